Background: an optimization exercise with open tools, aiming at small area, a short achievable clock period and few clock cycles. Do not read the settings as production practice.
At most, simulation tests tie the RTL to the original design; equivalence was not proved.
Order is by start time. A run may have started before the one above it ended, and the first run may already hold edits.
Some runs may be left out. An edit can pass the tests and still lose a function that they never use.
No functional check of the RTL was part of runs 4, 5, 10, 11, 13, 14, 16, 17 and 19.

==> design/flow/design.v <==
module psram_alu (
  input             clk,
  input             rst,
  input             in_valid,
  output            in_ready,
  input      [31:0] in_cmd,
  input      [63:0] in_a,
  input      [63:0] in_b,
  input      [63:0] in_c,
  input             in_rnd,
  output reg        out_valid,
  output reg [63:0] out_result,
  output reg        out_illegal
);
  localparam OP_SAT     = 8'h01;
  localparam OP_SADD    = 8'h02;
  localparam OP_SSUB    = 8'h03;
  localparam OP_SMUL    = 8'h04;
  localparam OP_SSHL    = 8'h05;
  localparam OP_SSHR    = 8'h06;
  localparam OP_REQUANT = 8'h07;
  wire [7:0] op   = in_cmd[31:24];
  wire [1:0] wsel = in_cmd[7:6];
  wire [5:0] imm  = in_cmd[5:0];
  reg legal;
  always @(*) begin
    case (op)
      OP_SAT:     legal = (in_cmd & 32'hFF00FFC0) == 32'h01000000;
      OP_SADD:    legal = ((in_cmd & 32'hFF000F3F) == 32'h02000000) && (wsel != 2'd3);
      OP_SSUB:    legal = ((in_cmd & 32'hFF000F3F) == 32'h03000000) && (wsel != 2'd3);
      OP_SMUL:    legal = ((in_cmd & 32'hFF000F00) == 32'h04000000) && (wsel != 2'd3);
      OP_SSHL:    legal = ((in_cmd & 32'hFF000F3F) == 32'h05000000) && (wsel != 2'd3);
      OP_SSHR:    legal = ((in_cmd & 32'hFF000F3F) == 32'h06000000) && (wsel != 2'd3);
      OP_REQUANT: legal = ((in_cmd & 32'hFF00003F) == 32'h07000000) && (wsel != 2'd3);
      default:    legal = 1'b0;
    endcase
  end
  wire d_sat = legal & (op == OP_SAT);
  wire d_add = legal & (op == OP_SADD);
  wire d_sub = legal & (op == OP_SSUB);
  wire d_mul = legal & (op == OP_SMUL);
  wire d_shl = legal & (op == OP_SSHL);
  wire d_shr = legal & (op == OP_SSHR);
  wire d_rq  = legal & (op == OP_REQUANT);
  wire [31:0] a_w = (wsel == 2'd0) ? {{24{in_a[7]}},  in_a[7:0]}  :
                    (wsel == 2'd1) ? {{16{in_a[15]}}, in_a[15:0]} : in_a[31:0];
  wire [31:0] b_w = (wsel == 2'd0) ? {{24{in_b[7]}},  in_b[7:0]}  :
                    (wsel == 2'd1) ? {{16{in_b[15]}}, in_b[15:0]} : in_b[31:0];
  wire [31:0] d_y = (d_mul | d_add | d_sub) ? b_w :
                    d_rq                    ? in_b[31:0] :
                    (d_shl | d_shr)         ? a_w : 32'd0;
  wire [63:0] d_a = (d_sat | d_rq) ? in_a : {{32{a_w[31]}}, a_w};
  wire [5:0] shr_n = (|in_b[63:6]) ? 6'd63 : in_b[5:0];
  wire [6:0] rq_n  = ((|in_c[63:7]) | (in_c[6] & in_c[5])) ? 7'd96 : in_c[6:0];
  wire [4:0] d_k   = (|in_b[63:5]) ? 5'd31 : in_b[4:0];
  wire [6:0] s_raw = d_rq ? rq_n : d_mul ? {1'b0, imm} : d_shr ? {1'b0, shr_n} : 7'd0;
  wire       d_snz = |s_raw;
  wire [6:0] d_amt = d_sat ? {1'b0, imm} : d_rq ? rq_n : (s_raw + 7'd32);
  wire [6:0] h     = d_amt - 7'd1;
  wire       d_hhi = h[6] | h[5];
  wire [5:0] d_hp  = h[6] ? {1'b1, h[4:0]} : h[5] ? {1'b0, h[4:0]} : {1'b0, h[4:0]};
  reg        v1, pass;
  reg [63:0] a1;
  reg [31:0] y1;
  reg        sat1, add1, sub1, mul1, shl1, shr1, rq1, legal1, rnd1, snz1, hhi1;
  reg [1:0]  wsel1;
  reg [6:0]  amt1;
  reg [5:0]  hp1;
  reg [4:0]  k1;
  assign in_ready = ~(v1 & rq1 & ~pass);
  always @(posedge clk) begin
    if (rst) begin
      v1   <= 1'b0;
      pass <= 1'b0;
    end else begin
      pass <= ~in_ready;
      if (in_ready) v1 <= in_valid;
    end
    if (in_ready) begin
      a1 <= d_a;     y1 <= d_y;
      sat1 <= d_sat; add1 <= d_add; sub1 <= d_sub; mul1 <= d_mul;
      shl1 <= d_shl; shr1 <= d_shr; rq1 <= d_rq;   legal1 <= legal;
      rnd1 <= in_rnd; snz1 <= d_snz; hhi1 <= d_hhi;
      wsel1 <= wsel; amt1 <= d_amt; hp1 <= d_hp; k1 <= d_k;
    end
  end
  wire [32:0] x1 = rq1  ? (pass ? {a1[63], a1[63:32]} : {1'b0, a1[31:0]}) :
                   mul1 ? a1[32:0] :
                   shl1 ? ({1'b0, 32'd1} << k1) :
                   sub1 ? {33{1'b1}} : 33'd1;
  wire        half_en = snz1 & (~rq1 | (hhi1 == pass));
  wire [64:0] r1 = (sat1 | add1 | sub1) ? {a1[63], a1} :
                   half_en ? ({1'b0, 64'd1} << hp1) : 65'd0;
  wire [64:0] s1, c1;
  psram_mul_cs u_mul (.x(x1), .y(y1), .r(r1), .s(s1), .c(c1));
  reg        v2, sat2, rq2, pass2, legal2, tie2;
  reg [1:0]  wsel2;
  reg [6:0]  amt2;
  reg [64:0] s2, c2;
  always @(posedge clk) begin
    if (rst) v2 <= 1'b0;
    else     v2 <= v1;
    s2 <= s1; c2 <= c1;
    sat2 <= sat1; rq2 <= rq1; pass2 <= pass; legal2 <= legal1;
    tie2 <= rnd1 & snz1; wsel2 <= wsel1; amt2 <= amt1;
  end
  reg [64:0] vh3;
  reg [31:0] l3;
  wire        acc  = rq2 & pass2;
  wire [64:0] add3 = acc ? {{32{vh3[64]}}, vh3[64:32]} : 65'd0;
  wire [64:0] vsum = s2 + c2 + add3;
  reg        v3, sat3, legal3, tie3;
  reg [1:0]  wsel3;
  reg [6:0]  amt3;
  always @(posedge clk) begin
    if (rst) v3 <= 1'b0;
    else     v3 <= v2 & ~(rq2 & ~pass2);
    vh3 <= vsum;
    l3  <= acc ? vh3[31:0] : 32'd0;
    sat3 <= sat2; legal3 <= legal2; tie3 <= tie2; wsel3 <= wsel2; amt3 <= amt2;
  end
  wire [96:0] v97  = {vh3, l3};
  wire [96:0] fsh  = $signed(v97) >>> amt3;
  wire [32:0] f    = fsh[32:0];
  wire        sgn  = vh3[64];
  wire [64:0] dh   = vh3 ^ {65{sgn}};
  wire        hi_ok = ~|(dh & ({65{1'b1}} << amt3));
  wire        tie  = tie3 & ~|(v97 & ~({97{1'b1}} << amt3));
  wire [32:0] q    = {f[32:1], f[0] & ~tie};
  wire ok8  = hi_ok & ((&q[32:7])  | ~(|q[32:7]));
  wire ok16 = hi_ok & ((&q[32:15]) | ~(|q[32:15]));
  wire ok32 = hi_ok & ((&q[32:31]) | ~(|q[32:31]));
  wire [63:0] y8  = ok8  ? {{56{q[7]}},  q[7:0]}  : (sgn ? 64'hFFFF_FFFF_FFFF_FF80 : 64'h0000_0000_0000_007F);
  wire [63:0] y16 = ok16 ? {{48{q[15]}}, q[15:0]} : (sgn ? 64'hFFFF_FFFF_FFFF_8000 : 64'h0000_0000_0000_7FFF);
  wire [63:0] y32 = ok32 ? {{32{q[31]}}, q[31:0]} : (sgn ? 64'hFFFF_FFFF_8000_0000 : 64'h0000_0000_7FFF_FFFF);
  wire [63:0] yw  = (wsel3 == 2'd0) ? y8 : (wsel3 == 2'd1) ? y16 : y32;
  wire [63:0] t       = vh3[63:0];
  wire [63:0] sat_lim = {64{1'b1}} << amt3[5:0];
  wire        sat_ok  = ~|((t ^ {64{t[63]}}) & sat_lim);
  wire [63:0] res_sat = sat_ok ? t : (t[63] ? sat_lim : ~sat_lim);
  wire [63:0] result = ~legal3 ? 64'd0 : sat3 ? res_sat : yw;
  always @(posedge clk) begin
    if (rst) out_valid <= 1'b0;
    else     out_valid <= v3;
    out_result  <= result;
    out_illegal <= ~legal3;
  end
endmodule
module psram_mul_cs (
  input  [32:0] x,
  input  [31:0] y,
  input  [64:0] r,
  output [64:0] s,
  output [64:0] c
);
  wire hs1;
  wire hc2;
  wire hs3;
  wire hc4;
  wire fs5;
  wire fc6;
  wire hs7;
  wire hc8;
  wire fs9;
  wire fc10;
  wire hs11;
  wire hc12;
  wire fs13;
  wire fc14;
  wire fs15;
  wire fc16;
  wire hs17;
  wire hc18;
  wire fs19;
  wire fc20;
  wire fs21;
  wire fc22;
  wire hs23;
  wire hc24;
  wire fs25;
  wire fc26;
  wire fs27;
  wire fc28;
  wire fs29;
  wire fc30;
  wire hs31;
  wire hc32;
  wire fs33;
  wire fc34;
  wire fs35;
  wire fc36;
  wire fs37;
  wire fc38;
  wire hs39;
  wire hc40;
  wire fs41;
  wire fc42;
  wire fs43;
  wire fc44;
  wire fs45;
  wire fc46;
  wire fs47;
  wire fc48;
  wire hs49;
  wire hc50;
  wire fs51;
  wire fc52;
  wire fs53;
  wire fc54;
  wire fs55;
  wire fc56;
  wire fs57;
  wire fc58;
  wire hs59;
  wire hc60;
  wire fs61;
  wire fc62;
  wire fs63;
  wire fc64;
  wire fs65;
  wire fc66;
  wire fs67;
  wire fc68;
  wire hs69;
  wire hc70;
  wire fs71;
  wire fc72;
  wire fs73;
  wire fc74;
  wire fs75;
  wire fc76;
  wire fs77;
  wire fc78;
  wire fs79;
  wire fc80;
  wire fs81;
  wire fc82;
  wire fs83;
  wire fc84;
  wire fs85;
  wire fc86;
  wire fs87;
  wire fc88;
  wire hs89;
  wire hc90;
  wire fs91;
  wire fc92;
  wire fs93;
  wire fc94;
  wire fs95;
  wire fc96;
  wire fs97;
  wire fc98;
  wire fs99;
  wire fc100;
  wire fs101;
  wire fc102;
  wire fs103;
  wire fc104;
  wire hs105;
  wire hc106;
  wire fs107;
  wire fc108;
  wire fs109;
  wire fc110;
  wire fs111;
  wire fc112;
  wire fs113;
  wire fc114;
  wire fs115;
  wire fc116;
  wire hs117;
  wire hc118;
  wire fs119;
  wire fc120;
  wire fs121;
  wire fc122;
  wire fs123;
  wire fc124;
  wire hs125;
  wire hc126;
  wire fs127;
  wire fc128;
  wire hs129;
  wire hc130;
  wire hs131;
  wire hc132;
  wire hs133;
  wire hc134;
  wire fs135;
  wire fc136;
  wire hs137;
  wire hc138;
  wire fs139;
  wire fc140;
  wire hs141;
  wire hc142;
  wire fs143;
  wire fc144;
  wire fs145;
  wire fc146;
  wire hs147;
  wire hc148;
  wire fs149;
  wire fc150;
  wire fs151;
  wire fc152;
  wire hs153;
  wire hc154;
  wire fs155;
  wire fc156;
  wire fs157;
  wire fc158;
  wire fs159;
  wire fc160;
  wire hs161;
  wire hc162;
  wire fs163;
  wire fc164;
  wire fs165;
  wire fc166;
  wire fs167;
  wire fc168;
  wire hs169;
  wire hc170;
  wire fs171;
  wire fc172;
  wire fs173;
  wire fc174;
  wire fs175;
  wire fc176;
  wire fs177;
  wire fc178;
  wire fs179;
  wire fc180;
  wire fs181;
  wire fc182;
  wire fs183;
  wire fc184;
  wire fs185;
  wire fc186;
  wire fs187;
  wire fc188;
  wire fs189;
  wire fc190;
  wire fs191;
  wire fc192;
  wire fs193;
  wire fc194;
  wire fs195;
  wire fc196;
  wire fs197;
  wire fc198;
  wire fs199;
  wire fc200;
  wire fs201;
  wire fc202;
  wire fs203;
  wire fc204;
  wire fs205;
  wire fc206;
  wire fs207;
  wire fc208;
  wire fs209;
  wire fc210;
  wire fs211;
  wire fc212;
  wire fs213;
  wire fc214;
  wire fs215;
  wire fc216;
  wire fs217;
  wire fc218;
  wire fs219;
  wire fc220;
  wire fs221;
  wire fc222;
  wire fs223;
  wire fc224;
  wire fs225;
  wire fc226;
  wire fs227;
  wire fc228;
  wire fs229;
  wire fc230;
  wire fs231;
  wire fc232;
  wire fs233;
  wire fc234;
  wire fs235;
  wire fc236;
  wire fs237;
  wire fc238;
  wire fs239;
  wire fc240;
  wire fs241;
  wire fc242;
  wire fs243;
  wire fc244;
  wire fs245;
  wire fc246;
  wire fs247;
  wire fc248;
  wire fs249;
  wire fc250;
  wire fs251;
  wire fc252;
  wire fs253;
  wire fc254;
  wire fs255;
  wire fc256;
  wire fs257;
  wire fc258;
  wire fs259;
  wire fc260;
  wire fs261;
  wire fc262;
  wire fs263;
  wire fc264;
  wire fs265;
  wire fc266;
  wire fs267;
  wire fc268;
  wire fs269;
  wire fc270;
  wire fs271;
  wire fc272;
  wire fs273;
  wire fc274;
  wire fs275;
  wire fc276;
  wire fs277;
  wire fc278;
  wire fs279;
  wire fc280;
  wire fs281;
  wire fc282;
  wire fs283;
  wire fc284;
  wire fs285;
  wire fc286;
  wire fs287;
  wire fc288;
  wire fs289;
  wire fc290;
  wire fs291;
  wire fc292;
  wire fs293;
  wire fc294;
  wire fs295;
  wire fc296;
  wire fs297;
  wire fc298;
  wire fs299;
  wire fc300;
  wire fs301;
  wire fc302;
  wire fs303;
  wire fc304;
  wire fs305;
  wire fc306;
  wire fs307;
  wire fc308;
  wire fs309;
  wire fc310;
  wire fs311;
  wire fc312;
  wire fs313;
  wire fc314;
  wire fs315;
  wire fc316;
  wire fs317;
  wire fc318;
  wire fs319;
  wire fc320;
  wire fs321;
  wire fc322;
  wire fs323;
  wire fc324;
  wire fs325;
  wire fc326;
  wire fs327;
  wire fc328;
  wire fs329;
  wire fc330;
  wire fs331;
  wire fc332;
  wire fs333;
  wire fc334;
  wire fs335;
  wire fc336;
  wire fs337;
  wire fc338;
  wire fs339;
  wire fc340;
  wire fs341;
  wire fc342;
  wire fs343;
  wire fc344;
  wire fs345;
  wire fc346;
  wire fs347;
  wire fc348;
  wire fs349;
  wire fc350;
  wire fs351;
  wire fc352;
  wire hs353;
  wire hc354;
  wire fs355;
  wire fc356;
  wire fs357;
  wire fc358;
  wire fs359;
  wire fc360;
  wire fs361;
  wire fc362;
  wire fs363;
  wire fc364;
  wire hs365;
  wire hc366;
  wire fs367;
  wire fc368;
  wire fs369;
  wire fc370;
  wire fs371;
  wire fc372;
  wire hs373;
  wire hc374;
  wire fs375;
  wire fc376;
  wire hs377;
  wire hc378;
  wire hs379;
  wire hc380;
  wire hs381;
  wire hc382;
  wire fs383;
  wire fc384;
  wire hs385;
  wire hc386;
  wire fs387;
  wire fc388;
  wire hs389;
  wire hc390;
  wire fs391;
  wire fc392;
  wire fs393;
  wire fc394;
  wire hs395;
  wire hc396;
  wire fs397;
  wire fc398;
  wire fs399;
  wire fc400;
  wire hs401;
  wire hc402;
  wire fs403;
  wire fc404;
  wire fs405;
  wire fc406;
  wire fs407;
  wire fc408;
  wire fs409;
  wire fc410;
  wire fs411;
  wire fc412;
  wire fs413;
  wire fc414;
  wire fs415;
  wire fc416;
  wire fs417;
  wire fc418;
  wire fs419;
  wire fc420;
  wire fs421;
  wire fc422;
  wire fs423;
  wire fc424;
  wire fs425;
  wire fc426;
  wire fs427;
  wire fc428;
  wire fs429;
  wire fc430;
  wire fs431;
  wire fc432;
  wire fs433;
  wire fc434;
  wire fs435;
  wire fc436;
  wire fs437;
  wire fc438;
  wire fs439;
  wire fc440;
  wire fs441;
  wire fc442;
  wire fs443;
  wire fc444;
  wire fs445;
  wire fc446;
  wire fs447;
  wire fc448;
  wire fs449;
  wire fc450;
  wire fs451;
  wire fc452;
  wire fs453;
  wire fc454;
  wire fs455;
  wire fc456;
  wire fs457;
  wire fc458;
  wire fs459;
  wire fc460;
  wire fs461;
  wire fc462;
  wire fs463;
  wire fc464;
  wire fs465;
  wire fc466;
  wire fs467;
  wire fc468;
  wire fs469;
  wire fc470;
  wire fs471;
  wire fc472;
  wire fs473;
  wire fc474;
  wire fs475;
  wire fc476;
  wire fs477;
  wire fc478;
  wire fs479;
  wire fc480;
  wire fs481;
  wire fc482;
  wire fs483;
  wire fc484;
  wire fs485;
  wire fc486;
  wire fs487;
  wire fc488;
  wire fs489;
  wire fc490;
  wire fs491;
  wire fc492;
  wire fs493;
  wire fc494;
  wire fs495;
  wire fc496;
  wire fs497;
  wire fc498;
  wire fs499;
  wire fc500;
  wire fs501;
  wire fc502;
  wire fs503;
  wire fc504;
  wire fs505;
  wire fc506;
  wire fs507;
  wire fc508;
  wire fs509;
  wire fc510;
  wire fs511;
  wire fc512;
  wire fs513;
  wire fc514;
  wire fs515;
  wire fc516;
  wire fs517;
  wire fc518;
  wire fs519;
  wire fc520;
  wire fs521;
  wire fc522;
  wire fs523;
  wire fc524;
  wire fs525;
  wire fc526;
  wire fs527;
  wire fc528;
  wire fs529;
  wire fc530;
  wire fs531;
  wire fc532;
  wire fs533;
  wire fc534;
  wire fs535;
  wire fc536;
  wire fs537;
  wire fc538;
  wire fs539;
  wire fc540;
  wire fs541;
  wire fc542;
  wire fs543;
  wire fc544;
  wire fs545;
  wire fc546;
  wire fs547;
  wire fc548;
  wire fs549;
  wire fc550;
  wire fs551;
  wire fc552;
  wire fs553;
  wire fc554;
  wire fs555;
  wire fc556;
  wire fs557;
  wire fc558;
  wire fs559;
  wire fc560;
  wire fs561;
  wire fc562;
  wire fs563;
  wire fc564;
  wire fs565;
  wire fc566;
  wire fs567;
  wire fc568;
  wire fs569;
  wire fc570;
  wire fs571;
  wire fc572;
  wire fs573;
  wire fc574;
  wire fs575;
  wire fc576;
  wire fs577;
  wire fc578;
  wire fs579;
  wire fc580;
  wire fs581;
  wire fc582;
  wire fs583;
  wire fc584;
  wire fs585;
  wire fc586;
  wire fs587;
  wire fc588;
  wire fs589;
  wire fc590;
  wire fs591;
  wire fc592;
  wire fs593;
  wire fc594;
  wire fs595;
  wire fc596;
  wire fs597;
  wire fc598;
  wire fs599;
  wire fc600;
  wire fs601;
  wire fc602;
  wire fs603;
  wire fc604;
  wire fs605;
  wire fc606;
  wire fs607;
  wire fc608;
  wire fs609;
  wire fc610;
  wire fs611;
  wire fc612;
  wire fs613;
  wire fc614;
  wire fs615;
  wire fc616;
  wire fs617;
  wire fc618;
  wire fs619;
  wire fc620;
  wire fs621;
  wire fc622;
  wire fs623;
  wire fc624;
  wire fs625;
  wire fc626;
  wire fs627;
  wire fc628;
  wire fs629;
  wire fc630;
  wire fs631;
  wire fc632;
  wire fs633;
  wire fc634;
  wire hs635;
  wire hc636;
  wire fs637;
  wire fc638;
  wire fs639;
  wire fc640;
  wire fs641;
  wire fc642;
  wire hs643;
  wire hc644;
  wire fs645;
  wire fc646;
  wire hs647;
  wire hc648;
  wire hs649;
  wire hc650;
  wire hs651;
  wire hc652;
  wire fs653;
  wire fc654;
  wire hs655;
  wire hc656;
  wire fs657;
  wire fc658;
  wire hs659;
  wire hc660;
  wire fs661;
  wire fc662;
  wire fs663;
  wire fc664;
  wire fs665;
  wire fc666;
  wire fs667;
  wire fc668;
  wire fs669;
  wire fc670;
  wire fs671;
  wire fc672;
  wire fs673;
  wire fc674;
  wire fs675;
  wire fc676;
  wire fs677;
  wire fc678;
  wire fs679;
  wire fc680;
  wire fs681;
  wire fc682;
  wire fs683;
  wire fc684;
  wire fs685;
  wire fc686;
  wire fs687;
  wire fc688;
  wire fs689;
  wire fc690;
  wire fs691;
  wire fc692;
  wire fs693;
  wire fc694;
  wire fs695;
  wire fc696;
  wire fs697;
  wire fc698;
  wire fs699;
  wire fc700;
  wire fs701;
  wire fc702;
  wire fs703;
  wire fc704;
  wire fs705;
  wire fc706;
  wire fs707;
  wire fc708;
  wire fs709;
  wire fc710;
  wire fs711;
  wire fc712;
  wire fs713;
  wire fc714;
  wire fs715;
  wire fc716;
  wire fs717;
  wire fc718;
  wire fs719;
  wire fc720;
  wire fs721;
  wire fc722;
  wire fs723;
  wire fc724;
  wire fs725;
  wire fc726;
  wire fs727;
  wire fc728;
  wire fs729;
  wire fc730;
  wire fs731;
  wire fc732;
  wire fs733;
  wire fc734;
  wire fs735;
  wire fc736;
  wire fs737;
  wire fc738;
  wire fs739;
  wire fc740;
  wire fs741;
  wire fc742;
  wire fs743;
  wire fc744;
  wire fs745;
  wire fc746;
  wire fs747;
  wire fc748;
  wire fs749;
  wire fc750;
  wire fs751;
  wire fc752;
  wire fs753;
  wire fc754;
  wire fs755;
  wire fc756;
  wire fs757;
  wire fc758;
  wire fs759;
  wire fc760;
  wire fs761;
  wire fc762;
  wire fs763;
  wire fc764;
  wire fs765;
  wire fc766;
  wire fs767;
  wire fc768;
  wire fs769;
  wire fc770;
  wire fs771;
  wire fc772;
  wire fs773;
  wire fc774;
  wire fs775;
  wire fc776;
  wire fs777;
  wire fc778;
  wire fs779;
  wire fc780;
  wire fs781;
  wire fc782;
  wire fs783;
  wire fc784;
  wire fs785;
  wire fc786;
  wire fs787;
  wire fc788;
  wire fs789;
  wire fc790;
  wire fs791;
  wire fc792;
  wire fs793;
  wire fc794;
  wire fs795;
  wire fc796;
  wire fs797;
  wire fc798;
  wire fs799;
  wire fc800;
  wire fs801;
  wire fc802;
  wire fs803;
  wire fc804;
  wire fs805;
  wire fc806;
  wire fs807;
  wire fc808;
  wire fs809;
  wire fc810;
  wire fs811;
  wire fc812;
  wire fs813;
  wire fc814;
  wire fs815;
  wire fc816;
  wire fs817;
  wire fc818;
  wire fs819;
  wire fc820;
  wire fs821;
  wire fc822;
  wire fs823;
  wire fc824;
  wire fs825;
  wire fc826;
  wire fs827;
  wire fc828;
  wire fs829;
  wire fc830;
  wire fs831;
  wire fc832;
  wire fs833;
  wire fc834;
  wire fs835;
  wire fc836;
  wire fs837;
  wire fc838;
  wire fs839;
  wire fc840;
  wire fs841;
  wire fc842;
  wire fs843;
  wire fc844;
  wire fs845;
  wire fc846;
  wire fs847;
  wire fc848;
  wire fs849;
  wire fc850;
  wire fs851;
  wire fc852;
  wire fs853;
  wire fc854;
  wire fs855;
  wire fc856;
  wire fs857;
  wire fc858;
  wire fs859;
  wire fc860;
  wire fs861;
  wire fc862;
  wire hs863;
  wire hc864;
  wire fs865;
  wire fc866;
  wire hs867;
  wire hc868;
  wire hs869;
  wire hc870;
  wire hs871;
  wire hc872;
  wire fs873;
  wire fc874;
  wire fs875;
  wire fc876;
  wire fs877;
  wire fc878;
  wire fs879;
  wire fc880;
  wire fs881;
  wire fc882;
  wire fs883;
  wire fc884;
  wire fs885;
  wire fc886;
  wire fs887;
  wire fc888;
  wire fs889;
  wire fc890;
  wire fs891;
  wire fc892;
  wire fs893;
  wire fc894;
  wire fs895;
  wire fc896;
  wire fs897;
  wire fc898;
  wire fs899;
  wire fc900;
  wire fs901;
  wire fc902;
  wire fs903;
  wire fc904;
  wire fs905;
  wire fc906;
  wire fs907;
  wire fc908;
  wire fs909;
  wire fc910;
  wire fs911;
  wire fc912;
  wire fs913;
  wire fc914;
  wire fs915;
  wire fc916;
  wire fs917;
  wire fc918;
  wire fs919;
  wire fc920;
  wire fs921;
  wire fc922;
  wire fs923;
  wire fc924;
  wire fs925;
  wire fc926;
  wire fs927;
  wire fc928;
  wire fs929;
  wire fc930;
  wire fs931;
  wire fc932;
  wire fs933;
  wire fc934;
  wire fs935;
  wire fc936;
  wire fs937;
  wire fc938;
  wire fs939;
  wire fc940;
  wire fs941;
  wire fc942;
  wire fs943;
  wire fc944;
  wire fs945;
  wire fc946;
  wire fs947;
  wire fc948;
  wire fs949;
  wire fc950;
  wire fs951;
  wire fc952;
  wire fs953;
  wire fc954;
  wire fs955;
  wire fc956;
  wire fs957;
  wire fc958;
  wire fs959;
  wire fc960;
  wire fs961;
  wire fc962;
  wire fs963;
  wire fc964;
  wire fs965;
  wire fc966;
  wire fs967;
  wire fc968;
  wire fs969;
  wire fc970;
  wire fs971;
  wire fc972;
  wire fs973;
  wire fc974;
  wire fs975;
  wire fc976;
  wire fs977;
  wire fc978;
  wire fs979;
  wire fc980;
  wire fs981;
  wire fc982;
  wire fs983;
  wire fc984;
  wire fs985;
  wire fc986;
  wire fs987;
  wire fc988;
  wire hs989;
  wire hc990;
  wire hs991;
  wire hc992;
  wire hs993;
  wire hc994;
  wire fs995;
  wire fc996;
  wire fs997;
  wire fc998;
  wire fs999;
  wire fc1000;
  wire fs1001;
  wire fc1002;
  wire fs1003;
  wire fc1004;
  wire fs1005;
  wire fc1006;
  wire fs1007;
  wire fc1008;
  wire fs1009;
  wire fc1010;
  wire fs1011;
  wire fc1012;
  wire fs1013;
  wire fc1014;
  wire fs1015;
  wire fc1016;
  wire fs1017;
  wire fc1018;
  wire fs1019;
  wire fc1020;
  wire fs1021;
  wire fc1022;
  wire fs1023;
  wire fc1024;
  wire fs1025;
  wire fc1026;
  wire fs1027;
  wire fc1028;
  wire fs1029;
  wire fc1030;
  wire fs1031;
  wire fc1032;
  wire fs1033;
  wire fc1034;
  wire fs1035;
  wire fc1036;
  wire fs1037;
  wire fc1038;
  wire fs1039;
  wire fc1040;
  wire fs1041;
  wire fc1042;
  wire fs1043;
  wire fc1044;
  wire fs1045;
  wire fc1046;
  wire fs1047;
  wire fc1048;
  wire fs1049;
  wire fc1050;
  wire fs1051;
  wire fc1052;
  wire fs1053;
  wire fc1054;
  wire fs1055;
  wire fc1056;
  wire fs1057;
  wire fc1058;
  wire fs1059;
  wire fc1060;
  wire fs1061;
  wire fc1062;
  wire fs1063;
  wire fc1064;
  wire fs1065;
  wire fc1066;
  wire fs1067;
  wire fc1068;
  wire fs1069;
  wire fc1070;
  wire fs1071;
  wire fc1072;
  wire fs1073;
  wire fc1074;
  wire fs1075;
  wire fc1076;
  wire fs1077;
  wire fc1078;
  wire fs1079;
  wire fc1080;
  wire fs1081;
  wire fc1082;
  wire fs1083;
  wire fc1084;
  wire fs1085;
  wire fc1086;
  wire fs1087;
  wire fc1088;
  wire fs1089;
  wire fc1090;
  wire fs1091;
  wire fc1092;
  wire fs1093;
  wire fc1094;
  wire fs1095;
  wire fc1096;
  wire fs1097;
  wire fc1098;
  wire fs1099;
  wire fc1100;
  wire fs1101;
  wire fc1102;
  wire fs1103;
  wire fc1104;
  wire fs1105;
  wire fc1106;
  wire fs1107;
  wire fc1108;
  wire fs1109;
  wire fc1110;
  wire fs1111;
  wire fc1112;
  wire fs1113;
  wire fc1114;
  wire fs1115;
  wire fc1116;
  wire fs1117;
  wire fc1118;
  wire hs1119;
  wire hc1120;
  wire one0 = y[0] ^ 1'b0;
  wire two0 = (y[1] & ~y[0] & ~1'b0) | (~y[1] & y[0] & 1'b0);
  wire neg0 = y[1];
  wire e0_0 = (one0 & x[0]) ^ neg0;
  wire e0_1 = ((one0 & x[1]) | (two0 & x[0])) ^ neg0;
  wire e0_2 = ((one0 & x[2]) | (two0 & x[1])) ^ neg0;
  wire e0_3 = ((one0 & x[3]) | (two0 & x[2])) ^ neg0;
  wire e0_4 = ((one0 & x[4]) | (two0 & x[3])) ^ neg0;
  wire e0_5 = ((one0 & x[5]) | (two0 & x[4])) ^ neg0;
  wire e0_6 = ((one0 & x[6]) | (two0 & x[5])) ^ neg0;
  wire e0_7 = ((one0 & x[7]) | (two0 & x[6])) ^ neg0;
  wire e0_8 = ((one0 & x[8]) | (two0 & x[7])) ^ neg0;
  wire e0_9 = ((one0 & x[9]) | (two0 & x[8])) ^ neg0;
  wire e0_10 = ((one0 & x[10]) | (two0 & x[9])) ^ neg0;
  wire e0_11 = ((one0 & x[11]) | (two0 & x[10])) ^ neg0;
  wire e0_12 = ((one0 & x[12]) | (two0 & x[11])) ^ neg0;
  wire e0_13 = ((one0 & x[13]) | (two0 & x[12])) ^ neg0;
  wire e0_14 = ((one0 & x[14]) | (two0 & x[13])) ^ neg0;
  wire e0_15 = ((one0 & x[15]) | (two0 & x[14])) ^ neg0;
  wire e0_16 = ((one0 & x[16]) | (two0 & x[15])) ^ neg0;
  wire e0_17 = ((one0 & x[17]) | (two0 & x[16])) ^ neg0;
  wire e0_18 = ((one0 & x[18]) | (two0 & x[17])) ^ neg0;
  wire e0_19 = ((one0 & x[19]) | (two0 & x[18])) ^ neg0;
  wire e0_20 = ((one0 & x[20]) | (two0 & x[19])) ^ neg0;
  wire e0_21 = ((one0 & x[21]) | (two0 & x[20])) ^ neg0;
  wire e0_22 = ((one0 & x[22]) | (two0 & x[21])) ^ neg0;
  wire e0_23 = ((one0 & x[23]) | (two0 & x[22])) ^ neg0;
  wire e0_24 = ((one0 & x[24]) | (two0 & x[23])) ^ neg0;
  wire e0_25 = ((one0 & x[25]) | (two0 & x[24])) ^ neg0;
  wire e0_26 = ((one0 & x[26]) | (two0 & x[25])) ^ neg0;
  wire e0_27 = ((one0 & x[27]) | (two0 & x[26])) ^ neg0;
  wire e0_28 = ((one0 & x[28]) | (two0 & x[27])) ^ neg0;
  wire e0_29 = ((one0 & x[29]) | (two0 & x[28])) ^ neg0;
  wire e0_30 = ((one0 & x[30]) | (two0 & x[29])) ^ neg0;
  wire e0_31 = ((one0 & x[31]) | (two0 & x[30])) ^ neg0;
  wire e0_32 = ((one0 & x[32]) | (two0 & x[31])) ^ neg0;
  wire e0_33 = ((one0 & x[32]) | (two0 & x[32])) ^ neg0;
  wire one1 = y[2] ^ y[1];
  wire two1 = (y[3] & ~y[2] & ~y[1]) | (~y[3] & y[2] & y[1]);
  wire neg1 = y[3];
  wire e1_0 = (one1 & x[0]) ^ neg1;
  wire e1_1 = ((one1 & x[1]) | (two1 & x[0])) ^ neg1;
  wire e1_2 = ((one1 & x[2]) | (two1 & x[1])) ^ neg1;
  wire e1_3 = ((one1 & x[3]) | (two1 & x[2])) ^ neg1;
  wire e1_4 = ((one1 & x[4]) | (two1 & x[3])) ^ neg1;
  wire e1_5 = ((one1 & x[5]) | (two1 & x[4])) ^ neg1;
  wire e1_6 = ((one1 & x[6]) | (two1 & x[5])) ^ neg1;
  wire e1_7 = ((one1 & x[7]) | (two1 & x[6])) ^ neg1;
  wire e1_8 = ((one1 & x[8]) | (two1 & x[7])) ^ neg1;
  wire e1_9 = ((one1 & x[9]) | (two1 & x[8])) ^ neg1;
  wire e1_10 = ((one1 & x[10]) | (two1 & x[9])) ^ neg1;
  wire e1_11 = ((one1 & x[11]) | (two1 & x[10])) ^ neg1;
  wire e1_12 = ((one1 & x[12]) | (two1 & x[11])) ^ neg1;
  wire e1_13 = ((one1 & x[13]) | (two1 & x[12])) ^ neg1;
  wire e1_14 = ((one1 & x[14]) | (two1 & x[13])) ^ neg1;
  wire e1_15 = ((one1 & x[15]) | (two1 & x[14])) ^ neg1;
  wire e1_16 = ((one1 & x[16]) | (two1 & x[15])) ^ neg1;
  wire e1_17 = ((one1 & x[17]) | (two1 & x[16])) ^ neg1;
  wire e1_18 = ((one1 & x[18]) | (two1 & x[17])) ^ neg1;
  wire e1_19 = ((one1 & x[19]) | (two1 & x[18])) ^ neg1;
  wire e1_20 = ((one1 & x[20]) | (two1 & x[19])) ^ neg1;
  wire e1_21 = ((one1 & x[21]) | (two1 & x[20])) ^ neg1;
  wire e1_22 = ((one1 & x[22]) | (two1 & x[21])) ^ neg1;
  wire e1_23 = ((one1 & x[23]) | (two1 & x[22])) ^ neg1;
  wire e1_24 = ((one1 & x[24]) | (two1 & x[23])) ^ neg1;
  wire e1_25 = ((one1 & x[25]) | (two1 & x[24])) ^ neg1;
  wire e1_26 = ((one1 & x[26]) | (two1 & x[25])) ^ neg1;
  wire e1_27 = ((one1 & x[27]) | (two1 & x[26])) ^ neg1;
  wire e1_28 = ((one1 & x[28]) | (two1 & x[27])) ^ neg1;
  wire e1_29 = ((one1 & x[29]) | (two1 & x[28])) ^ neg1;
  wire e1_30 = ((one1 & x[30]) | (two1 & x[29])) ^ neg1;
  wire e1_31 = ((one1 & x[31]) | (two1 & x[30])) ^ neg1;
  wire e1_32 = ((one1 & x[32]) | (two1 & x[31])) ^ neg1;
  wire e1_33 = ((one1 & x[32]) | (two1 & x[32])) ^ neg1;
  wire one2 = y[4] ^ y[3];
  wire two2 = (y[5] & ~y[4] & ~y[3]) | (~y[5] & y[4] & y[3]);
  wire neg2 = y[5];
  wire e2_0 = (one2 & x[0]) ^ neg2;
  wire e2_1 = ((one2 & x[1]) | (two2 & x[0])) ^ neg2;
  wire e2_2 = ((one2 & x[2]) | (two2 & x[1])) ^ neg2;
  wire e2_3 = ((one2 & x[3]) | (two2 & x[2])) ^ neg2;
  wire e2_4 = ((one2 & x[4]) | (two2 & x[3])) ^ neg2;
  wire e2_5 = ((one2 & x[5]) | (two2 & x[4])) ^ neg2;
  wire e2_6 = ((one2 & x[6]) | (two2 & x[5])) ^ neg2;
  wire e2_7 = ((one2 & x[7]) | (two2 & x[6])) ^ neg2;
  wire e2_8 = ((one2 & x[8]) | (two2 & x[7])) ^ neg2;
  wire e2_9 = ((one2 & x[9]) | (two2 & x[8])) ^ neg2;
  wire e2_10 = ((one2 & x[10]) | (two2 & x[9])) ^ neg2;
  wire e2_11 = ((one2 & x[11]) | (two2 & x[10])) ^ neg2;
  wire e2_12 = ((one2 & x[12]) | (two2 & x[11])) ^ neg2;
  wire e2_13 = ((one2 & x[13]) | (two2 & x[12])) ^ neg2;
  wire e2_14 = ((one2 & x[14]) | (two2 & x[13])) ^ neg2;
  wire e2_15 = ((one2 & x[15]) | (two2 & x[14])) ^ neg2;
  wire e2_16 = ((one2 & x[16]) | (two2 & x[15])) ^ neg2;
  wire e2_17 = ((one2 & x[17]) | (two2 & x[16])) ^ neg2;
  wire e2_18 = ((one2 & x[18]) | (two2 & x[17])) ^ neg2;
  wire e2_19 = ((one2 & x[19]) | (two2 & x[18])) ^ neg2;
  wire e2_20 = ((one2 & x[20]) | (two2 & x[19])) ^ neg2;
  wire e2_21 = ((one2 & x[21]) | (two2 & x[20])) ^ neg2;
  wire e2_22 = ((one2 & x[22]) | (two2 & x[21])) ^ neg2;
  wire e2_23 = ((one2 & x[23]) | (two2 & x[22])) ^ neg2;
  wire e2_24 = ((one2 & x[24]) | (two2 & x[23])) ^ neg2;
  wire e2_25 = ((one2 & x[25]) | (two2 & x[24])) ^ neg2;
  wire e2_26 = ((one2 & x[26]) | (two2 & x[25])) ^ neg2;
  wire e2_27 = ((one2 & x[27]) | (two2 & x[26])) ^ neg2;
  wire e2_28 = ((one2 & x[28]) | (two2 & x[27])) ^ neg2;
  wire e2_29 = ((one2 & x[29]) | (two2 & x[28])) ^ neg2;
  wire e2_30 = ((one2 & x[30]) | (two2 & x[29])) ^ neg2;
  wire e2_31 = ((one2 & x[31]) | (two2 & x[30])) ^ neg2;
  wire e2_32 = ((one2 & x[32]) | (two2 & x[31])) ^ neg2;
  wire e2_33 = ((one2 & x[32]) | (two2 & x[32])) ^ neg2;
  wire one3 = y[6] ^ y[5];
  wire two3 = (y[7] & ~y[6] & ~y[5]) | (~y[7] & y[6] & y[5]);
  wire neg3 = y[7];
  wire e3_0 = (one3 & x[0]) ^ neg3;
  wire e3_1 = ((one3 & x[1]) | (two3 & x[0])) ^ neg3;
  wire e3_2 = ((one3 & x[2]) | (two3 & x[1])) ^ neg3;
  wire e3_3 = ((one3 & x[3]) | (two3 & x[2])) ^ neg3;
  wire e3_4 = ((one3 & x[4]) | (two3 & x[3])) ^ neg3;
  wire e3_5 = ((one3 & x[5]) | (two3 & x[4])) ^ neg3;
  wire e3_6 = ((one3 & x[6]) | (two3 & x[5])) ^ neg3;
  wire e3_7 = ((one3 & x[7]) | (two3 & x[6])) ^ neg3;
  wire e3_8 = ((one3 & x[8]) | (two3 & x[7])) ^ neg3;
  wire e3_9 = ((one3 & x[9]) | (two3 & x[8])) ^ neg3;
  wire e3_10 = ((one3 & x[10]) | (two3 & x[9])) ^ neg3;
  wire e3_11 = ((one3 & x[11]) | (two3 & x[10])) ^ neg3;
  wire e3_12 = ((one3 & x[12]) | (two3 & x[11])) ^ neg3;
  wire e3_13 = ((one3 & x[13]) | (two3 & x[12])) ^ neg3;
  wire e3_14 = ((one3 & x[14]) | (two3 & x[13])) ^ neg3;
  wire e3_15 = ((one3 & x[15]) | (two3 & x[14])) ^ neg3;
  wire e3_16 = ((one3 & x[16]) | (two3 & x[15])) ^ neg3;
  wire e3_17 = ((one3 & x[17]) | (two3 & x[16])) ^ neg3;
  wire e3_18 = ((one3 & x[18]) | (two3 & x[17])) ^ neg3;
  wire e3_19 = ((one3 & x[19]) | (two3 & x[18])) ^ neg3;
  wire e3_20 = ((one3 & x[20]) | (two3 & x[19])) ^ neg3;
  wire e3_21 = ((one3 & x[21]) | (two3 & x[20])) ^ neg3;
  wire e3_22 = ((one3 & x[22]) | (two3 & x[21])) ^ neg3;
  wire e3_23 = ((one3 & x[23]) | (two3 & x[22])) ^ neg3;
  wire e3_24 = ((one3 & x[24]) | (two3 & x[23])) ^ neg3;
  wire e3_25 = ((one3 & x[25]) | (two3 & x[24])) ^ neg3;
  wire e3_26 = ((one3 & x[26]) | (two3 & x[25])) ^ neg3;
  wire e3_27 = ((one3 & x[27]) | (two3 & x[26])) ^ neg3;
  wire e3_28 = ((one3 & x[28]) | (two3 & x[27])) ^ neg3;
  wire e3_29 = ((one3 & x[29]) | (two3 & x[28])) ^ neg3;
  wire e3_30 = ((one3 & x[30]) | (two3 & x[29])) ^ neg3;
  wire e3_31 = ((one3 & x[31]) | (two3 & x[30])) ^ neg3;
  wire e3_32 = ((one3 & x[32]) | (two3 & x[31])) ^ neg3;
  wire e3_33 = ((one3 & x[32]) | (two3 & x[32])) ^ neg3;
  wire one4 = y[8] ^ y[7];
  wire two4 = (y[9] & ~y[8] & ~y[7]) | (~y[9] & y[8] & y[7]);
  wire neg4 = y[9];
  wire e4_0 = (one4 & x[0]) ^ neg4;
  wire e4_1 = ((one4 & x[1]) | (two4 & x[0])) ^ neg4;
  wire e4_2 = ((one4 & x[2]) | (two4 & x[1])) ^ neg4;
  wire e4_3 = ((one4 & x[3]) | (two4 & x[2])) ^ neg4;
  wire e4_4 = ((one4 & x[4]) | (two4 & x[3])) ^ neg4;
  wire e4_5 = ((one4 & x[5]) | (two4 & x[4])) ^ neg4;
  wire e4_6 = ((one4 & x[6]) | (two4 & x[5])) ^ neg4;
  wire e4_7 = ((one4 & x[7]) | (two4 & x[6])) ^ neg4;
  wire e4_8 = ((one4 & x[8]) | (two4 & x[7])) ^ neg4;
  wire e4_9 = ((one4 & x[9]) | (two4 & x[8])) ^ neg4;
  wire e4_10 = ((one4 & x[10]) | (two4 & x[9])) ^ neg4;
  wire e4_11 = ((one4 & x[11]) | (two4 & x[10])) ^ neg4;
  wire e4_12 = ((one4 & x[12]) | (two4 & x[11])) ^ neg4;
  wire e4_13 = ((one4 & x[13]) | (two4 & x[12])) ^ neg4;
  wire e4_14 = ((one4 & x[14]) | (two4 & x[13])) ^ neg4;
  wire e4_15 = ((one4 & x[15]) | (two4 & x[14])) ^ neg4;
  wire e4_16 = ((one4 & x[16]) | (two4 & x[15])) ^ neg4;
  wire e4_17 = ((one4 & x[17]) | (two4 & x[16])) ^ neg4;
  wire e4_18 = ((one4 & x[18]) | (two4 & x[17])) ^ neg4;
  wire e4_19 = ((one4 & x[19]) | (two4 & x[18])) ^ neg4;
  wire e4_20 = ((one4 & x[20]) | (two4 & x[19])) ^ neg4;
  wire e4_21 = ((one4 & x[21]) | (two4 & x[20])) ^ neg4;
  wire e4_22 = ((one4 & x[22]) | (two4 & x[21])) ^ neg4;
  wire e4_23 = ((one4 & x[23]) | (two4 & x[22])) ^ neg4;
  wire e4_24 = ((one4 & x[24]) | (two4 & x[23])) ^ neg4;
  wire e4_25 = ((one4 & x[25]) | (two4 & x[24])) ^ neg4;
  wire e4_26 = ((one4 & x[26]) | (two4 & x[25])) ^ neg4;
  wire e4_27 = ((one4 & x[27]) | (two4 & x[26])) ^ neg4;
  wire e4_28 = ((one4 & x[28]) | (two4 & x[27])) ^ neg4;
  wire e4_29 = ((one4 & x[29]) | (two4 & x[28])) ^ neg4;
  wire e4_30 = ((one4 & x[30]) | (two4 & x[29])) ^ neg4;
  wire e4_31 = ((one4 & x[31]) | (two4 & x[30])) ^ neg4;
  wire e4_32 = ((one4 & x[32]) | (two4 & x[31])) ^ neg4;
  wire e4_33 = ((one4 & x[32]) | (two4 & x[32])) ^ neg4;
  wire one5 = y[10] ^ y[9];
  wire two5 = (y[11] & ~y[10] & ~y[9]) | (~y[11] & y[10] & y[9]);
  wire neg5 = y[11];
  wire e5_0 = (one5 & x[0]) ^ neg5;
  wire e5_1 = ((one5 & x[1]) | (two5 & x[0])) ^ neg5;
  wire e5_2 = ((one5 & x[2]) | (two5 & x[1])) ^ neg5;
  wire e5_3 = ((one5 & x[3]) | (two5 & x[2])) ^ neg5;
  wire e5_4 = ((one5 & x[4]) | (two5 & x[3])) ^ neg5;
  wire e5_5 = ((one5 & x[5]) | (two5 & x[4])) ^ neg5;
  wire e5_6 = ((one5 & x[6]) | (two5 & x[5])) ^ neg5;
  wire e5_7 = ((one5 & x[7]) | (two5 & x[6])) ^ neg5;
  wire e5_8 = ((one5 & x[8]) | (two5 & x[7])) ^ neg5;
  wire e5_9 = ((one5 & x[9]) | (two5 & x[8])) ^ neg5;
  wire e5_10 = ((one5 & x[10]) | (two5 & x[9])) ^ neg5;
  wire e5_11 = ((one5 & x[11]) | (two5 & x[10])) ^ neg5;
  wire e5_12 = ((one5 & x[12]) | (two5 & x[11])) ^ neg5;
  wire e5_13 = ((one5 & x[13]) | (two5 & x[12])) ^ neg5;
  wire e5_14 = ((one5 & x[14]) | (two5 & x[13])) ^ neg5;
  wire e5_15 = ((one5 & x[15]) | (two5 & x[14])) ^ neg5;
  wire e5_16 = ((one5 & x[16]) | (two5 & x[15])) ^ neg5;
  wire e5_17 = ((one5 & x[17]) | (two5 & x[16])) ^ neg5;
  wire e5_18 = ((one5 & x[18]) | (two5 & x[17])) ^ neg5;
  wire e5_19 = ((one5 & x[19]) | (two5 & x[18])) ^ neg5;
  wire e5_20 = ((one5 & x[20]) | (two5 & x[19])) ^ neg5;
  wire e5_21 = ((one5 & x[21]) | (two5 & x[20])) ^ neg5;
  wire e5_22 = ((one5 & x[22]) | (two5 & x[21])) ^ neg5;
  wire e5_23 = ((one5 & x[23]) | (two5 & x[22])) ^ neg5;
  wire e5_24 = ((one5 & x[24]) | (two5 & x[23])) ^ neg5;
  wire e5_25 = ((one5 & x[25]) | (two5 & x[24])) ^ neg5;
  wire e5_26 = ((one5 & x[26]) | (two5 & x[25])) ^ neg5;
  wire e5_27 = ((one5 & x[27]) | (two5 & x[26])) ^ neg5;
  wire e5_28 = ((one5 & x[28]) | (two5 & x[27])) ^ neg5;
  wire e5_29 = ((one5 & x[29]) | (two5 & x[28])) ^ neg5;
  wire e5_30 = ((one5 & x[30]) | (two5 & x[29])) ^ neg5;
  wire e5_31 = ((one5 & x[31]) | (two5 & x[30])) ^ neg5;
  wire e5_32 = ((one5 & x[32]) | (two5 & x[31])) ^ neg5;
  wire e5_33 = ((one5 & x[32]) | (two5 & x[32])) ^ neg5;
  wire one6 = y[12] ^ y[11];
  wire two6 = (y[13] & ~y[12] & ~y[11]) | (~y[13] & y[12] & y[11]);
  wire neg6 = y[13];
  wire e6_0 = (one6 & x[0]) ^ neg6;
  wire e6_1 = ((one6 & x[1]) | (two6 & x[0])) ^ neg6;
  wire e6_2 = ((one6 & x[2]) | (two6 & x[1])) ^ neg6;
  wire e6_3 = ((one6 & x[3]) | (two6 & x[2])) ^ neg6;
  wire e6_4 = ((one6 & x[4]) | (two6 & x[3])) ^ neg6;
  wire e6_5 = ((one6 & x[5]) | (two6 & x[4])) ^ neg6;
  wire e6_6 = ((one6 & x[6]) | (two6 & x[5])) ^ neg6;
  wire e6_7 = ((one6 & x[7]) | (two6 & x[6])) ^ neg6;
  wire e6_8 = ((one6 & x[8]) | (two6 & x[7])) ^ neg6;
  wire e6_9 = ((one6 & x[9]) | (two6 & x[8])) ^ neg6;
  wire e6_10 = ((one6 & x[10]) | (two6 & x[9])) ^ neg6;
  wire e6_11 = ((one6 & x[11]) | (two6 & x[10])) ^ neg6;
  wire e6_12 = ((one6 & x[12]) | (two6 & x[11])) ^ neg6;
  wire e6_13 = ((one6 & x[13]) | (two6 & x[12])) ^ neg6;
  wire e6_14 = ((one6 & x[14]) | (two6 & x[13])) ^ neg6;
  wire e6_15 = ((one6 & x[15]) | (two6 & x[14])) ^ neg6;
  wire e6_16 = ((one6 & x[16]) | (two6 & x[15])) ^ neg6;
  wire e6_17 = ((one6 & x[17]) | (two6 & x[16])) ^ neg6;
  wire e6_18 = ((one6 & x[18]) | (two6 & x[17])) ^ neg6;
  wire e6_19 = ((one6 & x[19]) | (two6 & x[18])) ^ neg6;
  wire e6_20 = ((one6 & x[20]) | (two6 & x[19])) ^ neg6;
  wire e6_21 = ((one6 & x[21]) | (two6 & x[20])) ^ neg6;
  wire e6_22 = ((one6 & x[22]) | (two6 & x[21])) ^ neg6;
  wire e6_23 = ((one6 & x[23]) | (two6 & x[22])) ^ neg6;
  wire e6_24 = ((one6 & x[24]) | (two6 & x[23])) ^ neg6;
  wire e6_25 = ((one6 & x[25]) | (two6 & x[24])) ^ neg6;
  wire e6_26 = ((one6 & x[26]) | (two6 & x[25])) ^ neg6;
  wire e6_27 = ((one6 & x[27]) | (two6 & x[26])) ^ neg6;
  wire e6_28 = ((one6 & x[28]) | (two6 & x[27])) ^ neg6;
  wire e6_29 = ((one6 & x[29]) | (two6 & x[28])) ^ neg6;
  wire e6_30 = ((one6 & x[30]) | (two6 & x[29])) ^ neg6;
  wire e6_31 = ((one6 & x[31]) | (two6 & x[30])) ^ neg6;
  wire e6_32 = ((one6 & x[32]) | (two6 & x[31])) ^ neg6;
  wire e6_33 = ((one6 & x[32]) | (two6 & x[32])) ^ neg6;
  wire one7 = y[14] ^ y[13];
  wire two7 = (y[15] & ~y[14] & ~y[13]) | (~y[15] & y[14] & y[13]);
  wire neg7 = y[15];
  wire e7_0 = (one7 & x[0]) ^ neg7;
  wire e7_1 = ((one7 & x[1]) | (two7 & x[0])) ^ neg7;
  wire e7_2 = ((one7 & x[2]) | (two7 & x[1])) ^ neg7;
  wire e7_3 = ((one7 & x[3]) | (two7 & x[2])) ^ neg7;
  wire e7_4 = ((one7 & x[4]) | (two7 & x[3])) ^ neg7;
  wire e7_5 = ((one7 & x[5]) | (two7 & x[4])) ^ neg7;
  wire e7_6 = ((one7 & x[6]) | (two7 & x[5])) ^ neg7;
  wire e7_7 = ((one7 & x[7]) | (two7 & x[6])) ^ neg7;
  wire e7_8 = ((one7 & x[8]) | (two7 & x[7])) ^ neg7;
  wire e7_9 = ((one7 & x[9]) | (two7 & x[8])) ^ neg7;
  wire e7_10 = ((one7 & x[10]) | (two7 & x[9])) ^ neg7;
  wire e7_11 = ((one7 & x[11]) | (two7 & x[10])) ^ neg7;
  wire e7_12 = ((one7 & x[12]) | (two7 & x[11])) ^ neg7;
  wire e7_13 = ((one7 & x[13]) | (two7 & x[12])) ^ neg7;
  wire e7_14 = ((one7 & x[14]) | (two7 & x[13])) ^ neg7;
  wire e7_15 = ((one7 & x[15]) | (two7 & x[14])) ^ neg7;
  wire e7_16 = ((one7 & x[16]) | (two7 & x[15])) ^ neg7;
  wire e7_17 = ((one7 & x[17]) | (two7 & x[16])) ^ neg7;
  wire e7_18 = ((one7 & x[18]) | (two7 & x[17])) ^ neg7;
  wire e7_19 = ((one7 & x[19]) | (two7 & x[18])) ^ neg7;
  wire e7_20 = ((one7 & x[20]) | (two7 & x[19])) ^ neg7;
  wire e7_21 = ((one7 & x[21]) | (two7 & x[20])) ^ neg7;
  wire e7_22 = ((one7 & x[22]) | (two7 & x[21])) ^ neg7;
  wire e7_23 = ((one7 & x[23]) | (two7 & x[22])) ^ neg7;
  wire e7_24 = ((one7 & x[24]) | (two7 & x[23])) ^ neg7;
  wire e7_25 = ((one7 & x[25]) | (two7 & x[24])) ^ neg7;
  wire e7_26 = ((one7 & x[26]) | (two7 & x[25])) ^ neg7;
  wire e7_27 = ((one7 & x[27]) | (two7 & x[26])) ^ neg7;
  wire e7_28 = ((one7 & x[28]) | (two7 & x[27])) ^ neg7;
  wire e7_29 = ((one7 & x[29]) | (two7 & x[28])) ^ neg7;
  wire e7_30 = ((one7 & x[30]) | (two7 & x[29])) ^ neg7;
  wire e7_31 = ((one7 & x[31]) | (two7 & x[30])) ^ neg7;
  wire e7_32 = ((one7 & x[32]) | (two7 & x[31])) ^ neg7;
  wire e7_33 = ((one7 & x[32]) | (two7 & x[32])) ^ neg7;
  wire one8 = y[16] ^ y[15];
  wire two8 = (y[17] & ~y[16] & ~y[15]) | (~y[17] & y[16] & y[15]);
  wire neg8 = y[17];
  wire e8_0 = (one8 & x[0]) ^ neg8;
  wire e8_1 = ((one8 & x[1]) | (two8 & x[0])) ^ neg8;
  wire e8_2 = ((one8 & x[2]) | (two8 & x[1])) ^ neg8;
  wire e8_3 = ((one8 & x[3]) | (two8 & x[2])) ^ neg8;
  wire e8_4 = ((one8 & x[4]) | (two8 & x[3])) ^ neg8;
  wire e8_5 = ((one8 & x[5]) | (two8 & x[4])) ^ neg8;
  wire e8_6 = ((one8 & x[6]) | (two8 & x[5])) ^ neg8;
  wire e8_7 = ((one8 & x[7]) | (two8 & x[6])) ^ neg8;
  wire e8_8 = ((one8 & x[8]) | (two8 & x[7])) ^ neg8;
  wire e8_9 = ((one8 & x[9]) | (two8 & x[8])) ^ neg8;
  wire e8_10 = ((one8 & x[10]) | (two8 & x[9])) ^ neg8;
  wire e8_11 = ((one8 & x[11]) | (two8 & x[10])) ^ neg8;
  wire e8_12 = ((one8 & x[12]) | (two8 & x[11])) ^ neg8;
  wire e8_13 = ((one8 & x[13]) | (two8 & x[12])) ^ neg8;
  wire e8_14 = ((one8 & x[14]) | (two8 & x[13])) ^ neg8;
  wire e8_15 = ((one8 & x[15]) | (two8 & x[14])) ^ neg8;
  wire e8_16 = ((one8 & x[16]) | (two8 & x[15])) ^ neg8;
  wire e8_17 = ((one8 & x[17]) | (two8 & x[16])) ^ neg8;
  wire e8_18 = ((one8 & x[18]) | (two8 & x[17])) ^ neg8;
  wire e8_19 = ((one8 & x[19]) | (two8 & x[18])) ^ neg8;
  wire e8_20 = ((one8 & x[20]) | (two8 & x[19])) ^ neg8;
  wire e8_21 = ((one8 & x[21]) | (two8 & x[20])) ^ neg8;
  wire e8_22 = ((one8 & x[22]) | (two8 & x[21])) ^ neg8;
  wire e8_23 = ((one8 & x[23]) | (two8 & x[22])) ^ neg8;
  wire e8_24 = ((one8 & x[24]) | (two8 & x[23])) ^ neg8;
  wire e8_25 = ((one8 & x[25]) | (two8 & x[24])) ^ neg8;
  wire e8_26 = ((one8 & x[26]) | (two8 & x[25])) ^ neg8;
  wire e8_27 = ((one8 & x[27]) | (two8 & x[26])) ^ neg8;
  wire e8_28 = ((one8 & x[28]) | (two8 & x[27])) ^ neg8;
  wire e8_29 = ((one8 & x[29]) | (two8 & x[28])) ^ neg8;
  wire e8_30 = ((one8 & x[30]) | (two8 & x[29])) ^ neg8;
  wire e8_31 = ((one8 & x[31]) | (two8 & x[30])) ^ neg8;
  wire e8_32 = ((one8 & x[32]) | (two8 & x[31])) ^ neg8;
  wire e8_33 = ((one8 & x[32]) | (two8 & x[32])) ^ neg8;
  wire one9 = y[18] ^ y[17];
  wire two9 = (y[19] & ~y[18] & ~y[17]) | (~y[19] & y[18] & y[17]);
  wire neg9 = y[19];
  wire e9_0 = (one9 & x[0]) ^ neg9;
  wire e9_1 = ((one9 & x[1]) | (two9 & x[0])) ^ neg9;
  wire e9_2 = ((one9 & x[2]) | (two9 & x[1])) ^ neg9;
  wire e9_3 = ((one9 & x[3]) | (two9 & x[2])) ^ neg9;
  wire e9_4 = ((one9 & x[4]) | (two9 & x[3])) ^ neg9;
  wire e9_5 = ((one9 & x[5]) | (two9 & x[4])) ^ neg9;
  wire e9_6 = ((one9 & x[6]) | (two9 & x[5])) ^ neg9;
  wire e9_7 = ((one9 & x[7]) | (two9 & x[6])) ^ neg9;
  wire e9_8 = ((one9 & x[8]) | (two9 & x[7])) ^ neg9;
  wire e9_9 = ((one9 & x[9]) | (two9 & x[8])) ^ neg9;
  wire e9_10 = ((one9 & x[10]) | (two9 & x[9])) ^ neg9;
  wire e9_11 = ((one9 & x[11]) | (two9 & x[10])) ^ neg9;
  wire e9_12 = ((one9 & x[12]) | (two9 & x[11])) ^ neg9;
  wire e9_13 = ((one9 & x[13]) | (two9 & x[12])) ^ neg9;
  wire e9_14 = ((one9 & x[14]) | (two9 & x[13])) ^ neg9;
  wire e9_15 = ((one9 & x[15]) | (two9 & x[14])) ^ neg9;
  wire e9_16 = ((one9 & x[16]) | (two9 & x[15])) ^ neg9;
  wire e9_17 = ((one9 & x[17]) | (two9 & x[16])) ^ neg9;
  wire e9_18 = ((one9 & x[18]) | (two9 & x[17])) ^ neg9;
  wire e9_19 = ((one9 & x[19]) | (two9 & x[18])) ^ neg9;
  wire e9_20 = ((one9 & x[20]) | (two9 & x[19])) ^ neg9;
  wire e9_21 = ((one9 & x[21]) | (two9 & x[20])) ^ neg9;
  wire e9_22 = ((one9 & x[22]) | (two9 & x[21])) ^ neg9;
  wire e9_23 = ((one9 & x[23]) | (two9 & x[22])) ^ neg9;
  wire e9_24 = ((one9 & x[24]) | (two9 & x[23])) ^ neg9;
  wire e9_25 = ((one9 & x[25]) | (two9 & x[24])) ^ neg9;
  wire e9_26 = ((one9 & x[26]) | (two9 & x[25])) ^ neg9;
  wire e9_27 = ((one9 & x[27]) | (two9 & x[26])) ^ neg9;
  wire e9_28 = ((one9 & x[28]) | (two9 & x[27])) ^ neg9;
  wire e9_29 = ((one9 & x[29]) | (two9 & x[28])) ^ neg9;
  wire e9_30 = ((one9 & x[30]) | (two9 & x[29])) ^ neg9;
  wire e9_31 = ((one9 & x[31]) | (two9 & x[30])) ^ neg9;
  wire e9_32 = ((one9 & x[32]) | (two9 & x[31])) ^ neg9;
  wire e9_33 = ((one9 & x[32]) | (two9 & x[32])) ^ neg9;
  wire one10 = y[20] ^ y[19];
  wire two10 = (y[21] & ~y[20] & ~y[19]) | (~y[21] & y[20] & y[19]);
  wire neg10 = y[21];
  wire e10_0 = (one10 & x[0]) ^ neg10;
  wire e10_1 = ((one10 & x[1]) | (two10 & x[0])) ^ neg10;
  wire e10_2 = ((one10 & x[2]) | (two10 & x[1])) ^ neg10;
  wire e10_3 = ((one10 & x[3]) | (two10 & x[2])) ^ neg10;
  wire e10_4 = ((one10 & x[4]) | (two10 & x[3])) ^ neg10;
  wire e10_5 = ((one10 & x[5]) | (two10 & x[4])) ^ neg10;
  wire e10_6 = ((one10 & x[6]) | (two10 & x[5])) ^ neg10;
  wire e10_7 = ((one10 & x[7]) | (two10 & x[6])) ^ neg10;
  wire e10_8 = ((one10 & x[8]) | (two10 & x[7])) ^ neg10;
  wire e10_9 = ((one10 & x[9]) | (two10 & x[8])) ^ neg10;
  wire e10_10 = ((one10 & x[10]) | (two10 & x[9])) ^ neg10;
  wire e10_11 = ((one10 & x[11]) | (two10 & x[10])) ^ neg10;
  wire e10_12 = ((one10 & x[12]) | (two10 & x[11])) ^ neg10;
  wire e10_13 = ((one10 & x[13]) | (two10 & x[12])) ^ neg10;
  wire e10_14 = ((one10 & x[14]) | (two10 & x[13])) ^ neg10;
  wire e10_15 = ((one10 & x[15]) | (two10 & x[14])) ^ neg10;
  wire e10_16 = ((one10 & x[16]) | (two10 & x[15])) ^ neg10;
  wire e10_17 = ((one10 & x[17]) | (two10 & x[16])) ^ neg10;
  wire e10_18 = ((one10 & x[18]) | (two10 & x[17])) ^ neg10;
  wire e10_19 = ((one10 & x[19]) | (two10 & x[18])) ^ neg10;
  wire e10_20 = ((one10 & x[20]) | (two10 & x[19])) ^ neg10;
  wire e10_21 = ((one10 & x[21]) | (two10 & x[20])) ^ neg10;
  wire e10_22 = ((one10 & x[22]) | (two10 & x[21])) ^ neg10;
  wire e10_23 = ((one10 & x[23]) | (two10 & x[22])) ^ neg10;
  wire e10_24 = ((one10 & x[24]) | (two10 & x[23])) ^ neg10;
  wire e10_25 = ((one10 & x[25]) | (two10 & x[24])) ^ neg10;
  wire e10_26 = ((one10 & x[26]) | (two10 & x[25])) ^ neg10;
  wire e10_27 = ((one10 & x[27]) | (two10 & x[26])) ^ neg10;
  wire e10_28 = ((one10 & x[28]) | (two10 & x[27])) ^ neg10;
  wire e10_29 = ((one10 & x[29]) | (two10 & x[28])) ^ neg10;
  wire e10_30 = ((one10 & x[30]) | (two10 & x[29])) ^ neg10;
  wire e10_31 = ((one10 & x[31]) | (two10 & x[30])) ^ neg10;
  wire e10_32 = ((one10 & x[32]) | (two10 & x[31])) ^ neg10;
  wire e10_33 = ((one10 & x[32]) | (two10 & x[32])) ^ neg10;
  wire one11 = y[22] ^ y[21];
  wire two11 = (y[23] & ~y[22] & ~y[21]) | (~y[23] & y[22] & y[21]);
  wire neg11 = y[23];
  wire e11_0 = (one11 & x[0]) ^ neg11;
  wire e11_1 = ((one11 & x[1]) | (two11 & x[0])) ^ neg11;
  wire e11_2 = ((one11 & x[2]) | (two11 & x[1])) ^ neg11;
  wire e11_3 = ((one11 & x[3]) | (two11 & x[2])) ^ neg11;
  wire e11_4 = ((one11 & x[4]) | (two11 & x[3])) ^ neg11;
  wire e11_5 = ((one11 & x[5]) | (two11 & x[4])) ^ neg11;
  wire e11_6 = ((one11 & x[6]) | (two11 & x[5])) ^ neg11;
  wire e11_7 = ((one11 & x[7]) | (two11 & x[6])) ^ neg11;
  wire e11_8 = ((one11 & x[8]) | (two11 & x[7])) ^ neg11;
  wire e11_9 = ((one11 & x[9]) | (two11 & x[8])) ^ neg11;
  wire e11_10 = ((one11 & x[10]) | (two11 & x[9])) ^ neg11;
  wire e11_11 = ((one11 & x[11]) | (two11 & x[10])) ^ neg11;
  wire e11_12 = ((one11 & x[12]) | (two11 & x[11])) ^ neg11;
  wire e11_13 = ((one11 & x[13]) | (two11 & x[12])) ^ neg11;
  wire e11_14 = ((one11 & x[14]) | (two11 & x[13])) ^ neg11;
  wire e11_15 = ((one11 & x[15]) | (two11 & x[14])) ^ neg11;
  wire e11_16 = ((one11 & x[16]) | (two11 & x[15])) ^ neg11;
  wire e11_17 = ((one11 & x[17]) | (two11 & x[16])) ^ neg11;
  wire e11_18 = ((one11 & x[18]) | (two11 & x[17])) ^ neg11;
  wire e11_19 = ((one11 & x[19]) | (two11 & x[18])) ^ neg11;
  wire e11_20 = ((one11 & x[20]) | (two11 & x[19])) ^ neg11;
  wire e11_21 = ((one11 & x[21]) | (two11 & x[20])) ^ neg11;
  wire e11_22 = ((one11 & x[22]) | (two11 & x[21])) ^ neg11;
  wire e11_23 = ((one11 & x[23]) | (two11 & x[22])) ^ neg11;
  wire e11_24 = ((one11 & x[24]) | (two11 & x[23])) ^ neg11;
  wire e11_25 = ((one11 & x[25]) | (two11 & x[24])) ^ neg11;
  wire e11_26 = ((one11 & x[26]) | (two11 & x[25])) ^ neg11;
  wire e11_27 = ((one11 & x[27]) | (two11 & x[26])) ^ neg11;
  wire e11_28 = ((one11 & x[28]) | (two11 & x[27])) ^ neg11;
  wire e11_29 = ((one11 & x[29]) | (two11 & x[28])) ^ neg11;
  wire e11_30 = ((one11 & x[30]) | (two11 & x[29])) ^ neg11;
  wire e11_31 = ((one11 & x[31]) | (two11 & x[30])) ^ neg11;
  wire e11_32 = ((one11 & x[32]) | (two11 & x[31])) ^ neg11;
  wire e11_33 = ((one11 & x[32]) | (two11 & x[32])) ^ neg11;
  wire one12 = y[24] ^ y[23];
  wire two12 = (y[25] & ~y[24] & ~y[23]) | (~y[25] & y[24] & y[23]);
  wire neg12 = y[25];
  wire e12_0 = (one12 & x[0]) ^ neg12;
  wire e12_1 = ((one12 & x[1]) | (two12 & x[0])) ^ neg12;
  wire e12_2 = ((one12 & x[2]) | (two12 & x[1])) ^ neg12;
  wire e12_3 = ((one12 & x[3]) | (two12 & x[2])) ^ neg12;
  wire e12_4 = ((one12 & x[4]) | (two12 & x[3])) ^ neg12;
  wire e12_5 = ((one12 & x[5]) | (two12 & x[4])) ^ neg12;
  wire e12_6 = ((one12 & x[6]) | (two12 & x[5])) ^ neg12;
  wire e12_7 = ((one12 & x[7]) | (two12 & x[6])) ^ neg12;
  wire e12_8 = ((one12 & x[8]) | (two12 & x[7])) ^ neg12;
  wire e12_9 = ((one12 & x[9]) | (two12 & x[8])) ^ neg12;
  wire e12_10 = ((one12 & x[10]) | (two12 & x[9])) ^ neg12;
  wire e12_11 = ((one12 & x[11]) | (two12 & x[10])) ^ neg12;
  wire e12_12 = ((one12 & x[12]) | (two12 & x[11])) ^ neg12;
  wire e12_13 = ((one12 & x[13]) | (two12 & x[12])) ^ neg12;
  wire e12_14 = ((one12 & x[14]) | (two12 & x[13])) ^ neg12;
  wire e12_15 = ((one12 & x[15]) | (two12 & x[14])) ^ neg12;
  wire e12_16 = ((one12 & x[16]) | (two12 & x[15])) ^ neg12;
  wire e12_17 = ((one12 & x[17]) | (two12 & x[16])) ^ neg12;
  wire e12_18 = ((one12 & x[18]) | (two12 & x[17])) ^ neg12;
  wire e12_19 = ((one12 & x[19]) | (two12 & x[18])) ^ neg12;
  wire e12_20 = ((one12 & x[20]) | (two12 & x[19])) ^ neg12;
  wire e12_21 = ((one12 & x[21]) | (two12 & x[20])) ^ neg12;
  wire e12_22 = ((one12 & x[22]) | (two12 & x[21])) ^ neg12;
  wire e12_23 = ((one12 & x[23]) | (two12 & x[22])) ^ neg12;
  wire e12_24 = ((one12 & x[24]) | (two12 & x[23])) ^ neg12;
  wire e12_25 = ((one12 & x[25]) | (two12 & x[24])) ^ neg12;
  wire e12_26 = ((one12 & x[26]) | (two12 & x[25])) ^ neg12;
  wire e12_27 = ((one12 & x[27]) | (two12 & x[26])) ^ neg12;
  wire e12_28 = ((one12 & x[28]) | (two12 & x[27])) ^ neg12;
  wire e12_29 = ((one12 & x[29]) | (two12 & x[28])) ^ neg12;
  wire e12_30 = ((one12 & x[30]) | (two12 & x[29])) ^ neg12;
  wire e12_31 = ((one12 & x[31]) | (two12 & x[30])) ^ neg12;
  wire e12_32 = ((one12 & x[32]) | (two12 & x[31])) ^ neg12;
  wire e12_33 = ((one12 & x[32]) | (two12 & x[32])) ^ neg12;
  wire one13 = y[26] ^ y[25];
  wire two13 = (y[27] & ~y[26] & ~y[25]) | (~y[27] & y[26] & y[25]);
  wire neg13 = y[27];
  wire e13_0 = (one13 & x[0]) ^ neg13;
  wire e13_1 = ((one13 & x[1]) | (two13 & x[0])) ^ neg13;
  wire e13_2 = ((one13 & x[2]) | (two13 & x[1])) ^ neg13;
  wire e13_3 = ((one13 & x[3]) | (two13 & x[2])) ^ neg13;
  wire e13_4 = ((one13 & x[4]) | (two13 & x[3])) ^ neg13;
  wire e13_5 = ((one13 & x[5]) | (two13 & x[4])) ^ neg13;
  wire e13_6 = ((one13 & x[6]) | (two13 & x[5])) ^ neg13;
  wire e13_7 = ((one13 & x[7]) | (two13 & x[6])) ^ neg13;
  wire e13_8 = ((one13 & x[8]) | (two13 & x[7])) ^ neg13;
  wire e13_9 = ((one13 & x[9]) | (two13 & x[8])) ^ neg13;
  wire e13_10 = ((one13 & x[10]) | (two13 & x[9])) ^ neg13;
  wire e13_11 = ((one13 & x[11]) | (two13 & x[10])) ^ neg13;
  wire e13_12 = ((one13 & x[12]) | (two13 & x[11])) ^ neg13;
  wire e13_13 = ((one13 & x[13]) | (two13 & x[12])) ^ neg13;
  wire e13_14 = ((one13 & x[14]) | (two13 & x[13])) ^ neg13;
  wire e13_15 = ((one13 & x[15]) | (two13 & x[14])) ^ neg13;
  wire e13_16 = ((one13 & x[16]) | (two13 & x[15])) ^ neg13;
  wire e13_17 = ((one13 & x[17]) | (two13 & x[16])) ^ neg13;
  wire e13_18 = ((one13 & x[18]) | (two13 & x[17])) ^ neg13;
  wire e13_19 = ((one13 & x[19]) | (two13 & x[18])) ^ neg13;
  wire e13_20 = ((one13 & x[20]) | (two13 & x[19])) ^ neg13;
  wire e13_21 = ((one13 & x[21]) | (two13 & x[20])) ^ neg13;
  wire e13_22 = ((one13 & x[22]) | (two13 & x[21])) ^ neg13;
  wire e13_23 = ((one13 & x[23]) | (two13 & x[22])) ^ neg13;
  wire e13_24 = ((one13 & x[24]) | (two13 & x[23])) ^ neg13;
  wire e13_25 = ((one13 & x[25]) | (two13 & x[24])) ^ neg13;
  wire e13_26 = ((one13 & x[26]) | (two13 & x[25])) ^ neg13;
  wire e13_27 = ((one13 & x[27]) | (two13 & x[26])) ^ neg13;
  wire e13_28 = ((one13 & x[28]) | (two13 & x[27])) ^ neg13;
  wire e13_29 = ((one13 & x[29]) | (two13 & x[28])) ^ neg13;
  wire e13_30 = ((one13 & x[30]) | (two13 & x[29])) ^ neg13;
  wire e13_31 = ((one13 & x[31]) | (two13 & x[30])) ^ neg13;
  wire e13_32 = ((one13 & x[32]) | (two13 & x[31])) ^ neg13;
  wire e13_33 = ((one13 & x[32]) | (two13 & x[32])) ^ neg13;
  wire one14 = y[28] ^ y[27];
  wire two14 = (y[29] & ~y[28] & ~y[27]) | (~y[29] & y[28] & y[27]);
  wire neg14 = y[29];
  wire e14_0 = (one14 & x[0]) ^ neg14;
  wire e14_1 = ((one14 & x[1]) | (two14 & x[0])) ^ neg14;
  wire e14_2 = ((one14 & x[2]) | (two14 & x[1])) ^ neg14;
  wire e14_3 = ((one14 & x[3]) | (two14 & x[2])) ^ neg14;
  wire e14_4 = ((one14 & x[4]) | (two14 & x[3])) ^ neg14;
  wire e14_5 = ((one14 & x[5]) | (two14 & x[4])) ^ neg14;
  wire e14_6 = ((one14 & x[6]) | (two14 & x[5])) ^ neg14;
  wire e14_7 = ((one14 & x[7]) | (two14 & x[6])) ^ neg14;
  wire e14_8 = ((one14 & x[8]) | (two14 & x[7])) ^ neg14;
  wire e14_9 = ((one14 & x[9]) | (two14 & x[8])) ^ neg14;
  wire e14_10 = ((one14 & x[10]) | (two14 & x[9])) ^ neg14;
  wire e14_11 = ((one14 & x[11]) | (two14 & x[10])) ^ neg14;
  wire e14_12 = ((one14 & x[12]) | (two14 & x[11])) ^ neg14;
  wire e14_13 = ((one14 & x[13]) | (two14 & x[12])) ^ neg14;
  wire e14_14 = ((one14 & x[14]) | (two14 & x[13])) ^ neg14;
  wire e14_15 = ((one14 & x[15]) | (two14 & x[14])) ^ neg14;
  wire e14_16 = ((one14 & x[16]) | (two14 & x[15])) ^ neg14;
  wire e14_17 = ((one14 & x[17]) | (two14 & x[16])) ^ neg14;
  wire e14_18 = ((one14 & x[18]) | (two14 & x[17])) ^ neg14;
  wire e14_19 = ((one14 & x[19]) | (two14 & x[18])) ^ neg14;
  wire e14_20 = ((one14 & x[20]) | (two14 & x[19])) ^ neg14;
  wire e14_21 = ((one14 & x[21]) | (two14 & x[20])) ^ neg14;
  wire e14_22 = ((one14 & x[22]) | (two14 & x[21])) ^ neg14;
  wire e14_23 = ((one14 & x[23]) | (two14 & x[22])) ^ neg14;
  wire e14_24 = ((one14 & x[24]) | (two14 & x[23])) ^ neg14;
  wire e14_25 = ((one14 & x[25]) | (two14 & x[24])) ^ neg14;
  wire e14_26 = ((one14 & x[26]) | (two14 & x[25])) ^ neg14;
  wire e14_27 = ((one14 & x[27]) | (two14 & x[26])) ^ neg14;
  wire e14_28 = ((one14 & x[28]) | (two14 & x[27])) ^ neg14;
  wire e14_29 = ((one14 & x[29]) | (two14 & x[28])) ^ neg14;
  wire e14_30 = ((one14 & x[30]) | (two14 & x[29])) ^ neg14;
  wire e14_31 = ((one14 & x[31]) | (two14 & x[30])) ^ neg14;
  wire e14_32 = ((one14 & x[32]) | (two14 & x[31])) ^ neg14;
  wire e14_33 = ((one14 & x[32]) | (two14 & x[32])) ^ neg14;
  wire one15 = y[30] ^ y[29];
  wire two15 = (y[31] & ~y[30] & ~y[29]) | (~y[31] & y[30] & y[29]);
  wire neg15 = y[31];
  wire e15_0 = (one15 & x[0]) ^ neg15;
  wire e15_1 = ((one15 & x[1]) | (two15 & x[0])) ^ neg15;
  wire e15_2 = ((one15 & x[2]) | (two15 & x[1])) ^ neg15;
  wire e15_3 = ((one15 & x[3]) | (two15 & x[2])) ^ neg15;
  wire e15_4 = ((one15 & x[4]) | (two15 & x[3])) ^ neg15;
  wire e15_5 = ((one15 & x[5]) | (two15 & x[4])) ^ neg15;
  wire e15_6 = ((one15 & x[6]) | (two15 & x[5])) ^ neg15;
  wire e15_7 = ((one15 & x[7]) | (two15 & x[6])) ^ neg15;
  wire e15_8 = ((one15 & x[8]) | (two15 & x[7])) ^ neg15;
  wire e15_9 = ((one15 & x[9]) | (two15 & x[8])) ^ neg15;
  wire e15_10 = ((one15 & x[10]) | (two15 & x[9])) ^ neg15;
  wire e15_11 = ((one15 & x[11]) | (two15 & x[10])) ^ neg15;
  wire e15_12 = ((one15 & x[12]) | (two15 & x[11])) ^ neg15;
  wire e15_13 = ((one15 & x[13]) | (two15 & x[12])) ^ neg15;
  wire e15_14 = ((one15 & x[14]) | (two15 & x[13])) ^ neg15;
  wire e15_15 = ((one15 & x[15]) | (two15 & x[14])) ^ neg15;
  wire e15_16 = ((one15 & x[16]) | (two15 & x[15])) ^ neg15;
  wire e15_17 = ((one15 & x[17]) | (two15 & x[16])) ^ neg15;
  wire e15_18 = ((one15 & x[18]) | (two15 & x[17])) ^ neg15;
  wire e15_19 = ((one15 & x[19]) | (two15 & x[18])) ^ neg15;
  wire e15_20 = ((one15 & x[20]) | (two15 & x[19])) ^ neg15;
  wire e15_21 = ((one15 & x[21]) | (two15 & x[20])) ^ neg15;
  wire e15_22 = ((one15 & x[22]) | (two15 & x[21])) ^ neg15;
  wire e15_23 = ((one15 & x[23]) | (two15 & x[22])) ^ neg15;
  wire e15_24 = ((one15 & x[24]) | (two15 & x[23])) ^ neg15;
  wire e15_25 = ((one15 & x[25]) | (two15 & x[24])) ^ neg15;
  wire e15_26 = ((one15 & x[26]) | (two15 & x[25])) ^ neg15;
  wire e15_27 = ((one15 & x[27]) | (two15 & x[26])) ^ neg15;
  wire e15_28 = ((one15 & x[28]) | (two15 & x[27])) ^ neg15;
  wire e15_29 = ((one15 & x[29]) | (two15 & x[28])) ^ neg15;
  wire e15_30 = ((one15 & x[30]) | (two15 & x[29])) ^ neg15;
  wire e15_31 = ((one15 & x[31]) | (two15 & x[30])) ^ neg15;
  wire e15_32 = ((one15 & x[32]) | (two15 & x[31])) ^ neg15;
  wire e15_33 = ((one15 & x[32]) | (two15 & x[32])) ^ neg15;
  assign hs1 = e0_22 ^ e1_20;
  assign hc2 = e0_22 & e1_20;
  assign hs3 = e0_23 ^ e1_21;
  assign hc4 = e0_23 & e1_21;
  assign fs5 = e0_24 ^ e1_22 ^ e2_20;
  assign fc6 = (e0_24 & e1_22) | (e0_24 & e2_20) | (e1_22 & e2_20);
  assign hs7 = e3_18 ^ e4_16;
  assign hc8 = e3_18 & e4_16;
  assign fs9 = e0_25 ^ e1_23 ^ e2_21;
  assign fc10 = (e0_25 & e1_23) | (e0_25 & e2_21) | (e1_23 & e2_21);
  assign hs11 = e3_19 ^ e4_17;
  assign hc12 = e3_19 & e4_17;
  assign fs13 = e0_26 ^ e1_24 ^ e2_22;
  assign fc14 = (e0_26 & e1_24) | (e0_26 & e2_22) | (e1_24 & e2_22);
  assign fs15 = e3_20 ^ e4_18 ^ e5_16;
  assign fc16 = (e3_20 & e4_18) | (e3_20 & e5_16) | (e4_18 & e5_16);
  assign hs17 = e6_14 ^ e7_12;
  assign hc18 = e6_14 & e7_12;
  assign fs19 = e0_27 ^ e1_25 ^ e2_23;
  assign fc20 = (e0_27 & e1_25) | (e0_27 & e2_23) | (e1_25 & e2_23);
  assign fs21 = e3_21 ^ e4_19 ^ e5_17;
  assign fc22 = (e3_21 & e4_19) | (e3_21 & e5_17) | (e4_19 & e5_17);
  assign hs23 = e6_15 ^ e7_13;
  assign hc24 = e6_15 & e7_13;
  assign fs25 = e0_28 ^ e1_26 ^ e2_24;
  assign fc26 = (e0_28 & e1_26) | (e0_28 & e2_24) | (e1_26 & e2_24);
  assign fs27 = e3_22 ^ e4_20 ^ e5_18;
  assign fc28 = (e3_22 & e4_20) | (e3_22 & e5_18) | (e4_20 & e5_18);
  assign fs29 = e6_16 ^ e7_14 ^ e8_12;
  assign fc30 = (e6_16 & e7_14) | (e6_16 & e8_12) | (e7_14 & e8_12);
  assign hs31 = e9_10 ^ e10_8;
  assign hc32 = e9_10 & e10_8;
  assign fs33 = e0_29 ^ e1_27 ^ e2_25;
  assign fc34 = (e0_29 & e1_27) | (e0_29 & e2_25) | (e1_27 & e2_25);
  assign fs35 = e3_23 ^ e4_21 ^ e5_19;
  assign fc36 = (e3_23 & e4_21) | (e3_23 & e5_19) | (e4_21 & e5_19);
  assign fs37 = e6_17 ^ e7_15 ^ e8_13;
  assign fc38 = (e6_17 & e7_15) | (e6_17 & e8_13) | (e7_15 & e8_13);
  assign hs39 = e9_11 ^ e10_9;
  assign hc40 = e9_11 & e10_9;
  assign fs41 = e0_30 ^ e1_28 ^ e2_26;
  assign fc42 = (e0_30 & e1_28) | (e0_30 & e2_26) | (e1_28 & e2_26);
  assign fs43 = e3_24 ^ e4_22 ^ e5_20;
  assign fc44 = (e3_24 & e4_22) | (e3_24 & e5_20) | (e4_22 & e5_20);
  assign fs45 = e6_18 ^ e7_16 ^ e8_14;
  assign fc46 = (e6_18 & e7_16) | (e6_18 & e8_14) | (e7_16 & e8_14);
  assign fs47 = e9_12 ^ e10_10 ^ e11_8;
  assign fc48 = (e9_12 & e10_10) | (e9_12 & e11_8) | (e10_10 & e11_8);
  assign hs49 = e12_6 ^ e13_4;
  assign hc50 = e12_6 & e13_4;
  assign fs51 = e0_31 ^ e1_29 ^ e2_27;
  assign fc52 = (e0_31 & e1_29) | (e0_31 & e2_27) | (e1_29 & e2_27);
  assign fs53 = e3_25 ^ e4_23 ^ e5_21;
  assign fc54 = (e3_25 & e4_23) | (e3_25 & e5_21) | (e4_23 & e5_21);
  assign fs55 = e6_19 ^ e7_17 ^ e8_15;
  assign fc56 = (e6_19 & e7_17) | (e6_19 & e8_15) | (e7_17 & e8_15);
  assign fs57 = e9_13 ^ e10_11 ^ e11_9;
  assign fc58 = (e9_13 & e10_11) | (e9_13 & e11_9) | (e10_11 & e11_9);
  assign hs59 = e12_7 ^ e13_5;
  assign hc60 = e12_7 & e13_5;
  assign fs61 = e0_32 ^ e1_30 ^ e2_28;
  assign fc62 = (e0_32 & e1_30) | (e0_32 & e2_28) | (e1_30 & e2_28);
  assign fs63 = e3_26 ^ e4_24 ^ e5_22;
  assign fc64 = (e3_26 & e4_24) | (e3_26 & e5_22) | (e4_24 & e5_22);
  assign fs65 = e6_20 ^ e7_18 ^ e8_16;
  assign fc66 = (e6_20 & e7_18) | (e6_20 & e8_16) | (e7_18 & e8_16);
  assign fs67 = e9_14 ^ e10_12 ^ e11_10;
  assign fc68 = (e9_14 & e10_12) | (e9_14 & e11_10) | (e10_12 & e11_10);
  assign hs69 = e12_8 ^ e13_6;
  assign hc70 = e12_8 & e13_6;
  assign fs71 = ~e0_33 ^ e1_31 ^ e2_29;
  assign fc72 = (~e0_33 & e1_31) | (~e0_33 & e2_29) | (e1_31 & e2_29);
  assign fs73 = e3_27 ^ e4_25 ^ e5_23;
  assign fc74 = (e3_27 & e4_25) | (e3_27 & e5_23) | (e4_25 & e5_23);
  assign fs75 = e6_21 ^ e7_19 ^ e8_17;
  assign fc76 = (e6_21 & e7_19) | (e6_21 & e8_17) | (e7_19 & e8_17);
  assign fs77 = e9_15 ^ e10_13 ^ e11_11;
  assign fc78 = (e9_15 & e10_13) | (e9_15 & e11_11) | (e10_13 & e11_11);
  assign fs79 = e12_9 ^ e13_7 ^ e14_5;
  assign fc80 = (e12_9 & e13_7) | (e12_9 & e14_5) | (e13_7 & e14_5);
  assign fs81 = e1_32 ^ e2_30 ^ e3_28;
  assign fc82 = (e1_32 & e2_30) | (e1_32 & e3_28) | (e2_30 & e3_28);
  assign fs83 = e4_26 ^ e5_24 ^ e6_22;
  assign fc84 = (e4_26 & e5_24) | (e4_26 & e6_22) | (e5_24 & e6_22);
  assign fs85 = e7_20 ^ e8_18 ^ e9_16;
  assign fc86 = (e7_20 & e8_18) | (e7_20 & e9_16) | (e8_18 & e9_16);
  assign fs87 = e10_14 ^ e11_12 ^ e12_10;
  assign fc88 = (e10_14 & e11_12) | (e10_14 & e12_10) | (e11_12 & e12_10);
  assign hs89 = e13_8 ^ e14_6;
  assign hc90 = e13_8 & e14_6;
  assign fs91 = ~e1_33 ^ e2_31 ^ e3_29;
  assign fc92 = (~e1_33 & e2_31) | (~e1_33 & e3_29) | (e2_31 & e3_29);
  assign fs93 = e4_27 ^ e5_25 ^ e6_23;
  assign fc94 = (e4_27 & e5_25) | (e4_27 & e6_23) | (e5_25 & e6_23);
  assign fs95 = e7_21 ^ e8_19 ^ e9_17;
  assign fc96 = (e7_21 & e8_19) | (e7_21 & e9_17) | (e8_19 & e9_17);
  assign fs97 = e10_15 ^ e11_13 ^ e12_11;
  assign fc98 = (e10_15 & e11_13) | (e10_15 & e12_11) | (e11_13 & e12_11);
  assign fs99 = e2_32 ^ e3_30 ^ e4_28;
  assign fc100 = (e2_32 & e3_30) | (e2_32 & e4_28) | (e3_30 & e4_28);
  assign fs101 = e5_26 ^ e6_24 ^ e7_22;
  assign fc102 = (e5_26 & e6_24) | (e5_26 & e7_22) | (e6_24 & e7_22);
  assign fs103 = e8_20 ^ e9_18 ^ e10_16;
  assign fc104 = (e8_20 & e9_18) | (e8_20 & e10_16) | (e9_18 & e10_16);
  assign hs105 = e11_14 ^ e12_12;
  assign hc106 = e11_14 & e12_12;
  assign fs107 = ~e2_33 ^ e3_31 ^ e4_29;
  assign fc108 = (~e2_33 & e3_31) | (~e2_33 & e4_29) | (e3_31 & e4_29);
  assign fs109 = e5_27 ^ e6_25 ^ e7_23;
  assign fc110 = (e5_27 & e6_25) | (e5_27 & e7_23) | (e6_25 & e7_23);
  assign fs111 = e8_21 ^ e9_19 ^ e10_17;
  assign fc112 = (e8_21 & e9_19) | (e8_21 & e10_17) | (e9_19 & e10_17);
  assign fs113 = e3_32 ^ e4_30 ^ e5_28;
  assign fc114 = (e3_32 & e4_30) | (e3_32 & e5_28) | (e4_30 & e5_28);
  assign fs115 = e6_26 ^ e7_24 ^ e8_22;
  assign fc116 = (e6_26 & e7_24) | (e6_26 & e8_22) | (e7_24 & e8_22);
  assign hs117 = e9_20 ^ e10_18;
  assign hc118 = e9_20 & e10_18;
  assign fs119 = ~e3_33 ^ e4_31 ^ e5_29;
  assign fc120 = (~e3_33 & e4_31) | (~e3_33 & e5_29) | (e4_31 & e5_29);
  assign fs121 = e6_27 ^ e7_25 ^ e8_23;
  assign fc122 = (e6_27 & e7_25) | (e6_27 & e8_23) | (e7_25 & e8_23);
  assign fs123 = e4_32 ^ e5_30 ^ e6_28;
  assign fc124 = (e4_32 & e5_30) | (e4_32 & e6_28) | (e5_30 & e6_28);
  assign hs125 = e7_26 ^ e8_24;
  assign hc126 = e7_26 & e8_24;
  assign fs127 = ~e4_33 ^ e5_31 ^ e6_29;
  assign fc128 = (~e4_33 & e5_31) | (~e4_33 & e6_29) | (e5_31 & e6_29);
  assign hs129 = e5_32 ^ e6_30;
  assign hc130 = e5_32 & e6_30;
  assign hs131 = e0_14 ^ e1_12;
  assign hc132 = e0_14 & e1_12;
  assign hs133 = e0_15 ^ e1_13;
  assign hc134 = e0_15 & e1_13;
  assign fs135 = e0_16 ^ e1_14 ^ e2_12;
  assign fc136 = (e0_16 & e1_14) | (e0_16 & e2_12) | (e1_14 & e2_12);
  assign hs137 = e3_10 ^ e4_8;
  assign hc138 = e3_10 & e4_8;
  assign fs139 = e0_17 ^ e1_15 ^ e2_13;
  assign fc140 = (e0_17 & e1_15) | (e0_17 & e2_13) | (e1_15 & e2_13);
  assign hs141 = e3_11 ^ e4_9;
  assign hc142 = e3_11 & e4_9;
  assign fs143 = e0_18 ^ e1_16 ^ e2_14;
  assign fc144 = (e0_18 & e1_16) | (e0_18 & e2_14) | (e1_16 & e2_14);
  assign fs145 = e3_12 ^ e4_10 ^ e5_8;
  assign fc146 = (e3_12 & e4_10) | (e3_12 & e5_8) | (e4_10 & e5_8);
  assign hs147 = e6_6 ^ e7_4;
  assign hc148 = e6_6 & e7_4;
  assign fs149 = e0_19 ^ e1_17 ^ e2_15;
  assign fc150 = (e0_19 & e1_17) | (e0_19 & e2_15) | (e1_17 & e2_15);
  assign fs151 = e3_13 ^ e4_11 ^ e5_9;
  assign fc152 = (e3_13 & e4_11) | (e3_13 & e5_9) | (e4_11 & e5_9);
  assign hs153 = e6_7 ^ e7_5;
  assign hc154 = e6_7 & e7_5;
  assign fs155 = e0_20 ^ e1_18 ^ e2_16;
  assign fc156 = (e0_20 & e1_18) | (e0_20 & e2_16) | (e1_18 & e2_16);
  assign fs157 = e3_14 ^ e4_12 ^ e5_10;
  assign fc158 = (e3_14 & e4_12) | (e3_14 & e5_10) | (e4_12 & e5_10);
  assign fs159 = e6_8 ^ e7_6 ^ e8_4;
  assign fc160 = (e6_8 & e7_6) | (e6_8 & e8_4) | (e7_6 & e8_4);
  assign hs161 = e9_2 ^ e10_0;
  assign hc162 = e9_2 & e10_0;
  assign fs163 = e0_21 ^ e1_19 ^ e2_17;
  assign fc164 = (e0_21 & e1_19) | (e0_21 & e2_17) | (e1_19 & e2_17);
  assign fs165 = e3_15 ^ e4_13 ^ e5_11;
  assign fc166 = (e3_15 & e4_13) | (e3_15 & e5_11) | (e4_13 & e5_11);
  assign fs167 = e6_9 ^ e7_7 ^ e8_5;
  assign fc168 = (e6_9 & e7_7) | (e6_9 & e8_5) | (e7_7 & e8_5);
  assign hs169 = e9_3 ^ e10_1;
  assign hc170 = e9_3 & e10_1;
  assign fs171 = e2_18 ^ e3_16 ^ e4_14;
  assign fc172 = (e2_18 & e3_16) | (e2_18 & e4_14) | (e3_16 & e4_14);
  assign fs173 = e5_12 ^ e6_10 ^ e7_8;
  assign fc174 = (e5_12 & e6_10) | (e5_12 & e7_8) | (e6_10 & e7_8);
  assign fs175 = e8_6 ^ e9_4 ^ e10_2;
  assign fc176 = (e8_6 & e9_4) | (e8_6 & e10_2) | (e9_4 & e10_2);
  assign fs177 = e11_0 ^ neg11 ^ r[22];
  assign fc178 = (e11_0 & neg11) | (e11_0 & r[22]) | (neg11 & r[22]);
  assign fs179 = e2_19 ^ e3_17 ^ e4_15;
  assign fc180 = (e2_19 & e3_17) | (e2_19 & e4_15) | (e3_17 & e4_15);
  assign fs181 = e5_13 ^ e6_11 ^ e7_9;
  assign fc182 = (e5_13 & e6_11) | (e5_13 & e7_9) | (e6_11 & e7_9);
  assign fs183 = e8_7 ^ e9_5 ^ e10_3;
  assign fc184 = (e8_7 & e9_5) | (e8_7 & e10_3) | (e9_5 & e10_3);
  assign fs185 = e11_1 ^ r[23] ^ hc2;
  assign fc186 = (e11_1 & r[23]) | (e11_1 & hc2) | (r[23] & hc2);
  assign fs187 = e5_14 ^ e6_12 ^ e7_10;
  assign fc188 = (e5_14 & e6_12) | (e5_14 & e7_10) | (e6_12 & e7_10);
  assign fs189 = e8_8 ^ e9_6 ^ e10_4;
  assign fc190 = (e8_8 & e9_6) | (e8_8 & e10_4) | (e9_6 & e10_4);
  assign fs191 = e11_2 ^ e12_0 ^ neg12;
  assign fc192 = (e11_2 & e12_0) | (e11_2 & neg12) | (e12_0 & neg12);
  assign fs193 = r[24] ^ hc4 ^ fs5;
  assign fc194 = (r[24] & hc4) | (r[24] & fs5) | (hc4 & fs5);
  assign fs195 = e5_15 ^ e6_13 ^ e7_11;
  assign fc196 = (e5_15 & e6_13) | (e5_15 & e7_11) | (e6_13 & e7_11);
  assign fs197 = e8_9 ^ e9_7 ^ e10_5;
  assign fc198 = (e8_9 & e9_7) | (e8_9 & e10_5) | (e9_7 & e10_5);
  assign fs199 = e11_3 ^ e12_1 ^ r[25];
  assign fc200 = (e11_3 & e12_1) | (e11_3 & r[25]) | (e12_1 & r[25]);
  assign fs201 = fc6 ^ hc8 ^ fs9;
  assign fc202 = (fc6 & hc8) | (fc6 & fs9) | (hc8 & fs9);
  assign fs203 = e8_10 ^ e9_8 ^ e10_6;
  assign fc204 = (e8_10 & e9_8) | (e8_10 & e10_6) | (e9_8 & e10_6);
  assign fs205 = e11_4 ^ e12_2 ^ e13_0;
  assign fc206 = (e11_4 & e12_2) | (e11_4 & e13_0) | (e12_2 & e13_0);
  assign fs207 = neg13 ^ r[26] ^ fc10;
  assign fc208 = (neg13 & r[26]) | (neg13 & fc10) | (r[26] & fc10);
  assign fs209 = hc12 ^ fs13 ^ fs15;
  assign fc210 = (hc12 & fs13) | (hc12 & fs15) | (fs13 & fs15);
  assign fs211 = e8_11 ^ e9_9 ^ e10_7;
  assign fc212 = (e8_11 & e9_9) | (e8_11 & e10_7) | (e9_9 & e10_7);
  assign fs213 = e11_5 ^ e12_3 ^ e13_1;
  assign fc214 = (e11_5 & e12_3) | (e11_5 & e13_1) | (e12_3 & e13_1);
  assign fs215 = r[27] ^ fc14 ^ fc16;
  assign fc216 = (r[27] & fc14) | (r[27] & fc16) | (fc14 & fc16);
  assign fs217 = hc18 ^ fs19 ^ fs21;
  assign fc218 = (hc18 & fs19) | (hc18 & fs21) | (fs19 & fs21);
  assign fs219 = e11_6 ^ e12_4 ^ e13_2;
  assign fc220 = (e11_6 & e12_4) | (e11_6 & e13_2) | (e12_4 & e13_2);
  assign fs221 = e14_0 ^ neg14 ^ r[28];
  assign fc222 = (e14_0 & neg14) | (e14_0 & r[28]) | (neg14 & r[28]);
  assign fs223 = fc20 ^ fc22 ^ hc24;
  assign fc224 = (fc20 & fc22) | (fc20 & hc24) | (fc22 & hc24);
  assign fs225 = fs25 ^ fs27 ^ fs29;
  assign fc226 = (fs25 & fs27) | (fs25 & fs29) | (fs27 & fs29);
  assign fs227 = e11_7 ^ e12_5 ^ e13_3;
  assign fc228 = (e11_7 & e12_5) | (e11_7 & e13_3) | (e12_5 & e13_3);
  assign fs229 = e14_1 ^ r[29] ^ fc26;
  assign fc230 = (e14_1 & r[29]) | (e14_1 & fc26) | (r[29] & fc26);
  assign fs231 = fc28 ^ fc30 ^ hc32;
  assign fc232 = (fc28 & fc30) | (fc28 & hc32) | (fc30 & hc32);
  assign fs233 = fs33 ^ fs35 ^ fs37;
  assign fc234 = (fs33 & fs35) | (fs33 & fs37) | (fs35 & fs37);
  assign fs235 = e14_2 ^ e15_0 ^ neg15;
  assign fc236 = (e14_2 & e15_0) | (e14_2 & neg15) | (e15_0 & neg15);
  assign fs237 = r[30] ^ fc34 ^ fc36;
  assign fc238 = (r[30] & fc34) | (r[30] & fc36) | (fc34 & fc36);
  assign fs239 = fc38 ^ hc40 ^ fs41;
  assign fc240 = (fc38 & hc40) | (fc38 & fs41) | (hc40 & fs41);
  assign fs241 = fs43 ^ fs45 ^ fs47;
  assign fc242 = (fs43 & fs45) | (fs43 & fs47) | (fs45 & fs47);
  assign fs243 = e14_3 ^ e15_1 ^ r[31];
  assign fc244 = (e14_3 & e15_1) | (e14_3 & r[31]) | (e15_1 & r[31]);
  assign fs245 = fc42 ^ fc44 ^ fc46;
  assign fc246 = (fc42 & fc44) | (fc42 & fc46) | (fc44 & fc46);
  assign fs247 = fc48 ^ hc50 ^ fs51;
  assign fc248 = (fc48 & hc50) | (fc48 & fs51) | (hc50 & fs51);
  assign fs249 = fs53 ^ fs55 ^ fs57;
  assign fc250 = (fs53 & fs55) | (fs53 & fs57) | (fs55 & fs57);
  assign fs251 = e14_4 ^ e15_2 ^ r[32];
  assign fc252 = (e14_4 & e15_2) | (e14_4 & r[32]) | (e15_2 & r[32]);
  assign fs253 = fc52 ^ fc54 ^ fc56;
  assign fc254 = (fc52 & fc54) | (fc52 & fc56) | (fc54 & fc56);
  assign fs255 = fc58 ^ hc60 ^ fs61;
  assign fc256 = (fc58 & hc60) | (fc58 & fs61) | (hc60 & fs61);
  assign fs257 = fs63 ^ fs65 ^ fs67;
  assign fc258 = (fs63 & fs65) | (fs63 & fs67) | (fs65 & fs67);
  assign fs259 = e15_3 ^ 1'b1 ^ r[33];
  assign fc260 = (e15_3 & 1'b1) | (e15_3 & r[33]) | (1'b1 & r[33]);
  assign fs261 = fc62 ^ fc64 ^ fc66;
  assign fc262 = (fc62 & fc64) | (fc62 & fc66) | (fc64 & fc66);
  assign fs263 = fc68 ^ hc70 ^ fs71;
  assign fc264 = (fc68 & hc70) | (fc68 & fs71) | (hc70 & fs71);
  assign fs265 = fs73 ^ fs75 ^ fs77;
  assign fc266 = (fs73 & fs75) | (fs73 & fs77) | (fs75 & fs77);
  assign fs267 = e15_4 ^ 1'b1 ^ r[34];
  assign fc268 = (e15_4 & 1'b1) | (e15_4 & r[34]) | (1'b1 & r[34]);
  assign fs269 = fc72 ^ fc74 ^ fc76;
  assign fc270 = (fc72 & fc74) | (fc72 & fc76) | (fc74 & fc76);
  assign fs271 = fc78 ^ fc80 ^ fs81;
  assign fc272 = (fc78 & fc80) | (fc78 & fs81) | (fc80 & fs81);
  assign fs273 = fs83 ^ fs85 ^ fs87;
  assign fc274 = (fs83 & fs85) | (fs83 & fs87) | (fs85 & fs87);
  assign fs275 = e13_9 ^ e14_7 ^ e15_5;
  assign fc276 = (e13_9 & e14_7) | (e13_9 & e15_5) | (e14_7 & e15_5);
  assign fs277 = r[35] ^ fc82 ^ fc84;
  assign fc278 = (r[35] & fc82) | (r[35] & fc84) | (fc82 & fc84);
  assign fs279 = fc86 ^ fc88 ^ hc90;
  assign fc280 = (fc86 & fc88) | (fc86 & hc90) | (fc88 & hc90);
  assign fs281 = fs91 ^ fs93 ^ fs95;
  assign fc282 = (fs91 & fs93) | (fs91 & fs95) | (fs93 & fs95);
  assign fs283 = e13_10 ^ e14_8 ^ e15_6;
  assign fc284 = (e13_10 & e14_8) | (e13_10 & e15_6) | (e14_8 & e15_6);
  assign fs285 = 1'b1 ^ r[36] ^ fc92;
  assign fc286 = (1'b1 & r[36]) | (1'b1 & fc92) | (r[36] & fc92);
  assign fs287 = fc94 ^ fc96 ^ fc98;
  assign fc288 = (fc94 & fc96) | (fc94 & fc98) | (fc96 & fc98);
  assign fs289 = fs99 ^ fs101 ^ fs103;
  assign fc290 = (fs99 & fs101) | (fs99 & fs103) | (fs101 & fs103);
  assign fs291 = e11_15 ^ e12_13 ^ e13_11;
  assign fc292 = (e11_15 & e12_13) | (e11_15 & e13_11) | (e12_13 & e13_11);
  assign fs293 = e14_9 ^ e15_7 ^ r[37];
  assign fc294 = (e14_9 & e15_7) | (e14_9 & r[37]) | (e15_7 & r[37]);
  assign fs295 = fc100 ^ fc102 ^ fc104;
  assign fc296 = (fc100 & fc102) | (fc100 & fc104) | (fc102 & fc104);
  assign fs297 = hc106 ^ fs107 ^ fs109;
  assign fc298 = (hc106 & fs107) | (hc106 & fs109) | (fs107 & fs109);
  assign fs299 = e11_16 ^ e12_14 ^ e13_12;
  assign fc300 = (e11_16 & e12_14) | (e11_16 & e13_12) | (e12_14 & e13_12);
  assign fs301 = e14_10 ^ e15_8 ^ 1'b1;
  assign fc302 = (e14_10 & e15_8) | (e14_10 & 1'b1) | (e15_8 & 1'b1);
  assign fs303 = r[38] ^ fc108 ^ fc110;
  assign fc304 = (r[38] & fc108) | (r[38] & fc110) | (fc108 & fc110);
  assign fs305 = fc112 ^ fs113 ^ fs115;
  assign fc306 = (fc112 & fs113) | (fc112 & fs115) | (fs113 & fs115);
  assign fs307 = e9_21 ^ e10_19 ^ e11_17;
  assign fc308 = (e9_21 & e10_19) | (e9_21 & e11_17) | (e10_19 & e11_17);
  assign fs309 = e12_15 ^ e13_13 ^ e14_11;
  assign fc310 = (e12_15 & e13_13) | (e12_15 & e14_11) | (e13_13 & e14_11);
  assign fs311 = e15_9 ^ r[39] ^ fc114;
  assign fc312 = (e15_9 & r[39]) | (e15_9 & fc114) | (r[39] & fc114);
  assign fs313 = fc116 ^ hc118 ^ fs119;
  assign fc314 = (fc116 & hc118) | (fc116 & fs119) | (hc118 & fs119);
  assign fs315 = e9_22 ^ e10_20 ^ e11_18;
  assign fc316 = (e9_22 & e10_20) | (e9_22 & e11_18) | (e10_20 & e11_18);
  assign fs317 = e12_16 ^ e13_14 ^ e14_12;
  assign fc318 = (e12_16 & e13_14) | (e12_16 & e14_12) | (e13_14 & e14_12);
  assign fs319 = e15_10 ^ 1'b1 ^ r[40];
  assign fc320 = (e15_10 & 1'b1) | (e15_10 & r[40]) | (1'b1 & r[40]);
  assign fs321 = fc120 ^ fc122 ^ fs123;
  assign fc322 = (fc120 & fc122) | (fc120 & fs123) | (fc122 & fs123);
  assign fs323 = e7_27 ^ e8_25 ^ e9_23;
  assign fc324 = (e7_27 & e8_25) | (e7_27 & e9_23) | (e8_25 & e9_23);
  assign fs325 = e10_21 ^ e11_19 ^ e12_17;
  assign fc326 = (e10_21 & e11_19) | (e10_21 & e12_17) | (e11_19 & e12_17);
  assign fs327 = e13_15 ^ e14_13 ^ e15_11;
  assign fc328 = (e13_15 & e14_13) | (e13_15 & e15_11) | (e14_13 & e15_11);
  assign fs329 = r[41] ^ fc124 ^ hc126;
  assign fc330 = (r[41] & fc124) | (r[41] & hc126) | (fc124 & hc126);
  assign fs331 = e7_28 ^ e8_26 ^ e9_24;
  assign fc332 = (e7_28 & e8_26) | (e7_28 & e9_24) | (e8_26 & e9_24);
  assign fs333 = e10_22 ^ e11_20 ^ e12_18;
  assign fc334 = (e10_22 & e11_20) | (e10_22 & e12_18) | (e11_20 & e12_18);
  assign fs335 = e13_16 ^ e14_14 ^ e15_12;
  assign fc336 = (e13_16 & e14_14) | (e13_16 & e15_12) | (e14_14 & e15_12);
  assign fs337 = 1'b1 ^ r[42] ^ fc128;
  assign fc338 = (1'b1 & r[42]) | (1'b1 & fc128) | (r[42] & fc128);
  assign fs339 = ~e5_33 ^ e6_31 ^ e7_29;
  assign fc340 = (~e5_33 & e6_31) | (~e5_33 & e7_29) | (e6_31 & e7_29);
  assign fs341 = e8_27 ^ e9_25 ^ e10_23;
  assign fc342 = (e8_27 & e9_25) | (e8_27 & e10_23) | (e9_25 & e10_23);
  assign fs343 = e11_21 ^ e12_19 ^ e13_17;
  assign fc344 = (e11_21 & e12_19) | (e11_21 & e13_17) | (e12_19 & e13_17);
  assign fs345 = e14_15 ^ e15_13 ^ r[43];
  assign fc346 = (e14_15 & e15_13) | (e14_15 & r[43]) | (e15_13 & r[43]);
  assign fs347 = e6_32 ^ e7_30 ^ e8_28;
  assign fc348 = (e6_32 & e7_30) | (e6_32 & e8_28) | (e7_30 & e8_28);
  assign fs349 = e9_26 ^ e10_24 ^ e11_22;
  assign fc350 = (e9_26 & e10_24) | (e9_26 & e11_22) | (e10_24 & e11_22);
  assign fs351 = e12_20 ^ e13_18 ^ e14_16;
  assign fc352 = (e12_20 & e13_18) | (e12_20 & e14_16) | (e13_18 & e14_16);
  assign hs353 = e15_14 ^ 1'b1;
  assign hc354 = e15_14 & 1'b1;
  assign fs355 = ~e6_33 ^ e7_31 ^ e8_29;
  assign fc356 = (~e6_33 & e7_31) | (~e6_33 & e8_29) | (e7_31 & e8_29);
  assign fs357 = e9_27 ^ e10_25 ^ e11_23;
  assign fc358 = (e9_27 & e10_25) | (e9_27 & e11_23) | (e10_25 & e11_23);
  assign fs359 = e12_21 ^ e13_19 ^ e14_17;
  assign fc360 = (e12_21 & e13_19) | (e12_21 & e14_17) | (e13_19 & e14_17);
  assign fs361 = e7_32 ^ e8_30 ^ e9_28;
  assign fc362 = (e7_32 & e8_30) | (e7_32 & e9_28) | (e8_30 & e9_28);
  assign fs363 = e10_26 ^ e11_24 ^ e12_22;
  assign fc364 = (e10_26 & e11_24) | (e10_26 & e12_22) | (e11_24 & e12_22);
  assign hs365 = e13_20 ^ e14_18;
  assign hc366 = e13_20 & e14_18;
  assign fs367 = ~e7_33 ^ e8_31 ^ e9_29;
  assign fc368 = (~e7_33 & e8_31) | (~e7_33 & e9_29) | (e8_31 & e9_29);
  assign fs369 = e10_27 ^ e11_25 ^ e12_23;
  assign fc370 = (e10_27 & e11_25) | (e10_27 & e12_23) | (e11_25 & e12_23);
  assign fs371 = e8_32 ^ e9_30 ^ e10_28;
  assign fc372 = (e8_32 & e9_30) | (e8_32 & e10_28) | (e9_30 & e10_28);
  assign hs373 = e11_26 ^ e12_24;
  assign hc374 = e11_26 & e12_24;
  assign fs375 = ~e8_33 ^ e9_31 ^ e10_29;
  assign fc376 = (~e8_33 & e9_31) | (~e8_33 & e10_29) | (e9_31 & e10_29);
  assign hs377 = e9_32 ^ e10_30;
  assign hc378 = e9_32 & e10_30;
  assign hs379 = e0_8 ^ e1_6;
  assign hc380 = e0_8 & e1_6;
  assign hs381 = e0_9 ^ e1_7;
  assign hc382 = e0_9 & e1_7;
  assign fs383 = e0_10 ^ e1_8 ^ e2_6;
  assign fc384 = (e0_10 & e1_8) | (e0_10 & e2_6) | (e1_8 & e2_6);
  assign hs385 = e3_4 ^ e4_2;
  assign hc386 = e3_4 & e4_2;
  assign fs387 = e0_11 ^ e1_9 ^ e2_7;
  assign fc388 = (e0_11 & e1_9) | (e0_11 & e2_7) | (e1_9 & e2_7);
  assign hs389 = e3_5 ^ e4_3;
  assign hc390 = e3_5 & e4_3;
  assign fs391 = e0_12 ^ e1_10 ^ e2_8;
  assign fc392 = (e0_12 & e1_10) | (e0_12 & e2_8) | (e1_10 & e2_8);
  assign fs393 = e3_6 ^ e4_4 ^ e5_2;
  assign fc394 = (e3_6 & e4_4) | (e3_6 & e5_2) | (e4_4 & e5_2);
  assign hs395 = e6_0 ^ neg6;
  assign hc396 = e6_0 & neg6;
  assign fs397 = e0_13 ^ e1_11 ^ e2_9;
  assign fc398 = (e0_13 & e1_11) | (e0_13 & e2_9) | (e1_11 & e2_9);
  assign fs399 = e3_7 ^ e4_5 ^ e5_3;
  assign fc400 = (e3_7 & e4_5) | (e3_7 & e5_3) | (e4_5 & e5_3);
  assign hs401 = e6_1 ^ r[13];
  assign hc402 = e6_1 & r[13];
  assign fs403 = e2_10 ^ e3_8 ^ e4_6;
  assign fc404 = (e2_10 & e3_8) | (e2_10 & e4_6) | (e3_8 & e4_6);
  assign fs405 = e5_4 ^ e6_2 ^ e7_0;
  assign fc406 = (e5_4 & e6_2) | (e5_4 & e7_0) | (e6_2 & e7_0);
  assign fs407 = neg7 ^ r[14] ^ hs131;
  assign fc408 = (neg7 & r[14]) | (neg7 & hs131) | (r[14] & hs131);
  assign fs409 = e2_11 ^ e3_9 ^ e4_7;
  assign fc410 = (e2_11 & e3_9) | (e2_11 & e4_7) | (e3_9 & e4_7);
  assign fs411 = e5_5 ^ e6_3 ^ e7_1;
  assign fc412 = (e5_5 & e6_3) | (e5_5 & e7_1) | (e6_3 & e7_1);
  assign fs413 = r[15] ^ hc132 ^ hs133;
  assign fc414 = (r[15] & hc132) | (r[15] & hs133) | (hc132 & hs133);
  assign fs415 = e5_6 ^ e6_4 ^ e7_2;
  assign fc416 = (e5_6 & e6_4) | (e5_6 & e7_2) | (e6_4 & e7_2);
  assign fs417 = e8_0 ^ neg8 ^ r[16];
  assign fc418 = (e8_0 & neg8) | (e8_0 & r[16]) | (neg8 & r[16]);
  assign fs419 = hc134 ^ fs135 ^ hs137;
  assign fc420 = (hc134 & fs135) | (hc134 & hs137) | (fs135 & hs137);
  assign fs421 = e5_7 ^ e6_5 ^ e7_3;
  assign fc422 = (e5_7 & e6_5) | (e5_7 & e7_3) | (e6_5 & e7_3);
  assign fs423 = e8_1 ^ r[17] ^ fc136;
  assign fc424 = (e8_1 & r[17]) | (e8_1 & fc136) | (r[17] & fc136);
  assign fs425 = hc138 ^ fs139 ^ hs141;
  assign fc426 = (hc138 & fs139) | (hc138 & hs141) | (fs139 & hs141);
  assign fs427 = e8_2 ^ e9_0 ^ neg9;
  assign fc428 = (e8_2 & e9_0) | (e8_2 & neg9) | (e9_0 & neg9);
  assign fs429 = r[18] ^ fc140 ^ hc142;
  assign fc430 = (r[18] & fc140) | (r[18] & hc142) | (fc140 & hc142);
  assign fs431 = fs143 ^ fs145 ^ hs147;
  assign fc432 = (fs143 & fs145) | (fs143 & hs147) | (fs145 & hs147);
  assign fs433 = e8_3 ^ e9_1 ^ r[19];
  assign fc434 = (e8_3 & e9_1) | (e8_3 & r[19]) | (e9_1 & r[19]);
  assign fs435 = fc144 ^ fc146 ^ hc148;
  assign fc436 = (fc144 & fc146) | (fc144 & hc148) | (fc146 & hc148);
  assign fs437 = fs149 ^ fs151 ^ hs153;
  assign fc438 = (fs149 & fs151) | (fs149 & hs153) | (fs151 & hs153);
  assign fs439 = neg10 ^ r[20] ^ fc150;
  assign fc440 = (neg10 & r[20]) | (neg10 & fc150) | (r[20] & fc150);
  assign fs441 = fc152 ^ hc154 ^ fs155;
  assign fc442 = (fc152 & hc154) | (fc152 & fs155) | (hc154 & fs155);
  assign fs443 = fs157 ^ fs159 ^ hs161;
  assign fc444 = (fs157 & fs159) | (fs157 & hs161) | (fs159 & hs161);
  assign fs445 = r[21] ^ fc156 ^ fc158;
  assign fc446 = (r[21] & fc156) | (r[21] & fc158) | (fc156 & fc158);
  assign fs447 = fc160 ^ hc162 ^ fs163;
  assign fc448 = (fc160 & hc162) | (fc160 & fs163) | (hc162 & fs163);
  assign fs449 = fs165 ^ fs167 ^ hs169;
  assign fc450 = (fs165 & fs167) | (fs165 & hs169) | (fs167 & hs169);
  assign fs451 = hs1 ^ fc164 ^ fc166;
  assign fc452 = (hs1 & fc164) | (hs1 & fc166) | (fc164 & fc166);
  assign fs453 = fc168 ^ hc170 ^ fs171;
  assign fc454 = (fc168 & hc170) | (fc168 & fs171) | (hc170 & fs171);
  assign fs455 = fs173 ^ fs175 ^ fs177;
  assign fc456 = (fs173 & fs175) | (fs173 & fs177) | (fs175 & fs177);
  assign fs457 = hs3 ^ fc172 ^ fc174;
  assign fc458 = (hs3 & fc172) | (hs3 & fc174) | (fc172 & fc174);
  assign fs459 = fc176 ^ fc178 ^ fs179;
  assign fc460 = (fc176 & fc178) | (fc176 & fs179) | (fc178 & fs179);
  assign fs461 = fs181 ^ fs183 ^ fs185;
  assign fc462 = (fs181 & fs183) | (fs181 & fs185) | (fs183 & fs185);
  assign fs463 = hs7 ^ fc180 ^ fc182;
  assign fc464 = (hs7 & fc180) | (hs7 & fc182) | (fc180 & fc182);
  assign fs465 = fc184 ^ fc186 ^ fs187;
  assign fc466 = (fc184 & fc186) | (fc184 & fs187) | (fc186 & fs187);
  assign fs467 = fs189 ^ fs191 ^ fs193;
  assign fc468 = (fs189 & fs191) | (fs189 & fs193) | (fs191 & fs193);
  assign fs469 = hs11 ^ fc188 ^ fc190;
  assign fc470 = (hs11 & fc188) | (hs11 & fc190) | (fc188 & fc190);
  assign fs471 = fc192 ^ fc194 ^ fs195;
  assign fc472 = (fc192 & fc194) | (fc192 & fs195) | (fc194 & fs195);
  assign fs473 = fs197 ^ fs199 ^ fs201;
  assign fc474 = (fs197 & fs199) | (fs197 & fs201) | (fs199 & fs201);
  assign fs475 = hs17 ^ fc196 ^ fc198;
  assign fc476 = (hs17 & fc196) | (hs17 & fc198) | (fc196 & fc198);
  assign fs477 = fc200 ^ fc202 ^ fs203;
  assign fc478 = (fc200 & fc202) | (fc200 & fs203) | (fc202 & fs203);
  assign fs479 = fs205 ^ fs207 ^ fs209;
  assign fc480 = (fs205 & fs207) | (fs205 & fs209) | (fs207 & fs209);
  assign fs481 = hs23 ^ fc204 ^ fc206;
  assign fc482 = (hs23 & fc204) | (hs23 & fc206) | (fc204 & fc206);
  assign fs483 = fc208 ^ fc210 ^ fs211;
  assign fc484 = (fc208 & fc210) | (fc208 & fs211) | (fc210 & fs211);
  assign fs485 = fs213 ^ fs215 ^ fs217;
  assign fc486 = (fs213 & fs215) | (fs213 & fs217) | (fs215 & fs217);
  assign fs487 = hs31 ^ fc212 ^ fc214;
  assign fc488 = (hs31 & fc212) | (hs31 & fc214) | (fc212 & fc214);
  assign fs489 = fc216 ^ fc218 ^ fs219;
  assign fc490 = (fc216 & fc218) | (fc216 & fs219) | (fc218 & fs219);
  assign fs491 = fs221 ^ fs223 ^ fs225;
  assign fc492 = (fs221 & fs223) | (fs221 & fs225) | (fs223 & fs225);
  assign fs493 = hs39 ^ fc220 ^ fc222;
  assign fc494 = (hs39 & fc220) | (hs39 & fc222) | (fc220 & fc222);
  assign fs495 = fc224 ^ fc226 ^ fs227;
  assign fc496 = (fc224 & fc226) | (fc224 & fs227) | (fc226 & fs227);
  assign fs497 = fs229 ^ fs231 ^ fs233;
  assign fc498 = (fs229 & fs231) | (fs229 & fs233) | (fs231 & fs233);
  assign fs499 = hs49 ^ fc228 ^ fc230;
  assign fc500 = (hs49 & fc228) | (hs49 & fc230) | (fc228 & fc230);
  assign fs501 = fc232 ^ fc234 ^ fs235;
  assign fc502 = (fc232 & fc234) | (fc232 & fs235) | (fc234 & fs235);
  assign fs503 = fs237 ^ fs239 ^ fs241;
  assign fc504 = (fs237 & fs239) | (fs237 & fs241) | (fs239 & fs241);
  assign fs505 = hs59 ^ fc236 ^ fc238;
  assign fc506 = (hs59 & fc236) | (hs59 & fc238) | (fc236 & fc238);
  assign fs507 = fc240 ^ fc242 ^ fs243;
  assign fc508 = (fc240 & fc242) | (fc240 & fs243) | (fc242 & fs243);
  assign fs509 = fs245 ^ fs247 ^ fs249;
  assign fc510 = (fs245 & fs247) | (fs245 & fs249) | (fs247 & fs249);
  assign fs511 = hs69 ^ fc244 ^ fc246;
  assign fc512 = (hs69 & fc244) | (hs69 & fc246) | (fc244 & fc246);
  assign fs513 = fc248 ^ fc250 ^ fs251;
  assign fc514 = (fc248 & fc250) | (fc248 & fs251) | (fc250 & fs251);
  assign fs515 = fs253 ^ fs255 ^ fs257;
  assign fc516 = (fs253 & fs255) | (fs253 & fs257) | (fs255 & fs257);
  assign fs517 = fs79 ^ fc252 ^ fc254;
  assign fc518 = (fs79 & fc252) | (fs79 & fc254) | (fc252 & fc254);
  assign fs519 = fc256 ^ fc258 ^ fs259;
  assign fc520 = (fc256 & fc258) | (fc256 & fs259) | (fc258 & fs259);
  assign fs521 = fs261 ^ fs263 ^ fs265;
  assign fc522 = (fs261 & fs263) | (fs261 & fs265) | (fs263 & fs265);
  assign fs523 = hs89 ^ fc260 ^ fc262;
  assign fc524 = (hs89 & fc260) | (hs89 & fc262) | (fc260 & fc262);
  assign fs525 = fc264 ^ fc266 ^ fs267;
  assign fc526 = (fc264 & fc266) | (fc264 & fs267) | (fc266 & fs267);
  assign fs527 = fs269 ^ fs271 ^ fs273;
  assign fc528 = (fs269 & fs271) | (fs269 & fs273) | (fs271 & fs273);
  assign fs529 = fs97 ^ fc268 ^ fc270;
  assign fc530 = (fs97 & fc268) | (fs97 & fc270) | (fc268 & fc270);
  assign fs531 = fc272 ^ fc274 ^ fs275;
  assign fc532 = (fc272 & fc274) | (fc272 & fs275) | (fc274 & fs275);
  assign fs533 = fs277 ^ fs279 ^ fs281;
  assign fc534 = (fs277 & fs279) | (fs277 & fs281) | (fs279 & fs281);
  assign fs535 = hs105 ^ fc276 ^ fc278;
  assign fc536 = (hs105 & fc276) | (hs105 & fc278) | (fc276 & fc278);
  assign fs537 = fc280 ^ fc282 ^ fs283;
  assign fc538 = (fc280 & fc282) | (fc280 & fs283) | (fc282 & fs283);
  assign fs539 = fs285 ^ fs287 ^ fs289;
  assign fc540 = (fs285 & fs287) | (fs285 & fs289) | (fs287 & fs289);
  assign fs541 = fs111 ^ fc284 ^ fc286;
  assign fc542 = (fs111 & fc284) | (fs111 & fc286) | (fc284 & fc286);
  assign fs543 = fc288 ^ fc290 ^ fs291;
  assign fc544 = (fc288 & fc290) | (fc288 & fs291) | (fc290 & fs291);
  assign fs545 = fs293 ^ fs295 ^ fs297;
  assign fc546 = (fs293 & fs295) | (fs293 & fs297) | (fs295 & fs297);
  assign fs547 = hs117 ^ fc292 ^ fc294;
  assign fc548 = (hs117 & fc292) | (hs117 & fc294) | (fc292 & fc294);
  assign fs549 = fc296 ^ fc298 ^ fs299;
  assign fc550 = (fc296 & fc298) | (fc296 & fs299) | (fc298 & fs299);
  assign fs551 = fs301 ^ fs303 ^ fs305;
  assign fc552 = (fs301 & fs303) | (fs301 & fs305) | (fs303 & fs305);
  assign fs553 = fs121 ^ fc300 ^ fc302;
  assign fc554 = (fs121 & fc300) | (fs121 & fc302) | (fc300 & fc302);
  assign fs555 = fc304 ^ fc306 ^ fs307;
  assign fc556 = (fc304 & fc306) | (fc304 & fs307) | (fc306 & fs307);
  assign fs557 = fs309 ^ fs311 ^ fs313;
  assign fc558 = (fs309 & fs311) | (fs309 & fs313) | (fs311 & fs313);
  assign fs559 = hs125 ^ fc308 ^ fc310;
  assign fc560 = (hs125 & fc308) | (hs125 & fc310) | (fc308 & fc310);
  assign fs561 = fc312 ^ fc314 ^ fs315;
  assign fc562 = (fc312 & fc314) | (fc312 & fs315) | (fc314 & fs315);
  assign fs563 = fs317 ^ fs319 ^ fs321;
  assign fc564 = (fs317 & fs319) | (fs317 & fs321) | (fs319 & fs321);
  assign fs565 = fs127 ^ fc316 ^ fc318;
  assign fc566 = (fs127 & fc316) | (fs127 & fc318) | (fc316 & fc318);
  assign fs567 = fc320 ^ fc322 ^ fs323;
  assign fc568 = (fc320 & fc322) | (fc320 & fs323) | (fc322 & fs323);
  assign fs569 = fs325 ^ fs327 ^ fs329;
  assign fc570 = (fs325 & fs327) | (fs325 & fs329) | (fs327 & fs329);
  assign fs571 = hs129 ^ fc324 ^ fc326;
  assign fc572 = (hs129 & fc324) | (hs129 & fc326) | (fc324 & fc326);
  assign fs573 = fc328 ^ fc330 ^ fs331;
  assign fc574 = (fc328 & fc330) | (fc328 & fs331) | (fc330 & fs331);
  assign fs575 = fs333 ^ fs335 ^ fs337;
  assign fc576 = (fs333 & fs335) | (fs333 & fs337) | (fs335 & fs337);
  assign fs577 = hc130 ^ fc332 ^ fc334;
  assign fc578 = (hc130 & fc332) | (hc130 & fc334) | (fc332 & fc334);
  assign fs579 = fc336 ^ fc338 ^ fs339;
  assign fc580 = (fc336 & fc338) | (fc336 & fs339) | (fc338 & fs339);
  assign fs581 = fs341 ^ fs343 ^ fs345;
  assign fc582 = (fs341 & fs343) | (fs341 & fs345) | (fs343 & fs345);
  assign fs583 = r[44] ^ fc340 ^ fc342;
  assign fc584 = (r[44] & fc340) | (r[44] & fc342) | (fc340 & fc342);
  assign fs585 = fc344 ^ fc346 ^ fs347;
  assign fc586 = (fc344 & fc346) | (fc344 & fs347) | (fc346 & fs347);
  assign fs587 = fs349 ^ fs351 ^ hs353;
  assign fc588 = (fs349 & fs351) | (fs349 & hs353) | (fs351 & hs353);
  assign fs589 = e15_15 ^ r[45] ^ fc348;
  assign fc590 = (e15_15 & r[45]) | (e15_15 & fc348) | (r[45] & fc348);
  assign fs591 = fc350 ^ fc352 ^ hc354;
  assign fc592 = (fc350 & fc352) | (fc350 & hc354) | (fc352 & hc354);
  assign fs593 = fs355 ^ fs357 ^ fs359;
  assign fc594 = (fs355 & fs357) | (fs355 & fs359) | (fs357 & fs359);
  assign fs595 = e15_16 ^ 1'b1 ^ r[46];
  assign fc596 = (e15_16 & 1'b1) | (e15_16 & r[46]) | (1'b1 & r[46]);
  assign fs597 = fc356 ^ fc358 ^ fc360;
  assign fc598 = (fc356 & fc358) | (fc356 & fc360) | (fc358 & fc360);
  assign fs599 = fs361 ^ fs363 ^ hs365;
  assign fc600 = (fs361 & fs363) | (fs361 & hs365) | (fs363 & hs365);
  assign fs601 = e13_21 ^ e14_19 ^ e15_17;
  assign fc602 = (e13_21 & e14_19) | (e13_21 & e15_17) | (e14_19 & e15_17);
  assign fs603 = r[47] ^ fc362 ^ fc364;
  assign fc604 = (r[47] & fc362) | (r[47] & fc364) | (fc362 & fc364);
  assign fs605 = hc366 ^ fs367 ^ fs369;
  assign fc606 = (hc366 & fs367) | (hc366 & fs369) | (fs367 & fs369);
  assign fs607 = e13_22 ^ e14_20 ^ e15_18;
  assign fc608 = (e13_22 & e14_20) | (e13_22 & e15_18) | (e14_20 & e15_18);
  assign fs609 = 1'b1 ^ r[48] ^ fc368;
  assign fc610 = (1'b1 & r[48]) | (1'b1 & fc368) | (r[48] & fc368);
  assign fs611 = fc370 ^ fs371 ^ hs373;
  assign fc612 = (fc370 & fs371) | (fc370 & hs373) | (fs371 & hs373);
  assign fs613 = e11_27 ^ e12_25 ^ e13_23;
  assign fc614 = (e11_27 & e12_25) | (e11_27 & e13_23) | (e12_25 & e13_23);
  assign fs615 = e14_21 ^ e15_19 ^ r[49];
  assign fc616 = (e14_21 & e15_19) | (e14_21 & r[49]) | (e15_19 & r[49]);
  assign fs617 = fc372 ^ hc374 ^ fs375;
  assign fc618 = (fc372 & hc374) | (fc372 & fs375) | (hc374 & fs375);
  assign fs619 = e11_28 ^ e12_26 ^ e13_24;
  assign fc620 = (e11_28 & e12_26) | (e11_28 & e13_24) | (e12_26 & e13_24);
  assign fs621 = e14_22 ^ e15_20 ^ 1'b1;
  assign fc622 = (e14_22 & e15_20) | (e14_22 & 1'b1) | (e15_20 & 1'b1);
  assign fs623 = r[50] ^ fc376 ^ hs377;
  assign fc624 = (r[50] & fc376) | (r[50] & hs377) | (fc376 & hs377);
  assign fs625 = ~e9_33 ^ e10_31 ^ e11_29;
  assign fc626 = (~e9_33 & e10_31) | (~e9_33 & e11_29) | (e10_31 & e11_29);
  assign fs627 = e12_27 ^ e13_25 ^ e14_23;
  assign fc628 = (e12_27 & e13_25) | (e12_27 & e14_23) | (e13_25 & e14_23);
  assign fs629 = e15_21 ^ r[51] ^ hc378;
  assign fc630 = (e15_21 & r[51]) | (e15_21 & hc378) | (r[51] & hc378);
  assign fs631 = e10_32 ^ e11_30 ^ e12_28;
  assign fc632 = (e10_32 & e11_30) | (e10_32 & e12_28) | (e11_30 & e12_28);
  assign fs633 = e13_26 ^ e14_24 ^ e15_22;
  assign fc634 = (e13_26 & e14_24) | (e13_26 & e15_22) | (e14_24 & e15_22);
  assign hs635 = 1'b1 ^ r[52];
  assign hc636 = 1'b1 & r[52];
  assign fs637 = ~e10_33 ^ e11_31 ^ e12_29;
  assign fc638 = (~e10_33 & e11_31) | (~e10_33 & e12_29) | (e11_31 & e12_29);
  assign fs639 = e13_27 ^ e14_25 ^ e15_23;
  assign fc640 = (e13_27 & e14_25) | (e13_27 & e15_23) | (e14_25 & e15_23);
  assign fs641 = e11_32 ^ e12_30 ^ e13_28;
  assign fc642 = (e11_32 & e12_30) | (e11_32 & e13_28) | (e12_30 & e13_28);
  assign hs643 = e14_26 ^ e15_24;
  assign hc644 = e14_26 & e15_24;
  assign fs645 = ~e11_33 ^ e12_31 ^ e13_29;
  assign fc646 = (~e11_33 & e12_31) | (~e11_33 & e13_29) | (e12_31 & e13_29);
  assign hs647 = e12_32 ^ e13_30;
  assign hc648 = e12_32 & e13_30;
  assign hs649 = e0_4 ^ e1_2;
  assign hc650 = e0_4 & e1_2;
  assign hs651 = e0_5 ^ e1_3;
  assign hc652 = e0_5 & e1_3;
  assign fs653 = e0_6 ^ e1_4 ^ e2_2;
  assign fc654 = (e0_6 & e1_4) | (e0_6 & e2_2) | (e1_4 & e2_2);
  assign hs655 = e3_0 ^ neg3;
  assign hc656 = e3_0 & neg3;
  assign fs657 = e0_7 ^ e1_5 ^ e2_3;
  assign fc658 = (e0_7 & e1_5) | (e0_7 & e2_3) | (e1_5 & e2_3);
  assign hs659 = e3_1 ^ r[7];
  assign hc660 = e3_1 & r[7];
  assign fs661 = e2_4 ^ e3_2 ^ e4_0;
  assign fc662 = (e2_4 & e3_2) | (e2_4 & e4_0) | (e3_2 & e4_0);
  assign fs663 = neg4 ^ r[8] ^ hs379;
  assign fc664 = (neg4 & r[8]) | (neg4 & hs379) | (r[8] & hs379);
  assign fs665 = e2_5 ^ e3_3 ^ e4_1;
  assign fc666 = (e2_5 & e3_3) | (e2_5 & e4_1) | (e3_3 & e4_1);
  assign fs667 = r[9] ^ hc380 ^ hs381;
  assign fc668 = (r[9] & hc380) | (r[9] & hs381) | (hc380 & hs381);
  assign fs669 = e5_0 ^ neg5 ^ r[10];
  assign fc670 = (e5_0 & neg5) | (e5_0 & r[10]) | (neg5 & r[10]);
  assign fs671 = hc382 ^ fs383 ^ hs385;
  assign fc672 = (hc382 & fs383) | (hc382 & hs385) | (fs383 & hs385);
  assign fs673 = e5_1 ^ r[11] ^ fc384;
  assign fc674 = (e5_1 & r[11]) | (e5_1 & fc384) | (r[11] & fc384);
  assign fs675 = hc386 ^ fs387 ^ hs389;
  assign fc676 = (hc386 & fs387) | (hc386 & hs389) | (fs387 & hs389);
  assign fs677 = r[12] ^ fc388 ^ hc390;
  assign fc678 = (r[12] & fc388) | (r[12] & hc390) | (fc388 & hc390);
  assign fs679 = fs391 ^ fs393 ^ hs395;
  assign fc680 = (fs391 & fs393) | (fs391 & hs395) | (fs393 & hs395);
  assign fs681 = fc392 ^ fc394 ^ hc396;
  assign fc682 = (fc392 & fc394) | (fc392 & hc396) | (fc394 & hc396);
  assign fs683 = fs397 ^ fs399 ^ hs401;
  assign fc684 = (fs397 & fs399) | (fs397 & hs401) | (fs399 & hs401);
  assign fs685 = fc398 ^ fc400 ^ hc402;
  assign fc686 = (fc398 & fc400) | (fc398 & hc402) | (fc400 & hc402);
  assign fs687 = fs403 ^ fs405 ^ fs407;
  assign fc688 = (fs403 & fs405) | (fs403 & fs407) | (fs405 & fs407);
  assign fs689 = fc404 ^ fc406 ^ fc408;
  assign fc690 = (fc404 & fc406) | (fc404 & fc408) | (fc406 & fc408);
  assign fs691 = fs409 ^ fs411 ^ fs413;
  assign fc692 = (fs409 & fs411) | (fs409 & fs413) | (fs411 & fs413);
  assign fs693 = fc410 ^ fc412 ^ fc414;
  assign fc694 = (fc410 & fc412) | (fc410 & fc414) | (fc412 & fc414);
  assign fs695 = fs415 ^ fs417 ^ fs419;
  assign fc696 = (fs415 & fs417) | (fs415 & fs419) | (fs417 & fs419);
  assign fs697 = fc416 ^ fc418 ^ fc420;
  assign fc698 = (fc416 & fc418) | (fc416 & fc420) | (fc418 & fc420);
  assign fs699 = fs421 ^ fs423 ^ fs425;
  assign fc700 = (fs421 & fs423) | (fs421 & fs425) | (fs423 & fs425);
  assign fs701 = fc422 ^ fc424 ^ fc426;
  assign fc702 = (fc422 & fc424) | (fc422 & fc426) | (fc424 & fc426);
  assign fs703 = fs427 ^ fs429 ^ fs431;
  assign fc704 = (fs427 & fs429) | (fs427 & fs431) | (fs429 & fs431);
  assign fs705 = fc428 ^ fc430 ^ fc432;
  assign fc706 = (fc428 & fc430) | (fc428 & fc432) | (fc430 & fc432);
  assign fs707 = fs433 ^ fs435 ^ fs437;
  assign fc708 = (fs433 & fs435) | (fs433 & fs437) | (fs435 & fs437);
  assign fs709 = fc434 ^ fc436 ^ fc438;
  assign fc710 = (fc434 & fc436) | (fc434 & fc438) | (fc436 & fc438);
  assign fs711 = fs439 ^ fs441 ^ fs443;
  assign fc712 = (fs439 & fs441) | (fs439 & fs443) | (fs441 & fs443);
  assign fs713 = fc440 ^ fc442 ^ fc444;
  assign fc714 = (fc440 & fc442) | (fc440 & fc444) | (fc442 & fc444);
  assign fs715 = fs445 ^ fs447 ^ fs449;
  assign fc716 = (fs445 & fs447) | (fs445 & fs449) | (fs447 & fs449);
  assign fs717 = fc446 ^ fc448 ^ fc450;
  assign fc718 = (fc446 & fc448) | (fc446 & fc450) | (fc448 & fc450);
  assign fs719 = fs451 ^ fs453 ^ fs455;
  assign fc720 = (fs451 & fs453) | (fs451 & fs455) | (fs453 & fs455);
  assign fs721 = fc452 ^ fc454 ^ fc456;
  assign fc722 = (fc452 & fc454) | (fc452 & fc456) | (fc454 & fc456);
  assign fs723 = fs457 ^ fs459 ^ fs461;
  assign fc724 = (fs457 & fs459) | (fs457 & fs461) | (fs459 & fs461);
  assign fs725 = fc458 ^ fc460 ^ fc462;
  assign fc726 = (fc458 & fc460) | (fc458 & fc462) | (fc460 & fc462);
  assign fs727 = fs463 ^ fs465 ^ fs467;
  assign fc728 = (fs463 & fs465) | (fs463 & fs467) | (fs465 & fs467);
  assign fs729 = fc464 ^ fc466 ^ fc468;
  assign fc730 = (fc464 & fc466) | (fc464 & fc468) | (fc466 & fc468);
  assign fs731 = fs469 ^ fs471 ^ fs473;
  assign fc732 = (fs469 & fs471) | (fs469 & fs473) | (fs471 & fs473);
  assign fs733 = fc470 ^ fc472 ^ fc474;
  assign fc734 = (fc470 & fc472) | (fc470 & fc474) | (fc472 & fc474);
  assign fs735 = fs475 ^ fs477 ^ fs479;
  assign fc736 = (fs475 & fs477) | (fs475 & fs479) | (fs477 & fs479);
  assign fs737 = fc476 ^ fc478 ^ fc480;
  assign fc738 = (fc476 & fc478) | (fc476 & fc480) | (fc478 & fc480);
  assign fs739 = fs481 ^ fs483 ^ fs485;
  assign fc740 = (fs481 & fs483) | (fs481 & fs485) | (fs483 & fs485);
  assign fs741 = fc482 ^ fc484 ^ fc486;
  assign fc742 = (fc482 & fc484) | (fc482 & fc486) | (fc484 & fc486);
  assign fs743 = fs487 ^ fs489 ^ fs491;
  assign fc744 = (fs487 & fs489) | (fs487 & fs491) | (fs489 & fs491);
  assign fs745 = fc488 ^ fc490 ^ fc492;
  assign fc746 = (fc488 & fc490) | (fc488 & fc492) | (fc490 & fc492);
  assign fs747 = fs493 ^ fs495 ^ fs497;
  assign fc748 = (fs493 & fs495) | (fs493 & fs497) | (fs495 & fs497);
  assign fs749 = fc494 ^ fc496 ^ fc498;
  assign fc750 = (fc494 & fc496) | (fc494 & fc498) | (fc496 & fc498);
  assign fs751 = fs499 ^ fs501 ^ fs503;
  assign fc752 = (fs499 & fs501) | (fs499 & fs503) | (fs501 & fs503);
  assign fs753 = fc500 ^ fc502 ^ fc504;
  assign fc754 = (fc500 & fc502) | (fc500 & fc504) | (fc502 & fc504);
  assign fs755 = fs505 ^ fs507 ^ fs509;
  assign fc756 = (fs505 & fs507) | (fs505 & fs509) | (fs507 & fs509);
  assign fs757 = fc506 ^ fc508 ^ fc510;
  assign fc758 = (fc506 & fc508) | (fc506 & fc510) | (fc508 & fc510);
  assign fs759 = fs511 ^ fs513 ^ fs515;
  assign fc760 = (fs511 & fs513) | (fs511 & fs515) | (fs513 & fs515);
  assign fs761 = fc512 ^ fc514 ^ fc516;
  assign fc762 = (fc512 & fc514) | (fc512 & fc516) | (fc514 & fc516);
  assign fs763 = fs517 ^ fs519 ^ fs521;
  assign fc764 = (fs517 & fs519) | (fs517 & fs521) | (fs519 & fs521);
  assign fs765 = fc518 ^ fc520 ^ fc522;
  assign fc766 = (fc518 & fc520) | (fc518 & fc522) | (fc520 & fc522);
  assign fs767 = fs523 ^ fs525 ^ fs527;
  assign fc768 = (fs523 & fs525) | (fs523 & fs527) | (fs525 & fs527);
  assign fs769 = fc524 ^ fc526 ^ fc528;
  assign fc770 = (fc524 & fc526) | (fc524 & fc528) | (fc526 & fc528);
  assign fs771 = fs529 ^ fs531 ^ fs533;
  assign fc772 = (fs529 & fs531) | (fs529 & fs533) | (fs531 & fs533);
  assign fs773 = fc530 ^ fc532 ^ fc534;
  assign fc774 = (fc530 & fc532) | (fc530 & fc534) | (fc532 & fc534);
  assign fs775 = fs535 ^ fs537 ^ fs539;
  assign fc776 = (fs535 & fs537) | (fs535 & fs539) | (fs537 & fs539);
  assign fs777 = fc536 ^ fc538 ^ fc540;
  assign fc778 = (fc536 & fc538) | (fc536 & fc540) | (fc538 & fc540);
  assign fs779 = fs541 ^ fs543 ^ fs545;
  assign fc780 = (fs541 & fs543) | (fs541 & fs545) | (fs543 & fs545);
  assign fs781 = fc542 ^ fc544 ^ fc546;
  assign fc782 = (fc542 & fc544) | (fc542 & fc546) | (fc544 & fc546);
  assign fs783 = fs547 ^ fs549 ^ fs551;
  assign fc784 = (fs547 & fs549) | (fs547 & fs551) | (fs549 & fs551);
  assign fs785 = fc548 ^ fc550 ^ fc552;
  assign fc786 = (fc548 & fc550) | (fc548 & fc552) | (fc550 & fc552);
  assign fs787 = fs553 ^ fs555 ^ fs557;
  assign fc788 = (fs553 & fs555) | (fs553 & fs557) | (fs555 & fs557);
  assign fs789 = fc554 ^ fc556 ^ fc558;
  assign fc790 = (fc554 & fc556) | (fc554 & fc558) | (fc556 & fc558);
  assign fs791 = fs559 ^ fs561 ^ fs563;
  assign fc792 = (fs559 & fs561) | (fs559 & fs563) | (fs561 & fs563);
  assign fs793 = fc560 ^ fc562 ^ fc564;
  assign fc794 = (fc560 & fc562) | (fc560 & fc564) | (fc562 & fc564);
  assign fs795 = fs565 ^ fs567 ^ fs569;
  assign fc796 = (fs565 & fs567) | (fs565 & fs569) | (fs567 & fs569);
  assign fs797 = fc566 ^ fc568 ^ fc570;
  assign fc798 = (fc566 & fc568) | (fc566 & fc570) | (fc568 & fc570);
  assign fs799 = fs571 ^ fs573 ^ fs575;
  assign fc800 = (fs571 & fs573) | (fs571 & fs575) | (fs573 & fs575);
  assign fs801 = fc572 ^ fc574 ^ fc576;
  assign fc802 = (fc572 & fc574) | (fc572 & fc576) | (fc574 & fc576);
  assign fs803 = fs577 ^ fs579 ^ fs581;
  assign fc804 = (fs577 & fs579) | (fs577 & fs581) | (fs579 & fs581);
  assign fs805 = fc578 ^ fc580 ^ fc582;
  assign fc806 = (fc578 & fc580) | (fc578 & fc582) | (fc580 & fc582);
  assign fs807 = fs583 ^ fs585 ^ fs587;
  assign fc808 = (fs583 & fs585) | (fs583 & fs587) | (fs585 & fs587);
  assign fs809 = fc584 ^ fc586 ^ fc588;
  assign fc810 = (fc584 & fc586) | (fc584 & fc588) | (fc586 & fc588);
  assign fs811 = fs589 ^ fs591 ^ fs593;
  assign fc812 = (fs589 & fs591) | (fs589 & fs593) | (fs591 & fs593);
  assign fs813 = fc590 ^ fc592 ^ fc594;
  assign fc814 = (fc590 & fc592) | (fc590 & fc594) | (fc592 & fc594);
  assign fs815 = fs595 ^ fs597 ^ fs599;
  assign fc816 = (fs595 & fs597) | (fs595 & fs599) | (fs597 & fs599);
  assign fs817 = fc596 ^ fc598 ^ fc600;
  assign fc818 = (fc596 & fc598) | (fc596 & fc600) | (fc598 & fc600);
  assign fs819 = fs601 ^ fs603 ^ fs605;
  assign fc820 = (fs601 & fs603) | (fs601 & fs605) | (fs603 & fs605);
  assign fs821 = fc602 ^ fc604 ^ fc606;
  assign fc822 = (fc602 & fc604) | (fc602 & fc606) | (fc604 & fc606);
  assign fs823 = fs607 ^ fs609 ^ fs611;
  assign fc824 = (fs607 & fs609) | (fs607 & fs611) | (fs609 & fs611);
  assign fs825 = fc608 ^ fc610 ^ fc612;
  assign fc826 = (fc608 & fc610) | (fc608 & fc612) | (fc610 & fc612);
  assign fs827 = fs613 ^ fs615 ^ fs617;
  assign fc828 = (fs613 & fs615) | (fs613 & fs617) | (fs615 & fs617);
  assign fs829 = fc614 ^ fc616 ^ fc618;
  assign fc830 = (fc614 & fc616) | (fc614 & fc618) | (fc616 & fc618);
  assign fs831 = fs619 ^ fs621 ^ fs623;
  assign fc832 = (fs619 & fs621) | (fs619 & fs623) | (fs621 & fs623);
  assign fs833 = fc620 ^ fc622 ^ fc624;
  assign fc834 = (fc620 & fc622) | (fc620 & fc624) | (fc622 & fc624);
  assign fs835 = fs625 ^ fs627 ^ fs629;
  assign fc836 = (fs625 & fs627) | (fs625 & fs629) | (fs627 & fs629);
  assign fs837 = fc626 ^ fc628 ^ fc630;
  assign fc838 = (fc626 & fc628) | (fc626 & fc630) | (fc628 & fc630);
  assign fs839 = fs631 ^ fs633 ^ hs635;
  assign fc840 = (fs631 & fs633) | (fs631 & hs635) | (fs633 & hs635);
  assign fs841 = r[53] ^ fc632 ^ fc634;
  assign fc842 = (r[53] & fc632) | (r[53] & fc634) | (fc632 & fc634);
  assign fs843 = hc636 ^ fs637 ^ fs639;
  assign fc844 = (hc636 & fs637) | (hc636 & fs639) | (fs637 & fs639);
  assign fs845 = 1'b1 ^ r[54] ^ fc638;
  assign fc846 = (1'b1 & r[54]) | (1'b1 & fc638) | (r[54] & fc638);
  assign fs847 = fc640 ^ fs641 ^ hs643;
  assign fc848 = (fc640 & fs641) | (fc640 & hs643) | (fs641 & hs643);
  assign fs849 = e14_27 ^ e15_25 ^ r[55];
  assign fc850 = (e14_27 & e15_25) | (e14_27 & r[55]) | (e15_25 & r[55]);
  assign fs851 = fc642 ^ hc644 ^ fs645;
  assign fc852 = (fc642 & hc644) | (fc642 & fs645) | (hc644 & fs645);
  assign fs853 = e14_28 ^ e15_26 ^ 1'b1;
  assign fc854 = (e14_28 & e15_26) | (e14_28 & 1'b1) | (e15_26 & 1'b1);
  assign fs855 = r[56] ^ fc646 ^ hs647;
  assign fc856 = (r[56] & fc646) | (r[56] & hs647) | (fc646 & hs647);
  assign fs857 = ~e12_33 ^ e13_31 ^ e14_29;
  assign fc858 = (~e12_33 & e13_31) | (~e12_33 & e14_29) | (e13_31 & e14_29);
  assign fs859 = e15_27 ^ r[57] ^ hc648;
  assign fc860 = (e15_27 & r[57]) | (e15_27 & hc648) | (r[57] & hc648);
  assign fs861 = e13_32 ^ e14_30 ^ e15_28;
  assign fc862 = (e13_32 & e14_30) | (e13_32 & e15_28) | (e14_30 & e15_28);
  assign hs863 = 1'b1 ^ r[58];
  assign hc864 = 1'b1 & r[58];
  assign fs865 = ~e13_33 ^ e14_31 ^ e15_29;
  assign fc866 = (~e13_33 & e14_31) | (~e13_33 & e15_29) | (e14_31 & e15_29);
  assign hs867 = e14_32 ^ e15_30;
  assign hc868 = e14_32 & e15_30;
  assign hs869 = e0_2 ^ e1_0;
  assign hc870 = e0_2 & e1_0;
  assign hs871 = e0_3 ^ e1_1;
  assign hc872 = e0_3 & e1_1;
  assign fs873 = e2_0 ^ neg2 ^ r[4];
  assign fc874 = (e2_0 & neg2) | (e2_0 & r[4]) | (neg2 & r[4]);
  assign fs875 = e2_1 ^ r[5] ^ hc650;
  assign fc876 = (e2_1 & r[5]) | (e2_1 & hc650) | (r[5] & hc650);
  assign fs877 = r[6] ^ hc652 ^ fs653;
  assign fc878 = (r[6] & hc652) | (r[6] & fs653) | (hc652 & fs653);
  assign fs879 = fc654 ^ hc656 ^ fs657;
  assign fc880 = (fc654 & hc656) | (fc654 & fs657) | (hc656 & fs657);
  assign fs881 = fc658 ^ hc660 ^ fs661;
  assign fc882 = (fc658 & hc660) | (fc658 & fs661) | (hc660 & fs661);
  assign fs883 = fc662 ^ fc664 ^ fs665;
  assign fc884 = (fc662 & fc664) | (fc662 & fs665) | (fc664 & fs665);
  assign fs885 = fc666 ^ fc668 ^ fs669;
  assign fc886 = (fc666 & fc668) | (fc666 & fs669) | (fc668 & fs669);
  assign fs887 = fc670 ^ fc672 ^ fs673;
  assign fc888 = (fc670 & fc672) | (fc670 & fs673) | (fc672 & fs673);
  assign fs889 = fc674 ^ fc676 ^ fs677;
  assign fc890 = (fc674 & fc676) | (fc674 & fs677) | (fc676 & fs677);
  assign fs891 = fc678 ^ fc680 ^ fs681;
  assign fc892 = (fc678 & fc680) | (fc678 & fs681) | (fc680 & fs681);
  assign fs893 = fc682 ^ fc684 ^ fs685;
  assign fc894 = (fc682 & fc684) | (fc682 & fs685) | (fc684 & fs685);
  assign fs895 = fc686 ^ fc688 ^ fs689;
  assign fc896 = (fc686 & fc688) | (fc686 & fs689) | (fc688 & fs689);
  assign fs897 = fc690 ^ fc692 ^ fs693;
  assign fc898 = (fc690 & fc692) | (fc690 & fs693) | (fc692 & fs693);
  assign fs899 = fc694 ^ fc696 ^ fs697;
  assign fc900 = (fc694 & fc696) | (fc694 & fs697) | (fc696 & fs697);
  assign fs901 = fc698 ^ fc700 ^ fs701;
  assign fc902 = (fc698 & fc700) | (fc698 & fs701) | (fc700 & fs701);
  assign fs903 = fc702 ^ fc704 ^ fs705;
  assign fc904 = (fc702 & fc704) | (fc702 & fs705) | (fc704 & fs705);
  assign fs905 = fc706 ^ fc708 ^ fs709;
  assign fc906 = (fc706 & fc708) | (fc706 & fs709) | (fc708 & fs709);
  assign fs907 = fc710 ^ fc712 ^ fs713;
  assign fc908 = (fc710 & fc712) | (fc710 & fs713) | (fc712 & fs713);
  assign fs909 = fc714 ^ fc716 ^ fs717;
  assign fc910 = (fc714 & fc716) | (fc714 & fs717) | (fc716 & fs717);
  assign fs911 = fc718 ^ fc720 ^ fs721;
  assign fc912 = (fc718 & fc720) | (fc718 & fs721) | (fc720 & fs721);
  assign fs913 = fc722 ^ fc724 ^ fs725;
  assign fc914 = (fc722 & fc724) | (fc722 & fs725) | (fc724 & fs725);
  assign fs915 = fc726 ^ fc728 ^ fs729;
  assign fc916 = (fc726 & fc728) | (fc726 & fs729) | (fc728 & fs729);
  assign fs917 = fc730 ^ fc732 ^ fs733;
  assign fc918 = (fc730 & fc732) | (fc730 & fs733) | (fc732 & fs733);
  assign fs919 = fc734 ^ fc736 ^ fs737;
  assign fc920 = (fc734 & fc736) | (fc734 & fs737) | (fc736 & fs737);
  assign fs921 = fc738 ^ fc740 ^ fs741;
  assign fc922 = (fc738 & fc740) | (fc738 & fs741) | (fc740 & fs741);
  assign fs923 = fc742 ^ fc744 ^ fs745;
  assign fc924 = (fc742 & fc744) | (fc742 & fs745) | (fc744 & fs745);
  assign fs925 = fc746 ^ fc748 ^ fs749;
  assign fc926 = (fc746 & fc748) | (fc746 & fs749) | (fc748 & fs749);
  assign fs927 = fc750 ^ fc752 ^ fs753;
  assign fc928 = (fc750 & fc752) | (fc750 & fs753) | (fc752 & fs753);
  assign fs929 = fc754 ^ fc756 ^ fs757;
  assign fc930 = (fc754 & fc756) | (fc754 & fs757) | (fc756 & fs757);
  assign fs931 = fc758 ^ fc760 ^ fs761;
  assign fc932 = (fc758 & fc760) | (fc758 & fs761) | (fc760 & fs761);
  assign fs933 = fc762 ^ fc764 ^ fs765;
  assign fc934 = (fc762 & fc764) | (fc762 & fs765) | (fc764 & fs765);
  assign fs935 = fc766 ^ fc768 ^ fs769;
  assign fc936 = (fc766 & fc768) | (fc766 & fs769) | (fc768 & fs769);
  assign fs937 = fc770 ^ fc772 ^ fs773;
  assign fc938 = (fc770 & fc772) | (fc770 & fs773) | (fc772 & fs773);
  assign fs939 = fc774 ^ fc776 ^ fs777;
  assign fc940 = (fc774 & fc776) | (fc774 & fs777) | (fc776 & fs777);
  assign fs941 = fc778 ^ fc780 ^ fs781;
  assign fc942 = (fc778 & fc780) | (fc778 & fs781) | (fc780 & fs781);
  assign fs943 = fc782 ^ fc784 ^ fs785;
  assign fc944 = (fc782 & fc784) | (fc782 & fs785) | (fc784 & fs785);
  assign fs945 = fc786 ^ fc788 ^ fs789;
  assign fc946 = (fc786 & fc788) | (fc786 & fs789) | (fc788 & fs789);
  assign fs947 = fc790 ^ fc792 ^ fs793;
  assign fc948 = (fc790 & fc792) | (fc790 & fs793) | (fc792 & fs793);
  assign fs949 = fc794 ^ fc796 ^ fs797;
  assign fc950 = (fc794 & fc796) | (fc794 & fs797) | (fc796 & fs797);
  assign fs951 = fc798 ^ fc800 ^ fs801;
  assign fc952 = (fc798 & fc800) | (fc798 & fs801) | (fc800 & fs801);
  assign fs953 = fc802 ^ fc804 ^ fs805;
  assign fc954 = (fc802 & fc804) | (fc802 & fs805) | (fc804 & fs805);
  assign fs955 = fc806 ^ fc808 ^ fs809;
  assign fc956 = (fc806 & fc808) | (fc806 & fs809) | (fc808 & fs809);
  assign fs957 = fc810 ^ fc812 ^ fs813;
  assign fc958 = (fc810 & fc812) | (fc810 & fs813) | (fc812 & fs813);
  assign fs959 = fc814 ^ fc816 ^ fs817;
  assign fc960 = (fc814 & fc816) | (fc814 & fs817) | (fc816 & fs817);
  assign fs961 = fc818 ^ fc820 ^ fs821;
  assign fc962 = (fc818 & fc820) | (fc818 & fs821) | (fc820 & fs821);
  assign fs963 = fc822 ^ fc824 ^ fs825;
  assign fc964 = (fc822 & fc824) | (fc822 & fs825) | (fc824 & fs825);
  assign fs965 = fc826 ^ fc828 ^ fs829;
  assign fc966 = (fc826 & fc828) | (fc826 & fs829) | (fc828 & fs829);
  assign fs967 = fc830 ^ fc832 ^ fs833;
  assign fc968 = (fc830 & fc832) | (fc830 & fs833) | (fc832 & fs833);
  assign fs969 = fc834 ^ fc836 ^ fs837;
  assign fc970 = (fc834 & fc836) | (fc834 & fs837) | (fc836 & fs837);
  assign fs971 = fc838 ^ fc840 ^ fs841;
  assign fc972 = (fc838 & fc840) | (fc838 & fs841) | (fc840 & fs841);
  assign fs973 = fc842 ^ fc844 ^ fs845;
  assign fc974 = (fc842 & fc844) | (fc842 & fs845) | (fc844 & fs845);
  assign fs975 = fc846 ^ fc848 ^ fs849;
  assign fc976 = (fc846 & fc848) | (fc846 & fs849) | (fc848 & fs849);
  assign fs977 = fc850 ^ fc852 ^ fs853;
  assign fc978 = (fc850 & fc852) | (fc850 & fs853) | (fc852 & fs853);
  assign fs979 = fc854 ^ fc856 ^ fs857;
  assign fc980 = (fc854 & fc856) | (fc854 & fs857) | (fc856 & fs857);
  assign fs981 = fc858 ^ fc860 ^ fs861;
  assign fc982 = (fc858 & fc860) | (fc858 & fs861) | (fc860 & fs861);
  assign fs983 = r[59] ^ fc862 ^ hc864;
  assign fc984 = (r[59] & fc862) | (r[59] & hc864) | (fc862 & hc864);
  assign fs985 = 1'b1 ^ r[60] ^ fc866;
  assign fc986 = (1'b1 & r[60]) | (1'b1 & fc866) | (r[60] & fc866);
  assign fs987 = ~e14_33 ^ e15_31 ^ r[61];
  assign fc988 = (~e14_33 & e15_31) | (~e14_33 & r[61]) | (e15_31 & r[61]);
  assign hs989 = e15_32 ^ 1'b1;
  assign hc990 = e15_32 & 1'b1;
  assign hs991 = e0_0 ^ neg0;
  assign hc992 = e0_0 & neg0;
  assign hs993 = e0_1 ^ r[1];
  assign hc994 = e0_1 & r[1];
  assign fs995 = neg1 ^ r[2] ^ hs869;
  assign fc996 = (neg1 & r[2]) | (neg1 & hs869) | (r[2] & hs869);
  assign fs997 = r[3] ^ hc870 ^ hs871;
  assign fc998 = (r[3] & hc870) | (r[3] & hs871) | (hc870 & hs871);
  assign fs999 = hs649 ^ hc872 ^ fs873;
  assign fc1000 = (hs649 & hc872) | (hs649 & fs873) | (hc872 & fs873);
  assign fs1001 = hs651 ^ fc874 ^ fs875;
  assign fc1002 = (hs651 & fc874) | (hs651 & fs875) | (fc874 & fs875);
  assign fs1003 = hs655 ^ fc876 ^ fs877;
  assign fc1004 = (hs655 & fc876) | (hs655 & fs877) | (fc876 & fs877);
  assign fs1005 = hs659 ^ fc878 ^ fs879;
  assign fc1006 = (hs659 & fc878) | (hs659 & fs879) | (fc878 & fs879);
  assign fs1007 = fs663 ^ fc880 ^ fs881;
  assign fc1008 = (fs663 & fc880) | (fs663 & fs881) | (fc880 & fs881);
  assign fs1009 = fs667 ^ fc882 ^ fs883;
  assign fc1010 = (fs667 & fc882) | (fs667 & fs883) | (fc882 & fs883);
  assign fs1011 = fs671 ^ fc884 ^ fs885;
  assign fc1012 = (fs671 & fc884) | (fs671 & fs885) | (fc884 & fs885);
  assign fs1013 = fs675 ^ fc886 ^ fs887;
  assign fc1014 = (fs675 & fc886) | (fs675 & fs887) | (fc886 & fs887);
  assign fs1015 = fs679 ^ fc888 ^ fs889;
  assign fc1016 = (fs679 & fc888) | (fs679 & fs889) | (fc888 & fs889);
  assign fs1017 = fs683 ^ fc890 ^ fs891;
  assign fc1018 = (fs683 & fc890) | (fs683 & fs891) | (fc890 & fs891);
  assign fs1019 = fs687 ^ fc892 ^ fs893;
  assign fc1020 = (fs687 & fc892) | (fs687 & fs893) | (fc892 & fs893);
  assign fs1021 = fs691 ^ fc894 ^ fs895;
  assign fc1022 = (fs691 & fc894) | (fs691 & fs895) | (fc894 & fs895);
  assign fs1023 = fs695 ^ fc896 ^ fs897;
  assign fc1024 = (fs695 & fc896) | (fs695 & fs897) | (fc896 & fs897);
  assign fs1025 = fs699 ^ fc898 ^ fs899;
  assign fc1026 = (fs699 & fc898) | (fs699 & fs899) | (fc898 & fs899);
  assign fs1027 = fs703 ^ fc900 ^ fs901;
  assign fc1028 = (fs703 & fc900) | (fs703 & fs901) | (fc900 & fs901);
  assign fs1029 = fs707 ^ fc902 ^ fs903;
  assign fc1030 = (fs707 & fc902) | (fs707 & fs903) | (fc902 & fs903);
  assign fs1031 = fs711 ^ fc904 ^ fs905;
  assign fc1032 = (fs711 & fc904) | (fs711 & fs905) | (fc904 & fs905);
  assign fs1033 = fs715 ^ fc906 ^ fs907;
  assign fc1034 = (fs715 & fc906) | (fs715 & fs907) | (fc906 & fs907);
  assign fs1035 = fs719 ^ fc908 ^ fs909;
  assign fc1036 = (fs719 & fc908) | (fs719 & fs909) | (fc908 & fs909);
  assign fs1037 = fs723 ^ fc910 ^ fs911;
  assign fc1038 = (fs723 & fc910) | (fs723 & fs911) | (fc910 & fs911);
  assign fs1039 = fs727 ^ fc912 ^ fs913;
  assign fc1040 = (fs727 & fc912) | (fs727 & fs913) | (fc912 & fs913);
  assign fs1041 = fs731 ^ fc914 ^ fs915;
  assign fc1042 = (fs731 & fc914) | (fs731 & fs915) | (fc914 & fs915);
  assign fs1043 = fs735 ^ fc916 ^ fs917;
  assign fc1044 = (fs735 & fc916) | (fs735 & fs917) | (fc916 & fs917);
  assign fs1045 = fs739 ^ fc918 ^ fs919;
  assign fc1046 = (fs739 & fc918) | (fs739 & fs919) | (fc918 & fs919);
  assign fs1047 = fs743 ^ fc920 ^ fs921;
  assign fc1048 = (fs743 & fc920) | (fs743 & fs921) | (fc920 & fs921);
  assign fs1049 = fs747 ^ fc922 ^ fs923;
  assign fc1050 = (fs747 & fc922) | (fs747 & fs923) | (fc922 & fs923);
  assign fs1051 = fs751 ^ fc924 ^ fs925;
  assign fc1052 = (fs751 & fc924) | (fs751 & fs925) | (fc924 & fs925);
  assign fs1053 = fs755 ^ fc926 ^ fs927;
  assign fc1054 = (fs755 & fc926) | (fs755 & fs927) | (fc926 & fs927);
  assign fs1055 = fs759 ^ fc928 ^ fs929;
  assign fc1056 = (fs759 & fc928) | (fs759 & fs929) | (fc928 & fs929);
  assign fs1057 = fs763 ^ fc930 ^ fs931;
  assign fc1058 = (fs763 & fc930) | (fs763 & fs931) | (fc930 & fs931);
  assign fs1059 = fs767 ^ fc932 ^ fs933;
  assign fc1060 = (fs767 & fc932) | (fs767 & fs933) | (fc932 & fs933);
  assign fs1061 = fs771 ^ fc934 ^ fs935;
  assign fc1062 = (fs771 & fc934) | (fs771 & fs935) | (fc934 & fs935);
  assign fs1063 = fs775 ^ fc936 ^ fs937;
  assign fc1064 = (fs775 & fc936) | (fs775 & fs937) | (fc936 & fs937);
  assign fs1065 = fs779 ^ fc938 ^ fs939;
  assign fc1066 = (fs779 & fc938) | (fs779 & fs939) | (fc938 & fs939);
  assign fs1067 = fs783 ^ fc940 ^ fs941;
  assign fc1068 = (fs783 & fc940) | (fs783 & fs941) | (fc940 & fs941);
  assign fs1069 = fs787 ^ fc942 ^ fs943;
  assign fc1070 = (fs787 & fc942) | (fs787 & fs943) | (fc942 & fs943);
  assign fs1071 = fs791 ^ fc944 ^ fs945;
  assign fc1072 = (fs791 & fc944) | (fs791 & fs945) | (fc944 & fs945);
  assign fs1073 = fs795 ^ fc946 ^ fs947;
  assign fc1074 = (fs795 & fc946) | (fs795 & fs947) | (fc946 & fs947);
  assign fs1075 = fs799 ^ fc948 ^ fs949;
  assign fc1076 = (fs799 & fc948) | (fs799 & fs949) | (fc948 & fs949);
  assign fs1077 = fs803 ^ fc950 ^ fs951;
  assign fc1078 = (fs803 & fc950) | (fs803 & fs951) | (fc950 & fs951);
  assign fs1079 = fs807 ^ fc952 ^ fs953;
  assign fc1080 = (fs807 & fc952) | (fs807 & fs953) | (fc952 & fs953);
  assign fs1081 = fs811 ^ fc954 ^ fs955;
  assign fc1082 = (fs811 & fc954) | (fs811 & fs955) | (fc954 & fs955);
  assign fs1083 = fs815 ^ fc956 ^ fs957;
  assign fc1084 = (fs815 & fc956) | (fs815 & fs957) | (fc956 & fs957);
  assign fs1085 = fs819 ^ fc958 ^ fs959;
  assign fc1086 = (fs819 & fc958) | (fs819 & fs959) | (fc958 & fs959);
  assign fs1087 = fs823 ^ fc960 ^ fs961;
  assign fc1088 = (fs823 & fc960) | (fs823 & fs961) | (fc960 & fs961);
  assign fs1089 = fs827 ^ fc962 ^ fs963;
  assign fc1090 = (fs827 & fc962) | (fs827 & fs963) | (fc962 & fs963);
  assign fs1091 = fs831 ^ fc964 ^ fs965;
  assign fc1092 = (fs831 & fc964) | (fs831 & fs965) | (fc964 & fs965);
  assign fs1093 = fs835 ^ fc966 ^ fs967;
  assign fc1094 = (fs835 & fc966) | (fs835 & fs967) | (fc966 & fs967);
  assign fs1095 = fs839 ^ fc968 ^ fs969;
  assign fc1096 = (fs839 & fc968) | (fs839 & fs969) | (fc968 & fs969);
  assign fs1097 = fs843 ^ fc970 ^ fs971;
  assign fc1098 = (fs843 & fc970) | (fs843 & fs971) | (fc970 & fs971);
  assign fs1099 = fs847 ^ fc972 ^ fs973;
  assign fc1100 = (fs847 & fc972) | (fs847 & fs973) | (fc972 & fs973);
  assign fs1101 = fs851 ^ fc974 ^ fs975;
  assign fc1102 = (fs851 & fc974) | (fs851 & fs975) | (fc974 & fs975);
  assign fs1103 = fs855 ^ fc976 ^ fs977;
  assign fc1104 = (fs855 & fc976) | (fs855 & fs977) | (fc976 & fs977);
  assign fs1105 = fs859 ^ fc978 ^ fs979;
  assign fc1106 = (fs859 & fc978) | (fs859 & fs979) | (fc978 & fs979);
  assign fs1107 = hs863 ^ fc980 ^ fs981;
  assign fc1108 = (hs863 & fc980) | (hs863 & fs981) | (fc980 & fs981);
  assign fs1109 = fs865 ^ fc982 ^ fs983;
  assign fc1110 = (fs865 & fc982) | (fs865 & fs983) | (fc982 & fs983);
  assign fs1111 = hs867 ^ fc984 ^ fs985;
  assign fc1112 = (hs867 & fc984) | (hs867 & fs985) | (fc984 & fs985);
  assign fs1113 = hc868 ^ fc986 ^ fs987;
  assign fc1114 = (hc868 & fc986) | (hc868 & fs987) | (fc986 & fs987);
  assign fs1115 = r[62] ^ fc988 ^ hs989;
  assign fc1116 = (r[62] & fc988) | (r[62] & hs989) | (fc988 & hs989);
  assign fs1117 = ~e15_33 ^ r[63] ^ hc990;
  assign fc1118 = (~e15_33 & r[63]) | (~e15_33 & hc990) | (r[63] & hc990);
  assign hs1119 = 1'b1 ^ r[64];
  assign hc1120 = 1'b1 & r[64];
  assign s = {fc1118, fc1116, fc1114, fc1112, fc1110, fc1108, fc1106, fc1104, fc1102, fc1100, fc1098, fc1096, fc1094, fc1092, fc1090, fc1088, fc1086, fc1084, fc1082, fc1080, fc1078, fc1076, fc1074, fc1072, fc1070, fc1068, fc1066, fc1064, fc1062, fc1060, fc1058, fc1056, fc1054, fc1052, fc1050, fc1048, fc1046, fc1044, fc1042, fc1040, fc1038, fc1036, fc1034, fc1032, fc1030, fc1028, fc1026, fc1024, fc1022, fc1020, fc1018, fc1016, fc1014, fc1012, fc1010, fc1008, fc1006, fc1004, fc1002, fc1000, fc998, fc996, hc994, hc992, r[0]};
  assign c = {hs1119, fs1117, fs1115, fs1113, fs1111, fs1109, fs1107, fs1105, fs1103, fs1101, fs1099, fs1097, fs1095, fs1093, fs1091, fs1089, fs1087, fs1085, fs1083, fs1081, fs1079, fs1077, fs1075, fs1073, fs1071, fs1069, fs1067, fs1065, fs1063, fs1061, fs1059, fs1057, fs1055, fs1053, fs1051, fs1049, fs1047, fs1045, fs1043, fs1041, fs1039, fs1037, fs1035, fs1033, fs1031, fs1029, fs1027, fs1025, fs1023, fs1021, fs1019, fs1017, fs1015, fs1013, fs1011, fs1009, fs1007, fs1005, fs1003, fs1001, fs999, fs997, fs995, hs993, hs991};
endmodule
==> design/flow/run.sh <==
#!/bin/bash
# synth_recipe.tcl (not shown) runs the flow's synth.tcl, then flattens the netlist and writes it again
# the make line also repeats each setting of config.mk as NAME=value (left out here)
make -C /OpenROAD-flow-scripts/flow DESIGN_CONFIG=/design/flow/config.mk WORK_HOME=/design/flow/orfs CLKGATE_MAP_FILE= SYNTH_SCRIPT=/design/flow/synth_recipe.tcl finish
==> design/flow/config.mk <==
export PLATFORM = sky130hd
export DESIGN_NAME = psram_alu
export DESIGN_NICKNAME = psram_alu
export VERILOG_FILES = /design/flow/design.v
export SDC_FILE = /design/flow/constraint.sdc
export NUM_CORES = 4
export LEC_CHECK = 0
export CAP_MARGIN = 20
export CORE_MARGIN = 2
export CORE_UTILIZATION = 25
export PLACE_DENSITY = 0.35
export SLEW_MARGIN = 20
==> design/flow/constraint.sdc <==
create_clock -name core_clock -period 20.0 [get_ports {clk}]
set_input_delay 4.0000 -clock core_clock [delete_from_list [all_inputs] [get_ports {clk}]]
set_output_delay 4.0000 -clock core_clock [all_outputs]
set_load 0.01 [all_outputs]
==> results by group, run 1 <==
Synth
  – Top post-synthesis cells by area: fa_1 16%, dfxtp_1 9.3%, nand2_1 7.2%
  – Ys flop type: dfxtp_1
  – Post-synth ARST share: 0
  – Mapped Area: 0.0698 sq mm
  – Synth Warn #: 1
  – Synth Area per Inst: approximately 7.5 sq um
  – Number of synthesized flops with an enable pin: between 100 and 150
  – Synth Register Bits: about 450
  – Synth cell types: 93
  – Post-synth top area share: 0.159
  – Post-synth top area cell: fa_1
  – Synth Instances: 9,336
  – Post-synth net total: 10,242
  – Seq/Total Area, Yosys: 0.147

CTS
  – Setup bufs post-CTS: 0
  – Clk Latency, worst-skew pair: around 800 ps
  – Root Buffer: clkbuf_16
  – Clk sinks: approximately 450
  – Post-CTS sizing: 0
  – TritonCTS Buffers: a little over 60
  – Clock transition at path regs: 60 ps
  – CTS H-Tree Depth: 2
  – Cts hold-fix bufs: 0
  – CTS tree: built
  – Clk buf depth: 3

GRT
  – Initial antenna violation count: 28
  – Tot GR Track Use: 0.281
  – GR Util met3: 0.0327
  – Largest net degree at the start of global routing: 163
  – First-pass GRT wire length: 571 mm
  – GRT busiest layer: met2
  – Met2 Usage GRT: 0.465
  – Total grt overflow: 0
  – Routing usage on met1: 0.352
  – Vias in the first global route: 70,689

Min path
  – Hold Path Depth: 0
  – Worst Min Path Start: amt2[4]
  – Hold endpoint: amt3[4]
  – Hold crit path type: flip-flop to flip-flop

Setup path
  – CP startpoint kind: flip-flop
  – Crit Path Max Fanout: 35
  – Critical Path AT: 7990 ps
  – WP data required: 20,560 ps
  – Critical path type: flip-flop to flip-flop
  – Internal reg-to-reg setup slack: 12,560 ps
  – Worst setup EP type: flip-flop
  – R2r startpoint: amt3[3]
  – Reg2reg path depth: 15
  – Reg2reg end: out_result[3]

Routing
  – Drt initial violations: 7,376
  – Residual DRC: 0
  – Pre-Repair DR Iteration Count: 8
  – DR vias: 73,666
  – Routed len/inst: between 30 and 40 microns
  – Final wirelength: between 400 and 500 mm
  – Final ANT Viol Nets: 0
  – Vias/cell: approximately 5.8

Timing
  – Max-slew violation count: 0
  – Worst-Margin Slew: about 1300 ps
  – Final min period: 7440 ps
  – Max Freq: 134 MHz
  – Relative slew margins: 0.116
  – Worst-case clock skew: 93.2 ps
  – Final setup violation count: 0
  – Fin. Hold Viols: 0
  – Tcrit/Tclk final: 0.372
  – Setup TNS: 0 ps
  – RSZ-0062 raised after global routing: false

Finish
  – Post-route core utilization: 0.281
  – Area growth, synth to finish: 12.3%
  – Fillers: 30,468
  – Nets: 9,809
  – Share of layout cells above drive strength 1: 0.0861
  – Post-route cell area: 0.0784 sq mm

Floorplanning
  – Initial Util: 0.251
  – Ports: around 300
  – Die width: 533 microns
  – Die Ht: approximately 530 microns
  – Core area: between 0.2 and 0.3 sq mm
  – Die area: 0.284 sq mm
  – Row count: ~190

Place
  – HPWL after detailed placement: 292 mm
  – Final GP Congestion: 0.964
  – Placed instance area: 0.0762 sq mm
  – Buffers on Ports: approximately 290

Run
  – Max-Cap Viols: 0

Outcome
  – Run status: complete, no violations
-- cells in the mapped netlist (11+ instances only) --
master     number
inv_1         525
o211ai_1      124
dfxtp_1       323
o21a_1         25
and2_1         32
nor2_1        818
o2111ai_1      14
mux4_2         98
o31ai_1       130
nor4_1         51
o21ai_0       618
and3_1         91
xnor2_1       137
nand3_1       137
nand2b_1       45
or2_2          18
buf_6          12
o22ai_1       219
mux2i_1       100
clkbuf_1      905
xor2_1         41
a21boi_0       11
buf_1         155
maj3_1        464
a221oi_1       44
nand2_1      1347
o21bai_1       13
a31oi_1       120
nor3_1         70
a21o_1        112
a31o_2         12
a211oi_1       65
o31a_1         35
buf_2          21
o221ai_1      288
ha_1          122
fa_1          556
a22o_1         35
nand4_1        35
or3_1          25
a22oi_1        65
mux2_2        119
a21oi_1       819
nor2b_1        30
edfxtp_1      126
-- layer usage --
layer	vias to the layer above	wire length [microns]
met2	3244	193000
met3	833	24600
met5	-	22
met4	4	27700
li1	32209	-
met1	37376	169000
-- state kept, by name, summed over array words and instances, names as in the netlist, 5 cells and up --
name and count:
vh3 65, c2 65, k1 5, amt3 7, amt1 7, l3 32, out_result 64, hp1 6
a1 64, amt2 7, y1 32, s2 65
-- through the flow --
step	std cells	setup slack [ps]	hold WS, ps
3_3_place_gp	12560	11940	311
5_1_grt	12680	12260	302
2_1_floorplan	9336	11770	310
3_5_place_dp	12563	11950	312
6_report	12691	12560	301
4_1_cts	12678	12700	296
-- area by class of cell --
cell class | instances | area (sq um) | area share
multi-input combinational | 7253 | 53800 | 0.686
sequential | 449 | 10300 | 0.131
tap | 3724 | 4660 | 0.0594
antenna | 12 | 30.0 | 0.000383
timing repair buffer | 606 | 5450 | 0.0695
clock buffer | 74 | 1690 | 0.0215
clock inverter | 41 | 490 | 0.00626
inverter | 532 | 2000 | 0.0255
-- worst max-delay path: stages (launching register included) --
cell       delay, ps
dfxtp_4          620
buf_4            460
buf_4            490
o21a_1           310
a31oi_1          220
a2111oi_0       1100
nand3_1          290
o22a_1           260
a2111oi_0        630
a41oi_2          650
nor3_1           380
buf_4            230
nor2_1           210
and2_1           290
nor4b_1          890
a221oi_1         170
-- cell families after synthesis --
kind of cell    share of synthesized area
compound gates                      0.262
xor+xnor                           0.0223
fa+ha+maj                           0.248
buf+inv                            0.0900
flops                               0.147
mux                                0.0651
simple gates                        0.166
-- how the worst max path moves through the flow --
stage                          start             to  slack [ps]  depth (start not counted)
after global placement    in_cmd[11]           hhi1       11940                         14
after detailed placement  in_cmd[11]           hhi1       11950                         14
final                        amt3[3]  out_result[3]       12560                         15
after floorplan                  rq1       in_ready       11770                          4
after global routing      in_cmd[11]           hhi1       12260                         14
after CTS                 in_cmd[11]           hhi1       12700                         14
-- placed cells by master, fill, tap and decap left out, types with 35 or more instances in the layout --
cell type | Yosys | routed
nand2_1 | 1347 | 1346
a21oi_1 | 819 | 817
nor2_1 | 818 | 813
o21ai_0 | 618 | 618
fa_1 | 556 | 556
inv_1 | 525 | 521
maj3_1 | 464 | 464
dfxtp_1 | 323 | 311
buf_4 | 9 | 302
o221ai_1 | 288 | 288
clkdlybuf4s50_1 | 0 | 286
o22ai_1 | 219 | 219
xnor2_1 | 137 | 137
nand3_1 | 137 | 136
edfxtp_1 | 126 | 126
o211ai_1 | 124 | 124
ha_1 | 122 | 122
a31oi_1 | 120 | 119
mux2_2 | 119 | 119
a21o_1 | 112 | 112
mux2i_1 | 100 | 100
o31ai_1 | 130 | 99
mux4_2 | 98 | 98
and3_1 | 91 | 90
nor3_1 | 70 | 68
a211oi_1 | 65 | 65
a22oi_1 | 65 | 65
clkbuf_16 | 0 | 63
nor4_1 | 51 | 51
nand2b_1 | 45 | 45
a221oi_1 | 44 | 44
xor2_1 | 41 | 41
nand4_1 | 35 | 35
a22o_1 | 35 | 35
Testbench counts, summed over its fixed seeds: cycles 26,788.
Power of run 1 is not shown: the default activity estimate is doubtful for this run.
==> run 2: changes to the inputs <==
--- a/design/flow/config.mk
+++ b/design/flow/config.mk
@@ -6,4 +6,5 @@
 export NUM_CORES = 4
 export LEC_CHECK = 0
+export ABC_AREA = 1
 export CAP_MARGIN = 20
 export CORE_MARGIN = 2
==> run 2 against run 1 <==
Critical path type is now input pin to flip-flop. Critical endpoint is now a1[51]. Design area is 21% lower. Highest routed layer unchanged. Critical path depth unchanged. Cell count fell by 20%. Register-to-register slack worse by 80 ps. Area after synthesis fell by 22%. Routed wire length shrank 29%. Non-clock buffer count down 155.
==> results by group, run 2 <==
Routing
  – Drt initial violations: 4,907 (-33%)
  – Residual DRC: 0 (unchanged)
  – Routed len/inst: 29.0 microns (-11%)
  – Final wirelength: 294 mm (-29%)
  – DR vias: 53,568 (-27%)
  – Pre-Repair DR Iteration Count: 6 (-2)
  – Final ANT Viol Nets: 0 (unchanged)
  – Vias/cell: 5.28 (-9.0%)

Timing
  – Relative slew margins: 0.212 (+0.0965)
  – RSZ-0062 raised after global routing: false
  – Worst-case clock skew: 98.9 ps (+5.65 ps)
  – Final min period: 8000 ps (+567 ps)
  – Fin. Hold Viols: 0 (unchanged)
  – Final setup violation count: 0 (unchanged)
  – Setup WS post-layout: 12,000 ps (-567 ps)
  – Tcrit/Tclk final: 0.400 (+0.0283)
  – Max Freq: 125 MHz (-7.1%)
  – Worst-Margin Slew: 1180 ps (-136 ps)
  – Setup TNS: 0 ps (unchanged)
  – Max-slew violation count: 0 (unchanged)

CTS
  – Clk sinks: 449 (unchanged)
  – Clk Latency, worst-skew pair: 760 ps (-40 ps)
  – Setup bufs post-CTS: 0 (unchanged)
  – Clk buf depth: 3 (unchanged)
  – Post-CTS sizing: 0 (unchanged)
  – CTS H-Tree Depth: 2 (unchanged)
  – CTS tree: built
  – Cts hold-fix bufs: 0 (unchanged)
  – Clock transition at path regs: 60 ps (about the same)
  – Root Buffer: clkbuf_16
  – TritonCTS Buffers: 58 (-4.9%)

Setup path
  – Critical Path Max Stage Delay: 720 ps (-380 ps)
  – Delay-heaviest family, CP: buffers and inverters
  – Critical Path AT: 8380 ps (+390 ps)
  – CP startpoint kind: input pin
  – Crit Path Max Fanout: 70 (+100%)
  – WP data required: 20,380 ps (-180 ps)
  – Critical-path cell list: clkdlybuf4s50_1, inv_1, or2_2, nor3_1, nand3_1, nand2_1, nand2_1, buf_4, inv_1, nor2_1, buf_4, inv_2, buf_4, or2_2, nand2_1
  – Worst Path Buf+Inv: 7 (+4)
  – Worst setup EP type: flip-flop
  – Slowest-stage cell, CP: or2_2
  – Critical path type: input pin to flip-flop

Finish
  – Footprint of the multi-input gates: 0.0387 sq mm (-28%)
  – Register area: 0.0103 sq mm (about the same)
  – Commonest cells after routing, fill and taps aside: 1,049 x nand2_1, 862 x inv_1, 739 x nand3_1, 614 x xor2_1, 556 x fa_1
  – Nets: 8,145 (-17%)
  – Fillers: 23,701 (-22%)
  – Share of layout cells above drive strength 1: 0.0570 (-0.0291)
  – Top Registers: c2 x65, s2 x65, vh3 x65
  – Commonest non-fill, non-tap cell in the layout: nand2_1
  – Area growth, synth to finish: 14.0%

Synth
  – Count leader, synth: nand2_1
  – Synth Register Bits: 449 (unchanged)
  – Top post-synthesis cells by area: fa_1 20%, dfxtp_1 12%, xor2_1 9.9%
  – Synth Area per Inst: 7.51 sq um (+0.41%)
  – Post-synth net total: 8,169 (-20%)
  – Seq/Total Area, Yosys: 0.188 (+0.0411)
  – Ys flop type: dfxtp_1
  – Mapped Area: 0.0546 sq mm (-22%)
  – Post-synth top area share: 0.204 (+0.0447)
  – Synth Warn #: 1 (unchanged)
  – Synth Instances: 7,263 (-22%)
  – Top cells by count, synth: 1,050 x nand2_1, 877 x inv_1, 740 x nand3_1
  – Post-synth top area cell: fa_1
  – Post-synth ARST share: 0 (unchanged)
  – Synth cell types: 68 (-27%)
  – Number of synthesized flops with an enable pin: 126 (unchanged)

Place
  – Setup WS pre-CTS: 11,280 ps (-667 ps)
  – Final GP Congestion: 0.917 (-4.8%)
  – Buffers on Ports: 286 (unchanged)
  – HPWL after detailed placement: 221 mm (-24%)

Floorplanning
  – Core area: 0.217 sq mm (-22%)
  – Ports: 295 (unchanged)
  – Die width: 471 microns (-12%)
  – Row count: 171 (-12%)
  – Die area: 0.222 sq mm (-22%)
  – Initial Util: 0.251 (+0.000835)
  – Die Ht: 471 microns (-12%)

GRT
  – Tot GR Track Use: 0.258 (-0.0229)
  – Initial antenna violation count: 19 (-32%)
  – Vias in the first global route: 53,773 (-24%)
  – First-pass GRT wire length: 415 mm (-27%)
  – Total grt overflow: 0 (unchanged)
  – Largest net degree at the start of global routing: 89 (-45%)

Min path
  – Hold crit path type: flip-flop to flip-flop

Outcome
  – Run status: complete, no violations

Run
  – Max-Cap Viols: 0 (unchanged)
[run 2: cell types whose count changed after synthesis, sizes merged, moves of 377 or more]
cell	delta
nand3	+604
xor2	+573
clkbuf	-507
a21oi	-497
maj3	-464
inv	+377
[run 2: cells by family after synthesis]
| family | after synthesis | share of synthesized area |
|---|---|---|
| XOR/XNOR | 693 | 0.111 |
| AND/OR/NAND/NOR | 2431 | 0.192 |
| multiplexers | 2 | 0.000367 |
| AO/OA/AOI/OAI | 1546 | 0.171 |
| flip-flops | 449 | 0.188 |
| buffers and inverters | 1464 | 0.105 |
| adder cells (fa/ha/maj) | 678 | 0.232 |
[run 2: final timing paths]
kind,slack (ps),cells past startpoint,to,from
min,330,0,amt3[1],amt2[1]
min reg2reg,330,0,amt3[1],amt2[1]
max reg2reg,12480,17,out_result[51],amt3[5]
max,12000,15,a1[51],in_cmd[24]
[run 2: cell type report]
| class | count | area share |
|---|---|---|
| multi-input combinational | 5350 | 0.622 |
| clock inverter | 27 | 0.00565 |
| timing repair buffer | 451 | 0.0663 |
| antenna | 4 | 0.000161 |
| sequential | 449 | 0.165 |
| clock buffer | 80 | 0.0268 |
| inverter | 929 | 0.0561 |
| tap | 2854 | 0.0574 |
[run 2: metal layers]
metal  wire length (microns)  part of all wire  GRT usage
met5                      21          0.000071          0
met4                   16700             0.057      0.126
met3                   19400             0.066     0.0438
met2                  134000              0.46      0.419
met1                  124000              0.42      0.331
[run 2: worst reg2reg max path, delay by kind of cell, from the launching register on]
family	cells	cell delay, ps
DFF	1	320
AOI/OAI and AO/OA	2	380
buffers and inverters	2	1300
and+or+nand+nor	13	5510
[run 2: through the flow]
step / utilization / hold slack, ps / instances / instance area (sq um)
2_1_floorplan: - / 310 / 7263 / 54600
3_3_place_gp: 0.277 / 312 / 10029 / 60100
3_5_place_dp: 0.277 / 312 / 10032 / 60100
4_1_cts: 0.287 / 326 / 10139 / 62200
5_1_grt: 0.287 / 336 / 10142 / 62200
6_report: 0.287 / 325 / 10144 / 62200
Power of run 2 is not shown: the default activity estimate is doubtful for this run.
==> run 3: changes to the inputs <==
==> design/flow/flow/run.sh (new file) <==
#!/bin/bash
# Standard layout, with the timing repair steps asked to leave a setup margin
# so that they shorten the critical paths well below the 20 ns clock period.
set -o pipefail
echo "=== standard.sh ==="; cat standard.sh
export SETUP_SLACK_MARGIN=13
bash standard.sh > standard.log 2>&1
rc=$?
tail -50 standard.log
exit $rc
==> design/flow/standard.sh (new file) <==
#!/bin/bash
# synth_recipe.tcl (not shown) runs the flow's synth.tcl, then flattens the netlist and writes it again
# the make line also repeats each setting of config.mk as NAME=value (left out here)
make -C /OpenROAD-flow-scripts/flow DESIGN_CONFIG=/design/flow/config.mk WORK_HOME=/design/flow/orfs CLKGATE_MAP_FILE= SYNTH_SCRIPT=/design/flow/synth_recipe.tcl "${@:-finish}"
removed: design/flow/run.sh
==> run 3 against run 2 <==
Still clean. Critical path depth down 1. Cell count up 0.12%. Worst hold slack worse by 5.2 ps. Global-route usage up 0.056 points. Maximum frequency up 17%. Flip-flop and latch count unchanged. Critical path type unchanged. Critical endpoint is now y1[0]. Largest cell class unchanged.
==> results by group, run 3 <==
Setup path
  – Reg2reg path depth: 16 (-1)
  – Worst setup EP type: flip-flop
  – Critical Path AT: 7210 ps (-1170 ps)
  – Critical path type: input pin to flip-flop
  – R2r startpoint: amt3[2]
  – CP startpoint kind: input pin
  – WP data required: 20,380 ps (about the same)
  – Reg2reg end: out_result[12]
  – Crit Path Max Fanout: 30 (-57%)
  – Worst setup startpoint: in_cmd[7]
  – Internal reg-to-reg setup slack: 13,230 ps (+750 ps)

Timing
  – Worst-case clock skew: 91.6 ps (-7.30 ps)
  – Worst-Margin Slew: 1250 ps (+70.3 ps)
  – Relative slew margins: 0.160 (-0.0522)
  – Tcrit/Tclk final: 0.341 (-0.0587)
  – Max-slew violation count: 0 (unchanged)
  – RSZ-0062 raised after global routing: true
  – Final min period: 6830 ps (-1170 ps)
  – Fin. Hold Viols: 0 (unchanged)
  – Max Freq: 146 MHz (+17%)
  – Setup TNS: 0 ps (unchanged)
  – Final setup violation count: 0 (unchanged)

Synth
  – Synth Instances: 7,263 (unchanged)
  – Top post-synthesis cells by area: fa_1 20%, dfxtp_1 12%, xor2_1 9.9%
  – Ys flop type: dfxtp_1
  – Synth cell types: 68 (unchanged)
  – Number of synthesized flops with an enable pin: 126 (unchanged)
  – Count leader, synth: nand2_1
  – Post-synth ARST share: 0 (unchanged)
  – Post-synth net total: 8,169 (unchanged)
  – Seq/Total Area, Yosys: 0.188 (unchanged)
  – Synth Area per Inst: 7.51 sq um (unchanged)
  – Mapped Area: 0.0546 sq mm (unchanged)
  – Post-synth top area share: 0.204 (unchanged)
  – Top cells by count, synth: 1,050 x nand2_1, 877 x inv_1, 740 x nand3_1
  – Synth Register Bits: 449 (unchanged)
  – Post-synth top area cell: fa_1
  – Synth Warn #: 1 (unchanged)

Place
  – Final GP Congestion: 0.945 (+3.0%)
  – Buffers on Ports: 286 (unchanged)
  – Placed instance area: 0.0601 sq mm (about the same)
  – HPWL after detailed placement: 221 mm (-0.10%)

CTS
  – Clk Latency, worst-skew pair: 730 ps (-30 ps)
  – Root Buffer: clkbuf_16
  – Clk buf depth: 3 (unchanged)
  – Clk sinks: 449 (unchanged)
  – CTS H-Tree Depth: 2 (unchanged)
  – Cts hold-fix bufs: 0 (unchanged)
  – Clock transition at path regs: 60 ps (about the same)
  – TritonCTS Buffers: 59 (+1.7%)
  – CTS tree: built

Routing
  – Final ANT Viol Nets: 0 (unchanged)
  – DR vias: 53,730 (+0.30%)
  – Routed len/inst: 29.1 microns (+0.35%)
  – Drt initial violations: 4,962 (+1.1%)
  – Residual DRC: 0 (unchanged)
  – Vias/cell: 5.29 (+0.18%)
  – Pre-Repair DR Iteration Count: 7 (+1)
  – Final wirelength: 296 mm (+0.47%)

Floorplanning
  – Row count: 171 (unchanged)
  – Initial Util: 0.251 (unchanged)
  – Die Ht: 471 microns (unchanged)
  – Ports: 295 (unchanged)
  – Core area: 0.217 sq mm (unchanged)
  – Die width: 471 microns (unchanged)
  – Die area: 0.222 sq mm (unchanged)

Finish
  – Nets: 8,150 (+0.061%)
  – Area growth, synth to finish: 14.3%
  – Post-route core utilization: 0.287 (+0.000796)
  – Post-route cell area: 0.0624 sq mm (+0.28%)
  – Commonest cells after routing, fill and taps aside: 1,046 x nand2_1, 859 x inv_1, 738 x nand3_1, 614 x xor2_1, 556 x fa_1
  – Commonest non-fill, non-tap cell in the layout: nand2_1
  – Top Registers: c2 x65, s2 x65, vh3 x65
  – Share of layout cells above drive strength 1: 0.0602 (+0.00324)

Min path
  – Hold crit path type: flip-flop to flip-flop
  – Hold Path Depth: 0 (unchanged)
  – Hold endpoint: legal3
  – Worst Min Path Start: legal2

GRT
  – Vias in the first global route: 54,245 (+0.88%)
  – Total grt overflow: 0 (unchanged)
  – Tot GR Track Use: 0.259 (+0.000565)
  – First-pass GRT wire length: 416 mm (+0.28%)
  – Initial antenna violation count: 18 (-1)
  – Largest net degree at the start of global routing: 99 (+11%)

Outcome
  – Run status: complete, no violations

Run
  – Max-Cap Viols: 0 (unchanged)
## run 3: logic make-up (layout without fill, tap and decap cells)
| logic type | Yosys count | after routing | share of synthesized area |
|---|---|---|---|
| other cells | 0 | 9 | 0 |
| buf+inv | 1464 | 1493 | 0.105 |
| mux | 2 | 2 | 0.000367 |
| flops | 449 | 449 | 0.188 |
| xor+xnor | 693 | 693 | 0.111 |
| compound gates | 1546 | 1546 | 0.171 |
| simple gates | 2431 | 2432 | 0.192 |
| fa+ha+maj | 678 | 678 | 0.232 |
## run 3: what timing repair did
| item | 4_1_cts | 5_1_grt |
|---|---|---|
| endpoints found under the hold margin | 0 | 0 |
| resized for setup | 13 | 18 |
| setup buffers | 1 | 6 |
| endpoints found under the setup margin | 75 | 125 |
| gates cloned | 1 | 1 |
| pin swaps | 3 | 2 |
## run 3: final cells by class
cell class | instances | area, sq um
inverter | 929 | 3500
clock inverter | 38 | 445
antenna | 9 | 22.5
tap | 2854 | 3570
sequential | 449 | 10300
timing repair buffer | 453 | 4140
fill | 23827 | 155000
clock buffer | 72 | 1620
multi-input combinational | 5351 | 38800
timing repair inverter | 1 | 7.51
## run 3: per-layer routing
layer,track usage,part of all wire
met5,0,0.00020
met4,0.126,0.057
met3,0.0351,0.063
met2,0.425,0.46
met1,0.333,0.42
## run 3: how the worst max path moves through the flow
stage / slack [ps] / to
2_1_floorplan: 13120 / in_ready
5_1_grt: 12880 / a1[36]
3_3_place_gp: 11590 / a1[35]
6_report: 13170 / y1[0]
3_5_place_dp: 11530 / a1[36]
4_1_cts: 13000 / hhi1
## run 3: worst max-delay path, stage by stage
cell	delay, ps
clkdlybuf4s50_1	490
buf_8	230
nor2_1	110
and3_1	210
nand3_2	90
nand2_2	100
inv_1	120
nor2_4	60
buf_4	140
nor3_2	110
buf_4	260
clkinv_1	540
nor2_1	490
o21ai_0	230
## run 3: per-stage QoR
step	cells	hold WS, ps	setup WS (ps)
floorplan	7263	310	13120
global placement	10028	312	11590
detailed placement	10028	312	11530
CTS	10140	321	13000
global route	10149	323	12880
finish	10156	320	13170
Power of run 3 is not shown: the default activity estimate is doubtful for this run.
==> run 4: changes to the inputs <==
--- a/design/flow/design.v
+++ b/design/flow/design.v
@@ -36,28 +36,30 @@
     endcase
   end
-  wire d_sat = legal & (op == OP_SAT);
-  wire d_add = legal & (op == OP_SADD);
-  wire d_sub = legal & (op == OP_SSUB);
-  wire d_mul = legal & (op == OP_SMUL);
-  wire d_shl = legal & (op == OP_SSHL);
-  wire d_shr = legal & (op == OP_SSHR);
-  wire d_rq  = legal & (op == OP_REQUANT);
+  wire o_sat = (op == OP_SAT);
+  wire o_add = (op == OP_SADD);
+  wire o_sub = (op == OP_SSUB);
+  wire o_mul = (op == OP_SMUL);
+  wire o_shl = (op == OP_SSHL);
+  wire o_shr = (op == OP_SSHR);
+  wire o_rq  = (op == OP_REQUANT);
   wire [31:0] a_w = (wsel == 2'd0) ? {{24{in_a[7]}},  in_a[7:0]}  :
                     (wsel == 2'd1) ? {{16{in_a[15]}}, in_a[15:0]} : in_a[31:0];
   wire [31:0] b_w = (wsel == 2'd0) ? {{24{in_b[7]}},  in_b[7:0]}  :
                     (wsel == 2'd1) ? {{16{in_b[15]}}, in_b[15:0]} : in_b[31:0];
-  wire [31:0] d_y = (d_mul | d_add | d_sub) ? b_w :
-                    d_rq                    ? in_b[31:0] :
-                    (d_shl | d_shr)         ? a_w : 32'd0;
-  wire [63:0] d_a = (d_sat | d_rq) ? in_a : {{32{a_w[31]}}, a_w};
+  wire [31:0] d_y = o_rq            ? in_b[31:0] :
+                    (o_shl | o_shr) ? a_w :
+                    o_sat           ? 32'd0 : b_w;
+  wire [63:0] d_a = (o_sat | o_rq) ? in_a : {{32{a_w[31]}}, a_w};
   wire [5:0] shr_n = (|in_b[63:6]) ? 6'd63 : in_b[5:0];
   wire [6:0] rq_n  = ((|in_c[63:7]) | (in_c[6] & in_c[5])) ? 7'd96 : in_c[6:0];
   wire [4:0] d_k   = (|in_b[63:5]) ? 5'd31 : in_b[4:0];
-  wire [6:0] s_raw = d_rq ? rq_n : d_mul ? {1'b0, imm} : d_shr ? {1'b0, shr_n} : 7'd0;
-  wire       d_snz = |s_raw;
-  wire [6:0] d_amt = d_sat ? {1'b0, imm} : d_rq ? rq_n : (s_raw + 7'd32);
-  wire [6:0] h     = d_amt - 7'd1;
-  wire       d_hhi = h[6] | h[5];
-  wire [5:0] d_hp  = h[6] ? {1'b1, h[4:0]} : h[5] ? {1'b0, h[4:0]} : {1'b0, h[4:0]};
+  wire [5:0] s_1   = o_mul ? imm : shr_n;         
+  wire       d_snz = o_rq ? (|rq_n) : (o_mul | o_shr) & (|s_1);
+  wire [6:0] d_amt = o_sat ? {1'b0, imm} : o_rq ? rq_n :
+                     (o_mul | o_shr) ? ({1'b0, s_1} + 7'd32) : 7'd32;
+  wire [6:0] h_rq  = rq_n - 7'd1;
+  wire [5:0] h_1   = s_1 - 6'd1;
+  wire       d_hhi = o_rq ? (h_rq[6] | h_rq[5]) : 1'b1;
+  wire [5:0] d_hp  = o_rq ? {h_rq[6], h_rq[4:0]} : h_1;
   reg        v1, pass;
   reg [63:0] a1;
@@ -79,6 +81,7 @@
     if (in_ready) begin
       a1 <= d_a;     y1 <= d_y;
-      sat1 <= d_sat; add1 <= d_add; sub1 <= d_sub; mul1 <= d_mul;
-      shl1 <= d_shl; shr1 <= d_shr; rq1 <= d_rq;   legal1 <= legal;
+      sat1 <= legal & o_sat; add1 <= legal & o_add; sub1 <= legal & o_sub;
+      mul1 <= legal & o_mul; shl1 <= legal & o_shl; shr1 <= legal & o_shr;
+      rq1  <= legal & o_rq;  legal1 <= legal;
       rnd1 <= in_rnd; snz1 <= d_snz; hhi1 <= d_hhi;
       wsel1 <= wsel; amt1 <= d_amt; hp1 <= d_hp; k1 <= d_k;
@@ -112,5 +115,5 @@
   reg        v3, sat3, legal3, tie3;
   reg [1:0]  wsel3;
-  reg [6:0]  amt3;
+  reg [6:0]  amt3, thr3;
   always @(posedge clk) begin
     if (rst) v3 <= 1'b0;
@@ -119,20 +122,17 @@
     l3  <= acc ? vh3[31:0] : 32'd0;
     sat3 <= sat2; legal3 <= legal2; tie3 <= tie2; wsel3 <= wsel2; amt3 <= amt2;
+    thr3 <= amt2 + ((wsel2 == 2'd0) ? 7'd7 : (wsel2 == 2'd1) ? 7'd15 : 7'd31);
   end
   wire [96:0] v97  = {vh3, l3};
-  wire [96:0] fsh  = $signed(v97) >>> amt3;
-  wire [32:0] f    = fsh[32:0];
   wire        sgn  = vh3[64];
-  wire [64:0] dh   = vh3 ^ {65{sgn}};
-  wire        hi_ok = ~|(dh & ({65{1'b1}} << amt3));
+  wire [96:0] fsh  = $signed(v97) >>> amt3;
   wire        tie  = tie3 & ~|(v97 & ~({97{1'b1}} << amt3));
-  wire [32:0] q    = {f[32:1], f[0] & ~tie};
-  wire ok8  = hi_ok & ((&q[32:7])  | ~(|q[32:7]));
-  wire ok16 = hi_ok & ((&q[32:15]) | ~(|q[32:15]));
-  wire ok32 = hi_ok & ((&q[32:31]) | ~(|q[32:31]));
-  wire [63:0] y8  = ok8  ? {{56{q[7]}},  q[7:0]}  : (sgn ? 64'hFFFF_FFFF_FFFF_FF80 : 64'h0000_0000_0000_007F);
-  wire [63:0] y16 = ok16 ? {{48{q[15]}}, q[15:0]} : (sgn ? 64'hFFFF_FFFF_FFFF_8000 : 64'h0000_0000_0000_7FFF);
-  wire [63:0] y32 = ok32 ? {{32{q[31]}}, q[31:0]} : (sgn ? 64'hFFFF_FFFF_8000_0000 : 64'h0000_0000_7FFF_FFFF);
-  wire [63:0] yw  = (wsel3 == 2'd0) ? y8 : (wsel3 == 2'd1) ? y16 : y32;
+  wire [31:0] q    = {fsh[31:1], fsh[0] & ~tie};
+  wire        ok   = ~|((v97 ^ {97{sgn}}) & ({97{1'b1}} << thr3));
+  wire [63:0] qw  = (wsel3 == 2'd0) ? {{56{q[7]}},  q[7:0]}  :
+                    (wsel3 == 2'd1) ? {{48{q[15]}}, q[15:0]} : {{32{q[31]}}, q[31:0]};
+  wire [63:0] lim = (wsel3 == 2'd0) ? 64'h0000_0000_0000_007F :
+                    (wsel3 == 2'd1) ? 64'h0000_0000_0000_7FFF : 64'h0000_0000_7FFF_FFFF;
+  wire [63:0] yw  = ok ? qw : (sgn ? ~lim : lim);
   wire [63:0] t       = vh3[63:0];
   wire [63:0] sat_lim = {64{1'b1}} << amt3[5:0];
--- a/design/flow/flow/run.sh
+++ b/design/flow/flow/run.sh
@@ -4,5 +4,5 @@
 set -o pipefail
 echo "=== standard.sh ==="; cat standard.sh
-export SETUP_SLACK_MARGIN=13
+export SETUP_SLACK_MARGIN=15
 bash standard.sh > standard.log 2>&1
 rc=$?
==> run 4 against run 3 <==
Still clean. Design area rose by 16%. Register-to-register slack improved by 1400 ps. Critical path depth decreased by 11. Flip-flop and latch count rose by 7. Count of clock-buffer cells in the layout up 13. Synthesized cell count up 5.9%. Maximum frequency up 21%. Worst hold slack improved by 3.3 ps. Area after synthesis grew 3.3%. Cell count is 8.7% higher. First-iteration DRC count rose by 8.5%. Highest routed layer unchanged.
==> results by group, run 4 <==
Finish
  – Register area: 0.0105 sq mm (+1.9%)
  – Area growth, synth to finish: 28.6%
  – Fillers: 24,016 (+0.79%)
  – Nets: 8,901 (+9.2%)
  – Share of layout cells above drive strength 1: 0.198 (+0.138)
  – Commonest cells after routing, fill and taps aside: 1,147 x nand2_1, 847 x nand3_1, 783 x inv_1, 650 x xor2_1, 523 x nor2_1
  – Footprint of the multi-input gates: 0.0438 sq mm (+13%)
  – Top Registers: c2 x65, s2 x65, vh3 x65
  – Commonest non-fill, non-tap cell in the layout: nand2_1

Min path
  – Hold Path Depth: 0 (unchanged)
  – Hold crit path type: flip-flop to flip-flop

Outcome
  – Run status: complete, no violations

Timing
  – Max Freq: 177 MHz (+21%)
  – Worst-Margin Slew: 1230 ps (-13.8 ps)
  – Setup TNS: 0 ps (unchanged)
  – Setup WS post-layout: 14,360 ps (+1190 ps)
  – Final min period: 5640 ps (-1190 ps)
  – Final setup violation count: 0 (unchanged)
  – Worst-case clock skew: 112 ps (+20.1 ps)
  – Fin. Hold Viols: 0 (unchanged)
  – Tcrit/Tclk final: 0.282 (-0.0597)
  – Max-slew violation count: 0 (unchanged)
  – RSZ-0062 raised after global routing: true
  – Relative slew margins: 0.178 (+0.0180)

CTS
  – Clock transition at path regs: 60 ps (about the same)
  – CTS H-Tree Depth: 2 (unchanged)
  – Cts hold-fix bufs: 0 (unchanged)
  – Clk buf depth: 3 (unchanged)
  – Clk sinks: 456 (+1.6%)
  – Clk Latency, worst-skew pair: 750 ps (+20 ps)
  – TritonCTS Buffers: 59 (unchanged)
  – Root Buffer: clkbuf_16
  – CTS tree: built

Routing
  – Final wirelength: 346 mm (+17%)
  – Drt initial violations: 5,382 (+8.5%)
  – Vias/cell: 5.33 (+0.66%)
  – Final ANT Viol Nets: 0 (unchanged)
  – Residual DRC: 0 (unchanged)
  – Routed len/inst: 31.3 microns (+7.6%)
  – Pre-Repair DR Iteration Count: 10 (+3)
  – DR vias: 58,790 (+9.4%)

Synth
  – Post-synth top area share: 0.198 (-0.00654)
  – Ys flop type: dfxtp_1
  – Multiplexer share of the synthesized area: 0.000355 (-0.0000118)
  – Synth Area per Inst: 7.33 sq um (-2.4%)
  – Top cells by count, synth: 1,247 x nand2_1, 893 x inv_1, 864 x nand3_1
  – Post-synth top area cell: fa_1
  – Post-synthesis compound-gate area fraction: 0.153 (-0.0175)
  – Largest family of logic cells by synthesized area: adder cells
  – Mapped Area: 0.0564 sq mm (+3.3%)
  – Synth Instances: 7,688 (+5.9%)
  – XOR/XNOR share of the synthesized area: 0.115 (+0.00421)
  – Simple-gate share of the synthesized area: 0.217 (+0.0246)
  – Count leader, synth: nand2_1
  – Adder-cell share of the synthesized area: 0.225 (-0.00677)
  – Top post-synthesis cells by area: fa_1 20%, dfxtp_1 12%, xor2_1 11%
  – Number of synthesized flops with an enable pin: 126 (unchanged)
  – Seq/Total Area, Yosys: 0.184 (-0.00353)
  – Post-synth net total: 8,597 (+5.2%)
  – Synth Warn #: 1 (unchanged)
  – Post-synth ARST share: 0 (unchanged)
  – Synth cell types: 64 (-5.9%)
  – Synth Register Bits: 456 (+1.6%)

GRT
  – Largest net degree at the start of global routing: 81 (-18%)
  – Initial antenna violation count: 24 (+6)
  – Tot GR Track Use: 0.290 (+0.0315)
  – Total grt overflow: 0 (unchanged)
  – Vias in the first global route: 58,544 (+7.9%)
  – First-pass GRT wire length: 473 mm (+14%)

Floorplanning
  – Initial Util: 0.251 (-0.000366)
  – Row count: 174 (+1.8%)
  – Die area: 0.229 sq mm (+3.3%)
  – Ports: 295 (unchanged)
  – Core area: 0.224 sq mm (+3.5%)
  – Die Ht: 479 microns (+1.6%)
  – Die width: 479 microns (+1.6%)

Setup path
  – Worst Path Buf+Inv: 2 (-4)
  – CP Depth: 3 (-11)
  – Slowest-stage cell, CP: edfxtp_1
  – Delay-heaviest family, CP: flip-flops
  – Critical path type: flip-flop to primary output
  – Worst setup EP type: primary output
  – CP startpoint kind: flip-flop
  – WP data required: 16,000 ps (-4380 ps)
  – Crit Path Max Fanout: 2 (-93%)
  – Critical-path cell list: buf_12, nand3_4, buf_6
  – Reg2reg path depth: 21 (+5)
  – Critical Path AT: 1640 ps (-5570 ps)
  – Critical Path Max Stage Delay: 520 ps (-20 ps)

Place
  – Final GP Congestion: 0.941 (-0.44%)
  – Setup WS pre-CTS: 12,630 ps (+1090 ps)
  – HPWL after detailed placement: 243 mm (+9.7%)
  – Buffers on Ports: 286 (unchanged)

Run
  – Max-Cap Viols: 0 (unchanged)
run 4: per-layer routing:
| layer | vias up | global-route usage | share of wire |
|---|---|---|---|
| met1 | 29287 | 0.368 | 0.41 |
| li1 | 25970 | - | - |
| met4 | 20 | 0.162 | 0.072 |
| met3 | 753 | 0.0534 | 0.073 |
| met5 | - | 0 | 0.00061 |
| met2 | 2760 | 0.464 | 0.45 |
run 4: layout make-up:
type / count / area share
multi-input combinational: 5742 / 0.605
sequential: 456 / 0.145
timing repair buffer: 791 / 0.119
tap: 2992 / 0.0517
inverter: 936 / 0.0507
clock buffer: 85 / 0.0236
clock inverter: 25 / 0.00418
timing repair inverter: 6 / 0.00102
antenna: 7 / 0.000242
run 4: per-stage QoR:
| stage | util | area (sq um) | hold WS [ps] | instances |
|---|---|---|---|---|
| after global routing | 0.323 | 72400 | 325 | 11034 |
| after detailed placement | 0.278 | 62400 | 316 | 10605 |
| after floorplan | - | 56600 | 310 | 7688 |
| after global placement | 0.278 | 62400 | 318 | 10602 |
| final | 0.323 | 72500 | 323 | 11040 |
| after CTS | 0.311 | 69900 | 325 | 10945 |
run 4: worst paths after layout:
check	startpoint	endpoint	slack, ps
worst min register to register	sat2	sat3	320
worst max register to register	k1[1]	c2[39]	14600
worst max-delay path	rq1	in_ready	14360
worst min-delay path	sat2	sat3	320
run 4: cell families (layout without fill, tap and decap cells):
logic type / count (synthesis) / after routing
XOR/XNOR: 743 / 743
adder cells (fa/ha/maj): 681 / 681
flip-flops: 456 / 456
buffers and inverters: 1495 / 1843
multiplexers: 2 / 2
AND/OR/NAND/NOR: 2847 / 2851
other: 0 / 7
AO/OA/AOI/OAI: 1464 / 1465
run 4: what timing repair did:
action                     in CTS  in global routing
setup endpoints to repair     313                289
gates cloned                   51                 12
gates resized for setup      1377                488
setup buffers                 179                 75
pin swaps                     235                234
Power of run 4 is not shown: the default activity estimate is doubtful for this run.
==> run 5: changes to the inputs <==
--- a/design/flow/flow/run.sh
+++ b/design/flow/flow/run.sh
@@ -4,5 +4,5 @@
 set -o pipefail
 echo "=== standard.sh ==="; cat standard.sh
-export SETUP_SLACK_MARGIN=15
+export SETUP_SLACK_MARGIN=17
 bash standard.sh > standard.log 2>&1
 rc=$?
==> run 5 against run 4 <==
Still clean. Count of clock-buffer cells in the layout decreased by 14. First-iteration DRC count increased by 11%. Clock skew decreased by 24 ps. Maximum frequency decreased by 0.34%. Critical path depth increased by 2. Setup slack got worse by 19 ps. Global-route usage increased by 1.7 points. Worst hold slack improved by 5.2 ps. Critical endpoint unchanged. Highest routed layer unchanged.
==> results by group, run 5 <==
Synth
  – Post-synth top area cell: fa_1
  – Seq/Total Area, Yosys: 0.184 (unchanged)
  – Top cells by count, synth: 1,247 x nand2_1, 893 x inv_1, 864 x nand3_1
  – Synth Instances: 7,688 (unchanged)
  – Synth Warn #: 1 (unchanged)
  – Synth Register Bits: 456 (unchanged)
  – Post-synth net total: 8,597 (unchanged)
  – Synth Area per Inst: 7.33 sq um (unchanged)
  – Post-synth ARST share: 0 (unchanged)
  – Top post-synthesis cells by area: fa_1 20%, dfxtp_1 12%, xor2_1 11%
  – Ys flop type: dfxtp_1
  – Count leader, synth: nand2_1
  – Synth cell types: 64 (unchanged)
  – Number of synthesized flops with an enable pin: 126 (unchanged)
  – Post-synth top area share: 0.198 (unchanged)
  – Mapped Area: 0.0564 sq mm (unchanged)

Timing
  – RSZ-0062 raised after global routing: true
  – WHS: 329 ps (+5.17 ps)
  – Max-slew violation count: 0 (unchanged)
  – Relative slew margins: 0.221 (+0.0428)
  – Fin. Hold Viols: 0 (unchanged)
  – Final setup violation count: 0 (unchanged)
  – Setup TNS: 0 ps (unchanged)
  – Final min period: 5650 ps (+19.4 ps)
  – Max Freq: 177 MHz (-0.34%)
  – Worst-case clock skew: 87.3 ps (-24.3 ps)
  – Tcrit/Tclk final: 0.283 (+0.000970)
  – Worst-Margin Slew: 1170 ps (-64.3 ps)

GRT
  – First-pass GRT wire length: 499 mm (+5.4%)
  – Initial antenna violation count: 20 (-17%)
  – Tot GR Track Use: 0.307 (+0.0174)
  – Largest net degree at the start of global routing: 69 (-15%)
  – Total grt overflow: 0 (unchanged)
  – Vias in the first global route: 61,415 (+4.9%)

Routing
  – DR vias: 61,828 (+5.2%)
  – Routed len/inst: 31.9 microns (+1.8%)
  – Pre-Repair DR Iteration Count: 6 (-4)
  – Final ANT Viol Nets: 0 (unchanged)
  – Residual DRC: 0 (unchanged)
  – Final wirelength: 366 mm (+6.0%)
  – Vias/cell: 5.38 (+1.0%)
  – Drt initial violations: 5,990 (+11%)

Floorplanning
  – Initial Util: 0.251 (unchanged)
  – Die Ht: 479 microns (unchanged)
  – Core area: 0.224 sq mm (unchanged)
  – Die area: 0.229 sq mm (unchanged)
  – Ports: 295 (unchanged)
  – Row count: 174 (unchanged)
  – Die width: 479 microns (unchanged)

Outcome
  – Run status: complete, no violations

CTS
  – CTS tree: built
  – Clk sinks: 456 (unchanged)
  – Clock transition at path regs: 60 ps (about the same)
  – TritonCTS Buffers: 60 (+1.7%)
  – Clk Latency, worst-skew pair: 760 ps (about the same)
  – Root Buffer: clkbuf_16
  – CTS H-Tree Depth: 2 (unchanged)
  – Cts hold-fix bufs: 0 (unchanged)
  – Clk buf depth: 3 (unchanged)

Setup path
  – CP startpoint kind: flip-flop
  – Critical path type: flip-flop to primary output
  – Crit Path Max Fanout: 2 (unchanged)
  – Critical Path AT: 1650 ps (about the same)
  – WP data required: 16,000 ps (about the same)
  – Worst setup EP type: primary output

Finish
  – Fillers: 23,025 (-4.1%)
  – Top Registers: c2 x65, s2 x65, vh3 x65
  – Share of layout cells above drive strength 1: 0.367 (+0.169)
  – Area growth, synth to finish: 49.3%
  – Commonest cells after routing, fill and taps aside: 1,012 x nand2_1, 784 x nand3_1, 655 x xor2_1, 628 x inv_1, 519 x buf_4
  – Commonest non-fill, non-tap cell in the layout: nand2_1
  – Nets: 9,346 (+5.0%)

Run
  – Max-Cap Viols: 0 (unchanged)

Place
  – Buffers on Ports: 286 (unchanged)
  – HPWL after detailed placement: 241 mm (-0.55%)
  – Final GP Congestion: 1.01 (+7.0%)

Min path
  – Hold crit path type: flip-flop to flip-flop
run 5: changes by cell type in the layout (fill, tap and decap cells not counted), sizes merged, moves of 6 or more:
| cell | change |
|---|---|
| buf | +427 |
| clkinvlp | +28 |
| clkdlybuf4s50 | -22 |
| inv | -19 |
| bufbuf | +18 |
| clkbuf | -10 |
| clkdlybuf4s15 | +8 |
| diode | +6 |
run 5: layer usage:
layer	GRT usage	wire length (microns)	vias up
met5	0	316	-
met4	0.219	32900	14
met3	0.0544	26400	1014
met2	0.486	162000	3074
met1	0.378	144000	30764
li1	-	-	26962
run 5: critical path, cell delays in order (launching register included):
cell and delay (ps):
dfxtp_4 350, buf_12 140, clkinvlp_4 90, buf_12 120
nand3_4 110, buf_6 160
run 5: layout make-up:
cell class	instances	area, sq um	area share
flip-flops and latches	456	10600	0.126
repair inverters	9	83.8	0.000996
repair buffers	1230	14500	0.172
clock inverters	40	508	0.00604
diodes	13	32.5	0.000387
clock buffers	71	1650	0.0197
inverters	936	3940	0.0468
multi-input cells	5744	49100	0.584
well taps	2992	3740	0.0445
run 5: final timing paths:
path                            slack, ps  cells after the start  startpoint        to
worst max-delay path                14350                      5        pass  in_ready
worst min-delay path                  330                      0      legal2    legal3
worst max register to register      14600                     16       y1[9]    c2[39]
worst min register to register        330                      0      legal2    legal3
run 5: through the flow:
stage	utilization	area (sq um)	worst slack (ps)	cells
2_1_floorplan	-	59600	14120	7688
3_3_place_gp	0.288	64600	12570	10596
3_5_place_dp	0.288	64600	12500	10596
4_1_cts	0.352	79100	14270	11278
5_1_grt	0.375	84100	14260	11479
6_report	0.375	84100	14350	11491
run 5: timing repair:
action	CTS	global route
setup endpoints to repair	509	435
setup buffers	484	182
pin swaps	382	494
endpoints found under the hold margin	0	0
gates resized for setup	2285	901
cloned	87	15
run 5: logic make-up (layout without fill, tap and decap cells):
| family | Yosys count | in the layout | share of synthesized area |
|---|---|---|---|
| buffers and inverters | 1495 | 2286 | 0.104 |
| XOR/XNOR | 743 | 743 | 0.115 |
| AO/OA/AOI/OAI | 1464 | 1466 | 0.153 |
| AND/OR/NAND/NOR | 2847 | 2852 | 0.217 |
| other | 0 | 13 | 0 |
| multiplexers | 2 | 2 | 0.000355 |
| adder cells (fa/ha/maj) | 681 | 681 | 0.225 |
| flip-flops | 456 | 456 | 0.184 |
Power of run 5 is not shown: the default activity estimate is doubtful for this run.
==> run 6: changes to the inputs <==
--- a/design/flow/design.v
+++ b/design/flow/design.v
@@ -70,14 +70,18 @@
   reg [5:0]  hp1;
   reg [4:0]  k1;
-  assign in_ready = ~(v1 & rq1 & ~pass);
+  wire       take = ~(v1 & rq1 & ~pass);
+  reg        rdy;
+  assign in_ready = rdy;
   always @(posedge clk) begin
     if (rst) begin
       v1   <= 1'b0;
       pass <= 1'b0;
+      rdy  <= 1'b1;
     end else begin
-      pass <= ~in_ready;
-      if (in_ready) v1 <= in_valid;
+      pass <= ~take;
+      if (take) v1 <= in_valid;
+      rdy  <= ~take | ~(in_valid & legal & o_rq);
     end
-    if (in_ready) begin
+    if (take) begin
       a1 <= d_a;     y1 <= d_y;
       sat1 <= legal & o_sat; add1 <= legal & o_add; sub1 <= legal & o_sub;
--- a/design/flow/flow/run.sh
+++ b/design/flow/flow/run.sh
@@ -4,5 +4,5 @@
 set -o pipefail
 echo "=== standard.sh ==="; cat standard.sh
-export SETUP_SLACK_MARGIN=17
+export SETUP_SLACK_MARGIN=15
 bash standard.sh > standard.log 2>&1
 rc=$?
==> run 6 against run 5 <==
Still clean on timing, DRC and antenna. Flip-flop and latch count up 1. Worst hold slack better by 13 ps. Routed wire length is 4.3% lower. Critical path type is now input pin to flip-flop. Highest routed layer unchanged.
==> results by group, run 6 <==
Outcome
  – Run status: complete, no violations

Synth
  – Mapped Area: 0.0559 sq mm (-0.78%)
  – Count leader, synth: nand2_1
  – Post-synth top area cell: fa_1
  – Synth cell types: 55 (-14%)
  – Ys flop type: dfxtp_1
  – Number of synthesized flops with an enable pin: 126 (unchanged)
  – Synth Register Bits: 457 (+0.22%)
  – Top cells by count, synth: 1,199 x nand2_1, 899 x inv_1, 860 x nand3_1
  – Seq/Total Area, Yosys: 0.186 (+0.00181)
  – Synth Instances: 7,619 (-0.90%)
  – Post-synth top area share: 0.199 (+0.00156)
  – Post-synth ARST share: 0 (unchanged)
  – Top post-synthesis cells by area: fa_1 20%, dfxtp_1 12%, xor2_1 11%
  – Synth Area per Inst: 7.34 sq um (+0.11%)
  – Synth Warn #: 1 (unchanged)
  – Post-synth net total: 8,528 (-0.80%)

Floorplanning
  – Initial Util: 0.252 (+0.000448)
  – Row count: 173 (-0.57%)
  – Die width: 477 microns (-0.39%)
  – Core area: 0.222 sq mm (-0.96%)
  – Ports: 295 (unchanged)
  – Die area: 0.227 sq mm (-0.78%)
  – Die Ht: 477 microns (-0.39%)

Timing
  – Setup TNS: 0 ps (unchanged)
  – Worst-case clock skew: 39.4 ps (-47.9 ps)
  – Max-slew violation count: 0 (unchanged)
  – Tcrit/Tclk final: 0.266 (-0.0165)
  – Max Freq: 188 MHz (+6.2%)
  – RSZ-0062 raised after global routing: true
  – Fin. Hold Viols: 0 (unchanged)
  – Final min period: 5330 ps (-329 ps)
  – Final setup violation count: 0 (unchanged)
  – Worst-Margin Slew: 1100 ps (-67.8 ps)
  – Relative slew margins: 0.266 (+0.0452)

Routing
  – DR vias: 58,949 (-4.7%)
  – Residual DRC: 0 (unchanged)
  – Drt initial violations: 6,176 (+3.1%)
  – Pre-Repair DR Iteration Count: 8 (+2)
  – Final wirelength: 351 mm (-4.3%)
  – Routed len/inst: 31.9 microns (+0.13%)
  – Final ANT Viol Nets: 0 (unchanged)
  – Vias/cell: 5.37 (-0.25%)

Run
  – Max-Cap Viols: 0 (unchanged)

Setup path
  – Critical Path AT: 5780 ps (+4130 ps)
  – Worst setup EP type: flip-flop
  – Crit Path Max Fanout: 4 (+2)
  – CP startpoint kind: input pin
  – WP data required: 20,450 ps (+4450 ps)
  – Critical path type: input pin to flip-flop

Finish
  – Commonest cells after routing, fill and taps aside: 1,136 x nand2_1, 848 x nand3_1, 790 x inv_1, 667 x xor2_1, 519 x nor2_1
  – Commonest non-fill, non-tap cell in the layout: nand2_1
  – Footprint of the multi-input gates: 0.0428 sq mm (-13%)
  – Top Registers: c2 x65, s2 x65, vh3 x65
  – Fillers: 23,954 (+4.0%)
  – Share of layout cells above drive strength 1: 0.186 (-0.181)
  – Register area: 0.0105 sq mm (-0.90%)
  – Area growth, synth to finish: 27.9%
  – Post-route cell area: 0.0715 sq mm (-15%)
  – Nets: 8,867 (-5.1%)

CTS
  – Root Buffer: clkbuf_16
  – Clk Latency, worst-skew pair: 740 ps (-20 ps)
  – Clk sinks: 457 (+0.22%)
  – CTS H-Tree Depth: 2 (unchanged)
  – Clk buf depth: 3 (unchanged)
  – TritonCTS Buffers: 60 (unchanged)
  – Clock transition at path regs: 60 ps (about the same)
  – CTS tree: built

GRT
  – Largest net degree at the start of global routing: 80 (+16%)
  – Total grt overflow: 0 (unchanged)
  – Tot GR Track Use: 0.297 (-0.0100)
  – Initial antenna violation count: 19 (-5.0%)
  – Vias in the first global route: 59,078 (-3.8%)
  – First-pass GRT wire length: 480 mm (-3.7%)

Place
  – Buffers on Ports: 286 (unchanged)
  – Final GP Congestion: 0.969 (-3.7%)
  – HPWL after detailed placement: 249 mm (+3.1%)
  – Placed instance area: 0.0623 sq mm (-3.6%)

Min path
  – Hold crit path type: flip-flop to flip-flop
run 6: metal layers:
layer	vias to the layer above	wire length (microns)	global-route usage	share of wire
li1	25892	-	-	-
met2	2803	156000	0.468	0.44
met1	29495	142000	0.372	0.40
met4	10	28700	0.198	0.082
met3	749	24600	0.0521	0.070
met5	-	70	0	0.00020
run 6: path summary, 6_finish.rpt:
| check | slack, ps | depth (start not counted) | startpoint | endpoint |
|---|---|---|---|---|
| worst max register to register | 14710 | 14 | y1[23] | c2[32] |
| worst min-delay path | 340 | 0 | tie2 | tie3 |
| worst max-delay path | 14670 | 12 | in_b[44] | snz1 |
| worst min register to register | 340 | 0 | tie2 | tie3 |
run 6: critical path, stage by stage:
cell and delay, ps:
dlygate4sd2_1 230, nor2_1 80, nand4_1 90, nand3b_1 200, nor2_4 150, buf_12 150, nand2_8 70, o21ai_4 230
ha_4 170, nand4_1 80, o21ai_1 200, o21ai_1 110
run 6: timing repair:
| item | in CTS | in global routing |
|---|---|---|
| setup buffers | 233 | 55 |
| endpoints found under the setup margin | 296 | 257 |
| pin swaps | 208 | 197 |
| gates cloned | 40 | 6 |
| endpoints found under the hold margin | 0 | 0 |
| hold buffers | 0 | 0 |
| resized for setup | 1327 | 418 |
run 6: cell families (layout without fill, tap and decap cells):
logic type,Yosys count,after routing,share of synthesized area
and+or+nand+nor,2765,2769,0.211
other,0,5,0
buffers and inverters,1483,1863,0.102
muxes,2,2,0.000358
AOI/OAI and AO/OA,1490,1490,0.156
adders and majority gates,681,681,0.227
xor gates and xnor gates,741,741,0.116
DFF,457,457,0.186
run 6: metrics by stage:
stage / utilization / hold slack [ps] / setup WS (ps) / std cells
final: 0.322 / 342 / 14670 / 10983
after global routing: 0.322 / 356 / 14580 / 10980
after CTS: 0.313 / 347 / 14710 / 10917
after detailed placement: 0.280 / 329 / 12780 / 10537
after global placement: 0.280 / 317 / 12770 / 10536
after floorplan: - / 310 / 14420 / 7619
run 6: layout make-up:
cell class	count	area share
repair buffers	810	0.121
repair inverters	7	0.000857
well taps	2975	0.0521
multi-input cells	5683	0.599
clock buffers	85	0.0240
flip-flops and latches	457	0.147
diodes	5	0.000175
inverters	939	0.0527
clock inverters	22	0.00334
Testbench counts for the RTL of run 6, summed over its fixed seeds: cycles 26,788.
Power of run 6 is not shown: the default activity estimate is doubtful for this run.
==> run 7: changes to the inputs <==
--- a/design/flow/config.mk
+++ b/design/flow/config.mk
@@ -12,2 +12,3 @@
 export PLACE_DENSITY = 0.35
 export SLEW_MARGIN = 20
+export TNS_END_PERCENT = 0
==> run 7 against run 6 <==
Still clean. Synthesized cell count did not move. Worst hold slack got worse by 13 ps. Via count fell by 1.9%. Design area fell by 5.4%. Cell count fell by 0.99%.
==> results by group, run 7 <==
CTS
  – Clk Latency, worst-skew pair: 740 ps (about the same)
  – Root Buffer: clkbuf_16
  – TritonCTS Buffers: 61 (+1.7%)
  – CTS H-Tree Depth: 2 (unchanged)
  – Clk buf depth: 3 (unchanged)
  – Clk sinks: 457 (unchanged)
  – CTS tree: built
  – Clock transition at path regs: 60 ps (about the same)

Synth
  – Mapped Area: 0.0559 sq mm (unchanged)
  – Count leader, synth: nand2_1
  – Top post-synthesis cells by area: fa_1 20%, dfxtp_1 12%, xor2_1 11%
  – Post-synth top area cell: fa_1
  – Synth Warn #: 1 (unchanged)
  – Adder-cell share of the synthesized area: 0.227 (unchanged)
  – Seq/Total Area, Yosys: 0.186 (unchanged)
  – Post-synth ARST share: 0 (unchanged)
  – Number of synthesized flops with an enable pin: 126 (unchanged)
  – Post-synth net total: 8,528 (unchanged)
  – Largest family of logic cells by synthesized area: adder cells
  – Post-synth top area share: 0.199 (unchanged)
  – Ys flop type: dfxtp_1
  – Synth cell types: 55 (unchanged)
  – Post-synthesis compound-gate area fraction: 0.156 (unchanged)
  – Synth Instances: 7,619 (unchanged)
  – Synth Area per Inst: 7.34 sq um (unchanged)
  – Simple-gate share of the synthesized area: 0.211 (unchanged)
  – XOR/XNOR share of the synthesized area: 0.116 (unchanged)
  – Multiplexer share of the synthesized area: 0.000358 (unchanged)
  – Top cells by count, synth: 1,199 x nand2_1, 899 x inv_1, 860 x nand3_1
  – Synth Register Bits: 457 (unchanged)

Timing
  – Max Freq: 186 MHz (-0.86%)
  – RSZ-0062 raised after global routing: true
  – Final min period: 5370 ps (+46.1 ps)
  – Fin. Hold Viols: 0 (unchanged)
  – Max-slew violation count: 0 (unchanged)
  – Tcrit/Tclk final: 0.269 (+0.00230)
  – Relative slew margins: 0.177 (-0.0892)
  – Setup TNS: 0 ps (unchanged)
  – Worst-case clock skew: 47.7 ps (+8.34 ps)
  – Worst-Margin Slew: 1230 ps (+134 ps)
  – Final setup violation count: 0 (unchanged)

Routing
  – Vias/cell: 5.32 (-0.96%)
  – DR vias: 57,801 (-1.9%)
  – Routed len/inst: 30.8 microns (-3.6%)
  – Final wirelength: 335 mm (-4.5%)
  – Pre-Repair DR Iteration Count: 8 (unchanged)
  – Final ANT Viol Nets: 0 (unchanged)
  – Residual DRC: 0 (unchanged)
  – Drt initial violations: 6,044 (-2.1%)

Run
  – Max-Cap Viols: 0 (unchanged)

Place
  – Final GP Congestion: 0.998 (+3.0%)
  – HPWL after detailed placement: 245 mm (-1.6%)
  – Buffers on Ports: 286 (unchanged)

Finish
  – Commonest non-fill, non-tap cell in the layout: nand2_1
  – Footprint of the multi-input gates: 0.0410 sq mm (-4.2%)
  – Top Registers: c2 x65, s2 x65, vh3 x65
  – Commonest cells after routing, fill and taps aside: 1,166 x nand2_1, 856 x inv_1, 855 x nand3_1, 682 x xor2_1, 533 x fa_1
  – Area growth, synth to finish: 20.9%
  – Nets: 8,749 (-1.3%)
  – Share of layout cells above drive strength 1: 0.117 (-0.0691)
  – Register area: 0.0105 sq mm (-0.33%)
  – Fillers: 24,299 (+1.4%)

Min path
  – Hold crit path type: flip-flop to flip-flop

Floorplanning
  – Die width: 477 microns (unchanged)
  – Die Ht: 477 microns (unchanged)
  – Die area: 0.227 sq mm (unchanged)
  – Initial Util: 0.252 (unchanged)
  – Ports: 295 (unchanged)
  – Core area: 0.222 sq mm (unchanged)
  – Row count: 173 (unchanged)

GRT
  – Largest net degree at the start of global routing: 80 (unchanged)
  – First-pass GRT wire length: 463 mm (-3.6%)
  – Tot GR Track Use: 0.285 (-0.0121)
  – Total grt overflow: 0 (unchanged)
  – Routing usage on met1: 0.363 (-0.00982)
  – Met2 Usage GRT: 0.453 (-0.0152)
  – Initial antenna violation count: 15 (-4)
  – GRT busiest layer: met2
  – Vias in the first global route: 57,939 (-1.9%)
  – GR Util met3: 0.0536 (+0.00149)

Setup path
  – Crit Path Max Fanout: 19 (+15)
  – Critical Path AT: 5950 ps (+170 ps)
  – Critical path type: flip-flop to flip-flop
  – Worst setup EP type: flip-flop
  – CP startpoint kind: flip-flop
  – WP data required: 20,580 ps (+130 ps)

Outcome
  – Run status: complete, no violations
[run 7: metrics by stage]
step                      worst slack, ps  cell area [sq um]  std cells  hold slack [ps]  utilization
after floorplan                     14400              56000       7619              310            -
after global placement              12910              62200      10546              317        0.280
after detailed placement            12890              62200      10548              320        0.280
after CTS                           14740              67100      10850              332        0.302
after global routing                14520              67600      10867              334        0.304
final                               14630              67600      10874              328        0.304
[run 7: repair_timing]
item | in CTS | in global routing
cloned | 22 | 0
setup buffers | 167 | 14
hold buffers | 0 | 0
resized for setup | 875 | 80
endpoints found under the setup margin | 278 | 273
hold endpoints to repair | 0 | 0
pin swaps | 127 | 54
[run 7: kinds of logic after synthesis]
group / Yosys count
AO/OA/AOI/OAI: 1490
AND/OR/NAND/NOR: 2765
XOR/XNOR: 741
flip-flops: 457
adder cells (fa/ha/maj): 681
buffers and inverters: 1483
multiplexers: 2
[run 7: worst max-delay path, cell delays in order (launching register included)]
cell and delay [ps]:
edfxtp_1 520, buf_6 180, buf_4 130, nor3_4 190, nand2_2 100, o21ai_1 130, o211ai_1 120, o21ai_1 120
buf_6 140, inv_6 80, buf_12 180, o22ai_4 140, xor2_2 100, fa_1 580, fa_1 490, fa_2 540
inv_1 60, fa_1 350, inv_1 80, fa_1 430, inv_2 90, fa_1 460
[run 7: worst paths after layout]
check,to,startpoint,cells past startpoint,slack [ps]
worst min-delay path,sat3,sat2,0,330
worst max-delay path,c2[33],k1[1],21,14630
worst min register to register,sat3,sat2,0,330
worst max register to register,c2[33],k1[1],21,14630
[run 7: cell type report]
cell class | instances | share of cell area
diodes | 9 | 0.000333
repair inverters | 2 | 0.000185
repair buffers | 700 | 0.0981
inverters | 939 | 0.0548
well taps | 2975 | 0.0551
flip-flops and latches | 457 | 0.155
clock buffers | 81 | 0.0249
multi-input cells | 5679 | 0.606
clock inverters | 32 | 0.00557
[run 7: layer usage]
metal	vias to the layer above	wire (microns)
met5	-	50
met4	8	21800
met3	686	24800
met2	2886	150000
met1	28595	138000
li1	25626	-
Power of run 7 is not shown: the default activity estimate is doubtful for this run.
==> run 8: changes to the inputs <==
==> design/flow/flow/run.sh (replaced) <==
#!/bin/bash
# Standard layout (standard.sh: standard synthesis, ORFS place and
# route), with the timing repair steps asked to leave a setup margin so that
# they shorten the critical paths well below the 20 ns clock period.
# The clock period and constraints are unchanged.
set -o pipefail
export SETUP_SLACK_MARGIN=15
bash standard.sh > standard.log 2>&1
rc=$?
tail -50 standard.log
exit $rc
==> run 8 against run 7 <==
Die area is the same. Flip-flop and latch count is the same. Register-to-register slack about the same. Critical endpoint unchanged. Via count stayed put. Sequential share of layout area did not move. First-iteration DRC count unchanged. Maximum frequency is the same. Still clean on timing, DRC and antenna. Largest cell class unchanged. Global-route usage unchanged. Design area did not move. Non-clock buffer count stayed put.
==> results by group, run 8 <==
CTS
  – Clock transition at path regs: 60 ps (about the same)
  – Clk sinks: 457 (unchanged)
  – Clk Latency, worst-skew pair: 740 ps (about the same)
  – Root Buffer: clkbuf_16
  – Clk buf depth: 3 (unchanged)
  – CTS H-Tree Depth: 2 (unchanged)
  – CTS tree: built
  – TritonCTS Buffers: 61 (unchanged)

Timing
  – Max Freq: 186 MHz (unchanged)
  – RSZ-0062 raised after global routing: true
  – Setup TNS: 0 ps (unchanged)
  – Max-slew violation count: 0 (unchanged)
  – Tcrit/Tclk final: 0.269 (unchanged)
  – Final setup violation count: 0 (unchanged)
  – Relative slew margins: 0.177 (unchanged)
  – Setup WS post-layout: 14,630 ps (unchanged)
  – Fin. Hold Viols: 0 (unchanged)
  – Worst-case clock skew: 47.7 ps (unchanged)
  – Worst-Margin Slew: 1230 ps (unchanged)
  – Final min period: 5370 ps (unchanged)

Place
  – Final GP Congestion: 0.998 (unchanged)
  – HPWL after detailed placement: 245 mm (unchanged)
  – Setup WS pre-CTS: 12,890 ps (unchanged)
  – Buffers on Ports: 286 (unchanged)
  – Placed instance area: 0.0622 sq mm (unchanged)

GRT
  – Initial antenna violation count: 15 (unchanged)
  – Vias in the first global route: 57,939 (unchanged)
  – Met2 Usage GRT: 0.453 (unchanged)
  – Routing usage on met1: 0.363 (unchanged)
  – Tot GR Track Use: 0.285 (unchanged)
  – Largest net degree at the start of global routing: 80 (unchanged)
  – Total grt overflow: 0 (unchanged)
  – GRT busiest layer: met2
  – First-pass GRT wire length: 463 mm (unchanged)
  – GR Util met3: 0.0536 (unchanged)

Setup path
  – Most used cell, CP: fa_1
  – CP startpoint kind: flip-flop
  – Critical Path AT: 5950 ps (about the same)
  – Worst Path Buf+Inv: 8 (unchanged)
  – Worst setup EP type: flip-flop
  – Critical-path cell list: buf_6, buf_4, nor3_4, nand2_2, o21ai_1, o211ai_1, o21ai_1, buf_6, inv_6, buf_12, o22ai_4, xor2_2, fa_1, fa_1, fa_2, inv_1, fa_1, inv_1, fa_1, inv_2, fa_1
  – Critical Path Max Stage Delay: 580 ps (about the same)
  – Slowest-stage cell, CP: fa_1
  – Crit Path Max Fanout: 19 (unchanged)
  – Delay-heaviest family, CP: adder cells
  – WP data required: 20,580 ps (about the same)
  – Critical path type: flip-flop to flip-flop

Finish
  – Post-route core utilization: 0.304 (unchanged)
  – Area growth, synth to finish: 20.9% (unchanged)
  – Commonest cells after routing, fill and taps aside: 1,166 x nand2_1, 856 x inv_1, 855 x nand3_1, 682 x xor2_1, 533 x fa_1
  – Top Registers: c2 x65, s2 x65, vh3 x65
  – Post-route cell area: 0.0676 sq mm (unchanged)
  – Nets: 8,749 (unchanged)
  – Commonest non-fill, non-tap cell in the layout: nand2_1
  – Share of layout cells above drive strength 1: 0.117 (unchanged)

Floorplanning
  – Die Ht: 477 microns (unchanged)
  – Die area: 0.227 sq mm (unchanged)
  – Core area: 0.222 sq mm (unchanged)
  – Row count: 173 (unchanged)
  – Initial Util: 0.252 (unchanged)
  – Die width: 477 microns (unchanged)
  – Ports: 295 (unchanged)

Synth
  – Post-synth net total: 8,528 (unchanged)
  – Post-synth top area cell: fa_1
  – Synth Register Bits: 457 (unchanged)
  – Synth Instances: 7,619 (unchanged)
  – Synth cell types: 55 (unchanged)
  – Seq/Total Area, Yosys: 0.186 (unchanged)
  – Top cells by count, synth: 1,199 x nand2_1, 899 x inv_1, 860 x nand3_1
  – Ys flop type: dfxtp_1
  – Post-synth top area share: 0.199 (unchanged)
  – Mapped Area: 0.0559 sq mm (unchanged)
  – Number of synthesized flops with an enable pin: 126 (unchanged)
  – Count leader, synth: nand2_1
  – Synth Warn #: 1 (unchanged)
  – Post-synth ARST share: 0 (unchanged)
  – Top post-synthesis cells by area: fa_1 20%, dfxtp_1 12%, xor2_1 11%
  – Synth Area per Inst: 7.34 sq um (unchanged)

Routing
  – Pre-Repair DR Iteration Count: 8 (unchanged)
  – Routed len/inst: 30.8 microns (unchanged)
  – Vias/cell: 5.32 (unchanged)
  – Final ANT Viol Nets: 0 (unchanged)
  – Drt initial violations: 6,044 (unchanged)
  – Residual DRC: 0 (unchanged)
  – Final wirelength: 335 mm (unchanged)
  – DR vias: 57,801 (unchanged)

Min path
  – Hold crit path type: flip-flop to flip-flop

Run
  – Max-Cap Viols: 0 (unchanged)

Outcome
  – Run status: complete, no violations
==> run 8: cell counts in the layout (fill, tap and decap cells not counted) <==
No cell type changed its count.
==> run 8: worst paths after layout <==
kind                            start      to  slack, ps  depth (start not counted)
worst max-delay path            k1[1]  c2[33]      14630                         21
worst max register to register  k1[1]  c2[33]      14630                         21
worst min register to register   sat2    sat3        330                          0
worst min-delay path             sat2    sat3        330                          0
==> run 8: per-stage QoR <==
stage          hold slack, ps  cells
3_5_place_dp              320  10548
6_report                  328  10874
5_1_grt                   334  10867
3_3_place_gp              317  10546
4_1_cts                   332  10850
2_1_floorplan             310   7619
==> run 8: area by class of cell <==
cell class / instances / area [sq um]
Clock inverter: 32 / 377
Tap cell: 2975 / 3720
Fill cell: 24299 / 155000
Multi-Input combinational cell: 5679 / 41000
Timing Repair inverter: 2 / 12.5
Clock buffer: 81 / 1680
Sequential cell: 457 / 10500
Antenna cell: 9 / 22.5
Timing Repair Buffer: 700 / 6630
Inverter: 939 / 3700
==> run 8: routing by layer <==
layer | up-vias | share of wire
li1 | 25626 | -
met5 | - | 0.00015
met2 | 2886 | 0.45
met1 | 28595 | 0.41
met3 | 686 | 0.074
met4 | 8 | 0.065
==> run 8: kinds of logic (layout without fill, tap and decap cells) <==
group,Yosys count,after routing,synth area share
muxes,2,2,0.000358
xor gates and xnor gates,741,741,0.116
DFF,457,457,0.186
buffers and inverters,1483,1754,0.102
other,0,9,0
and+or+nand+nor,2765,2765,0.211
adders and majority gates,681,681,0.227
AOI/OAI and AO/OA,1490,1490,0.156
==> run 8: repair_timing <==
action | CTS | global route
pin swaps | 127 | 54
setup buffers | 167 | 14
setup endpoints to repair | 278 | 273
gates resized for setup | 875 | 80
cloned | 22 | 0
hold buffers | 0 | 0
Power of run 8 is not shown: the default activity estimate is doubtful for this run.
==> run 9: changes to the inputs <==
--- a/design/flow/config.mk
+++ b/design/flow/config.mk
@@ -9,6 +9,6 @@
 export CAP_MARGIN = 20
 export CORE_MARGIN = 2
-export CORE_UTILIZATION = 25
-export PLACE_DENSITY = 0.35
+export CORE_UTILIZATION = 45
+export PLACE_DENSITY = 0.6
 export SLEW_MARGIN = 20
 export TNS_END_PERCENT = 0
==> run 9 against run 8 <==
Still clean on timing, DRC and antenna. Worst hold slack worse by 2.7 ps. First-iteration DRC count is 39% higher. Core utilization increased by 22 points. Design area down 3.7%. Non-clock buffer count fell by 74. Clock skew is 18 ps lower. Count of clock-buffer cells in the layout down 14. Die area fell by 44%. Largest cell class unchanged.
==> results by group, run 9 <==
Routing
  – Final wirelength: 300 mm (-10%)
  – Residual DRC: 0 (unchanged)
  – Final ANT Viol Nets: 0 (unchanged)
  – Drt initial violations: 8,429 (+39%)
  – Pre-Repair DR Iteration Count: 7 (-1)
  – Routed len/inst: 31.7 microns (+3.1%)
  – Vias/cell: 6.31 (+19%)
  – DR vias: 59,691 (+3.3%)

Finish
  – Nets: 8,672 (-0.88%)
  – Area growth, synth to finish: 16.4%
  – Commonest cells after routing, fill and taps aside: 1,167 x nand2_1, 854 x nand3_1, 851 x inv_1, 688 x xor2_1, 538 x fa_1
  – Fillers: 12,055 (-50%)
  – Share of layout cells above drive strength 1: 0.106 (-0.0110)
  – Top Registers: c2 x65, s2 x65, vh3 x65
  – Commonest non-fill, non-tap cell in the layout: nand2_1

Run
  – Max-Cap Viols: 0 (unchanged)

GRT
  – Vias in the first global route: 57,490 (-0.77%)
  – Initial antenna violation count: 16 (+1)
  – Tot GR Track Use: 0.461 (+0.176)
  – Largest net degree at the start of global routing: 80 (unchanged)
  – First-pass GRT wire length: 418 mm (-9.6%)
  – Total grt overflow: 0 (unchanged)

CTS
  – Cts hold-fix bufs: 0 (unchanged)
  – Clk sinks: 457 (unchanged)
  – CTS tree: built
  – CTS H-Tree Depth: 2 (unchanged)
  – Clk buf depth: 3 (unchanged)
  – TritonCTS Buffers: 56 (-8.2%)
  – Root Buffer: clkbuf_16
  – Clk Latency, worst-skew pair: 680 ps (-60 ps)
  – Clock transition at path regs: 60 ps (about the same)

Timing
  – Relative slew margins: 0.0995 (-0.0775)
  – Final setup violation count: 0 (unchanged)
  – Worst-case clock skew: 29.4 ps (-18.3 ps)
  – Tcrit/Tclk final: 0.271 (+0.00194)
  – Fin. Hold Viols: 0 (unchanged)
  – Max Freq: 185 MHz (-0.71%)
  – RSZ-0062 raised after global routing: true
  – Max-slew violation count: 0 (unchanged)
  – Worst-Margin Slew: 1340 ps (+102 ps)
  – Setup TNS: 0 ps (unchanged)
  – Final min period: 5410 ps (+38.7 ps)

Synth
  – Post-synth net total: 8,528 (unchanged)
  – Simple-gate share of the synthesized area: 0.211 (unchanged)
  – Synth cell types: 55 (unchanged)
  – XOR/XNOR share of the synthesized area: 0.116 (unchanged)
  – Ys flop type: dfxtp_1
  – Synth Warn #: 1 (unchanged)
  – Post-synth ARST share: 0 (unchanged)
  – Top post-synthesis cells by area: fa_1 20%, dfxtp_1 12%, xor2_1 11%
  – Post-synth top area share: 0.199 (unchanged)
  – Post-synthesis compound-gate area fraction: 0.156 (unchanged)
  – Top cells by count, synth: 1,199 x nand2_1, 899 x inv_1, 860 x nand3_1
  – Synth Instances: 7,619 (unchanged)
  – Multiplexer share of the synthesized area: 0.000358 (unchanged)
  – Post-synth top area cell: fa_1
  – Count leader, synth: nand2_1
  – Largest family of logic cells by synthesized area: adder cells
  – Synth Area per Inst: 7.34 sq um (unchanged)
  – Number of synthesized flops with an enable pin: 126 (unchanged)
  – Synth Register Bits: 457 (unchanged)
  – Seq/Total Area, Yosys: 0.186 (unchanged)
  – Adder-cell share of the synthesized area: 0.227 (unchanged)
  – Mapped Area: 0.0559 sq mm (unchanged)

Place
  – Buffers on Ports: 286 (unchanged)
  – HPWL after detailed placement: 214 mm (-13%)
  – Final GP Congestion: 1.09 (+9.4%)

Setup path
  – WP data required: 20,520 ps (-60 ps)
  – Worst setup EP type: flip-flop
  – Critical Path AT: 5930 ps (-20 ps)
  – Slowest-stage cell, CP: dfxtp_4
  – CP startpoint kind: flip-flop
  – Delay-heaviest family, CP: simple AND/OR/NAND/NOR gates
  – Critical-path cell list: inv_2, nand2_1, nor2_1, nand2_1, a21oi_1, nor2_1, nand3_1, nor2_1, nand2_1, nor2_4, buf_4, nand2_2, buf_4, nand2_1, nand3_1, a21oi_1
  – Critical path type: flip-flop to flip-flop
  – Most used cell, CP: nand2_1
  – Worst Path Buf+Inv: 3 (-5)
  – Crit Path Max Fanout: 66 (+47)
  – Critical Path Max Stage Delay: 760 ps (+180 ps)

Floorplanning
  – Die width: 357 microns (-25%)
  – Row count: 129 (-25%)
  – Initial Util: 0.453 (+0.201)
  – Die area: 0.127 sq mm (-44%)
  – Die Ht: 357 microns (-25%)
  – Ports: 295 (unchanged)
  – Core area: 0.123 sq mm (-44%)

Outcome
  – Run status: complete, no violations

Min path
  – Hold crit path type: flip-flop to flip-flop
run 9: area by class of cell:
class	instances	area, sq um	share of cell area
Timing Repair Buffer	626	6070	0.0933
Tap cell	1637	2050	0.0315
Multi-Input combinational cell	5682	41000	0.630
Timing Repair inverter	1	5.00	0.0000769
Sequential cell	457	10400	0.160
Antenna cell	6	15.0	0.000231
Clock buffer	67	1500	0.0231
Inverter	939	3650	0.0560
Clock inverter	38	362	0.00556
run 9: metal layers:
metal  up-vias  GRT usage  wire length (microns)
met5         -          0                     80
met4        12      0.419                  34600
met3      1272      0.122                  34200
met2      4466      0.698                 128000
met1     28446      0.534                 103000
li1      25495          -                      -
run 9: logic make-up after synthesis:
family | Yosys count
simple gates | 2765
compound gates | 1490
buf+inv | 1483
xor+xnor | 741
fa+ha+maj | 681
flops | 457
mux | 2
run 9: worst paths after layout:
path           start             end  slack [ps]  depth (start not counted)
min reg2reg     sat2            sat3         330                          0
max          amt3[2]  out_result[38]       14590                         16
min             sat2            sat3         330                          0
max reg2reg  amt3[2]  out_result[38]       14590                         16
run 9: worst register-to-register path: cells and delay by family (launching register included):
| kind | cells | cell delay [ps] |
|---|---|---|
| flip-flops | 1 | 760 |
| buffers and inverters | 3 | 1590 |
| AND/OR/NAND/NOR | 11 | 2380 |
| AO/OA/AOI/OAI | 2 | 550 |
run 9: metrics by stage:
step / utilization / hold slack (ps) / cells / setup WS (ps) / cell area (sq um)
global placement: 0.489 / 312 / 9193 / 12210 / 60400
detailed placement: 0.489 / 312 / 9194 / 12560 / 60400
global route: 0.527 / 332 / 9448 / 14520 / 65100
finish: 0.527 / 326 / 9453 / 14590 / 65100
floorplan: - / 310 / 7619 / 14400 / 56000
CTS: 0.521 / 326 / 9415 / 14790 / 64300
run 9: what timing repair did:
item | 4_1_cts | 5_1_grt
pin swaps | 103 | 52
gates cloned | 16 | 3
gates resized for setup | 751 | 113
setup buffers | 100 | 25
endpoints found under the setup margin | 297 | 300
Power of run 9 is not shown: the default activity estimate is doubtful for this run.
==> run 10: changes to the inputs <==
--- a/design/flow/design.v
+++ b/design/flow/design.v
@@ -48,6 +48,6 @@
                     (wsel == 2'd1) ? {{16{in_b[15]}}, in_b[15:0]} : in_b[31:0];
   wire [31:0] d_y = o_rq            ? in_b[31:0] :
-                    (o_shl | o_shr) ? a_w :
-                    o_sat           ? 32'd0 : b_w;
+                    o_shr           ? a_w :
+                    (o_sat | o_shl) ? 32'd0 : b_w;
   wire [63:0] d_a = (o_sat | o_rq) ? in_a : {{32{a_w[31]}}, a_w};
   wire [5:0] shr_n = (|in_b[63:6]) ? 6'd63 : in_b[5:0];
@@ -57,5 +57,6 @@
   wire       d_snz = o_rq ? (|rq_n) : (o_mul | o_shr) & (|s_1);
   wire [6:0] d_amt = o_sat ? {1'b0, imm} : o_rq ? rq_n :
-                     (o_mul | o_shr) ? ({1'b0, s_1} + 7'd32) : 7'd32;
+                     (o_mul | o_shr) ? ({1'b0, s_1} + 7'd32) :
+                     o_shl ? (7'd32 - {2'b0, d_k}) : 7'd32;
   wire [6:0] h_rq  = rq_n - 7'd1;
   wire [5:0] h_1   = s_1 - 6'd1;
@@ -69,5 +70,4 @@
   reg [6:0]  amt1;
   reg [5:0]  hp1;
-  reg [4:0]  k1;
   wire       take = ~(v1 & rq1 & ~pass);
   reg        rdy;
@@ -89,13 +89,12 @@
       rq1  <= legal & o_rq;  legal1 <= legal;
       rnd1 <= in_rnd; snz1 <= d_snz; hhi1 <= d_hhi;
-      wsel1 <= wsel; amt1 <= d_amt; hp1 <= d_hp; k1 <= d_k;
+      wsel1 <= wsel; amt1 <= d_amt; hp1 <= d_hp;
     end
   end
   wire [32:0] x1 = rq1  ? (pass ? {a1[63], a1[63:32]} : {1'b0, a1[31:0]}) :
                    mul1 ? a1[32:0] :
-                   shl1 ? ({1'b0, 32'd1} << k1) :
                    sub1 ? {33{1'b1}} : 33'd1;
   wire        half_en = snz1 & (~rq1 | (hhi1 == pass));
-  wire [64:0] r1 = (sat1 | add1 | sub1) ? {a1[63], a1} :
+  wire [64:0] r1 = (sat1 | add1 | sub1 | shl1) ? {a1[63], a1} :
                    half_en ? ({1'b0, 64'd1} << hp1) : 65'd0;
   wire [64:0] s1, c1;
@@ -126,5 +125,5 @@
     l3  <= acc ? vh3[31:0] : 32'd0;
     sat3 <= sat2; legal3 <= legal2; tie3 <= tie2; wsel3 <= wsel2; amt3 <= amt2;
-    thr3 <= amt2 + ((wsel2 == 2'd0) ? 7'd7 : (wsel2 == 2'd1) ? 7'd15 : 7'd31);
+    thr3 <= amt2 + (sat2 ? 7'd32 : (wsel2 == 2'd0) ? 7'd7 : (wsel2 == 2'd1) ? 7'd15 : 7'd31);
   end
   wire [96:0] v97  = {vh3, l3};
@@ -141,6 +140,5 @@
   wire [63:0] t       = vh3[63:0];
   wire [63:0] sat_lim = {64{1'b1}} << amt3[5:0];
-  wire        sat_ok  = ~|((t ^ {64{t[63]}}) & sat_lim);
-  wire [63:0] res_sat = sat_ok ? t : (t[63] ? sat_lim : ~sat_lim);
+  wire [63:0] res_sat = ok ? t : (t[63] ? sat_lim : ~sat_lim);
   wire [63:0] result = ~legal3 ? 64'd0 : sat3 ? res_sat : yw;
   always @(posedge clk) begin
--- a/design/flow/flow/run.sh
+++ b/design/flow/flow/run.sh
@@ -5,5 +5,5 @@
 # The clock period and constraints are unchanged.
 set -o pipefail
-export SETUP_SLACK_MARGIN=15
+export SETUP_SLACK_MARGIN=16
 bash standard.sh > standard.log 2>&1
 rc=$?
--- a/design/flow/config.mk
+++ b/design/flow/config.mk
@@ -9,6 +9,6 @@
 export CAP_MARGIN = 20
 export CORE_MARGIN = 2
-export CORE_UTILIZATION = 45
-export PLACE_DENSITY = 0.6
+export CORE_UTILIZATION = 25
+export PLACE_DENSITY = 0.35
 export SLEW_MARGIN = 20
 export TNS_END_PERCENT = 0
==> run 10 against run 9 <==
Still clean on timing, DRC and antenna. Synthesized cell count down 3.1%. Global-route usage down 18 points. Cell count up 10%. Via count down 6.2%. Area after synthesis down 2.0%. Core utilization down 23 points. Flip-flop and latch count down 5. Clock skew up 8.6 ps. Routed wire length up 7.2%. Register-to-register slack worse by 30 ps. Die area up 75%. Worst hold slack better by 7.2 ps.
==> results by group, run 10 <==
Place
  – Buffers on Ports: 286 (unchanged)
  – Final GP Congestion: 0.962 (-12%)
  – HPWL after detailed placement: 234 mm (+9.3%)
  – Placed instance area: 0.0609 sq mm (+0.81%)

CTS
  – CTS tree: built
  – Clk Latency, worst-skew pair: 720 ps (+40 ps)
  – Root Buffer: clkbuf_16
  – Clk buf depth: 3 (unchanged)
  – Cts hold-fix bufs: 0 (unchanged)
  – CTS H-Tree Depth: 3 (+1)
  – Clock transition at path regs: 50 ps (about the same)
  – TritonCTS Buffers: 67 (+20%)
  – Clk sinks: 452 (-1.1%)

Floorplanning
  – Row count: 171 (+33%)
  – Core area: 0.218 sq mm (+76%)
  – Die width: 472 microns (+32%)
  – Initial Util: 0.252 (-0.201)
  – Die Ht: 472 microns (+32%)
  – Ports: 295 (unchanged)
  – Die area: 0.223 sq mm (+75%)

Synth
  – Post-synth top area share: 0.204 (+0.00447)
  – Synth Instances: 7,380 (-3.1%)
  – Count leader, synth: nand2_1
  – Synth Register Bits: 452 (-1.1%)
  – Post-synth ARST share: 0 (unchanged)
  – Synth Warn #: 1 (unchanged)
  – Post-synth top area cell: fa_1
  – Seq/Total Area, Yosys: 0.187 (+0.00109)
  – Top post-synthesis cells by area: fa_1 20%, dfxtp_1 12%, xor2_1 12%
  – Ys flop type: dfxtp_1
  – Post-synth net total: 8,294 (-2.7%)
  – Top cells by count, synth: 1,114 x nand2_1, 886 x nand3_1, 829 x inv_1
  – Number of synthesized flops with an enable pin: 121 (-4.0%)
  – Synth cell types: 52 (-5.5%)
  – Mapped Area: 0.0548 sq mm (-2.0%)
  – Synth Area per Inst: 7.42 sq um (+1.2%)

Finish
  – Fillers: 23,685 (+96%)
  – Area growth, synth to finish: 19.0%
  – Commonest non-fill, non-tap cell in the layout: nand2_1
  – Register area: 0.0103 sq mm (-1.5%)
  – Share of layout cells above drive strength 1: 0.0967 (-0.00917)
  – Commonest cells after routing, fill and taps aside: 1,091 x nand2_1, 879 x nand3_1, 795 x inv_1, 730 x xor2_1, 556 x fa_1
  – Top Registers: c2 x65, s2 x65, vh3 x65
  – Footprint of the multi-input gates: 0.0399 sq mm (-2.7%)
  – Post-route cell area: 0.0652 sq mm (+0.14%)
  – Nets: 8,431 (-2.8%)

Timing
  – Max-slew violation count: 0 (unchanged)
  – Relative slew margins: 0.229 (+0.130)
  – Max Freq: 184 MHz (-0.54%)
  – RSZ-0062 raised after global routing: true
  – Final min period: 5440 ps (+29.6 ps)
  – WHS: 333 ps (+7.23 ps)
  – Worst-Margin Slew: 1140 ps (-192 ps)
  – Tcrit/Tclk final: 0.272 (+0.00148)
  – Setup TNS: 0 ps (unchanged)
  – Fin. Hold Viols: 0 (unchanged)
  – Worst-case clock skew: 38.0 ps (+8.60 ps)
  – Final setup violation count: 0 (unchanged)

Min path
  – Hold endpoint: tie3
  – Hold crit path type: flip-flop to flip-flop
  – Worst Min Path Start: tie2
  – Hold Path Depth: 0 (unchanged)

Routing
  – Drt initial violations: 5,296 (-37%)
  – Residual DRC: 0 (unchanged)
  – Routed len/inst: 30.8 microns (-2.9%)
  – Final ANT Viol Nets: 0 (unchanged)
  – Final wirelength: 322 mm (+7.2%)
  – DR vias: 55,972 (-6.2%)
  – Pre-Repair DR Iteration Count: 7 (unchanged)
  – Vias/cell: 5.36 (-15%)

GRT
  – Largest net degree at the start of global routing: 98 (+23%)
  – Tot GR Track Use: 0.282 (-0.179)
  – First-pass GRT wire length: 447 mm (+6.9%)
  – Vias in the first global route: 56,311 (-2.1%)
  – Initial antenna violation count: 29 (+13)
  – Total grt overflow: 0 (unchanged)

Outcome
  – Run status: complete, no violations

Setup path
  – WP data required: 20,530 ps (about the same)
  – Reg2reg end: c2[30]
  – CP startpoint kind: flip-flop
  – R2r startpoint: y1[12]
  – Reg2reg path depth: 15 (-1)
  – Critical path type: flip-flop to flip-flop
  – Critical Path AT: 5970 ps (+40 ps)
  – Worst setup EP type: flip-flop
  – Crit Path Max Fanout: 32 (-52%)
  – Internal reg-to-reg setup slack: 14,560 ps (-30 ps)

Run
  – Max-Cap Viols: 0 (unchanged)
## run 10: per-stage QoR
stage	util	instances	setup slack (ps)
final	0.300	10440	14560
after global routing	0.299	10426	14500
after CTS	0.299	10417	14720
after detailed placement	0.280	10187	12400
after floorplan	-	7380	14220
after global placement	0.280	10186	12380
## run 10: cell type report
class | count | share of cell area
multi-input cells | 5524 | 0.612
flip-flops and latches | 452 | 0.158
repair buffers | 597 | 0.0871
well taps | 2854 | 0.0548
inverters | 870 | 0.0514
clock buffers | 90 | 0.0286
clock inverters | 30 | 0.00703
diodes | 18 | 0.000691
repair inverters | 5 | 0.000653
## run 10: routing by layer
metal,share of wire,track usage,up-vias
met1,0.41,0.357,27907
li1,-,-,24718
met4,0.063,0.155,6
met2,0.45,0.451,2675
met5,0.00015,0,-
met3,0.072,0.0524,666
## run 10: cells by family after synthesis
| group | Yosys count | synth area share |
|---|---|---|
| AOI/OAI and AO/OA | 1396 | 0.150 |
| xor gates and xnor gates | 755 | 0.121 |
| adders and majority gates | 686 | 0.233 |
| buffers and inverters | 1406 | 0.0983 |
| DFF | 452 | 0.187 |
| muxes | 2 | 0.000388 |
| and+or+nand+nor | 2683 | 0.210 |
## run 10: worst max path at each step
stage	start	end	slack, ps	depth (start not counted)
final	y1[12]	c2[30]	14560	15
after CTS	out_result[51]	out_result[51]	14720	1
after global placement	in_cmd[7]	y1[29]	12380	8
after detailed placement	in_cmd[7]	y1[29]	12400	8
after floorplan	in_b[31]	amt1[4]	14220	12
after global routing	mul1	c2[34]	14500	21
## run 10: critical path, stage by stage, from the launching register on
cell and delay, ps:
edfxtp_1 610, xor2_1 260, inv_1 410, buf_6 430
o22ai_1 170, xor2_1 180, fa_1 560, inv_1 50
fa_1 510, fa_1 510, inv_1 50, fa_1 350
inv_1 90, fa_1 440, inv_1 100, fa_1 500
## run 10: timing repair
action | in CTS | in global routing
setup endpoints to repair | 415 | 418
gates cloned | 16 | 1
setup buffers | 94 | 3
gates resized for setup | 819 | 9
pin swaps | 86 | 7
Power of run 10 is not shown: the default activity estimate is doubtful for this run.
==> run 11: changes to the inputs <==
--- a/design/flow/flow/run.sh
+++ b/design/flow/flow/run.sh
@@ -5,5 +5,5 @@
 # The clock period and constraints are unchanged.
 set -o pipefail
-export SETUP_SLACK_MARGIN=16
+export SETUP_SLACK_MARGIN=17
 bash standard.sh > standard.log 2>&1
 rc=$?
==> run 11 against run 10 <==
Die area is the same. Setup slack is the same. Global-route usage is the same. Cell count is the same. Sequential share of layout area is the same. Area after synthesis is the same. Via count is the same. Maximum frequency is the same. Design area is the same. Clock skew is the same. Routed wire length is the same.
==> results by group, run 11 <==
Outcome
  – Run status: complete, no violations

Routing
  – Final ANT Viol Nets: 0 (unchanged)
  – Vias/cell: 5.36 (unchanged)
  – WL met1: 133 mm (unchanged)
  – Routed len/inst: 30.8 microns (unchanged)
  – Drt initial violations: 5,296 (unchanged)
  – Residual DRC: 0 (unchanged)
  – Metal3 WL: 23.2 mm (unchanged)
  – Metal2 WL: 145 mm (unchanged)
  – DR vias: 55,972 (unchanged)
  – Final wirelength: 322 mm (unchanged)
  – Pre-Repair DR Iteration Count: 7 (unchanged)
  – DR top layer: met5

Min path
  – Hold Path Depth: 0 (unchanged)
  – Hold crit path type: flip-flop to flip-flop

Finish
  – Commonest cells after routing, fill and taps aside: 1,091 x nand2_1, 879 x nand3_1, 795 x inv_1, 730 x xor2_1, 556 x fa_1
  – Nets: 8,431 (unchanged)
  – Fillers: 23,685 (unchanged)
  – Share of layout cells above drive strength 1: 0.0967 (unchanged)
  – Area growth, synth to finish: 19.0% (unchanged)
  – Top Registers: c2 x65, s2 x65, vh3 x65
  – Commonest non-fill, non-tap cell in the layout: nand2_1

Run
  – Max-Cap Viols: 0 (unchanged)

Timing
  – Relative slew margins: 0.229 (unchanged)
  – Worst-Margin Slew: 1140 ps (unchanged)
  – Final setup violation count: 0 (unchanged)
  – Max Freq: 184 MHz (unchanged)
  – Tcrit/Tclk final: 0.272 (unchanged)
  – Setup TNS: 0 ps (unchanged)
  – RSZ-0062 raised after global routing: true
  – Worst-case clock skew: 38.0 ps (unchanged)
  – Fin. Hold Viols: 0 (unchanged)
  – Final min period: 5440 ps (unchanged)
  – Max-slew violation count: 0 (unchanged)

Synth
  – Post-synth top area cell: fa_1
  – Multiplexer share of the synthesized area: 0.000388 (unchanged)
  – Post-synth top area share: 0.204 (unchanged)
  – Post-synth ARST share: 0 (unchanged)
  – XOR/XNOR share of the synthesized area: 0.121 (unchanged)
  – Post-synth net total: 8,294 (unchanged)
  – Synth cell types: 52 (unchanged)
  – Count leader, synth: nand2_1
  – Simple-gate share of the synthesized area: 0.210 (unchanged)
  – Ys flop type: dfxtp_1
  – Seq/Total Area, Yosys: 0.187 (unchanged)
  – Top cells by count, synth: 1,114 x nand2_1, 886 x nand3_1, 829 x inv_1
  – Adder-cell share of the synthesized area: 0.233 (unchanged)
  – Synth Instances: 7,380 (unchanged)
  – Largest family of logic cells by synthesized area: adder cells
  – Post-synthesis compound-gate area fraction: 0.150 (unchanged)
  – Synth Area per Inst: 7.42 sq um (unchanged)
  – Synth Register Bits: 452 (unchanged)
  – Number of synthesized flops with an enable pin: 121 (unchanged)
  – Mapped Area: 0.0548 sq mm (unchanged)
  – Top post-synthesis cells by area: fa_1 20%, dfxtp_1 12%, xor2_1 12%
  – Synth Warn #: 1 (unchanged)

GRT
  – Initial antenna violation count: 29 (unchanged)
  – Vias in the first global route: 56,311 (unchanged)
  – Tot GR Track Use: 0.282 (unchanged)
  – Total grt overflow: 0 (unchanged)
  – Largest net degree at the start of global routing: 98 (unchanged)
  – First-pass GRT wire length: 447 mm (unchanged)

Floorplanning
  – Core area: 0.218 sq mm (unchanged)
  – Ports: 295 (unchanged)
  – Die area: 0.223 sq mm (unchanged)
  – Row count: 171 (unchanged)
  – Die width: 472 microns (unchanged)
  – Die Ht: 472 microns (unchanged)
  – Initial Util: 0.252 (unchanged)

Setup path
  – Worst setup startpoint: y1[12]
  – R2r startpoint: y1[12]
  – Reg2reg end: c2[30]
  – Crit Path Max Fanout: 32 (unchanged)
  – Critical path type: flip-flop to flip-flop
  – Reg2reg path depth: 15 (unchanged)
  – CP startpoint kind: flip-flop
  – Crit path capture: c2[30]
  – Worst setup EP type: flip-flop
  – Internal reg-to-reg setup slack: 14,560 ps (about the same)
  – WP data required: 20,530 ps (about the same)
  – Critical Path AT: 5970 ps (about the same)

CTS
  – Clock transition at path regs: 50 ps (about the same)
  – CTS H-Tree Depth: 3 (unchanged)
  – TritonCTS Buffers: 67 (unchanged)
  – CTS tree: built
  – Clk Latency, worst-skew pair: 720 ps (about the same)
  – Cts hold-fix bufs: 0 (unchanged)
  – Clk buf depth: 3 (unchanged)
  – Clk sinks: 452 (unchanged)
  – Root Buffer: clkbuf_16

Place
  – HPWL after detailed placement: 234 mm (unchanged)
  – Final GP Congestion: 0.962 (unchanged)
  – Buffers on Ports: 286 (unchanged)
-- run 11: cell counts in the layout (fill, tap and decap cells not counted) --
Identical to the previous run, type by type.
-- run 11: cell families (layout without fill, tap and decap cells) --
kind of cell               after synthesis  after routing
AOI/OAI and AO/OA                     1396           1396
xor gates and xnor gates               755            755
adders and majority gates              686            686
buffers and inverters                 1406           1592
DFF                                    452            452
muxes                                    2              2
other                                    0             18
and+or+nand+nor                       2683           2685
-- run 11: final cells by class --
| cell class | instances | area [sq um] | share of cell area |
|---|---|---|---|
| sequential | 452 | 10300 | 0.158 |
| tap | 2854 | 3570 | 0.0548 |
| clock buffer | 90 | 1860 | 0.0286 |
| multi-input combinational | 5524 | 39900 | 0.612 |
| antenna | 18 | 45.0 | 0.000691 |
| clock inverter | 30 | 458 | 0.00703 |
| timing repair buffer | 597 | 5680 | 0.0871 |
| timing repair inverter | 5 | 42.5 | 0.000653 |
| inverter | 870 | 3350 | 0.0514 |
-- run 11: what timing repair did --
action | 4_1_cts | 5_1_grt
setup buffers | 94 | 3
pin swaps | 86 | 7
hold endpoints to repair | 0 | 0
cloned | 16 | 1
setup endpoints to repair | 527 | 444
gates resized for setup | 819 | 9
-- run 11: how the worst min path moves through the flow --
stage,from,endpoint,slack [ps]
floorplan,legal2,legal3,310
global placement,legal2,legal3,320
detailed placement,tie2,tie3,330
CTS,legal2,legal3,330
global route,legal2,legal3,340
finish,tie2,tie3,330
-- run 11: worst max-delay path, cell delays in order, from the launching register on --
cell	delay, ps
edfxtp_1	610
xor2_1	260
inv_1	410
buf_6	430
o22ai_1	170
xor2_1	180
fa_1	560
inv_1	50
fa_1	510
fa_1	510
inv_1	50
fa_1	350
inv_1	90
fa_1	440
inv_1	100
fa_1	500
-- run 11: through the flow --
stage	worst slack, ps	utilization	hold WS (ps)	instances	cell area (sq um)
2_1_floorplan	14220	-	310	7380	54900
3_3_place_gp	12380	0.280	319	10186	60900
3_5_place_dp	12400	0.280	327	10187	60900
4_1_cts	14720	0.299	330	10417	65000
5_1_grt	14500	0.299	338	10426	65100
6_report	14560	0.300	333	10440	65200
-- run 11: layer usage --
layer  GRT usage  vias to the layer above
met3      0.0524                      666
met1       0.357                    27907
met5           0                        -
met2       0.451                     2675
li1            -                    24718
met4       0.155                        6
Power of run 11 is not shown: the default activity estimate is doubtful for this run.
==> run 12: changes to the inputs <==
--- a/design/flow/design.v
+++ b/design/flow/design.v
@@ -129,17 +129,21 @@
   wire [96:0] v97  = {vh3, l3};
   wire        sgn  = vh3[64];
-  wire [96:0] fsh  = $signed(v97) >>> amt3;
-  wire        tie  = tie3 & ~|(v97 & ~({97{1'b1}} << amt3));
+  wire [94:0] sh6 = amt3[6] ? {{62{sgn}}, v97[96:64]} : v97[94:0];
+  wire [62:0] sh5 = amt3[5] ? sh6[94:32] : sh6[62:0];
+  wire [46:0] sh4 = amt3[4] ? sh5[62:16] : sh5[46:0];
+  wire [38:0] sh3 = amt3[3] ? sh4[46:8]  : sh4[38:0];
+  wire [34:0] sh2 = amt3[2] ? sh3[38:4]  : sh3[34:0];
+  wire [32:0] sh1 = amt3[1] ? sh2[34:2]  : sh2[32:0];
+  wire [31:0] fsh = amt3[0] ? sh1[32:1]  : sh1[31:0];
+  wire [96:0] lo_m = {97{1'b1}} << amt3;
+  wire        tie  = tie3 & ~|(v97 & ~lo_m);
   wire [31:0] q    = {fsh[31:1], fsh[0] & ~tie};
   wire        ok   = ~|((v97 ^ {97{sgn}}) & ({97{1'b1}} << thr3));
-  wire [63:0] qw  = (wsel3 == 2'd0) ? {{56{q[7]}},  q[7:0]}  :
-                    (wsel3 == 2'd1) ? {{48{q[15]}}, q[15:0]} : {{32{q[31]}}, q[31:0]};
-  wire [63:0] lim = (wsel3 == 2'd0) ? 64'h0000_0000_0000_007F :
-                    (wsel3 == 2'd1) ? 64'h0000_0000_0000_7FFF : 64'h0000_0000_7FFF_FFFF;
-  wire [63:0] yw  = ok ? qw : (sgn ? ~lim : lim);
-  wire [63:0] t       = vh3[63:0];
-  wire [63:0] sat_lim = {64{1'b1}} << amt3[5:0];
-  wire [63:0] res_sat = ok ? t : (t[63] ? sat_lim : ~sat_lim);
-  wire [63:0] result = ~legal3 ? 64'd0 : sat3 ? res_sat : yw;
+  wire [63:0] t   = vh3[63:0];
+  wire [63:0] d   = sat3 ? t : {{32{sgn}}, q};
+  wire [63:0] m   = sat3 ? lo_m[63:0] :                
+                    (wsel3 == 2'd0) ? {{57{1'b1}}, 7'd0} :
+                    (wsel3 == 2'd1) ? {{49{1'b1}}, 15'd0} : {{33{1'b1}}, 31'd0};
+  wire [63:0] result = {64{legal3}} & (ok ? d : ~(m ^ {64{sgn}}));
   always @(posedge clk) begin
     if (rst) out_valid <= 1'b0;
--- a/design/flow/flow/run.sh
+++ b/design/flow/flow/run.sh
@@ -5,5 +5,5 @@
 # The clock period and constraints are unchanged.
 set -o pipefail
-export SETUP_SLACK_MARGIN=17
+export SETUP_SLACK_MARGIN=14.5
 bash standard.sh > standard.log 2>&1
 rc=$?
==> run 12 against run 11 <==
Still clean on timing, DRC and antenna. Worst hold slack lost 1.3 ps. Die area down 3.2%. Register-to-register slack lost 150 ps. Core utilization is 0.70 points lower. Area after synthesis is 3.2% lower. Clock skew down 3.0 ps. Critical path depth is the same. Via count fell by 8.2%. Design area fell by 5.1%. Non-clock buffer count is 105 lower. Count of clock-buffer cells in the layout is 12 lower. Global-route usage fell by 1.7 points. Critical path type is now input pin to flip-flop. Largest cell class unchanged.
==> results by group, run 12 <==
Outcome
  – Run status: complete, no violations

Synth
  – Synth Warn #: 1 (unchanged)
  – Top post-synthesis cells by area: fa_1 21%, dfxtp_1 12%, xor2_1 12%
  – Count leader, synth: nand2_1
  – Ys flop type: dfxtp_1
  – Synth Area per Inst: 7.48 sq um (+0.76%)
  – Post-synth ARST share: 0 (unchanged)
  – Synth Register Bits: 452 (unchanged)
  – Mapped Area: 0.0530 sq mm (-3.2%)
  – Top cells by count, synth: 1,186 x nand2_1, 873 x inv_1, 728 x xor2_1
  – Seq/Total Area, Yosys: 0.194 (+0.00624)
  – Post-synth top area share: 0.210 (+0.00678)
  – Synth cell types: 53 (+1.9%)
  – Synth Instances: 7,088 (-4.0%)
  – Post-synth net total: 8,002 (-3.5%)
  – Number of synthesized flops with an enable pin: 121 (unchanged)
  – Post-synth top area cell: fa_1

CTS
  – Clk sinks: 452 (unchanged)
  – Clk Latency, worst-skew pair: 700 ps (-20 ps)
  – Clock transition at path regs: 60 ps (about the same)
  – Root Buffer: clkbuf_16
  – Cts hold-fix bufs: 0 (unchanged)
  – CTS tree: built
  – CTS H-Tree Depth: 2 (-1)
  – TritonCTS Buffers: 59 (-12%)
  – Clk buf depth: 3 (unchanged)

GRT
  – Total grt overflow: 0 (unchanged)
  – Vias in the first global route: 52,358 (-7.0%)
  – Initial antenna violation count: 16 (-45%)
  – Largest net degree at the start of global routing: 80 (-18%)
  – First-pass GRT wire length: 409 mm (-8.5%)
  – Tot GR Track Use: 0.265 (-0.0169)

Timing
  – Relative slew margins: 0.346 (+0.117)
  – Max-slew violation count: 0 (unchanged)
  – Final min period: 5650 ps (+210 ps)
  – Worst-case clock skew: 35.0 ps (-2.99 ps)
  – RSZ-0062 raised after global routing: true
  – Worst-Margin Slew: 980 ps (-165 ps)
  – Setup TNS: 0 ps (unchanged)
  – Max Freq: 177 MHz (-3.7%)
  – Setup WS post-layout: 14,350 ps (-210 ps)
  – Fin. Hold Viols: 0 (unchanged)
  – Final setup violation count: 0 (unchanged)
  – WHS: 331 ps (-1.29 ps)
  – Tcrit/Tclk final: 0.282 (+0.0105)

Finish
  – Area growth, synth to finish: 16.7%
  – Register area: 0.0103 sq mm (-0.11%)
  – Footprint of the multi-input gates: 0.0378 sq mm (-5.2%)
  – Commonest non-fill, non-tap cell in the layout: nand2_1
  – Commonest cells after routing, fill and taps aside: 1,161 x nand2_1, 843 x inv_1, 728 x xor2_1, 594 x nand3_1, 587 x nor2_1
  – Post-route cell area: 0.0619 sq mm (-5.1%)
  – Share of layout cells above drive strength 1: 0.0675 (-0.0293)
  – Fillers: 23,369 (-1.3%)
  – Top Registers: c2 x65, s2 x65, vh3 x65
  – Nets: 8,071 (-4.3%)

Routing
  – Final ANT Viol Nets: 0 (unchanged)
  – DR vias: 51,371 (-8.2%)
  – Residual DRC: 0 (unchanged)
  – Metal3 WL: 18.4 mm (-21%)
  – Pre-Repair DR Iteration Count: 6 (-1)
  – Final wirelength: 294 mm (-8.5%)
  – Vias/cell: 5.12 (-4.5%)
  – Metal2 WL: 136 mm (-5.8%)
  – Routed len/inst: 29.3 microns (-4.8%)
  – DR top layer: met5
  – Drt initial violations: 4,539 (-14%)
  – WL met1: 121 mm (-9.4%)

Floorplanning
  – Ports: 295 (unchanged)
  – Die width: 465 microns (-1.6%)
  – Row count: 169 (-1.2%)
  – Die Ht: 465 microns (-1.6%)
  – Core area: 0.211 sq mm (-2.8%)
  – Initial Util: 0.251 (-0.00104)
  – Die area: 0.216 sq mm (-3.2%)

Setup path
  – CP startpoint kind: input pin
  – R2r startpoint: mul1
  – Critical path type: input pin to flip-flop
  – Internal reg-to-reg setup slack: 14,410 ps (-150 ps)
  – Reg2reg end: c2[31]
  – Crit Path Max Fanout: 4 (-88%)
  – Worst setup startpoint: in_b[15]
  – Critical Path AT: 6070 ps (+100 ps)
  – WP data required: 20,420 ps (-110 ps)
  – Reg2reg path depth: 18 (+3)
  – Worst setup EP type: flip-flop
  – Crit path capture: amt1[1]

Place
  – Placed instance area: 0.0588 sq mm (-3.3%)
  – Final GP Congestion: 0.975 (+1.3%)
  – Setup WS pre-CTS: 12,870 ps (+467 ps)
  – Buffers on Ports: 286 (unchanged)
  – HPWL after detailed placement: 222 mm (-5.3%)

Run
  – Max-Cap Viols: 0 (unchanged)

Min path
  – Hold crit path type: flip-flop to flip-flop
-- run 12: cell types whose count changed in the layout (fill, tap and decap cells not counted), sizes merged, moves of 13 or more --
| cell | previous run | this run |
|---|---|---|
| clkdlybuf4s50 | 93 | 277 |
| o211ai | 71 | 22 |
| nor4 | 27 | 6 |
| dlygate4sd2 | 45 | 5 |
| inv | 843 | 896 |
| diode | 18 | 5 |
| nand3 | 886 | 595 |
| clkdlybuf4s15 | 69 | 0 |
| buf | 381 | 197 |
| o21ai | 422 | 364 |
| nand2 | 1117 | 1190 |
| nor2 | 546 | 618 |
-- run 12: what timing repair did --
action,in CTS,in global routing
pin swaps,5,27
setup buffers,8,27
cloned,3,7
setup endpoints to repair,222,232
hold endpoints to repair,0,0
resized for setup,66,128
-- run 12: worst min-delay path by stage --
| stage | start | to | slack [ps] | cells past startpoint |
|---|---|---|---|---|
| detailed placement | tie2 | tie3 | 320 | 0 |
| floorplan | legal2 | legal3 | 310 | 0 |
| finish | tie2 | tie3 | 330 | 0 |
| global placement | tie2 | tie3 | 320 | 0 |
| CTS | tie2 | tie3 | 340 | 0 |
| global route | tie2 | tie3 | 340 | 0 |
-- run 12: layer usage --
metal | vias up | global-route usage
li1 | 23157 | -
met1 | 25454 | 0.331
met2 | 2196 | 0.438
met3 | 562 | 0.0401
met4 | 2 | 0.139
met5 | - | 0
-- run 12: final cells by class --
cell class,count,area share
clock inverter,31,0.00518
multi-input combinational,5236,0.611
tap,2821,0.0571
timing repair inverter,4,0.000364
clock buffer,78,0.0263
sequential,452,0.166
inverter,912,0.0559
antenna,5,0.000202
timing repair buffer,492,0.0777
-- run 12: cell families after synthesis --
group,synth area share
AND/OR/NAND/NOR,0.198
buffers and inverters,0.102
AO/OA/AOI/OAI,0.140
XOR/XNOR,0.124
adder cells (fa/ha/maj),0.241
flip-flops,0.194
multiplexers,0.000755
-- run 12: critical path, stage by stage --
cell and delay (ps):
clkdlybuf4s50_1 450, inv_2 110, nand4_1 120, nor2_2 150
nand2_2 80, nor2_4 170, nand2_2 100, nor2_4 130
nand2_2 70, inv_2 60, ha_2 260, nand2_2 60
o21ai_2 60, a21oi_2 140, o21ai_2 80
-- run 12: per-stage QoR --
stage,std cells,utilization
6_report,10031,0.293
5_1_grt,10028,0.292
4_1_cts,9992,0.289
3_5_place_dp,9872,0.278
3_3_place_gp,9871,0.278
2_1_floorplan,7088,-
Testbench counts for the RTL of run 12, summed over its fixed seeds: cycles 26,788.
Power of run 12 is not shown: the default activity estimate is doubtful for this run.
==> run 13: changes to the inputs <==
--- a/design/flow/design.v
+++ b/design/flow/design.v
@@ -118,5 +118,5 @@
   reg        v3, sat3, legal3, tie3;
   reg [1:0]  wsel3;
-  reg [6:0]  amt3, thr3;
+  reg [6:0]  amt3;
   always @(posedge clk) begin
     if (rst) v3 <= 1'b0;
@@ -125,5 +125,4 @@
     l3  <= acc ? vh3[31:0] : 32'd0;
     sat3 <= sat2; legal3 <= legal2; tie3 <= tie2; wsel3 <= wsel2; amt3 <= amt2;
-    thr3 <= amt2 + (sat2 ? 7'd32 : (wsel2 == 2'd0) ? 7'd7 : (wsel2 == 2'd1) ? 7'd15 : 7'd31);
   end
   wire [96:0] v97  = {vh3, l3};
@@ -139,5 +138,8 @@
   wire        tie  = tie3 & ~|(v97 & ~lo_m);
   wire [31:0] q    = {fsh[31:1], fsh[0] & ~tie};
-  wire        ok   = ~|((v97 ^ {97{sgn}}) & ({97{1'b1}} << thr3));
+  wire        hi_ok = ~|((vh3 ^ {65{sgn}}) & lo_m[64:0]);
+  wire [31:0] fd    = fsh ^ {32{sgn}};
+  wire        ok    = hi_ok & (sat3 | ((wsel3 == 2'd0) ? ~|fd[31:7] :
+                                       (wsel3 == 2'd1) ? ~|fd[31:15] : ~fd[31]));
   wire [63:0] t   = vh3[63:0];
   wire [63:0] d   = sat3 ? t : {{32{sgn}}, q};
--- a/design/flow/flow/run.sh
+++ b/design/flow/flow/run.sh
@@ -5,5 +5,5 @@
 # The clock period and constraints are unchanged.
 set -o pipefail
-export SETUP_SLACK_MARGIN=14.5
+export SETUP_SLACK_MARGIN=16
 bash standard.sh > standard.log 2>&1
 rc=$?
==> run 13 against run 12 <==
Still clean on timing, DRC and antenna. Design area down 1.4%. Die area decreased by 2.5%. Worst hold slack lost 41 ps. Sequential share of layout area about the same. Critical path type unchanged. Largest cell class unchanged.
==> results by group, run 13 <==
Outcome
  – Run status: complete, no violations

Finish
  – Commonest cells after routing, fill and taps aside: 1,062 x nand2_1, 859 x inv_1, 663 x xor2_1, 556 x fa_1, 529 x o22ai_1
  – Post-route cell area: 0.0610 sq mm (-1.4%)
  – Nets: 7,840 (-2.9%)
  – Top Registers: c2 x65, s2 x65, vh3 x65
  – Share of layout cells above drive strength 1: 0.0867 (+0.0192)
  – Commonest non-fill, non-tap cell in the layout: nand2_1
  – Post-route core utilization: 0.298 (+0.00508)
  – Post-route insts no fill: 9,676 (-3.5%)
  – Area growth, synth to finish: 18.1%

Synth
  – Top post-synthesis cells by area: fa_1 22%, dfxtp_1 13%, xor2_1 11%
  – Post-synth net total: 7,709 (-3.7%)
  – Synth Instances: 6,802 (-4.0%)
  – Synth cell types: 62 (+17%)
  – Ys flop type: dfxtp_1
  – Count leader, synth: nand2_1
  – Synth Area per Inst: 7.60 sq um (+1.5%)
  – Synth Warn #: 1 (unchanged)
  – Post-synth top area share: 0.215 (+0.00511)
  – Top cells by count, synth: 1,075 x nand2_1, 915 x inv_1, 664 x xor2_1
  – Number of synthesized flops with an enable pin: 121 (unchanged)
  – Post-synth ARST share: 0 (unchanged)
  – Post-synth top area cell: fa_1
  – Mapped Area: 0.0517 sq mm (-2.5%)
  – Seq/Total Area, Yosys: 0.196 (+0.00235)
  – Synth Register Bits: 445 (-1.5%)

Timing
  – Worst-case clock skew: 44.1 ps (+9.07 ps)
  – RSZ-0062 raised after global routing: true
  – Max-slew violation count: 0 (unchanged)
  – Relative slew margins: 0.282 (-0.0647)
  – Tcrit/Tclk final: 0.288 (+0.00538)
  – Setup TNS: 0 ps (unchanged)
  – Max Freq: 174 MHz (-1.9%)
  – Final setup violation count: 0 (unchanged)
  – Fin. Hold Viols: 0 (unchanged)
  – Worst-Margin Slew: 1080 ps (+98.1 ps)
  – Final min period: 5760 ps (+107 ps)

Setup path
  – Critical Path Max Stage Delay: 280 ps (-170 ps)
  – Critical path type: input pin to flip-flop
  – Critical-path cell list: buf_6, inv_2, buf_4, buf_4, buf_4, buf_4, buf_4, buf_4, buf_4, buf_4, buf_4, buf_4, buf_4, buf_4, buf_4, o21ai_2, nand2_1, a22oi_2
  – Worst setup startpoint: in_b[24]
  – Critical Path AT: 6220 ps (+150 ps)
  – Reg2reg path depth: 18 (unchanged)
  – Worst setup EP type: flip-flop
  – Crit Path Max Fanout: 2 (-2)
  – CP startpoint kind: input pin
  – Most used cell, CP: buf_4
  – Slowest-stage cell, CP: a22oi_2
  – R2r startpoint: y1[19]
  – WP data required: 20,460 ps (+40 ps)

Place
  – Buffers on Ports: 286 (unchanged)
  – Dpl cells: 9,452 (-4.3%)
  – Placed instance area: 0.0573 sq mm (-2.6%)
  – Final GP Congestion: 0.945 (-3.1%)
  – HPWL after detailed placement: 200 mm (-9.8%)

GRT
  – Initial antenna violation count: 17 (+1)
  – GR Util met3: 0.0395 (-0.000604)
  – First-pass GRT wire length: 389 mm (-4.9%)
  – Routing usage on met1: 0.336 (+0.00478)
  – Met2 Usage GRT: 0.406 (-0.0320)
  – Total grt overflow: 0 (unchanged)
  – Vias in the first global route: 51,251 (-2.1%)
  – Largest net degree at the start of global routing: 76 (-5.0%)
  – Tot GR Track Use: 0.256 (-0.00869)
  – GRT busiest layer: met2

CTS
  – Root Buffer: clkbuf_16
  – CTS H-Tree Depth: 2 (unchanged)
  – Clk sinks: 445 (-1.5%)
  – TritonCTS Buffers: 60 (+1.7%)
  – Clock transition at path regs: 60 ps (about the same)
  – CTS tree: built
  – Clk Latency, worst-skew pair: 720 ps (+20 ps)
  – Clk buf depth: 3 (unchanged)

Min path
  – Hold Path Depth: 0 (unchanged)
  – Hold crit path type: flip-flop to flip-flop
  – Worst Min Path Start: amt2[2]

Routing
  – Pre-Repair DR Iteration Count: 6 (unchanged)
  – Final ANT Viol Nets: 0 (unchanged)
  – Vias/cell: 5.20 (+1.6%)
  – Residual DRC: 0 (unchanged)
  – Routed len/inst: 28.5 microns (-2.8%)
  – Drt initial violations: 4,437 (-2.2%)
  – Final wirelength: 276 mm (-6.3%)
  – DR vias: 50,344 (-2.0%)

Run
  – Max-Cap Viols: 0 (unchanged)

Floorplanning
  – Die Ht: 459 microns (-1.3%)
  – Die width: 459 microns (-1.3%)
  – Initial Util: 0.252 (+0.00130)
  – Row count: 166 (-1.8%)
  – Ports: 295 (unchanged)
  – Core area: 0.205 sq mm (-3.1%)
  – Die area: 0.210 sq mm (-2.5%)
-- run 13: timing repair --
item,in CTS,in global routing
gates cloned,4,0
hold buffers,0,0
gates resized for setup,302,85
setup buffers,94,9
pin swaps,62,36
endpoints found under the setup margin,410,414
-- run 13: cell families (layout without fill, tap and decap cells) --
| logic type | Yosys count | in the layout | share of synthesized area |
|---|---|---|---|
| AOI/OAI and AO/OA | 1401 | 1401 | 0.159 |
| muxes | 4 | 4 | 0.000847 |
| xor gates and xnor gates | 700 | 700 | 0.119 |
| DFF | 445 | 445 | 0.196 |
| and+or+nand+nor | 2139 | 2140 | 0.172 |
| buffers and inverters | 1434 | 1613 | 0.108 |
| adders and majority gates | 679 | 679 | 0.245 |
| other | 0 | 6 | 0 |
-- run 13: worst max-delay path, delay by kind of cell --
| family | cells | cell delay (ps) |
|---|---|---|
| buffers and inverters | 15 | 1710 |
| AOI/OAI and AO/OA | 2 | 400 |
| and+or+nand+nor | 1 | 90 |
-- run 13: through the flow --
step	hold slack [ps]	setup slack [ps]
finish	290	14240
global placement	312	12040
CTS	305	14350
global route	322	14220
floorplan	310	14010
detailed placement	312	11970
-- run 13: path summary, 6_finish.rpt --
kind	end	slack, ps
worst min register to register	amt3[2]	290
worst min-delay path	amt3[2]	290
worst max register to register	c2[34]	14330
worst max-delay path	y1[24]	14240
-- run 13: area by class of cell --
type	count	area [sq um]
Clock buffer	80	1650
Antenna cell	6	15.0
Inverter	947	3620
Tap cell	2688	3360
Clock inverter	31	364
Fill cell	22277	144000
Timing Repair inverter	2	21.3
Multi-Input combinational cell	4924	36800
Sequential cell	445	10100
Timing Repair Buffer	553	5080
-- run 13: layer usage --
layer | share of wire | wire length, microns
met2 | 0.45 | 123000
met4 | 0.059 | 16200
met3 | 0.067 | 18400
met1 | 0.43 | 118000
met5 | 0.00014 | 38
Power of run 13 is not shown: the default activity estimate is doubtful for this run.
==> run 14: changes to the inputs <==
--- a/design/flow/flow/run.sh
+++ b/design/flow/flow/run.sh
@@ -5,5 +5,5 @@
 # The clock period and constraints are unchanged.
 set -o pipefail
-export SETUP_SLACK_MARGIN=16
+export SETUP_SLACK_MARGIN=18
 bash standard.sh > standard.log 2>&1
 rc=$?
==> run 14 against run 13 <==
Die area unchanged. Area after synthesis unchanged. Maximum frequency unchanged. Cell count unchanged. Register-to-register slack about the same. First-iteration DRC count unchanged. Global-route usage unchanged. Routed wire length unchanged. Core utilization unchanged. Critical path depth unchanged. Critical endpoint unchanged. Largest cell class unchanged.
==> results by group, run 14 <==
Outcome
  – Run status: complete, no violations

Timing
  – Max-slew violation count: 0 (unchanged)
  – Max Freq: 174 MHz (unchanged)
  – Final setup violation count: 0 (unchanged)
  – RSZ-0062 raised after global routing: true
  – Setup WS post-layout: 14,240 ps (unchanged)
  – Setup TNS: 0 ps (unchanged)
  – Fin. Hold Viols: 0 (unchanged)
  – Relative slew margins: 0.282 (unchanged)
  – Tcrit/Tclk final: 0.288 (unchanged)
  – Worst-case clock skew: 44.1 ps (unchanged)
  – Final min period: 5760 ps (unchanged)
  – Worst-Margin Slew: 1080 ps (unchanged)

CTS
  – CTS tree: built
  – Clk Latency, worst-skew pair: 720 ps (about the same)
  – CTS H-Tree Depth: 2 (unchanged)
  – Cts hold-fix bufs: 0 (unchanged)
  – Clk sinks: 445 (unchanged)
  – Clk buf depth: 3 (unchanged)
  – Root Buffer: clkbuf_16
  – Clock transition at path regs: 60 ps (about the same)
  – TritonCTS Buffers: 60 (unchanged)

Synth
  – Ys flop type: dfxtp_1
  – Post-synth top area cell: fa_1
  – Top cells by count, synth: 1,075 x nand2_1, 915 x inv_1, 664 x xor2_1
  – Synth Instances: 6,802 (unchanged)
  – Synth cell types: 62 (unchanged)
  – Post-synth ARST share: 0 (unchanged)
  – Seq/Total Area, Yosys: 0.196 (unchanged)
  – Mapped Area: 0.0517 sq mm (unchanged)
  – Count leader, synth: nand2_1
  – Synth Area per Inst: 7.60 sq um (unchanged)
  – Synth Warn #: 1 (unchanged)
  – Number of synthesized flops with an enable pin: 121 (unchanged)
  – Synth Register Bits: 445 (unchanged)
  – Top post-synthesis cells by area: fa_1 22%, dfxtp_1 13%, xor2_1 11%
  – Post-synth top area share: 0.215 (unchanged)
  – Post-synth net total: 7,709 (unchanged)

Finish
  – Area growth, synth to finish: 18.1% (unchanged)
  – Share of layout cells above drive strength 1: 0.0867 (unchanged)
  – Top Registers: c2 x65, s2 x65, vh3 x65
  – Footprint of the multi-input gates: 0.0368 sq mm (unchanged)
  – Commonest cells after routing, fill and taps aside: 1,062 x nand2_1, 859 x inv_1, 663 x xor2_1, 556 x fa_1, 529 x o22ai_1
  – Commonest non-fill, non-tap cell in the layout: nand2_1
  – Register area: 0.0101 sq mm (unchanged)
  – Nets: 7,840 (unchanged)
  – Fillers: 22,277 (unchanged)
  – Post-route cell area: 0.0610 sq mm (unchanged)

Routing
  – Drt initial violations: 4,437 (unchanged)
  – Pre-Repair DR Iteration Count: 6 (unchanged)
  – Final wirelength: 276 mm (unchanged)
  – Final ANT Viol Nets: 0 (unchanged)
  – Vias/cell: 5.20 (unchanged)
  – Residual DRC: 0 (unchanged)
  – DR vias: 50,344 (unchanged)
  – Routed len/inst: 28.5 microns (unchanged)

Place
  – Placed instance area: 0.0573 sq mm (unchanged)
  – HPWL after detailed placement: 200 mm (unchanged)
  – Setup WS pre-CTS: 11,970 ps (unchanged)
  – Final GP Congestion: 0.945 (unchanged)
  – Buffers on Ports: 286 (unchanged)

Setup path
  – Critical path type: input pin to flip-flop
  – Crit Path Max Fanout: 2 (unchanged)
  – Most used cell, CP: buf_4
  – Critical Path Max Stage Delay: 280 ps (about the same)
  – CP startpoint kind: input pin
  – Worst setup EP type: flip-flop
  – Critical Path AT: 6220 ps (about the same)
  – Slowest-stage cell, CP: a22oi_2
  – Delay-heaviest family, CP: buffers and inverters
  – Critical-path cell list: buf_6, inv_2, buf_4, buf_4, buf_4, buf_4, buf_4, buf_4, buf_4, buf_4, buf_4, buf_4, buf_4, buf_4, buf_4, o21ai_2, nand2_1, a22oi_2
  – WP data required: 20,460 ps (about the same)
  – Worst Path Buf+Inv: 15 (unchanged)

GRT
  – Largest net degree at the start of global routing: 76 (unchanged)
  – Total grt overflow: 0 (unchanged)
  – Initial antenna violation count: 17 (unchanged)
  – Tot GR Track Use: 0.256 (unchanged)
  – First-pass GRT wire length: 389 mm (unchanged)
  – Vias in the first global route: 51,251 (unchanged)

Min path
  – Hold crit path type: flip-flop to flip-flop

Floorplanning
  – Core area: 0.205 sq mm (unchanged)
  – Die Ht: 459 microns (unchanged)
  – Initial Util: 0.252 (unchanged)
  – Die width: 459 microns (unchanged)
  – Die area: 0.210 sq mm (unchanged)
  – Row count: 166 (unchanged)
  – Ports: 295 (unchanged)

Run
  – Max-Cap Viols: 0 (unchanged)
-- run 14: path summary, 6_finish.rpt --
kind                                from  endpoint  slack [ps]  cells past startpoint
worst min register to register   amt2[2]   amt3[2]         290                      0
worst max-delay path            in_b[24]    y1[24]       14240                     18
worst min-delay path             amt2[2]   amt3[2]         290                      0
worst max register to register    y1[19]    c2[34]       14330                     18
-- run 14: kinds of logic after synthesis --
kind of cell               count (synthesis)  share of synthesized area
muxes                                      4                   0.000847
adders and majority gates                679                      0.245
xor gates and xnor gates                 700                      0.119
and+or+nand+nor                         2139                      0.172
DFF                                      445                      0.196
buffers and inverters                   1434                      0.108
AOI/OAI and AO/OA                       1401                      0.159
-- run 14: per-layer routing --
layer | up-vias | track usage | share of wire
met5 | - | 0 | 0.00014
met4 | 6 | 0.131 | 0.059
met3 | 545 | 0.0395 | 0.067
met2 | 2263 | 0.406 | 0.45
met1 | 25043 | 0.336 | 0.43
li1 | 22487 | - | -
-- run 14: what timing repair did --
item	in CTS	in global routing
cloned	4	0
setup buffers	94	9
endpoints found under the setup margin	572	572
pin swaps	62	36
resized for setup	302	85
-- run 14: area by class of cell --
class	instances	area share
clock buffer	80	0.0270
multi-input combinational	4924	0.602
timing repair buffer	553	0.0833
inverter	947	0.0594
timing repair inverter	2	0.000349
clock inverter	31	0.00597
sequential	445	0.166
antenna	6	0.000246
tap	2688	0.0551
-- run 14: through the flow --
step,cells,hold WS (ps),utilization
2_1_floorplan,6802,310,-
3_3_place_gp,9452,312,0.279
3_5_place_dp,9452,312,0.280
4_1_cts,9661,305,0.296
5_1_grt,9671,322,0.298
6_report,9676,290,0.298
Power of run 14 is not shown: the default activity estimate is doubtful for this run.
==> run 15: changes to the inputs <==
--- a/design/flow/design.v
+++ b/design/flow/design.v
@@ -118,5 +118,5 @@
   reg        v3, sat3, legal3, tie3;
   reg [1:0]  wsel3;
-  reg [6:0]  amt3;
+  reg [6:0]  amt3, thr3;
   always @(posedge clk) begin
     if (rst) v3 <= 1'b0;
@@ -125,4 +125,5 @@
     l3  <= acc ? vh3[31:0] : 32'd0;
     sat3 <= sat2; legal3 <= legal2; tie3 <= tie2; wsel3 <= wsel2; amt3 <= amt2;
+    thr3 <= amt2 + (sat2 ? 7'd32 : (wsel2 == 2'd0) ? 7'd7 : (wsel2 == 2'd1) ? 7'd15 : 7'd31);
   end
   wire [96:0] v97  = {vh3, l3};
@@ -138,8 +139,5 @@
   wire        tie  = tie3 & ~|(v97 & ~lo_m);
   wire [31:0] q    = {fsh[31:1], fsh[0] & ~tie};
-  wire        hi_ok = ~|((vh3 ^ {65{sgn}}) & lo_m[64:0]);
-  wire [31:0] fd    = fsh ^ {32{sgn}};
-  wire        ok    = hi_ok & (sat3 | ((wsel3 == 2'd0) ? ~|fd[31:7] :
-                                       (wsel3 == 2'd1) ? ~|fd[31:15] : ~fd[31]));
+  wire        ok   = ~|((v97 ^ {97{sgn}}) & ({97{1'b1}} << thr3));
   wire [63:0] t   = vh3[63:0];
   wire [63:0] d   = sat3 ? t : {{32{sgn}}, q};
--- a/design/flow/flow/run.sh
+++ b/design/flow/flow/run.sh
@@ -5,5 +5,5 @@
 # The clock period and constraints are unchanged.
 set -o pipefail
-export SETUP_SLACK_MARGIN=18
+export SETUP_SLACK_MARGIN=16
 bash standard.sh > standard.log 2>&1
 rc=$?
--- a/design/flow/config.mk
+++ b/design/flow/config.mk
@@ -12,3 +12,3 @@
 export PLACE_DENSITY = 0.35
 export SLEW_MARGIN = 20
-export TNS_END_PERCENT = 0
+export TNS_END_PERCENT = 10
==> run 15 against run 14 <==
Still clean. Register-to-register slack gained 500 ps. Via count grew 7.2%. Sequential share of layout area shrank 1.5 points. First-iteration DRC count grew 15%. Die area grew 2.6%. Non-clock buffer count grew 207.
==> results by group, run 15 <==
CTS
  – TritonCTS Buffers: 59 (-1.7%)
  – Clk sinks: 452 (+1.6%)
  – CTS H-Tree Depth: 2 (unchanged)
  – CTS tree: built
  – Cts hold-fix bufs: 0 (unchanged)
  – Clock transition at path regs: 60 ps (about the same)
  – Root Buffer: clkbuf_16
  – Clk buf depth: 3 (unchanged)
  – Clk Latency, worst-skew pair: 700 ps (-20 ps)

Finish
  – Commonest cells after routing, fill and taps aside: 1,108 x nand2_1, 778 x inv_1, 698 x xor2_1, 584 x nand3_1, 572 x nor2_1
  – Commonest non-fill, non-tap cell in the layout: nand2_1
  – Fillers: 22,978 (+3.1%)
  – Post-route insts no fill: 10,306 (+6.5%)
  – Area growth, synth to finish: 28.3%
  – Share of layout cells above drive strength 1: 0.176 (+0.0889)
  – Nets: 8,346 (+6.5%)
  – Top Registers: c2 x65, s2 x65, vh3 x65

Timing
  – Worst-case clock skew: 38.7 ps (-5.36 ps)
  – Relative slew margins: 0.231 (-0.0501)
  – Worst-Margin Slew: 1140 ps (+60.7 ps)
  – Max Freq: 190 MHz (+9.6%)
  – Max-slew violation count: 0 (unchanged)
  – Tcrit/Tclk final: 0.263 (-0.0253)
  – RSZ-0062 raised after global routing: true
  – Fin. Hold Viols: 0 (unchanged)
  – Setup TNS: 0 ps (unchanged)
  – WHS: 335 ps (+44.9 ps)
  – Final setup violation count: 0 (unchanged)
  – Final min period: 5250 ps (-505 ps)

Synth
  – Mapped Area: 0.0530 sq mm (+2.6%)
  – Post-synth top area share: 0.210 (-0.00511)
  – Seq/Total Area, Yosys: 0.194 (-0.00235)
  – Top cells by count, synth: 1,186 x nand2_1, 873 x inv_1, 728 x xor2_1
  – Number of synthesized flops with an enable pin: 121 (unchanged)
  – Post-synth net total: 8,002 (+3.8%)
  – Synth cell types: 53 (-15%)
  – Ys flop type: dfxtp_1
  – Synth Instances: 7,088 (+4.2%)
  – Synth Warn #: 1 (unchanged)
  – Post-synth ARST share: 0 (unchanged)
  – Synth Register Bits: 452 (+1.6%)
  – Synth Area per Inst: 7.48 sq um (-1.5%)
  – Top post-synthesis cells by area: fa_1 21%, dfxtp_1 12%, xor2_1 12%
  – Count leader, synth: nand2_1
  – Post-synth top area cell: fa_1

Routing
  – Vias/cell: 5.24 (+0.62%)
  – Residual DRC: 0 (unchanged)
  – Final wirelength: 322 mm (+17%)
  – Drt initial violations: 5,106 (+15%)
  – DR vias: 53,952 (+7.2%)
  – Final ANT Viol Nets: 0 (unchanged)
  – Routed len/inst: 31.2 microns (+9.4%)
  – Pre-Repair DR Iteration Count: 6 (unchanged)

Place
  – HPWL after detailed placement: 222 mm (+11%)
  – Dpl cells: 9,862 (+4.3%)
  – Final GP Congestion: 0.986 (+4.3%)
  – Buffers on Ports: 286 (unchanged)

Setup path
  – Critical Path AT: 5690 ps (-530 ps)
  – Worst setup EP type: flip-flop
  – Critical Path Max Stage Delay: 190 ps (-90 ps)
  – Worst Path Buf+Inv: 3 (-12)
  – Critical path type: input pin to flip-flop
  – Reg2reg end: c2[50]
  – Internal reg-to-reg setup slack: 14,830 ps (+500 ps)
  – Worst setup startpoint: in_b[28]
  – Critical-path cell list: buf_2, inv_2, nand4_1, nor2_1, nand2_1, nor2_4, nand2_2, nor2_2, nand2_1, inv_2, ha_4, nand2_2, o21ai_2, a21oi_2, o21ai_2
  – Crit Path Max Fanout: 2 (unchanged)
  – CP startpoint kind: input pin
  – Reg2reg path depth: 21 (+3)
  – R2r startpoint: mul1
  – Slowest-stage cell, CP: ha_4
  – WP data required: 20,440 ps (-20 ps)
  – Delay-heaviest family, CP: simple AND/OR/NAND/NOR gates

Min path
  – Hold crit path type: flip-flop to flip-flop
  – Worst Min Path Start: tie2
  – Hold endpoint: tie3
  – Hold Path Depth: 0 (unchanged)

GRT
  – Initial antenna violation count: 18 (+1)
  – Total grt overflow: 0 (unchanged)
  – Vias in the first global route: 53,962 (+5.3%)
  – First-pass GRT wire length: 426 mm (+9.6%)
  – Tot GR Track Use: 0.277 (+0.0212)
  – Largest net degree at the start of global routing: 80 (+5.3%)

Floorplanning
  – Die width: 465 microns (+1.3%)
  – Row count: 169 (+1.8%)
  – Core area: 0.211 sq mm (+3.1%)
  – Die area: 0.216 sq mm (+2.6%)
  – Initial Util: 0.251 (-0.00130)
  – Die Ht: 465 microns (+1.3%)
  – Ports: 295 (unchanged)

Run
  – Max-Cap Viols: 0 (unchanged)

Outcome
  – Run status: complete, no violations
-- run 15: cell types whose count changed in the layout (fill, tap and decap cells not counted), moves of 52 or more --
cell,delta
fa_2,+94
o22ai_2,+73
o22ai_1,-104
nor2_1,+103
clkdlybuf4s50_1,-115
o21ai_0,-65
fa_1,-93
buf_2,+69
inv_1,-81
nand2_2,+52
buf_12,+93
nand3_1,+139
-- run 15: layout make-up --
class / count / area [sq um] / area share
diodes: 7 / 17.5 / 0.000258
clock buffers: 70 / 1570 / 0.0230
clock inverters: 37 / 520 / 0.00765
inverters: 912 / 3580 / 0.0526
multi-input cells: 5242 / 39900 / 0.586
flip-flops and latches: 452 / 10300 / 0.151
well taps: 2821 / 3530 / 0.0519
repair buffers: 760 / 8600 / 0.126
repair inverters: 5 / 53.8 / 0.000791
-- run 15: kinds of logic (layout without fill, tap and decap cells) --
group	after synthesis	count (layout)	synth area share
mux	4	4	0.000755
simple gates	2518	2525	0.198
flops	452	452	0.194
buf+inv	1401	1784	0.102
other cells	0	7	0
fa+ha+maj	686	686	0.241
compound gates	1274	1274	0.140
xor+xnor	753	753	0.124
-- run 15: per-layer routing --
metal	routed length (microns)	GRT usage	part of all wire	vias up
met5	66	0	0.00021	-
met4	26200	0.165	0.081	6
met3	21900	0.0392	0.068	765
met2	147000	0.459	0.46	2617
met1	126000	0.342	0.39	26828
li1	-	-	-	23736
-- run 15: how the worst max path moves through the flow --
stage | to | slack, ps | cells after the start
after floorplan | amt1[1] | 14280 | 13
after global placement | a1[31] | 12520 | 8
after detailed placement | y1[25] | 12700 | 8
after CTS | amt1[1] | 14750 | 14
after global routing | amt1[2] | 14600 | 14
final | amt1[1] | 14750 | 15
-- run 15: per-stage QoR --
stage          instance area [sq um]   util  worst slack (ps)
2_1_floorplan                  53300      -             14280
3_3_place_gp                   58900  0.279             12520
3_5_place_dp                   58900  0.279             12700
4_1_cts                        63800  0.302             14750
5_1_grt                        68000  0.322             14600
6_report                       68000  0.322             14750
-- run 15: what timing repair did --
| action | in CTS | in global routing |
|---|---|---|
| setup buffers | 130 | 124 |
| pin swaps | 140 | 230 |
| gates cloned | 34 | 42 |
| resized for setup | 920 | 650 |
| endpoints found under the setup margin | 418 | 411 |
Testbench counts for the RTL of run 15, summed over its fixed seeds: cycles 26,788.
Power of run 15 is not shown: the default activity estimate is doubtful for this run.
==> run 16: changes to the inputs <==
--- a/design/flow/design.v
+++ b/design/flow/design.v
@@ -50,5 +50,4 @@
                     o_shr           ? a_w :
                     (o_sat | o_shl) ? 32'd0 : b_w;
-  wire [63:0] d_a = (o_sat | o_rq) ? in_a : {{32{a_w[31]}}, a_w};
   wire [5:0] shr_n = (|in_b[63:6]) ? 6'd63 : in_b[5:0];
   wire [6:0] rq_n  = ((|in_c[63:7]) | (in_c[6] & in_c[5])) ? 7'd96 : in_c[6:0];
@@ -84,5 +83,5 @@
     end
     if (take) begin
-      a1 <= d_a;     y1 <= d_y;
+      a1 <= in_a;    y1 <= d_y;
       sat1 <= legal & o_sat; add1 <= legal & o_add; sub1 <= legal & o_sub;
       mul1 <= legal & o_mul; shl1 <= legal & o_shl; shr1 <= legal & o_shr;
@@ -92,9 +91,12 @@
     end
   end
+  wire [31:0] aw1 = (wsel1 == 2'd0) ? {{24{a1[7]}},  a1[7:0]}  :
+                    (wsel1 == 2'd1) ? {{16{a1[15]}}, a1[15:0]} : a1[31:0];
   wire [32:0] x1 = rq1  ? (pass ? {a1[63], a1[63:32]} : {1'b0, a1[31:0]}) :
-                   mul1 ? a1[32:0] :
+                   mul1 ? {aw1[31], aw1} :
                    sub1 ? {33{1'b1}} : 33'd1;
   wire        half_en = snz1 & (~rq1 | (hhi1 == pass));
-  wire [64:0] r1 = (sat1 | add1 | sub1 | shl1) ? {a1[63], a1} :
+  wire [64:0] r1 = sat1 ? {a1[63], a1} :
+                   (add1 | sub1 | shl1) ? {{33{aw1[31]}}, aw1} :
                    half_en ? ({1'b0, 64'd1} << hp1) : 65'd0;
   wire [64:0] s1, c1;
@@ -118,5 +120,5 @@
   reg        v3, sat3, legal3, tie3;
   reg [1:0]  wsel3;
-  reg [6:0]  amt3, thr3;
+  reg [6:0]  amt3;
   always @(posedge clk) begin
     if (rst) v3 <= 1'b0;
@@ -125,5 +127,4 @@
     l3  <= acc ? vh3[31:0] : 32'd0;
     sat3 <= sat2; legal3 <= legal2; tie3 <= tie2; wsel3 <= wsel2; amt3 <= amt2;
-    thr3 <= amt2 + (sat2 ? 7'd32 : (wsel2 == 2'd0) ? 7'd7 : (wsel2 == 2'd1) ? 7'd15 : 7'd31);
   end
   wire [96:0] v97  = {vh3, l3};
@@ -139,5 +140,8 @@
   wire        tie  = tie3 & ~|(v97 & ~lo_m);
   wire [31:0] q    = {fsh[31:1], fsh[0] & ~tie};
-  wire        ok   = ~|((v97 ^ {97{sgn}}) & ({97{1'b1}} << thr3));
+  wire        hi_ok = ~|((vh3 ^ {65{sgn}}) & lo_m[64:0]);
+  wire [31:0] fd    = fsh ^ {32{sgn}};
+  wire        ok    = hi_ok & (sat3 | ((wsel3 == 2'd0) ? ~|fd[31:7] :
+                                       (wsel3 == 2'd1) ? ~|fd[31:15] : ~fd[31]));
   wire [63:0] t   = vh3[63:0];
   wire [63:0] d   = sat3 ? t : {{32{sgn}}, q};
==> run 16 against run 15 <==
Still clean. Area after synthesis down 3.0%. Maximum frequency down 6.4%. Register-to-register slack worse by 320 ps. Critical endpoint is now out_result[58]. Largest cell class unchanged.
==> results by group, run 16 <==
Routing
  – Drt initial violations: 5,441 (+6.6%)
  – DR vias: 52,165 (-3.3%)
  – Final ANT Viol Nets: 0 (unchanged)
  – Vias/cell: 5.26 (+0.57%)
  – Routed len/inst: 30.4 microns (-2.7%)
  – Residual DRC: 0 (unchanged)
  – Final wirelength: 301 mm (-6.4%)
  – Pre-Repair DR Iteration Count: 5 (-1)

Setup path
  – Worst setup EP type: primary output
  – Critical path type: flip-flop to primary output
  – Critical-path cell list: clkdlybuf4s50_1
  – Critical Path AT: 1610 ps (-4080 ps)
  – CP startpoint kind: flip-flop
  – Crit Path Max Fanout: 1 (-1)
  – WP data required: 16,000 ps (-4440 ps)
  – Critical Path Max Stage Delay: 550 ps (+360 ps)
  – Delay-heaviest family, CP: buffers and inverters
  – Worst Path Buf+Inv: 1 (-2)
  – Slowest-stage cell, CP: clkdlybuf4s50_1

Synth
  – Post-synth ARST share: 0 (unchanged)
  – Top cells by count, synth: 995 x nand2_1, 949 x inv_1, 642 x xor2_1
  – Number of synthesized flops with an enable pin: 121 (unchanged)
  – Post-synth top area share: 0.216 (+0.00611)
  – Seq/Total Area, Yosys: 0.197 (+0.00326)
  – Mapped Area: 0.0514 sq mm (-3.0%)
  – Ys flop type: dfxtp_1
  – Count leader, synth: nand2_1
  – Top post-synthesis cells by area: fa_1 22%, dfxtp_1 13%, xor2_1 11%
  – Synth Register Bits: 445 (-1.5%)
  – Post-synth top area cell: fa_1
  – Post-synth net total: 7,645 (-4.5%)
  – Synth Warn #: 1 (unchanged)
  – Synth cell types: 69 (+30%)
  – Synth Area per Inst: 7.63 sq um (+2.0%)
  – Synth Instances: 6,738 (-4.9%)

GRT
  – Vias in the first global route: 52,492 (-2.7%)
  – First-pass GRT wire length: 413 mm (-3.1%)
  – Tot GR Track Use: 0.276 (-0.00125)
  – Largest net degree at the start of global routing: 89 (+11%)
  – Initial antenna violation count: 24 (+6)
  – Total grt overflow: 0 (unchanged)

Floorplanning
  – Die area: 0.209 sq mm (-3.0%)
  – Ports: 295 (unchanged)
  – Row count: 166 (-1.8%)
  – Die Ht: 458 microns (-1.5%)
  – Core area: 0.205 sq mm (-3.2%)
  – Die width: 458 microns (-1.5%)
  – Initial Util: 0.251 (+0.000646)

CTS
  – CTS H-Tree Depth: 2 (unchanged)
  – CTS tree: built
  – Clk buf depth: 3 (unchanged)
  – Cts hold-fix bufs: 0 (unchanged)
  – Clock transition at path regs: 70 ps (about the same)
  – Root Buffer: clkbuf_16
  – TritonCTS Buffers: 58 (-1.7%)
  – Clk sinks: 445 (-1.5%)
  – Clk Latency, worst-skew pair: 740 ps (+40 ps)

Finish
  – Top Registers: c2 x65, s2 x65, vh3 x65
  – Commonest cells after routing, fill and taps aside: 947 x nand2_1, 850 x inv_1, 636 x xor2_1, 485 x o22ai_1, 471 x nor2_1
  – Commonest non-fill, non-tap cell in the layout: nand2_1
  – Nets: 8,075 (-3.2%)
  – Post-route core utilization: 0.328 (+0.00610)
  – Fillers: 21,722 (-5.5%)
  – Area growth, synth to finish: 30.4%
  – Share of layout cells above drive strength 1: 0.175 (-0.000301)

Timing
  – Worst-Margin Slew: 1140 ps (-2.85 ps)
  – Worst-case clock skew: 66.9 ps (+28.2 ps)
  – Setup TNS: 0 ps (unchanged)
  – Fin. Hold Viols: 0 (unchanged)
  – Tcrit/Tclk final: 0.280 (+0.0179)
  – Max-slew violation count: 0 (unchanged)
  – Final setup violation count: 0 (unchanged)
  – WHS: 323 ps (-12.0 ps)
  – Max Freq: 178 MHz (-6.4%)
  – RSZ-0062 raised after global routing: true
  – Final min period: 5610 ps (+357 ps)
  – Relative slew margins: 0.235 (+0.00353)

Run
  – Max-Cap Viols: 0 (unchanged)

Place
  – HPWL after detailed placement: 204 mm (-8.2%)
  – Final GP Congestion: 0.944 (-4.3%)
  – Buffers on Ports: 286 (unchanged)

Outcome
  – Run status: complete, no violations

Min path
  – Hold crit path type: flip-flop to flip-flop
-- run 16: cell types whose count changed in the layout (fill, tap and decap cells not counted), sizes merged, moves of 41 or more --
| cell | before | now |
|---|---|---|
| nand2 | 1195 | 1002 |
| nand3 | 595 | 442 |
| nor2 | 619 | 525 |
| xor2 | 728 | 642 |
| clkdlybuf4s50 | 91 | 169 |
| inv | 892 | 965 |
| a21oi | 236 | 300 |
| a22oi | 64 | 7 |
| dlymetal6s2s | 6 | 62 |
| clkbuf | 140 | 94 |
| clkdlybuf4s15 | 47 | 6 |
-- run 16: final timing paths --
kind / startpoint / cells past startpoint / endpoint / slack, ps
max reg2reg: wsel1[0] / 27 / c2[19] / 14510
max: out_result[58] / 1 / out_result[58] / 14390
min: sat2 / 0 / sat3 / 320
min reg2reg: sat2 / 0 / sat3 / 320
-- run 16: kinds of logic (layout without fill, tap and decap cells) --
logic type	count (synthesis)	in the layout	share of synthesized area
fa+ha+maj	679	679	0.246
compound gates	1380	1380	0.158
buf+inv	1442	1916	0.110
xor+xnor	687	687	0.117
simple gates	2098	2103	0.170
mux	7	7	0.00146
other cells	0	3	0
flops	445	445	0.197
-- run 16: cell type report --
class                           instances  area, sq um  area share
Multi-Input combinational cell       4856        38300       0.571
Timing Repair inverter                  2         16.3    0.000243
Clock buffer                           71         1550      0.0232
Sequential cell                       445        10200       0.151
Clock inverter                         38          434     0.00647
Inverter                              977         3810      0.0568
Tap cell                             2688         3360      0.0502
Timing Repair Buffer                  828         9410       0.140
Antenna cell                            3         7.51    0.000112
-- run 16: metal layers --
metal | global-route usage | routed length (microns) | share of wire | vias up
li1 | - | - | - | 22958
met4 | 0.169 | 21900 | 0.073 | 12
met5 | 0 | 172 | 0.00057 | -
met1 | 0.351 | 122000 | 0.41 | 25801
met3 | 0.0567 | 24500 | 0.082 | 756
met2 | 0.429 | 132000 | 0.44 | 2638
-- run 16: timing repair --
item | 4_1_cts | 5_1_grt
endpoints found under the setup margin | 450 | 384
cloned | 36 | 14
setup buffers | 275 | 58
pin swaps | 201 | 81
gates resized for setup | 788 | 373
-- run 16: through the flow --
step           instances  area, sq um  worst slack, ps
2_1_floorplan       6738        51600            14070
3_3_place_gp        9413        57400            12460
3_5_place_dp        9413        57400            12460
4_1_cts             9833        65100            14280
5_1_grt             9905        67100            14330
6_report            9908        67100            14390
Power of run 16 is not shown: the default activity estimate is doubtful for this run.
==> run 17: changes to the inputs <==
--- a/design/flow/config.mk
+++ b/design/flow/config.mk
@@ -12,3 +12,3 @@
 export PLACE_DENSITY = 0.35
 export SLEW_MARGIN = 20
-export TNS_END_PERCENT = 10
+export TNS_END_PERCENT = 0
==> run 17 against run 16 <==
Area after synthesis did not move. Flip-flop and latch count did not move. Design area down 8.1%. Still clean. Highest routed layer unchanged. Register-to-register slack got worse by 160 ps. Global-route usage fell by 1.8 points. Count of clock-buffer cells in the layout up 5. Worst hold slack worse by 8.1 ps. Die area unchanged. Clock skew is 16 ps lower. Setup slack lost 74 ps. Critical path depth up 19. Maximum frequency shrank 1.3%.
==> results by group, run 17 <==
Synth
  – Post-synth top area share: 0.216 (unchanged)
  – Synth Register Bits: 445 (unchanged)
  – Synth Warn #: 1 (unchanged)
  – Post-synth ARST share: 0 (unchanged)
  – Multiplexer share of the synthesized area: 0.00146 (unchanged)
  – Post-synthesis compound-gate area fraction: 0.158 (unchanged)
  – Simple-gate share of the synthesized area: 0.170 (unchanged)
  – Mapped Area: 0.0514 sq mm (unchanged)
  – Largest family of logic cells by synthesized area: adder cells
  – Synth Area per Inst: 7.63 sq um (unchanged)
  – Ys flop type: dfxtp_1
  – Synth cell types: 69 (unchanged)
  – Post-synth top area cell: fa_1
  – Top post-synthesis cells by area: fa_1 22%, dfxtp_1 13%, xor2_1 11%
  – Top cells by count, synth: 995 x nand2_1, 949 x inv_1, 642 x xor2_1
  – Count leader, synth: nand2_1
  – Synth Instances: 6,738 (unchanged)
  – Post-synth net total: 7,645 (unchanged)
  – Number of synthesized flops with an enable pin: 121 (unchanged)
  – Seq/Total Area, Yosys: 0.197 (unchanged)
  – XOR/XNOR share of the synthesized area: 0.117 (unchanged)
  – Adder-cell share of the synthesized area: 0.246 (unchanged)

Routing
  – Routed len/inst: 29.0 microns (-4.7%)
  – Vias/cell: 5.16 (-2.0%)
  – Final ANT Viol Nets: 0 (unchanged)
  – Final wirelength: 280 mm (-7.1%)
  – Residual DRC: 0 (unchanged)
  – Drt initial violations: 4,439 (-18%)
  – Pre-Repair DR Iteration Count: 6 (+1)
  – DR vias: 49,834 (-4.5%)

Setup path
  – Critical Path AT: 6240 ps (+4630 ps)
  – Most used cell, CP: buf_4
  – Slowest-stage cell, CP: buf_4
  – Critical Path Max Stage Delay: 130 ps (-420 ps)
  – Worst Path Buf+Inv: 19 (+18)
  – CP Depth: 20 (+19)
  – Delay-heaviest family, CP: buffers and inverters
  – Internal reg-to-reg setup slack: 14,350 ps (-160 ps)
  – Crit Path Max Fanout: 2 (+1)
  – Critical-path cell list: buf_6, inv_2, buf_4, buf_4, buf_4, buf_4, buf_6, buf_4, buf_4, buf_4, buf_4, buf_4, buf_4, buf_4, buf_4, buf_4, buf_4, buf_4, buf_4, o21ai_2
  – Reg2reg path depth: 15 (-44%)
  – R2r startpoint: rq1
  – Crit path capture: y1[23]
  – Worst setup EP type: flip-flop
  – Reg2reg end: c2[24]
  – Worst setup startpoint: in_b[23]
  – WP data required: 20,560 ps (+4560 ps)
  – CP startpoint kind: input pin
  – Critical path type: input pin to flip-flop

CTS
  – Clk sinks: 445 (unchanged)
  – Root Buffer: clkbuf_16
  – Clock transition at path regs: 60 ps (about the same)
  – Cts hold-fix bufs: 0 (unchanged)
  – CTS tree: built
  – Clk Latency, worst-skew pair: 710 ps (-30 ps)
  – Clk buf depth: 3 (unchanged)
  – TritonCTS Buffers: 59 (+1.7%)
  – CTS H-Tree Depth: 2 (unchanged)

GRT
  – First-pass GRT wire length: 389 mm (-5.8%)
  – Total grt overflow: 0 (unchanged)
  – Initial antenna violation count: 16 (-33%)
  – Vias in the first global route: 50,577 (-3.6%)
  – Largest net degree at the start of global routing: 83 (-6.7%)
  – Tot GR Track Use: 0.258 (-0.0179)

Timing
  – Setup TNS: 0 ps (unchanged)
  – Setup WS post-layout: 14,320 ps (-74.1 ps)
  – Max Freq: 176 MHz (-1.3%)
  – Worst-case clock skew: 50.6 ps (-16.3 ps)
  – Max-slew violation count: 0 (unchanged)
  – Fin. Hold Viols: 0 (unchanged)
  – Final min period: 5680 ps (+74.1 ps)
  – RSZ-0062 raised after global routing: true
  – Relative slew margins: 0.172 (-0.0634)
  – Tcrit/Tclk final: 0.284 (+0.00370)
  – Final setup violation count: 0 (unchanged)
  – Worst-Margin Slew: 1230 ps (+94.1 ps)

Place
  – Placed instance area: 0.0574 sq mm (about the same)
  – HPWL after detailed placement: 205 mm (+0.60%)
  – Setup WS pre-CTS: 12,540 ps (+82.7 ps)
  – Buffers on Ports: 286 (unchanged)
  – Final GP Congestion: 0.964 (+2.2%)

Finish
  – Area growth, synth to finish: 19.9%
  – Commonest cells after routing, fill and taps aside: 977 x nand2_1, 892 x inv_1, 640 x xor2_1, 552 x o22ai_1, 552 x fa_1
  – Post-route core utilization: 0.301 (-0.0265)
  – Top Registers: c2 x65, s2 x65, vh3 x65
  – Commonest non-fill, non-tap cell in the layout: nand2_1
  – Post-route cell area: 0.0616 sq mm (-8.1%)
  – Fillers: 22,115 (+1.8%)
  – Share of layout cells above drive strength 1: 0.0955 (-0.0798)
  – Nets: 7,821 (-3.1%)

Floorplanning
  – Core area: 0.205 sq mm (unchanged)
  – Die width: 458 microns (unchanged)
  – Ports: 295 (unchanged)
  – Initial Util: 0.251 (unchanged)
  – Row count: 166 (unchanged)
  – Die area: 0.209 sq mm (unchanged)
  – Die Ht: 458 microns (unchanged)

Run
  – Max-Cap Viols: 0 (unchanged)

Outcome
  – Run status: complete, no violations

Min path
  – Hold crit path type: flip-flop to flip-flop
run 17: cell counts after synthesis:
Identical to the previous run, type by type.
run 17: cell type report:
type	instances	area [sq um]	share of cell area
clock inverter	36	453	0.00735
timing repair buffer	578	5530	0.0898
multi-input combinational	4852	36800	0.596
tap	2688	3360	0.0546
inverter	977	3730	0.0606
timing repair inverter	1	7.51	0.000122
clock buffer	76	1660	0.0269
antenna	2	5.00	0.0000812
sequential	445	10100	0.164
run 17: per-layer routing:
metal  global-route usage  part of all wire
met2                0.416              0.45
met5                    0           0.00010
met1                0.334              0.42
met4                0.124             0.058
met3               0.0431             0.068
run 17: timing repair:
item | CTS | global route
endpoints found under the setup margin | 364 | 377
pin swaps | 40 | 73
setup buffers | 80 | 31
cloned | 1 | 6
resized for setup | 212 | 222
run 17: how the worst min path moves through the flow:
stage          startpoint  cells past startpoint  endpoint
6_report          amt2[4]                      0   amt3[4]
5_1_grt           amt2[4]                      0   amt3[4]
4_1_cts           amt2[3]                      0   amt3[3]
3_5_place_dp      amt2[3]                      0   amt3[3]
3_3_place_gp       legal2                      0    legal3
2_1_floorplan     amt2[0]                      0   amt3[0]
run 17: logic make-up (layout without fill, tap and decap cells):
kind of cell / after synthesis / count (layout)
AO/OA/AOI/OAI: 1380 / 1381
XOR/XNOR: 687 / 687
adder cells (fa/ha/maj): 679 / 679
buffers and inverters: 1442 / 1668
flip-flops: 445 / 445
multiplexers: 7 / 7
other: 0 / 2
AND/OR/NAND/NOR: 2098 / 2098
run 17: worst register-to-register path: stages, from the launching register on:
cell      delay [ps]
edfxtp_1         350
buf_4            200
inv_1            210
nor2_4            80
buf_4            290
o21ai_0          700
o21ai_2          470
buf_6            360
o22ai_1          200
xor2_1           120
fa_1             600
fa_1             480
fa_1             440
fa_1             520
inv_1             50
fa_1             450
run 17: metrics by stage:
step           std cells  hold slack [ps]
6_report            9655              315
5_1_grt             9653              327
4_1_cts             9616              326
3_5_place_dp        9423              312
3_3_place_gp        9423              313
2_1_floorplan       6738              310
Power of run 17 is not shown: the default activity estimate is doubtful for this run.
==> run 18: changes to the inputs <==
--- a/design/flow/design.v
+++ b/design/flow/design.v
@@ -50,4 +50,5 @@
                     o_shr           ? a_w :
                     (o_sat | o_shl) ? 32'd0 : b_w;
+  wire [63:0] d_a = (o_sat | o_rq) ? in_a : {{32{a_w[31]}}, a_w};
   wire [5:0] shr_n = (|in_b[63:6]) ? 6'd63 : in_b[5:0];
   wire [6:0] rq_n  = ((|in_c[63:7]) | (in_c[6] & in_c[5])) ? 7'd96 : in_c[6:0];
@@ -83,5 +84,5 @@
     end
     if (take) begin
-      a1 <= in_a;    y1 <= d_y;
+      a1 <= d_a;     y1 <= d_y;
       sat1 <= legal & o_sat; add1 <= legal & o_add; sub1 <= legal & o_sub;
       mul1 <= legal & o_mul; shl1 <= legal & o_shl; shr1 <= legal & o_shr;
@@ -91,12 +92,9 @@
     end
   end
-  wire [31:0] aw1 = (wsel1 == 2'd0) ? {{24{a1[7]}},  a1[7:0]}  :
-                    (wsel1 == 2'd1) ? {{16{a1[15]}}, a1[15:0]} : a1[31:0];
   wire [32:0] x1 = rq1  ? (pass ? {a1[63], a1[63:32]} : {1'b0, a1[31:0]}) :
-                   mul1 ? {aw1[31], aw1} :
+                   mul1 ? a1[32:0] :
                    sub1 ? {33{1'b1}} : 33'd1;
   wire        half_en = snz1 & (~rq1 | (hhi1 == pass));
-  wire [64:0] r1 = sat1 ? {a1[63], a1} :
-                   (add1 | sub1 | shl1) ? {{33{aw1[31]}}, aw1} :
+  wire [64:0] r1 = (sat1 | add1 | sub1 | shl1) ? {a1[63], a1} :
                    half_en ? ({1'b0, 64'd1} << hp1) : 65'd0;
   wire [64:0] s1, c1;
@@ -120,5 +118,5 @@
   reg        v3, sat3, legal3, tie3;
   reg [1:0]  wsel3;
-  reg [6:0]  amt3;
+  reg [6:0]  amt3, thr3;
   always @(posedge clk) begin
     if (rst) v3 <= 1'b0;
@@ -127,4 +125,5 @@
     l3  <= acc ? vh3[31:0] : 32'd0;
     sat3 <= sat2; legal3 <= legal2; tie3 <= tie2; wsel3 <= wsel2; amt3 <= amt2;
+    thr3 <= amt2 + (sat2 ? 7'd32 : (wsel2 == 2'd0) ? 7'd7 : (wsel2 == 2'd1) ? 7'd15 : 7'd31);
   end
   wire [96:0] v97  = {vh3, l3};
@@ -140,8 +139,5 @@
   wire        tie  = tie3 & ~|(v97 & ~lo_m);
   wire [31:0] q    = {fsh[31:1], fsh[0] & ~tie};
-  wire        hi_ok = ~|((vh3 ^ {65{sgn}}) & lo_m[64:0]);
-  wire [31:0] fd    = fsh ^ {32{sgn}};
-  wire        ok    = hi_ok & (sat3 | ((wsel3 == 2'd0) ? ~|fd[31:7] :
-                                       (wsel3 == 2'd1) ? ~|fd[31:15] : ~fd[31]));
+  wire        ok   = ~|((v97 ^ {97{sgn}}) & ({97{1'b1}} << thr3));
   wire [63:0] t   = vh3[63:0];
   wire [63:0] d   = sat3 ? t : {{32{sgn}}, q};
==> run 18 against run 17 <==
Die area up 3.1%. Still clean on timing, DRC and antenna. Global-route usage grew 1.5 points. Critical endpoint is now amt1[1]. Setup slack gained 410 ps. Area after synthesis up 3.1%. Design area rose by 3.1%. Worst hold slack better by 16 ps. Routed wire length increased by 8.3%. Register-to-register slack gained 400 ps. Clock skew decreased by 14 ps.
==> results by group, run 18 <==
Outcome
  – Run status: complete, no violations

Floorplanning
  – Die Ht: 465 microns (+1.5%)
  – Row count: 169 (+1.8%)
  – Die area: 0.216 sq mm (+3.1%)
  – Ports: 295 (unchanged)
  – Core area: 0.211 sq mm (+3.4%)
  – Die width: 465 microns (+1.5%)
  – Initial Util: 0.251 (-0.000646)

Timing
  – Worst-case clock skew: 36.7 ps (-13.8 ps)
  – Max Freq: 190 MHz (+7.7%)
  – Setup WS post-layout: 14,720 ps (+408 ps)
  – Worst-Margin Slew: 942 ps (-288 ps)
  – RSZ-0062 raised after global routing: true
  – Fin. Hold Viols: 0 (unchanged)
  – WHS: 331 ps (+16.4 ps)
  – Final setup violation count: 0 (unchanged)
  – Max-slew violation count: 0 (unchanged)
  – Relative slew margins: 0.371 (+0.200)
  – Tcrit/Tclk final: 0.264 (-0.0204)
  – Final min period: 5280 ps (-408 ps)
  – Setup TNS: 0 ps (unchanged)

Synth
  – Post-synth top area share: 0.210 (-0.00611)
  – Synth Area per Inst: 7.48 sq um (-2.0%)
  – Count leader, synth: nand2_1
  – Seq/Total Area, Yosys: 0.194 (-0.00326)
  – Top cells by count, synth: 1,186 x nand2_1, 873 x inv_1, 728 x xor2_1
  – Post-synth top area cell: fa_1
  – Synth Warn #: 1 (unchanged)
  – Synth cell types: 53 (-23%)
  – Mapped Area: 0.0530 sq mm (+3.1%)
  – Number of synthesized flops with an enable pin: 121 (unchanged)
  – Post-synth ARST share: 0 (unchanged)
  – Synth Instances: 7,088 (+5.2%)
  – Synth Register Bits: 452 (+1.6%)
  – Ys flop type: dfxtp_1
  – Post-synth net total: 8,002 (+4.7%)
  – Top post-synthesis cells by area: fa_1 21%, dfxtp_1 12%, xor2_1 12%

Setup path
  – Critical-path cell list: buf_6, or2_4, nor3_4, nand2_2, nor2_4, nand2_2, inv_2, nand2_2, nor2_4, ha_4, nand2_2, o21ai_2, a21oi_2, o21ai_2
  – Critical path type: input pin to flip-flop
  – Delay-heaviest family, CP: simple AND/OR/NAND/NOR gates
  – Crit Path Max Fanout: 2 (unchanged)
  – Worst setup EP type: flip-flop
  – Most used cell, CP: nand2_2
  – Worst Path Buf+Inv: 2 (-17)
  – Critical Path AT: 5700 ps (-540 ps)
  – Internal reg-to-reg setup slack: 14,750 ps (+400 ps)
  – CP startpoint kind: input pin
  – Slowest-stage cell, CP: or2_4
  – WP data required: 20,420 ps (-140 ps)
  – Critical Path Max Stage Delay: 240 ps (+110 ps)

Finish
  – Commonest cells after routing, fill and taps aside: 1,146 x nand2_1, 823 x inv_1, 728 x xor2_1, 590 x nand3_1, 572 x nor2_1
  – Share of layout cells above drive strength 1: 0.110 (+0.0147)
  – Commonest non-fill, non-tap cell in the layout: nand2_1
  – Area growth, synth to finish: 19.8% (about the same)
  – Fillers: 23,323 (+5.5%)
  – Post-route core utilization: 0.300 (-0.000836)
  – Nets: 8,193 (+4.8%)
  – Top Registers: c2 x65, s2 x65, vh3 x65

CTS
  – TritonCTS Buffers: 59 (unchanged)
  – CTS H-Tree Depth: 2 (unchanged)
  – CTS tree: built
  – Clock transition at path regs: 60 ps (about the same)
  – Root Buffer: clkbuf_16
  – Clk Latency, worst-skew pair: 700 ps (about the same)
  – Clk sinks: 452 (+1.6%)
  – Clk buf depth: 3 (unchanged)
  – Cts hold-fix bufs: 0 (unchanged)

GRT
  – Total grt overflow: 0 (unchanged)
  – Routing usage on met1: 0.338 (+0.00409)
  – Initial antenna violation count: 18 (+2)
  – Tot GR Track Use: 0.273 (+0.0149)
  – GRT busiest layer: met2
  – First-pass GRT wire length: 421 mm (+8.1%)
  – Vias in the first global route: 53,325 (+5.4%)
  – GR Util met3: 0.0412 (-0.00184)
  – Largest net degree at the start of global routing: 80 (-3.6%)
  – Met2 Usage GRT: 0.452 (+0.0354)

Min path
  – Hold crit path type: flip-flop to flip-flop

Routing
  – DR vias: 52,203 (+4.8%)
  – Pre-Repair DR Iteration Count: 6 (unchanged)
  – Drt initial violations: 4,695 (+5.8%)
  – Vias/cell: 5.14 (-0.40%)
  – Final wirelength: 303 mm (+8.3%)
  – Residual DRC: 0 (unchanged)
  – Final ANT Viol Nets: 0 (unchanged)
  – Routed len/inst: 29.8 microns (+3.0%)

Place
  – Final GP Congestion: 0.975 (+1.1%)
  – Setup WS pre-CTS: 12,870 ps (+330 ps)
  – HPWL after detailed placement: 222 mm (+7.9%)
  – Buffers on Ports: 286 (unchanged)

Run
  – Max-Cap Viols: 0 (unchanged)
run 18: cell types whose count changed after synthesis, moves of 21 or more:
cell and delta:
buf_1 +49, a22oi_1 +57, xor2_1 +86, buf_4 -26
o221ai_1 -21, nand2_1 +191, a221oi_1 -26, a21oi_1 -63
nand3_1 +153, nor2_1 +93, o22ai_1 -35, inv_1 -76
nor4_1 -28
run 18: cell families after synthesis:
logic type      count (synthesis)  share of synthesized area
xor+xnor                      753                      0.124
mux                             4                   0.000755
buf+inv                      1401                      0.102
simple gates                 2518                      0.198
compound gates               1274                      0.140
flops                         452                      0.194
fa+ha+maj                     686                      0.241
run 18: area by class of cell:
class / instances / area (sq um) / share of cell area
timing repair buffer: 614 / 6140 / 0.0966
timing repair inverter: 4 / 25.0 / 0.000394
sequential: 452 / 10300 / 0.162
antenna: 7 / 17.5 / 0.000276
clock buffer: 78 / 1630 / 0.0256
inverter: 912 / 3490 / 0.0549
tap: 2821 / 3530 / 0.0556
multi-input combinational: 5236 / 38100 / 0.600
clock inverter: 31 / 320 / 0.00504
run 18: repair_timing:
item | in CTS | in global routing
setup endpoints to repair | 411 | 413
pin swaps | 121 | 81
setup buffers | 119 | 22
gates cloned | 24 | 2
resized for setup | 843 | 178
run 18: worst reg2reg max path: cells and delay by family (launching register included):
| kind | cells | cell delay [ps] |
|---|---|---|
| fa+ha+maj | 6 | 2740 |
| flops | 1 | 370 |
| compound gates | 2 | 380 |
| buf+inv | 8 | 1280 |
| simple gates | 1 | 150 |
| xor+xnor | 1 | 170 |
run 18: worst paths after layout:
| check | startpoint | end | cells after the start |
|---|---|---|---|
| hold / removal | tie2 | tie3 | 0 |
| setup reg to reg | y1[17] | c2[31] | 18 |
| hold reg to reg | tie2 | tie3 | 0 |
| setup / recovery | in_b[35] | amt1[1] | 14 |
run 18: metal layers:
| layer | vias up | wire length (microns) | share of wire |
|---|---|---|---|
| met3 | 596 | 18600 | 0.062 |
| li1 | 23421 | - | - |
| met2 | 2240 | 140000 | 0.46 |
| met5 | - | 54 | 0.00018 |
| met1 | 25938 | 123000 | 0.41 |
| met4 | 8 | 20500 | 0.068 |
run 18: metrics by stage:
step	cell area, sq um	cells
5_1_grt	63500	10150
4_1_cts	63000	10124
3_3_place_gp	58800	9871
2_1_floorplan	53100	7088
3_5_place_dp	58800	9872
6_report	63500	10155
Testbench counts for the RTL of run 18, summed over its fixed seeds: cycles 26,788.
Power of run 18 is not shown: the default activity estimate is doubtful for this run.
==> run 19: changes to the inputs <==
--- a/design/flow/design.v
+++ b/design/flow/design.v
@@ -50,5 +50,4 @@
                     o_shr           ? a_w :
                     (o_sat | o_shl) ? 32'd0 : b_w;
-  wire [63:0] d_a = (o_sat | o_rq) ? in_a : {{32{a_w[31]}}, a_w};
   wire [5:0] shr_n = (|in_b[63:6]) ? 6'd63 : in_b[5:0];
   wire [6:0] rq_n  = ((|in_c[63:7]) | (in_c[6] & in_c[5])) ? 7'd96 : in_c[6:0];
@@ -84,5 +83,5 @@
     end
     if (take) begin
-      a1 <= d_a;     y1 <= d_y;
+      a1 <= in_a;    y1 <= d_y;
       sat1 <= legal & o_sat; add1 <= legal & o_add; sub1 <= legal & o_sub;
       mul1 <= legal & o_mul; shl1 <= legal & o_shl; shr1 <= legal & o_shr;
@@ -92,9 +91,12 @@
     end
   end
+  wire [31:0] aw1 = (wsel1 == 2'd0) ? {{24{a1[7]}},  a1[7:0]}  :
+                    (wsel1 == 2'd1) ? {{16{a1[15]}}, a1[15:0]} : a1[31:0];
   wire [32:0] x1 = rq1  ? (pass ? {a1[63], a1[63:32]} : {1'b0, a1[31:0]}) :
-                   mul1 ? a1[32:0] :
+                   mul1 ? {aw1[31], aw1} :
                    sub1 ? {33{1'b1}} : 33'd1;
   wire        half_en = snz1 & (~rq1 | (hhi1 == pass));
-  wire [64:0] r1 = (sat1 | add1 | sub1 | shl1) ? {a1[63], a1} :
+  wire [64:0] r1 = sat1 ? {a1[63], a1} :
+                   (add1 | sub1 | shl1) ? {{33{aw1[31]}}, aw1} :
                    half_en ? ({1'b0, 64'd1} << hp1) : 65'd0;
   wire [64:0] s1, c1;
==> run 19 against run 18 <==
Setup slack worse by 100 ps. Die area is 0.52% lower. First-iteration DRC count is 8.9% higher. Clock skew is 1.1 ps higher. Global-route usage is 0.59 points lower. Design area is 0.56% higher. Flip-flop and latch count stayed put. Routed wire length is 1.2% lower. Critical endpoint is now y1[24]. Largest cell class unchanged. Highest routed layer unchanged.
==> results by group, run 19 <==
GRT
  – Tot GR Track Use: 0.267 (-0.00589)
  – Total grt overflow: 0 (unchanged)
  – Vias in the first global route: 53,185 (-0.26%)
  – Largest net degree at the start of global routing: 82 (+2.5%)
  – Initial antenna violation count: 17 (-1)
  – First-pass GRT wire length: 412 mm (-2.0%)

Finish
  – Nets: 8,234 (+0.50%)
  – Area growth, synth to finish: 21.1%
  – Commonest non-fill, non-tap cell in the layout: nand2_1
  – Register area: 0.0103 sq mm (about the same)
  – Share of layout cells above drive strength 1: 0.114 (+0.00415)
  – Post-route core utilization: 0.305 (+0.00441)
  – Fillers: 22,767 (-2.4%)
  – Footprint of the multi-input gates: 0.0381 sq mm (about the same)
  – Commonest cells after routing, fill and taps aside: 1,100 x nand2_1, 859 x inv_1, 680 x xor2_1, 640 x nand3_1, 578 x nor2_1
  – Top Registers: c2 x65, s2 x65, vh3 x65

Routing
  – Drt initial violations: 5,112 (+8.9%)
  – Residual DRC: 0 (unchanged)
  – Final wirelength: 299 mm (-1.2%)
  – Routed len/inst: 29.4 microns (-1.5%)
  – Final ANT Viol Nets: 0 (unchanged)
  – DR vias: 52,709 (+0.97%)
  – Vias/cell: 5.18 (+0.69%)
  – Pre-Repair DR Iteration Count: 6 (unchanged)

Synth
  – Synth Register Bits: 452 (unchanged)
  – Synth Area per Inst: 7.46 sq um (-0.28%)
  – Synth Warn #: 1 (unchanged)
  – Count leader, synth: nand2_1
  – Synth cell types: 49 (-7.5%)
  – Post-synth top area share: 0.211 (+0.00112)
  – Post-synth ARST share: 0 (unchanged)
  – Post-synth top area cell: fa_1
  – Post-synth net total: 7,984 (-0.22%)
  – Top cells by count, synth: 1,140 x nand2_1, 917 x inv_1, 681 x xor2_1
  – Seq/Total Area, Yosys: 0.195 (+0.00103)
  – Ys flop type: dfxtp_1
  – Mapped Area: 0.0527 sq mm (-0.53%)
  – Synth Instances: 7,070 (-0.25%)
  – Number of synthesized flops with an enable pin: 121 (unchanged)
  – Top post-synthesis cells by area: fa_1 21%, dfxtp_1 13%, xor2_1 11%

Run
  – Max-Cap Viols: 0 (unchanged)

Floorplanning
  – Row count: 168 (-0.59%)
  – Die Ht: 463 microns (-0.26%)
  – Die width: 463 microns (-0.26%)
  – Die area: 0.215 sq mm (-0.52%)
  – Initial Util: 0.252 (+0.000914)
  – Ports: 295 (unchanged)
  – Core area: 0.210 sq mm (-0.89%)

Timing
  – Final setup violation count: 0 (unchanged)
  – Tcrit/Tclk final: 0.269 (+0.00500)
  – Worst-case clock skew: 37.8 ps (+1.10 ps)
  – Max-slew violation count: 0 (unchanged)
  – Fin. Hold Viols: 0 (unchanged)
  – Setup WS post-layout: 14,620 ps (-100 ps)
  – Relative slew margins: 0.215 (-0.156)
  – Setup TNS: 0 ps (unchanged)
  – Final min period: 5380 ps (+100 ps)
  – Max Freq: 186 MHz (-1.9%)
  – RSZ-0062 raised after global routing: true
  – Worst-Margin Slew: 1170 ps (+228 ps)
  – WHS: 331 ps (-0.442 ps)

Setup path
  – WP data required: 20,500 ps (+80 ps)
  – CP startpoint kind: input pin
  – Delay-heaviest family, CP: buffers and inverters
  – Reg2reg path depth: 10 (-8)
  – Worst Path Buf+Inv: 13 (+11)
  – Slowest-stage cell, CP: a22oi_2
  – Critical Path Max Stage Delay: 240 ps (about the same)
  – R2r startpoint: hp1[3]
  – Critical-path cell list: buf_6, inv_2, buf_4, buf_4, buf_4, buf_4, buf_4, buf_4, buf_4, buf_4, buf_4, buf_4, buf_4, o21ai_2, nand2_1, a22oi_2
  – Most used cell, CP: buf_4
  – Crit Path Max Fanout: 2 (unchanged)
  – Critical path type: input pin to flip-flop
  – Critical Path AT: 5880 ps (+180 ps)
  – Worst setup EP type: flip-flop
  – Internal reg-to-reg setup slack: 14,630 ps (-120 ps)
  – Reg2reg end: c2[37]

CTS
  – CTS tree: built
  – TritonCTS Buffers: 59 (unchanged)
  – Root Buffer: clkbuf_16
  – Clk sinks: 452 (unchanged)
  – Clk buf depth: 3 (unchanged)
  – CTS H-Tree Depth: 2 (unchanged)
  – Clock transition at path regs: 60 ps (about the same)
  – Clk Latency, worst-skew pair: 730 ps (+30 ps)

Outcome
  – Run status: complete, no violations

Place
  – Final GP Congestion: 0.935 (-4.2%)
  – Setup WS pre-CTS: 12,260 ps (-609 ps)
  – Buffers on Ports: 286 (unchanged)
  – HPWL after detailed placement: 212 mm (-4.2%)

Min path
  – Hold Path Depth: 0 (unchanged)
  – Hold crit path type: flip-flop to flip-flop
  – Hold endpoint: legal3
  – Worst Min Path Start: legal2
[run 19: cell count changes in the layout (fill, tap and decap cells not counted), moves of 20 or more]
cell             delta
buf_4              +72
buf_2              -61
o22ai_1            -54
nand3_1            +50
xor2_1             -48
nand2_1            -46
a22oi_1            -39
clkdlybuf4s15_2    +36
inv_1              +36
buf_12             -32
fa_1               -22
fa_2               +22
clkbuf_2           -20
[run 19: worst max path at each step]
stage,start,to,slack [ps],cells past startpoint
final,in_b[24],y1[24],14620,16
after floorplan,in_b[51],amt1[1],14270,13
after global placement,wsel1[1],c2[36],12190,18
after CTS,in_b[23],amt1[4],14690,17
after detailed placement,wsel1[1],c2[41],12260,20
after global routing,wsel1[0],c2[38],14570,23
[run 19: layout make-up]
class / instances / share of cell area
Antenna cell: 11 / 0.000431
Clock buffer: 78 / 0.0253
Clock inverter: 30 / 0.00474
Inverter: 950 / 0.0573
Multi-Input combinational cell: 5203 / 0.596
Sequential cell: 452 / 0.161
Tap cell: 2805 / 0.0549
Timing Repair Buffer: 652 / 0.100
Timing Repair inverter: 2 / 0.000235
[run 19: stage by stage]
step	instances	cell area, sq um
3_3_place_gp	9865	58700
6_report	10183	63900
2_1_floorplan	7070	52800
4_1_cts	10125	62800
5_1_grt	10173	63900
3_5_place_dp	9865	58700
[run 19: timing repair]
item                       in CTS  in global routing
pin swaps                     116                101
cloned                         20                 10
hold buffers                    0                  0
resized for setup             628                211
setup buffers                 132                 37
setup endpoints to repair     341                379
[run 19: cell families after synthesis]
family	Yosys count	share of synthesized area
compound gates	1268	0.140
fa+ha+maj	686	0.242
simple gates	2522	0.200
xor+xnor	717	0.119
buf+inv	1421	0.104
flops	452	0.195
mux	4	0.000759
[run 19: routing by layer]
layer | share of wire | global-route usage | vias to the layer above
met5 | 0.00025 | 0 | -
met4 | 0.061 | 0.137 | 10
met3 | 0.073 | 0.0506 | 606
met2 | 0.45 | 0.427 | 2411
met1 | 0.42 | 0.342 | 26161
li1 | - | - | 23521
Power of run 19 is not shown: the default activity estimate is doubtful for this run.
==> run 20: changes to the inputs <==
--- a/design/flow/design.v
+++ b/design/flow/design.v
@@ -50,4 +50,5 @@
                     o_shr           ? a_w :
                     (o_sat | o_shl) ? 32'd0 : b_w;
+  wire [63:0] d_a = (o_sat | o_rq) ? in_a : {{32{a_w[31]}}, a_w};
   wire [5:0] shr_n = (|in_b[63:6]) ? 6'd63 : in_b[5:0];
   wire [6:0] rq_n  = ((|in_c[63:7]) | (in_c[6] & in_c[5])) ? 7'd96 : in_c[6:0];
@@ -83,5 +84,5 @@
     end
     if (take) begin
-      a1 <= in_a;    y1 <= d_y;
+      a1 <= d_a;     y1 <= d_y;
       sat1 <= legal & o_sat; add1 <= legal & o_add; sub1 <= legal & o_sub;
       mul1 <= legal & o_mul; shl1 <= legal & o_shl; shr1 <= legal & o_shr;
@@ -91,12 +92,9 @@
     end
   end
-  wire [31:0] aw1 = (wsel1 == 2'd0) ? {{24{a1[7]}},  a1[7:0]}  :
-                    (wsel1 == 2'd1) ? {{16{a1[15]}}, a1[15:0]} : a1[31:0];
   wire [32:0] x1 = rq1  ? (pass ? {a1[63], a1[63:32]} : {1'b0, a1[31:0]}) :
-                   mul1 ? {aw1[31], aw1} :
+                   mul1 ? a1[32:0] :
                    sub1 ? {33{1'b1}} : 33'd1;
   wire        half_en = snz1 & (~rq1 | (hhi1 == pass));
-  wire [64:0] r1 = sat1 ? {a1[63], a1} :
-                   (add1 | sub1 | shl1) ? {{33{aw1[31]}}, aw1} :
+  wire [64:0] r1 = (sat1 | add1 | sub1 | shl1) ? {a1[63], a1} :
                    half_en ? ({1'b0, 64'd1} << hp1) : 65'd0;
   wire [64:0] s1, c1;
--- a/design/flow/config.mk
+++ b/design/flow/config.mk
@@ -9,6 +9,6 @@
 export CAP_MARGIN = 20
 export CORE_MARGIN = 2
-export CORE_UTILIZATION = 25
-export PLACE_DENSITY = 0.35
+export CORE_UTILIZATION = 35
+export PLACE_DENSITY = 0.45
 export SLEW_MARGIN = 20
 export TNS_END_PERCENT = 0
==> run 20 against run 19 <==
Clock skew increased by 32 ps. First-iteration DRC count increased by 6.5%. Global-route usage is 8.4 points higher. Routed wire length fell by 7.3%. Die area decreased by 28%. Cell count down 7.6%. Maximum frequency about the same. Non-clock buffer count grew 26. Setup slack gained 2.5 ps. Worst hold slack worse by 37 ps. Count of clock-buffer cells in the layout down 6. Critical path type unchanged. Critical endpoint is now y1[30].
==> results by group, run 20 <==
Outcome
  – Run status: complete, no violations

Synth
  – Synth Warn #: 1 (unchanged)
  – Synth Area per Inst: 7.48 sq um (+0.28%)
  – Synth Register Bits: 452 (unchanged)
  – Post-synth top area share: 0.210 (-0.00112)
  – Synth cell types: 53 (+8.2%)
  – Number of synthesized flops with an enable pin: 121 (unchanged)
  – Top cells by count, synth: 1,186 x nand2_1, 873 x inv_1, 728 x xor2_1
  – Top post-synthesis cells by area: fa_1 21%, dfxtp_1 12%, xor2_1 12%
  – Count leader, synth: nand2_1
  – Post-synth net total: 8,002 (+0.23%)
  – Mapped Area: 0.0530 sq mm (+0.53%)
  – Post-synth ARST share: 0 (unchanged)
  – Ys flop type: dfxtp_1
  – Post-synth top area cell: fa_1
  – Synth Instances: 7,088 (+0.25%)
  – Seq/Total Area, Yosys: 0.194 (-0.00103)

CTS
  – Clk Latency, worst-skew pair: 710 ps (-20 ps)
  – Cts hold-fix bufs: 0 (unchanged)
  – Clk sinks: 452 (unchanged)
  – CTS H-Tree Depth: 2 (unchanged)
  – TritonCTS Buffers: 55 (-6.8%)
  – Root Buffer: clkbuf_16
  – CTS tree: built
  – Clk buf depth: 3 (unchanged)
  – Clock transition at path regs: 60 ps (about the same)

Routing
  – DR vias: 53,583 (+1.7%)
  – Final wirelength: 278 mm (-7.3%)
  – Residual DRC: 0 (unchanged)
  – Drt initial violations: 5,446 (+6.5%)
  – Final ANT Viol Nets: 0 (unchanged)
  – Vias/cell: 5.70 (+10%)
  – Pre-Repair DR Iteration Count: 8 (+2)
  – Routed len/inst: 29.5 microns (+0.40%)

Setup path
  – Crit Path Max Fanout: 2 (unchanged)
  – R2r startpoint: y1[11]
  – Critical path type: input pin to flip-flop
  – WP data required: 20,490 ps (about the same)
  – CP startpoint kind: input pin
  – Worst setup EP type: flip-flop
  – Reg2reg end: c2[30]
  – Critical Path AT: 5870 ps (about the same)
  – Reg2reg path depth: 18 (+8)
  – Internal reg-to-reg setup slack: 14,670 ps (+40 ps)

GRT
  – Vias in the first global route: 53,387 (+0.38%)
  – Initial antenna violation count: 14 (-3)
  – Tot GR Track Use: 0.351 (+0.0843)
  – Routing usage on met1: 0.419 (+0.0770)
  – First-pass GRT wire length: 389 mm (-5.6%)
  – Met2 Usage GRT: 0.559 (+0.132)
  – GR Util met3: 0.0720 (+0.0214)
  – Total grt overflow: 0 (unchanged)
  – Largest net degree at the start of global routing: 80 (-2.4%)
  – GRT busiest layer: met2

Floorplanning
  – Die Ht: 393 microns (-15%)
  – Die width: 393 microns (-15%)
  – Ports: 295 (unchanged)
  – Core area: 0.150 sq mm (-28%)
  – Row count: 142 (-15%)
  – Initial Util: 0.353 (+0.102)
  – Die area: 0.155 sq mm (-28%)

Finish
  – Commonest cells after routing, fill and taps aside: 1,146 x nand2_1, 825 x inv_1, 723 x xor2_1, 591 x nand3_1, 576 x nor2_1
  – Nets: 8,256 (+0.27%)
  – Top Registers: c2 x65, s2 x65, vh3 x65
  – Share of layout cells above drive strength 1: 0.113 (-0.000925)
  – Fillers: 15,638 (-31%)
  – Footprint of the multi-input gates: 0.0384 sq mm (+0.81%)
  – Area growth, synth to finish: 19.7%
  – Commonest non-fill, non-tap cell in the layout: nand2_1
  – Register area: 0.0103 sq mm (about the same)

Timing
  – Max Freq: 186 MHz (about the same)
  – Worst-Margin Slew: 1120 ps (-46.1 ps)
  – Max-slew violation count: 0 (unchanged)
  – Final min period: 5370 ps (-2.50 ps)
  – Setup TNS: 0 ps (unchanged)
  – Fin. Hold Viols: 0 (unchanged)
  – Tcrit/Tclk final: 0.269 (about the same)
  – Worst-case clock skew: 70.1 ps (+32.3 ps)
  – RSZ-0062 raised after global routing: true
  – Relative slew margins: 0.251 (+0.0360)
  – Final setup violation count: 0 (unchanged)

Place
  – Buffers on Ports: 286 (unchanged)
  – Final GP Congestion: 1.08 (+16%)
  – HPWL after detailed placement: 195 mm (-8.3%)

Run
  – Max-Cap Viols: 0 (unchanged)

Min path
  – Hold crit path type: flip-flop to flip-flop
  – Worst Min Path Start: tie2
  – Hold endpoint: tie3
  – Hold Path Depth: 0 (unchanged)
==> run 20: cell count changes after synthesis, moves of 30 or more <==
| cell | previous run | this run |
|---|---|---|
| xor2_1 | 681 | 728 |
| a22oi_1 | 22 | 64 |
| inv_1 | 917 | 873 |
| nand2_1 | 1140 | 1186 |
| o21ai_0 | 374 | 329 |
| buf_1 | 71 | 101 |
| nand3_1 | 647 | 595 |
| o22ai_1 | 481 | 519 |
==> run 20: timing repair <==
action | 4_1_cts | 5_1_grt
setup buffers | 157 | 54
pin swaps | 108 | 120
resized for setup | 563 | 288
endpoints found under the setup margin | 394 | 406
cloned | 19 | 6
==> run 20: worst max path at each step <==
| stage | end | slack, ps | cells after the start | from |
|---|---|---|---|---|
| global placement | a1[50] | 12230 | 9 | in_cmd[7] |
| finish | y1[30] | 14630 | 16 | in_b[30] |
| global route | hp1[5] | 14580 | 15 | in_cmd[25] |
| detailed placement | a1[63] | 12220 | 9 | in_cmd[7] |
| floorplan | amt1[1] | 14280 | 13 | in_b[35] |
| CTS | amt1[1] | 14660 | 14 | in_b[48] |
==> run 20: critical path, stage by stage <==
cell,delay (ps)
buf_2,90
inv_2,40
buf_4,120
buf_4,120
buf_4,120
buf_4,130
buf_4,130
buf_4,130
buf_4,120
buf_4,140
buf_4,130
buf_4,130
buf_4,130
o21ai_1,120
nand2_1,60
a22oi_1,150
==> run 20: kinds of logic after synthesis <==
family          share of synthesized area
compound gates                      0.140
simple gates                        0.198
mux                              0.000755
fa+ha+maj                           0.241
buf+inv                             0.102
flops                               0.194
xor+xnor                            0.124
==> run 20: final cells by class <==
cell class	instances	share of cell area
Clock inverter	26	0.00552
Timing Repair Buffer	678	0.107
Timing Repair inverter	4	0.000493
Tap cell	2016	0.0397
Sequential cell	452	0.162
Multi-Input combinational cell	5239	0.605
Inverter	912	0.0558
Clock buffer	72	0.0239
Antenna cell	6	0.000237
==> run 20: layer usage <==
layer  routed length (microns)  vias up  share of wire
met2                    124000     3150           0.45
met3                     24300      870          0.088
met1                    104000    26016           0.37
met4                     25900        4          0.093
met5                        22        -       0.000079
li1                          -    23543              -
==> run 20: per-stage QoR <==
| stage | setup slack (ps) | area (sq um) | utilization | instances | hold slack (ps) |
|---|---|---|---|---|---|
| 2_1_floorplan | 14280 | 53100 | - | 7088 | 310 |
| 6_report | 14630 | 63500 | 0.423 | 9405 | 294 |
| 3_5_place_dp | 12220 | 57800 | 0.385 | 9063 | 324 |
| 4_1_cts | 14660 | 62100 | 0.413 | 9337 | 288 |
| 5_1_grt | 14580 | 63500 | 0.423 | 9401 | 306 |
| 3_3_place_gp | 12230 | 57800 | 0.385 | 9062 | 315 |
Testbench counts for the RTL of run 20, summed over its fixed seeds: cycles 26,788.
Power of run 20 is not shown: the default activity estimate is doubtful for this run.
==> run 21: changes to the inputs <==
--- a/design/flow/config.mk
+++ b/design/flow/config.mk
@@ -7,8 +7,8 @@
 export LEC_CHECK = 0
 export ABC_AREA = 1
-export CAP_MARGIN = 20
+export CAP_MARGIN = 0
 export CORE_MARGIN = 2
-export CORE_UTILIZATION = 35
-export PLACE_DENSITY = 0.45
-export SLEW_MARGIN = 20
+export CORE_UTILIZATION = 25
+export PLACE_DENSITY = 0.35
+export SLEW_MARGIN = 0
 export TNS_END_PERCENT = 0
==> run 21 against run 20 <==
Routed wire length rose by 12%. Clock skew rose by 16 ps. Flip-flop and latch count did not move. Setup slack improved by 44 ps. Critical endpoint is now amt1[1]. Highest routed layer unchanged.
==> results by group, run 21 <==
Setup path
  – Slowest-stage cell, CP: or2_4
  – Crit path capture: amt1[1]
  – Critical path type: input pin to flip-flop
  – Reg2reg path depth: 16 (-2)
  – Worst setup startpoint: in_b[47]
  – CP startpoint kind: input pin
  – Critical Path AT: 5790 ps (-80 ps)
  – R2r startpoint: y1[0]
  – CP Depth: 14 (-2)
  – WP data required: 20,470 ps (-20 ps)
  – Worst setup EP type: flip-flop
  – Reg2reg end: c2[31]
  – Most used cell, CP: nand2_2
  – Critical Path Max Stage Delay: 250 ps (+100 ps)
  – Internal reg-to-reg setup slack: 14,750 ps (+80 ps)
  – Delay-heaviest family, CP: simple AND/OR/NAND/NOR gates
  – Crit Path Max Fanout: 2 (unchanged)
  – Critical-path cell list: clkdlybuf4s15_1, or2_4, nor3_4, nand2_2, nor2_4, nand2_2, inv_2, nand2_2, nor2_4, ha_4, nand2_2, o21ai_2, a21oi_2, o21ai_1
  – Worst Path Buf+Inv: 2 (-11)

Finish
  – Register area: 0.0103 sq mm (about the same)
  – Nets: 8,255 (-0.012%)
  – Fillers: 23,122 (+48%)
  – Commonest cells after routing, fill and taps aside: 1,135 x nand2_1, 822 x inv_1, 721 x xor2_1, 589 x nand3_1, 574 x nor2_1
  – Share of layout cells above drive strength 1: 0.119 (+0.00610)
  – Commonest non-fill, non-tap cell in the layout: nand2_1
  – Area growth, synth to finish: 23.3%
  – Footprint of the multi-input gates: 0.0385 sq mm (+0.33%)
  – Top Registers: c2 x65, s2 x65, vh3 x65

Synth
  – Synth Area per Inst: 7.48 sq um (unchanged)
  – Post-synth top area cell: fa_1
  – Count leader, synth: nand2_1
  – Synth cell types: 53 (unchanged)
  – Post-synth ARST share: 0 (unchanged)
  – Number of synthesized flops with an enable pin: 121 (unchanged)
  – Post-synth net total: 8,002 (unchanged)
  – Ys flop type: dfxtp_1
  – Synth Instances: 7,088 (unchanged)
  – Post-synth top area share: 0.210 (unchanged)
  – Top cells by count, synth: 1,186 x nand2_1, 873 x inv_1, 728 x xor2_1
  – Seq/Total Area, Yosys: 0.194 (unchanged)
  – Mapped Area: 0.0530 sq mm (unchanged)
  – Top post-synthesis cells by area: fa_1 21%, dfxtp_1 12%, xor2_1 12%
  – Synth Register Bits: 452 (unchanged)
  – Synth Warn #: 1 (unchanged)

Routing
  – DR top layer: met5
  – Metal2 WL: 142 mm (+15%)
  – Final ANT Viol Nets: 0 (unchanged)
  – Final wirelength: 311 mm (+12%)
  – Pre-Repair DR Iteration Count: 6 (-2)
  – Metal3 WL: 21.0 mm (-13%)
  – Drt initial violations: 4,699 (-14%)
  – Vias/cell: 5.17 (-9.2%)
  – WL met1: 125 mm (+20%)
  – Routed len/inst: 30.5 microns (+3.2%)
  – Residual DRC: 0 (unchanged)
  – DR vias: 52,859 (-1.4%)

CTS
  – Root Buffer: clkbuf_16
  – Clk Latency, worst-skew pair: 760 ps (+50 ps)
  – CTS tree: built
  – CTS H-Tree Depth: 2 (unchanged)
  – Clk buf depth: 3 (unchanged)
  – TritonCTS Buffers: 60 (+9.1%)
  – Clk sinks: 452 (unchanged)
  – Clock transition at path regs: 60 ps (about the same)

Min path
  – Hold crit path type: flip-flop to flip-flop

Floorplanning
  – Die area: 0.216 sq mm (+40%)
  – Initial Util: 0.251 (-0.102)
  – Die width: 465 microns (+18%)
  – Row count: 169 (+19%)
  – Core area: 0.211 sq mm (+41%)
  – Ports: 295 (unchanged)
  – Die Ht: 465 microns (+18%)

GRT
  – Largest net degree at the start of global routing: 80 (unchanged)
  – Vias in the first global route: 53,732 (+0.65%)
  – Total grt overflow: 0 (unchanged)
  – First-pass GRT wire length: 426 mm (+9.4%)
  – Tot GR Track Use: 0.277 (-0.0745)
  – Initial antenna violation count: 18 (+4)

Run
  – Max-Cap Viols: 0 (unchanged)

Timing
  – Tcrit/Tclk final: 0.266 (-0.00222)
  – Worst-Margin Slew: 1190 ps (+66.9 ps)
  – Relative slew margins: 0.198 (-0.0530)
  – Max Freq: 188 MHz (+0.83%)
  – Worst-case clock skew: 86.1 ps (+16.0 ps)
  – Final setup violation count: 0 (unchanged)
  – Setup TNS: 0 ps (unchanged)
  – Max-slew violation count: 0 (unchanged)
  – RSZ-0062 raised after global routing: true
  – Final min period: 5330 ps (-44.4 ps)
  – Fin. Hold Viols: 0 (unchanged)

Place
  – HPWL after detailed placement: 222 mm (+14%)
  – Buffers on Ports: 286 (unchanged)
  – Final GP Congestion: 0.975 (-9.7%)

Outcome
  – Run status: complete, no violations
## run 21: cell counts after synthesis
No cell type changed its count.
## run 21: final cells by class
cell class / count / area share
multi-input cells: 5243 / 0.589
clock inverters: 27 / 0.00553
clock buffers: 85 / 0.0277
repair inverters: 3 / 0.000268
flip-flops and latches: 452 / 0.157
inverters: 912 / 0.0534
diodes: 6 / 0.000230
repair buffers: 669 / 0.112
well taps: 2821 / 0.0540
## run 21: layer usage
| metal | global-route usage | vias to the layer above |
|---|---|---|
| met3 | 0.0435 | 677 |
| li1 | - | 23557 |
| met2 | 0.454 | 2495 |
| met5 | 0 | - |
| met4 | 0.162 | 6 |
| met1 | 0.343 | 26124 |
## run 21: cell families (layout without fill, tap and decap cells)
group                      count (synthesis)  after routing  synth area share
and+or+nand+nor                         2518           2526             0.198
muxes                                      4              4          0.000755
adders and majority gates                686            686             0.241
DFF                                      452            452             0.194
xor gates and xnor gates                 753            753             0.124
other                                      0              6                 0
buffers and inverters                   1401           1696             0.102
AOI/OAI and AO/OA                       1274           1274             0.140
## run 21: timing repair
item	4_1_cts	5_1_grt
hold buffers	0	0
resized for setup	732	281
pin swaps	105	118
endpoints found under the setup margin	407	407
gates cloned	38	16
setup buffers	111	64
## run 21: worst register-to-register path, delay by kind of cell (launching register included)
kind	cells	cell delay, ps
compound gates	1	220
flops	1	660
xor+xnor	1	190
buf+inv	7	1040
simple gates	1	170
fa+ha+maj	6	2790
## run 21: worst min path at each step
stage,end,depth (start not counted),start
final,tie3,0,tie2
after global routing,tie3,0,tie2
after CTS,tie3,0,tie2
after detailed placement,tie3,0,tie2
after global placement,tie3,0,tie2
after floorplan,legal3,0,legal2
## run 21: metrics by stage
step / cell area, sq um / utilization / hold slack (ps) / cells / setup slack (ps)
6_report: 65400 / 0.309 / 332 / 10218 / 14670
2_1_floorplan: 53100 / - / 310 / 7088 / 14280
4_1_cts: 63700 / 0.301 / 335 / 10132 / 14680
5_1_grt: 65400 / 0.309 / 340 / 10212 / 14680
3_5_place_dp: 58800 / 0.278 / 321 / 9871 / 12630
3_3_place_gp: 58800 / 0.278 / 320 / 9871 / 12690
Power of run 21 is not shown: the default activity estimate is doubtful for this run.
==> run 22: changes to the inputs <==
--- a/design/flow/flow/run.sh
+++ b/design/flow/flow/run.sh
@@ -5,5 +5,5 @@
 # The clock period and constraints are unchanged.
 set -o pipefail
-export SETUP_SLACK_MARGIN=16
+export SETUP_SLACK_MARGIN=15.5
 bash standard.sh > standard.log 2>&1
 rc=$?
--- a/design/flow/config.mk
+++ b/design/flow/config.mk
@@ -7,8 +7,8 @@
 export LEC_CHECK = 0
 export ABC_AREA = 1
-export CAP_MARGIN = 0
+export CAP_MARGIN = 20
 export CORE_MARGIN = 2
 export CORE_UTILIZATION = 25
 export PLACE_DENSITY = 0.35
-export SLEW_MARGIN = 0
+export SLEW_MARGIN = 20
 export TNS_END_PERCENT = 0
==> run 22 against run 21 <==
Critical path depth unchanged. Global-route usage decreased by 0.39 points. First-iteration DRC count about the same. Area after synthesis unchanged. Core utilization decreased by 0.87 points. Critical path type unchanged. Critical endpoint unchanged. Largest cell class unchanged. Highest routed layer unchanged.
==> results by group, run 22 <==
Synth
  – Post-synth net total: 8,002 (unchanged)
  – Synth Area per Inst: 7.48 sq um (unchanged)
  – Post-synth top area share: 0.210 (unchanged)
  – Post-synth ARST share: 0 (unchanged)
  – Number of synthesized flops with an enable pin: 121 (unchanged)
  – Seq/Total Area, Yosys: 0.194 (unchanged)
  – Top cells by count, synth: 1,186 x nand2_1, 873 x inv_1, 728 x xor2_1
  – Synth Warn #: 1 (unchanged)
  – Synth Instances: 7,088 (unchanged)
  – Count leader, synth: nand2_1
  – Top post-synthesis cells by area: fa_1 21%, dfxtp_1 12%, xor2_1 12%
  – Synth cell types: 53 (unchanged)
  – Ys flop type: dfxtp_1
  – Post-synth top area cell: fa_1
  – Mapped Area: 0.0530 sq mm (unchanged)
  – Synth Register Bits: 452 (unchanged)

Floorplanning
  – Initial Util: 0.251 (unchanged)
  – Die area: 0.216 sq mm (unchanged)
  – Row count: 169 (unchanged)
  – Die width: 465 microns (unchanged)
  – Die Ht: 465 microns (unchanged)
  – Ports: 295 (unchanged)
  – Core area: 0.211 sq mm (unchanged)

Setup path
  – Critical Path Max Stage Delay: 240 ps (about the same)
  – Worst Path Buf+Inv: 2 (unchanged)
  – Most used cell, CP: nand2_2
  – WP data required: 20,420 ps (-50 ps)
  – Critical path type: input pin to flip-flop
  – Delay-heaviest family, CP: simple AND/OR/NAND/NOR gates
  – Slowest-stage cell, CP: or2_4
  – CP startpoint kind: input pin
  – Critical-path cell list: buf_6, or2_4, nor3_4, nand2_2, nor2_4, nand2_2, inv_2, nand2_2, nor2_4, ha_4, nand2_2, o21ai_2, a21oi_2, o21ai_2
  – Crit Path Max Fanout: 2 (unchanged)
  – Critical Path AT: 5700 ps (-90 ps)
  – Worst setup EP type: flip-flop

Timing
  – Setup TNS: 0 ps (unchanged)
  – Worst-case clock skew: 36.7 ps (-49.3 ps)
  – RSZ-0062 raised after global routing: true
  – Final min period: 5280 ps (-53.1 ps)
  – Final setup violation count: 0 (unchanged)
  – Max-slew violation count: 0 (unchanged)
  – Relative slew margins: 0.371 (+0.173)
  – Max Freq: 190 MHz (+1.0%)
  – Fin. Hold Viols: 0 (unchanged)
  – Tcrit/Tclk final: 0.264 (-0.00266)
  – Worst-Margin Slew: 942 ps (-249 ps)

Routing
  – Pre-Repair DR Iteration Count: 6 (unchanged)
  – Residual DRC: 0 (unchanged)
  – Routed len/inst: 29.8 microns (-2.1%)
  – Final ANT Viol Nets: 0 (unchanged)
  – Drt initial violations: 4,695 (-0.085%)
  – Final wirelength: 303 mm (-2.7%)
  – DR vias: 52,203 (-1.2%)
  – Vias/cell: 5.14 (-0.63%)

CTS
  – CTS tree: built
  – Clk buf depth: 3 (unchanged)
  – Clk sinks: 452 (unchanged)
  – TritonCTS Buffers: 59 (-1.7%)
  – Clk Latency, worst-skew pair: 700 ps (-60 ps)
  – Clock transition at path regs: 60 ps (about the same)
  – Root Buffer: clkbuf_16
  – CTS H-Tree Depth: 2 (unchanged)

GRT
  – First-pass GRT wire length: 421 mm (-1.1%)
  – Initial antenna violation count: 18 (unchanged)
  – Tot GR Track Use: 0.273 (-0.00393)
  – Vias in the first global route: 53,325 (-0.76%)
  – Largest net degree at the start of global routing: 80 (unchanged)
  – Total grt overflow: 0 (unchanged)

Place
  – HPWL after detailed placement: 222 mm (about the same)
  – Final GP Congestion: 0.975 (unchanged)
  – Buffers on Ports: 286 (unchanged)

Finish
  – Area growth, synth to finish: 19.8%
  – Fillers: 23,323 (+0.87%)
  – Share of layout cells above drive strength 1: 0.110 (-0.00933)
  – Nets: 8,193 (-0.75%)
  – Commonest non-fill, non-tap cell in the layout: nand2_1
  – Commonest cells after routing, fill and taps aside: 1,146 x nand2_1, 823 x inv_1, 728 x xor2_1, 590 x nand3_1, 572 x nor2_1
  – Top Registers: c2 x65, s2 x65, vh3 x65

Run
  – Max-Cap Viols: 0 (unchanged)

Outcome
  – Run status: complete, no violations

Min path
  – Hold crit path type: flip-flop to flip-flop
## run 22: path summary, 6_finish.rpt
check	start	to	slack, ps	cells after the start
worst max-delay path	in_b[35]	amt1[1]	14720	14
worst min-delay path	tie2	tie3	330	0
worst min register to register	tie2	tie3	330	0
worst max register to register	y1[17]	c2[31]	14750	18
## run 22: metal layers
metal	share of wire	GRT usage
met1	0.41	0.338
met5	0.00018	0
met2	0.46	0.452
met4	0.068	0.153
met3	0.062	0.0412
## run 22: layout make-up
cell class                 count  area [sq um]  area share
inverter                     912          3490      0.0549
antenna                        7          17.5    0.000276
multi-input combinational   5236         38100       0.600
clock buffer                  78          1630      0.0256
sequential                   452         10300       0.162
timing repair inverter         4          25.0    0.000394
clock inverter                31           320     0.00504
tap                         2821          3530      0.0556
timing repair buffer         614          6140      0.0966
## run 22: repair_timing
action                                  in CTS  in global routing
endpoints found under the setup margin     302                351
gates cloned                                24                  2
pin swaps                                  121                 81
hold buffers                                 0                  0
resized for setup                          843                178
setup buffers                              119                 22
## run 22: cells by family after synthesis
logic type	Yosys count	synth area share
DFF	452	0.194
muxes	4	0.000755
adders and majority gates	686	0.241
xor gates and xnor gates	753	0.124
and+or+nand+nor	2518	0.198
buffers and inverters	1401	0.102
AOI/OAI and AO/OA	1274	0.140
## run 22: stage by stage
step | setup WS [ps] | cells | utilization | instance area [sq um] | hold slack [ps]
6_report | 14720 | 10155 | 0.300 | 63500 | 331
5_1_grt | 14640 | 10150 | 0.300 | 63500 | 344
4_1_cts | 14740 | 10124 | 0.298 | 63000 | 336
3_5_place_dp | 12870 | 9872 | 0.278 | 58800 | 321
3_3_place_gp | 12690 | 9871 | 0.278 | 58800 | 320
2_1_floorplan | 14280 | 7088 | - | 53100 | 310
## run 22: worst register-to-register path: stages, from the launching register on
cell      delay [ps]
edfxtp_1         370
clkbuf_8         270
inv_2            150
buf_12           260
nor2_1           150
o21ai_2          210
buf_6            310
o22ai_1          170
xor2_1           170
fa_1             510
inv_1             60
fa_1             440
fa_1             530
inv_1             50
fa_1             380
inv_1             80
fa_1             440
inv_1            100
fa_1             440
Power of run 22 is not shown: the default activity estimate is doubtful for this run.
==> run 23: changes to the inputs <==
--- a/design/flow/flow/run.sh
+++ b/design/flow/flow/run.sh
@@ -5,5 +5,5 @@
 # The clock period and constraints are unchanged.
 set -o pipefail
-export SETUP_SLACK_MARGIN=15.5
+export SETUP_SLACK_MARGIN=16
 bash standard.sh > standard.log 2>&1
 rc=$?
--- a/design/flow/config.mk
+++ b/design/flow/config.mk
@@ -10,5 +10,5 @@
 export CORE_MARGIN = 2
 export CORE_UTILIZATION = 25
-export PLACE_DENSITY = 0.35
+export PLACE_DENSITY = 0.5
 export SLEW_MARGIN = 20
 export TNS_END_PERCENT = 0
==> run 23 against run 22 <==
Critical path type unchanged. Maximum frequency is 1.4% lower. Core utilization hardly changed. Register-to-register slack worse by 70 ps. Flip-flop and latch count stayed put. Largest cell class unchanged. Routed wire length is 8.8% lower. Non-clock buffer count is 27 lower.
==> results by group, run 23 <==
Setup path
  – Reg2reg end: c2[34]
  – CP startpoint kind: input pin
  – Critical path type: input pin to flip-flop
  – R2r startpoint: mul1
  – Slowest-stage cell, CP: o21ai_0
  – Critical-path cell list: clkdlybuf4s15_1, nand3b_1, nor2_2, inv_2, nor2_4, buf_4, buf_6, bufbuf_16, o21ai_0, nand2_1
  – Crit Path Max Fanout: 10 (+8)
  – Internal reg-to-reg setup slack: 14,680 ps (-70 ps)
  – Worst setup EP type: flip-flop
  – Worst setup startpoint: in_cmd[28]
  – Reg2reg path depth: 18 (unchanged)
  – Critical Path Max Stage Delay: 440 ps (+200 ps)
  – Critical Path AT: 5770 ps (+70 ps)
  – WP data required: 20,420 ps (about the same)

Floorplanning
  – Die Ht: 465 microns (unchanged)
  – Row count: 169 (unchanged)
  – Die width: 465 microns (unchanged)
  – Core area: 0.211 sq mm (unchanged)
  – Initial Util: 0.251 (unchanged)
  – Die area: 0.216 sq mm (unchanged)
  – Ports: 295 (unchanged)

Synth
  – Post-synth top area cell: fa_1
  – Synth Warn #: 1 (unchanged)
  – XOR/XNOR share of the synthesized area: 0.124 (unchanged)
  – Number of synthesized flops with an enable pin: 121 (unchanged)
  – Mapped Area: 0.0530 sq mm (unchanged)
  – Synth Instances: 7,088 (unchanged)
  – Adder-cell share of the synthesized area: 0.241 (unchanged)
  – Multiplexer share of the synthesized area: 0.000755 (unchanged)
  – Synth Area per Inst: 7.48 sq um (unchanged)
  – Post-synth top area share: 0.210 (unchanged)
  – Post-synth net total: 8,002 (unchanged)
  – Largest family of logic cells by synthesized area: adder cells
  – Ys flop type: dfxtp_1
  – Top cells by count, synth: 1,186 x nand2_1, 873 x inv_1, 728 x xor2_1
  – Post-synthesis compound-gate area fraction: 0.140 (unchanged)
  – Post-synth ARST share: 0 (unchanged)
  – Seq/Total Area, Yosys: 0.194 (unchanged)
  – Top post-synthesis cells by area: fa_1 21%, dfxtp_1 12%, xor2_1 12%
  – Count leader, synth: nand2_1
  – Simple-gate share of the synthesized area: 0.198 (unchanged)
  – Synth cell types: 53 (unchanged)
  – Synth Register Bits: 452 (unchanged)

Timing
  – Final setup violation count: 0 (unchanged)
  – Max Freq: 187 MHz (-1.4%)
  – Final min period: 5350 ps (+73.9 ps)
  – Relative slew margins: 0.165 (-0.206)
  – Fin. Hold Viols: 0 (unchanged)
  – RSZ-0062 raised after global routing: true
  – Tcrit/Tclk final: 0.267 (+0.00370)
  – Worst-case clock skew: 55.3 ps (+18.6 ps)
  – Worst-Margin Slew: 1240 ps (+297 ps)
  – Max-slew violation count: 0 (unchanged)
  – Setup TNS: 0 ps (unchanged)

CTS
  – Clock transition at path regs: 60 ps (about the same)
  – CTS tree: built
  – CTS H-Tree Depth: 2 (unchanged)
  – Clk buf depth: 3 (unchanged)
  – Root Buffer: clkbuf_16
  – Clk Latency, worst-skew pair: 720 ps (+20 ps)
  – TritonCTS Buffers: 52 (-12%)
  – Cts hold-fix bufs: 0 (unchanged)
  – Clk sinks: 452 (unchanged)

Place
  – Buffers on Ports: 286 (unchanged)
  – Final GP Congestion: 0.993 (+1.8%)
  – HPWL after detailed placement: 192 mm (-13%)

Finish
  – Share of layout cells above drive strength 1: 0.105 (-0.00465)
  – Top Registers: c2 x65, s2 x65, vh3 x65
  – Fillers: 22,950 (-1.6%)
  – Nets: 8,171 (-0.27%)
  – Commonest cells after routing, fill and taps aside: 1,142 x nand2_1, 826 x inv_1, 724 x xor2_1, 592 x nand3_1, 578 x nor2_1
  – Area growth, synth to finish: 20.0%
  – Commonest non-fill, non-tap cell in the layout: nand2_1

GRT
  – Largest net degree at the start of global routing: 87 (+8.8%)
  – First-pass GRT wire length: 388 mm (-7.9%)
  – Initial antenna violation count: 23 (+5)
  – Total grt overflow: 0 (unchanged)
  – Tot GR Track Use: 0.246 (-0.0267)
  – Vias in the first global route: 53,236 (-0.17%)

Routing
  – DR vias: 53,945 (+3.3%)
  – Pre-Repair DR Iteration Count: 6 (unchanged)
  – Residual DRC: 0 (unchanged)
  – Final wirelength: 276 mm (-8.8%)
  – Drt initial violations: 6,413 (+37%)
  – Vias/cell: 5.33 (+3.6%)
  – Routed len/inst: 27.3 microns (-8.5%)
  – Final ANT Viol Nets: 0 (unchanged)

Min path
  – Worst Min Path Start: legal2
  – Hold endpoint: legal3
  – Hold crit path type: flip-flop to flip-flop
  – Hold Path Depth: 0 (unchanged)

Run
  – Max-Cap Viols: 0 (unchanged)

Outcome
  – Run status: complete, no violations
run 23: cell types whose count changed in the layout (fill, tap and decap cells not counted), sizes merged, moves of 3 or more:
cell / before / now
clkinvlp: 18 / 13
dlymetal6s2s: 3 / 0
buf: 395 / 342
bufbuf: 17 / 10
inv: 893 / 896
clkdlybuf4s15: 35 / 56
nand2: 1190 / 1200
clkdlybuf4s50: 92 / 99
clkbuf: 116 / 87
dlygate4sd2: 34 / 61
run 23: logic make-up after synthesis:
family	Yosys count
simple gates	2518
flops	452
compound gates	1274
fa+ha+maj	686
xor+xnor	753
mux	4
buf+inv	1401
run 23: how the worst max path moves through the flow:
stage / endpoint / slack [ps] / depth (start not counted)
after global routing: amt1[1] / 14580 / 14
after global placement: y1[25] / 12770 / 12
final: a1[36] / 14650 / 10
after detailed placement: y1[25] / 12710 / 12
after CTS: out_result[32] / 14770 / 1
after floorplan: amt1[1] / 14280 / 13
run 23: area by class of cell:
cell class	instances	area, sq um	area share
multi-input combinational	5246	38400	0.604
sequential	452	10300	0.162
timing repair buffer	587	6020	0.0946
tap	2821	3530	0.0555
inverter	912	3520	0.0554
clock buffer	68	1450	0.0228
clock inverter	28	337	0.00529
timing repair inverter	6	40.0	0.000629
antenna	5	12.5	0.000197
run 23: stage by stage:
stage	hold slack (ps)	area, sq um	cells	setup WS [ps]	utilization
2_1_floorplan	310	53100	7088	14280	-
3_3_place_gp	314	58600	9838	12770	0.277
3_5_place_dp	322	58700	9839	12710	0.277
4_1_cts	334	63000	10090	14770	0.298
5_1_grt	342	63600	10120	14580	0.301
6_report	332	63600	10125	14650	0.301
run 23: layer usage:
metal | global-route usage | part of all wire | up-vias | routed length [microns]
met2 | 0.384 | 0.43 | 3477 | 119000
met1 | 0.303 | 0.38 | 26216 | 106000
met5 | 0 | 0.00029 | - | 80
li1 | - | - | 23362 | -
met4 | 0.147 | 0.077 | 12 | 21400
met3 | 0.0665 | 0.11 | 878 | 29800
run 23: timing repair:
item                       4_1_cts  5_1_grt
gates cloned                    33        5
setup buffers                  122       23
setup endpoints to repair      397      406
pin swaps                      133       62
resized for setup              811      100
run 23: worst max-delay path: cells and delay by family:
family	cells	cell delay (ps)
AND/OR/NAND/NOR	4	510
buffers and inverters	5	820
AO/OA/AOI/OAI	1	440
Power of run 23 is not shown: the default activity estimate is doubtful for this run.

## port drivers added, routing unchanged
In the flow no input, the clock included, has a driving cell. The finished layouts below were timed again as built, in two steps.
Step 1 (the two cells are an assumption about what drives the block):
set clk [get_ports {clk}]
set_driving_cell -lib_cell sky130_fd_sc_hd__clkbuf_16 $clk
set_driving_cell -lib_cell sky130_fd_sc_hd__buf_2 [delete_from_list [all_inputs] $clk]
Step 2, shift: input delay + t, output delay - t, t = (earliest + latest rising clock arrival at the registers) / 2. This alone moves slack from input paths to output paths.
Three values: no drivers, after step 1, after step 2; two values: the first two.
run	t (ns)	setup slack, ns	worst data-port slew with drivers (ns)
run 1	0.844	12.565 / 12.565 / 11.848	0.14
run 2	0.802	11.998 / 12.037 / 11.235	0.06
run 3	0.778	13.172 / 13.223 / 12.445	0.07
run 4	0.790	14.365 / 14.270 / 13.769	0.09
run 5	0.805	14.345 / 14.259 / 13.809	0.08
run 6	0.814	14.675 / 14.705 / 13.930	0.10
run 7	0.815	14.629 / 14.629 / 13.886	0.08
run 8	0.815	14.629 / 14.629 / 13.886	0.08
run 9	0.750	14.590 / 14.590 / 13.970	0.07
run 10	0.786	14.560 / 14.560 / 13.913	0.13
run 11	0.786	14.560 / 14.560 / 13.913	0.13
run 12	0.775	14.350 / 14.276 / 13.592	0.11
run 13	0.785	14.243 / 14.294 / 13.509	0.08
run 14	0.785	14.243 / 14.294 / 13.509	0.08
run 15	0.790	14.748 / 14.718 / 14.023	0.15
run 16	0.808	14.390 / 14.292 / 13.700	0.08
run 17	0.780	14.316 / 14.306 / 13.590	0.06
run 18	0.777	14.724 / 14.728 / 13.986	0.11
run 19	0.800	14.624 / 14.633 / 13.871	0.08
run 20	0.755	14.626 / 14.600 / 13.923	0.08
run 21	0.813	14.671 / 14.673 / 13.893	0.11
run 22	0.777	14.724 / 14.728 / 13.986	0.11
run 23	0.770	14.650 / 14.676 / 13.916	0.12
After both steps setup and hold are still met in every run listed. For run 21, which loses most, drivers alone change the setup slack by +0.002 ns; drivers and shift together by -0.778 ns.
